From an optimization exercise on the open Yosys and OpenROAD flow, aimed at small area; shortcuts taken in it are not production practice.
At most, simulation tests tie the RTL to the original design; equivalence was not proved.
Runs are listed by start time; runs that overlapped did not see each other's results, and the first one shown may already differ from the original design.
Not every run is shown, and edits may drop behaviour that the tests do not exercise.
Function not checked in runs 1, 7 to 9, 14, 15 and 17: the RTL went through the layout flow alone.
No activity file was given, so power comes from the tool's default toggle rates.

## design/flow/design.v

```verilog
module koki_ham_enc (
    input  wire [3:0] nib,
    output wire [6:0] cw
);
    wire p0 = nib[3];
    wire p1 = nib[2];
    wire p2 = nib[1];
    wire p3 = nib[0];
    assign cw[0] = p0 ^ p1 ^ p3;
    assign cw[1] = p0 ^ p2 ^ p3;
    assign cw[2] = p0;
    assign cw[3] = p1 ^ p2 ^ p3;
    assign cw[4] = p1;
    assign cw[5] = p2;
    assign cw[6] = p3;
endmodule
module koki_ham_syn (
    input  wire [6:0] cw,
    output wire [2:0] syn
);
    assign syn[0] = cw[0] ^ cw[2] ^ cw[4] ^ cw[6];
    assign syn[1] = cw[1] ^ cw[2] ^ cw[5] ^ cw[6];
    assign syn[2] = cw[3] ^ cw[4] ^ cw[5] ^ cw[6];
endmodule
module koki_ham_cor (
    input  wire [6:0] cw,
    input  wire [2:0] syn,
    output wire [6:0] fixed
);
    wire [7:0] flip = 8'd1 << syn;
    assign fixed = cw ^ flip[7:1];
endmodule
module koki_ham_dec (
    input  wire [6:0] cw,
    output wire [3:0] nib
);
    wire [2:0] syn;
    wire [6:0] fixed;
    koki_ham_syn u_syn (.cw(cw), .syn(syn));
    koki_ham_cor u_cor (.cw(cw), .syn(syn), .fixed(fixed));
    assign nib = {fixed[2], fixed[4], fixed[5], fixed[6]};
endmodule
module koki_crc12 (
    input  wire [7:0]  raw,
    output reg  [11:0] crc,
    output wire [19:0] code
);
    reg [7:0] msg;
    reg       fb;
    integer   k;
    always @* begin
        msg = raw + 8'd1;
        crc = 12'd0;
        for (k = 0; k < 8; k = k + 1) begin
            fb  = crc[0] ^ msg[k];
            crc = crc >> 1;
            if (fb)
                crc = crc ^ 12'hF01;
        end
    end
    assign code = {crc, raw};
endmodule
module koki_grid #(
    parameter LAST_CELL = 1'b0
) (
    input  wire [19:0] code,
    output reg  [35:0] grid
);
    wire [6:0] cw [0:4];
    integer i, j;
    genvar g;
    generate
        for (g = 0; g < 5; g = g + 1) begin : g_blk
            koki_ham_enc u_enc (.nib(code[4*g +: 4]), .cw(cw[g]));
        end
    endgenerate
    always @* begin
        grid = 36'd0;
        for (i = 0; i < 7; i = i + 1)
            for (j = 0; j < 5; j = j + 1)
                grid[5*i + j] = cw[j][i];
        grid[35] = LAST_CELL;
    end
endmodule
module koki_codetable (
    input  wire [7:0] fwd_raw,
    output reg  [7:0] fwd_id,
    output reg        fwd_valid,
    input  wire [7:0] rev_id,
    output reg  [7:0] rev_raw,
    output wire       rev_valid
);
    always @* begin
        fwd_valid = 1'b1;
        case (fwd_raw)
            8'd0: fwd_id = 8'd0;
            8'd1: fwd_id = 8'd1;
            8'd2: begin fwd_id = 8'd0; fwd_valid = 1'b0; end
            8'd3: begin fwd_id = 8'd0; fwd_valid = 1'b0; end
            8'd4: fwd_id = 8'd2;
            8'd5: fwd_id = 8'd3;
            8'd6: fwd_id = 8'd4;
            8'd7: fwd_id = 8'd5;
            8'd8: begin fwd_id = 8'd0; fwd_valid = 1'b0; end
            8'd9: begin fwd_id = 8'd0; fwd_valid = 1'b0; end
            8'd10: fwd_id = 8'd6;
            8'd11: fwd_id = 8'd7;
            8'd12: fwd_id = 8'd8;
            8'd13: fwd_id = 8'd9;
            8'd14: fwd_id = 8'd10;
            8'd15: begin fwd_id = 8'd0; fwd_valid = 1'b0; end
            8'd16: fwd_id = 8'd11;
            8'd17: begin fwd_id = 8'd0; fwd_valid = 1'b0; end
            8'd18: fwd_id = 8'd12;
            8'd19: fwd_id = 8'd13;
            8'd20: fwd_id = 8'd14;
            8'd21: fwd_id = 8'd15;
            8'd22: fwd_id = 8'd16;
            8'd23: fwd_id = 8'd17;
            8'd24: fwd_id = 8'd18;
            8'd25: fwd_id = 8'd19;
            8'd26: fwd_id = 8'd20;
            8'd27: fwd_id = 8'd21;
            8'd28: fwd_id = 8'd22;
            8'd29: fwd_id = 8'd23;
            8'd30: fwd_id = 8'd24;
            8'd31: fwd_id = 8'd25;
            8'd32: fwd_id = 8'd26;
            8'd33: fwd_id = 8'd27;
            8'd34: begin fwd_id = 8'd0; fwd_valid = 1'b0; end
            8'd35: fwd_id = 8'd28;
            8'd36: fwd_id = 8'd29;
            8'd37: fwd_id = 8'd30;
            8'd38: fwd_id = 8'd31;
            8'd39: fwd_id = 8'd32;
            8'd40: fwd_id = 8'd33;
            8'd41: fwd_id = 8'd34;
            8'd42: fwd_id = 8'd35;
            8'd43: fwd_id = 8'd36;
            8'd44: fwd_id = 8'd37;
            8'd45: fwd_id = 8'd38;
            8'd46: fwd_id = 8'd39;
            8'd47: fwd_id = 8'd40;
            8'd48: fwd_id = 8'd41;
            8'd49: fwd_id = 8'd42;
            8'd50: fwd_id = 8'd43;
            8'd51: begin fwd_id = 8'd0; fwd_valid = 1'b0; end
            8'd52: fwd_id = 8'd44;
            8'd53: fwd_id = 8'd45;
            8'd54: fwd_id = 8'd46;
            8'd55: fwd_id = 8'd47;
            8'd56: fwd_id = 8'd48;
            8'd57: fwd_id = 8'd49;
            8'd58: fwd_id = 8'd50;
            8'd59: fwd_id = 8'd51;
            8'd60: begin fwd_id = 8'd0; fwd_valid = 1'b0; end
            8'd61: fwd_id = 8'd52;
            8'd62: fwd_id = 8'd53;
            8'd63: fwd_id = 8'd54;
            8'd64: fwd_id = 8'd55;
            8'd65: fwd_id = 8'd56;
            8'd66: fwd_id = 8'd57;
            8'd67: fwd_id = 8'd58;
            8'd68: begin fwd_id = 8'd0; fwd_valid = 1'b0; end
            8'd69: fwd_id = 8'd59;
            8'd70: fwd_id = 8'd60;
            8'd71: fwd_id = 8'd61;
            8'd72: fwd_id = 8'd62;
            8'd73: fwd_id = 8'd63;
            8'd74: fwd_id = 8'd64;
            8'd75: fwd_id = 8'd65;
            8'd76: fwd_id = 8'd66;
            8'd77: fwd_id = 8'd67;
            8'd78: fwd_id = 8'd68;
            8'd79: fwd_id = 8'd69;
            8'd80: fwd_id = 8'd70;
            8'd81: fwd_id = 8'd71;
            8'd82: fwd_id = 8'd72;
            8'd83: fwd_id = 8'd73;
            8'd84: fwd_id = 8'd74;
            8'd85: begin fwd_id = 8'd0; fwd_valid = 1'b0; end
            8'd86: fwd_id = 8'd75;
            8'd87: fwd_id = 8'd76;
            8'd88: fwd_id = 8'd77;
            8'd89: fwd_id = 8'd78;
            8'd90: begin fwd_id = 8'd0; fwd_valid = 1'b0; end
            8'd91: fwd_id = 8'd79;
            8'd92: fwd_id = 8'd80;
            8'd93: fwd_id = 8'd81;
            8'd94: fwd_id = 8'd82;
            8'd95: fwd_id = 8'd83;
            8'd96: fwd_id = 8'd84;
            8'd97: fwd_id = 8'd85;
            8'd98: fwd_id = 8'd86;
            8'd99: fwd_id = 8'd87;
            8'd100: fwd_id = 8'd88;
            8'd101: fwd_id = 8'd89;
            8'd102: begin fwd_id = 8'd0; fwd_valid = 1'b0; end
            8'd103: fwd_id = 8'd90;
            8'd104: fwd_id = 8'd91;
            8'd105: fwd_id = 8'd92;
            8'd106: fwd_id = 8'd93;
            8'd107: fwd_id = 8'd94;
            8'd108: fwd_id = 8'd95;
            8'd109: fwd_id = 8'd96;
            8'd110: fwd_id = 8'd97;
            8'd111: fwd_id = 8'd98;
            8'd112: fwd_id = 8'd99;
            8'd113: fwd_id = 8'd100;
            8'd114: fwd_id = 8'd101;
            8'd115: fwd_id = 8'd102;
            8'd116: fwd_id = 8'd103;
            8'd117: fwd_id = 8'd104;
            8'd118: fwd_id = 8'd105;
            8'd119: begin fwd_id = 8'd0; fwd_valid = 1'b0; end
            8'd120: fwd_id = 8'd106;
            8'd121: fwd_id = 8'd107;
            8'd122: fwd_id = 8'd108;
            8'd123: fwd_id = 8'd109;
            8'd124: fwd_id = 8'd110;
            8'd125: fwd_id = 8'd111;
            8'd126: fwd_id = 8'd112;
            8'd127: fwd_id = 8'd113;
            8'd128: fwd_id = 8'd114;
            8'd129: fwd_id = 8'd115;
            8'd130: fwd_id = 8'd116;
            8'd131: fwd_id = 8'd117;
            8'd132: fwd_id = 8'd118;
            8'd133: fwd_id = 8'd119;
            8'd134: fwd_id = 8'd120;
            8'd135: fwd_id = 8'd121;
            8'd136: begin fwd_id = 8'd0; fwd_valid = 1'b0; end
            8'd137: fwd_id = 8'd122;
            8'd138: fwd_id = 8'd123;
            8'd139: fwd_id = 8'd124;
            8'd140: fwd_id = 8'd125;
            8'd141: fwd_id = 8'd126;
            8'd142: fwd_id = 8'd127;
            8'd143: fwd_id = 8'd128;
            8'd144: fwd_id = 8'd129;
            8'd145: fwd_id = 8'd130;
            8'd146: fwd_id = 8'd131;
            8'd147: fwd_id = 8'd132;
            8'd148: fwd_id = 8'd133;
            8'd149: fwd_id = 8'd134;
            8'd150: fwd_id = 8'd135;
            8'd151: fwd_id = 8'd136;
            8'd152: fwd_id = 8'd137;
            8'd153: begin fwd_id = 8'd0; fwd_valid = 1'b0; end
            8'd154: fwd_id = 8'd138;
            8'd155: fwd_id = 8'd139;
            8'd156: fwd_id = 8'd140;
            8'd157: fwd_id = 8'd141;
            8'd158: fwd_id = 8'd142;
            8'd159: fwd_id = 8'd143;
            8'd160: fwd_id = 8'd144;
            8'd161: fwd_id = 8'd145;
            8'd162: fwd_id = 8'd146;
            8'd163: fwd_id = 8'd147;
            8'd164: fwd_id = 8'd148;
            8'd165: begin fwd_id = 8'd0; fwd_valid = 1'b0; end
            8'd166: fwd_id = 8'd149;
            8'd167: fwd_id = 8'd150;
            8'd168: fwd_id = 8'd151;
            8'd169: fwd_id = 8'd152;
            8'd170: begin fwd_id = 8'd0; fwd_valid = 1'b0; end
            8'd171: fwd_id = 8'd153;
            8'd172: fwd_id = 8'd154;
            8'd173: fwd_id = 8'd155;
            8'd174: fwd_id = 8'd156;
            8'd175: fwd_id = 8'd157;
            8'd176: fwd_id = 8'd158;
            8'd177: fwd_id = 8'd159;
            8'd178: fwd_id = 8'd160;
            8'd179: fwd_id = 8'd161;
            8'd180: fwd_id = 8'd162;
            8'd181: fwd_id = 8'd163;
            8'd182: fwd_id = 8'd164;
            8'd183: fwd_id = 8'd165;
            8'd184: fwd_id = 8'd166;
            8'd185: fwd_id = 8'd167;
            8'd186: fwd_id = 8'd168;
            8'd187: begin fwd_id = 8'd0; fwd_valid = 1'b0; end
            8'd188: fwd_id = 8'd169;
            8'd189: fwd_id = 8'd170;
            8'd190: fwd_id = 8'd171;
            8'd191: fwd_id = 8'd172;
            8'd192: fwd_id = 8'd173;
            8'd193: fwd_id = 8'd174;
            8'd194: fwd_id = 8'd175;
            8'd195: begin fwd_id = 8'd0; fwd_valid = 1'b0; end
            8'd196: fwd_id = 8'd176;
            8'd197: fwd_id = 8'd177;
            8'd198: fwd_id = 8'd178;
            8'd199: fwd_id = 8'd179;
            8'd200: fwd_id = 8'd180;
            8'd201: fwd_id = 8'd181;
            8'd202: fwd_id = 8'd182;
            8'd203: fwd_id = 8'd183;
            8'd204: begin fwd_id = 8'd0; fwd_valid = 1'b0; end
            8'd205: fwd_id = 8'd184;
            8'd206: fwd_id = 8'd185;
            8'd207: fwd_id = 8'd186;
            8'd208: fwd_id = 8'd187;
            8'd209: fwd_id = 8'd188;
            8'd210: fwd_id = 8'd189;
            8'd211: fwd_id = 8'd190;
            8'd212: fwd_id = 8'd191;
            8'd213: fwd_id = 8'd192;
            8'd214: fwd_id = 8'd193;
            8'd215: fwd_id = 8'd194;
            8'd216: fwd_id = 8'd195;
            8'd217: fwd_id = 8'd196;
            8'd218: fwd_id = 8'd197;
            8'd219: fwd_id = 8'd198;
            8'd220: fwd_id = 8'd199;
            8'd221: begin fwd_id = 8'd0; fwd_valid = 1'b0; end
            8'd222: fwd_id = 8'd200;
            8'd223: fwd_id = 8'd201;
            8'd224: fwd_id = 8'd202;
            8'd225: fwd_id = 8'd203;
            8'd226: fwd_id = 8'd204;
            8'd227: fwd_id = 8'd205;
            8'd228: fwd_id = 8'd206;
            8'd229: fwd_id = 8'd207;
            8'd230: fwd_id = 8'd208;
            8'd231: begin fwd_id = 8'd0; fwd_valid = 1'b0; end
            8'd232: fwd_id = 8'd209;
            8'd233: fwd_id = 8'd210;
            8'd234: fwd_id = 8'd211;
            8'd235: fwd_id = 8'd212;
            8'd236: fwd_id = 8'd213;
            8'd237: fwd_id = 8'd214;
            8'd238: begin fwd_id = 8'd0; fwd_valid = 1'b0; end
            8'd239: fwd_id = 8'd215;
            8'd240: begin fwd_id = 8'd0; fwd_valid = 1'b0; end
            8'd241: fwd_id = 8'd216;
            8'd242: fwd_id = 8'd217;
            8'd243: fwd_id = 8'd218;
            8'd244: fwd_id = 8'd219;
            8'd245: fwd_id = 8'd220;
            8'd246: fwd_id = 8'd221;
            8'd247: fwd_id = 8'd222;
            8'd248: fwd_id = 8'd223;
            8'd249: fwd_id = 8'd224;
            8'd250: begin fwd_id = 8'd0; fwd_valid = 1'b0; end
            8'd251: fwd_id = 8'd225;
            8'd252: fwd_id = 8'd226;
            8'd253: fwd_id = 8'd227;
            8'd254: fwd_id = 8'd228;
            8'd255: begin fwd_id = 8'd0; fwd_valid = 1'b0; end
            default: begin fwd_id = 8'd0; fwd_valid = 1'b0; end
        endcase
    end
    assign rev_valid = (rev_id <= 8'd228);
    always @* begin
        case (rev_id)
            8'd0: rev_raw = 8'd0;
            8'd1: rev_raw = 8'd1;
            8'd2: rev_raw = 8'd4;
            8'd3: rev_raw = 8'd5;
            8'd4: rev_raw = 8'd6;
            8'd5: rev_raw = 8'd7;
            8'd6: rev_raw = 8'd10;
            8'd7: rev_raw = 8'd11;
            8'd8: rev_raw = 8'd12;
            8'd9: rev_raw = 8'd13;
            8'd10: rev_raw = 8'd14;
            8'd11: rev_raw = 8'd16;
            8'd12: rev_raw = 8'd18;
            8'd13: rev_raw = 8'd19;
            8'd14: rev_raw = 8'd20;
            8'd15: rev_raw = 8'd21;
            8'd16: rev_raw = 8'd22;
            8'd17: rev_raw = 8'd23;
            8'd18: rev_raw = 8'd24;
            8'd19: rev_raw = 8'd25;
            8'd20: rev_raw = 8'd26;
            8'd21: rev_raw = 8'd27;
            8'd22: rev_raw = 8'd28;
            8'd23: rev_raw = 8'd29;
            8'd24: rev_raw = 8'd30;
            8'd25: rev_raw = 8'd31;
            8'd26: rev_raw = 8'd32;
            8'd27: rev_raw = 8'd33;
            8'd28: rev_raw = 8'd35;
            8'd29: rev_raw = 8'd36;
            8'd30: rev_raw = 8'd37;
            8'd31: rev_raw = 8'd38;
            8'd32: rev_raw = 8'd39;
            8'd33: rev_raw = 8'd40;
            8'd34: rev_raw = 8'd41;
            8'd35: rev_raw = 8'd42;
            8'd36: rev_raw = 8'd43;
            8'd37: rev_raw = 8'd44;
            8'd38: rev_raw = 8'd45;
            8'd39: rev_raw = 8'd46;
            8'd40: rev_raw = 8'd47;
            8'd41: rev_raw = 8'd48;
            8'd42: rev_raw = 8'd49;
            8'd43: rev_raw = 8'd50;
            8'd44: rev_raw = 8'd52;
            8'd45: rev_raw = 8'd53;
            8'd46: rev_raw = 8'd54;
            8'd47: rev_raw = 8'd55;
            8'd48: rev_raw = 8'd56;
            8'd49: rev_raw = 8'd57;
            8'd50: rev_raw = 8'd58;
            8'd51: rev_raw = 8'd59;
            8'd52: rev_raw = 8'd61;
            8'd53: rev_raw = 8'd62;
            8'd54: rev_raw = 8'd63;
            8'd55: rev_raw = 8'd64;
            8'd56: rev_raw = 8'd65;
            8'd57: rev_raw = 8'd66;
            8'd58: rev_raw = 8'd67;
            8'd59: rev_raw = 8'd69;
            8'd60: rev_raw = 8'd70;
            8'd61: rev_raw = 8'd71;
            8'd62: rev_raw = 8'd72;
            8'd63: rev_raw = 8'd73;
            8'd64: rev_raw = 8'd74;
            8'd65: rev_raw = 8'd75;
            8'd66: rev_raw = 8'd76;
            8'd67: rev_raw = 8'd77;
            8'd68: rev_raw = 8'd78;
            8'd69: rev_raw = 8'd79;
            8'd70: rev_raw = 8'd80;
            8'd71: rev_raw = 8'd81;
            8'd72: rev_raw = 8'd82;
            8'd73: rev_raw = 8'd83;
            8'd74: rev_raw = 8'd84;
            8'd75: rev_raw = 8'd86;
            8'd76: rev_raw = 8'd87;
            8'd77: rev_raw = 8'd88;
            8'd78: rev_raw = 8'd89;
            8'd79: rev_raw = 8'd91;
            8'd80: rev_raw = 8'd92;
            8'd81: rev_raw = 8'd93;
            8'd82: rev_raw = 8'd94;
            8'd83: rev_raw = 8'd95;
            8'd84: rev_raw = 8'd96;
            8'd85: rev_raw = 8'd97;
            8'd86: rev_raw = 8'd98;
            8'd87: rev_raw = 8'd99;
            8'd88: rev_raw = 8'd100;
            8'd89: rev_raw = 8'd101;
            8'd90: rev_raw = 8'd103;
            8'd91: rev_raw = 8'd104;
            8'd92: rev_raw = 8'd105;
            8'd93: rev_raw = 8'd106;
            8'd94: rev_raw = 8'd107;
            8'd95: rev_raw = 8'd108;
            8'd96: rev_raw = 8'd109;
            8'd97: rev_raw = 8'd110;
            8'd98: rev_raw = 8'd111;
            8'd99: rev_raw = 8'd112;
            8'd100: rev_raw = 8'd113;
            8'd101: rev_raw = 8'd114;
            8'd102: rev_raw = 8'd115;
            8'd103: rev_raw = 8'd116;
            8'd104: rev_raw = 8'd117;
            8'd105: rev_raw = 8'd118;
            8'd106: rev_raw = 8'd120;
            8'd107: rev_raw = 8'd121;
            8'd108: rev_raw = 8'd122;
            8'd109: rev_raw = 8'd123;
            8'd110: rev_raw = 8'd124;
            8'd111: rev_raw = 8'd125;
            8'd112: rev_raw = 8'd126;
            8'd113: rev_raw = 8'd127;
            8'd114: rev_raw = 8'd128;
            8'd115: rev_raw = 8'd129;
            8'd116: rev_raw = 8'd130;
            8'd117: rev_raw = 8'd131;
            8'd118: rev_raw = 8'd132;
            8'd119: rev_raw = 8'd133;
            8'd120: rev_raw = 8'd134;
            8'd121: rev_raw = 8'd135;
            8'd122: rev_raw = 8'd137;
            8'd123: rev_raw = 8'd138;
            8'd124: rev_raw = 8'd139;
            8'd125: rev_raw = 8'd140;
            8'd126: rev_raw = 8'd141;
            8'd127: rev_raw = 8'd142;
            8'd128: rev_raw = 8'd143;
            8'd129: rev_raw = 8'd144;
            8'd130: rev_raw = 8'd145;
            8'd131: rev_raw = 8'd146;
            8'd132: rev_raw = 8'd147;
            8'd133: rev_raw = 8'd148;
            8'd134: rev_raw = 8'd149;
            8'd135: rev_raw = 8'd150;
            8'd136: rev_raw = 8'd151;
            8'd137: rev_raw = 8'd152;
            8'd138: rev_raw = 8'd154;
            8'd139: rev_raw = 8'd155;
            8'd140: rev_raw = 8'd156;
            8'd141: rev_raw = 8'd157;
            8'd142: rev_raw = 8'd158;
            8'd143: rev_raw = 8'd159;
            8'd144: rev_raw = 8'd160;
            8'd145: rev_raw = 8'd161;
            8'd146: rev_raw = 8'd162;
            8'd147: rev_raw = 8'd163;
            8'd148: rev_raw = 8'd164;
            8'd149: rev_raw = 8'd166;
            8'd150: rev_raw = 8'd167;
            8'd151: rev_raw = 8'd168;
            8'd152: rev_raw = 8'd169;
            8'd153: rev_raw = 8'd171;
            8'd154: rev_raw = 8'd172;
            8'd155: rev_raw = 8'd173;
            8'd156: rev_raw = 8'd174;
            8'd157: rev_raw = 8'd175;
            8'd158: rev_raw = 8'd176;
            8'd159: rev_raw = 8'd177;
            8'd160: rev_raw = 8'd178;
            8'd161: rev_raw = 8'd179;
            8'd162: rev_raw = 8'd180;
            8'd163: rev_raw = 8'd181;
            8'd164: rev_raw = 8'd182;
            8'd165: rev_raw = 8'd183;
            8'd166: rev_raw = 8'd184;
            8'd167: rev_raw = 8'd185;
            8'd168: rev_raw = 8'd186;
            8'd169: rev_raw = 8'd188;
            8'd170: rev_raw = 8'd189;
            8'd171: rev_raw = 8'd190;
            8'd172: rev_raw = 8'd191;
            8'd173: rev_raw = 8'd192;
            8'd174: rev_raw = 8'd193;
            8'd175: rev_raw = 8'd194;
            8'd176: rev_raw = 8'd196;
            8'd177: rev_raw = 8'd197;
            8'd178: rev_raw = 8'd198;
            8'd179: rev_raw = 8'd199;
            8'd180: rev_raw = 8'd200;
            8'd181: rev_raw = 8'd201;
            8'd182: rev_raw = 8'd202;
            8'd183: rev_raw = 8'd203;
            8'd184: rev_raw = 8'd205;
            8'd185: rev_raw = 8'd206;
            8'd186: rev_raw = 8'd207;
            8'd187: rev_raw = 8'd208;
            8'd188: rev_raw = 8'd209;
            8'd189: rev_raw = 8'd210;
            8'd190: rev_raw = 8'd211;
            8'd191: rev_raw = 8'd212;
            8'd192: rev_raw = 8'd213;
            8'd193: rev_raw = 8'd214;
            8'd194: rev_raw = 8'd215;
            8'd195: rev_raw = 8'd216;
            8'd196: rev_raw = 8'd217;
            8'd197: rev_raw = 8'd218;
            8'd198: rev_raw = 8'd219;
            8'd199: rev_raw = 8'd220;
            8'd200: rev_raw = 8'd222;
            8'd201: rev_raw = 8'd223;
            8'd202: rev_raw = 8'd224;
            8'd203: rev_raw = 8'd225;
            8'd204: rev_raw = 8'd226;
            8'd205: rev_raw = 8'd227;
            8'd206: rev_raw = 8'd228;
            8'd207: rev_raw = 8'd229;
            8'd208: rev_raw = 8'd230;
            8'd209: rev_raw = 8'd232;
            8'd210: rev_raw = 8'd233;
            8'd211: rev_raw = 8'd234;
            8'd212: rev_raw = 8'd235;
            8'd213: rev_raw = 8'd236;
            8'd214: rev_raw = 8'd237;
            8'd215: rev_raw = 8'd239;
            8'd216: rev_raw = 8'd241;
            8'd217: rev_raw = 8'd242;
            8'd218: rev_raw = 8'd243;
            8'd219: rev_raw = 8'd244;
            8'd220: rev_raw = 8'd245;
            8'd221: rev_raw = 8'd246;
            8'd222: rev_raw = 8'd247;
            8'd223: rev_raw = 8'd248;
            8'd224: rev_raw = 8'd249;
            8'd225: rev_raw = 8'd251;
            8'd226: rev_raw = 8'd252;
            8'd227: rev_raw = 8'd253;
            8'd228: rev_raw = 8'd254;
            default: rev_raw = 8'd0;
        endcase
    end
endmodule
module koki_h74 (
    input  wire        clk,
    input  wire        rst,
    input  wire        cmd_we,
    input  wire [31:0] cmd,
    output wire [35:0] res,
    output wire [1:0]  status      
);
    localparam [3:0] OP_FWD   = 4'h1;
    localparam [3:0] OP_REV   = 4'h2;
    localparam [3:0] OP_CRC12 = 4'h3;
    localparam [3:0] OP_CODE  = 4'h4;
    localparam [3:0] OP_ENC   = 4'h5;
    localparam [3:0] OP_SYN   = 4'h6;
    localparam [3:0] OP_COR   = 4'h7;
    localparam [3:0] OP_DEC   = 4'h8;
    localparam [3:0] OP_SLICE = 4'h9;
    localparam [3:0] OP_GRID  = 4'hA;
    localparam [3:0] OP_MARK  = 4'hB;
    localparam [35:0] INVALID_WORD = {36{1'b1}};
    wire [3:0]  op  = cmd[31:28];
    wire [4:0]  rsv = cmd[27:23];
    wire [2:0]  b   = cmd[22:20];
    wire [19:0] a   = cmd[19:0];
    wire b_zero  = (b == 3'd0);
    wire a_fits8 = (a[19:8] == 12'd0);
    wire a_fits7 = (a[19:7] == 13'd0);
    wire a_fits4 = (a[19:4] == 16'd0);
    reg legal;
    always @* begin
        case (op)
            OP_FWD, OP_REV, OP_CRC12, OP_CODE, OP_MARK:
                             legal = b_zero & a_fits8;
            OP_ENC:          legal = b_zero & a_fits4;
            OP_SYN, OP_DEC:  legal = b_zero & a_fits7;
            OP_COR:          legal = a_fits7;
            OP_SLICE:        legal = (b <= 3'd4);
            OP_GRID:         legal = b_zero;
            default:         legal = 1'b0;
        endcase
        if (rsv != 5'd0)
            legal = 1'b0;
    end
    wire [7:0] fwd_id;
    wire       fwd_valid;
    wire [7:0] rev_raw;
    wire       rev_valid;
    koki_codetable u_ct (
        .fwd_raw   (a[7:0]),
        .fwd_id    (fwd_id),
        .fwd_valid (fwd_valid),
        .rev_id    (a[7:0]),
        .rev_raw   (rev_raw),
        .rev_valid (rev_valid)
    );
    wire [7:0]  ck_raw = (op == OP_MARK) ? rev_raw : a[7:0];
    wire [11:0] ck_crc;
    wire [19:0] ck_code;
    koki_crc12 u_ck (.raw(ck_raw), .crc(ck_crc), .code(ck_code));
    wire [19:0] gp_code = (op == OP_MARK) ? ck_code : a;
    wire [35:0] gp_grid;
    koki_grid #(.LAST_CELL(1'b0)) u_gp (.code(gp_code), .grid(gp_grid));
    wire [6:0] hc_enc;
    wire [2:0] hc_syn;
    wire [6:0] hc_cor;
    wire [3:0] hc_dec;
    koki_ham_enc u_enc (.nib(a[3:0]), .cw(hc_enc));
    koki_ham_syn u_syn (.cw(a[6:0]), .syn(hc_syn));
    koki_ham_cor u_cor (.cw(a[6:0]), .syn(b), .fixed(hc_cor));
    koki_ham_dec u_dec (.cw(a[6:0]), .nib(hc_dec));
    wire [3:0] sl_nib = a[4*b +: 4];
    reg [35:0] result;
    reg        result_inv;
    always @* begin
        result     = 36'd0;
        result_inv = 1'b0;
        case (op)
            OP_FWD: begin
                if (fwd_valid) result = {28'd0, fwd_id};
                else begin result = INVALID_WORD; result_inv = 1'b1; end
            end
            OP_REV: begin
                if (rev_valid) result = {28'd0, rev_raw};
                else begin result = INVALID_WORD; result_inv = 1'b1; end
            end
            OP_CRC12: result = {24'd0, ck_crc};
            OP_CODE:  result = {16'd0, ck_code};
            OP_ENC:   result = {29'd0, hc_enc};
            OP_SYN:   result = {33'd0, hc_syn};
            OP_COR:   result = {29'd0, hc_cor};
            OP_DEC:   result = {32'd0, hc_dec};
            OP_SLICE: result = {32'd0, sl_nib};
            OP_GRID:  result = gp_grid;
            OP_MARK: begin
                if (rev_valid) result = gp_grid;
                else begin result = INVALID_WORD; result_inv = 1'b1; end
            end
            default: ;
        endcase
    end
    reg [35:0] res_q;
    reg        inv_q;
    reg        ill_q;
    always @(posedge clk) begin
        if (rst) begin
            res_q <= 36'd0;
            inv_q <= 1'b0;
            ill_q <= 1'b0;
        end else if (cmd_we) begin
            if (legal) begin
                res_q <= result;
                inv_q <= result_inv;
            end else begin
                ill_q <= 1'b1;
            end
        end
    end
    assign res    = res_q;
    assign status = {ill_q, inv_q};
endmodule
```

## design/flow/run.sh

```bash
#!/bin/bash
# synth_recipe.tcl (not shown) runs the flow's synth.tcl, then flattens the netlist and writes it again
# the make line also repeats each setting of config.mk as NAME=value (left out here)
make -C /OpenROAD-flow-scripts/flow DESIGN_CONFIG=/design/flow/config.mk WORK_HOME=/design/flow/orfs CLKGATE_MAP_FILE= SYNTH_SCRIPT=/design/flow/synth_recipe.tcl finish
```

## design/flow/config.mk

```make
export PLATFORM = sky130hd
export DESIGN_NAME = koki_h74
export DESIGN_NICKNAME = koki_h74
export VERILOG_FILES = /design/flow/design.v
export SDC_FILE = /design/flow/constraint.sdc
export NUM_CORES = 4
export LEC_CHECK = 0
export CAP_MARGIN = 20
export CORE_MARGIN = 2
export CORE_UTILIZATION = 35
export SLEW_MARGIN = 20
export SYNTH_MEMORY_MAX_BITS = 32768
```

## design/flow/constraint.sdc

```tcl
create_clock -name core_clock -period 7.0 [get_ports {clk}]
set_input_delay 1.4000 -clock core_clock [delete_from_list [all_inputs] [get_ports {clk}]]
set_output_delay 1.4000 -clock core_clock [all_outputs]
set_load 0.01 [all_outputs]
```

==> flow_summary.ini, run 1 <==
[run_status]
status = finished clean

[worst_setup_path]
crit_type = in -> reg
crit_required_ps = 7180
critPathMaxStageDelay_ps = 520
r2r_cells = 3
cp_cell_sequence = clkdlybuf4s50_1 -> buf_4 -> ha_1 -> nand2_1 -> a31oi_1 -> o31ai_1 -> o221a_1 -> o41ai_4 -> inv_2 -> ha_1 -> inv_1 -> a221oi_2 -> xnor2_2 -> nand2_1 -> a2111oi_0 -> a2111oi_0 -> and4bb_1 -> a2111oi_2
startpoint_type = input port
regToRegSetupSlack_ps = 6020
r2r-start = res_q[17]$_SDFFE_PP0P_
critPathArrivalTime_ps = 6540
crit_path_max_fanout = 29
cp_slowest_cell = ha_1
r2r-end = res_q[17]$_SDFFE_PP0P_
crit_path_end_kind = flop

[routing]
wl_mm = 37.4
route.detailed.drc = 0
drt_first_pass_iters = 6
viasPerCell = 6.86
wl_per_cell_um = 25.7
ant_nets = 0
drtIter0Drc = 1577
vias = 9982

[clocking]
clockBufferDepth = 2
clkSlewWorstSetupHoldPaths_ps = 60
cts.sinks = 38
post_cts.repair.setup_buffers = 0
cts_tree = built
cts_hold_buffers = 0
cts_made_buffers = 5
cts_root_buffer = clkbuf_16
clk_latency_ps = 280
ctsHtreeMaxLevel = 2
cts_resized = 0

[yosys]
ys.flop_type = dfxtp_1
yosys_warnings = 4
synth-edff-count = 0
yosysUniqueCellTypes = 94
ys_ff_latch = 38
syn_avg_cell_area_um2 = 6.78
syn_nets = 1215
netlist_area_um2 = 7860
synthArstFlopShare_pct = 0
ys_seq_area_share_pct = 9.68
syn_inst = 1159

[grt]
gr-usage-all-layers_pct = 30.3
antenna_found_initial = 0
overflow = 0
grt_pass1_wl_mm = 56.4
grt_pass1_vias = 9117
grt_max_degree = 67

[final_layout]
final_design_area_no_fill_um2 = 8920
layout.nets = 1232
final_layout_size_suffix_gt1_share_pct = 9.27
areaGrowthSynthToFinish_pct = 13.4
diodes = 0
final_common_cell = nor2_1
mostFrequentLayoutCells = 123 x nor2_1, 105 x nand2_1, 91 x a21oi_1, 85 x o21ai_0, 67 x clkdlybuf4s50_1
final_util_pct = 40.6

[timing]
finalCriticalPeriod_ps = 6370
hold_viol_final = 0
rsz0062_at_grt = false
maxSlewHeadroom_pct = 25.6
worstMarginPinSlew_ps = 1110
finalMaxSlewViolations = 0
max_freq_mhz = 157
hold_ws_ps = 471
setup_viol = 0
min_period_over_period_pct = 91.0
skew_ps = 0
fin_tns_setup_ps = 0

[power]
power.share.clock_pct = 24.1
swShare_pct = 43.9
p_per_area_nw_per_um2 = 122
switching_power_w = 0.000479
seqPwrFrac_pct = 19.9
combPwrFrac_pct = 56.0
p_int_w = 0.000612
p_leak_nw = 3.05
ir_drop_v = 0.0000807

[worst_hold_path]
holdPathEnd = ill_q$_SDFFE_PP0P_
hold_path.class = reg -> reg
hold-path-cell-count = 2
min_from = ill_q$_SDFFE_PP0P_

[run]
drv_cap = 0

[place]
place.gp.congestion = 1.03
placed_area_um2 = 8750
hpwl_mm = 27.2
numPortBuffers = 72

[die]
io_pins = 73
dieArea_um2 = 23700
num_rows = 54
die_w_um = 154
core_um2 = 22000
start_util_pct = 35.8
die-height_um = 154
==> how the worst max path moves through the flow <==
stage | startpoint | cells past startpoint | end
after floorplan | cmd[1] | 19 | res_q[17]$_SDFFE_PP0P_
after global placement | cmd[1] | 14 | res_q[4]$_SDFFE_PP0P_
after detailed placement | cmd[0] | 18 | res_q[19]$_SDFFE_PP0P_
after CTS | cmd[0] | 18 | res_q[19]$_SDFFE_PP0P_
after global routing | cmd[0] | 18 | res_q[19]$_SDFFE_PP0P_
final | cmd[0] | 18 | res_q[19]$_SDFFE_PP0P_
==> through the flow <==
stage / power, W / std cells / setup WS (ps)
after floorplan: 0.000626 / 1159 / 1410
after global placement: 0.000812 / 1449 / 521
after detailed placement: 0.000807 / 1449 / 442
after CTS: 0.00107 / 1456 / 718
after global routing: 0.00114 / 1456 / 277
final: 0.00109 / 1456 / 632
==> Yosys cell counts, drive strengths merged, types with 19 or more instances <==
cell | n | share of area, %
buf | 50 | 4.5
o211ai | 25 | 2.4
ha | 21 | 3.3
a211oi | 30 | 2.9
a311oi | 19 | 2.1
dfxtp | 38 | 9.7
nor2 | 124 | 6.0
a31oi | 22 | 1.8
xnor2 | 38 | 5.0
nand2 | 106 | 5.1
nand3 | 27 | 1.7
clkbuf | 66 | 3.2
a21oi | 92 | 6.0
nor3 | 40 | 2.5
o21ai | 92 | 5.9
nand2b | 31 | 2.5
nor2b | 27 | 2.1
==> cells by family (layout without fill, tap and decap cells) <==
kind of cell	after synthesis	count (layout)	share of synthesized area (%)
AND/OR/NAND/NOR	443	443	27.6
adder cells (fa/ha/maj)	22	22	3.47
buffers and inverters	136	153	8.56
flip-flops	38	38	9.68
multiplexers	28	28	4.46
XOR/XNOR	53	53	7.56
AO/OA/AOI/OAI	439	439	38.7
==> worst max-delay path, delay by kind of cell <==
kind | cells | cell delay [ps]
AO/OA/AOI/OAI | 8 | 2070
XOR/XNOR | 1 | 360
adder cells (fa/ha/maj) | 2 | 820
buffers and inverters | 4 | 1130
AND/OR/NAND/NOR | 3 | 780
==> sequential cells by signal (all words and copies together), names as in the netlist <==
signal / flops
inv_q: 1
ill_q: 1
res_q: 36
==> area by class of cell <==
type / instances / area, um2
tap: 280 / 350
sequential: 38 / 761
fill: 2330 / 13000
timing repair buffer: 126 / 1130
inverter: 20 / 75.1
clock buffer: 6 / 139
clock inverter: 1 / 30.0
multi-input combinational: 985 / 6430
==> layer usage <==
layer	vias up	GRT usage (%)	wire length [um]
met5	-	0	0
met4	0	11.2	1430
met3	109	7.38	4570
met2	723	44.8	15600
met1	4731	42.5	15800
li1	4419	-	-
==> power by group through the flow <==
stage	Clock, W	Sequential, W	Combinational, W
floorplan	0	0.000222	0.000404
global placement	0	0.000222	0.000590
detailed placement	0	0.000222	0.000585
global route	0.000275	0.000217	0.000644
CTS	0.000262	0.000217	0.000588
finish	0.000263	0.000217	0.000611
==> run 2: changes to the inputs <==
==> design/flow/design.v (replaced) <==
module koki_core (
    input wire cmd_we,
    input wire [31:0] cmd,
    input wire [19:0] m_q,
    input wire grid_q,
    input wire inv_q,
    input wire ill_q,
    output wire [19:0] m_d,
    output wire grid_d,
    output wire inv_d,
    output wire ill_d,
    output wire [35:0] res,
    output wire [1:0] status
);
  wire new_n118, new_n119, new_n120, new_n121, new_n122, new_n123, new_n124, new_n125, new_n126, new_n127, new_n128, new_n129, new_n130, new_n131, new_n132, new_n133, new_n134, new_n135, new_n136, new_n137, new_n138, new_n139, new_n140, new_n141, new_n142, new_n143, new_n144, new_n145, new_n146, new_n147, new_n148, new_n149, new_n150, new_n151, new_n152, new_n153, new_n154, new_n155, new_n156, new_n157, new_n158, new_n159, new_n160, new_n161, new_n162, new_n163, new_n164, new_n165, new_n166, new_n167, new_n168, new_n169, new_n170, new_n171, new_n172, new_n173, new_n174, new_n175, new_n176, new_n177, new_n178, new_n179, new_n180, new_n181, new_n182, new_n183, new_n184, new_n185, new_n186, new_n187, new_n188, new_n189, new_n190, new_n191, new_n192, new_n193, new_n194, new_n195, new_n196, new_n197, new_n198, new_n199, new_n200, new_n201, new_n202, new_n203, new_n204, new_n205, new_n206, new_n207, new_n208, new_n209, new_n210, new_n211, new_n212, new_n213, new_n214, new_n215, new_n216, new_n217, new_n218, new_n219, new_n220, new_n221, new_n222, new_n223, new_n224, new_n225, new_n226, new_n227, new_n228, new_n229, new_n230, new_n231, new_n232, new_n233, new_n234, new_n235, new_n236, new_n237, new_n238, new_n239, new_n240, new_n241, new_n242, new_n243, new_n244, new_n245, new_n246, new_n247, new_n248, new_n249, new_n250, new_n251, new_n252, new_n253, new_n254, new_n255, new_n256, new_n257, new_n258, new_n259, new_n260, new_n261, new_n262, new_n263, new_n264, new_n265, new_n266, new_n267, new_n268, new_n269, new_n270, new_n271, new_n272, new_n273, new_n274, new_n275, new_n276, new_n277, new_n278, new_n279, new_n280, new_n281, new_n282, new_n283, new_n284, new_n285, new_n286, new_n287, new_n288, new_n289, new_n290, new_n291, new_n292, new_n293, new_n294, new_n295, new_n296, new_n297, new_n298, new_n299, new_n300, new_n301, new_n302, new_n303, new_n304, new_n305, new_n306, new_n307, new_n308, new_n309, new_n310, new_n311, new_n312, new_n313, new_n314, new_n315, new_n316, new_n317, new_n318, new_n319, new_n320, new_n321, new_n322, new_n323, new_n324, new_n325, new_n326, new_n327, new_n328, new_n329, new_n330, new_n331, new_n332, new_n333, new_n334, new_n335, new_n336, new_n337, new_n338, new_n339, new_n340, new_n341, new_n342, new_n343, new_n344, new_n345, new_n346, new_n347, new_n348, new_n349, new_n350, new_n351, new_n352, new_n353, new_n354, new_n355, new_n356, new_n357, new_n358, new_n359, new_n360, new_n361, new_n362, new_n363, new_n364, new_n365, new_n366, new_n367, new_n368, new_n369, new_n370, new_n371, new_n372, new_n373, new_n374, new_n375, new_n376, new_n377, new_n378, new_n379, new_n380, new_n381, new_n382, new_n383, new_n384, new_n385, new_n386, new_n387, new_n388, new_n389, new_n390, new_n391, new_n392, new_n393, new_n394, new_n395, new_n396, new_n397, new_n398, new_n399, new_n400, new_n401, new_n402, new_n403, new_n404, new_n405, new_n406, new_n407, new_n408, new_n409, new_n410, new_n411, new_n412, new_n413, new_n414, new_n415, new_n416, new_n417, new_n418, new_n419, new_n420, new_n421, new_n422, new_n423, new_n424, new_n425, new_n426, new_n427, new_n428, new_n429, new_n430, new_n431, new_n432, new_n433, new_n434, new_n435, new_n436, new_n437, new_n438, new_n439, new_n440, new_n441, new_n442, new_n443, new_n444, new_n445, new_n446, new_n447, new_n448, new_n449, new_n450, new_n451, new_n452, new_n453, new_n454, new_n455, new_n456, new_n457, new_n458, new_n459, new_n460, new_n461, new_n462, new_n463, new_n464, new_n465, new_n466, new_n467, new_n468, new_n469, new_n470, new_n471, new_n472, new_n473, new_n474, new_n475, new_n476, new_n477, new_n478, new_n479, new_n480, new_n481, new_n482, new_n483, new_n484, new_n485, new_n486, new_n487, new_n488, new_n489, new_n490, new_n491, new_n492, new_n493, new_n494, new_n495, new_n496, new_n497, new_n498, new_n499, new_n500, new_n501, new_n502, new_n503, new_n504, new_n505, new_n506, new_n507, new_n508, new_n509, new_n510, new_n511, new_n512, new_n513, new_n514, new_n515, new_n516, new_n517, new_n518, new_n519, new_n520, new_n521, new_n522, new_n523, new_n524, new_n525, new_n526, new_n527, new_n528, new_n529, new_n530, new_n531, new_n532, new_n533, new_n534, new_n535, new_n536, new_n537, new_n538, new_n540, new_n541, new_n542, new_n543, new_n544, new_n545, new_n546, new_n547, new_n548, new_n549, new_n550, new_n551, new_n552, new_n553, new_n554, new_n555, new_n556, new_n557, new_n558, new_n559, new_n560, new_n561, new_n562, new_n563, new_n564, new_n565, new_n566, new_n567, new_n568, new_n569, new_n570, new_n571, new_n572, new_n573, new_n574, new_n575, new_n576, new_n577, new_n578, new_n579, new_n580, new_n582, new_n583, new_n584, new_n585, new_n586, new_n587, new_n588, new_n589, new_n590, new_n591, new_n592, new_n593, new_n594, new_n595, new_n596, new_n597, new_n598, new_n599, new_n600, new_n601, new_n602, new_n603, new_n604, new_n605, new_n606, new_n607, new_n608, new_n609, new_n610, new_n611, new_n612, new_n613, new_n615, new_n616, new_n617, new_n618, new_n619, new_n620, new_n621, new_n622, new_n623, new_n624, new_n625, new_n626, new_n627, new_n628, new_n629, new_n630, new_n631, new_n632, new_n633, new_n634, new_n635, new_n636, new_n637, new_n638, new_n639, new_n640, new_n641, new_n642, new_n643, new_n644, new_n645, new_n646, new_n648, new_n649, new_n650, new_n651, new_n652, new_n653, new_n654, new_n655, new_n656, new_n657, new_n658, new_n659, new_n660, new_n661, new_n662, new_n663, new_n665, new_n666, new_n667, new_n668, new_n669, new_n670, new_n671, new_n672, new_n673, new_n674, new_n675, new_n677, new_n678, new_n679, new_n680, new_n681, new_n682, new_n683, new_n684, new_n685, new_n686, new_n687, new_n688, new_n689, new_n690, new_n691, new_n692, new_n693, new_n695, new_n696, new_n697, new_n698, new_n699, new_n700, new_n701, new_n702, new_n704, new_n705, new_n706, new_n707, new_n708, new_n709, new_n710, new_n711, new_n712, new_n713, new_n714, new_n715, new_n717, new_n718, new_n719, new_n720, new_n721, new_n722, new_n723, new_n724, new_n725, new_n726, new_n728, new_n729, new_n730, new_n731, new_n732, new_n733, new_n734, new_n735, new_n736, new_n738, new_n739, new_n740, new_n741, new_n742, new_n744, new_n745, new_n746, new_n747, new_n749, new_n750, new_n751, new_n752, new_n754, new_n755, new_n756, new_n757, new_n759, new_n760, new_n761, new_n762, new_n764, new_n765, new_n766, new_n767, new_n769, new_n770, new_n771, new_n772, new_n774, new_n775, new_n776, new_n777, new_n779, new_n780, new_n781, new_n783, new_n784, new_n786, new_n787, new_n788, new_n789, new_n790, new_n791, new_n792, new_n793, new_n794, new_n795, new_n796, new_n797, new_n798, new_n799, new_n800, new_n801, new_n802, new_n803, new_n804, new_n805, new_n806, new_n807, new_n808, new_n809, new_n810, new_n811, new_n812, new_n813, new_n814, new_n815, new_n816, new_n817, new_n818, new_n819, new_n820, new_n821, new_n823, new_n825, new_n826, new_n827, new_n828, new_n829, new_n830, new_n831, new_n833, new_n834, new_n835, new_n836, new_n837, new_n838, new_n839, new_n840, new_n841, new_n842, new_n844, new_n845, new_n846, new_n847, new_n848, new_n849, new_n850, new_n851, new_n853, new_n854, new_n855, new_n856, new_n857, new_n858, new_n859, new_n860, new_n862, new_n863, new_n864, new_n865, new_n866, new_n867, new_n868, new_n869, new_n871, new_n872, new_n873, new_n874, new_n875, new_n876, new_n877, new_n878, new_n880, new_n881, new_n882, new_n883, new_n884, new_n886, new_n887, new_n888, new_n889, new_n890, new_n892, new_n893, new_n894, new_n895, new_n896, new_n898, new_n899, new_n900, new_n901, new_n902, new_n904, new_n905, new_n907, new_n908, new_n910, new_n911, new_n913, new_n914, new_n916, new_n917, new_n919, new_n920, new_n921, new_n922, new_n923, new_n925, new_n926, new_n927, new_n928, new_n929, new_n930, new_n931, new_n932, new_n934, new_n935, new_n936, new_n937, new_n938, new_n939, new_n940, new_n941, new_n943, new_n944, new_n945, new_n946, new_n947, new_n948, new_n949, new_n950, new_n952, new_n953, new_n954, new_n955, new_n956, new_n957, new_n958, new_n959, new_n961, new_n963, new_n965, new_n967, new_n969, new_n971, new_n973, new_n975, new_n977, new_n979, new_n981, new_n983, new_n985, new_n987, new_n989;
  assign new_n118 = ~cmd[16] & ~cmd[17] ;
  assign new_n119 = ~cmd[18] & ~cmd[19] ;
  assign new_n120 = new_n118 & new_n119;
  assign new_n121 = ~cmd[12] & ~cmd[13] ;
  assign new_n122 = ~cmd[14] & ~cmd[15] ;
  assign new_n123 = new_n121 & new_n122;
  assign new_n124 = ~cmd[8] & ~cmd[9] ;
  assign new_n125 = ~cmd[10] & ~cmd[11] ;
  assign new_n126 = new_n124 & new_n125;
  assign new_n127 = new_n123 & new_n126;
  assign new_n128 = new_n120 & new_n127;
  assign new_n129 = ~cmd[20] & ~cmd[21] ;
  assign new_n130 = ~cmd[22] & new_n129;
  assign new_n131 = cmd[28] & cmd[29] ;
  assign new_n132 = cmd[30] & new_n131;
  assign new_n133 = ~new_n130 & ~new_n132;
  assign new_n134 = ~cmd[28] & ~cmd[29] ;
  assign new_n135 = ~cmd[30] & new_n134;
  assign new_n136 = ~cmd[7] & cmd[31] ;
  assign new_n137 = new_n135 & ~new_n136;
  assign new_n138 = ~new_n133 & ~new_n137;
  assign new_n139 = new_n128 & new_n138;
  assign new_n140 = cmd[29] & ~new_n130;
  assign new_n141 = ~new_n131 & ~new_n134;
  assign new_n142 = cmd[31] & new_n141;
  assign new_n143 = cmd[22] & ~new_n129;
  assign new_n144 = new_n142 & ~new_n143;
  assign new_n145 = ~new_n140 & new_n144;
  assign new_n146 = ~new_n139 & ~new_n145;
  assign new_n147 = cmd_we & ~cmd[23] ;
  assign new_n148 = ~cmd[24] & ~cmd[25] ;
  assign new_n149 = ~cmd[26] & ~cmd[27] ;
  assign new_n150 = new_n148 & new_n149;
  assign new_n151 = new_n147 & new_n150;
  assign new_n152 = ~new_n146 & new_n151;
  assign new_n153 = ~cmd[30] & ~cmd[31] ;
  assign new_n154 = new_n131 & new_n153;
  assign new_n155 = new_n152 & new_n154;
  assign new_n156 = cmd[1] & cmd[2] ;
  assign new_n157 = ~cmd[1] & ~cmd[2] ;
  assign new_n158 = cmd[0] & cmd[1] ;
  assign new_n159 = cmd[2] & new_n158;
  assign new_n160 = ~new_n157 & ~new_n159;
  assign new_n161 = cmd[3] & ~new_n160;
  assign new_n162 = ~cmd[2] & ~cmd[3] ;
  assign new_n163 = ~cmd[6] & ~new_n162;
  assign new_n164 = ~new_n161 & ~new_n163;
  assign new_n165 = new_n156 & ~new_n164;
  assign new_n166 = cmd[5] & ~new_n165;
  assign new_n167 = cmd[0] & cmd[2] ;
  assign new_n168 = ~new_n156 & ~new_n167;
  assign new_n169 = cmd[4] & ~cmd[5] ;
  assign new_n170 = cmd[1] & new_n169;
  assign new_n171 = cmd[7] & ~new_n170;
  assign new_n172 = ~cmd[2] & cmd[3] ;
  assign new_n173 = ~new_n158 & new_n172;
  assign new_n174 = new_n170 & new_n173;
  assign new_n175 = ~new_n171 & ~new_n174;
  assign new_n176 = ~cmd[5] & ~new_n175;
  assign new_n177 = ~new_n168 & ~new_n176;
  assign new_n178 = ~new_n166 & new_n177;
  assign new_n179 = cmd[4] & cmd[5] ;
  assign new_n180 = ~cmd[0] & new_n157;
  assign new_n181 = ~cmd[3] & ~new_n180;
  assign new_n182 = new_n179 & ~new_n181;
  assign new_n183 = ~cmd[4] & ~cmd[5] ;
  assign new_n184 = cmd[3] & new_n183;
  assign new_n185 = new_n168 & new_n184;
  assign new_n186 = ~cmd[3] & ~cmd[4] ;
  assign new_n187 = cmd[5] & new_n186;
  assign new_n188 = ~new_n159 & new_n187;
  assign new_n189 = cmd[6] & cmd[7] ;
  assign new_n190 = ~cmd[4] & cmd[6] ;
  assign new_n191 = ~new_n189 & ~new_n190;
  assign new_n192 = cmd[2] & cmd[7] ;
  assign new_n193 = new_n186 & new_n192;
  assign new_n194 = ~new_n191 & ~new_n193;
  assign new_n195 = ~new_n188 & new_n194;
  assign new_n196 = ~new_n185 & new_n195;
  assign new_n197 = ~new_n182 & new_n196;
  assign new_n198 = ~new_n178 & new_n197;
  assign new_n199 = ~cmd[6] & cmd[7] ;
  assign new_n200 = cmd[3] & ~new_n157;
  assign new_n201 = new_n183 & new_n200;
  assign new_n202 = cmd[2] & cmd[3] ;
  assign new_n203 = new_n179 & new_n202;
  assign new_n204 = new_n169 & ~new_n200;
  assign new_n205 = ~new_n203 & ~new_n204;
  assign new_n206 = ~new_n201 & new_n205;
  assign new_n207 = new_n199 & ~new_n206;
  assign new_n208 = ~cmd[5] & cmd[6] ;
  assign new_n209 = ~cmd[7] & ~new_n208;
  assign new_n210 = ~new_n173 & new_n209;
  assign new_n211 = ~cmd[3] & new_n156;
  assign new_n212 = cmd[5] & cmd[6] ;
  assign new_n213 = ~cmd[7] & new_n212;
  assign new_n214 = new_n173 & ~new_n213;
  assign new_n215 = ~new_n211 & ~new_n214;
  assign new_n216 = ~new_n210 & new_n215;
  assign new_n217 = ~cmd[0] & ~cmd[2] ;
  assign new_n218 = ~new_n167 & ~new_n217;
  assign new_n219 = ~cmd[4] & ~cmd[6] ;
  assign new_n220 = cmd[1] & new_n162;
  assign new_n221 = ~new_n161 & ~new_n220;
  assign new_n222 = new_n219 & ~new_n221;
  assign new_n223 = new_n218 & new_n222;
  assign new_n224 = cmd[3] & ~new_n173;
  assign new_n225 = cmd[1] & ~cmd[5] ;
  assign new_n226 = ~cmd[6] & new_n225;
  assign new_n227 = cmd[4] & ~new_n163;
  assign new_n228 = ~new_n226 & new_n227;
  assign new_n229 = ~new_n224 & new_n228;
  assign new_n230 = cmd[4] & ~cmd[6] ;
  assign new_n231 = cmd[5] & ~new_n230;
  assign new_n232 = new_n163 & new_n231;
  assign new_n233 = cmd[4] & cmd[6] ;
  assign new_n234 = new_n200 & ~new_n233;
  assign new_n235 = ~cmd[5] & ~cmd[6] ;
  assign new_n236 = ~new_n168 & ~new_n235;
  assign new_n237 = new_n234 & new_n236;
  assign new_n238 = ~new_n232 & ~new_n237;
  assign new_n239 = ~new_n229 & new_n238;
  assign new_n240 = ~new_n223 & new_n239;
  assign new_n241 = ~new_n216 & ~new_n240;
  assign new_n242 = ~new_n207 & ~new_n241;
  assign new_n243 = ~new_n198 & new_n242;
  assign new_n244 = ~cmd[5] & ~cmd[7] ;
  assign new_n245 = ~cmd[6] & ~cmd[7] ;
  assign new_n246 = ~new_n183 & new_n245;
  assign new_n247 = ~new_n191 & ~new_n209;
  assign new_n248 = ~new_n246 & ~new_n247;
  assign new_n249 = new_n234 & ~new_n248;
  assign new_n250 = cmd[5] & cmd[7] ;
  assign new_n251 = new_n230 & ~new_n250;
  assign new_n252 = ~new_n249 & ~new_n251;
  assign new_n253 = ~new_n244 & ~new_n252;
  assign new_n254 = new_n200 & ~new_n244;
  assign new_n255 = ~new_n219 & ~new_n233;
  assign new_n256 = ~new_n200 & ~new_n250;
  assign new_n257 = ~new_n255 & ~new_n256;
  assign new_n258 = ~new_n254 & new_n257;
  assign new_n259 = ~cmd[4] & new_n213;
  assign new_n260 = ~new_n189 & ~new_n245;
  assign new_n261 = ~new_n163 & new_n183;
  assign new_n262 = ~new_n260 & new_n261;
  assign new_n263 = ~new_n259 & ~new_n262;
  assign new_n264 = ~new_n258 & new_n263;
  assign new_n265 = ~new_n253 & new_n264;
  assign new_n266 = new_n243 & ~new_n265;
  assign new_n267 = ~cmd[29] & ~new_n266;
  assign new_n268 = cmd[3] & ~cmd[6] ;
  assign new_n269 = new_n183 & ~new_n268;
  assign new_n270 = ~new_n165 & new_n269;
  assign new_n271 = ~cmd[7] & new_n270;
  assign new_n272 = cmd[5] & new_n202;
  assign new_n273 = ~new_n179 & ~new_n272;
  assign new_n274 = ~cmd[6] & ~new_n273;
  assign new_n275 = cmd[7] & ~new_n270;
  assign new_n276 = ~new_n274 & ~new_n275;
  assign new_n277 = ~new_n271 & new_n276;
  assign new_n278 = ~new_n267 & new_n277;
  assign new_n279 = ~cmd[4] & ~new_n200;
  assign new_n280 = new_n235 & ~new_n279;
  assign new_n281 = ~new_n250 & ~new_n268;
  assign new_n282 = cmd[4] & ~new_n281;
  assign new_n283 = ~cmd[6] & new_n250;
  assign new_n284 = ~new_n244 & ~new_n283;
  assign new_n285 = ~new_n282 & new_n284;
  assign new_n286 = ~new_n280 & ~new_n285;
  assign new_n287 = new_n186 & new_n208;
  assign new_n288 = ~new_n286 & ~new_n287;
  assign new_n289 = new_n267 & ~new_n288;
  assign new_n290 = cmd[3] & cmd[4] ;
  assign new_n291 = ~new_n186 & ~new_n290;
  assign new_n292 = ~cmd[3] & cmd[6] ;
  assign new_n293 = new_n180 & new_n292;
  assign new_n294 = ~new_n208 & ~new_n293;
  assign new_n295 = ~new_n291 & ~new_n294;
  assign new_n296 = cmd[7] & cmd[29] ;
  assign new_n297 = ~new_n295 & new_n296;
  assign new_n298 = cmd[6] & new_n169;
  assign new_n299 = new_n159 & new_n298;
  assign new_n300 = new_n297 & ~new_n299;
  assign new_n301 = ~new_n231 & ~new_n280;
  assign new_n302 = new_n300 & new_n301;
  assign new_n303 = ~new_n289 & ~new_n302;
  assign new_n304 = ~new_n278 & new_n303;
  assign new_n305 = ~cmd[7] & cmd[29] ;
  assign new_n306 = new_n219 & ~new_n305;
  assign new_n307 = cmd[7] & ~cmd[29] ;
  assign new_n308 = ~new_n305 & ~new_n307;
  assign new_n309 = ~new_n190 & ~new_n260;
  assign new_n310 = ~new_n308 & ~new_n309;
  assign new_n311 = ~new_n306 & ~new_n310;
  assign new_n312 = ~new_n304 & ~new_n311;
  assign new_n313 = ~new_n248 & new_n304;
  assign new_n314 = ~new_n312 & ~new_n313;
  assign new_n315 = ~cmd[29] & new_n243;
  assign new_n316 = new_n265 & new_n315;
  assign new_n317 = new_n277 & ~new_n288;
  assign new_n318 = ~new_n163 & ~new_n279;
  assign new_n319 = cmd[5] & ~new_n224;
  assign new_n320 = ~new_n318 & new_n319;
  assign new_n321 = new_n305 & ~new_n320;
  assign new_n322 = ~new_n219 & new_n321;
  assign new_n323 = ~new_n207 & new_n267;
  assign new_n324 = ~new_n322 & ~new_n323;
  assign new_n325 = cmd[6] & ~new_n250;
  assign new_n326 = new_n285 & ~new_n325;
  assign new_n327 = ~new_n324 & ~new_n326;
  assign new_n328 = ~cmd[5] & ~new_n180;
  assign new_n329 = new_n290 & new_n328;
  assign new_n330 = ~new_n230 & ~new_n280;
  assign new_n331 = ~new_n329 & ~new_n330;
  assign new_n332 = new_n300 & ~new_n331;
  assign new_n333 = ~cmd[2] & ~cmd[5] ;
  assign new_n334 = ~new_n220 & new_n333;
  assign new_n335 = new_n219 & new_n305;
  assign new_n336 = ~new_n272 & new_n335;
  assign new_n337 = ~new_n334 & new_n336;
  assign new_n338 = ~new_n332 & ~new_n337;
  assign new_n339 = ~new_n327 & new_n338;
  assign new_n340 = ~new_n317 & ~new_n339;
  assign new_n341 = ~new_n316 & ~new_n340;
  assign new_n342 = new_n199 & new_n304;
  assign new_n343 = ~new_n199 & new_n308;
  assign new_n344 = ~cmd[4] & ~new_n343;
  assign new_n345 = ~new_n342 & new_n344;
  assign new_n346 = new_n268 & ~new_n328;
  assign new_n347 = ~new_n159 & new_n208;
  assign new_n348 = ~new_n168 & new_n235;
  assign new_n349 = ~new_n347 & ~new_n348;
  assign new_n350 = ~cmd[3] & ~new_n349;
  assign new_n351 = ~new_n346 & ~new_n350;
  assign new_n352 = new_n180 & ~new_n230;
  assign new_n353 = ~new_n351 & ~new_n352;
  assign new_n354 = new_n297 & ~new_n353;
  assign new_n355 = ~new_n345 & new_n354;
  assign new_n356 = ~new_n169 & ~new_n347;
  assign new_n357 = cmd[2] & ~new_n356;
  assign new_n358 = cmd[0] & ~cmd[4] ;
  assign new_n359 = ~cmd[2] & ~new_n212;
  assign new_n360 = new_n358 & new_n359;
  assign new_n361 = ~new_n233 & ~new_n360;
  assign new_n362 = ~new_n357 & new_n361;
  assign new_n363 = new_n200 & ~new_n362;
  assign new_n364 = new_n321 & ~new_n363;
  assign new_n365 = ~new_n315 & ~new_n364;
  assign new_n366 = ~new_n355 & new_n365;
  assign new_n367 = cmd[0] & new_n366;
  assign new_n368 = new_n341 & ~new_n367;
  assign new_n369 = ~new_n341 & new_n367;
  assign new_n370 = ~cmd[1] & ~new_n369;
  assign new_n371 = ~new_n368 & ~new_n370;
  assign new_n372 = ~new_n304 & new_n371;
  assign new_n373 = new_n304 & ~new_n371;
  assign new_n374 = cmd[2] & ~new_n373;
  assign new_n375 = ~new_n372 & ~new_n374;
  assign new_n376 = ~new_n314 & ~new_n375;
  assign new_n377 = ~cmd[31] & ~new_n141;
  assign new_n378 = ~new_n142 & ~new_n377;
  assign new_n379 = new_n314 & new_n375;
  assign new_n380 = new_n378 & ~new_n379;
  assign new_n381 = ~new_n376 & new_n380;
  assign new_n382 = cmd[3] & ~new_n381;
  assign new_n383 = ~cmd[3] & new_n381;
  assign new_n384 = ~new_n382 & ~new_n383;
  assign new_n385 = ~new_n372 & new_n378;
  assign new_n386 = ~new_n373 & new_n385;
  assign new_n387 = cmd[2] & ~new_n386;
  assign new_n388 = ~cmd[2] & new_n386;
  assign new_n389 = ~new_n387 & ~new_n388;
  assign new_n390 = new_n366 & new_n378;
  assign new_n391 = cmd[0] & ~new_n390;
  assign new_n392 = ~cmd[0] & new_n390;
  assign new_n393 = ~new_n391 & ~new_n392;
  assign new_n394 = ~new_n368 & new_n378;
  assign new_n395 = ~new_n369 & new_n394;
  assign new_n396 = cmd[1] & ~new_n395;
  assign new_n397 = ~cmd[1] & new_n395;
  assign new_n398 = ~new_n396 & ~new_n397;
  assign new_n399 = ~new_n393 & ~new_n398;
  assign new_n400 = ~new_n389 & new_n399;
  assign new_n401 = ~new_n384 & new_n400;
  assign new_n402 = ~new_n345 & new_n378;
  assign new_n403 = cmd[3] & ~new_n379;
  assign new_n404 = ~new_n376 & ~new_n403;
  assign new_n405 = cmd[4] & new_n308;
  assign new_n406 = new_n219 & new_n244;
  assign new_n407 = ~cmd[5] & ~cmd[29] ;
  assign new_n408 = new_n230 & new_n407;
  assign new_n409 = ~new_n406 & ~new_n408;
  assign new_n410 = ~new_n405 & new_n409;
  assign new_n411 = new_n404 & new_n410;
  assign new_n412 = new_n402 & new_n411;
  assign new_n413 = new_n345 & new_n378;
  assign new_n414 = ~new_n405 & ~new_n413;
  assign new_n415 = ~new_n404 & ~new_n414;
  assign new_n416 = cmd[4] & ~new_n378;
  assign new_n417 = ~new_n415 & ~new_n416;
  assign new_n418 = ~new_n412 & new_n417;
  assign new_n419 = new_n401 & ~new_n418;
  assign new_n420 = ~new_n345 & ~new_n411;
  assign new_n421 = ~cmd[29] & new_n378;
  assign new_n422 = ~new_n420 & new_n421;
  assign new_n423 = cmd[29] & new_n402;
  assign new_n424 = ~new_n412 & new_n423;
  assign new_n425 = ~new_n422 & ~new_n424;
  assign new_n426 = cmd[5] & ~new_n425;
  assign new_n427 = ~cmd[5] & new_n425;
  assign new_n428 = ~new_n426 & ~new_n427;
  assign new_n429 = new_n419 & new_n428;
  assign new_n430 = cmd[5] & new_n424;
  assign new_n431 = new_n260 & new_n430;
  assign new_n432 = ~cmd[5] & new_n422;
  assign new_n433 = ~new_n430 & ~new_n432;
  assign new_n434 = ~cmd[6] & ~new_n433;
  assign new_n435 = cmd[7] & ~new_n430;
  assign new_n436 = ~new_n434 & new_n435;
  assign new_n437 = ~new_n431 & ~new_n436;
  assign new_n438 = new_n389 & ~new_n399;
  assign new_n439 = ~new_n400 & ~new_n438;
  assign new_n440 = ~new_n418 & new_n439;
  assign new_n441 = ~new_n401 & new_n418;
  assign new_n442 = ~new_n419 & ~new_n441;
  assign new_n443 = ~new_n439 & ~new_n442;
  assign new_n444 = ~new_n440 & ~new_n443;
  assign new_n445 = ~new_n401 & new_n444;
  assign new_n446 = cmd[31] & new_n420;
  assign new_n447 = ~cmd[5] & ~new_n446;
  assign new_n448 = new_n445 & ~new_n447;
  assign new_n449 = ~new_n445 & new_n447;
  assign new_n450 = ~new_n448 & ~new_n449;
  assign new_n451 = new_n437 & new_n450;
  assign new_n452 = ~new_n437 & ~new_n450;
  assign new_n453 = ~new_n451 & ~new_n452;
  assign new_n454 = new_n384 & ~new_n400;
  assign new_n455 = ~cmd[6] & ~new_n398;
  assign new_n456 = cmd[6] & new_n398;
  assign new_n457 = ~new_n455 & ~new_n456;
  assign new_n458 = ~new_n429 & new_n457;
  assign new_n459 = new_n454 & ~new_n458;
  assign new_n460 = ~new_n454 & new_n458;
  assign new_n461 = ~new_n459 & ~new_n460;
  assign new_n462 = new_n453 & new_n461;
  assign new_n463 = ~new_n429 & new_n462;
  assign new_n464 = new_n429 & ~new_n453;
  assign new_n465 = ~new_n453 & ~new_n461;
  assign new_n466 = ~new_n464 & ~new_n465;
  assign new_n467 = ~new_n463 & new_n466;
  assign new_n468 = new_n155 & ~new_n467;
  assign new_n469 = ~new_n134 & ~new_n305;
  assign new_n470 = ~new_n406 & new_n469;
  assign new_n471 = ~cmd[31] & ~new_n470;
  assign new_n472 = cmd[30] & ~new_n471;
  assign new_n473 = new_n152 & ~new_n472;
  assign new_n474 = cmd[30] & new_n141;
  assign new_n475 = ~new_n131 & ~new_n474;
  assign new_n476 = ~cmd[31] & ~new_n475;
  assign new_n477 = ~cmd[29] & cmd[31] ;
  assign new_n478 = ~new_n476 & ~new_n477;
  assign new_n479 = ~new_n393 & new_n478;
  assign new_n480 = ~new_n212 & ~new_n235;
  assign new_n481 = ~new_n156 & ~new_n157;
  assign new_n482 = ~new_n480 & new_n481;
  assign new_n483 = new_n480 & ~new_n481;
  assign new_n484 = ~new_n482 & ~new_n483;
  assign new_n485 = ~new_n132 & ~new_n484;
  assign new_n486 = ~cmd[21] & ~new_n485;
  assign new_n487 = ~new_n291 & new_n480;
  assign new_n488 = new_n291 & ~new_n480;
  assign new_n489 = ~new_n487 & ~new_n488;
  assign new_n490 = ~new_n132 & ~new_n489;
  assign new_n491 = ~cmd[22] & ~new_n490;
  assign new_n492 = new_n218 & new_n255;
  assign new_n493 = ~new_n218 & ~new_n255;
  assign new_n494 = ~new_n132 & ~new_n493;
  assign new_n495 = ~new_n492 & new_n494;
  assign new_n496 = ~cmd[20] & ~new_n495;
  assign new_n497 = new_n491 & ~new_n496;
  assign new_n498 = new_n486 & new_n497;
  assign new_n499 = ~cmd[0] & ~new_n498;
  assign new_n500 = cmd[0] & new_n498;
  assign new_n501 = new_n132 & ~new_n500;
  assign new_n502 = ~new_n499 & new_n501;
  assign new_n503 = ~new_n491 & ~new_n496;
  assign new_n504 = ~new_n486 & new_n503;
  assign new_n505 = cmd[6] & ~new_n504;
  assign new_n506 = ~cmd[6] & new_n504;
  assign new_n507 = ~new_n505 & ~new_n506;
  assign new_n508 = cmd[31] & new_n134;
  assign new_n509 = ~new_n507 & new_n508;
  assign new_n510 = cmd[28] & ~cmd[29] ;
  assign new_n511 = cmd[30] & new_n510;
  assign new_n512 = cmd[3] & new_n511;
  assign new_n513 = new_n496 & new_n512;
  assign new_n514 = new_n474 & ~new_n512;
  assign new_n515 = ~new_n496 & new_n514;
  assign new_n516 = cmd[16] & cmd[22] ;
  assign new_n517 = cmd[31] & new_n510;
  assign new_n518 = ~cmd[22] & new_n517;
  assign new_n519 = ~cmd[20] & cmd[21] ;
  assign new_n520 = ~cmd[8] & new_n519;
  assign new_n521 = ~cmd[0] & new_n129;
  assign new_n522 = ~new_n520 & ~new_n521;
  assign new_n523 = cmd[20] & cmd[21] ;
  assign new_n524 = ~cmd[12] & new_n523;
  assign new_n525 = cmd[20] & ~cmd[21] ;
  assign new_n526 = ~cmd[4] & new_n525;
  assign new_n527 = ~new_n524 & ~new_n526;
  assign new_n528 = new_n522 & new_n527;
  assign new_n529 = new_n518 & new_n528;
  assign new_n530 = ~new_n516 & ~new_n529;
  assign new_n531 = ~new_n515 & new_n530;
  assign new_n532 = ~new_n513 & new_n531;
  assign new_n533 = ~new_n509 & new_n532;
  assign new_n534 = ~new_n502 & new_n533;
  assign new_n535 = ~new_n479 & new_n534;
  assign new_n536 = new_n473 & ~new_n535;
  assign new_n537 = m_q[0] & ~new_n473;
  assign new_n538 = ~new_n536 & ~new_n537;
  assign m_d[0] = new_n468 | ~new_n538;
  assign new_n540 = ~m_q[1] & ~new_n473;
  assign new_n541 = ~new_n398 & new_n478;
  assign new_n542 = new_n154 & new_n393;
  assign new_n543 = ~cmd[1] & cmd[28] ;
  assign new_n544 = cmd[28] & ~new_n486;
  assign new_n545 = new_n491 & new_n496;
  assign new_n546 = new_n544 & new_n545;
  assign new_n547 = ~cmd[28] & new_n486;
  assign new_n548 = cmd[29] & ~new_n547;
  assign new_n549 = ~new_n546 & new_n548;
  assign new_n550 = ~cmd[0] & ~cmd[3] ;
  assign new_n551 = cmd[0] & cmd[3] ;
  assign new_n552 = ~new_n550 & ~new_n551;
  assign new_n553 = ~cmd[29] & ~new_n552;
  assign new_n554 = ~new_n549 & ~new_n553;
  assign new_n555 = new_n543 & ~new_n554;
  assign new_n556 = ~new_n543 & ~new_n549;
  assign new_n557 = cmd[30] & ~new_n556;
  assign new_n558 = ~new_n555 & new_n557;
  assign new_n559 = ~new_n491 & new_n496;
  assign new_n560 = ~new_n486 & new_n559;
  assign new_n561 = cmd[5] & new_n560;
  assign new_n562 = ~cmd[5] & ~new_n560;
  assign new_n563 = new_n135 & ~new_n562;
  assign new_n564 = ~new_n561 & new_n563;
  assign new_n565 = cmd[30] & new_n553;
  assign new_n566 = ~cmd[17] & ~new_n518;
  assign new_n567 = ~new_n565 & new_n566;
  assign new_n568 = ~cmd[1] & new_n130;
  assign new_n569 = ~cmd[5] & new_n525;
  assign new_n570 = ~cmd[9] & new_n519;
  assign new_n571 = ~cmd[13] & new_n523;
  assign new_n572 = ~new_n570 & ~new_n571;
  assign new_n573 = ~new_n569 & new_n572;
  assign new_n574 = ~new_n568 & new_n573;
  assign new_n575 = ~new_n567 & new_n574;
  assign new_n576 = new_n473 & ~new_n575;
  assign new_n577 = ~new_n564 & new_n576;
  assign new_n578 = ~new_n558 & new_n577;
  assign new_n579 = ~new_n542 & new_n578;
  assign new_n580 = ~new_n541 & new_n579;
  assign m_d[1] = ~new_n540 & ~new_n580;
  assign new_n582 = new_n393 & new_n398;
  assign new_n583 = ~new_n399 & ~new_n582;
  assign new_n584 = new_n155 & new_n583;
  assign new_n585 = ~m_q[2] & ~new_n473;
  assign new_n586 = ~new_n389 & new_n478;
  assign new_n587 = new_n486 & new_n503;
  assign new_n588 = cmd[4] & new_n587;
  assign new_n589 = ~cmd[4] & ~new_n587;
  assign new_n590 = new_n508 & ~new_n589;
  assign new_n591 = ~new_n588 & new_n590;
  assign new_n592 = ~new_n486 & new_n497;
  assign new_n593 = cmd[2] & ~new_n592;
  assign new_n594 = ~cmd[2] & new_n592;
  assign new_n595 = ~new_n593 & ~new_n594;
  assign new_n596 = new_n132 & ~new_n595;
  assign new_n597 = cmd[14] & new_n523;
  assign new_n598 = cmd[2] & new_n129;
  assign new_n599 = ~new_n597 & ~new_n598;
  assign new_n600 = cmd[10] & new_n519;
  assign new_n601 = cmd[6] & new_n525;
  assign new_n602 = ~new_n600 & ~new_n601;
  assign new_n603 = new_n599 & new_n602;
  assign new_n604 = new_n518 & ~new_n603;
  assign new_n605 = new_n474 & ~new_n489;
  assign new_n606 = cmd[18] & cmd[22] ;
  assign new_n607 = ~new_n605 & ~new_n606;
  assign new_n608 = ~new_n604 & new_n607;
  assign new_n609 = new_n473 & new_n608;
  assign new_n610 = ~new_n596 & new_n609;
  assign new_n611 = ~new_n591 & new_n610;
  assign new_n612 = ~new_n586 & new_n611;
  assign new_n613 = ~new_n585 & ~new_n612;
  assign m_d[2] = new_n584 | new_n613;
  assign new_n615 = ~m_q[3] & ~new_n473;
  assign new_n616 = ~new_n393 & ~new_n439;
  assign new_n617 = ~new_n389 & new_n393;
  assign new_n618 = ~new_n616 & ~new_n617;
  assign new_n619 = new_n154 & new_n618;
  assign new_n620 = ~new_n384 & new_n478;
  assign new_n621 = new_n486 & new_n559;
  assign new_n622 = ~cmd[3] & ~new_n621;
  assign new_n623 = cmd[3] & new_n621;
  assign new_n624 = new_n132 & ~new_n623;
  assign new_n625 = ~new_n622 & new_n624;
  assign new_n626 = new_n508 & ~new_n595;
  assign new_n627 = cmd[1] & new_n218;
  assign new_n628 = ~cmd[1] & ~new_n218;
  assign new_n629 = new_n511 & ~new_n628;
  assign new_n630 = ~new_n627 & new_n629;
  assign new_n631 = cmd[3] & new_n130;
  assign new_n632 = cmd[15] & new_n523;
  assign new_n633 = cmd[19] & cmd[22] ;
  assign new_n634 = ~new_n632 & ~new_n633;
  assign new_n635 = cmd[11] & new_n519;
  assign new_n636 = cmd[7] & new_n525;
  assign new_n637 = ~new_n635 & ~new_n636;
  assign new_n638 = new_n634 & new_n637;
  assign new_n639 = ~new_n631 & new_n638;
  assign new_n640 = new_n517 & ~new_n639;
  assign new_n641 = ~new_n630 & ~new_n640;
  assign new_n642 = new_n473 & new_n641;
  assign new_n643 = ~new_n626 & new_n642;
  assign new_n644 = ~new_n625 & new_n643;
  assign new_n645 = ~new_n620 & new_n644;
  assign new_n646 = ~new_n619 & new_n645;
  assign m_d[3] = ~new_n615 & ~new_n646;
  assign new_n648 = new_n132 & new_n587;
  assign new_n649 = new_n418 & new_n648;
  assign new_n650 = cmd[2] & new_n511;
  assign new_n651 = ~new_n132 & ~new_n478;
  assign new_n652 = ~new_n648 & ~new_n651;
  assign new_n653 = ~new_n418 & new_n652;
  assign new_n654 = ~new_n650 & ~new_n653;
  assign new_n655 = ~new_n649 & new_n654;
  assign new_n656 = new_n473 & ~new_n655;
  assign new_n657 = m_q[4] & ~new_n473;
  assign new_n658 = ~new_n401 & ~new_n454;
  assign new_n659 = ~new_n583 & ~new_n658;
  assign new_n660 = ~new_n384 & new_n583;
  assign new_n661 = ~new_n659 & ~new_n660;
  assign new_n662 = new_n155 & new_n661;
  assign new_n663 = ~new_n657 & ~new_n662;
  assign m_d[4] = new_n656 | ~new_n663;
  assign new_n665 = ~m_q[5] & ~new_n473;
  assign new_n666 = new_n154 & new_n444;
  assign new_n667 = new_n132 & new_n560;
  assign new_n668 = ~new_n651 & ~new_n667;
  assign new_n669 = new_n428 & new_n668;
  assign new_n670 = ~new_n428 & new_n667;
  assign new_n671 = cmd[1] & new_n511;
  assign new_n672 = new_n473 & ~new_n671;
  assign new_n673 = ~new_n670 & new_n672;
  assign new_n674 = ~new_n669 & new_n673;
  assign new_n675 = ~new_n666 & new_n674;
  assign m_d[5] = ~new_n665 & ~new_n675;
  assign new_n677 = ~new_n419 & ~new_n428;
  assign new_n678 = ~new_n429 & ~new_n677;
  assign new_n679 = ~new_n658 & new_n678;
  assign new_n680 = ~new_n428 & new_n658;
  assign new_n681 = ~new_n679 & ~new_n680;
  assign new_n682 = new_n155 & ~new_n681;
  assign new_n683 = cmd[6] & new_n433;
  assign new_n684 = ~new_n434 & ~new_n683;
  assign new_n685 = new_n473 & new_n478;
  assign new_n686 = ~new_n684 & new_n685;
  assign new_n687 = m_q[6] & ~new_n473;
  assign new_n688 = new_n132 & ~new_n507;
  assign new_n689 = cmd[0] & new_n511;
  assign new_n690 = ~new_n688 & ~new_n689;
  assign new_n691 = new_n473 & ~new_n690;
  assign new_n692 = ~new_n687 & ~new_n691;
  assign new_n693 = ~new_n686 & new_n692;
  assign m_d[6] = new_n682 | ~new_n693;
  assign new_n695 = ~new_n429 & ~new_n442;
  assign new_n696 = ~new_n684 & new_n695;
  assign new_n697 = new_n684 & ~new_n695;
  assign new_n698 = ~new_n696 & ~new_n697;
  assign new_n699 = new_n155 & ~new_n698;
  assign new_n700 = ~new_n437 & new_n685;
  assign new_n701 = m_q[7] & ~new_n473;
  assign new_n702 = ~new_n700 & ~new_n701;
  assign m_d[7] = new_n699 | ~new_n702;
  assign new_n704 = ~new_n141 & new_n685;
  assign new_n705 = ~new_n467 & new_n704;
  assign new_n706 = ~new_n212 & ~new_n678;
  assign new_n707 = cmd[7] & ~new_n706;
  assign new_n708 = ~cmd[7] & new_n706;
  assign new_n709 = ~new_n707 & ~new_n708;
  assign new_n710 = new_n155 & new_n709;
  assign new_n711 = m_q[8] & ~new_n473;
  assign new_n712 = cmd[29] & new_n473;
  assign new_n713 = cmd[8] & new_n712;
  assign new_n714 = ~new_n711 & ~new_n713;
  assign new_n715 = ~new_n710 & new_n714;
  assign m_d[8] = new_n705 | ~new_n715;
  assign new_n717 = ~new_n462 & ~new_n465;
  assign new_n718 = new_n684 & new_n717;
  assign new_n719 = ~new_n684 & ~new_n717;
  assign new_n720 = ~new_n718 & ~new_n719;
  assign new_n721 = new_n155 & new_n720;
  assign new_n722 = new_n393 & new_n704;
  assign new_n723 = m_q[9] & ~new_n473;
  assign new_n724 = cmd[9] & new_n712;
  assign new_n725 = ~new_n723 & ~new_n724;
  assign new_n726 = ~new_n722 & new_n725;
  assign m_d[9] = new_n721 | ~new_n726;
  assign new_n728 = ~new_n678 & ~new_n709;
  assign new_n729 = ~cmd[7] & new_n678;
  assign new_n730 = ~new_n728 & ~new_n729;
  assign new_n731 = new_n155 & new_n730;
  assign new_n732 = new_n583 & new_n704;
  assign new_n733 = m_q[10] & ~new_n473;
  assign new_n734 = cmd[10] & new_n712;
  assign new_n735 = ~new_n733 & ~new_n734;
  assign new_n736 = ~new_n732 & new_n735;
  assign m_d[10] = new_n731 | ~new_n736;
  assign new_n738 = new_n618 & new_n704;
  assign new_n739 = m_q[11] & ~new_n473;
  assign new_n740 = cmd[11] & new_n712;
  assign new_n741 = ~new_n739 & ~new_n740;
  assign new_n742 = ~new_n738 & new_n741;
  assign m_d[11] = new_n468 | ~new_n742;
  assign new_n744 = new_n661 & new_n704;
  assign new_n745 = m_q[12] & ~new_n473;
  assign new_n746 = cmd[12] & new_n712;
  assign new_n747 = ~new_n745 & ~new_n746;
  assign m_d[12] = new_n744 | ~new_n747;
  assign new_n749 = new_n444 & new_n704;
  assign new_n750 = m_q[13] & ~new_n473;
  assign new_n751 = cmd[13] & new_n712;
  assign new_n752 = ~new_n750 & ~new_n751;
  assign m_d[13] = new_n749 | ~new_n752;
  assign new_n754 = ~new_n681 & new_n704;
  assign new_n755 = m_q[14] & ~new_n473;
  assign new_n756 = cmd[14] & new_n712;
  assign new_n757 = ~new_n755 & ~new_n756;
  assign m_d[14] = new_n754 | ~new_n757;
  assign new_n759 = ~new_n698 & new_n704;
  assign new_n760 = m_q[15] & ~new_n473;
  assign new_n761 = cmd[15] & new_n712;
  assign new_n762 = ~new_n760 & ~new_n761;
  assign m_d[15] = new_n759 | ~new_n762;
  assign new_n764 = new_n704 & new_n709;
  assign new_n765 = m_q[16] & ~new_n473;
  assign new_n766 = cmd[16] & new_n712;
  assign new_n767 = ~new_n765 & ~new_n766;
  assign m_d[16] = new_n764 | ~new_n767;
  assign new_n769 = new_n704 & new_n720;
  assign new_n770 = m_q[17] & ~new_n473;
  assign new_n771 = cmd[17] & new_n712;
  assign new_n772 = ~new_n770 & ~new_n771;
  assign m_d[17] = new_n769 | ~new_n772;
  assign new_n774 = new_n704 & new_n730;
  assign new_n775 = m_q[18] & ~new_n473;
  assign new_n776 = cmd[18] & new_n712;
  assign new_n777 = ~new_n775 & ~new_n776;
  assign m_d[18] = new_n774 | ~new_n777;
  assign new_n779 = m_q[19] & ~new_n473;
  assign new_n780 = cmd[19] & new_n712;
  assign new_n781 = ~new_n779 & ~new_n780;
  assign m_d[19] = new_n705 | ~new_n781;
  assign new_n783 = grid_q & ~new_n473;
  assign new_n784 = cmd[31] & new_n712;
  assign grid_d = new_n783 | new_n784;
  assign new_n786 = ~cmd[4] & ~new_n188;
  assign new_n787 = new_n371 & new_n786;
  assign new_n788 = ~new_n182 & ~new_n787;
  assign new_n789 = ~new_n161 & ~new_n224;
  assign new_n790 = ~new_n788 & new_n789;
  assign new_n791 = ~new_n225 & ~new_n358;
  assign new_n792 = ~cmd[1] & cmd[5] ;
  assign new_n793 = ~cmd[0] & cmd[4] ;
  assign new_n794 = ~new_n792 & ~new_n793;
  assign new_n795 = new_n791 & new_n794;
  assign new_n796 = new_n202 & new_n795;
  assign new_n797 = new_n189 & ~new_n796;
  assign new_n798 = ~new_n790 & new_n797;
  assign new_n799 = new_n266 & new_n272;
  assign new_n800 = new_n172 & new_n795;
  assign new_n801 = new_n167 & new_n188;
  assign new_n802 = ~cmd[6] & ~new_n801;
  assign new_n803 = ~new_n800 & new_n802;
  assign new_n804 = ~new_n175 & ~new_n803;
  assign new_n805 = new_n181 & ~new_n482;
  assign new_n806 = ~new_n222 & ~new_n805;
  assign new_n807 = ~cmd[3] & ~new_n482;
  assign new_n808 = ~new_n795 & new_n807;
  assign new_n809 = new_n175 & ~new_n483;
  assign new_n810 = ~new_n808 & new_n809;
  assign new_n811 = ~new_n806 & new_n810;
  assign new_n812 = ~new_n804 & ~new_n811;
  assign new_n813 = ~new_n799 & new_n812;
  assign new_n814 = ~cmd[29] & new_n153;
  assign new_n815 = ~new_n813 & new_n814;
  assign new_n816 = ~new_n798 & new_n815;
  assign new_n817 = new_n296 & new_n378;
  assign new_n818 = ~new_n730 & new_n817;
  assign new_n819 = ~new_n816 & ~new_n818;
  assign new_n820 = new_n473 & ~new_n819;
  assign new_n821 = inv_q & ~new_n473;
  assign inv_d = new_n820 | new_n821;
  assign new_n823 = cmd_we & ~new_n473;
  assign ill_d = ill_q | new_n823;
  assign new_n825 = m_q[2] & ~m_q[3] ;
  assign new_n826 = ~m_q[2] & m_q[3] ;
  assign new_n827 = ~new_n825 & ~new_n826;
  assign new_n828 = grid_q & ~new_n827;
  assign new_n829 = m_q[0] & ~new_n828;
  assign new_n830 = ~m_q[0] & new_n828;
  assign new_n831 = ~inv_q & ~new_n830;
  assign res[0] = new_n829 | ~new_n831;
  assign new_n833 = ~grid_q & ~inv_q;
  assign new_n834 = ~m_q[1] & new_n833;
  assign new_n835 = ~m_q[4] & ~m_q[7] ;
  assign new_n836 = m_q[4] & m_q[7] ;
  assign new_n837 = ~new_n835 & ~new_n836;
  assign new_n838 = ~m_q[6] & new_n837;
  assign new_n839 = grid_q & ~inv_q;
  assign new_n840 = m_q[6] & ~new_n837;
  assign new_n841 = new_n839 & ~new_n840;
  assign new_n842 = ~new_n838 & new_n841;
  assign res[1] = ~new_n834 & ~new_n842;
  assign new_n844 = ~m_q[2] & new_n833;
  assign new_n845 = ~m_q[8] & ~m_q[11] ;
  assign new_n846 = m_q[8] & m_q[11] ;
  assign new_n847 = ~new_n845 & ~new_n846;
  assign new_n848 = ~m_q[10] & new_n847;
  assign new_n849 = m_q[10] & ~new_n847;
  assign new_n850 = new_n839 & ~new_n849;
  assign new_n851 = ~new_n848 & new_n850;
  assign res[2] = ~new_n844 & ~new_n851;
  assign new_n853 = ~m_q[3] & new_n833;
  assign new_n854 = ~m_q[12] & ~m_q[15] ;
  assign new_n855 = m_q[12] & m_q[15] ;
  assign new_n856 = ~new_n854 & ~new_n855;
  assign new_n857 = ~m_q[14] & new_n856;
  assign new_n858 = m_q[14] & ~new_n856;
  assign new_n859 = new_n839 & ~new_n858;
  assign new_n860 = ~new_n857 & new_n859;
  assign res[3] = ~new_n853 & ~new_n860;
  assign new_n862 = ~m_q[4] & new_n833;
  assign new_n863 = ~m_q[16] & ~m_q[19] ;
  assign new_n864 = m_q[16] & m_q[19] ;
  assign new_n865 = ~new_n863 & ~new_n864;
  assign new_n866 = ~m_q[18] & new_n865;
  assign new_n867 = m_q[18] & ~new_n865;
  assign new_n868 = new_n839 & ~new_n867;
  assign new_n869 = ~new_n866 & new_n868;
  assign res[4] = ~new_n862 & ~new_n869;
  assign new_n871 = ~m_q[5] & new_n833;
  assign new_n872 = ~m_q[0] & ~m_q[1] ;
  assign new_n873 = m_q[0] & m_q[1] ;
  assign new_n874 = ~new_n872 & ~new_n873;
  assign new_n875 = ~m_q[3] & new_n874;
  assign new_n876 = m_q[3] & ~new_n874;
  assign new_n877 = new_n839 & ~new_n876;
  assign new_n878 = ~new_n875 & new_n877;
  assign res[5] = ~new_n871 & ~new_n878;
  assign new_n880 = ~m_q[6] & new_n833;
  assign new_n881 = ~m_q[5] & new_n837;
  assign new_n882 = m_q[5] & ~new_n837;
  assign new_n883 = new_n839 & ~new_n882;
  assign new_n884 = ~new_n881 & new_n883;
  assign res[6] = ~new_n880 & ~new_n884;
  assign new_n886 = ~m_q[7] & new_n833;
  assign new_n887 = ~m_q[9] & new_n847;
  assign new_n888 = m_q[9] & ~new_n847;
  assign new_n889 = new_n839 & ~new_n888;
  assign new_n890 = ~new_n887 & new_n889;
  assign res[7] = ~new_n886 & ~new_n890;
  assign new_n892 = ~m_q[8] & new_n833;
  assign new_n893 = ~m_q[13] & new_n856;
  assign new_n894 = m_q[13] & ~new_n856;
  assign new_n895 = new_n839 & ~new_n894;
  assign new_n896 = ~new_n893 & new_n895;
  assign res[8] = ~new_n892 & ~new_n896;
  assign new_n898 = ~m_q[9] & new_n833;
  assign new_n899 = ~m_q[17] & new_n865;
  assign new_n900 = m_q[17] & ~new_n865;
  assign new_n901 = new_n839 & ~new_n900;
  assign new_n902 = ~new_n899 & new_n901;
  assign res[9] = ~new_n898 & ~new_n902;
  assign new_n904 = ~m_q[10] & new_n833;
  assign new_n905 = ~m_q[3] & new_n839;
  assign res[10] = ~new_n904 & ~new_n905;
  assign new_n907 = ~m_q[11] & new_n833;
  assign new_n908 = ~m_q[7] & new_n839;
  assign res[11] = ~new_n907 & ~new_n908;
  assign new_n910 = ~m_q[12] & new_n833;
  assign new_n911 = ~m_q[11] & new_n839;
  assign res[12] = ~new_n910 & ~new_n911;
  assign new_n913 = ~m_q[15] & new_n839;
  assign new_n914 = ~m_q[13] & new_n833;
  assign res[13] = ~new_n913 & ~new_n914;
  assign new_n916 = ~m_q[19] & new_n839;
  assign new_n917 = ~m_q[14] & new_n833;
  assign res[14] = ~new_n916 & ~new_n917;
  assign new_n919 = ~m_q[15] & new_n833;
  assign new_n920 = ~m_q[2] & new_n874;
  assign new_n921 = m_q[2] & ~new_n874;
  assign new_n922 = new_n839 & ~new_n921;
  assign new_n923 = ~new_n920 & new_n922;
  assign res[15] = ~new_n919 & ~new_n923;
  assign new_n925 = ~m_q[16] & new_n833;
  assign new_n926 = ~m_q[5] & ~m_q[6] ;
  assign new_n927 = m_q[5] & m_q[6] ;
  assign new_n928 = ~new_n926 & ~new_n927;
  assign new_n929 = ~m_q[4] & new_n928;
  assign new_n930 = m_q[4] & ~new_n928;
  assign new_n931 = new_n839 & ~new_n930;
  assign new_n932 = ~new_n929 & new_n931;
  assign res[16] = ~new_n925 & ~new_n932;
  assign new_n934 = ~m_q[17] & new_n833;
  assign new_n935 = ~m_q[9] & ~m_q[10] ;
  assign new_n936 = m_q[9] & m_q[10] ;
  assign new_n937 = ~new_n935 & ~new_n936;
  assign new_n938 = ~m_q[8] & new_n937;
  assign new_n939 = m_q[8] & ~new_n937;
  assign new_n940 = new_n839 & ~new_n939;
  assign new_n941 = ~new_n938 & new_n940;
  assign res[17] = ~new_n934 & ~new_n941;
  assign new_n943 = ~m_q[18] & new_n833;
  assign new_n944 = ~m_q[13] & ~m_q[14] ;
  assign new_n945 = m_q[13] & m_q[14] ;
  assign new_n946 = ~new_n944 & ~new_n945;
  assign new_n947 = ~m_q[12] & new_n946;
  assign new_n948 = m_q[12] & ~new_n946;
  assign new_n949 = new_n839 & ~new_n948;
  assign new_n950 = ~new_n947 & new_n949;
  assign res[18] = ~new_n943 & ~new_n950;
  assign new_n952 = ~m_q[19] & new_n833;
  assign new_n953 = ~m_q[17] & ~m_q[18] ;
  assign new_n954 = m_q[17] & m_q[18] ;
  assign new_n955 = ~new_n953 & ~new_n954;
  assign new_n956 = ~m_q[16] & new_n955;
  assign new_n957 = m_q[16] & ~new_n955;
  assign new_n958 = new_n839 & ~new_n957;
  assign new_n959 = ~new_n956 & new_n958;
  assign res[19] = ~new_n952 & ~new_n959;
  assign new_n961 = m_q[2] & grid_q;
  assign res[20] = inv_q | new_n961;
  assign new_n963 = m_q[6] & grid_q;
  assign res[21] = inv_q | new_n963;
  assign new_n965 = m_q[10] & grid_q;
  assign res[22] = inv_q | new_n965;
  assign new_n967 = m_q[14] & grid_q;
  assign res[23] = inv_q | new_n967;
  assign new_n969 = m_q[18] & grid_q;
  assign res[24] = inv_q | new_n969;
  assign new_n971 = m_q[1] & grid_q;
  assign res[25] = inv_q | new_n971;
  assign new_n973 = m_q[5] & grid_q;
  assign res[26] = inv_q | new_n973;
  assign new_n975 = m_q[9] & grid_q;
  assign res[27] = inv_q | new_n975;
  assign new_n977 = m_q[13] & grid_q;
  assign res[28] = inv_q | new_n977;
  assign new_n979 = m_q[17] & grid_q;
  assign res[29] = inv_q | new_n979;
  assign new_n981 = m_q[0] & grid_q;
  assign res[30] = inv_q | new_n981;
  assign new_n983 = m_q[4] & grid_q;
  assign res[31] = inv_q | new_n983;
  assign new_n985 = m_q[8] & grid_q;
  assign res[32] = inv_q | new_n985;
  assign new_n987 = m_q[12] & grid_q;
  assign res[33] = inv_q | new_n987;
  assign new_n989 = m_q[16] & grid_q;
  assign res[34] = inv_q | new_n989;
  assign res[35] = inv_q;
  assign status[0] = inv_q;
  assign status[1] = ill_q;
endmodule
module koki_h74 (
    input  wire        clk,
    input  wire        rst,
    input  wire        cmd_we,
    input  wire [31:0] cmd,
    output wire [35:0] res,
    output wire [1:0]  status      
);
    reg  [19:0] m_q;
    reg         grid_q, inv_q, ill_q;
    wire [19:0] m_d;
    wire        grid_d, inv_d, ill_d;
    koki_core u_core (
        .cmd_we(cmd_we), .cmd(cmd),
        .m_q(m_q), .grid_q(grid_q), .inv_q(inv_q), .ill_q(ill_q),
        .m_d(m_d), .grid_d(grid_d), .inv_d(inv_d), .ill_d(ill_d),
        .res(res), .status(status)
    );
    always @(posedge clk) begin
        if (rst) begin
            m_q    <= 20'd0;
            grid_q <= 1'b0;
            inv_q  <= 1'b0;
            ill_q  <= 1'b0;
        end else begin
            m_q    <= m_d;
            grid_q <= grid_d;
            inv_q  <= inv_d;
            ill_q  <= ill_d;
        end
    end
endmodule
--- a/design/flow/config.mk
+++ b/design/flow/config.mk
@@ -7,2 +7,3 @@
 export LEC_CHECK = 0
+export ABC_AREA = 1
 export CAP_MARGIN = 20
==> run 2 against run 1 <==
Still clean. Combinational power is 41% lower. Critical path depth is 17 higher. First-iteration DRC count decreased by 65%. Sequential power shrank 39%. Setup slack worse by 84 ps. Via count decreased by 48%. Design area down 43%. Synthesized area shrank 47%. Sequential cell count fell by 15. Critical path type unchanged. Critical endpoint is now m_q[10]$_SDFF_PP0_.
==> flow_summary.ini, run 2 <==
[timing]
min_period_over_period_pct = 92.2
finalMaxSlewViolations = 0
rsz0062_at_grt = false
worstMarginPinSlew_ps = 888
skew_ps = 0
fin_tns_setup_ps = 0
finalCriticalPeriod_ps = 6450
max_freq_mhz = 155
hold_viol_final = 0
hold_ws_ps = 479
setup_viol = 0
maxSlewHeadroom_pct = 40.6

[final_layout]
mostFrequentLayoutCells = 145 x nand2_1, 106 x inv_1, 71 x clkdlybuf4s50_1, 60 x nor2_1
diodes = 0
top_register = m_q
reg_top3 = m_q x20, grid_q x1, ill_q x1
areaGrowthSynthToFinish_pct = 22.4
stdcell_count = 904
layout.nets = 829
final_common_cell = nand2_1
largest_reg_flops = 20
final_layout_size_suffix_gt1_share_pct = 7.23

[place]
placedCellCount = 900
place.gp.congestion = 0.982
numPortBuffers = 72
hpwl_mm = 13.4

[grt]
gr-usage-all-layers_pct = 25.4
grt_max_degree = 26
overflow = 0
grt_pass1_vias = 4990
antenna_found_initial = 0
grt_pass1_wl_mm = 25.9

[worst_setup_path]
crit_path_end_kind = flop
critPathArrivalTime_ps = 6550
critPathMaxStageDelay_ps = 560
path_common_cell = nand2_1
crit_type = in -> reg
crit_required_ps = 7100
cp_slowest_cell = clkdlybuf4s50_1
crit_path_max_fanout = 9
regToRegSetupSlack_ps = 5770
r2r_cells = 2
startpoint_type = input port

[clocking]
cts_tree = built
cts.sinks = 23
ctsHtreeMaxLevel = 1
clkSlewWorstSetupHoldPaths_ps = 60
cts_resized = 0
cts_hold_buffers = 0
clockBufferDepth = 2
post_cts.repair.setup_buffers = 0
cts_root_buffer = clkbuf_16
clk_latency_ps = 250
cts_made_buffers = 3

[worst_hold_path]
hold-path-cell-count = 2
min_from = ill_q$_SDFF_PP0_
hold_path.class = reg -> reg
holdPathEnd = ill_q$_SDFF_PP0_

[routing]
drtIter0Drc = 546
ant_nets = 0
wl_per_cell_um = 18.4
vias = 5174
viasPerCell = 5.72
wl_mm = 16.6
route.detailed.drc = 0
drt_first_pass_iters = 5

[yosys]
ys.flop_type = dfxtp_1
syn_nets = 764
yosysTopAreaCell = nand2_1
syn_inst = 697
ys_top_cells_by_count = 145 x nand2_1, 106 x inv_1, 60 x nor2_1
synthArstFlopShare_pct = 0
synth-edff-count = 0
synth_area_leaders = nand2_1 13%, dfxtp_1 11%, ha_1 9.7%
ys_ff_latch = 23
synth.most_common_cell = nand2_1
yosysUniqueCellTypes = 55
yosys_warnings = 1
syn_avg_cell_area_um2 = 5.93
netlist_area_um2 = 4130
ys_seq_area_share_pct = 11.1
yosysTopAreaCellShare_pct = 13.2

[die]
io_pins = 73
start_util_pct = 36.0
die-height_um = 113
dieArea_um2 = 12700
die_w_um = 113
core_um2 = 11500
num_rows = 39

[power]
p_per_area_nw_per_um2 = 123
ir_drop_v = 0.000117
p_leak_nw = 2.35

[run_status]
status = finished clean

[run]
drv_cap = 0
==> run 2: metrics by stage <==
step / utilization [%] / setup WS, ps / cell area [um2] / total power (W)
global placement: 43.4 / 399 / 4970 / 0.000486
global route: 44.1 / 63.7 / 5060 / 0.000664
CTS: 44.1 / 522 / 5050 / 0.000613
finish: 44.1 / 548 / 5060 / 0.000623
floorplan: - / 1500 / 4130 / 0.000377
detailed placement: 43.4 / 279 / 4970 / 0.000483
==> run 2: power by group <==
part | leakage [nW] | internal (W) | total, W | switching [W]
registers | 0.185 | 0.000131 | 0.000132 | 0.000000358
logic | 2.12 | 0.000125 | 0.000362 | 0.000236
clock network | 0.0409 | 0.0000770 | 0.000129 | 0.0000524
total | 2.35 | 0.000333 | 0.000623 | 0.000289
==> run 2: cells by family (layout without fill, tap and decap cells) <==
family | count (synthesis) | in the layout | synth area share, %
XOR/XNOR | 27 | 27 | 5.91
adder cells (fa/ha/maj) | 32 | 32 | 9.69
AO/OA/AOI/OAI | 179 | 179 | 26.1
buffers and inverters | 145 | 209 | 14.9
flip-flops | 23 | 23 | 11.1
AND/OR/NAND/NOR | 291 | 291 | 32.2
==> run 2: cell type report <==
class	count	area (um2)
Fill cell	1219	6410
Multi-Input combinational cell	529	3050
Timing Repair Buffer	86	828
Sequential cell	23	460
Inverter	119	455
Tap cell	143	179
Clock buffer	3	75.1
Clock inverter	1	5.00
==> run 2: metal layers <==
layer	track usage (%)	share of wire (%)	wire [um]	vias to the layer above
met5	0	0	0	-
met4	7.80	2.9	480	0
met3	4.64	9.0	1500	38
met2	42.1	45	7500	262
met1	33.5	43	7140	2398
li1	-	-	-	2476
==> run 2: worst max-delay path by stage <==
| stage | from | slack (ps) | to | cells after the start |
|---|---|---|---|---|
| floorplan | cmd[1] | 1500 | flop | 32 |
| global placement | cmd[3] | 400 | m_q[10]$_SDFF_PP0_ | 30 |
| detailed placement | cmd[6] | 280 | m_q[10]$_SDFF_PP0_ | 31 |
| CTS | cmd[6] | 520 | m_q[10]$_SDFF_PP0_ | 31 |
| global route | cmd[2] | 60 | flop | 34 |
| finish | cmd[2] | 550 | m_q[10]$_SDFF_PP0_ | 35 |
==> run 2: critical path: cells and delay by family <==
family / cells / cell delay (ps)
simple gates: 19 / 2030
fa+ha+maj: 4 / 1000
xor+xnor: 2 / 420
compound gates: 5 / 740
buf+inv: 5 / 950
==> run 3: changes to the inputs <==
==> design/flow/flow/run.sh (new file) <==
#!/bin/bash
# Own layout flow: the standard layout (standard.sh), with the port
# buffers that global placement inserts made from the smallest buffer cell.
set -euo pipefail
export BUFFER_PORTS_ARGS="-buffer_cell sky130_fd_sc_hd__buf_1"
bash standard.sh > standard.log 2>&1
==> design/flow/standard.sh (new file) <==
#!/bin/bash
# synth_recipe.tcl (not shown) runs the flow's synth.tcl, then flattens the netlist and writes it again
# the make line also repeats each setting of config.mk as NAME=value (left out here)
make -C /OpenROAD-flow-scripts/flow DESIGN_CONFIG=/design/flow/config.mk WORK_HOME=/design/flow/orfs CLKGATE_MAP_FILE= SYNTH_SCRIPT=/design/flow/synth_recipe.tcl "${@:-finish}"
removed: design/flow/run.sh
==> run 3 against run 2 <==
Setup slack improved by 300 ps. Die area did not move. Combinational power shrank 7.5%. Clock skew is the same. Total power decreased by 5.5%. Critical path depth is 5 lower. Highest routed layer unchanged.
==> flow_summary.ini, run 3 <==
[final_layout]
reg_top3 = m_q x20, grid_q x1, ill_q x1
final_common_cell = nand2_1
top_register = m_q
fill_cells = 1244
multi_input_area_um2 = 3050
regArea_um2 = 460
final_design_area_no_fill_um2 = 4580
mostFrequentLayoutCells = 145 x nand2_1, 106 x inv_1, 72 x buf_1, 60 x nor2_1
diodes = 0
layout.nets = 826
largest_reg_flops = 20
final_layout_size_suffix_gt1_share_pct = 6.86
areaGrowthSynthToFinish_pct = 10.9

[routing]
vias = 5065
drtIter0Drc = 662
routed.top_layer = met4
route.detailed.drc = 0
viasPerCell = 5.62
drt_first_pass_iters = 5
wl_met1_mm = 6.57
ant_nets = 0
wl_per_cell_um = 16.5
wl_mm = 14.9
dr_wl_met3_mm = 1.44
met2_length_mm = 6.60

[worst_setup_path]
startpoint_type = input port
regToRegSetupSlack_ps = 5880
critPathMaxStageDelay_ps = 390
crit_path_end_kind = flop
critPathArrivalTime_ps = 6310
crit_path_max_fanout = 17
crit_type = in -> reg
path_common_cell = nand2_1
cp_slowest_cell = ha_1
crit_required_ps = 7160

[yosys]
ys.flop_type = dfxtp_1
yosys_warnings = 1
netlist_area_um2 = 4130
syn_inst = 697
yosysTopAreaCellShare_pct = 13.2
yosysTopAreaCell = nand2_1
syn_nets = 764
synth-edff-count = 0
ys_seq_area_share_pct = 11.1
syn_avg_cell_area_um2 = 5.93
ys_ff_latch = 23
synthArstFlopShare_pct = 0
yosysUniqueCellTypes = 55
ys_top_cells_by_count = 145 x nand2_1, 106 x inv_1, 60 x nor2_1
synth_area_leaders = nand2_1 13%, dfxtp_1 11%, ha_1 9.7%
synth.most_common_cell = nand2_1

[worst_hold_path]
hold_path.class = reg -> reg

[grt]
gr-usage-all-layers_pct = 22.8
grt_max_degree = 26
antenna_found_initial = 0
grt_pass1_vias = 4613
grt_pass1_wl_mm = 23.8
overflow = 0

[timing]
setup_viol = 0
min_period_over_period_pct = 87.8
fin_tns_setup_ps = 0
finalMaxSlewViolations = 0
maxSlewHeadroom_pct = 46.9
hold_viol_final = 0
skew_ps = 0
max_freq_mhz = 163
finalCriticalPeriod_ps = 6150
setup_ws_ps = 852
rsz0062_at_grt = false
worstMarginPinSlew_ps = 794

[clocking]
clockBufferDepth = 2
cts.sinks = 23
clk_latency_ps = 250
cts_made_buffers = 3
cts_resized = 0
cts_tree = built
cts_hold_buffers = 0
ctsHtreeMaxLevel = 1
cts_root_buffer = clkbuf_16
clkSlewWorstSetupHoldPaths_ps = 60
post_cts.repair.setup_buffers = 0

[run]
drv_cap = 0

[place]
place.gp.congestion = 0.990
placed_area_um2 = 4500
numPortBuffers = 72
hpwl_mm = 11.9
dp_slack_ps = 689

[power]
p_per_area_nw_per_um2 = 128
p_leak_nw = 2.15
p_int_w = 0.000317
swShare_pct = 46.1
seqPwrFrac_pct = 22.4
power.share.clock_pct = 20.7
combPwrFrac_pct = 56.9
ir_drop_v = 0.0000784
switching_power_w = 0.000271

[die]
die-height_um = 113
num_rows = 39
core_um2 = 11500
start_util_pct = 36.0
die_w_um = 113
dieArea_um2 = 12700
io_pins = 73

[run_status]
status = finished clean
-- run 3: worst paths after layout --
path | cells after the start | startpoint | to
max | 30 | cmd[6] | flop
min | 2 | ill_q$_SDFF_PP0_ | ill_q$_SDFF_PP0_
max reg2reg | 2 | flop | flop
min reg2reg | 2 | ill_q$_SDFF_PP0_ | ill_q$_SDFF_PP0_
-- run 3: layer usage --
metal / track usage [%] / up-vias
li1: - / 2471
met1: 32.0 / 2279
met2: 36.3 / 286
met3: 3.73 / 29
met4: 5.61 / 0
met5: 0 / -
-- run 3: power groups by stage --
stage / logic, W / registers (W) / clock network (W)
global route: 0.000372 / 0.000132 / 0.000131
floorplan: 0.000242 / 0.000135 / 0
detailed placement: 0.000324 / 0.000135 / 0
finish: 0.000335 / 0.000132 / 0.000122
CTS: 0.000326 / 0.000132 / 0.000124
global placement: 0.000327 / 0.000135 / 0
-- run 3: logic make-up after synthesis --
logic type               count (synthesis)  synth area share (%)
AO/OA/AOI/OAI                          179                  26.1
XOR/XNOR                                27                  5.91
adder cells (fa/ha/maj)                 32                  9.69
buffers and inverters                  145                  14.9
flip-flops                              23                  11.1
AND/OR/NAND/NOR                        291                  32.2
-- run 3: worst max-delay path: cells and delay by family --
kind | cells | cell delay, ps
fa+ha+maj | 4 | 1110
buf+inv | 3 | 680
xor+xnor | 2 | 500
compound gates | 6 | 890
simple gates | 15 | 1700
-- run 3: final cells by class --
cell class	instances	area share, %
Multi-Input combinational cell	529	66.6
Sequential cell	23	10.1
Inverter	119	9.94
Timing Repair Buffer	83	7.70
Tap cell	143	3.91
Clock buffer	3	1.64
Clock inverter	1	0.109
-- run 3: per-stage QoR --
step	cells	hold slack [ps]	total power, W	util (%)
floorplan	697	438	0.000377	-
global placement	897	455	0.000462	39.2
detailed placement	897	470	0.000459	39.2
CTS	901	484	0.000582	39.9
global route	901	539	0.000635	39.9
finish	901	479	0.000588	39.9
==> run 4: changes to the inputs <==
==> design/flow/flow/run.sh (replaced) <==
#!/bin/bash
# Own layout flow: the standard layout (standard.sh) with
#  - synthesis by flow/synth.tcl: the standard flow's synthesis script, but ABC maps
#    for area (flow/abc.script) and no adder cells are extracted;
#  - the port buffers that global placement inserts made from buf_1.
# Registers, their names and cell types are those of the standard synthesis.
set -euo pipefail
HERE=$(pwd)
export OWN_ABC_SCRIPT="$HERE/flow/abc.script"
export BUFFER_PORTS_ARGS="-buffer_cell sky130_fd_sc_hd__buf_1"
bash standard.sh SYNTH_SCRIPT="$HERE/flow/synth.tcl" ADDER_MAP_FILE= finish > standard.log 2>&1
==> design/flow/flow/abc.script (new file) <==
strash
dch
amap -F 200 -A 50
topo
stime -c
==> design/flow/flow/synth.tcl (new file) <==
# The standard flow's synthesis script (synth_recipe.tcl) with two changes: every abc
# call maps with the area-oriented script flow/abc.script, and the caller
# sets ADDER_MAP_FILE empty so no half/full adder cells are extracted.
proc synth {args} { yosys synth -nofsm -noshare {*}$args }
proc abc {args} {
  set i [lsearch -exact $args -script]
  if { $i >= 0 } {
    set args [lreplace $args [expr {$i + 1}] [expr {$i + 1}] $::env(OWN_ABC_SCRIPT)]
  }
  yosys abc {*}$args
}
source $::env(SCRIPTS_DIR)/synth.tcl
# left out here: clear keep_hierarchy, flatten, clean up, hide names made inside functions, write 1_2_yosys.v
==> run 4 against run 3 <==
Die area down 19%. Via count is 2.8% higher. Setup slack lost 520 ps. First-iteration DRC count is 37% lower. Largest cell class unchanged. Largest power group unchanged.
==> flow_summary.ini, run 4 <==
[run_status]
status = finished clean

[clocking]
cts.sinks = 23
cts_made_buffers = 3
clkSlewWorstSetupHoldPaths_ps = 80
clockBufferDepth = 2
cts_hold_buffers = 0
ctsHtreeMaxLevel = 1
cts_tree = built
clk_latency_ps = 250
cts_root_buffer = clkbuf_8

[power]
ir_drop_v = 0.0000885
p_leak_nw = 1.75
fin_total_pwr_w = 0.000574
p_per_area_nw_per_um2 = 119

[timing]
min_period_over_period_pct = 95.3
maxSlewHeadroom_pct = 32.9
hold_viol_final = 0
setup_ws_ps = 332
skew_ps = 0
worstMarginPinSlew_ps = 981
finalCriticalPeriod_ps = 6670
finalMaxSlewViolations = 0
rsz0062_at_grt = true
max_freq_mhz = 150
setup_viol = 0
fin_tns_setup_ps = 0

[worst_hold_path]
hold_path.class = reg -> reg

[routing]
drtIter0Drc = 420
drt_first_pass_iters = 7
route.detailed.drc = 0
routed.top_layer = met4
wl_met1_mm = 6.17
dr_wl_met3_mm = 1.34
met2_length_mm = 7.36
vias = 5205
wl_mm = 15.5
ant_nets = 0
viasPerCell = 6.09
wl_per_cell_um = 18.2

[worst_setup_path]
crit_path_max_fanout = 4
crit_type = in -> reg
crit_path_end_kind = flop
critPathMaxStageDelay_ps = 340
cp_slowest_cell = a222oi_1
crit_required_ps = 7110
critPathArrivalTime_ps = 6780
startpoint_type = input port

[die]
num_rows = 35
start_util_pct = 35.9
io_pins = 73
core_um2 = 9200
die_w_um = 101
die-height_um = 101
dieArea_um2 = 10200

[final_layout]
diodes = 0
final_design_area_no_fill_um2 = 4820
final_layout_size_suffix_gt1_share_pct = 23.4
areaGrowthSynthToFinish_pct = 46.0
reg_top3 = m_q x20, grid_q x1, ill_q x1
fill_cells = 942
mostFrequentLayoutCells = 106 x buf_4, 94 x nor2_1, 77 x clkinv_1, 67 x buf_1, 58 x o21ai_0
regArea_um2 = 460
multi_input_area_um2 = 2720
top_register = m_q
final_common_cell = buf_4
largest_reg_flops = 20
layout.nets = 779

[grt]
overflow = 0
grt_pass1_vias = 4711
grt_max_degree = 25
grt_pass1_wl_mm = 23.9
antenna_found_initial = 0
gr-usage-all-layers_pct = 29.0

[yosys]
ys_ff_latch = 23
yosysTopAreaCellShare_pct = 13.9
synth.most_common_cell = nor2_1
syn_inst = 560
ys.flop_type = dfxtp_1
syn_nets = 595
synth_area_leaders = dfxtp_1 14%, nor2_1 12%, o21ai_0 12%
yosysUniqueCellTypes = 41
netlist_area_um2 = 3300
yosys_warnings = 1
syn_avg_cell_area_um2 = 5.90
ys_seq_area_share_pct = 13.9
synth-edff-count = 0
ys_top_cells_by_count = 107 x nor2_1, 88 x clkinv_1, 76 x o21ai_0
synthArstFlopShare_pct = 0
yosysTopAreaCell = dfxtp_1

[run]
drv_cap = 0

[place]
place.gp.congestion = 0.985
dp_slack_ps = -409
placed_area_um2 = 4450
numPortBuffers = 72
hpwl_mm = 12.2
run 4: cell count changes in the layout (fill, tap and decap cells not counted), sizes merged, moves of 9 or more:
cell,previous run,this run
ha,32,0
o22ai,28,19
nand3,43,13
clkinv,6,77
o21a,1,12
nand2,155,43
buf,83,177
inv,114,10
o21ai,53,76
o221ai,6,21
nor2,61,107
xor2,22,0
a222oi,0,16
run 4: final timing paths:
check	from	endpoint	slack, ps	cells after the start
min	ill_q$_SDFF_PP0_	ill_q$_SDFF_PP0_	480	2
max	cmd[6]	m_q[11]$_SDFF_PP0_	330	39
min reg2reg	ill_q$_SDFF_PP0_	ill_q$_SDFF_PP0_	480	2
max reg2reg	flop	flop	5810	3
run 4: timing repair:
action	in CTS	in global routing
setup buffers	1	11
pin swaps	1	20
cloned	0	0
setup endpoints to repair	6	14
endpoints found under the hold margin	0	0
gates resized for setup	5	82
run 4: worst max-delay path, delay by kind of cell:
family                 cells  cell delay, ps
and+or+nand+nor           13            1290
AOI/OAI and AO/OA         17            2890
buffers and inverters      9            1200
run 4: layout make-up:
class	count	share of cell area, %
multi-input combinational	446	56.4
timing repair buffer	182	23.4
sequential	23	9.55
inverter	88	6.93
tap	111	2.88
clock buffer	4	0.934
run 4: logic make-up after synthesis:
kind of cell	after synthesis	synth area share (%)
AOI/OAI and AO/OA	244	49.2
DFF	23	13.9
buffers and inverters	91	10.7
and+or+nand+nor	202	26.2
run 4: per-stage QoR:
step	util (%)	instances	hold WS (ps)
floorplan	-	560	438
global placement	48.3	838	451
detailed placement	48.3	838	471
CTS	49.0	843	485
global route	52.4	854	521
finish	52.4	854	484
run 4: per-layer routing:
metal	GRT usage, %	vias to the layer above
met3	3.45	52
met2	48.7	317
met1	37.8	2343
met5	0	-
met4	11.7	0
li1	-	2493
run 4: power breakdown:
part,total (W),internal [W],switching (W)
Combinational,0.000363,0.000154,0.000209
Sequential,0.000132,0.000131,0.000000372
Clock,0.0000795,0.0000405,0.0000390
Total,0.000574,0.000326,0.000248
==> run 5: changes to the inputs <==
==> design/flow/flow/abc.script (replaced) <==
strash
dch -f
map -D 3500
topo
stime -c
--- a/design/flow/config.mk
+++ b/design/flow/config.mk
@@ -11,2 +11,3 @@
 export CORE_UTILIZATION = 35
+export GPL_TIMING_DRIVEN = 0
 export SLEW_MARGIN = 20
==> run 5 against run 4 <==
Combinational power shrank 23%. First-iteration DRC count shrank 11%. Sequential power is essentially flat. Non-clock buffer count decreased by 100. Largest cell class unchanged.
==> flow_summary.ini, run 5 <==
[routing]
ant_nets = 0
drtIter0Drc = 375
wl_per_cell_um = 17.8
vias = 5019
route.detailed.drc = 0
viasPerCell = 5.92
wl_mm = 15.1
drt_first_pass_iters = 5

[die]
num_rows = 36
die_w_um = 104
core_um2 = 9770
dieArea_um2 = 10900
start_util_pct = 36.0
die-height_um = 104
io_pins = 73

[yosys]
synth_area_leaders = dfxtp_1 13%, nand2_1 13%, clkinv_1 10%
synthArstFlopShare_pct = 0
ys_ff_latch = 23
yosysTopAreaCellShare_pct = 13.1
synth-simple-area-share_pct = 33.1
synthAdderAreaFrac_pct = 0
yosysTopAreaCell = dfxtp_1
syn_nets = 667
synth-edff-count = 0
yosys_warnings = 1
netlist_area_um2 = 3520
synth.most_common_cell = nand2_1
ys_top_cells_by_count = 118 x nand2_1, 96 x clkinv_1, 81 x nor2_1
yosysUniqueCellTypes = 39
synth_xor_area_share_pct = 4.97
synthMuxAreaShare_pct = 0
syn_avg_cell_area_um2 = 5.57
ys_seq_area_share_pct = 13.1
ys.flop_type = dfxtp_1
syn_inst = 632
synth-compound-area-share_pct = 38.0
synth_comb_area_leader = compound AO/OA/AOI/OAI gates

[worst_setup_path]
crit_path_end_kind = flop
cp_slowest_cell = xor2_1
critPathMaxStageDelay_ps = 440
critPathArrivalTime_ps = 6660
path_common_cell = nand3_1
r2r_cells = 4
crit_type = in -> reg
crit_required_ps = 7190
startpoint_type = input port
crit_path_max_fanout = 15

[grt]
grt_max_degree = 26
gr-usage-all-layers_pct = 26.9
overflow = 0
grt_pass1_vias = 4535
antenna_found_initial = 0
grt_pass1_wl_mm = 23.8

[timing]
hold_ws_ps = 495
skew_ps = 0
worstMarginPinSlew_ps = 981
setup_viol = 0
hold_viol_final = 0
maxSlewHeadroom_pct = 34.4
min_period_over_period_pct = 92.4
finalMaxSlewViolations = 0
finalCriticalPeriod_ps = 6470
rsz0062_at_grt = false
max_freq_mhz = 155
setup_ws_ps = 530

[power]
ir_drop_v = 0.0000530
seqPwrFrac_pct = 26.6
power.share.clock_pct = 17.1
swShare_pct = 48.4
p_leak_nw = 1.49
switching_power_w = 0.000240
combPwrFrac_pct = 56.4
p_per_area_nw_per_um2 = 119
p_int_w = 0.000256

[final_layout]
final_design_area_no_fill_um2 = 4160
areaGrowthSynthToFinish_pct = 18.1
stdcell_count = 848
top_register = m_q
final_common_cell = nand2_1
layout.nets = 751
final_layout_size_suffix_gt1_share_pct = 7.55
reg_top3 = m_q x20, grid_q x1, ill_q x1
diodes = 0
mostFrequentLayoutCells = 116 x nand2_1, 88 x clkinv_1, 74 x nor2_1, 68 x a21oi_1, 63 x buf_1
largest_reg_flops = 20

[clocking]
clkSlewWorstSetupHoldPaths_ps = 80
cts.sinks = 23
clockBufferDepth = 2
cts_made_buffers = 3
cts_hold_buffers = 0
cts_tree = built
clk_latency_ps = 270
cts_root_buffer = clkbuf_8
ctsHtreeMaxLevel = 1

[place]
placedCellCount = 838
placed_area_um2 = 3970
hpwl_mm = 12.0
numPortBuffers = 72
dp_slack_ps = -1180
place.gp.congestion = 0.971

[worst_hold_path]
hold_path.class = reg -> reg
hold-path-cell-count = 2

[run]
drv_cap = 0

[run_status]
status = finished clean
-- run 5: changes by cell type after synthesis, moves of 8 or more --
cell      before  now
o22ai_1       19    8
o221ai_1      21    1
nand3_1       13   45
a22oi_1       11   35
o21ai_0       76   48
a222oi_1      16    0
nand2_1       43  118
a21oi_1       41   69
xor2_1         0   20
clkinv_1      88   96
o21a_1        12    2
nor2_1       107   81
-- run 5: cell families (layout without fill, tap and decap cells) --
logic type,after synthesis,in the layout
XOR/XNOR,20,20
AO/OA/AOI/OAI,213,213
buffers and inverters,99,182
flip-flops,23,23
AND/OR/NAND/NOR,277,277
-- run 5: area by class of cell --
type / instances / area, um2
inverter: 96 / 385
multi-input combinational: 510 / 2730
clock buffer: 3 / 41.3
buffer: 3 / 22.5
sequential: 23 / 460
fill: 1122 / 5610
timing repair buffer: 79 / 348
clock inverter: 1 / 7.51
tap: 133 / 166
-- run 5: repair_timing --
item,in CTS,in global routing
pin swaps,0,3
endpoints found under the setup margin,16,15
gates resized for setup,23,30
setup buffers,0,6
cloned,0,0
-- run 5: worst paths after layout --
path | start | endpoint | slack, ps
setup / recovery | cmd[4] | m_q[8]$_SDFF_PP0_ | 530
hold / removal | grid_q$_SDFF_PP0_ | grid_q$_SDFF_PP0_ | 490
setup reg to reg | m_q[6]$_SDFF_PP0_ | m_q[6]$_SDFF_PP0_ | 5780
hold reg to reg | grid_q$_SDFF_PP0_ | grid_q$_SDFF_PP0_ | 490
-- run 5: stage by stage --
step           setup TNS [ps]  total power (W)  utilization (%)
6_report                    0         0.000496             42.6
5_1_grt                     0         0.000533             42.6
2_1_floorplan               0         0.000316                -
4_1_cts                     0         0.000481             41.6
3_3_place_gp           -14930         0.000393             40.5
3_5_place_dp           -14940         0.000396             40.7
-- run 5: power by group through the flow --
| stage | Clock, W | Combinational [W] | Sequential (W) |
|---|---|---|---|
| 2_1_floorplan | 0 | 0.000181 | 0.000135 |
| 3_3_place_gp | 0 | 0.000258 | 0.000135 |
| 3_5_place_dp | 0 | 0.000261 | 0.000135 |
| 4_1_cts | 0.0000847 | 0.000265 | 0.000132 |
| 5_1_grt | 0.0000907 | 0.000310 | 0.000132 |
| 6_report | 0.0000846 | 0.000279 | 0.000132 |
-- run 5: worst max-delay path: cells and delay by family --
kind / cells / cell delay (ps)
simple gates: 16 / 2250
compound gates: 7 / 1330
buf+inv: 7 / 1260
xor+xnor: 1 / 440
-- run 5: routing by layer --
metal  vias up  track usage [%]  part of all wire, %
met2       217             47.1                   48
li1       2441                -                    -
met4         0             10.9                  4.0
met1      2316             34.1                   43
met5         -                0                    0
met3        45             1.69                  5.2
==> run 6: too many edits to list; what changed since run 5 <==
design/flow/design.v: 924 -> 935 lines; modules unchanged: 0
  koki_core: edited, 892 -> 908 lines, shown in part
  koki_h74: edited, 32 -> 27 lines
==> module koki_core as of run 6, first 15 of 908 lines <==
module koki_core (
    input wire rst,
    input wire cmd_we,
    input wire [31:0] cmd,
    input wire [19:0] m_q,
    input wire grid_q,
    input wire inv_q,
    input wire ill_q,
    output wire [19:0] m_d,
    output wire grid_d,
    output wire inv_d,
    output wire ill_d,
    output wire [35:0] res,
    output wire [1:0] status
);
==> module koki_h74 as of run 6 <==
module koki_h74 (
    input  wire        clk,
    input  wire        rst,
    input  wire        cmd_we,
    input  wire [31:0] cmd,
    output wire [35:0] res,
    output wire [1:0]  status      
);
    reg  [19:0] m_q;
    reg         grid_q, ill_q;
    reg         ninv_q;                   
    wire        inv_q = ~ninv_q;
    wire [19:0] m_d;
    wire        grid_d, inv_d, ill_d;
    koki_core u_core (
        .rst(rst), .cmd_we(cmd_we), .cmd(cmd),
        .m_q(m_q), .grid_q(grid_q), .inv_q(inv_q), .ill_q(ill_q),
        .m_d(m_d), .grid_d(grid_d), .inv_d(inv_d), .ill_d(ill_d),
        .res(res), .status(status)
    );
    always @(posedge clk) begin
        m_q    <= m_d;
        grid_q <= grid_d;
        ninv_q <= ~inv_d;
        ill_q  <= ill_d;
    end
endmodule
--- a/design/flow/config.mk
+++ b/design/flow/config.mk
@@ -13,2 +13,3 @@
 export SLEW_MARGIN = 20
+export SYNTH_HIERARCHICAL = 1
 export SYNTH_MEMORY_MAX_BITS = 32768
==> run 6 against run 5 <==
Fmax grew 0.86%. Sequential power is essentially flat. Still clean. Setup slack gained 55 ps. Clock power shrank 2%. Die area shrank 1.3%. Critical path depth shrank 3.
==> flow_summary.ini, run 6 <==
[place]
place.gp.congestion = 1.06
numPortBuffers = 72
placedCellCount = 821
hpwl_mm = 10.9

[worst_setup_path]
startpoint_type = input port
crit_type = in -> reg
crit_path_max_fanout = 10
critPathArrivalTime_ps = 6560
critPathMaxStageDelay_ps = 490
path_common_cell = nand2_1
cp_slowest_cell = clkinv_1
crit_required_ps = 7140
crit_path_end_kind = flop

[yosys]
netlist_area_um2 = 3470
syn_nets = 651
synth.most_common_cell = clkinv_1
yosysTopAreaCell = dfxtp_1
yosysTopAreaCellShare_pct = 13.3
synth-edff-count = 0
synthArstFlopShare_pct = 0
syn_inst = 616
synth_area_leaders = dfxtp_1 13%, clkinv_1 11%, nor2_1 11%
synth_xor_area_share_pct = 8.82
ys_ff_latch = 23
ys_top_cells_by_count = 104 x clkinv_1, 102 x nor2_1, 89 x nand2_1
synth_comb_area_leader = compound AO/OA/AOI/OAI gates
yosys_warnings = 7
ys_seq_area_share_pct = 13.3
yosysUniqueCellTypes = 32
synth-compound-area-share_pct = 33.6
synthAdderAreaFrac_pct = 0
ys.flop_type = dfxtp_1
synth-simple-area-share_pct = 32.5
syn_avg_cell_area_um2 = 5.64
synthMuxAreaShare_pct = 0

[run]
drv_cap = 0

[die]
core_um2 = 9680
io_pins = 73
num_rows = 36
dieArea_um2 = 10700
start_util_pct = 35.9
die_w_um = 104
die-height_um = 104

[final_layout]
mostFrequentLayoutCells = 102 x clkinv_1, 102 x nor2_1, 89 x nand2_1, 71 x buf_1, 60 x o21ai_0
layout.nets = 728
stdcell_count = 825
fill_cells = 1073
final_layout_size_suffix_gt1_share_pct = 3.18
top_register = m_q
largest_reg_flops = 20
diodes = 0
regArea_um2 = 460
multi_input_area_um2 = 2600
areaGrowthSynthToFinish_pct = 14.2

[clocking]
cts.sinks = 23
clockBufferDepth = 2
post_cts.repair.setup_buffers = 0
cts_hold_buffers = 0
cts_root_buffer = clkbuf_8
cts_resized = 0
cts_tree = built
cts_made_buffers = 3
ctsHtreeMaxLevel = 1
clkSlewWorstSetupHoldPaths_ps = 80
clk_latency_ps = 260

[routing]
vias = 4709
viasPerCell = 5.71
wl_mm = 13.5
ant_nets = 0
route.detailed.drc = 0
drtIter0Drc = 469
drt_first_pass_iters = 5
wl_per_cell_um = 16.4

[timing]
finalMaxSlewViolations = 0
max_freq_mhz = 156
hold_viol_final = 0
min_period_over_period_pct = 91.6
finalCriticalPeriod_ps = 6410
fin_tns_setup_ps = 0
rsz0062_at_grt = false
maxSlewHeadroom_pct = 32.9
worstMarginPinSlew_ps = 1010
skew_ps = 0
setup_viol = 0

[grt]
grt_max_degree = 33
antenna_found_initial = 0
gr-usage-all-layers_pct = 24.2
grt_pass1_vias = 4193
grt_pass1_wl_mm = 21.5
overflow = 0

[power]
p_per_area_nw_per_um2 = 129
ir_drop_v = 0.0000890
p_leak_nw = 1.37

[run_status]
status = finished clean

[worst_hold_path]
hold_path.class = reg -> reg
[run 6: area by class of cell]
| class | count | area share (%) |
|---|---|---|
| inverter | 104 | 10.0 |
| clock inverter | 1 | 0.126 |
| multi-input combinational | 486 | 65.6 |
| buffer | 3 | 0.568 |
| clock buffer | 3 | 1.04 |
| timing repair buffer | 72 | 6.85 |
| tap | 133 | 4.20 |
| sequential | 23 | 11.6 |
[run 6: routing by layer]
layer | wire [um] | vias to the layer above | track usage [%]
met5 | 0 | - | 0
met4 | 542 | 0 | 10.8
met3 | 1040 | 40 | 2.58
met2 | 6020 | 266 | 39.1
met1 | 5940 | 2098 | 32.6
li1 | - | 2305 | -
[run 6: final timing paths]
check,from,to,slack [ps],cells after the start
worst min-delay path,ill_q$_DFF_P_,ill_q$_DFF_P_,490,2
worst min register to register,ill_q$_DFF_P_,ill_q$_DFF_P_,490,2
worst max-delay path,cmd[2],m_q[9]$_DFF_P_,590,28
worst max register to register,grid_q$_DFF_P_,grid_q$_DFF_P_,4670,2
[run 6: per-module statistics from Yosys, one instance, submodules excluded]
module / flops+latches / area [um2] / times used / cells
koki_h74: 23 / 468 / 1 / 25
koki_core: 0 / 3010 / 1 / 591
[run 6: through the flow]
step                      power (W)  setup WS [ps]  cell area (um2)  hold WS (ps)  utilization [%]
after floorplan            0.000332           2080             3470           441                -
after global placement     0.000421            361             3910           458             40.4
after detailed placement   0.000421            380             3910           476             40.4
after CTS                  0.000506            657             3960           496             40.9
after global routing       0.000547           61.2             3970           548             41.0
final                      0.000513            586             3970           487             41.0
[run 6: critical path: cells and delay by family]
| family | cells | cell delay, ps |
|---|---|---|
| xor gates and xnor gates | 5 | 1470 |
| buffers and inverters | 5 | 1200 |
| AOI/OAI and AO/OA | 7 | 1030 |
| and+or+nand+nor | 11 | 1440 |
[run 6: logic make-up (layout without fill, tap and decap cells)]
kind of cell	count (synthesis)	in the layout
and+or+nand+nor	266	266
buffers and inverters	107	183
AOI/OAI and AO/OA	185	185
DFF	23	23
xor gates and xnor gates	35	35
[run 6: power breakdown]
part	internal (W)	leakage [nW]	switching, W
logic	0.0000852	1.16	0.000213
clock network	0.0000398	0.0255	0.0000435
registers	0.000131	0.186	0.000000351
--- run 7: outline of the changes from run 6 ---
design/flow/design.v: 935 -> 878 lines; modules unchanged: 1
  koki_core: edited, 908 -> 851 lines, shown in part
==> module koki_core as of run 7, first 15 of 851 lines <==
module koki_core (
    input wire rst,
    input wire cmd_we,
    input wire [31:0] cmd,
    input wire [19:0] m_q,
    input wire grid_q,
    input wire inv_q,
    input wire ill_q,
    output wire [19:0] m_d,
    output wire grid_d,
    output wire inv_d,
    output wire ill_d,
    output wire [35:0] res,
    output wire [1:0] status
);
==> run 7 against run 6 <==
Combinational power about the same. Clock skew unchanged. Global-route usage increased by 1.8 points. Clock-buffer cell count increased by 1. Sequential power about the same. Largest power group unchanged.
==> flow_summary.ini, run 7 <==
[run_status]
status = finished clean

[routing]
wl_per_cell_um = 18.1
drtIter0Drc = 428
ant_nets = 0
drt_first_pass_iters = 5
route.detailed.drc = 0
viasPerCell = 5.98
vias = 4503
wl_mm = 13.6

[clocking]
cts_hold_buffers = 0
clockBufferDepth = 2
clk_latency_ps = 260
cts_tree = built
cts_made_buffers = 3
clkSlewWorstSetupHoldPaths_ps = 80
cts_root_buffer = clkbuf_8
ctsHtreeMaxLevel = 1
cts.sinks = 23

[die]
core_um2 = 9200
num_rows = 35
io_pins = 73
die-height_um = 101
die_w_um = 101
start_util_pct = 35.8
dieArea_um2 = 10200

[yosys]
synth.most_common_cell = nand2_1
synth-edff-count = 0
syn_nets = 594
syn_inst = 559
netlist_area_um2 = 3290
yosys_warnings = 7
synthArstFlopShare_pct = 0
syn_avg_cell_area_um2 = 5.89
ys_seq_area_share_pct = 14.0
ys.flop_type = dfxtp_1
synth_area_leaders = dfxtp_1 14%, nand2_1 11%, clkinv_1 10%
yosysTopAreaCellShare_pct = 14.0
yosysTopAreaCell = dfxtp_1
ys_top_cells_by_count = 95 x nand2_1, 89 x clkinv_1, 63 x nor2_1
yosysUniqueCellTypes = 38
ys_ff_latch = 23

[grt]
grt_pass1_vias = 4026
grt_max_degree = 25
gr-usage-all-layers_pct = 26.1
antenna_found_initial = 0
overflow = 0
grt_pass1_wl_mm = 21.0

[place]
place.gp.congestion = 1.00
numPortBuffers = 72
placed_area_um2 = 3720
hpwl_mm = 10.8
placedCellCount = 743

[timing]
setup_viol = 0
finalMaxSlewViolations = 0
finalCriticalPeriod_ps = 6470
worstMarginPinSlew_ps = 829
hold_viol_final = 0
skew_ps = 0
min_period_over_period_pct = 92.4
maxSlewHeadroom_pct = 44.7
hold_ws_ps = 496
max_freq_mhz = 155

[worst_setup_path]
critPathArrivalTime_ps = 6610
crit_path_end_kind = flop
crit_path_start = cmd[6]
startpoint_type = input port
crit_type = in -> reg
crit_path_max_fanout = 16
cp_slowest_cell = or3b_2
r2r-start = ninv_q$_DFF_P_
path_common_cell = nand2_1
critPathMaxStageDelay_ps = 470
crit_required_ps = 7140

[worst_hold_path]
hold_path.class = reg -> reg
min_from = ill_q$_DFF_P_

[final_layout]
mostFrequentLayoutCells = 94 x nand2_1, 82 x clkinv_1, 64 x buf_1, 58 x nor2_1, 47 x a21oi_1
areaGrowthSynthToFinish_pct = 18.4
final_layout_size_suffix_gt1_share_pct = 8.26
stdcell_count = 753
final_design_area_no_fill_um2 = 3900
diodes = 0
final_common_cell = nand2_1
top_register = m_q
layout.nets = 678
final_util_pct = 42.4
largest_reg_flops = 20

[power]
ir_drop_v = 0.0000707
fin_total_pwr_w = 0.000509
p_per_area_nw_per_um2 = 130
p_leak_nw = 1.40

[run]
drv_cap = 0
==> run 7: logic make-up after synthesis <==
group | after synthesis | synth area share (%)
flip-flops | 23 | 14.0
AO/OA/AOI/OAI | 193 | 38.3
buffers and inverters | 92 | 10.8
AND/OR/NAND/NOR | 218 | 28.0
multiplexers | 1 | 0.304
XOR/XNOR | 32 | 8.51
==> run 7: worst paths after layout <==
check,slack (ps),cells after the start,endpoint
setup / recovery,530,32,m_q[9]$_DFF_P_
hold / removal,500,1,ill_q$_DFF_P_
setup reg to reg,5670,4,ninv_q$_DFF_P_
hold reg to reg,500,1,ill_q$_DFF_P_
==> run 7: cell type report <==
cell class	count	area [um2]
repair buffers	79	339
plain buffers	3	22.5
clock buffers	4	45.0
multi-input cells	444	2530
fillers	1057	5300
flip-flops and latches	23	460
inverters	89	357
well taps	111	139
==> run 7: metal layers <==
| layer | GRT usage, % | routed length (um) |
|---|---|---|
| met1 | 35.0 | 6100 |
| met2 | 44.5 | 6370 |
| met3 | 2.08 | 855 |
| met4 | 7.80 | 310 |
| met5 | 0 | 0 |
==> run 7: modules after synthesis, one instance, submodules excluded <==
module     cells inside  flops+latches  cell area, um2  copies in the design
koki_core           534              0            2830                     1
koki_h74             25             23             468                     1
==> run 7: power by group <==
group | switching [W] | internal, W
combinational | 0.000206 | 0.0000896
clock | 0.0000410 | 0.0000407
sequential | 0.000000391 | 0.000131
total | 0.000247 | 0.000262
==> run 7: worst max-delay path: cells and delay by family <==
| kind | cells | cell delay, ps |
|---|---|---|
| AND/OR/NAND/NOR | 17 | 2710 |
| AO/OA/AOI/OAI | 9 | 1410 |
| buffers and inverters | 6 | 1070 |
==> run 7: what timing repair did <==
item,4_1_cts,5_1_grt
setup buffers,0,6
gates resized for setup,8,31
endpoints found under the setup margin,13,9
==> run 7: per-stage QoR <==
step / setup WS (ps) / setup TNS [ps]
global route: -27.9 / -27.9
finish: 530 / 0
global placement: -1160 / -10030
detailed placement: -1070 / -9110
CTS: 6.14 / 0
floorplan: 1010 / 0
==> run 8: changes to the inputs <==
==> design/flow/flow/abc.script (replaced) <==
strash
dch -f
map -D 3000
topo
stime -c
==> run 8 against run 7 <==
Total power fell by 2.9%. Sequential cell count is the same. Via count grew 4.7%. Synthesized cell count rose by 5.2%. Clock-buffer cell count stayed put. Routed wire length fell by 1.9%. Critical path depth shrank 8. Worst hold slack got worse by 5.3 ps. Core utilization up 0.23 points. First-iteration DRC count grew 20%. Clock skew unchanged. Cell count grew 6.4%.
==> flow_summary.ini, run 8 <==
[timing]
hold_viol_final = 0
setup_ws_ps = 468
skew_ps = 0
finalMaxSlewViolations = 0
worstMarginPinSlew_ps = 726
maxSlewHeadroom_pct = 51.6
finalCriticalPeriod_ps = 6530
min_period_over_period_pct = 93.3
setup_viol = 0
rsz0062_at_grt = false
max_freq_mhz = 153

[yosys]
yosysUniqueCellTypes = 38
ys.flop_type = dfxtp_1
syn_avg_cell_area_um2 = 5.77
yosysTopAreaCellShare_pct = 13.6
synth.most_common_cell = nand2_1
synth-edff-count = 0
synth_area_leaders = dfxtp_1 14%, nand2_1 12%, clkinv_1 10%
yosys_warnings = 7
netlist_area_um2 = 3390
syn_inst = 588
ys_seq_area_share_pct = 13.6
syn_nets = 623
ys_ff_latch = 23
yosysTopAreaCell = dfxtp_1
ys_top_cells_by_count = 107 x nand2_1, 92 x clkinv_1, 65 x nor2_1
synthArstFlopShare_pct = 0

[power]
p_leak_nw = 1.47
swShare_pct = 47.0
seqPwrFrac_pct = 26.7
fin_total_pwr_w = 0.000494
p_per_area_nw_per_um2 = 124
power.share.clock_pct = 16.3
switching_power_w = 0.000232
p_int_w = 0.000262
combPwrFrac_pct = 57.0
ir_drop_v = 0.0000653

[die]
start_util_pct = 36.4
dieArea_um2 = 10500
core_um2 = 9330
num_rows = 35
die-height_um = 102
io_pins = 73
die_w_um = 102

[worst_setup_path]
startpoint_type = input port
r2r-end = ninv_q$_DFF_P_
regToRegSetupSlack_ps = 5700
crit_required_ps = 7130
critPathArrivalTime_ps = 6660
crit_path_end_kind = flop
crit_type = in -> reg
r2r-start = ninv_q$_DFF_P_
crit_path_max_fanout = 15
r2r_cells = 4

[grt]
grt_pass1_wl_mm = 21.0
overflow = 0
antenna_found_initial = 0
gr-usage-all-layers_pct = 25.2
grt_max_degree = 24
grt_pass1_vias = 4119

[routing]
wl_per_cell_um = 16.7
vias = 4714
ant_nets = 0
drt_first_pass_iters = 5
wl_mm = 13.4
route.detailed.drc = 0
viasPerCell = 5.89
drtIter0Drc = 512

[final_layout]
diodes = 0
final_common_cell = nand2_1
areaGrowthSynthToFinish_pct = 17.1
fill_cells = 1050
largest_reg_flops = 20
final_layout_size_suffix_gt1_share_pct = 5.80
mostFrequentLayoutCells = 107 x nand2_1, 87 x clkinv_1, 66 x buf_1, 63 x nor2_1, 51 x a21oi_1
top_register = m_q
layout.nets = 708
final_util_pct = 42.6

[run_status]
status = finished clean

[clocking]
cts.sinks = 23
cts_tree = built
cts_made_buffers = 3
ctsHtreeMaxLevel = 1
cts_root_buffer = clkbuf_8
clkSlewWorstSetupHoldPaths_ps = 80
clk_latency_ps = 260
clockBufferDepth = 2

[worst_hold_path]
hold-path-cell-count = 1
hold_path.class = reg -> reg
min_from = ill_q$_DFF_P_
holdPathEnd = ill_q$_DFF_P_

[place]
hpwl_mm = 10.7
dp_slack_ps = -203
place.gp.congestion = 0.964
numPortBuffers = 72

[run]
drv_cap = 0
run 8: worst max-delay path, cell delays in order:
cell and delay (ps):
clkdlybuf4s15_1 580, clkinv_1 520, nand3_1 200, o311ai_0 140, a31oi_1 190, nor3_1 70
or4_2 590, nand2_1 120, o21ai_0 100, or2_2 300, nand2_1 80, nand3b_1 100
and2_2 200, or2_2 280, a21oi_1 350, nand4_1 350, clkinv_1 110, nand3_1 140
nand2_1 140, nand2_1 100, nand3_1 120, nand3_1 130, nand3_1 200, o2111ai_1 140
run 8: per-module statistics from Yosys, one instance, submodules excluded:
module / copies in the design / area (um2) / cells / flops+latches
koki_core: 1 / 2930 / 563 / 0
koki_h74: 1 / 468 / 25 / 23
run 8: layer usage:
metal  vias to the layer above  wire length (um)  global-route usage (%)
met4                         0               257                    6.46
met2                       264              6020                    40.3
li1                       2291                 -                       -
met3                        23              1120                    1.64
met1                      2136              5980                    36.7
met5                         -                 0                       0
run 8: final cells by class:
type	count	area (um2)	area share, %
multi-input cells	470	2570	64.7
repair buffers	80	352	8.84
plain buffers	3	22.5	0.567
inverters	92	364	9.16
well taps	129	161	4.06
flip-flops and latches	23	460	11.6
clock buffers	4	45.0	1.13
run 8: metrics by stage:
stage | hold slack [ps] | area [um2] | cells | setup TNS [ps]
floorplan | 463 | 3390 | 588 | 0
global placement | 471 | 3820 | 789 | -690
detailed placement | 477 | 3840 | 790 | -743
CTS | 495 | 3880 | 794 | 0
global route | 532 | 3980 | 801 | 0
finish | 491 | 3980 | 801 | 0
run 8: kinds of logic after synthesis:
logic type	synth area share, %
and+or+nand+nor	33.6
xor gates and xnor gates	7.23
DFF	13.6
AOI/OAI and AO/OA	34.5
muxes	0.295
buffers and inverters	10.8
run 8: worst max-delay path by stage:
stage / endpoint / cells past startpoint / from / slack (ps)
after CTS: m_q[11]$_DFF_P_ / 26 / cmd[4] / 80
after global placement: m_q[11]$_DFF_P_ / 26 / cmd[4] / -170
after floorplan: m_q[9]$_DFF_P_ / 24 / cmd[0] / 1420
after global routing: m_q[11]$_DFF_P_ / 24 / cmd[7] / 20
after detailed placement: m_q[11]$_DFF_P_ / 26 / cmd[4] / -200
final: m_q[11]$_DFF_P_ / 24 / cmd[7] / 470
run 8: power groups by stage:
stage	logic [W]	registers, W	clock network, W
6_report	0.000282	0.000132	0.0000804
5_1_grt	0.000312	0.000132	0.0000876
4_1_cts	0.000270	0.000132	0.0000810
3_5_place_dp	0.000268	0.000135	0
3_3_place_gp	0.000266	0.000135	0
2_1_floorplan	0.000191	0.000135	0
run 8: repair_timing:
item,CTS,global route
hold buffers,0,0
endpoints found under the setup margin,0,11
setup buffers,0,7
resized for setup,0,14
hold endpoints to repair,0,0
==> run 9: changes to the inputs <==
==> design/flow/design.v (replaced) <==
module koki_core (
    input wire rst,
    input wire cmd_we,
    input wire [31:0] cmd,
    input wire [19:0] m_q,
    input wire grid_q,
    input wire inv_q,
    input wire ill_q,
    output wire [19:0] m_d,
    output wire grid_d,
    output wire inv_d,
    output wire ill_d,
    output wire [35:0] res,
    output wire [1:0] status
);
  wire new_n119, new_n120, new_n121, new_n122, new_n123, new_n124, new_n125, new_n126, new_n127, new_n128, new_n129, new_n130, new_n131, new_n132, new_n133, new_n134, new_n135, new_n136, new_n137, new_n138, new_n139, new_n140, new_n141, new_n142, new_n143, new_n144, new_n145, new_n146, new_n147, new_n148, new_n149, new_n150, new_n151, new_n152, new_n153, new_n154, new_n155, new_n156, new_n157, new_n158, new_n159, new_n160, new_n161, new_n162, new_n163, new_n164, new_n165, new_n166, new_n167, new_n168, new_n169, new_n170, new_n171, new_n172, new_n173, new_n174, new_n175, new_n176, new_n177, new_n178, new_n179, new_n180, new_n181, new_n182, new_n183, new_n184, new_n185, new_n186, new_n187, new_n188, new_n189, new_n190, new_n191, new_n192, new_n193, new_n194, new_n195, new_n196, new_n197, new_n198, new_n199, new_n200, new_n201, new_n202, new_n203, new_n204, new_n205, new_n206, new_n207, new_n208, new_n209, new_n210, new_n211, new_n212, new_n213, new_n214, new_n215, new_n216, new_n217, new_n218, new_n219, new_n220, new_n221, new_n222, new_n223, new_n224, new_n225, new_n226, new_n227, new_n228, new_n229, new_n230, new_n231, new_n232, new_n233, new_n234, new_n235, new_n236, new_n237, new_n238, new_n239, new_n240, new_n241, new_n242, new_n243, new_n244, new_n245, new_n246, new_n247, new_n248, new_n249, new_n250, new_n251, new_n252, new_n253, new_n254, new_n255, new_n256, new_n257, new_n258, new_n259, new_n260, new_n261, new_n262, new_n263, new_n264, new_n265, new_n266, new_n267, new_n268, new_n269, new_n270, new_n271, new_n272, new_n273, new_n274, new_n275, new_n276, new_n277, new_n278, new_n279, new_n280, new_n281, new_n282, new_n283, new_n284, new_n285, new_n286, new_n287, new_n288, new_n289, new_n290, new_n291, new_n292, new_n293, new_n294, new_n295, new_n296, new_n297, new_n298, new_n299, new_n300, new_n301, new_n302, new_n303, new_n304, new_n305, new_n306, new_n307, new_n308, new_n309, new_n310, new_n311, new_n312, new_n313, new_n314, new_n315, new_n316, new_n317, new_n318, new_n319, new_n320, new_n321, new_n322, new_n323, new_n324, new_n325, new_n326, new_n327, new_n328, new_n329, new_n330, new_n331, new_n332, new_n333, new_n334, new_n335, new_n336, new_n337, new_n338, new_n339, new_n340, new_n341, new_n342, new_n343, new_n344, new_n345, new_n346, new_n347, new_n348, new_n349, new_n350, new_n351, new_n352, new_n353, new_n354, new_n355, new_n356, new_n357, new_n358, new_n359, new_n360, new_n361, new_n362, new_n363, new_n364, new_n365, new_n366, new_n367, new_n368, new_n369, new_n370, new_n371, new_n372, new_n373, new_n374, new_n375, new_n376, new_n377, new_n378, new_n379, new_n380, new_n381, new_n382, new_n383, new_n384, new_n385, new_n386, new_n387, new_n388, new_n389, new_n390, new_n391, new_n392, new_n393, new_n394, new_n395, new_n396, new_n397, new_n398, new_n399, new_n400, new_n401, new_n402, new_n403, new_n404, new_n405, new_n406, new_n407, new_n408, new_n409, new_n410, new_n411, new_n412, new_n413, new_n414, new_n415, new_n416, new_n417, new_n418, new_n419, new_n420, new_n421, new_n422, new_n423, new_n424, new_n425, new_n426, new_n427, new_n428, new_n429, new_n430, new_n431, new_n432, new_n433, new_n434, new_n435, new_n436, new_n437, new_n438, new_n439, new_n440, new_n441, new_n442, new_n443, new_n444, new_n445, new_n446, new_n447, new_n448, new_n449, new_n450, new_n451, new_n452, new_n453, new_n454, new_n455, new_n456, new_n457, new_n458, new_n459, new_n460, new_n461, new_n462, new_n463, new_n464, new_n465, new_n466, new_n467, new_n468, new_n469, new_n470, new_n471, new_n472, new_n473, new_n474, new_n475, new_n476, new_n477, new_n478, new_n479, new_n480, new_n481, new_n482, new_n483, new_n484, new_n485, new_n486, new_n487, new_n488, new_n489, new_n490, new_n491, new_n492, new_n493, new_n494, new_n495, new_n496, new_n497, new_n498, new_n499, new_n500, new_n501, new_n502, new_n503, new_n504, new_n505, new_n506, new_n507, new_n508, new_n509, new_n510, new_n511, new_n512, new_n513, new_n514, new_n515, new_n516, new_n517, new_n518, new_n519, new_n520, new_n521, new_n522, new_n523, new_n524, new_n525, new_n526, new_n527, new_n528, new_n529, new_n530, new_n531, new_n532, new_n534, new_n535, new_n536, new_n537, new_n538, new_n539, new_n540, new_n541, new_n542, new_n543, new_n544, new_n545, new_n546, new_n547, new_n548, new_n549, new_n550, new_n551, new_n552, new_n553, new_n554, new_n555, new_n556, new_n557, new_n558, new_n560, new_n561, new_n562, new_n563, new_n564, new_n565, new_n566, new_n567, new_n568, new_n569, new_n570, new_n571, new_n572, new_n573, new_n574, new_n575, new_n576, new_n577, new_n578, new_n579, new_n580, new_n581, new_n582, new_n583, new_n584, new_n586, new_n587, new_n588, new_n589, new_n590, new_n591, new_n592, new_n593, new_n594, new_n595, new_n596, new_n597, new_n598, new_n599, new_n600, new_n601, new_n602, new_n603, new_n604, new_n605, new_n606, new_n607, new_n609, new_n610, new_n611, new_n612, new_n613, new_n614, new_n615, new_n616, new_n617, new_n618, new_n619, new_n620, new_n622, new_n623, new_n624, new_n625, new_n626, new_n627, new_n628, new_n629, new_n630, new_n631, new_n632, new_n633, new_n634, new_n635, new_n636, new_n638, new_n639, new_n640, new_n641, new_n642, new_n643, new_n644, new_n645, new_n647, new_n648, new_n649, new_n650, new_n651, new_n652, new_n653, new_n654, new_n655, new_n656, new_n658, new_n659, new_n660, new_n661, new_n662, new_n663, new_n664, new_n665, new_n666, new_n667, new_n668, new_n669, new_n670, new_n672, new_n673, new_n674, new_n675, new_n676, new_n677, new_n678, new_n679, new_n680, new_n681, new_n682, new_n683, new_n684, new_n686, new_n687, new_n688, new_n689, new_n690, new_n691, new_n693, new_n694, new_n695, new_n696, new_n697, new_n699, new_n700, new_n701, new_n702, new_n704, new_n705, new_n706, new_n707, new_n709, new_n710, new_n711, new_n712, new_n714, new_n715, new_n716, new_n717, new_n719, new_n720, new_n721, new_n722, new_n724, new_n725, new_n726, new_n727, new_n729, new_n730, new_n731, new_n732, new_n734, new_n735, new_n736, new_n738, new_n739, new_n741, new_n742, new_n743, new_n744, new_n745, new_n746, new_n747, new_n748, new_n749, new_n750, new_n751, new_n752, new_n753, new_n754, new_n755, new_n756, new_n757, new_n758, new_n760, new_n761, new_n763, new_n764, new_n765, new_n766, new_n767, new_n768, new_n769, new_n770, new_n771, new_n773, new_n774, new_n775, new_n776, new_n777, new_n778, new_n779, new_n780, new_n781, new_n783, new_n784, new_n785, new_n786, new_n787, new_n788, new_n789, new_n790, new_n791, new_n793, new_n794, new_n795, new_n796, new_n797, new_n798, new_n799, new_n800, new_n801, new_n803, new_n804, new_n805, new_n806, new_n807, new_n808, new_n809, new_n810, new_n811, new_n813, new_n814, new_n815, new_n816, new_n817, new_n818, new_n819, new_n820, new_n822, new_n823, new_n824, new_n825, new_n826, new_n827, new_n828, new_n829, new_n830, new_n832, new_n833, new_n834, new_n835, new_n836, new_n837, new_n838, new_n839, new_n841, new_n842, new_n843, new_n844, new_n845, new_n846, new_n847, new_n848, new_n850, new_n851, new_n852, new_n853, new_n854, new_n855, new_n856, new_n858, new_n859, new_n861, new_n862, new_n864, new_n865, new_n867, new_n868, new_n870, new_n872, new_n873, new_n874, new_n875, new_n876, new_n878, new_n879, new_n880, new_n881, new_n883, new_n884, new_n885, new_n886, new_n888, new_n889, new_n890, new_n891, new_n893, new_n894, new_n895, new_n896, new_n897, new_n899, new_n901, new_n905, new_n907, new_n910, new_n912, new_n914, new_n917, new_n919, new_n921, new_n923;
  assign new_n119 = cmd[28] & ~cmd[31] ;
  assign new_n120 = ~cmd[28] & ~cmd[29] ;
  assign new_n121 = cmd[28] & cmd[29] ;
  assign new_n122 = ~new_n120 & ~new_n121;
  assign new_n123 = cmd[31] & new_n122;
  assign new_n124 = ~cmd[16] & ~cmd[17] ;
  assign new_n125 = ~cmd[18] & ~cmd[19] ;
  assign new_n126 = new_n124 & new_n125;
  assign new_n127 = ~cmd[12] & ~cmd[13] ;
  assign new_n128 = ~cmd[14] & ~cmd[15] ;
  assign new_n129 = new_n127 & new_n128;
  assign new_n130 = ~cmd[8] & ~cmd[9] ;
  assign new_n131 = ~cmd[10] & ~cmd[11] ;
  assign new_n132 = new_n130 & new_n131;
  assign new_n133 = new_n129 & new_n132;
  assign new_n134 = new_n126 & new_n133;
  assign new_n135 = ~new_n123 & ~new_n134;
  assign new_n136 = ~cmd[25] & ~cmd[26] ;
  assign new_n137 = ~cmd[27] & new_n136;
  assign new_n138 = ~rst & cmd_we;
  assign new_n139 = ~cmd[23] & ~cmd[24] ;
  assign new_n140 = new_n138 & new_n139;
  assign new_n141 = new_n137 & new_n140;
  assign new_n142 = ~new_n135 & new_n141;
  assign new_n143 = ~cmd[20] & ~cmd[21] ;
  assign new_n144 = ~cmd[22] & new_n143;
  assign new_n145 = cmd[28] & ~cmd[29] ;
  assign new_n146 = cmd[31] & new_n145;
  assign new_n147 = ~new_n144 & ~new_n146;
  assign new_n148 = cmd[22] & ~new_n143;
  assign new_n149 = ~cmd[30] & ~new_n148;
  assign new_n150 = ~new_n147 & new_n149;
  assign new_n151 = new_n142 & new_n150;
  assign new_n152 = cmd[29] & new_n151;
  assign new_n153 = new_n119 & new_n152;
  assign new_n154 = ~cmd[28] & cmd[31] ;
  assign new_n155 = ~new_n119 & ~new_n154;
  assign new_n156 = cmd[7] & ~new_n155;
  assign new_n157 = cmd[3] & ~cmd[7] ;
  assign new_n158 = ~cmd[0] & cmd[4] ;
  assign new_n159 = ~cmd[1] & cmd[5] ;
  assign new_n160 = ~new_n158 & ~new_n159;
  assign new_n161 = cmd[2] & ~cmd[6] ;
  assign new_n162 = cmd[1] & ~cmd[5] ;
  assign new_n163 = ~new_n161 & ~new_n162;
  assign new_n164 = ~new_n160 & new_n163;
  assign new_n165 = ~cmd[3] & cmd[7] ;
  assign new_n166 = ~cmd[2] & cmd[6] ;
  assign new_n167 = ~new_n165 & ~new_n166;
  assign new_n168 = ~new_n164 & new_n167;
  assign new_n169 = ~new_n157 & ~new_n168;
  assign new_n170 = cmd[4] & ~new_n169;
  assign new_n171 = ~cmd[0] & ~cmd[1] ;
  assign new_n172 = cmd[2] & ~new_n171;
  assign new_n173 = ~cmd[3] & cmd[4] ;
  assign new_n174 = ~new_n172 & new_n173;
  assign new_n175 = ~cmd[1] & ~cmd[2] ;
  assign new_n176 = cmd[3] & ~new_n175;
  assign new_n177 = ~cmd[5] & ~cmd[6] ;
  assign new_n178 = cmd[7] & new_n177;
  assign new_n179 = ~new_n176 & new_n178;
  assign new_n180 = ~new_n174 & new_n179;
  assign new_n181 = ~new_n170 & new_n180;
  assign new_n182 = ~new_n156 & ~new_n181;
  assign new_n183 = ~cmd[6] & ~cmd[7] ;
  assign new_n184 = ~new_n157 & ~new_n165;
  assign new_n185 = cmd[5] & cmd[6] ;
  assign new_n186 = ~new_n177 & ~new_n185;
  assign new_n187 = cmd[3] & ~cmd[4] ;
  assign new_n188 = ~new_n173 & ~new_n187;
  assign new_n189 = new_n186 & new_n188;
  assign new_n190 = ~new_n184 & new_n189;
  assign new_n191 = ~cmd[2] & ~cmd[3] ;
  assign new_n192 = cmd[2] & new_n157;
  assign new_n193 = ~new_n191 & ~new_n192;
  assign new_n194 = cmd[4] & ~cmd[7] ;
  assign new_n195 = ~new_n186 & ~new_n194;
  assign new_n196 = ~new_n193 & new_n195;
  assign new_n197 = ~new_n190 & ~new_n196;
  assign new_n198 = new_n172 & ~new_n197;
  assign new_n199 = new_n183 & ~new_n198;
  assign new_n200 = ~cmd[3] & ~cmd[4] ;
  assign new_n201 = cmd[1] & cmd[2] ;
  assign new_n202 = new_n200 & ~new_n201;
  assign new_n203 = ~cmd[6] & ~new_n202;
  assign new_n204 = cmd[0] & cmd[1] ;
  assign new_n205 = ~cmd[2] & ~new_n204;
  assign new_n206 = cmd[3] & cmd[4] ;
  assign new_n207 = ~new_n205 & new_n206;
  assign new_n208 = ~new_n203 & ~new_n207;
  assign new_n209 = ~cmd[5] & new_n208;
  assign new_n210 = ~cmd[4] & ~new_n176;
  assign new_n211 = ~cmd[5] & new_n210;
  assign new_n212 = ~cmd[6] & ~new_n211;
  assign new_n213 = ~cmd[7] & ~new_n212;
  assign new_n214 = cmd[6] & new_n200;
  assign new_n215 = ~cmd[2] & new_n214;
  assign new_n216 = ~new_n213 & ~new_n215;
  assign new_n217 = ~new_n209 & ~new_n216;
  assign new_n218 = new_n208 & ~new_n214;
  assign new_n219 = cmd[7] & ~new_n218;
  assign new_n220 = cmd[5] & ~new_n219;
  assign new_n221 = ~new_n187 & new_n208;
  assign new_n222 = cmd[5] & ~new_n221;
  assign new_n223 = ~new_n199 & new_n222;
  assign new_n224 = new_n216 & ~new_n223;
  assign new_n225 = ~new_n199 & ~new_n217;
  assign new_n226 = ~new_n224 & new_n225;
  assign new_n227 = new_n170 & ~new_n226;
  assign new_n228 = ~cmd[4] & new_n169;
  assign new_n229 = new_n226 & new_n228;
  assign new_n230 = ~new_n227 & ~new_n229;
  assign new_n231 = new_n220 & ~new_n230;
  assign new_n232 = ~new_n217 & ~new_n231;
  assign new_n233 = ~new_n199 & ~new_n232;
  assign new_n234 = ~new_n199 & new_n220;
  assign new_n235 = new_n161 & new_n200;
  assign new_n236 = cmd[6] & cmd[7] ;
  assign new_n237 = ~new_n183 & ~new_n236;
  assign new_n238 = ~cmd[5] & ~new_n237;
  assign new_n239 = ~new_n235 & new_n238;
  assign new_n240 = ~new_n217 & new_n239;
  assign new_n241 = ~new_n234 & ~new_n240;
  assign new_n242 = ~new_n230 & new_n241;
  assign new_n243 = new_n224 & ~new_n234;
  assign new_n244 = ~new_n242 & new_n243;
  assign new_n245 = ~new_n233 & ~new_n244;
  assign new_n246 = ~cmd[6] & cmd[7] ;
  assign new_n247 = new_n245 & new_n246;
  assign new_n248 = ~new_n237 & ~new_n245;
  assign new_n249 = ~new_n238 & ~new_n248;
  assign new_n250 = ~new_n247 & new_n249;
  assign new_n251 = ~cmd[4] & ~new_n192;
  assign new_n252 = new_n186 & ~new_n251;
  assign new_n253 = new_n157 & ~new_n205;
  assign new_n254 = ~new_n165 & ~new_n253;
  assign new_n255 = cmd[2] & new_n204;
  assign new_n256 = ~cmd[5] & ~new_n255;
  assign new_n257 = ~new_n254 & new_n256;
  assign new_n258 = new_n252 & ~new_n257;
  assign new_n259 = ~new_n197 & ~new_n205;
  assign new_n260 = new_n258 & ~new_n259;
  assign new_n261 = ~cmd[7] & new_n209;
  assign new_n262 = ~new_n260 & new_n261;
  assign new_n263 = cmd[5] & ~new_n210;
  assign new_n264 = ~new_n211 & ~new_n263;
  assign new_n265 = ~new_n262 & new_n264;
  assign new_n266 = new_n250 & new_n265;
  assign new_n267 = ~new_n182 & ~new_n266;
  assign new_n268 = cmd[7] & new_n155;
  assign new_n269 = cmd[29] & ~new_n268;
  assign new_n270 = ~new_n267 & ~new_n269;
  assign new_n271 = ~cmd[29] & new_n177;
  assign new_n272 = ~new_n270 & ~new_n271;
  assign new_n273 = cmd[4] & ~new_n272;
  assign new_n274 = cmd[5] & new_n157;
  assign new_n275 = new_n161 & new_n274;
  assign new_n276 = new_n155 & ~new_n275;
  assign new_n277 = ~cmd[2] & new_n171;
  assign new_n278 = ~cmd[4] & new_n277;
  assign new_n279 = cmd[5] & ~new_n278;
  assign new_n280 = new_n188 & new_n236;
  assign new_n281 = ~new_n279 & new_n280;
  assign new_n282 = cmd[5] & ~cmd[7] ;
  assign new_n283 = ~new_n161 & ~new_n210;
  assign new_n284 = new_n282 & ~new_n283;
  assign new_n285 = cmd[4] & new_n192;
  assign new_n286 = ~new_n284 & ~new_n285;
  assign new_n287 = ~new_n281 & new_n286;
  assign new_n288 = ~new_n181 & new_n287;
  assign new_n289 = ~cmd[4] & ~cmd[7] ;
  assign new_n290 = ~cmd[2] & new_n289;
  assign new_n291 = new_n253 & new_n290;
  assign new_n292 = cmd[3] & ~new_n253;
  assign new_n293 = new_n279 & new_n292;
  assign new_n294 = ~new_n291 & ~new_n293;
  assign new_n295 = ~cmd[6] & ~new_n294;
  assign new_n296 = new_n176 & new_n194;
  assign new_n297 = ~new_n257 & ~new_n296;
  assign new_n298 = cmd[6] & ~new_n277;
  assign new_n299 = ~new_n297 & new_n298;
  assign new_n300 = ~new_n295 & ~new_n299;
  assign new_n301 = new_n288 & new_n300;
  assign new_n302 = new_n276 & ~new_n301;
  assign new_n303 = cmd[29] & ~new_n302;
  assign new_n304 = cmd[0] & ~new_n303;
  assign new_n305 = cmd[0] & ~cmd[4] ;
  assign new_n306 = ~new_n158 & ~new_n305;
  assign new_n307 = ~new_n161 & ~new_n166;
  assign new_n308 = new_n306 & new_n307;
  assign new_n309 = ~new_n306 & ~new_n307;
  assign new_n310 = ~new_n308 & ~new_n309;
  assign new_n311 = ~new_n184 & new_n306;
  assign new_n312 = ~new_n175 & ~new_n201;
  assign new_n313 = new_n186 & ~new_n312;
  assign new_n314 = ~new_n186 & new_n312;
  assign new_n315 = ~new_n313 & ~new_n314;
  assign new_n316 = ~new_n311 & new_n315;
  assign new_n317 = ~new_n310 & new_n316;
  assign new_n318 = ~new_n197 & new_n317;
  assign new_n319 = new_n177 & new_n289;
  assign new_n320 = ~new_n170 & ~new_n319;
  assign new_n321 = ~new_n228 & new_n320;
  assign new_n322 = ~new_n318 & new_n321;
  assign new_n323 = new_n226 & new_n322;
  assign new_n324 = ~new_n226 & ~new_n322;
  assign new_n325 = ~new_n155 & ~new_n324;
  assign new_n326 = ~new_n323 & new_n325;
  assign new_n327 = ~cmd[29] & ~new_n326;
  assign new_n328 = ~new_n304 & ~new_n327;
  assign new_n329 = cmd[1] & new_n144;
  assign new_n330 = cmd[20] & cmd[21] ;
  assign new_n331 = cmd[13] & new_n330;
  assign new_n332 = cmd[17] & cmd[22] ;
  assign new_n333 = ~new_n331 & ~new_n332;
  assign new_n334 = cmd[20] & ~cmd[21] ;
  assign new_n335 = cmd[5] & new_n334;
  assign new_n336 = ~cmd[20] & cmd[21] ;
  assign new_n337 = cmd[9] & new_n336;
  assign new_n338 = ~new_n335 & ~new_n337;
  assign new_n339 = new_n333 & new_n338;
  assign new_n340 = ~new_n329 & new_n339;
  assign new_n341 = new_n328 & new_n340;
  assign new_n342 = ~new_n328 & ~new_n340;
  assign new_n343 = ~new_n341 & ~new_n342;
  assign new_n344 = new_n230 & ~new_n241;
  assign new_n345 = ~new_n155 & ~new_n242;
  assign new_n346 = ~new_n344 & new_n345;
  assign new_n347 = ~cmd[29] & ~new_n346;
  assign new_n348 = ~new_n159 & ~new_n162;
  assign new_n349 = new_n197 & ~new_n348;
  assign new_n350 = ~new_n175 & ~new_n349;
  assign new_n351 = new_n319 & ~new_n350;
  assign new_n352 = new_n155 & ~new_n281;
  assign new_n353 = ~new_n260 & new_n352;
  assign new_n354 = ~new_n351 & new_n353;
  assign new_n355 = ~new_n266 & new_n354;
  assign new_n356 = ~new_n347 & ~new_n355;
  assign new_n357 = new_n343 & new_n356;
  assign new_n358 = ~new_n341 & ~new_n357;
  assign new_n359 = ~new_n155 & ~new_n245;
  assign new_n360 = ~cmd[29] & ~new_n359;
  assign new_n361 = ~new_n237 & new_n258;
  assign new_n362 = cmd[7] & new_n185;
  assign new_n363 = new_n276 & ~new_n362;
  assign new_n364 = ~new_n361 & new_n363;
  assign new_n365 = cmd[7] & ~new_n252;
  assign new_n366 = new_n212 & new_n365;
  assign new_n367 = ~new_n262 & ~new_n366;
  assign new_n368 = new_n364 & new_n367;
  assign new_n369 = ~new_n360 & ~new_n368;
  assign new_n370 = ~new_n358 & new_n369;
  assign new_n371 = new_n358 & ~new_n369;
  assign new_n372 = ~cmd[14] & new_n330;
  assign new_n373 = ~cmd[10] & new_n336;
  assign new_n374 = ~new_n372 & ~new_n373;
  assign new_n375 = ~cmd[6] & new_n334;
  assign new_n376 = ~cmd[2] & new_n143;
  assign new_n377 = ~new_n375 & ~new_n376;
  assign new_n378 = new_n374 & new_n377;
  assign new_n379 = ~new_n371 & ~new_n378;
  assign new_n380 = ~new_n370 & ~new_n379;
  assign new_n381 = cmd[3] & new_n144;
  assign new_n382 = cmd[15] & new_n330;
  assign new_n383 = cmd[19] & cmd[22] ;
  assign new_n384 = ~new_n382 & ~new_n383;
  assign new_n385 = cmd[7] & new_n334;
  assign new_n386 = cmd[11] & new_n336;
  assign new_n387 = ~new_n385 & ~new_n386;
  assign new_n388 = new_n384 & new_n387;
  assign new_n389 = ~new_n381 & new_n388;
  assign new_n390 = new_n380 & ~new_n389;
  assign new_n391 = new_n250 & new_n272;
  assign new_n392 = new_n364 & ~new_n391;
  assign new_n393 = new_n155 & ~new_n392;
  assign new_n394 = new_n250 & ~new_n364;
  assign new_n395 = ~cmd[29] & ~new_n394;
  assign new_n396 = ~new_n393 & ~new_n395;
  assign new_n397 = ~new_n380 & new_n389;
  assign new_n398 = ~new_n390 & ~new_n397;
  assign new_n399 = ~new_n396 & new_n398;
  assign new_n400 = ~new_n390 & ~new_n399;
  assign new_n401 = cmd[4] & ~new_n270;
  assign new_n402 = ~cmd[4] & ~new_n272;
  assign new_n403 = ~new_n401 & ~new_n402;
  assign new_n404 = ~new_n400 & ~new_n403;
  assign new_n405 = ~new_n273 & ~new_n404;
  assign new_n406 = ~cmd[31] & ~new_n405;
  assign new_n407 = ~cmd[29] & ~new_n406;
  assign new_n408 = cmd[5] & cmd[29] ;
  assign new_n409 = ~new_n405 & new_n408;
  assign new_n410 = cmd[6] & new_n409;
  assign new_n411 = ~new_n407 & ~new_n410;
  assign new_n412 = new_n272 & ~new_n411;
  assign new_n413 = cmd[7] & new_n411;
  assign new_n414 = ~new_n412 & ~new_n413;
  assign new_n415 = ~new_n146 & ~new_n400;
  assign new_n416 = new_n403 & ~new_n415;
  assign new_n417 = ~new_n404 & ~new_n416;
  assign new_n418 = new_n396 & ~new_n398;
  assign new_n419 = ~new_n399 & ~new_n418;
  assign new_n420 = ~new_n343 & ~new_n356;
  assign new_n421 = ~new_n357 & ~new_n420;
  assign new_n422 = ~new_n303 & ~new_n327;
  assign new_n423 = cmd[0] & new_n144;
  assign new_n424 = cmd[12] & new_n330;
  assign new_n425 = cmd[16] & cmd[22] ;
  assign new_n426 = ~new_n424 & ~new_n425;
  assign new_n427 = cmd[4] & new_n334;
  assign new_n428 = cmd[8] & new_n336;
  assign new_n429 = ~new_n427 & ~new_n428;
  assign new_n430 = new_n426 & new_n429;
  assign new_n431 = ~new_n423 & new_n430;
  assign new_n432 = new_n422 & ~new_n431;
  assign new_n433 = ~new_n422 & new_n431;
  assign new_n434 = ~new_n432 & ~new_n433;
  assign new_n435 = ~new_n421 & new_n434;
  assign new_n436 = ~new_n370 & ~new_n371;
  assign new_n437 = ~cmd[22] & ~new_n378;
  assign new_n438 = ~cmd[18] & cmd[22] ;
  assign new_n439 = ~new_n437 & ~new_n438;
  assign new_n440 = new_n436 & new_n439;
  assign new_n441 = ~new_n436 & ~new_n439;
  assign new_n442 = ~new_n440 & ~new_n441;
  assign new_n443 = new_n435 & new_n442;
  assign new_n444 = ~new_n419 & new_n443;
  assign new_n445 = ~new_n435 & ~new_n442;
  assign new_n446 = ~new_n444 & ~new_n445;
  assign new_n447 = ~new_n417 & new_n446;
  assign new_n448 = new_n417 & ~new_n446;
  assign new_n449 = ~new_n447 & ~new_n448;
  assign new_n450 = cmd[31] & ~new_n405;
  assign new_n451 = ~cmd[5] & new_n450;
  assign new_n452 = cmd[5] & ~new_n450;
  assign new_n453 = ~new_n451 & ~new_n452;
  assign new_n454 = new_n419 & new_n443;
  assign new_n455 = ~new_n417 & new_n454;
  assign new_n456 = ~new_n419 & ~new_n443;
  assign new_n457 = ~new_n455 & ~new_n456;
  assign new_n458 = new_n453 & ~new_n457;
  assign new_n459 = ~new_n453 & new_n457;
  assign new_n460 = ~new_n458 & ~new_n459;
  assign new_n461 = new_n421 & ~new_n460;
  assign new_n462 = ~new_n421 & new_n460;
  assign new_n463 = ~new_n461 & ~new_n462;
  assign new_n464 = new_n449 & new_n463;
  assign new_n465 = ~new_n449 & ~new_n463;
  assign new_n466 = ~new_n464 & ~new_n465;
  assign new_n467 = new_n417 & new_n454;
  assign new_n468 = cmd[6] & ~new_n408;
  assign new_n469 = ~new_n407 & new_n468;
  assign new_n470 = ~new_n185 & ~new_n271;
  assign new_n471 = new_n405 & ~new_n470;
  assign new_n472 = ~cmd[6] & new_n409;
  assign new_n473 = ~new_n471 & ~new_n472;
  assign new_n474 = ~new_n469 & new_n473;
  assign new_n475 = ~new_n467 & new_n474;
  assign new_n476 = ~new_n466 & new_n475;
  assign new_n477 = new_n466 & ~new_n474;
  assign new_n478 = ~new_n476 & ~new_n477;
  assign new_n479 = new_n414 & ~new_n478;
  assign new_n480 = ~new_n414 & new_n478;
  assign new_n481 = ~new_n479 & ~new_n480;
  assign new_n482 = new_n153 & new_n481;
  assign new_n483 = new_n122 & new_n151;
  assign new_n484 = ~new_n121 & ~new_n144;
  assign new_n485 = cmd[30] & ~cmd[31] ;
  assign new_n486 = ~new_n484 & new_n485;
  assign new_n487 = new_n142 & new_n486;
  assign new_n488 = ~new_n152 & ~new_n487;
  assign new_n489 = ~new_n122 & new_n155;
  assign new_n490 = ~new_n488 & new_n489;
  assign new_n491 = ~new_n483 & ~new_n490;
  assign new_n492 = new_n434 & ~new_n491;
  assign new_n493 = ~new_n186 & ~new_n188;
  assign new_n494 = ~new_n189 & ~new_n493;
  assign new_n495 = ~cmd[30] & ~new_n494;
  assign new_n496 = ~cmd[22] & ~new_n495;
  assign new_n497 = ~cmd[30] & ~new_n315;
  assign new_n498 = new_n310 & new_n497;
  assign new_n499 = ~new_n330 & ~new_n498;
  assign new_n500 = ~new_n496 & ~new_n499;
  assign new_n501 = ~cmd[6] & new_n500;
  assign new_n502 = cmd[6] & ~new_n500;
  assign new_n503 = ~new_n501 & ~new_n502;
  assign new_n504 = ~cmd[7] & cmd[31] ;
  assign new_n505 = new_n120 & ~new_n504;
  assign new_n506 = new_n151 & ~new_n505;
  assign new_n507 = new_n120 & new_n506;
  assign new_n508 = ~new_n503 & new_n507;
  assign new_n509 = ~cmd[7] & cmd[29] ;
  assign new_n510 = ~new_n120 & ~new_n509;
  assign new_n511 = ~new_n319 & new_n510;
  assign new_n512 = new_n487 & ~new_n511;
  assign new_n513 = ~rst & ~new_n506;
  assign new_n514 = ~new_n512 & new_n513;
  assign new_n515 = m_q[0] & new_n514;
  assign new_n516 = cmd[3] & new_n310;
  assign new_n517 = ~cmd[3] & ~new_n310;
  assign new_n518 = new_n145 & ~new_n517;
  assign new_n519 = ~new_n516 & new_n518;
  assign new_n520 = ~cmd[22] & new_n334;
  assign new_n521 = ~cmd[0] & ~new_n520;
  assign new_n522 = cmd[0] & new_n520;
  assign new_n523 = new_n121 & ~new_n522;
  assign new_n524 = ~new_n521 & new_n523;
  assign new_n525 = ~cmd[28] & cmd[29] ;
  assign new_n526 = new_n310 & new_n525;
  assign new_n527 = ~new_n524 & ~new_n526;
  assign new_n528 = ~new_n519 & new_n527;
  assign new_n529 = new_n512 & ~new_n528;
  assign new_n530 = ~new_n515 & ~new_n529;
  assign new_n531 = ~new_n508 & new_n530;
  assign new_n532 = ~new_n492 & new_n531;
  assign m_d[0] = new_n482 | ~new_n532;
  assign new_n534 = ~new_n421 & ~new_n491;
  assign new_n535 = new_n153 & ~new_n434;
  assign new_n536 = m_q[1] & new_n514;
  assign new_n537 = cmd[22] & new_n336;
  assign new_n538 = ~new_n310 & ~new_n315;
  assign new_n539 = new_n495 & new_n538;
  assign new_n540 = ~new_n537 & ~new_n539;
  assign new_n541 = ~cmd[5] & new_n540;
  assign new_n542 = cmd[5] & ~new_n540;
  assign new_n543 = ~new_n541 & ~new_n542;
  assign new_n544 = new_n507 & new_n543;
  assign new_n545 = new_n122 & ~new_n315;
  assign new_n546 = ~cmd[22] & new_n336;
  assign new_n547 = ~cmd[1] & new_n546;
  assign new_n548 = cmd[1] & ~new_n122;
  assign new_n549 = ~new_n546 & new_n548;
  assign new_n550 = ~new_n547 & ~new_n549;
  assign new_n551 = ~new_n545 & new_n550;
  assign new_n552 = new_n519 & ~new_n551;
  assign new_n553 = ~new_n519 & new_n551;
  assign new_n554 = new_n512 & ~new_n553;
  assign new_n555 = ~new_n552 & new_n554;
  assign new_n556 = ~new_n544 & ~new_n555;
  assign new_n557 = ~new_n536 & new_n556;
  assign new_n558 = ~new_n535 & new_n557;
  assign m_d[1] = new_n534 | ~new_n558;
  assign new_n560 = new_n442 & ~new_n491;
  assign new_n561 = new_n421 & new_n434;
  assign new_n562 = ~new_n421 & ~new_n434;
  assign new_n563 = ~new_n561 & ~new_n562;
  assign new_n564 = new_n153 & ~new_n563;
  assign new_n565 = new_n496 & ~new_n499;
  assign new_n566 = cmd[2] & ~new_n565;
  assign new_n567 = ~cmd[2] & new_n565;
  assign new_n568 = ~new_n566 & ~new_n567;
  assign new_n569 = ~new_n122 & new_n568;
  assign new_n570 = new_n122 & new_n494;
  assign new_n571 = new_n512 & ~new_n570;
  assign new_n572 = ~new_n569 & new_n571;
  assign new_n573 = cmd[22] & new_n334;
  assign new_n574 = new_n310 & new_n315;
  assign new_n575 = new_n495 & new_n574;
  assign new_n576 = ~new_n573 & ~new_n575;
  assign new_n577 = ~cmd[4] & new_n576;
  assign new_n578 = cmd[4] & ~new_n576;
  assign new_n579 = ~new_n577 & ~new_n578;
  assign new_n580 = new_n507 & new_n579;
  assign new_n581 = m_q[2] & new_n514;
  assign new_n582 = ~new_n580 & ~new_n581;
  assign new_n583 = ~new_n572 & new_n582;
  assign new_n584 = ~new_n564 & new_n583;
  assign m_d[2] = new_n560 | ~new_n584;
  assign new_n586 = new_n419 & ~new_n491;
  assign new_n587 = new_n442 & new_n561;
  assign new_n588 = ~new_n442 & ~new_n561;
  assign new_n589 = ~new_n587 & ~new_n588;
  assign new_n590 = new_n153 & ~new_n589;
  assign new_n591 = new_n507 & ~new_n568;
  assign new_n592 = m_q[3] & new_n514;
  assign new_n593 = cmd[28] & new_n512;
  assign new_n594 = cmd[22] & new_n143;
  assign new_n595 = cmd[3] & ~new_n594;
  assign new_n596 = ~cmd[3] & new_n594;
  assign new_n597 = cmd[29] & ~new_n596;
  assign new_n598 = ~new_n595 & new_n597;
  assign new_n599 = ~cmd[0] & ~new_n315;
  assign new_n600 = cmd[0] & new_n315;
  assign new_n601 = ~cmd[29] & ~new_n600;
  assign new_n602 = ~new_n599 & new_n601;
  assign new_n603 = ~new_n598 & ~new_n602;
  assign new_n604 = new_n593 & new_n603;
  assign new_n605 = ~new_n592 & ~new_n604;
  assign new_n606 = ~new_n591 & new_n605;
  assign new_n607 = ~new_n590 & new_n606;
  assign m_d[3] = new_n586 | ~new_n607;
  assign new_n609 = new_n417 & ~new_n491;
  assign new_n610 = ~new_n443 & new_n563;
  assign new_n611 = new_n419 & ~new_n610;
  assign new_n612 = ~new_n419 & new_n610;
  assign new_n613 = ~new_n611 & ~new_n612;
  assign new_n614 = new_n153 & new_n613;
  assign new_n615 = m_q[4] & new_n514;
  assign new_n616 = cmd[2] & ~cmd[29] ;
  assign new_n617 = ~new_n579 & ~new_n616;
  assign new_n618 = new_n593 & ~new_n617;
  assign new_n619 = ~new_n615 & ~new_n618;
  assign new_n620 = ~new_n614 & new_n619;
  assign m_d[4] = new_n609 | ~new_n620;
  assign new_n622 = new_n153 & ~new_n449;
  assign new_n623 = ~cmd[29] & ~cmd[31] ;
  assign new_n624 = cmd[5] & ~new_n623;
  assign new_n625 = ~cmd[5] & ~cmd[29] ;
  assign new_n626 = ~new_n624 & ~new_n625;
  assign new_n627 = new_n405 & new_n626;
  assign new_n628 = ~new_n405 & ~new_n626;
  assign new_n629 = ~new_n491 & ~new_n628;
  assign new_n630 = ~new_n627 & new_n629;
  assign new_n631 = m_q[5] & new_n514;
  assign new_n632 = cmd[1] & ~cmd[29] ;
  assign new_n633 = ~new_n543 & ~new_n632;
  assign new_n634 = new_n593 & ~new_n633;
  assign new_n635 = ~new_n631 & ~new_n634;
  assign new_n636 = ~new_n630 & new_n635;
  assign m_d[5] = new_n622 | ~new_n636;
  assign new_n638 = new_n153 & new_n460;
  assign new_n639 = ~new_n474 & ~new_n491;
  assign new_n640 = m_q[6] & new_n514;
  assign new_n641 = cmd[0] & ~cmd[29] ;
  assign new_n642 = new_n503 & ~new_n641;
  assign new_n643 = new_n593 & ~new_n642;
  assign new_n644 = ~new_n640 & ~new_n643;
  assign new_n645 = ~new_n639 & new_n644;
  assign m_d[6] = new_n638 | ~new_n645;
  assign new_n647 = ~cmd[5] & new_n454;
  assign new_n648 = new_n417 & ~new_n647;
  assign new_n649 = ~new_n455 & ~new_n648;
  assign new_n650 = new_n474 & ~new_n649;
  assign new_n651 = ~new_n474 & new_n649;
  assign new_n652 = ~new_n650 & ~new_n651;
  assign new_n653 = new_n153 & ~new_n652;
  assign new_n654 = ~new_n414 & ~new_n491;
  assign new_n655 = m_q[7] & new_n514;
  assign new_n656 = ~new_n654 & ~new_n655;
  assign m_d[7] = new_n653 | ~new_n656;
  assign new_n658 = new_n481 & new_n490;
  assign new_n659 = ~cmd[6] & new_n467;
  assign new_n660 = ~new_n453 & new_n659;
  assign new_n661 = new_n453 & ~new_n467;
  assign new_n662 = ~new_n660 & ~new_n661;
  assign new_n663 = new_n414 & ~new_n662;
  assign new_n664 = ~new_n414 & new_n662;
  assign new_n665 = ~new_n663 & ~new_n664;
  assign new_n666 = new_n153 & new_n665;
  assign new_n667 = cmd[8] & new_n152;
  assign new_n668 = m_q[8] & new_n514;
  assign new_n669 = ~new_n667 & ~new_n668;
  assign new_n670 = ~new_n666 & new_n669;
  assign m_d[8] = new_n658 | ~new_n670;
  assign new_n672 = new_n185 & new_n467;
  assign new_n673 = ~new_n414 & new_n672;
  assign new_n674 = new_n414 & ~new_n672;
  assign new_n675 = ~new_n673 & ~new_n674;
  assign new_n676 = new_n466 & new_n675;
  assign new_n677 = ~new_n466 & ~new_n675;
  assign new_n678 = ~new_n676 & ~new_n677;
  assign new_n679 = new_n153 & new_n678;
  assign new_n680 = ~new_n434 & new_n490;
  assign new_n681 = m_q[9] & new_n514;
  assign new_n682 = cmd[9] & new_n152;
  assign new_n683 = ~new_n681 & ~new_n682;
  assign new_n684 = ~new_n680 & new_n683;
  assign m_d[9] = new_n679 | ~new_n684;
  assign new_n686 = new_n119 & new_n675;
  assign new_n687 = ~cmd[10] & ~new_n686;
  assign new_n688 = new_n152 & ~new_n687;
  assign new_n689 = m_q[10] & new_n514;
  assign new_n690 = new_n490 & ~new_n563;
  assign new_n691 = ~new_n689 & ~new_n690;
  assign m_d[10] = new_n688 | ~new_n691;
  assign new_n693 = new_n490 & ~new_n589;
  assign new_n694 = cmd[11] & new_n152;
  assign new_n695 = m_q[11] & new_n514;
  assign new_n696 = ~new_n694 & ~new_n695;
  assign new_n697 = ~new_n693 & new_n696;
  assign m_d[11] = new_n482 | ~new_n697;
  assign new_n699 = new_n490 & new_n613;
  assign new_n700 = cmd[12] & new_n152;
  assign new_n701 = m_q[12] & new_n514;
  assign new_n702 = ~new_n700 & ~new_n701;
  assign m_d[12] = new_n699 | ~new_n702;
  assign new_n704 = ~new_n449 & new_n490;
  assign new_n705 = m_q[13] & new_n514;
  assign new_n706 = cmd[13] & new_n152;
  assign new_n707 = ~new_n705 & ~new_n706;
  assign m_d[13] = new_n704 | ~new_n707;
  assign new_n709 = new_n460 & new_n490;
  assign new_n710 = m_q[14] & new_n514;
  assign new_n711 = cmd[14] & new_n152;
  assign new_n712 = ~new_n710 & ~new_n711;
  assign m_d[14] = new_n709 | ~new_n712;
  assign new_n714 = new_n490 & ~new_n652;
  assign new_n715 = cmd[15] & new_n152;
  assign new_n716 = m_q[15] & new_n514;
  assign new_n717 = ~new_n715 & ~new_n716;
  assign m_d[15] = new_n714 | ~new_n717;
  assign new_n719 = new_n490 & new_n665;
  assign new_n720 = cmd[16] & new_n152;
  assign new_n721 = m_q[16] & new_n514;
  assign new_n722 = ~new_n720 & ~new_n721;
  assign m_d[16] = new_n719 | ~new_n722;
  assign new_n724 = new_n490 & new_n678;
  assign new_n725 = cmd[17] & new_n152;
  assign new_n726 = m_q[17] & new_n514;
  assign new_n727 = ~new_n725 & ~new_n726;
  assign m_d[17] = new_n724 | ~new_n727;
  assign new_n729 = new_n490 & new_n675;
  assign new_n730 = m_q[18] & new_n514;
  assign new_n731 = cmd[18] & new_n152;
  assign new_n732 = ~new_n730 & ~new_n731;
  assign m_d[18] = new_n729 | ~new_n732;
  assign new_n734 = cmd[19] & new_n152;
  assign new_n735 = m_q[19] & new_n514;
  assign new_n736 = ~new_n734 & ~new_n735;
  assign m_d[19] = new_n658 | ~new_n736;
  assign new_n738 = cmd[31] & new_n152;
  assign new_n739 = grid_q & new_n514;
  assign grid_d = new_n738 | new_n739;
  assign new_n741 = inv_q & new_n514;
  assign new_n742 = ~cmd[29] & new_n255;
  assign new_n743 = ~new_n155 & ~new_n742;
  assign new_n744 = ~new_n172 & new_n200;
  assign new_n745 = new_n362 & ~new_n744;
  assign new_n746 = ~new_n743 & new_n745;
  assign new_n747 = ~new_n347 & new_n746;
  assign new_n748 = cmd[3] & cmd[5] ;
  assign new_n749 = ~new_n290 & ~new_n748;
  assign new_n750 = ~new_n282 & ~new_n749;
  assign new_n751 = ~new_n226 & new_n750;
  assign new_n752 = ~new_n317 & ~new_n751;
  assign new_n753 = new_n175 & new_n200;
  assign new_n754 = new_n623 & ~new_n753;
  assign new_n755 = ~new_n349 & new_n754;
  assign new_n756 = ~new_n752 & new_n755;
  assign new_n757 = ~new_n747 & ~new_n756;
  assign new_n758 = new_n506 & ~new_n757;
  assign inv_d = new_n741 | new_n758;
  assign new_n760 = cmd_we & new_n514;
  assign new_n761 = ~rst & ill_q;
  assign ill_d = new_n760 | new_n761;
  assign new_n763 = ~m_q[0] & ~inv_q;
  assign new_n764 = grid_q & ~inv_q;
  assign new_n765 = ~m_q[2] & ~m_q[3] ;
  assign new_n766 = m_q[2] & m_q[3] ;
  assign new_n767 = ~new_n765 & ~new_n766;
  assign new_n768 = new_n764 & new_n767;
  assign new_n769 = ~new_n763 & ~new_n768;
  assign new_n770 = ~m_q[0] & grid_q;
  assign new_n771 = new_n767 & new_n770;
  assign res[0] = new_n769 | new_n771;
  assign new_n773 = ~grid_q & ~inv_q;
  assign new_n774 = ~m_q[1] & new_n773;
  assign new_n775 = ~m_q[4] & ~m_q[6] ;
  assign new_n776 = m_q[4] & m_q[6] ;
  assign new_n777 = ~new_n775 & ~new_n776;
  assign new_n778 = ~m_q[7] & new_n777;
  assign new_n779 = m_q[7] & ~new_n777;
  assign new_n780 = new_n764 & ~new_n779;
  assign new_n781 = ~new_n778 & new_n780;
  assign res[1] = ~new_n774 & ~new_n781;
  assign new_n783 = ~m_q[8] & ~m_q[11] ;
  assign new_n784 = m_q[8] & m_q[11] ;
  assign new_n785 = ~new_n783 & ~new_n784;
  assign new_n786 = m_q[10] & new_n764;
  assign new_n787 = new_n785 & new_n786;
  assign new_n788 = ~m_q[10] & new_n764;
  assign new_n789 = ~new_n785 & new_n788;
  assign new_n790 = ~m_q[2] & new_n773;
  assign new_n791 = ~new_n789 & ~new_n790;
  assign res[2] = ~new_n787 & new_n791;
  assign new_n793 = ~m_q[12] & ~m_q[15] ;
  assign new_n794 = m_q[12] & m_q[15] ;
  assign new_n795 = ~new_n793 & ~new_n794;
  assign new_n796 = m_q[14] & new_n764;
  assign new_n797 = new_n795 & new_n796;
  assign new_n798 = ~m_q[14] & new_n764;
  assign new_n799 = ~new_n795 & new_n798;
  assign new_n800 = ~m_q[3] & new_n773;
  assign new_n801 = ~new_n799 & ~new_n800;
  assign res[3] = ~new_n797 & new_n801;
  assign new_n803 = ~m_q[16] & ~m_q[18] ;
  assign new_n804 = m_q[16] & m_q[18] ;
  assign new_n805 = ~new_n803 & ~new_n804;
  assign new_n806 = m_q[19] & new_n764;
  assign new_n807 = new_n805 & new_n806;
  assign new_n808 = ~m_q[19] & new_n764;
  assign new_n809 = ~new_n805 & new_n808;
  assign new_n810 = ~m_q[4] & new_n773;
  assign new_n811 = ~new_n809 & ~new_n810;
  assign res[4] = ~new_n807 & new_n811;
  assign new_n813 = ~m_q[5] & new_n773;
  assign new_n814 = ~m_q[0] & ~m_q[1] ;
  assign new_n815 = m_q[0] & m_q[1] ;
  assign new_n816 = ~new_n814 & ~new_n815;
  assign new_n817 = ~m_q[3] & new_n816;
  assign new_n818 = m_q[3] & ~new_n816;
  assign new_n819 = new_n764 & ~new_n818;
  assign new_n820 = ~new_n817 & new_n819;
  assign res[5] = ~new_n813 & ~new_n820;
  assign new_n822 = ~m_q[4] & ~m_q[7] ;
  assign new_n823 = m_q[4] & m_q[7] ;
  assign new_n824 = ~new_n822 & ~new_n823;
  assign new_n825 = m_q[5] & new_n764;
  assign new_n826 = new_n824 & new_n825;
  assign new_n827 = ~m_q[5] & new_n764;
  assign new_n828 = ~new_n824 & new_n827;
  assign new_n829 = ~m_q[6] & new_n773;
  assign new_n830 = ~new_n828 & ~new_n829;
  assign res[6] = ~new_n826 & new_n830;
  assign new_n832 = ~m_q[7] & new_n773;
  assign new_n833 = ~m_q[8] & ~m_q[9] ;
  assign new_n834 = m_q[8] & m_q[9] ;
  assign new_n835 = ~new_n833 & ~new_n834;
  assign new_n836 = ~m_q[11] & new_n835;
  assign new_n837 = m_q[11] & ~new_n835;
  assign new_n838 = new_n764 & ~new_n837;
  assign new_n839 = ~new_n836 & new_n838;
  assign res[7] = ~new_n832 & ~new_n839;
  assign new_n841 = ~m_q[12] & ~m_q[13] ;
  assign new_n842 = m_q[12] & m_q[13] ;
  assign new_n843 = ~new_n841 & ~new_n842;
  assign new_n844 = ~m_q[15] & new_n843;
  assign new_n845 = m_q[15] & ~new_n843;
  assign new_n846 = new_n764 & ~new_n845;
  assign new_n847 = ~new_n844 & new_n846;
  assign new_n848 = ~m_q[8] & new_n773;
  assign res[8] = ~new_n847 & ~new_n848;
  assign new_n850 = ~m_q[16] & ~m_q[17] ;
  assign new_n851 = m_q[16] & m_q[17] ;
  assign new_n852 = ~new_n850 & ~new_n851;
  assign new_n853 = new_n806 & new_n852;
  assign new_n854 = new_n808 & ~new_n852;
  assign new_n855 = ~m_q[9] & new_n773;
  assign new_n856 = ~new_n854 & ~new_n855;
  assign res[9] = ~new_n853 & new_n856;
  assign new_n858 = ~m_q[3] & new_n764;
  assign new_n859 = ~m_q[10] & new_n773;
  assign res[10] = ~new_n858 & ~new_n859;
  assign new_n861 = ~m_q[7] & new_n764;
  assign new_n862 = ~m_q[11] & new_n773;
  assign res[11] = ~new_n861 & ~new_n862;
  assign new_n864 = ~m_q[11] & new_n764;
  assign new_n865 = ~m_q[12] & new_n773;
  assign res[12] = ~new_n864 & ~new_n865;
  assign new_n867 = ~m_q[15] & new_n764;
  assign new_n868 = ~m_q[13] & new_n773;
  assign res[13] = ~new_n867 & ~new_n868;
  assign new_n870 = ~m_q[14] & new_n773;
  assign res[14] = ~new_n808 & ~new_n870;
  assign new_n872 = ~m_q[15] & new_n773;
  assign new_n873 = ~m_q[2] & new_n816;
  assign new_n874 = m_q[2] & ~new_n816;
  assign new_n875 = new_n764 & ~new_n874;
  assign new_n876 = ~new_n873 & new_n875;
  assign res[15] = ~new_n872 & ~new_n876;
  assign new_n878 = new_n777 & new_n825;
  assign new_n879 = ~new_n777 & new_n827;
  assign new_n880 = ~m_q[16] & new_n773;
  assign new_n881 = ~new_n879 & ~new_n880;
  assign res[16] = ~new_n878 & new_n881;
  assign new_n883 = new_n786 & new_n835;
  assign new_n884 = new_n788 & ~new_n835;
  assign new_n885 = ~m_q[17] & new_n773;
  assign new_n886 = ~new_n884 & ~new_n885;
  assign res[17] = ~new_n883 & new_n886;
  assign new_n888 = new_n798 & ~new_n843;
  assign new_n889 = new_n796 & new_n843;
  assign new_n890 = ~m_q[18] & new_n773;
  assign new_n891 = ~new_n889 & ~new_n890;
  assign res[18] = ~new_n888 & new_n891;
  assign new_n893 = ~m_q[19] & new_n773;
  assign new_n894 = ~m_q[18] & new_n852;
  assign new_n895 = m_q[18] & ~new_n852;
  assign new_n896 = new_n764 & ~new_n895;
  assign new_n897 = ~new_n894 & new_n896;
  assign res[19] = ~new_n893 & ~new_n897;
  assign new_n899 = m_q[2] & grid_q;
  assign res[20] = inv_q | new_n899;
  assign new_n901 = m_q[6] & grid_q;
  assign res[21] = inv_q | new_n901;
  assign res[22] = inv_q | new_n786;
  assign res[23] = inv_q | new_n796;
  assign new_n905 = m_q[18] & grid_q;
  assign res[24] = inv_q | new_n905;
  assign new_n907 = m_q[1] & grid_q;
  assign res[25] = inv_q | new_n907;
  assign res[26] = inv_q | new_n825;
  assign new_n910 = m_q[9] & grid_q;
  assign res[27] = inv_q | new_n910;
  assign new_n912 = m_q[13] & grid_q;
  assign res[28] = inv_q | new_n912;
  assign new_n914 = m_q[17] & grid_q;
  assign res[29] = inv_q | new_n914;
  assign res[30] = ~new_n763 & ~new_n773;
  assign new_n917 = m_q[4] & grid_q;
  assign res[31] = inv_q | new_n917;
  assign new_n919 = ~m_q[8] & ~inv_q;
  assign res[32] = ~new_n773 & ~new_n919;
  assign new_n921 = m_q[12] & grid_q;
  assign res[33] = inv_q | new_n921;
  assign new_n923 = m_q[16] & grid_q;
  assign res[34] = inv_q | new_n923;
  assign res[35] = inv_q;
  assign status[0] = inv_q;
  assign status[1] = ill_q;
endmodule
module koki_h74 (
    input  wire        clk,
    input  wire        rst,
    input  wire        cmd_we,
    input  wire [31:0] cmd,
    output wire [35:0] res,
    output wire [1:0]  status      
);
    reg  [19:0] m_q;
    reg         grid_q, ill_q;
    reg         ninv_q;                   
    wire        inv_q = ~ninv_q;
    wire [19:0] m_d;
    wire        grid_d, inv_d, ill_d;
    koki_core u_core (
        .rst(rst), .cmd_we(cmd_we), .cmd(cmd),
        .m_q(m_q), .grid_q(grid_q), .inv_q(inv_q), .ill_q(ill_q),
        .m_d(m_d), .grid_d(grid_d), .inv_d(inv_d), .ill_d(ill_d),
        .res(res), .status(status)
    );
    always @(posedge clk) begin
        m_q    <= m_d;
        grid_q <= grid_d;
        ninv_q <= ~inv_d;
        ill_q  <= ill_d;
    end
endmodule
==> design/flow/flow/abc.script (replaced) <==
strash
dch
map -D 4000
topo
stime -c
==> run 9 against run 8 <==
Still clean on timing, DRC and antenna. Setup slack lost 13 ps. Worst hold slack lost 7.7 ps. Critical path depth grew 12. Clock power is essentially flat. Sequential cell count is the same. Routed wire length shrank 9.3%. Fmax shrank 0.19%. Synthesized cell count shrank 6.5%. Clock-buffer cell count is the same. First-iteration DRC count shrank 14%. Register-to-register slack lost 60 ps. Total power grew 9.5%. Largest cell class unchanged.
==> flow_summary.ini, run 9 <==
[clocking]
cts.sinks = 23
ctsHtreeMaxLevel = 1
clkSlewWorstSetupHoldPaths_ps = 80
cts_hold_buffers = 0
clockBufferDepth = 2
clk_latency_ps = 260
cts_made_buffers = 3
cts_root_buffer = clkbuf_8
cts_tree = built

[yosys]
syn_nets = 585
syn_avg_cell_area_um2 = 5.73
ys.flop_type = dfxtp_1
netlist_area_um2 = 3150
synth-edff-count = 0
synth.most_common_cell = nand2_1
syn_inst = 550
synth_area_leaders = dfxtp_1 15%, nand2_1 13%, clkinv_1 10%
yosysTopAreaCellShare_pct = 14.6
yosys_warnings = 7
yosysUniqueCellTypes = 32
ys_top_cells_by_count = 106 x nand2_1, 86 x clkinv_1, 72 x nor2_1
yosysTopAreaCell = dfxtp_1
synthArstFlopShare_pct = 0
ys_seq_area_share_pct = 14.6
ys_ff_latch = 23

[die]
num_rows = 34
core_um2 = 8720
io_pins = 73
start_util_pct = 36.1
die-height_um = 98.9
die_w_um = 98.9
dieArea_um2 = 9770

[timing]
min_period_over_period_pct = 93.5
hold_viol_final = 0
setup_viol = 0
fin_tns_setup_ps = 0
maxSlewHeadroom_pct = 42.4
finalCriticalPeriod_ps = 6540
finalMaxSlewViolations = 0
skew_ps = 0
worstMarginPinSlew_ps = 863
max_freq_mhz = 153

[worst_setup_path]
crit_family = simple AND/OR/NAND/NOR gates
startpoint_type = input port
crit_path_max_fanout = 10
crit_required_ps = 7130
path_common_cell = nand2_1
crit_type = in -> reg
critPathArrivalTime_ps = 6670
crit_path_end_kind = flop
cp_num_buf_inv = 3
critPathMaxStageDelay_ps = 320
cp_slowest_cell = or2_2

[routing]
wl_per_cell_um = 16.4
viasPerCell = 5.78
wl_mm = 12.1
ant_nets = 0
drt_first_pass_iters = 5
drtIter0Drc = 442
vias = 4281
route.detailed.drc = 0

[final_layout]
fill_cells = 960
final_layout_size_suffix_gt1_share_pct = 7.90
areaGrowthSynthToFinish_pct = 19.2
final_design_area_no_fill_um2 = 3750
layout.nets = 669
diodes = 0
multi_input_area_um2 = 2410
final_common_cell = nand2_1
mostFrequentLayoutCells = 105 x nand2_1, 80 x clkinv_1, 66 x nor2_1, 66 x buf_1, 57 x a21oi_1
final_util_pct = 43.1
regArea_um2 = 460
top_register = m_q
largest_reg_flops = 20

[place]
place.gp.congestion = 0.963
numPortBuffers = 72
placed_area_um2 = 3560
hpwl_mm = 9.71

[power]
p_per_area_nw_per_um2 = 144
ir_drop_v = 0.0000695
p_leak_nw = 1.40

[run_status]
status = finished clean

[run]
drv_cap = 0

[grt]
antenna_found_initial = 0
grt_pass1_wl_mm = 19.2
overflow = 0
grt_pass1_vias = 3847
grt_max_degree = 26
gr-usage-all-layers_pct = 23.7

[worst_hold_path]
hold_path.class = reg -> reg
-- run 9: power by group --
part / internal [W] / switching, W / leakage, nW
Clock: 0.0000406 / 0.0000398 / 0.0228
Sequential: 0.000131 / 0.000000348 / 0.186
Combinational: 0.000115 / 0.000214 / 1.19
-- run 9: kinds of logic (layout without fill, tap and decap cells) --
| family | Yosys count | in the layout | share of synthesized area (%) |
|---|---|---|---|
| simple gates | 227 | 227 | 29.6 |
| compound gates | 180 | 180 | 36.2 |
| buf+inv | 89 | 172 | 11.0 |
| xor+xnor | 30 | 30 | 8.34 |
| flops | 23 | 23 | 14.6 |
| mux | 1 | 1 | 0.318 |
-- run 9: cell type report --
class	count	area share, %
Timing Repair Buffer	79	9.10
Multi-Input combinational cell	438	64.2
Inverter	86	9.00
Tap cell	108	3.60
Sequential cell	23	12.3
Buffer	3	0.600
Clock buffer	4	1.20
-- run 9: timing repair --
| item | 4_1_cts | 5_1_grt |
|---|---|---|
| cloned | 0 | 0 |
| setup buffers | 2 | 5 |
| gates resized for setup | 15 | 29 |
| setup endpoints to repair | 15 | 13 |
| pin swaps | 2 | 5 |
-- run 9: modules after synthesis (local to each module, per instance) --
module | cells | times used
koki_core | 525 | 1
koki_h74 | 25 | 1
-- run 9: stage by stage --
| stage | hold WS (ps) | worst slack [ps] | power (W) | cells |
|---|---|---|---|---|
| detailed placement | 459 | -1410 | 0.000418 | 730 |
| floorplan | 429 | 849 | 0.000338 | 550 |
| global route | 508 | -53.2 | 0.000578 | 741 |
| finish | 483 | 456 | 0.000541 | 741 |
| CTS | 477 | 0.350 | 0.000515 | 736 |
| global placement | 445 | -1330 | 0.000419 | 730 |
-- run 9: per-layer routing --
| layer | vias to the layer above | track usage (%) | part of all wire (%) |
|---|---|---|---|
| li1 | 2112 | - | - |
| met3 | 28 | 1.35 | 7.4 |
| met4 | 0 | 6.43 | 2.1 |
| met2 | 221 | 40.5 | 46 |
| met5 | - | 0 | 0 |
| met1 | 1920 | 32.4 | 44 |
-- run 9: worst paths after layout --
kind         slack [ps]              end            from  cells past startpoint
max                 460  m_q[11]$_DFF_P_          cmd[3]                     36
min                 480    ill_q$_DFF_P_   ill_q$_DFF_P_                      2
max reg2reg        5640   ninv_q$_DFF_P_  ninv_q$_DFF_P_                      4
min reg2reg         480    ill_q$_DFF_P_   ill_q$_DFF_P_                      2
-- run 9: worst reg2reg max path: stages, from the launching register on --
cell      delay, ps
dfxtp_1         300
clkinv_1         90
clkinv_1        410
o22ai_1         350
clkinv_1         90
--- run 10: outline of the changes from run 9 ---
design/flow/design.v: 853 -> 866 lines; modules unchanged: 1
  koki_core: edited, 826 -> 839 lines, shown in part
==> module koki_core as of run 10, first 15 of 839 lines <==
module koki_core (
    input wire rst,
    input wire cmd_we,
    input wire [31:0] cmd,
    input wire [19:0] m_q,
    input wire grid_q,
    input wire inv_q,
    input wire ill_q,
    output wire [19:0] m_d,
    output wire grid_d,
    output wire inv_d,
    output wire ill_d,
    output wire [35:0] res,
    output wire [1:0] status
);
==> run 10 against run 9 <==
Critical endpoint is now m_q[0]$_DFF_P_. Highest routed layer unchanged. Still clean. Largest cell class unchanged. Design area decreased by 0.17%. Die area increased by 2.2%. Routed wire length decreased by 1.5%. First-iteration DRC count decreased by 15%.
==> flow_summary.ini, run 10 <==
[worst_setup_path]
r2r-start = ninv_q$_DFF_P_
r2r-end = ninv_q$_DFF_P_
crit_path_max_fanout = 15
path_common_cell = nand2_1
crit_family = simple AND/OR/NAND/NOR gates
cp_num_buf_inv = 5
crit_type = in -> reg
critPathMaxStageDelay_ps = 400
critPathArrivalTime_ps = 6610
regToRegSetupSlack_ps = 5730
crit_path_start = cmd[6]
crit_path_end_kind = flop
startpoint_type = input port
r2r_cells = 4
crit_required_ps = 7130
cp_slowest_cell = a2111oi_0

[final_layout]
stdcell_count = 750
mostFrequentLayoutCells = 104 x nor2_1, 87 x clkinv_1, 73 x nand2_1, 67 x buf_1, 57 x a21oi_1
diodes = 0
final_common_cell = nor2_1
top_register = m_q
largest_reg_flops = 20
final_util_pct = 41.4
layout.nets = 675
final_layout_size_suffix_gt1_share_pct = 5.16
areaGrowthSynthToFinish_pct = 16.3

[clocking]
cts_tree = built
ctsHtreeMaxLevel = 1
cts.sinks = 23
clk_latency_ps = 260
cts_root_buffer = clkbuf_8
cts_hold_buffers = 0
clockBufferDepth = 2
cts_made_buffers = 3
clkSlewWorstSetupHoldPaths_ps = 70

[grt]
gr-usage-all-layers_pct = 23.7
grt_pass1_vias = 3933
met3_usage_pct = 2.58
overflow = 0
antenna_found_initial = 0
grt_use_met1_pct = 31.8
busiest_layer = met2
use_met2_pct = 39.1
grt_max_degree = 26
grt_pass1_wl_mm = 19.3

[yosys]
syn_inst = 560
ys_ff_latch = 23
synth-simple-area-share_pct = 28.1
synthAdderAreaFrac_pct = 0
yosysTopAreaCell = dfxtp_1
synth-compound-area-share_pct = 35.8
yosysUniqueCellTypes = 33
syn_nets = 595
netlist_area_um2 = 3220
synth.most_common_cell = nor2_1
synth_comb_area_leader = compound AO/OA/AOI/OAI gates
synthArstFlopShare_pct = 0
yosys_warnings = 7
syn_avg_cell_area_um2 = 5.75
ys_seq_area_share_pct = 14.3
synth_area_leaders = dfxtp_1 14%, nor2_1 12%, clkinv_1 10%
synth-edff-count = 0
synth_xor_area_share_pct = 10.6
ys_top_cells_by_count = 107 x nor2_1, 90 x clkinv_1, 73 x nand2_1
yosysTopAreaCellShare_pct = 14.3
synthMuxAreaShare_pct = 0
ys.flop_type = dfxtp_1

[timing]
hold_viol_final = 0
setup_viol = 0
skew_ps = 0
max_freq_mhz = 154
hold_ws_ps = 469
min_period_over_period_pct = 92.7
finalCriticalPeriod_ps = 6490
maxSlewHeadroom_pct = 40.8
finalMaxSlewViolations = 0
worstMarginPinSlew_ps = 885

[die]
die-height_um = 99.9
core_um2 = 9060
dieArea_um2 = 9990
num_rows = 35
die_w_um = 99.9
io_pins = 73
start_util_pct = 35.5

[worst_hold_path]
hold-path-cell-count = 2
holdPathEnd = ill_q$_DFF_P_
hold_path.class = reg -> reg
min_from = ill_q$_DFF_P_

[routing]
viasPerCell = 5.79
vias = 4342
route.detailed.drc = 0
drt_first_pass_iters = 5
ant_nets = 0
wl_per_cell_um = 15.9
wl_mm = 12.0
drtIter0Drc = 376

[run_status]
status = finished clean

[power]
p_leak_nw = 1.37
ir_drop_v = 0.0000703
fin_total_pwr_w = 0.000526
p_per_area_nw_per_um2 = 140

[place]
place.gp.congestion = 0.963
numPortBuffers = 72
placedCellCount = 744
hpwl_mm = 9.85

[run]
drv_cap = 0
-- run 10: cells by family (layout without fill, tap and decap cells) --
kind of cell    Yosys count  in the layout
xor+xnor                 39             39
simple gates            222            222
flops                    23             23
buf+inv                  93            172
compound gates          183            183
-- run 10: stage by stage --
stage,setup TNS (ps),setup WS [ps],area (um2)
finish,0,514,3750
detailed placement,-5270,-660,3640
global route,-56.4,-21.2,3750
floorplan,0,1300,3220
global placement,-4550,-609,3630
CTS,0,95.4,3700
-- run 10: worst max-delay path by stage --
stage               cells past startpoint               to
finish                                 32   m_q[0]$_DFF_P_
floorplan                              30   m_q[8]$_DFF_P_
global placement                       33  m_q[11]$_DFF_P_
global route                           35  m_q[11]$_DFF_P_
detailed placement                     33   m_q[8]$_DFF_P_
CTS                                    34  m_q[11]$_DFF_P_
-- run 10: final cells by class --
class                      instances  area [um2]
buffer                             3        22.5
clock buffer                       3        41.3
clock inverter                     1        5.00
fill                             999        5320
inverter                          90         340
multi-input combinational        444        2430
sequential                        23         460
tap                              111         139
timing repair buffer              75         305
-- run 10: what timing repair did --
item                                    in CTS  in global routing
pin swaps                                    0                  1
gates resized for setup                      7                  9
hold endpoints to repair                     0                  0
endpoints found under the setup margin       9                  9
gates cloned                                 0                  0
setup buffers                                0                  2
-- run 10: modules after synthesis, one instance, submodules excluded --
module	flops+latches	cell area, um2	cells	copies in the design
koki_core	0	2750	535	1
koki_h74	23	468	25	1
-- run 10: per-layer routing --
layer	wire length [um]	share of wire [%]
met4	389	3.3
met2	5350	45
met5	0	0
met1	5220	44
met3	1000	8.4
-- run 10: worst min-delay path: cells and delay by family, from the launching register on --
kind	cells	cell delay (ps)
AOI/OAI and AO/OA	1	40
and+or+nand+nor	1	70
DFF	1	330
-- run 10: power by group --
| group | leakage (nW) | switching (W) | internal (W) |
|---|---|---|---|
| logic | 1.15 | 0.000207 | 0.000106 |
| registers | 0.186 | 0.000000335 | 0.000131 |
| clock network | 0.0255 | 0.0000411 | 0.0000397 |
==> run 11: changes to the inputs <==
--- a/design/flow/config.mk
+++ b/design/flow/config.mk
@@ -11,2 +11,4 @@
 export CORE_UTILIZATION = 35
+export CTS_CLUSTER_DIAMETER = 200
+export CTS_CLUSTER_SIZE = 30
 export GPL_TIMING_DRIVEN = 0
==> run 11 against run 10 <==
Total power unchanged. Setup slack unchanged. Register-to-register slack is essentially flat. Highest routed layer unchanged. Still clean on timing, DRC and antenna. Critical endpoint unchanged. Core utilization is the same. Die area unchanged. Fmax stayed put.
==> flow_summary.ini, run 11 <==
[clocking]
clk_latency_ps = 260
cts_root_buffer = clkbuf_8
cts_made_buffers = 3
clockBufferDepth = 2
cts.sinks = 23
cts_tree = built
ctsHtreeMaxLevel = 1
clkSlewWorstSetupHoldPaths_ps = 70

[power]
ir_drop_v = 0.0000703
p_leak_nw = 1.37
seqPwrFrac_pct = 25.0
combPwrFrac_pct = 59.6
power.share.clock_pct = 15.4
switching_power_w = 0.000249
p_int_w = 0.000277
swShare_pct = 47.3
p_per_area_nw_per_um2 = 140
fin_total_pwr_w = 0.000526

[worst_setup_path]
r2r_cells = 4
crit_path_max_fanout = 15
crit_path_end_kind = flop
regToRegSetupSlack_ps = 5730
crit_family = simple AND/OR/NAND/NOR gates
critPathArrivalTime_ps = 6610
cp_slowest_cell = a2111oi_0
r2r-start = ninv_q$_DFF_P_
critPathMaxStageDelay_ps = 400
path_common_cell = nand2_1
cp.depth = 32
crit_type = in -> reg
startpoint_type = input port
cp_num_buf_inv = 5
r2r-end = ninv_q$_DFF_P_
crit_required_ps = 7130

[timing]
hold_viol_final = 0
finalCriticalPeriod_ps = 6490
setup_ws_ps = 514
worstMarginPinSlew_ps = 885
setup_viol = 0
finalMaxSlewViolations = 0
min_period_over_period_pct = 92.7
max_freq_mhz = 154
maxSlewHeadroom_pct = 40.8
skew_ps = 0

[grt]
gr-usage-all-layers_pct = 23.7
busiest_layer = met2
grt_pass1_wl_mm = 19.3
overflow = 0
grt_pass1_vias = 3933
grt_use_met1_pct = 31.8
use_met2_pct = 39.1
antenna_found_initial = 0
met3_usage_pct = 2.58
grt_max_degree = 26

[routing]
ant_nets = 0
wl_per_cell_um = 15.9
vias = 4342
viasPerCell = 5.79
wl_mm = 12.0
route.detailed.drc = 0
drt_first_pass_iters = 5
drtIter0Drc = 376

[die]
die-height_um = 99.9
core_um2 = 9060
start_util_pct = 35.5
io_pins = 73
num_rows = 35
dieArea_um2 = 9990
die_w_um = 99.9

[place]
dp_slack_ps = -660
hpwl_mm = 9.85
placed_area_um2 = 3640
place.gp.congestion = 0.963
numPortBuffers = 72

[final_layout]
layout.nets = 675
fill_cells = 999
mostFrequentLayoutCells = 104 x nor2_1, 87 x clkinv_1, 73 x nand2_1, 67 x buf_1, 57 x a21oi_1
areaGrowthSynthToFinish_pct = 16.3
top_register = m_q
final_design_area_no_fill_um2 = 3750
diodes = 0
largest_reg_flops = 20
final_layout_size_suffix_gt1_share_pct = 5.16
final_common_cell = nor2_1

[yosys]
yosysTopAreaCellShare_pct = 14.3
synth.most_common_cell = nor2_1
ys_ff_latch = 23
yosys_warnings = 7
syn_nets = 595
yosysTopAreaCell = dfxtp_1
synthArstFlopShare_pct = 0
ys_seq_area_share_pct = 14.3
synth_area_leaders = dfxtp_1 14%, nor2_1 12%, clkinv_1 10%
syn_inst = 560
synth-edff-count = 0
ys.flop_type = dfxtp_1
ys_top_cells_by_count = 107 x nor2_1, 90 x clkinv_1, 73 x nand2_1
yosysUniqueCellTypes = 33
netlist_area_um2 = 3220
syn_avg_cell_area_um2 = 5.75

[run_status]
status = finished clean

[worst_hold_path]
hold-path-cell-count = 2
hold_path.class = reg -> reg
holdPathEnd = ill_q$_DFF_P_
min_from = ill_q$_DFF_P_

[run]
drv_cap = 0
[run 11: power by group through the flow]
stage,Combinational [W],Sequential (W),Clock (W)
2_1_floorplan,0.000204,0.000135,0
3_3_place_gp,0.000284,0.000135,0
3_5_place_dp,0.000288,0.000135,0
4_1_cts,0.000292,0.000132,0.0000817
5_1_grt,0.000346,0.000132,0.0000862
6_report,0.000313,0.000132,0.0000808
[run 11: cell families after synthesis]
| kind of cell | Yosys count | share of synthesized area (%) |
|---|---|---|
| simple gates | 222 | 28.1 |
| xor+xnor | 39 | 10.6 |
| flops | 23 | 14.3 |
| compound gates | 183 | 35.8 |
| buf+inv | 93 | 11.2 |
[run 11: through the flow]
| stage | hold WS, ps | utilization (%) | instances | setup TNS (ps) |
|---|---|---|---|---|
| floorplan | 438 | - | 560 | 0 |
| CTS | 474 | 40.9 | 748 | 0 |
| global placement | 455 | 40.1 | 743 | -4550 |
| detailed placement | 458 | 40.2 | 744 | -5270 |
| finish | 469 | 41.4 | 750 | 0 |
| global route | 484 | 41.4 | 750 | -56.4 |
[run 11: how the worst max path moves through the flow]
stage	startpoint	to
after detailed placement	cmd[5]	m_q[8]$_DFF_P_
after floorplan	cmd[5]	m_q[8]$_DFF_P_
final	cmd[6]	m_q[0]$_DFF_P_
after global routing	cmd[6]	m_q[11]$_DFF_P_
after CTS	cmd[7]	m_q[11]$_DFF_P_
after global placement	cmd[5]	m_q[11]$_DFF_P_
[run 11: what timing repair did]
item / CTS / global route
setup endpoints to repair: 9 / 9
setup buffers: 0 / 2
resized for setup: 7 / 9
hold buffers: 0 / 0
pin swaps: 0 / 1
[run 11: cell type report]
cell class	count	area (um2)	share of cell area [%]
multi-input combinational	444	2430	65.0
sequential	23	460	12.3
inverter	90	340	9.08
timing repair buffer	75	305	8.14
tap	111	139	3.70
clock buffer	3	41.3	1.10
buffer	3	22.5	0.601
clock inverter	1	5.00	0.134
[run 11: modules after synthesis, one instance, submodules excluded]
module	cells	area, um2	copies in the design	flip-flops and latches
koki_h74	25	468	1	23
koki_core	535	2750	1	0
[run 11: worst reg2reg max path: cells and delay by family (launching register included)]
family / cells / cell delay [ps]
AOI/OAI and AO/OA: 1 / 270
DFF: 1 / 300
buffers and inverters: 3 / 600
[run 11: per-layer routing]
metal  vias to the layer above  share of wire, %
li1                       2139                 -
met1                      1936                44
met2                       227                45
met3                        40               8.4
met4                         0               3.3
met5                         -                 0
==> run 12: changes to the inputs <==
==> design/flow/flow/abc.script (replaced) <==
strash
dch
map -D 4000 -B 0.1
topo
stime -c
--- a/design/flow/config.mk
+++ b/design/flow/config.mk
@@ -11,4 +11,2 @@
 export CORE_UTILIZATION = 35
-export CTS_CLUSTER_DIAMETER = 200
-export CTS_CLUSTER_SIZE = 30
 export GPL_TIMING_DRIVEN = 0
==> run 12 against run 11 <==
Setup slack better by 120 ps. Core utilization is 0.25 points lower. Cell count up 0.40%. Routed wire length up 2.4%. Non-clock buffer count unchanged.
==> flow_summary.ini, run 12 <==
[run_status]
status = finished clean

[yosys]
syn_inst = 563
yosys_warnings = 7
syn_avg_cell_area_um2 = 5.73
ys.flop_type = dfxtp_1
yosysTopAreaCell = dfxtp_1
yosysUniqueCellTypes = 37
synthMuxAreaShare_pct = 0.349
synth.most_common_cell = nor2_1
ys_ff_latch = 23
synth_comb_area_leader = compound AO/OA/AOI/OAI gates
ys_top_cells_by_count = 104 x nor2_1, 92 x clkinv_1, 86 x nand2_1
synth-edff-count = 0
yosysTopAreaCellShare_pct = 14.3
ys_seq_area_share_pct = 14.3
synthArstFlopShare_pct = 0
netlist_area_um2 = 3230
synth-simple-area-share_pct = 28.8
synth-compound-area-share_pct = 35.1
synth_area_leaders = dfxtp_1 14%, nor2_1 12%, clkinv_1 11%
synthAdderAreaFrac_pct = 0
syn_nets = 598
synth_xor_area_share_pct = 10.0

[power]
swShare_pct = 47.9
p_leak_nw = 1.35
combPwrFrac_pct = 57.3
p_int_w = 0.000264
power.share.clock_pct = 16.8
ir_drop_v = 0.0000639
seqPwrFrac_pct = 26.0
p_per_area_nw_per_um2 = 135
switching_power_w = 0.000243

[timing]
rsz0062_at_grt = false
min_period_over_period_pct = 90.9
hold_viol_final = 0
skew_ps = 0
setup_viol = 0
finalCriticalPeriod_ps = 6360
worstMarginPinSlew_ps = 813
max_freq_mhz = 157
finalMaxSlewViolations = 0
maxSlewHeadroom_pct = 45.6
hold_ws_ps = 479

[clocking]
clk_latency_ps = 260
cts_made_buffers = 3
cts.sinks = 23
ctsHtreeMaxLevel = 1
cts_tree = built
clkSlewWorstSetupHoldPaths_ps = 90
clockBufferDepth = 2
cts_root_buffer = clkbuf_8

[final_layout]
regArea_um2 = 460
fill_cells = 1020
diodes = 0
multi_input_area_um2 = 2410
largest_reg_flops = 20
final_common_cell = nor2_1
layout.nets = 678
top_register = m_q
final_design_area_no_fill_um2 = 3740
mostFrequentLayoutCells = 102 x nor2_1, 87 x clkinv_1, 86 x nand2_1, 67 x buf_1, 51 x a21oi_1
areaGrowthSynthToFinish_pct = 16.1
final_layout_size_suffix_gt1_share_pct = 5.45

[worst_setup_path]
r2r-end = ninv_q$_DFF_P_
crit_end = m_q[8]$_DFF_P_
crit_path_start = cmd[5]
r2r_cells = 4
critPathArrivalTime_ps = 6560
startpoint_type = input port
crit_required_ps = 7200
path_common_cell = nand2_1
crit_type = in -> reg
crit_path_max_fanout = 14
critPathMaxStageDelay_ps = 340
r2r-start = ninv_q$_DFF_P_
crit_path_end_kind = flop
cp_slowest_cell = or2_2
regToRegSetupSlack_ps = 5780

[die]
io_pins = 73
die-height_um = 100
die_w_um = 100
start_util_pct = 35.4
core_um2 = 9110
dieArea_um2 = 10000
num_rows = 35

[grt]
overflow = 0
antenna_found_initial = 0
grt_pass1_wl_mm = 19.1
grt_max_degree = 21
grt_pass1_vias = 3782
gr-usage-all-layers_pct = 23.8

[routing]
vias = 4339
routed.top_layer = met4
wl_met1_mm = 5.47
ant_nets = 0
met2_length_mm = 5.30
dr_wl_met3_mm = 1.15
drt_first_pass_iters = 5
wl_mm = 12.2
wl_per_cell_um = 16.3
drtIter0Drc = 422
viasPerCell = 5.76
route.detailed.drc = 0

[run]
drv_cap = 0

[worst_hold_path]
hold_path.class = reg -> reg

[place]
hpwl_mm = 9.91
placed_area_um2 = 3650
place.gp.congestion = 0.950
numPortBuffers = 72
==> run 12: cell count changes after synthesis, moves of 3 or more <==
cell and change:
a21oi_1 -6, nand3_1 -4, a31oi_1 -7, nand2_1 +13, nor2_1 -3
==> run 12: through the flow <==
| step | TNS, ps | std cells | power, W | utilization (%) | setup slack (ps) |
|---|---|---|---|---|---|
| after floorplan | 0 | 563 | 0.000332 | - | 1600 |
| after global placement | -2580 | 746 | 0.000411 | 39.9 | -434 |
| after detailed placement | -1930 | 747 | 0.000412 | 40.1 | -332 |
| after CTS | 0 | 751 | 0.000495 | 40.6 | 144 |
| after global routing | 0 | 753 | 0.000543 | 41.1 | 7.87 |
| final | 0 | 753 | 0.000506 | 41.1 | 639 |
==> run 12: kinds of logic (layout without fill, tap and decap cells) <==
group | Yosys count | count (layout)
AND/OR/NAND/NOR | 229 | 229
AO/OA/AOI/OAI | 178 | 178
buffers and inverters | 95 | 174
XOR/XNOR | 37 | 37
flip-flops | 23 | 23
multiplexers | 1 | 1
==> run 12: worst max-delay path, delay by kind of cell <==
kind,cells,cell delay (ps)
muxes,1,300
AOI/OAI and AO/OA,5,940
and+or+nand+nor,20,2780
xor gates and xnor gates,1,320
buffers and inverters,3,810
==> run 12: final cells by class <==
| type | count | area share, % |
|---|---|---|
| Multi-Input combinational cell | 445 | 64.4 |
| Clock buffer | 3 | 1.10 |
| Tap cell | 111 | 3.71 |
| Timing Repair Buffer | 75 | 8.09 |
| Sequential cell | 23 | 12.3 |
| Clock inverter | 1 | 0.201 |
| Inverter | 92 | 9.63 |
| Buffer | 3 | 0.602 |
==> run 12: worst min-delay path by stage <==
stage	slack, ps	from	to	cells after the start
after global routing	530	ill_q$_DFF_P_	ill_q$_DFF_P_	2
final	480	ill_q$_DFF_P_	ill_q$_DFF_P_	2
after detailed placement	470	ill_q$_DFF_P_	ill_q$_DFF_P_	2
after floorplan	440	ill_q$_DFF_P_	ill_q$_DFF_P_	2
after CTS	480	ill_q$_DFF_P_	ill_q$_DFF_P_	2
after global placement	450	ill_q$_DFF_P_	ill_q$_DFF_P_	2
==> run 12: Yosys stat by module, one instance, submodules excluded <==
module / copies in the design / flops+latches
koki_core: 1 / 0
koki_h74: 1 / 23
==> run 12: power groups by stage <==
| stage | Clock, W | Sequential [W] | Combinational [W] |
|---|---|---|---|
| finish | 0.0000848 | 0.000132 | 0.000290 |
| global route | 0.0000909 | 0.000132 | 0.000320 |
| CTS | 0.0000849 | 0.000132 | 0.000279 |
| detailed placement | 0 | 0.000135 | 0.000277 |
| global placement | 0 | 0.000135 | 0.000276 |
| floorplan | 0 | 0.000135 | 0.000197 |
==> run 12: per-layer routing <==
metal  GRT usage [%]  vias to the layer above
met5               0                        -
met4            6.74                        0
li1                -                     2122
met3            3.55                       37
met2            37.6                      230
met1            33.8                     1950
==> run 12: timing repair <==
| item | 4_1_cts | 5_1_grt |
|---|---|---|
| hold buffers | 0 | 0 |
| endpoints found under the setup margin | 6 | 12 |
| gates cloned | 0 | 0 |
| resized for setup | 1 | 13 |
| setup buffers | 0 | 2 |
==> run 13: changes to the inputs <==
--- a/design/flow/config.mk
+++ b/design/flow/config.mk
@@ -10,3 +10,3 @@
 export CORE_MARGIN = 2
-export CORE_UTILIZATION = 35
+export CORE_UTILIZATION = 55
 export GPL_TIMING_DRIVEN = 0
==> run 13 against run 12 <==
Worst hold slack improved by 18 ps. Sequential cell count unchanged. Synthesized area unchanged.
==> flow_summary.ini, run 13 <==
[run_status]
status = finished clean

[yosys]
synth-edff-count = 0
synth.most_common_cell = nor2_1
ys_top_cells_by_count = 104 x nor2_1, 92 x clkinv_1, 86 x nand2_1
netlist_area_um2 = 3230
yosysUniqueCellTypes = 37
synthArstFlopShare_pct = 0
ys_ff_latch = 23
synth_area_leaders = dfxtp_1 14%, nor2_1 12%, clkinv_1 11%
syn_inst = 563
yosysTopAreaCellShare_pct = 14.3
ys.flop_type = dfxtp_1
yosys_warnings = 7
yosysTopAreaCell = dfxtp_1
ys_seq_area_share_pct = 14.3
syn_nets = 598
syn_avg_cell_area_um2 = 5.73

[timing]
skew_ps = 0
setup_ws_ps = 526
max_freq_mhz = 154
min_period_over_period_pct = 92.5
hold_viol_final = 0
setup_viol = 0
finalCriticalPeriod_ps = 6470
maxSlewHeadroom_pct = 36.2
finalMaxSlewViolations = 0
worstMarginPinSlew_ps = 954

[worst_setup_path]
crit_type = in -> reg
startpoint_type = input port
path_common_cell = nand2_1
crit_path_start = cmd[6]
crit_required_ps = 7190
cp_slowest_cell = o21ai_0
crit_path_max_fanout = 12
critPathArrivalTime_ps = 6670
crit_path_end_kind = flop
critPathMaxStageDelay_ps = 480
r2r-start = ninv_q$_DFF_P_

[grt]
antenna_found_initial = 0
gr-usage-all-layers_pct = 37.7
grt_max_degree = 26
overflow = 0
grt_pass1_vias = 3890
grt_pass1_wl_mm = 19.1

[run]
drv_cap = 0

[place]
dp_slack_ps = -394
hpwl_mm = 9.82
place.gp.congestion = 1.03
placed_area_um2 = 3600
numPortBuffers = 72

[final_layout]
final_layout_size_suffix_gt1_share_pct = 5.28
final_design_area_no_fill_um2 = 3700
final_common_cell = nor2_1
mostFrequentLayoutCells = 102 x nor2_1, 87 x clkinv_1, 86 x nand2_1, 68 x buf_1, 51 x a21oi_1
largest_reg_flops = 20
areaGrowthSynthToFinish_pct = 14.7
top_register = m_q
diodes = 0
layout.nets = 680

[clocking]
cts_hold_buffers = 0
clkSlewWorstSetupHoldPaths_ps = 90
cts_made_buffers = 3
cts.sinks = 23
clockBufferDepth = 2
ctsHtreeMaxLevel = 1
clk_latency_ps = 270
cts_tree = built
cts_root_buffer = clkbuf_8

[routing]
wl_per_cell_um = 17.3
viasPerCell = 6.28
ant_nets = 0
drtIter0Drc = 671
wl_mm = 12.4
drt_first_pass_iters = 6
route.detailed.drc = 0
vias = 4497

[die]
die-height_um = 80.6
core_um2 = 5570
num_rows = 27
io_pins = 73
die_w_um = 80.6
start_util_pct = 57.9
dieArea_um2 = 6490

[power]
p_leak_nw = 1.36
ir_drop_v = 0.000179
p_per_area_nw_per_um2 = 142
fin_total_pwr_w = 0.000525

[worst_hold_path]
min_from = ill_q$_DFF_P_
hold_path.class = reg -> reg
-- run 13: cell counts after synthesis --
No cell type changed its count.
-- run 13: area by class of cell --
class                   count  area, um2
well taps                  72       90.1
clock buffers               3       41.3
fillers                   556       1880
clock inverters             1       5.00
inverters                  92        360
plain buffers               3       22.5
multi-input cells         445       2400
repair buffers             77        317
flip-flops and latches     23        460
-- run 13: metrics by stage --
step / instances / hold slack, ps / util, % / TNS (ps)
finish: 716 / 498 / 66.4 / 0
global route: 716 / 507 / 66.4 / -6.68
CTS: 712 / 499 / 65.4 / 0
detailed placement: 708 / 478 / 64.6 / -2020
global placement: 707 / 450 / 64.3 / -1660
floorplan: 563 / 438 / - / 0
-- run 13: report_power, final --
part,total [W],switching [W],leakage (nW),internal [W]
logic,0.000306,0.000207,1.15,0.0000985
registers,0.000132,0.000000366,0.186,0.000131
clock network,0.0000875,0.0000477,0.0255,0.0000399
-- run 13: logic make-up (layout without fill, tap and decap cells) --
kind of cell	count (synthesis)	after routing	synth area share, %
xor gates and xnor gates	37	37	10.0
AOI/OAI and AO/OA	178	178	35.1
buffers and inverters	95	176	11.4
muxes	1	1	0.349
and+or+nand+nor	229	229	28.8
DFF	23	23	14.3
-- run 13: path summary, 6_finish.rpt --
path / endpoint / slack (ps) / cells past startpoint
max: m_q[8]$_DFF_P_ / 530 / 32
min: ill_q$_DFF_P_ / 500 / 2
max reg2reg: ninv_q$_DFF_P_ / 5740 / 4
min reg2reg: ill_q$_DFF_P_ / 500 / 2
-- run 13: critical path: cells and delay by family --
kind	cells	cell delay (ps)
buffers and inverters	3	660
and+or+nand+nor	19	2310
xor gates and xnor gates	3	880
AOI/OAI and AO/OA	7	1420
-- run 13: per-module statistics from Yosys, one instance, submodules excluded --
module | area, um2 | cells
koki_core | 2760 | 538
koki_h74 | 468 | 25
-- run 13: metal layers --
metal	vias to the layer above	part of all wire [%]	track usage (%)
met5	-	0	0
met4	0	1.5	7.97
met3	36	15	11.1
met2	337	44	60.2
met1	1996	40	50.2
li1	2128	-	-
-- run 13: what timing repair did --
| action | in CTS | in global routing |
|---|---|---|
| pin swaps | 0 | 1 |
| gates resized for setup | 1 | 10 |
| gates cloned | 0 | 0 |
| endpoints found under the setup margin | 4 | 13 |
| setup buffers | 0 | 4 |
## Run 14: large edit since run 13, in outline
design/flow/design.v: 866 -> 869 lines; modules unchanged: 1
  koki_core: edited, 839 -> 842 lines, shown in part
==> module koki_core as of run 14, first 15 of 842 lines <==
module koki_core (
    input wire rst,
    input wire cmd_we,
    input wire [31:0] cmd,
    input wire [19:0] m_q,
    input wire grid_q,
    input wire inv_q,
    input wire ill_q,
    output wire [19:0] m_d,
    output wire grid_d,
    output wire inv_d,
    output wire ill_d,
    output wire [35:0] res,
    output wire [1:0] status
);
--- a/design/flow/config.mk
+++ b/design/flow/config.mk
@@ -10,3 +10,3 @@
 export CORE_MARGIN = 2
-export CORE_UTILIZATION = 55
+export CORE_UTILIZATION = 35
 export GPL_TIMING_DRIVEN = 0
==> run 14 against run 13 <==
Global-route usage shrank 14 points. Worst hold slack got worse by 12 ps. Core utilization is 24 points lower. Sequential share of layout area decreased by 0.20 points. Die area rose by 53%. Highest routed layer unchanged. Sequential power about the same. Largest power group unchanged. Largest cell class unchanged. Via count is 5.0% lower. Routed wire length shrank 1.0%. Sequential cell count unchanged. Synthesized area down 0.58%. Design area grew 1.7%. First-iteration DRC count shrank 62%.
==> flow_summary.ini, run 14 <==
[final_layout]
top_register = m_q
final_layout_size_suffix_gt1_share_pct = 6.13
diodes = 0
areaGrowthSynthToFinish_pct = 17.2
layout.nets = 672
stdcell_count = 744
final_common_cell = nand2_1
final_design_area_no_fill_um2 = 3760
largest_reg_flops = 20
final_util_pct = 42.7
mostFrequentLayoutCells = 90 x nand2_1, 84 x clkinv_1, 83 x nor2_1, 65 x buf_1, 47 x o21ai_0

[yosys]
synth_area_leaders = dfxtp_1 14%, clkinv_1 11%, nand2_1 11%
yosysTopAreaCell = dfxtp_1
yosysTopAreaCellShare_pct = 14.4
syn_avg_cell_area_um2 = 5.80
ys_seq_area_share_pct = 14.4
syn_inst = 553
syn_nets = 588
ys_ff_latch = 23
yosys_warnings = 7
synth-edff-count = 0
ys.flop_type = dfxtp_1
yosysUniqueCellTypes = 34
synthArstFlopShare_pct = 0
ys_top_cells_by_count = 90 x clkinv_1, 90 x nand2_1, 86 x nor2_1
netlist_area_um2 = 3210

[timing]
skew_ps = 0
maxSlewHeadroom_pct = 39.2
min_period_over_period_pct = 93.9
hold_viol_final = 0
finalCriticalPeriod_ps = 6580
setup_viol = 0
worstMarginPinSlew_ps = 903
finalMaxSlewViolations = 0
hold_ws_ps = 486
max_freq_mhz = 152

[place]
hpwl_mm = 9.66
place.gp.congestion = 0.971
placedCellCount = 734
placed_area_um2 = 3630
numPortBuffers = 72

[grt]
gr-usage-all-layers_pct = 24.0
antenna_found_initial = 0
grt_max_degree = 24
grt_pass1_wl_mm = 19.5
overflow = 0
grt_pass1_vias = 3885

[worst_setup_path]
crit_path_max_fanout = 14
path_common_cell = nand2_1
cp_slowest_cell = or3_2
crit_path_start = cmd[7]
r2r-start = ninv_q$_DFF_P_
critPathArrivalTime_ps = 6730
crit_required_ps = 7160
startpoint_type = input port
r2r_cells = 4
critPathMaxStageDelay_ps = 410
crit_path_end_kind = flop
crit_type = in -> reg

[routing]
drtIter0Drc = 258
wl_mm = 12.3
vias = 4272
drt_first_pass_iters = 5
viasPerCell = 5.74
route.detailed.drc = 0
wl_per_cell_um = 16.5
ant_nets = 0

[die]
core_um2 = 8810
dieArea_um2 = 9940
die-height_um = 99.7
die_w_um = 99.7
start_util_pct = 36.4
io_pins = 73
num_rows = 34

[worst_hold_path]
hold-path-cell-count = 2
hold_path.class = reg -> reg
min_from = ill_q$_DFF_P_

[run_status]
status = finished clean

[clocking]
cts_made_buffers = 3
cts.sinks = 23
clk_latency_ps = 270
ctsHtreeMaxLevel = 1
cts_root_buffer = clkbuf_8
cts_tree = built
clkSlewWorstSetupHoldPaths_ps = 90
cts_hold_buffers = 0
clockBufferDepth = 2

[power]
ir_drop_v = 0.0000687
p_per_area_nw_per_um2 = 132
p_leak_nw = 1.42

[run]
drv_cap = 0
-- run 14: cell types whose count changed in the layout (fill, tap and decap cells not counted), moves of 4 or more --
cell	previous run	this run
o22ai_1	11	5
o221ai_1	6	11
xnor2_1	12	6
o21ai_0	42	47
a22oi_1	23	29
nor2_1	102	83
a21oi_1	51	38
xor2_1	25	29
a211oi_1	1	5
nand2_1	86	90
-- run 14: per-stage QoR --
| stage | total power, W | setup TNS (ps) | setup WS, ps |
|---|---|---|---|
| finish | 0.000498 | 0 | 425 |
| CTS | 0.000486 | 0 | 44.6 |
| global placement | 0.000401 | -8000 | -782 |
| global route | 0.000530 | -32.6 | -32.6 |
| floorplan | 0.000323 | 0 | 1140 |
| detailed placement | 0.000402 | -9560 | -878 |
-- run 14: worst paths after layout --
path	end	slack [ps]
hold / removal	ill_q$_DFF_P_	490
hold reg to reg	ill_q$_DFF_P_	490
setup reg to reg	ninv_q$_DFF_P_	5540
setup / recovery	m_q[8]$_DFF_P_	420
-- run 14: report_power, final --
part	leakage [nW]	internal, W	total [W]	switching, W
registers	0.186	0.000131	0.000132	0.000000345
logic	1.21	0.0000856	0.000280	0.000194
clock network	0.0255	0.0000399	0.0000865	0.0000466
-- run 14: critical path, delay by kind of cell --
kind | cells | cell delay, ps
AO/OA/AOI/OAI | 9 | 1810
AND/OR/NAND/NOR | 14 | 2670
buffers and inverters | 3 | 710
XOR/XNOR | 1 | 140
-- run 14: per-module statistics from Yosys, one instance, submodules excluded --
module	flip-flops and latches	cell area (um2)	cells inside
koki_core	0	2740	528
koki_h74	23	468	25
-- run 14: cell families after synthesis --
kind of cell / share of synthesized area, %
flip-flops: 14.4
AND/OR/NAND/NOR: 28.6
AO/OA/AOI/OAI: 36.2
XOR/XNOR: 9.56
buffers and inverters: 11.2
-- run 14: cell type report --
cell class	instances	area (um2)
Timing Repair Buffer	79	339
Multi-Input combinational cell	437	2400
Clock inverter	1	5.00
Clock buffer	3	41.3
Fill cell	1001	5050
Tap cell	108	135
Inverter	90	355
Buffer	3	22.5
Sequential cell	23	460
-- run 14: metal layers --
metal / wire length [um] / GRT usage [%] / up-vias / part of all wire, %
li1: - / - / 2118 / -
met1: 5340 / 31.7 / 1919 / 44
met2: 5640 / 41.3 / 202 / 46
met3: 884 / 1.69 / 33 / 7.2
met4: 386 / 8.43 / 0 / 3.1
met5: 0 / 0 / - / 0
-- run 14: repair_timing --
action	in CTS	in global routing
endpoints found under the setup margin	14	14
setup buffers	0	6
resized for setup	7	17
## Run 15: large edit since run 14, in outline
design/flow/design.v: 869 -> 865 lines; modules unchanged: 1
  koki_core: edited, 842 -> 838 lines, shown in part
==> module koki_core as of run 15, first 15 of 838 lines <==
module koki_core (
    input wire rst,
    input wire cmd_we,
    input wire [31:0] cmd,
    input wire [19:0] m_q,
    input wire grid_q,
    input wire inv_q,
    input wire ill_q,
    output wire [19:0] m_d,
    output wire grid_d,
    output wire inv_d,
    output wire ill_d,
    output wire [35:0] res,
    output wire [1:0] status
);
==> run 15 against run 14 <==
Highest routed layer unchanged. Clock power fell by 4.7%. Sequential power about the same. Fmax is essentially flat. Still clean.
==> flow_summary.ini, run 15 <==
[run_status]
status = finished clean

[yosys]
synthArstFlopShare_pct = 0
ys_top_cells_by_count = 109 x nand2_1, 94 x nor2_1, 86 x clkinv_1
synth.most_common_cell = nand2_1
ys_ff_latch = 23
yosysTopAreaCell = dfxtp_1
yosys_warnings = 7
yosysUniqueCellTypes = 34
synth-edff-count = 0
syn_avg_cell_area_um2 = 5.77
synth_area_leaders = dfxtp_1 14%, nand2_1 13%, nor2_1 11%
netlist_area_um2 = 3220
syn_inst = 558
ys_seq_area_share_pct = 14.3
syn_nets = 593
yosysTopAreaCellShare_pct = 14.3
ys.flop_type = dfxtp_1

[grt]
grt_max_degree = 19
grt_pass1_vias = 3941
overflow = 0
gr-usage-all-layers_pct = 24.0
antenna_found_initial = 0
grt_pass1_wl_mm = 19.4

[place]
numPortBuffers = 72
dp_slack_ps = -296
place.gp.congestion = 0.964
hpwl_mm = 10.1

[final_layout]
fill_cells = 989
largest_reg_flops = 20
areaGrowthSynthToFinish_pct = 15.8
diodes = 0
top_register = m_q
final_common_cell = nand2_1
layout.nets = 674
final_layout_size_suffix_gt1_share_pct = 4.86
mostFrequentLayoutCells = 109 x nand2_1, 93 x nor2_1, 83 x clkinv_1, 66 x buf_1, 36 x o21ai_0

[routing]
drt_first_pass_iters = 5
vias = 4317
ant_nets = 0
drtIter0Drc = 395
wl_per_cell_um = 16.5
route.detailed.drc = 0
viasPerCell = 5.79
wl_mm = 12.3

[worst_setup_path]
critPathArrivalTime_ps = 6750
regToRegSetupSlack_ps = 5720
crit_type = in -> reg
r2r-end = ninv_q$_DFF_P_
path_common_cell = nand2_1
crit_path_max_fanout = 13
cp_slowest_cell = maj3_1
startpoint_type = input port
critPathMaxStageDelay_ps = 370
r2r_cells = 4
r2r-start = ninv_q$_DFF_P_
crit_path_end_kind = flop
crit_required_ps = 7180

[timing]
rsz0062_at_grt = false
worstMarginPinSlew_ps = 894
min_period_over_period_pct = 93.9
finalCriticalPeriod_ps = 6570
max_freq_mhz = 152
setup_viol = 0
skew_ps = 0
setup_ws_ps = 430
hold_viol_final = 0
maxSlewHeadroom_pct = 40.2
finalMaxSlewViolations = 0

[clocking]
clkSlewWorstSetupHoldPaths_ps = 80
clk_latency_ps = 260
cts_root_buffer = clkbuf_8
cts.sinks = 23
clockBufferDepth = 2
cts_hold_buffers = 0
cts_made_buffers = 3
cts_tree = built
ctsHtreeMaxLevel = 1

[die]
start_util_pct = 36.6
num_rows = 34
io_pins = 73
dieArea_um2 = 9980
core_um2 = 8810
die-height_um = 99.9
die_w_um = 99.9

[power]
p_leak_nw = 1.37
ir_drop_v = 0.0000597
p_per_area_nw_per_um2 = 134
fin_total_pwr_w = 0.000499

[worst_hold_path]
holdPathEnd = ill_q$_DFF_P_
hold-path-cell-count = 1
min_from = ill_q$_DFF_P_
hold_path.class = reg -> reg

[run]
drv_cap = 0
==> run 15: cell count changes in the layout (fill, tap and decap cells not counted), moves of 5 or more <==
cell and delta:
o21ai_0 -11, a221oi_1 +7, nand3_1 +5, nor2_1 +10, a22oi_1 -11, nand2_1 +19
==> run 15: layer usage <==
layer  part of all wire [%]  track usage, %
met5                      0               0
met4                    3.7            9.91
met3                    6.8            1.11
met2                     47            41.4
met1                     43            31.3
==> run 15: how the worst max path moves through the flow <==
stage | slack (ps) | start | cells past startpoint | endpoint
CTS | 150 | cmd[2] | 29 | m_q[0]$_DFF_P_
global placement | -280 | cmd[5] | 30 | m_q[0]$_DFF_P_
detailed placement | -300 | cmd[6] | 29 | m_q[0]$_DFF_P_
floorplan | 1530 | cmd[6] | 28 | m_q[8]$_DFF_P_
finish | 430 | cmd[5] | 29 | m_q[0]$_DFF_P_
global route | 10 | cmd[5] | 30 | m_q[0]$_DFF_P_
==> run 15: repair_timing <==
item                                    CTS  global route
resized for setup                         2             8
hold endpoints to repair                  0             0
setup buffers                             0             3
endpoints found under the setup margin    3            13
==> run 15: per-stage QoR <==
step           area [um2]  TNS, ps  hold slack, ps  utilization (%)  cells
6_report             3730        0             495             42.3    746
4_1_cts              3690        0             502             41.9    743
2_1_floorplan        3220        0             463                -    558
5_1_grt              3730        0             514             42.3    746
3_3_place_gp         3620    -1630             480             41.2    738
3_5_place_dp         3640    -1790             483             41.4    739
==> run 15: modules after synthesis (local to each module, per instance) <==
module     flip-flops and latches  times used  cell area (um2)  cells inside
koki_core                       0           1             2750           533
koki_h74                       23           1              468            25
==> run 15: layout make-up <==
class,instances,area [um2],area share (%)
Buffer,3,22.5,0.604
Clock buffer,4,45.0,1.21
Inverter,86,334,8.96
Multi-Input combinational cell,446,2420,64.8
Sequential cell,23,460,12.3
Tap cell,108,135,3.62
Timing Repair Buffer,76,315,8.46
==> run 15: cells by family after synthesis <==
| family | Yosys count | share of synthesized area [%] |
|---|---|---|
| compound gates | 160 | 33.6 |
| simple gates | 250 | 31.5 |
| xor+xnor | 35 | 9.52 |
| fa+ha+maj | 1 | 0.311 |
| flops | 23 | 14.3 |
| buf+inv | 89 | 10.7 |
==> run 15: critical path, delay by kind of cell <==
family | cells | cell delay, ps
simple gates | 14 | 2120
compound gates | 8 | 1370
buf+inv | 3 | 760
xor+xnor | 3 | 730
fa+ha+maj | 1 | 370
==> run 15: report_power, final <==
part / internal (W) / switching [W] / total, W
Combinational: 0.0000862 / 0.000199 / 0.000285
Sequential: 0.000131 / 0.000000391 / 0.000132
Clock: 0.0000406 / 0.0000418 / 0.0000824
Total: 0.000258 / 0.000241 / 0.000499
==> run 16: changes to the inputs <==
==> design/flow/design.v (replaced) <==
module koki_core (
    input wire rst,
    input wire cmd_we,
    input wire [31:0] cmd,
    input wire [19:0] m_q,
    input wire grid_q,
    input wire inv_q,
    input wire ill_q,
    output wire [19:0] m_d,
    output wire grid_d,
    output wire inv_d,
    output wire ill_d,
    output wire [35:0] res,
    output wire [1:0] status
);
  wire new_n119, new_n120, new_n121, new_n122, new_n123, new_n124, new_n125, new_n126, new_n127, new_n128, new_n129, new_n130, new_n131, new_n132, new_n133, new_n134, new_n135, new_n136, new_n137, new_n138, new_n139, new_n140, new_n141, new_n142, new_n143, new_n144, new_n145, new_n146, new_n147, new_n148, new_n149, new_n150, new_n151, new_n152, new_n153, new_n154, new_n155, new_n156, new_n157, new_n158, new_n159, new_n160, new_n161, new_n162, new_n163, new_n164, new_n165, new_n166, new_n167, new_n168, new_n169, new_n170, new_n171, new_n172, new_n173, new_n174, new_n175, new_n176, new_n177, new_n178, new_n179, new_n180, new_n181, new_n182, new_n183, new_n184, new_n185, new_n186, new_n187, new_n188, new_n189, new_n190, new_n191, new_n192, new_n193, new_n194, new_n195, new_n196, new_n197, new_n198, new_n199, new_n200, new_n201, new_n202, new_n203, new_n204, new_n205, new_n206, new_n207, new_n208, new_n209, new_n210, new_n211, new_n212, new_n213, new_n214, new_n215, new_n216, new_n217, new_n218, new_n219, new_n220, new_n221, new_n222, new_n223, new_n224, new_n225, new_n226, new_n227, new_n228, new_n229, new_n230, new_n231, new_n232, new_n233, new_n234, new_n235, new_n236, new_n237, new_n238, new_n239, new_n240, new_n241, new_n242, new_n243, new_n244, new_n245, new_n246, new_n247, new_n248, new_n249, new_n250, new_n251, new_n252, new_n253, new_n254, new_n255, new_n256, new_n257, new_n258, new_n259, new_n260, new_n261, new_n262, new_n263, new_n264, new_n265, new_n266, new_n267, new_n268, new_n269, new_n270, new_n271, new_n272, new_n273, new_n274, new_n275, new_n276, new_n277, new_n278, new_n279, new_n280, new_n281, new_n282, new_n283, new_n284, new_n285, new_n286, new_n287, new_n288, new_n289, new_n290, new_n291, new_n292, new_n293, new_n294, new_n295, new_n296, new_n297, new_n298, new_n299, new_n300, new_n301, new_n302, new_n303, new_n304, new_n305, new_n306, new_n307, new_n308, new_n309, new_n310, new_n311, new_n312, new_n313, new_n314, new_n315, new_n316, new_n317, new_n318, new_n319, new_n320, new_n321, new_n322, new_n323, new_n324, new_n325, new_n326, new_n327, new_n328, new_n329, new_n330, new_n331, new_n332, new_n333, new_n334, new_n335, new_n336, new_n337, new_n338, new_n339, new_n340, new_n341, new_n342, new_n343, new_n344, new_n345, new_n346, new_n347, new_n348, new_n349, new_n350, new_n351, new_n352, new_n353, new_n354, new_n355, new_n356, new_n357, new_n358, new_n359, new_n360, new_n361, new_n362, new_n363, new_n364, new_n365, new_n366, new_n367, new_n368, new_n369, new_n370, new_n371, new_n372, new_n373, new_n374, new_n375, new_n376, new_n377, new_n378, new_n379, new_n380, new_n381, new_n382, new_n383, new_n384, new_n385, new_n386, new_n387, new_n388, new_n389, new_n390, new_n391, new_n392, new_n393, new_n394, new_n395, new_n396, new_n397, new_n398, new_n399, new_n400, new_n401, new_n402, new_n403, new_n404, new_n405, new_n406, new_n407, new_n408, new_n409, new_n410, new_n411, new_n412, new_n413, new_n414, new_n415, new_n416, new_n417, new_n418, new_n419, new_n420, new_n421, new_n422, new_n423, new_n424, new_n425, new_n426, new_n427, new_n428, new_n429, new_n430, new_n431, new_n432, new_n433, new_n434, new_n435, new_n436, new_n437, new_n438, new_n439, new_n440, new_n441, new_n442, new_n443, new_n444, new_n445, new_n446, new_n447, new_n448, new_n449, new_n450, new_n451, new_n452, new_n453, new_n454, new_n455, new_n456, new_n457, new_n458, new_n459, new_n460, new_n461, new_n462, new_n463, new_n464, new_n465, new_n466, new_n467, new_n468, new_n469, new_n470, new_n471, new_n472, new_n473, new_n474, new_n475, new_n476, new_n477, new_n478, new_n479, new_n480, new_n481, new_n482, new_n483, new_n484, new_n485, new_n486, new_n487, new_n488, new_n489, new_n490, new_n491, new_n492, new_n493, new_n494, new_n495, new_n496, new_n497, new_n498, new_n499, new_n500, new_n501, new_n502, new_n503, new_n504, new_n505, new_n506, new_n507, new_n508, new_n509, new_n510, new_n511, new_n512, new_n513, new_n514, new_n515, new_n516, new_n517, new_n518, new_n519, new_n520, new_n521, new_n522, new_n523, new_n524, new_n525, new_n526, new_n527, new_n528, new_n529, new_n530, new_n531, new_n532, new_n533, new_n534, new_n535, new_n537, new_n538, new_n539, new_n540, new_n541, new_n542, new_n543, new_n544, new_n545, new_n546, new_n547, new_n548, new_n549, new_n550, new_n551, new_n552, new_n553, new_n554, new_n555, new_n556, new_n557, new_n558, new_n559, new_n561, new_n562, new_n563, new_n564, new_n565, new_n566, new_n567, new_n568, new_n569, new_n570, new_n571, new_n572, new_n573, new_n574, new_n575, new_n576, new_n577, new_n578, new_n579, new_n580, new_n581, new_n582, new_n584, new_n585, new_n586, new_n587, new_n588, new_n589, new_n590, new_n591, new_n592, new_n593, new_n594, new_n595, new_n596, new_n597, new_n598, new_n599, new_n600, new_n601, new_n602, new_n604, new_n605, new_n606, new_n607, new_n608, new_n609, new_n610, new_n611, new_n612, new_n613, new_n614, new_n615, new_n616, new_n618, new_n619, new_n620, new_n621, new_n622, new_n623, new_n624, new_n625, new_n626, new_n627, new_n628, new_n629, new_n630, new_n631, new_n633, new_n634, new_n635, new_n636, new_n637, new_n638, new_n639, new_n640, new_n641, new_n642, new_n643, new_n644, new_n645, new_n646, new_n648, new_n649, new_n650, new_n651, new_n652, new_n653, new_n654, new_n655, new_n656, new_n657, new_n659, new_n660, new_n661, new_n662, new_n663, new_n664, new_n665, new_n666, new_n667, new_n668, new_n669, new_n670, new_n671, new_n672, new_n673, new_n675, new_n676, new_n677, new_n678, new_n679, new_n680, new_n681, new_n682, new_n683, new_n684, new_n686, new_n687, new_n688, new_n689, new_n690, new_n691, new_n693, new_n694, new_n695, new_n696, new_n697, new_n699, new_n700, new_n701, new_n702, new_n704, new_n705, new_n706, new_n707, new_n709, new_n710, new_n711, new_n712, new_n714, new_n715, new_n716, new_n717, new_n719, new_n720, new_n721, new_n722, new_n724, new_n725, new_n726, new_n727, new_n729, new_n730, new_n731, new_n732, new_n734, new_n735, new_n736, new_n738, new_n739, new_n741, new_n742, new_n743, new_n744, new_n745, new_n746, new_n747, new_n748, new_n749, new_n750, new_n751, new_n752, new_n753, new_n754, new_n755, new_n756, new_n757, new_n758, new_n759, new_n760, new_n761, new_n762, new_n763, new_n764, new_n765, new_n766, new_n767, new_n768, new_n769, new_n771, new_n772, new_n774, new_n775, new_n776, new_n777, new_n778, new_n779, new_n780, new_n781, new_n782, new_n784, new_n785, new_n786, new_n787, new_n788, new_n789, new_n790, new_n791, new_n792, new_n793, new_n795, new_n796, new_n797, new_n798, new_n799, new_n800, new_n801, new_n802, new_n803, new_n805, new_n806, new_n807, new_n808, new_n809, new_n810, new_n811, new_n812, new_n813, new_n815, new_n816, new_n817, new_n818, new_n819, new_n820, new_n821, new_n822, new_n823, new_n825, new_n826, new_n827, new_n828, new_n829, new_n830, new_n831, new_n832, new_n834, new_n835, new_n836, new_n837, new_n838, new_n839, new_n840, new_n842, new_n843, new_n844, new_n845, new_n846, new_n847, new_n848, new_n850, new_n851, new_n852, new_n853, new_n854, new_n855, new_n856, new_n858, new_n859, new_n860, new_n861, new_n862, new_n863, new_n864, new_n866, new_n868, new_n870, new_n872, new_n874, new_n876, new_n877, new_n878, new_n879, new_n881, new_n882, new_n883, new_n884, new_n885, new_n887, new_n888, new_n889, new_n890, new_n891, new_n893, new_n894, new_n895, new_n896, new_n897, new_n899, new_n900, new_n901, new_n902, new_n903, new_n906, new_n908, new_n910, new_n912, new_n914, new_n916, new_n918, new_n920, new_n922, new_n925, new_n927, new_n929, new_n931;
  assign new_n119 = cmd[28] & ~cmd[31] ;
  assign new_n120 = ~cmd[20] & ~cmd[21] ;
  assign new_n121 = ~cmd[22] & new_n120;
  assign new_n122 = cmd[28] & cmd[29] ;
  assign new_n123 = cmd[30] & new_n122;
  assign new_n124 = ~new_n121 & ~new_n123;
  assign new_n125 = ~cmd[12] & ~cmd[13] ;
  assign new_n126 = ~cmd[14] & ~cmd[15] ;
  assign new_n127 = new_n125 & new_n126;
  assign new_n128 = ~cmd[8] & ~cmd[9] ;
  assign new_n129 = ~cmd[10] & ~cmd[11] ;
  assign new_n130 = new_n128 & new_n129;
  assign new_n131 = new_n127 & new_n130;
  assign new_n132 = ~cmd[29] & cmd[31] ;
  assign new_n133 = cmd[7] & new_n132;
  assign new_n134 = ~cmd[16] & ~cmd[17] ;
  assign new_n135 = ~cmd[18] & ~cmd[19] ;
  assign new_n136 = new_n134 & new_n135;
  assign new_n137 = ~new_n133 & new_n136;
  assign new_n138 = new_n131 & new_n137;
  assign new_n139 = ~cmd[28] & cmd[29] ;
  assign new_n140 = cmd[31] & new_n139;
  assign new_n141 = ~new_n138 & ~new_n140;
  assign new_n142 = ~new_n124 & ~new_n141;
  assign new_n143 = cmd[22] & ~new_n120;
  assign new_n144 = cmd[28] & new_n132;
  assign new_n145 = ~new_n143 & new_n144;
  assign new_n146 = ~new_n142 & ~new_n145;
  assign new_n147 = ~cmd[25] & ~cmd[26] ;
  assign new_n148 = ~cmd[27] & new_n147;
  assign new_n149 = ~rst & cmd_we;
  assign new_n150 = ~cmd[23] & ~cmd[24] ;
  assign new_n151 = new_n149 & new_n150;
  assign new_n152 = new_n148 & new_n151;
  assign new_n153 = ~new_n146 & new_n152;
  assign new_n154 = ~cmd[30] & new_n153;
  assign new_n155 = cmd[29] & new_n154;
  assign new_n156 = new_n119 & new_n155;
  assign new_n157 = ~cmd[6] & cmd[29] ;
  assign new_n158 = ~cmd[29] & ~cmd[31] ;
  assign new_n159 = cmd[6] & new_n158;
  assign new_n160 = ~new_n157 & ~new_n159;
  assign new_n161 = cmd[5] & ~cmd[29] ;
  assign new_n162 = ~cmd[5] & cmd[29] ;
  assign new_n163 = ~cmd[5] & ~cmd[6] ;
  assign new_n164 = ~cmd[0] & cmd[4] ;
  assign new_n165 = ~cmd[1] & ~cmd[2] ;
  assign new_n166 = cmd[1] & cmd[2] ;
  assign new_n167 = ~new_n165 & ~new_n166;
  assign new_n168 = cmd[5] & cmd[6] ;
  assign new_n169 = ~new_n163 & ~new_n168;
  assign new_n170 = ~new_n167 & new_n169;
  assign new_n171 = new_n167 & ~new_n169;
  assign new_n172 = ~new_n170 & ~new_n171;
  assign new_n173 = ~new_n164 & new_n172;
  assign new_n174 = ~cmd[2] & cmd[6] ;
  assign new_n175 = cmd[2] & ~cmd[6] ;
  assign new_n176 = ~new_n174 & ~new_n175;
  assign new_n177 = cmd[3] & ~cmd[7] ;
  assign new_n178 = cmd[1] & ~cmd[5] ;
  assign new_n179 = ~new_n177 & ~new_n178;
  assign new_n180 = new_n176 & new_n179;
  assign new_n181 = ~new_n173 & new_n180;
  assign new_n182 = new_n174 & ~new_n177;
  assign new_n183 = ~cmd[3] & cmd[7] ;
  assign new_n184 = ~new_n182 & ~new_n183;
  assign new_n185 = ~new_n181 & new_n184;
  assign new_n186 = ~cmd[3] & ~cmd[4] ;
  assign new_n187 = cmd[5] & cmd[7] ;
  assign new_n188 = ~cmd[5] & ~cmd[7] ;
  assign new_n189 = ~new_n187 & ~new_n188;
  assign new_n190 = ~new_n186 & ~new_n189;
  assign new_n191 = ~cmd[6] & new_n166;
  assign new_n192 = ~new_n190 & ~new_n191;
  assign new_n193 = ~new_n163 & ~new_n192;
  assign new_n194 = cmd[3] & ~cmd[4] ;
  assign new_n195 = ~cmd[3] & cmd[4] ;
  assign new_n196 = ~new_n194 & ~new_n195;
  assign new_n197 = new_n169 & new_n196;
  assign new_n198 = ~cmd[3] & new_n174;
  assign new_n199 = new_n197 & new_n198;
  assign new_n200 = ~new_n193 & ~new_n199;
  assign new_n201 = ~new_n185 & ~new_n200;
  assign new_n202 = ~cmd[4] & new_n201;
  assign new_n203 = ~cmd[0] & ~cmd[2] ;
  assign new_n204 = cmd[3] & ~new_n165;
  assign new_n205 = ~new_n203 & new_n204;
  assign new_n206 = cmd[4] & new_n205;
  assign new_n207 = ~cmd[0] & ~cmd[1] ;
  assign new_n208 = cmd[2] & ~new_n207;
  assign new_n209 = ~cmd[6] & new_n208;
  assign new_n210 = new_n206 & new_n209;
  assign new_n211 = ~cmd[7] & ~new_n210;
  assign new_n212 = cmd[5] & ~new_n211;
  assign new_n213 = new_n185 & ~new_n212;
  assign new_n214 = ~cmd[5] & ~new_n205;
  assign new_n215 = cmd[6] & new_n214;
  assign new_n216 = cmd[4] & ~new_n215;
  assign new_n217 = new_n213 & new_n216;
  assign new_n218 = ~new_n202 & ~new_n217;
  assign new_n219 = ~new_n190 & ~new_n211;
  assign new_n220 = cmd[7] & new_n206;
  assign new_n221 = ~new_n169 & ~new_n220;
  assign new_n222 = ~new_n219 & ~new_n221;
  assign new_n223 = ~cmd[5] & ~new_n194;
  assign new_n224 = new_n167 & ~new_n223;
  assign new_n225 = ~cmd[2] & ~cmd[3] ;
  assign new_n226 = cmd[2] & cmd[3] ;
  assign new_n227 = ~cmd[4] & ~cmd[6] ;
  assign new_n228 = ~new_n226 & new_n227;
  assign new_n229 = ~new_n225 & new_n228;
  assign new_n230 = ~new_n224 & new_n229;
  assign new_n231 = ~new_n169 & new_n219;
  assign new_n232 = ~new_n230 & ~new_n231;
  assign new_n233 = ~new_n222 & new_n232;
  assign new_n234 = new_n218 & ~new_n233;
  assign new_n235 = ~new_n201 & ~new_n234;
  assign new_n236 = new_n163 & ~new_n235;
  assign new_n237 = cmd[7] & ~new_n236;
  assign new_n238 = ~cmd[29] & ~new_n237;
  assign new_n239 = ~cmd[5] & new_n204;
  assign new_n240 = ~cmd[4] & ~new_n239;
  assign new_n241 = ~cmd[6] & ~new_n240;
  assign new_n242 = ~new_n235 & new_n241;
  assign new_n243 = cmd[6] & ~cmd[7] ;
  assign new_n244 = cmd[0] & new_n166;
  assign new_n245 = new_n239 & new_n244;
  assign new_n246 = cmd[4] & ~cmd[5] ;
  assign new_n247 = ~cmd[4] & cmd[5] ;
  assign new_n248 = ~new_n204 & new_n247;
  assign new_n249 = ~new_n246 & ~new_n248;
  assign new_n250 = ~new_n245 & new_n249;
  assign new_n251 = new_n243 & ~new_n250;
  assign new_n252 = ~cmd[6] & ~cmd[7] ;
  assign new_n253 = cmd[5] & new_n252;
  assign new_n254 = ~new_n228 & new_n253;
  assign new_n255 = ~new_n206 & new_n254;
  assign new_n256 = new_n167 & new_n196;
  assign new_n257 = new_n188 & new_n228;
  assign new_n258 = ~new_n256 & new_n257;
  assign new_n259 = cmd[6] & cmd[7] ;
  assign new_n260 = new_n207 & new_n225;
  assign new_n261 = ~new_n223 & ~new_n260;
  assign new_n262 = new_n259 & ~new_n261;
  assign new_n263 = new_n195 & ~new_n244;
  assign new_n264 = new_n262 & ~new_n263;
  assign new_n265 = ~new_n258 & ~new_n264;
  assign new_n266 = ~new_n255 & new_n265;
  assign new_n267 = ~new_n251 & new_n266;
  assign new_n268 = ~new_n242 & new_n267;
  assign new_n269 = ~new_n235 & new_n268;
  assign new_n270 = ~cmd[5] & new_n269;
  assign new_n271 = ~cmd[28] & cmd[31] ;
  assign new_n272 = ~new_n119 & ~new_n271;
  assign new_n273 = cmd[7] & new_n272;
  assign new_n274 = ~new_n270 & new_n273;
  assign new_n275 = ~new_n238 & ~new_n274;
  assign new_n276 = cmd[4] & ~new_n275;
  assign new_n277 = ~cmd[4] & new_n275;
  assign new_n278 = ~new_n276 & ~new_n277;
  assign new_n279 = ~new_n218 & new_n233;
  assign new_n280 = ~cmd[29] & ~new_n234;
  assign new_n281 = ~new_n279 & new_n280;
  assign new_n282 = ~new_n272 & ~new_n281;
  assign new_n283 = cmd[29] & ~new_n268;
  assign new_n284 = ~new_n282 & ~new_n283;
  assign new_n285 = cmd[1] & new_n121;
  assign new_n286 = cmd[20] & ~cmd[21] ;
  assign new_n287 = cmd[5] & new_n286;
  assign new_n288 = cmd[17] & cmd[22] ;
  assign new_n289 = ~new_n287 & ~new_n288;
  assign new_n290 = ~cmd[20] & cmd[21] ;
  assign new_n291 = cmd[9] & new_n290;
  assign new_n292 = cmd[20] & cmd[21] ;
  assign new_n293 = cmd[13] & new_n292;
  assign new_n294 = ~new_n291 & ~new_n293;
  assign new_n295 = new_n289 & new_n294;
  assign new_n296 = ~new_n285 & new_n295;
  assign new_n297 = ~new_n284 & new_n296;
  assign new_n298 = new_n284 & ~new_n296;
  assign new_n299 = ~new_n297 & ~new_n298;
  assign new_n300 = cmd[29] & new_n272;
  assign new_n301 = cmd[0] & cmd[2] ;
  assign new_n302 = ~new_n203 & ~new_n301;
  assign new_n303 = ~new_n167 & new_n195;
  assign new_n304 = ~new_n302 & new_n303;
  assign new_n305 = new_n262 & ~new_n304;
  assign new_n306 = cmd[1] & ~new_n302;
  assign new_n307 = ~cmd[5] & ~new_n306;
  assign new_n308 = ~cmd[4] & ~new_n307;
  assign new_n309 = new_n204 & ~new_n308;
  assign new_n310 = ~new_n248 & ~new_n309;
  assign new_n311 = ~cmd[7] & ~new_n310;
  assign new_n312 = ~cmd[1] & new_n302;
  assign new_n313 = new_n246 & new_n312;
  assign new_n314 = new_n207 & new_n247;
  assign new_n315 = ~new_n195 & ~new_n314;
  assign new_n316 = ~cmd[2] & ~new_n315;
  assign new_n317 = ~cmd[6] & ~new_n239;
  assign new_n318 = ~new_n316 & new_n317;
  assign new_n319 = ~new_n313 & new_n318;
  assign new_n320 = ~new_n311 & ~new_n319;
  assign new_n321 = new_n205 & ~new_n228;
  assign new_n322 = ~new_n214 & ~new_n321;
  assign new_n323 = new_n226 & new_n246;
  assign new_n324 = new_n252 & ~new_n323;
  assign new_n325 = ~new_n322 & new_n324;
  assign new_n326 = ~cmd[3] & new_n187;
  assign new_n327 = ~new_n325 & ~new_n326;
  assign new_n328 = ~new_n320 & new_n327;
  assign new_n329 = ~new_n305 & ~new_n328;
  assign new_n330 = new_n300 & ~new_n329;
  assign new_n331 = new_n189 & new_n213;
  assign new_n332 = ~cmd[4] & ~new_n331;
  assign new_n333 = cmd[5] & new_n259;
  assign new_n334 = ~new_n206 & new_n333;
  assign new_n335 = cmd[2] & new_n188;
  assign new_n336 = ~cmd[6] & ~new_n335;
  assign new_n337 = ~new_n190 & new_n336;
  assign new_n338 = ~new_n334 & ~new_n337;
  assign new_n339 = ~new_n260 & ~new_n338;
  assign new_n340 = new_n201 & ~new_n339;
  assign new_n341 = ~new_n332 & ~new_n340;
  assign new_n342 = ~new_n202 & ~new_n341;
  assign new_n343 = cmd[28] & ~cmd[29] ;
  assign new_n344 = ~cmd[31] & new_n343;
  assign new_n345 = ~new_n217 & new_n344;
  assign new_n346 = ~new_n342 & new_n345;
  assign new_n347 = ~new_n330 & ~new_n346;
  assign new_n348 = cmd[0] & new_n121;
  assign new_n349 = cmd[8] & new_n290;
  assign new_n350 = cmd[16] & cmd[22] ;
  assign new_n351 = ~new_n349 & ~new_n350;
  assign new_n352 = ~new_n348 & new_n351;
  assign new_n353 = ~new_n347 & ~new_n352;
  assign new_n354 = ~cmd[29] & ~new_n346;
  assign new_n355 = ~new_n353 & ~new_n354;
  assign new_n356 = new_n299 & new_n355;
  assign new_n357 = ~new_n297 & ~new_n356;
  assign new_n358 = new_n269 & new_n272;
  assign new_n359 = ~new_n281 & ~new_n358;
  assign new_n360 = ~new_n274 & ~new_n338;
  assign new_n361 = ~new_n359 & new_n360;
  assign new_n362 = ~new_n235 & new_n338;
  assign new_n363 = ~new_n272 & ~new_n362;
  assign new_n364 = ~cmd[29] & ~new_n363;
  assign new_n365 = cmd[4] & new_n264;
  assign new_n366 = new_n300 & ~new_n333;
  assign new_n367 = ~new_n254 & new_n366;
  assign new_n368 = ~new_n365 & new_n367;
  assign new_n369 = new_n338 & new_n368;
  assign new_n370 = new_n359 & new_n369;
  assign new_n371 = ~new_n364 & ~new_n370;
  assign new_n372 = ~new_n361 & new_n371;
  assign new_n373 = new_n357 & ~new_n372;
  assign new_n374 = ~new_n357 & new_n372;
  assign new_n375 = cmd[2] & new_n121;
  assign new_n376 = cmd[6] & new_n286;
  assign new_n377 = cmd[18] & cmd[22] ;
  assign new_n378 = ~new_n376 & ~new_n377;
  assign new_n379 = ~new_n375 & new_n378;
  assign new_n380 = ~new_n374 & ~new_n379;
  assign new_n381 = ~new_n373 & ~new_n380;
  assign new_n382 = ~new_n237 & ~new_n252;
  assign new_n383 = cmd[4] & cmd[6] ;
  assign new_n384 = ~new_n235 & ~new_n383;
  assign new_n385 = cmd[5] & ~new_n227;
  assign new_n386 = ~new_n384 & new_n385;
  assign new_n387 = ~new_n382 & ~new_n386;
  assign new_n388 = ~new_n241 & ~new_n387;
  assign new_n389 = new_n368 & ~new_n388;
  assign new_n390 = ~new_n272 & ~new_n387;
  assign new_n391 = ~new_n389 & ~new_n390;
  assign new_n392 = ~cmd[29] & ~new_n272;
  assign new_n393 = ~new_n300 & ~new_n392;
  assign new_n394 = new_n391 & ~new_n393;
  assign new_n395 = new_n381 & ~new_n394;
  assign new_n396 = ~new_n381 & new_n391;
  assign new_n397 = ~cmd[3] & ~new_n396;
  assign new_n398 = ~new_n395 & ~new_n397;
  assign new_n399 = new_n278 & new_n398;
  assign new_n400 = ~new_n276 & ~new_n399;
  assign new_n401 = ~new_n162 & ~new_n400;
  assign new_n402 = ~new_n161 & ~new_n401;
  assign new_n403 = new_n160 & ~new_n402;
  assign new_n404 = ~new_n160 & new_n402;
  assign new_n405 = ~new_n403 & ~new_n404;
  assign new_n406 = ~cmd[31] & new_n161;
  assign new_n407 = ~new_n162 & ~new_n406;
  assign new_n408 = new_n400 & ~new_n407;
  assign new_n409 = ~new_n400 & new_n407;
  assign new_n410 = ~new_n408 & ~new_n409;
  assign new_n411 = new_n405 & new_n410;
  assign new_n412 = ~new_n395 & ~new_n396;
  assign new_n413 = cmd[3] & new_n121;
  assign new_n414 = cmd[7] & new_n286;
  assign new_n415 = cmd[19] & cmd[22] ;
  assign new_n416 = ~new_n414 & ~new_n415;
  assign new_n417 = cmd[11] & new_n290;
  assign new_n418 = cmd[15] & new_n292;
  assign new_n419 = ~new_n417 & ~new_n418;
  assign new_n420 = new_n416 & new_n419;
  assign new_n421 = ~new_n413 & new_n420;
  assign new_n422 = ~new_n412 & new_n421;
  assign new_n423 = new_n412 & ~new_n421;
  assign new_n424 = ~new_n422 & ~new_n423;
  assign new_n425 = cmd[4] & new_n286;
  assign new_n426 = cmd[12] & new_n292;
  assign new_n427 = ~new_n425 & ~new_n426;
  assign new_n428 = new_n352 & new_n427;
  assign new_n429 = ~new_n347 & new_n428;
  assign new_n430 = new_n347 & ~new_n428;
  assign new_n431 = ~new_n429 & ~new_n430;
  assign new_n432 = ~new_n299 & ~new_n355;
  assign new_n433 = ~new_n356 & ~new_n432;
  assign new_n434 = ~new_n431 & ~new_n433;
  assign new_n435 = ~new_n373 & ~new_n374;
  assign new_n436 = cmd[14] & new_n292;
  assign new_n437 = cmd[10] & new_n290;
  assign new_n438 = ~new_n436 & ~new_n437;
  assign new_n439 = new_n379 & new_n438;
  assign new_n440 = new_n435 & ~new_n439;
  assign new_n441 = ~new_n435 & new_n439;
  assign new_n442 = ~new_n440 & ~new_n441;
  assign new_n443 = new_n434 & new_n442;
  assign new_n444 = new_n424 & new_n443;
  assign new_n445 = ~new_n278 & ~new_n398;
  assign new_n446 = ~new_n132 & ~new_n399;
  assign new_n447 = ~new_n445 & new_n446;
  assign new_n448 = new_n444 & new_n447;
  assign new_n449 = new_n410 & ~new_n448;
  assign new_n450 = ~new_n405 & ~new_n449;
  assign new_n451 = ~new_n411 & ~new_n450;
  assign new_n452 = ~new_n158 & ~new_n243;
  assign new_n453 = ~new_n402 & ~new_n452;
  assign new_n454 = ~new_n157 & ~new_n453;
  assign new_n455 = cmd[7] & ~new_n454;
  assign new_n456 = new_n259 & new_n402;
  assign new_n457 = cmd[29] & new_n453;
  assign new_n458 = ~new_n456 & ~new_n457;
  assign new_n459 = ~new_n455 & new_n458;
  assign new_n460 = new_n424 & new_n447;
  assign new_n461 = ~new_n424 & ~new_n447;
  assign new_n462 = ~new_n460 & ~new_n461;
  assign new_n463 = ~new_n433 & new_n442;
  assign new_n464 = new_n431 & ~new_n433;
  assign new_n465 = ~new_n442 & ~new_n464;
  assign new_n466 = ~new_n463 & ~new_n465;
  assign new_n467 = ~new_n462 & new_n466;
  assign new_n468 = ~new_n444 & ~new_n466;
  assign new_n469 = new_n462 & new_n468;
  assign new_n470 = ~new_n467 & ~new_n469;
  assign new_n471 = new_n459 & ~new_n470;
  assign new_n472 = ~new_n459 & new_n470;
  assign new_n473 = ~new_n471 & ~new_n472;
  assign new_n474 = new_n451 & new_n473;
  assign new_n475 = ~new_n451 & ~new_n473;
  assign new_n476 = ~new_n474 & ~new_n475;
  assign new_n477 = new_n156 & new_n476;
  assign new_n478 = ~new_n139 & ~new_n343;
  assign new_n479 = ~cmd[30] & new_n478;
  assign new_n480 = ~new_n300 & new_n479;
  assign new_n481 = ~cmd[28] & new_n158;
  assign new_n482 = cmd[30] & ~new_n481;
  assign new_n483 = ~new_n480 & ~new_n482;
  assign new_n484 = new_n153 & new_n483;
  assign new_n485 = ~new_n431 & new_n484;
  assign new_n486 = new_n154 & ~new_n481;
  assign new_n487 = new_n188 & new_n227;
  assign new_n488 = cmd[7] & cmd[29] ;
  assign new_n489 = ~new_n343 & ~new_n488;
  assign new_n490 = ~new_n487 & ~new_n489;
  assign new_n491 = cmd[30] & ~cmd[31] ;
  assign new_n492 = ~new_n490 & new_n491;
  assign new_n493 = new_n153 & new_n492;
  assign new_n494 = ~new_n486 & ~new_n493;
  assign new_n495 = ~rst & new_n494;
  assign new_n496 = m_q[0] & new_n495;
  assign new_n497 = new_n343 & new_n493;
  assign new_n498 = ~cmd[3] & ~new_n302;
  assign new_n499 = cmd[3] & new_n302;
  assign new_n500 = ~new_n498 & ~new_n499;
  assign new_n501 = new_n497 & new_n500;
  assign new_n502 = ~new_n227 & ~new_n383;
  assign new_n503 = new_n302 & ~new_n502;
  assign new_n504 = ~new_n302 & new_n502;
  assign new_n505 = ~new_n503 & ~new_n504;
  assign new_n506 = ~new_n123 & ~new_n505;
  assign new_n507 = ~cmd[20] & ~new_n506;
  assign new_n508 = ~new_n123 & new_n172;
  assign new_n509 = ~cmd[21] & new_n123;
  assign new_n510 = ~new_n508 & ~new_n509;
  assign new_n511 = ~new_n507 & new_n510;
  assign new_n512 = ~new_n169 & ~new_n196;
  assign new_n513 = ~new_n197 & ~new_n512;
  assign new_n514 = ~new_n123 & new_n513;
  assign new_n515 = ~cmd[22] & new_n123;
  assign new_n516 = ~new_n514 & ~new_n515;
  assign new_n517 = new_n511 & new_n516;
  assign new_n518 = cmd[6] & ~new_n517;
  assign new_n519 = ~cmd[6] & new_n517;
  assign new_n520 = ~new_n518 & ~new_n519;
  assign new_n521 = ~cmd[28] & new_n132;
  assign new_n522 = new_n154 & new_n521;
  assign new_n523 = ~new_n520 & new_n522;
  assign new_n524 = new_n139 & ~new_n505;
  assign new_n525 = ~cmd[22] & new_n286;
  assign new_n526 = ~cmd[0] & ~new_n525;
  assign new_n527 = cmd[0] & new_n525;
  assign new_n528 = new_n122 & ~new_n527;
  assign new_n529 = ~new_n526 & new_n528;
  assign new_n530 = ~new_n524 & ~new_n529;
  assign new_n531 = new_n493 & ~new_n530;
  assign new_n532 = ~new_n523 & ~new_n531;
  assign new_n533 = ~new_n501 & new_n532;
  assign new_n534 = ~new_n496 & new_n533;
  assign new_n535 = ~new_n485 & new_n534;
  assign m_d[0] = new_n477 | ~new_n535;
  assign new_n537 = ~new_n433 & new_n484;
  assign new_n538 = new_n156 & new_n431;
  assign new_n539 = m_q[1] & new_n495;
  assign new_n540 = new_n507 & new_n510;
  assign new_n541 = new_n516 & new_n540;
  assign new_n542 = cmd[5] & ~new_n541;
  assign new_n543 = ~cmd[5] & new_n541;
  assign new_n544 = ~new_n542 & ~new_n543;
  assign new_n545 = new_n522 & ~new_n544;
  assign new_n546 = new_n172 & ~new_n478;
  assign new_n547 = ~cmd[22] & new_n290;
  assign new_n548 = cmd[1] & ~new_n547;
  assign new_n549 = ~cmd[1] & new_n547;
  assign new_n550 = new_n478 & ~new_n549;
  assign new_n551 = ~new_n548 & new_n550;
  assign new_n552 = ~new_n546 & ~new_n551;
  assign new_n553 = new_n493 & new_n552;
  assign new_n554 = ~new_n545 & ~new_n553;
  assign new_n555 = ~new_n539 & new_n554;
  assign new_n556 = new_n501 & ~new_n555;
  assign new_n557 = ~new_n501 & new_n555;
  assign new_n558 = ~new_n556 & ~new_n557;
  assign new_n559 = ~new_n538 & ~new_n558;
  assign m_d[1] = new_n537 | ~new_n559;
  assign new_n561 = new_n442 & new_n484;
  assign new_n562 = ~new_n431 & new_n433;
  assign new_n563 = ~new_n464 & ~new_n562;
  assign new_n564 = new_n156 & ~new_n563;
  assign new_n565 = m_q[2] & new_n495;
  assign new_n566 = ~new_n507 & ~new_n510;
  assign new_n567 = new_n516 & new_n566;
  assign new_n568 = cmd[4] & ~new_n567;
  assign new_n569 = ~cmd[4] & new_n567;
  assign new_n570 = ~new_n568 & ~new_n569;
  assign new_n571 = new_n522 & ~new_n570;
  assign new_n572 = new_n511 & ~new_n516;
  assign new_n573 = cmd[2] & ~new_n572;
  assign new_n574 = ~cmd[2] & new_n572;
  assign new_n575 = ~new_n573 & ~new_n574;
  assign new_n576 = new_n122 & ~new_n575;
  assign new_n577 = ~new_n478 & ~new_n513;
  assign new_n578 = ~new_n576 & ~new_n577;
  assign new_n579 = new_n493 & ~new_n578;
  assign new_n580 = ~new_n571 & ~new_n579;
  assign new_n581 = ~new_n565 & new_n580;
  assign new_n582 = ~new_n564 & new_n581;
  assign m_d[2] = new_n561 | ~new_n582;
  assign new_n584 = new_n424 & new_n484;
  assign new_n585 = new_n442 & new_n562;
  assign new_n586 = ~new_n442 & ~new_n562;
  assign new_n587 = ~new_n585 & ~new_n586;
  assign new_n588 = new_n156 & ~new_n587;
  assign new_n589 = m_q[3] & new_n495;
  assign new_n590 = new_n522 & ~new_n575;
  assign new_n591 = new_n120 & new_n516;
  assign new_n592 = ~cmd[3] & new_n591;
  assign new_n593 = ~new_n306 & ~new_n312;
  assign new_n594 = ~cmd[29] & ~new_n593;
  assign new_n595 = cmd[3] & ~new_n591;
  assign new_n596 = ~new_n594 & ~new_n595;
  assign new_n597 = ~new_n592 & new_n596;
  assign new_n598 = cmd[28] & new_n493;
  assign new_n599 = ~new_n597 & new_n598;
  assign new_n600 = ~new_n590 & ~new_n599;
  assign new_n601 = ~new_n589 & new_n600;
  assign new_n602 = ~new_n588 & new_n601;
  assign m_d[3] = new_n584 | ~new_n602;
  assign new_n604 = new_n447 & new_n484;
  assign new_n605 = ~new_n463 & new_n563;
  assign new_n606 = new_n424 & new_n605;
  assign new_n607 = ~new_n424 & ~new_n605;
  assign new_n608 = ~new_n606 & ~new_n607;
  assign new_n609 = new_n156 & ~new_n608;
  assign new_n610 = m_q[4] & new_n495;
  assign new_n611 = new_n122 & new_n493;
  assign new_n612 = ~new_n570 & new_n611;
  assign new_n613 = cmd[2] & new_n497;
  assign new_n614 = ~new_n612 & ~new_n613;
  assign new_n615 = ~new_n610 & new_n614;
  assign new_n616 = ~new_n609 & new_n615;
  assign m_d[4] = new_n604 | ~new_n616;
  assign new_n618 = ~new_n434 & ~new_n442;
  assign new_n619 = ~new_n424 & new_n443;
  assign new_n620 = ~new_n618 & ~new_n619;
  assign new_n621 = new_n447 & ~new_n620;
  assign new_n622 = ~new_n447 & new_n620;
  assign new_n623 = ~new_n621 & ~new_n622;
  assign new_n624 = new_n156 & ~new_n623;
  assign new_n625 = new_n410 & new_n484;
  assign new_n626 = m_q[5] & new_n495;
  assign new_n627 = cmd[1] & new_n497;
  assign new_n628 = ~new_n544 & new_n611;
  assign new_n629 = ~new_n627 & ~new_n628;
  assign new_n630 = ~new_n626 & new_n629;
  assign new_n631 = ~new_n625 & new_n630;
  assign m_d[5] = new_n624 | ~new_n631;
  assign new_n633 = ~new_n424 & ~new_n443;
  assign new_n634 = new_n444 & ~new_n447;
  assign new_n635 = ~new_n633 & ~new_n634;
  assign new_n636 = new_n410 & ~new_n635;
  assign new_n637 = ~new_n410 & new_n635;
  assign new_n638 = ~new_n636 & ~new_n637;
  assign new_n639 = new_n156 & ~new_n638;
  assign new_n640 = new_n405 & new_n484;
  assign new_n641 = m_q[6] & new_n495;
  assign new_n642 = cmd[0] & new_n497;
  assign new_n643 = ~new_n520 & new_n611;
  assign new_n644 = ~new_n642 & ~new_n643;
  assign new_n645 = ~new_n641 & new_n644;
  assign new_n646 = ~new_n640 & new_n645;
  assign m_d[6] = new_n639 | ~new_n646;
  assign new_n648 = ~new_n459 & new_n484;
  assign new_n649 = m_q[7] & new_n495;
  assign new_n650 = ~new_n410 & new_n448;
  assign new_n651 = ~new_n444 & ~new_n447;
  assign new_n652 = ~new_n650 & ~new_n651;
  assign new_n653 = new_n405 & ~new_n652;
  assign new_n654 = ~new_n405 & new_n652;
  assign new_n655 = ~new_n653 & ~new_n654;
  assign new_n656 = new_n156 & ~new_n655;
  assign new_n657 = ~new_n649 & ~new_n656;
  assign m_d[7] = new_n648 | ~new_n657;
  assign new_n659 = new_n478 & new_n484;
  assign new_n660 = new_n476 & new_n659;
  assign new_n661 = ~new_n449 & ~new_n650;
  assign new_n662 = ~new_n459 & ~new_n661;
  assign new_n663 = new_n411 & new_n448;
  assign new_n664 = ~new_n459 & new_n663;
  assign new_n665 = new_n459 & ~new_n663;
  assign new_n666 = ~new_n664 & ~new_n665;
  assign new_n667 = new_n661 & ~new_n666;
  assign new_n668 = ~new_n662 & ~new_n667;
  assign new_n669 = new_n156 & new_n668;
  assign new_n670 = m_q[8] & new_n495;
  assign new_n671 = cmd[8] & new_n155;
  assign new_n672 = ~new_n670 & ~new_n671;
  assign new_n673 = ~new_n669 & new_n672;
  assign m_d[8] = new_n660 | ~new_n673;
  assign new_n675 = new_n410 & ~new_n663;
  assign new_n676 = new_n473 & ~new_n675;
  assign new_n677 = ~new_n473 & new_n675;
  assign new_n678 = ~new_n676 & ~new_n677;
  assign new_n679 = new_n156 & ~new_n678;
  assign new_n680 = new_n431 & new_n659;
  assign new_n681 = m_q[9] & new_n495;
  assign new_n682 = cmd[9] & new_n155;
  assign new_n683 = ~new_n681 & ~new_n682;
  assign new_n684 = ~new_n680 & new_n683;
  assign m_d[9] = new_n679 | ~new_n684;
  assign new_n686 = new_n119 & new_n666;
  assign new_n687 = ~cmd[10] & ~new_n686;
  assign new_n688 = new_n155 & ~new_n687;
  assign new_n689 = m_q[10] & new_n495;
  assign new_n690 = ~new_n563 & new_n659;
  assign new_n691 = ~new_n689 & ~new_n690;
  assign m_d[10] = new_n688 | ~new_n691;
  assign new_n693 = ~new_n587 & new_n659;
  assign new_n694 = m_q[11] & new_n495;
  assign new_n695 = cmd[11] & new_n155;
  assign new_n696 = ~new_n694 & ~new_n695;
  assign new_n697 = ~new_n693 & new_n696;
  assign m_d[11] = new_n477 | ~new_n697;
  assign new_n699 = ~new_n608 & new_n659;
  assign new_n700 = m_q[12] & new_n495;
  assign new_n701 = cmd[12] & new_n155;
  assign new_n702 = ~new_n700 & ~new_n701;
  assign m_d[12] = new_n699 | ~new_n702;
  assign new_n704 = ~new_n623 & new_n659;
  assign new_n705 = m_q[13] & new_n495;
  assign new_n706 = cmd[13] & new_n155;
  assign new_n707 = ~new_n705 & ~new_n706;
  assign m_d[13] = new_n704 | ~new_n707;
  assign new_n709 = ~new_n638 & new_n659;
  assign new_n710 = m_q[14] & new_n495;
  assign new_n711 = cmd[14] & new_n155;
  assign new_n712 = ~new_n710 & ~new_n711;
  assign m_d[14] = new_n709 | ~new_n712;
  assign new_n714 = ~new_n655 & new_n659;
  assign new_n715 = m_q[15] & new_n495;
  assign new_n716 = cmd[15] & new_n155;
  assign new_n717 = ~new_n715 & ~new_n716;
  assign m_d[15] = new_n714 | ~new_n717;
  assign new_n719 = new_n659 & new_n668;
  assign new_n720 = m_q[16] & new_n495;
  assign new_n721 = cmd[16] & new_n155;
  assign new_n722 = ~new_n720 & ~new_n721;
  assign m_d[16] = new_n719 | ~new_n722;
  assign new_n724 = new_n659 & ~new_n678;
  assign new_n725 = m_q[17] & new_n495;
  assign new_n726 = cmd[17] & new_n155;
  assign new_n727 = ~new_n725 & ~new_n726;
  assign m_d[17] = new_n724 | ~new_n727;
  assign new_n729 = new_n659 & new_n666;
  assign new_n730 = m_q[18] & new_n495;
  assign new_n731 = cmd[18] & new_n155;
  assign new_n732 = ~new_n730 & ~new_n731;
  assign m_d[18] = new_n729 | ~new_n732;
  assign new_n734 = m_q[19] & new_n495;
  assign new_n735 = cmd[19] & new_n155;
  assign new_n736 = ~new_n734 & ~new_n735;
  assign m_d[19] = new_n660 | ~new_n736;
  assign new_n738 = grid_q & new_n495;
  assign new_n739 = cmd[31] & new_n155;
  assign grid_d = new_n738 | new_n739;
  assign new_n741 = inv_q & new_n495;
  assign new_n742 = new_n164 & new_n333;
  assign new_n743 = ~new_n487 & ~new_n742;
  assign new_n744 = ~cmd[2] & ~new_n743;
  assign new_n745 = new_n244 & new_n487;
  assign new_n746 = new_n169 & ~new_n176;
  assign new_n747 = cmd[0] & ~cmd[4] ;
  assign new_n748 = cmd[7] & ~new_n747;
  assign new_n749 = ~cmd[7] & ~new_n164;
  assign new_n750 = ~new_n748 & ~new_n749;
  assign new_n751 = new_n746 & new_n750;
  assign new_n752 = ~new_n745 & ~new_n751;
  assign new_n753 = ~new_n744 & new_n752;
  assign new_n754 = new_n180 & ~new_n747;
  assign new_n755 = new_n185 & new_n754;
  assign new_n756 = new_n753 & ~new_n755;
  assign new_n757 = ~new_n167 & new_n512;
  assign new_n758 = ~new_n256 & ~new_n757;
  assign new_n759 = ~new_n753 & new_n758;
  assign new_n760 = new_n344 & ~new_n759;
  assign new_n761 = ~new_n756 & new_n760;
  assign new_n762 = new_n186 & ~new_n208;
  assign new_n763 = cmd[29] & ~new_n762;
  assign new_n764 = new_n186 & new_n244;
  assign new_n765 = ~new_n763 & ~new_n764;
  assign new_n766 = new_n333 & ~new_n393;
  assign new_n767 = ~new_n765 & new_n766;
  assign new_n768 = ~new_n761 & ~new_n767;
  assign new_n769 = new_n154 & ~new_n768;
  assign inv_d = new_n741 | new_n769;
  assign new_n771 = cmd_we & new_n494;
  assign new_n772 = ~ill_q & ~new_n771;
  assign ill_d = ~rst & ~new_n772;
  assign new_n774 = grid_q & ~inv_q;
  assign new_n775 = ~m_q[3] & new_n774;
  assign new_n776 = m_q[2] & new_n775;
  assign new_n777 = ~m_q[2] & new_n774;
  assign new_n778 = m_q[3] & new_n777;
  assign new_n779 = ~new_n776 & ~new_n778;
  assign new_n780 = m_q[0] & ~new_n779;
  assign new_n781 = ~m_q[0] & ~inv_q;
  assign new_n782 = new_n779 & new_n781;
  assign res[0] = ~new_n780 & ~new_n782;
  assign new_n784 = ~m_q[4] & ~m_q[6] ;
  assign new_n785 = m_q[4] & m_q[6] ;
  assign new_n786 = ~new_n784 & ~new_n785;
  assign new_n787 = m_q[7] & new_n774;
  assign new_n788 = new_n786 & new_n787;
  assign new_n789 = ~m_q[7] & new_n774;
  assign new_n790 = ~new_n786 & new_n789;
  assign new_n791 = ~grid_q & ~inv_q;
  assign new_n792 = ~m_q[1] & new_n791;
  assign new_n793 = ~new_n790 & ~new_n792;
  assign res[1] = ~new_n788 & new_n793;
  assign new_n795 = ~m_q[8] & ~m_q[10] ;
  assign new_n796 = m_q[8] & m_q[10] ;
  assign new_n797 = ~new_n795 & ~new_n796;
  assign new_n798 = m_q[11] & new_n774;
  assign new_n799 = new_n797 & new_n798;
  assign new_n800 = ~m_q[11] & new_n774;
  assign new_n801 = ~new_n797 & new_n800;
  assign new_n802 = ~m_q[2] & new_n791;
  assign new_n803 = ~new_n801 & ~new_n802;
  assign res[2] = ~new_n799 & new_n803;
  assign new_n805 = ~m_q[12] & ~m_q[14] ;
  assign new_n806 = m_q[12] & m_q[14] ;
  assign new_n807 = ~new_n805 & ~new_n806;
  assign new_n808 = m_q[15] & new_n774;
  assign new_n809 = new_n807 & new_n808;
  assign new_n810 = ~m_q[15] & new_n774;
  assign new_n811 = ~new_n807 & new_n810;
  assign new_n812 = ~m_q[3] & new_n791;
  assign new_n813 = ~new_n811 & ~new_n812;
  assign res[3] = ~new_n809 & new_n813;
  assign new_n815 = ~m_q[16] & ~m_q[18] ;
  assign new_n816 = m_q[16] & m_q[18] ;
  assign new_n817 = ~new_n815 & ~new_n816;
  assign new_n818 = m_q[19] & new_n774;
  assign new_n819 = new_n817 & new_n818;
  assign new_n820 = ~m_q[19] & new_n774;
  assign new_n821 = ~new_n817 & new_n820;
  assign new_n822 = ~m_q[4] & new_n791;
  assign new_n823 = ~new_n821 & ~new_n822;
  assign res[4] = ~new_n819 & new_n823;
  assign new_n825 = ~m_q[0] & ~m_q[1] ;
  assign new_n826 = m_q[0] & m_q[1] ;
  assign new_n827 = ~new_n825 & ~new_n826;
  assign new_n828 = new_n774 & new_n827;
  assign new_n829 = m_q[3] & new_n828;
  assign new_n830 = new_n775 & ~new_n827;
  assign new_n831 = ~m_q[5] & new_n791;
  assign new_n832 = ~new_n830 & ~new_n831;
  assign res[5] = ~new_n829 & new_n832;
  assign new_n834 = ~m_q[4] & ~m_q[5] ;
  assign new_n835 = m_q[4] & m_q[5] ;
  assign new_n836 = ~new_n834 & ~new_n835;
  assign new_n837 = new_n787 & new_n836;
  assign new_n838 = new_n789 & ~new_n836;
  assign new_n839 = ~m_q[6] & new_n791;
  assign new_n840 = ~new_n838 & ~new_n839;
  assign res[6] = ~new_n837 & new_n840;
  assign new_n842 = ~m_q[8] & ~m_q[9] ;
  assign new_n843 = m_q[8] & m_q[9] ;
  assign new_n844 = ~new_n842 & ~new_n843;
  assign new_n845 = new_n798 & new_n844;
  assign new_n846 = new_n800 & ~new_n844;
  assign new_n847 = ~m_q[7] & new_n791;
  assign new_n848 = ~new_n846 & ~new_n847;
  assign res[7] = ~new_n845 & new_n848;
  assign new_n850 = ~m_q[12] & ~m_q[13] ;
  assign new_n851 = m_q[12] & m_q[13] ;
  assign new_n852 = ~new_n850 & ~new_n851;
  assign new_n853 = new_n808 & new_n852;
  assign new_n854 = new_n810 & ~new_n852;
  assign new_n855 = ~m_q[8] & new_n791;
  assign new_n856 = ~new_n854 & ~new_n855;
  assign res[8] = ~new_n853 & new_n856;
  assign new_n858 = ~m_q[16] & ~m_q[17] ;
  assign new_n859 = m_q[16] & m_q[17] ;
  assign new_n860 = ~new_n858 & ~new_n859;
  assign new_n861 = new_n818 & new_n860;
  assign new_n862 = new_n820 & ~new_n860;
  assign new_n863 = ~m_q[9] & new_n791;
  assign new_n864 = ~new_n862 & ~new_n863;
  assign res[9] = ~new_n861 & new_n864;
  assign new_n866 = ~m_q[10] & new_n791;
  assign res[10] = ~new_n775 & ~new_n866;
  assign new_n868 = ~m_q[11] & new_n791;
  assign res[11] = ~new_n789 & ~new_n868;
  assign new_n870 = ~m_q[12] & new_n791;
  assign res[12] = ~new_n800 & ~new_n870;
  assign new_n872 = ~m_q[13] & new_n791;
  assign res[13] = ~new_n810 & ~new_n872;
  assign new_n874 = ~m_q[14] & new_n791;
  assign res[14] = ~new_n820 & ~new_n874;
  assign new_n876 = m_q[2] & new_n828;
  assign new_n877 = new_n777 & ~new_n827;
  assign new_n878 = ~m_q[15] & new_n791;
  assign new_n879 = ~new_n877 & ~new_n878;
  assign res[15] = ~new_n876 & new_n879;
  assign new_n881 = ~m_q[16] & new_n791;
  assign new_n882 = ~m_q[6] & new_n836;
  assign new_n883 = m_q[6] & ~new_n836;
  assign new_n884 = new_n774 & ~new_n883;
  assign new_n885 = ~new_n882 & new_n884;
  assign res[16] = ~new_n881 & ~new_n885;
  assign new_n887 = ~m_q[17] & new_n791;
  assign new_n888 = ~m_q[10] & new_n844;
  assign new_n889 = m_q[10] & ~new_n844;
  assign new_n890 = new_n774 & ~new_n889;
  assign new_n891 = ~new_n888 & new_n890;
  assign res[17] = ~new_n887 & ~new_n891;
  assign new_n893 = ~m_q[18] & new_n791;
  assign new_n894 = ~m_q[14] & new_n852;
  assign new_n895 = m_q[14] & ~new_n852;
  assign new_n896 = new_n774 & ~new_n895;
  assign new_n897 = ~new_n894 & new_n896;
  assign res[18] = ~new_n893 & ~new_n897;
  assign new_n899 = ~m_q[19] & new_n791;
  assign new_n900 = ~m_q[18] & new_n860;
  assign new_n901 = m_q[18] & ~new_n860;
  assign new_n902 = new_n774 & ~new_n901;
  assign new_n903 = ~new_n900 & new_n902;
  assign res[19] = ~new_n899 & ~new_n903;
  assign res[20] = ~new_n777 & ~new_n791;
  assign new_n906 = m_q[6] & grid_q;
  assign res[21] = inv_q | new_n906;
  assign new_n908 = m_q[10] & grid_q;
  assign res[22] = inv_q | new_n908;
  assign new_n910 = m_q[14] & grid_q;
  assign res[23] = inv_q | new_n910;
  assign new_n912 = m_q[18] & grid_q;
  assign res[24] = inv_q | new_n912;
  assign new_n914 = m_q[1] & grid_q;
  assign res[25] = inv_q | new_n914;
  assign new_n916 = m_q[5] & grid_q;
  assign res[26] = inv_q | new_n916;
  assign new_n918 = m_q[9] & grid_q;
  assign res[27] = inv_q | new_n918;
  assign new_n920 = m_q[13] & grid_q;
  assign res[28] = inv_q | new_n920;
  assign new_n922 = m_q[17] & grid_q;
  assign res[29] = inv_q | new_n922;
  assign res[30] = ~new_n781 & ~new_n791;
  assign new_n925 = m_q[4] & grid_q;
  assign res[31] = inv_q | new_n925;
  assign new_n927 = m_q[8] & grid_q;
  assign res[32] = inv_q | new_n927;
  assign new_n929 = m_q[12] & grid_q;
  assign res[33] = inv_q | new_n929;
  assign new_n931 = m_q[16] & grid_q;
  assign res[34] = inv_q | new_n931;
  assign res[35] = inv_q;
  assign status[0] = inv_q;
  assign status[1] = ill_q;
endmodule
module koki_h74 (
    input  wire        clk,
    input  wire        rst,
    input  wire        cmd_we,
    input  wire [31:0] cmd,
    output wire [35:0] res,
    output wire [1:0]  status      
);
    reg  [19:0] m_q;
    reg         grid_q, ill_q;
    reg         ninv_q;                   
    wire        inv_q = ~ninv_q;
    wire [19:0] m_d;
    wire        grid_d, inv_d, ill_d;
    koki_core u_core (
        .rst(rst), .cmd_we(cmd_we), .cmd(cmd),
        .m_q(m_q), .grid_q(grid_q), .inv_q(inv_q), .ill_q(ill_q),
        .m_d(m_d), .grid_d(grid_d), .inv_d(inv_d), .ill_d(ill_d),
        .res(res), .status(status)
    );
    always @(posedge clk) begin
        m_q    <= m_d;
        grid_q <= grid_d;
        ninv_q <= ~inv_d;
        ill_q  <= ill_d;
    end
endmodule
==> run 16 against run 15 <==
Still clean on timing, DRC and antenna. Core utilization shrank 0.11 points. Worst hold slack worse by 11 ps. Critical endpoint unchanged. Design area decreased by 0.27%. Via count rose by 0.46%. Fmax decreased by 0.67%. Largest power group unchanged. Clock skew unchanged. Synthesized area shrank 0.54%. Synthesized cell count down 0.54%.
==> flow_summary.ini, run 16 <==
[run_status]
status = finished clean

[final_layout]
fill_cells = 973
final_design_area_no_fill_um2 = 3720
layout.nets = 670
areaGrowthSynthToFinish_pct = 16.1
final_layout_size_suffix_gt1_share_pct = 5.05
diodes = 0
final_common_cell = nor2_1
top_register = m_q
final_util_pct = 42.2
mostFrequentLayoutCells = 96 x nor2_1, 85 x nand2_1, 83 x clkinv_1, 66 x buf_1, 48 x a21oi_1
largest_reg_flops = 20

[die]
dieArea_um2 = 9930
core_um2 = 8810
start_util_pct = 36.4
io_pins = 73
num_rows = 34
die-height_um = 99.6
die_w_um = 99.6

[yosys]
synth_xor_area_share_pct = 10.1
yosys_warnings = 7
ys.flop_type = dfxtp_1
synth-edff-count = 0
syn_inst = 555
ys_seq_area_share_pct = 14.4
synth_comb_area_leader = compound AO/OA/AOI/OAI gates
syn_nets = 590
synthArstFlopShare_pct = 0
yosysTopAreaCellShare_pct = 14.4
yosysUniqueCellTypes = 36
yosysTopAreaCell = dfxtp_1
netlist_area_um2 = 3200
synthMuxAreaShare_pct = 0
synth-compound-area-share_pct = 35.1
ys_ff_latch = 23
synth.most_common_cell = nor2_1
syn_avg_cell_area_um2 = 5.77
synth_area_leaders = dfxtp_1 14%, nor2_1 11%, clkinv_1 10%
synth-simple-area-share_pct = 29.5
ys_top_cells_by_count = 98 x nor2_1, 87 x clkinv_1, 85 x nand2_1
synthAdderAreaFrac_pct = 0

[power]
swShare_pct = 48.0
p_per_area_nw_per_um2 = 137
switching_power_w = 0.000244
power.share.clock_pct = 16.0
ir_drop_v = 0.0000925
seqPwrFrac_pct = 25.8
p_int_w = 0.000265
combPwrFrac_pct = 58.1
p_leak_nw = 1.35

[place]
numPortBuffers = 72
place.gp.congestion = 0.968
hpwl_mm = 10.1
placed_area_um2 = 3620
dp_slack_ps = -314

[routing]
vias = 4337
route.detailed.drc = 0
wl_per_cell_um = 16.7
drt_first_pass_iters = 5
drtIter0Drc = 475
wl_mm = 12.4
ant_nets = 0
viasPerCell = 5.85

[grt]
grt_pass1_wl_mm = 19.3
grt_pass1_vias = 3791
gr-usage-all-layers_pct = 24.1
grt_max_degree = 25
antenna_found_initial = 0
overflow = 0

[timing]
skew_ps = 0
hold_ws_ps = 484
setup_ws_ps = 386
finalMaxSlewViolations = 0
fin_tns_setup_ps = 0
finalCriticalPeriod_ps = 6610
min_period_over_period_pct = 94.5
worstMarginPinSlew_ps = 984
hold_viol_final = 0
maxSlewHeadroom_pct = 34.2
setup_viol = 0
max_freq_mhz = 151
rsz0062_at_grt = false

[clocking]
cts_tree = built
clockBufferDepth = 2
cts.sinks = 23
ctsHtreeMaxLevel = 1
clk_latency_ps = 260
cts_root_buffer = clkbuf_8
cts_made_buffers = 3
clkSlewWorstSetupHoldPaths_ps = 80

[worst_setup_path]
path_common_cell = nand2_1
critPathMaxStageDelay_ps = 330
startpoint_type = input port
regToRegSetupSlack_ps = 5730
crit_required_ps = 7170
r2r-start = ninv_q$_DFF_P_
crit_type = in -> reg
crit_path_end_kind = flop
r2r-end = ninv_q$_DFF_P_
critPathArrivalTime_ps = 6780
crit_path_max_fanout = 13
r2r_cells = 4
cp_slowest_cell = or2_2

[worst_hold_path]
min_from = ill_q$_DFF_P_
holdPathEnd = ill_q$_DFF_P_
hold_path.class = reg -> reg
hold-path-cell-count = 2

[run]
drv_cap = 0
## run 16: worst max path at each step
stage / from / end / slack (ps) / cells past startpoint
final: cmd[5] / m_q[0]$_DFF_P_ / 390 / 30
after global routing: cmd[1] / m_q[0]$_DFF_P_ / 5 / 29
after CTS: cmd[5] / m_q[0]$_DFF_P_ / 90 / 30
after detailed placement: cmd[5] / m_q[0]$_DFF_P_ / -310 / 29
after global placement: cmd[2] / m_q[0]$_DFF_P_ / -280 / 29
after floorplan: cmd[2] / m_q[8]$_DFF_P_ / 1260 / 26
## run 16: cell families after synthesis
group	count (synthesis)
and+or+nand+nor	231
buffers and inverters	90
AOI/OAI and AO/OA	174
DFF	23
xor gates and xnor gates	37
## run 16: per-layer routing
layer,part of all wire (%),GRT usage (%)
met1,45,33.1
met3,8.6,3.58
met5,0,0
met2,45,39.4
met4,2.1,6.53
## run 16: final cells by class
type | count | area [um2] | share of cell area (%)
buffer | 3 | 22.5 | 0.606
clock buffer | 3 | 41.3 | 1.11
clock inverter | 1 | 5.00 | 0.135
inverter | 87 | 338 | 9.08
multi-input combinational | 442 | 2410 | 64.9
sequential | 23 | 460 | 12.4
tap | 108 | 135 | 3.63
timing repair buffer | 75 | 304 | 8.18
## run 16: worst max-delay path, delay by kind of cell
family,cells,cell delay (ps)
AO/OA/AOI/OAI,11,1920
XOR/XNOR,4,970
buffers and inverters,2,440
AND/OR/NAND/NOR,13,2020
## run 16: power groups by stage
stage	combinational, W	sequential [W]	clock (W)
CTS	0.000280	0.000132	0.0000830
global route	0.000322	0.000132	0.0000909
finish	0.000296	0.000132	0.0000816
detailed placement	0.000278	0.000135	0
global placement	0.000278	0.000135	0
floorplan	0.000194	0.000135	0
## run 16: what timing repair did
item / in CTS / in global routing
hold buffers: 0 / 0
resized for setup: 4 / 12
setup buffers: 0 / 2
gates cloned: 0 / 0
setup endpoints to repair: 5 / 11
## run 16: through the flow
step                      total power (W)  instances
final                            0.000509        742
after global routing             0.000545        742
after CTS                        0.000495        740
after detailed placement         0.000413        736
after global placement           0.000413        735
after floorplan                  0.000329        555
## run 16: Yosys stat by module (local to each module, per instance)
module	cells inside	times used	cell area (um2)
koki_core	530	1	2730
koki_h74	25	1	468
==> run 17: too many edits to list; what changed since run 16 <==
design/flow/design.v: 861 -> 864 lines; modules unchanged: 1
  koki_core: edited, 834 -> 837 lines, shown in part
==> module koki_core as of run 17, first 15 of 837 lines <==
module koki_core (
    input wire rst,
    input wire cmd_we,
    input wire [31:0] cmd,
    input wire [19:0] m_q,
    input wire grid_q,
    input wire inv_q,
    input wire ill_q,
    output wire [19:0] m_d,
    output wire grid_d,
    output wire inv_d,
    output wire ill_d,
    output wire [35:0] res,
    output wire [1:0] status
);
==> run 17 against run 16 <==
Die area rose by 0.34%. Synthesized cell count rose by 2.2%. Fmax rose by 1.9%. Cell count rose by 1.5%. Highest routed layer unchanged.
==> flow_summary.ini, run 17 <==
[grt]
overflow = 0
antenna_found_initial = 0
grt_pass1_wl_mm = 20.6
grt_pass1_vias = 4153
grt_max_degree = 26
gr-usage-all-layers_pct = 25.6

[run]
drv_cap = 0

[yosys]
yosysUniqueCellTypes = 32
yosysTopAreaCell = dfxtp_1
ys_top_cells_by_count = 122 x nand2_1, 86 x clkinv_1, 84 x nor2_1
syn_avg_cell_area_um2 = 5.67
synthArstFlopShare_pct = 0
synth.most_common_cell = nand2_1
syn_inst = 567
yosysTopAreaCellShare_pct = 14.3
synth_area_leaders = dfxtp_1 14%, nand2_1 14%, clkinv_1 10%
synth-edff-count = 0
ys_ff_latch = 23
yosys_warnings = 7
ys.flop_type = dfxtp_1
netlist_area_um2 = 3210
ys_seq_area_share_pct = 14.3
syn_nets = 602

[worst_setup_path]
path_common_cell = nand2_1
crit_type = in -> reg
critPathArrivalTime_ps = 6610
cp_slowest_cell = xor2_1
critPathMaxStageDelay_ps = 470
crit_path_max_fanout = 16
startpoint_type = input port
crit_required_ps = 7120
cp_num_buf_inv = 2
cp.depth = 29
crit_path_end_kind = flop
crit_family = compound AO/OA/AOI/OAI gates
r2r_cells = 4

[final_layout]
areaGrowthSynthToFinish_pct = 15.8
top_register = m_q
fill_cells = 1001
final_common_cell = nand2_1
diodes = 0
layout.nets = 681
final_util_pct = 42.2
largest_reg_flops = 20
mostFrequentLayoutCells = 122 x nand2_1, 83 x nor2_1, 82 x clkinv_1, 66 x buf_1, 42 x a21oi_1
final_layout_size_suffix_gt1_share_pct = 4.50

[power]
p_leak_nw = 1.41
swShare_pct = 47.8
p_int_w = 0.000262
power.share.clock_pct = 15.8
switching_power_w = 0.000240
p_per_area_nw_per_um2 = 135
seqPwrFrac_pct = 26.2
combPwrFrac_pct = 58.0
ir_drop_v = 0.0000638

[timing]
finalMaxSlewViolations = 0
worstMarginPinSlew_ps = 780
hold_viol_final = 0
hold_ws_ps = 503
setup_viol = 0
finalCriticalPeriod_ps = 6490
maxSlewHeadroom_pct = 47.8
max_freq_mhz = 154
min_period_over_period_pct = 92.8
setup_ws_ps = 507
skew_ps = 0
rsz0062_at_grt = false

[routing]
vias = 4407
ant_nets = 0
drt_first_pass_iters = 5
route.detailed.drc = 0
drtIter0Drc = 244
wl_per_cell_um = 17.0
wl_mm = 12.8
viasPerCell = 5.85

[die]
die-height_um = 99.8
io_pins = 73
start_util_pct = 36.5
core_um2 = 8810
num_rows = 34
dieArea_um2 = 9960
die_w_um = 99.8

[clocking]
ctsHtreeMaxLevel = 1
clkSlewWorstSetupHoldPaths_ps = 70
clockBufferDepth = 2
cts.sinks = 23
cts_tree = built
cts_root_buffer = clkbuf_8
cts_made_buffers = 3
clk_latency_ps = 250

[worst_hold_path]
hold_path.class = reg -> reg
hold-path-cell-count = 1

[place]
place.gp.congestion = 0.979
hpwl_mm = 10.7
numPortBuffers = 72
dp_slack_ps = -510

[run_status]
status = finished clean
run 17: cell types whose count changed after synthesis, moves of 5 or more:
cell     change
nand2_1     +37
a21oi_1      -5
nand3_1      +8
a22oi_1      -6
nor2_1      -14
run 17: path summary, 6_finish.rpt:
path,start,end,slack (ps)
setup / recovery,cmd[5],m_q[0]$_DFF_P_,510
setup reg to reg,ninv_q$_DFF_P_,ninv_q$_DFF_P_,5680
hold / removal,ill_q$_DFF_P_,ill_q$_DFF_P_,500
hold reg to reg,ill_q$_DFF_P_,ill_q$_DFF_P_,500
run 17: metrics by stage:
step | cells | TNS (ps) | instance area [um2] | total power, W
4_1_cts | 752 | 0 | 3680 | 0.000494
6_report | 753 | 0 | 3720 | 0.000502
3_3_place_gp | 747 | -6200 | 3620 | 0.000415
2_1_floorplan | 567 | 0 | 3210 | 0.000336
3_5_place_dp | 748 | -5230 | 3630 | 0.000415
5_1_grt | 753 | 0 | 3720 | 0.000544
run 17: layout make-up:
class,instances,area [um2],share of cell area (%)
well taps,108,135,3.63
clock inverters,1,5.00,0.135
inverters,86,330,8.88
flip-flops and latches,23,460,12.4
clock buffers,3,41.3,1.11
repair buffers,74,297,7.97
plain buffers,3,22.5,0.605
multi-input cells,455,2430,65.3
run 17: per-module statistics from Yosys (local to each module, per instance):
module	flops+latches	cells inside	times used	cell area, um2
koki_core	0	542	1	2750
koki_h74	23	25	1	468
run 17: routing by layer:
layer	GRT usage, %	part of all wire [%]
met5	0	0
met1	31.1	41
met2	46.4	48
met4	11.3	4.3
met3	1.74	6.1
run 17: logic make-up (layout without fill, tap and decap cells):
kind of cell | count (synthesis) | count (layout) | share of synthesized area (%)
AND/OR/NAND/NOR | 258 | 258 | 32.5
AO/OA/AOI/OAI | 159 | 159 | 32.1
buffers and inverters | 89 | 167 | 10.7
XOR/XNOR | 38 | 38 | 10.4
flip-flops | 23 | 23 | 14.3
run 17: what timing repair did:
item / CTS / global route
setup buffers: 0 / 1
hold buffers: 0 / 0
endpoints found under the setup margin: 11 / 17
pin swaps: 0 / 1
gates cloned: 0 / 0
resized for setup: 4 / 9
run 17: power by group through the flow:
stage,sequential [W],combinational [W],clock (W)
floorplan,0.000135,0.000201,0
global placement,0.000135,0.000280,0
detailed placement,0.000135,0.000281,0
CTS,0.000132,0.000282,0.0000804
global route,0.000132,0.000326,0.0000855
finish,0.000132,0.000291,0.0000793
==> run 18: changes to the inputs <==
==> design/flow/design.v (replaced) <==
module koki_core (
    input wire rst,
    input wire cmd_we,
    input wire [31:0] cmd,
    input wire [19:0] m_q,
    input wire grid_q,
    input wire inv_q,
    input wire ill_q,
    output wire [19:0] m_d,
    output wire grid_d,
    output wire inv_d,
    output wire ill_d,
    output wire [35:0] res,
    output wire [1:0] status
);
  wire new_n119, new_n120, new_n121, new_n122, new_n123, new_n124, new_n125, new_n126, new_n127, new_n128, new_n129, new_n130, new_n131, new_n132, new_n133, new_n134, new_n135, new_n136, new_n137, new_n138, new_n139, new_n140, new_n141, new_n142, new_n143, new_n144, new_n145, new_n146, new_n147, new_n148, new_n149, new_n150, new_n151, new_n152, new_n153, new_n154, new_n155, new_n156, new_n157, new_n158, new_n159, new_n160, new_n161, new_n162, new_n163, new_n164, new_n165, new_n166, new_n167, new_n168, new_n169, new_n170, new_n171, new_n172, new_n173, new_n174, new_n175, new_n176, new_n177, new_n178, new_n179, new_n180, new_n181, new_n182, new_n183, new_n184, new_n185, new_n186, new_n187, new_n188, new_n189, new_n190, new_n191, new_n192, new_n193, new_n194, new_n195, new_n196, new_n197, new_n198, new_n199, new_n200, new_n201, new_n202, new_n203, new_n204, new_n205, new_n206, new_n207, new_n208, new_n209, new_n210, new_n211, new_n212, new_n213, new_n214, new_n215, new_n216, new_n217, new_n218, new_n219, new_n220, new_n221, new_n222, new_n223, new_n224, new_n225, new_n226, new_n227, new_n228, new_n229, new_n230, new_n231, new_n232, new_n233, new_n234, new_n235, new_n236, new_n237, new_n238, new_n239, new_n240, new_n241, new_n242, new_n243, new_n244, new_n245, new_n246, new_n247, new_n248, new_n249, new_n250, new_n251, new_n252, new_n253, new_n254, new_n255, new_n256, new_n257, new_n258, new_n259, new_n260, new_n261, new_n262, new_n263, new_n264, new_n265, new_n266, new_n267, new_n268, new_n269, new_n270, new_n271, new_n272, new_n273, new_n274, new_n275, new_n276, new_n277, new_n278, new_n279, new_n280, new_n281, new_n282, new_n283, new_n284, new_n285, new_n286, new_n287, new_n288, new_n289, new_n290, new_n291, new_n292, new_n293, new_n294, new_n295, new_n296, new_n297, new_n298, new_n299, new_n300, new_n301, new_n302, new_n303, new_n304, new_n305, new_n306, new_n307, new_n308, new_n309, new_n310, new_n311, new_n312, new_n313, new_n314, new_n315, new_n316, new_n317, new_n318, new_n319, new_n320, new_n321, new_n322, new_n323, new_n324, new_n325, new_n326, new_n327, new_n328, new_n329, new_n330, new_n331, new_n332, new_n333, new_n334, new_n335, new_n336, new_n337, new_n338, new_n339, new_n340, new_n341, new_n342, new_n343, new_n344, new_n345, new_n346, new_n347, new_n348, new_n349, new_n350, new_n351, new_n352, new_n353, new_n354, new_n355, new_n356, new_n357, new_n358, new_n359, new_n360, new_n361, new_n362, new_n363, new_n364, new_n365, new_n366, new_n367, new_n368, new_n369, new_n370, new_n371, new_n372, new_n373, new_n374, new_n375, new_n376, new_n377, new_n378, new_n379, new_n380, new_n381, new_n382, new_n383, new_n384, new_n385, new_n386, new_n387, new_n388, new_n389, new_n390, new_n391, new_n392, new_n393, new_n394, new_n395, new_n396, new_n397, new_n398, new_n399, new_n400, new_n401, new_n402, new_n403, new_n404, new_n405, new_n406, new_n407, new_n408, new_n409, new_n410, new_n411, new_n412, new_n413, new_n414, new_n415, new_n416, new_n417, new_n418, new_n419, new_n420, new_n421, new_n422, new_n423, new_n424, new_n425, new_n426, new_n427, new_n428, new_n429, new_n430, new_n431, new_n432, new_n433, new_n434, new_n435, new_n436, new_n437, new_n438, new_n439, new_n440, new_n441, new_n442, new_n443, new_n444, new_n445, new_n446, new_n447, new_n448, new_n449, new_n450, new_n451, new_n452, new_n453, new_n454, new_n455, new_n456, new_n457, new_n458, new_n459, new_n460, new_n461, new_n462, new_n463, new_n464, new_n465, new_n466, new_n467, new_n468, new_n469, new_n470, new_n471, new_n472, new_n473, new_n474, new_n475, new_n476, new_n477, new_n478, new_n479, new_n480, new_n481, new_n482, new_n483, new_n484, new_n485, new_n486, new_n487, new_n488, new_n489, new_n490, new_n491, new_n492, new_n493, new_n494, new_n495, new_n496, new_n497, new_n498, new_n499, new_n500, new_n501, new_n502, new_n503, new_n504, new_n505, new_n506, new_n507, new_n508, new_n509, new_n510, new_n511, new_n512, new_n513, new_n514, new_n515, new_n516, new_n517, new_n518, new_n519, new_n520, new_n521, new_n522, new_n523, new_n524, new_n525, new_n526, new_n527, new_n528, new_n529, new_n530, new_n531, new_n532, new_n533, new_n534, new_n535, new_n537, new_n538, new_n539, new_n540, new_n541, new_n542, new_n543, new_n544, new_n545, new_n546, new_n547, new_n548, new_n549, new_n550, new_n551, new_n552, new_n553, new_n554, new_n555, new_n556, new_n557, new_n558, new_n559, new_n561, new_n562, new_n563, new_n564, new_n565, new_n566, new_n567, new_n568, new_n569, new_n570, new_n571, new_n572, new_n573, new_n574, new_n575, new_n576, new_n577, new_n578, new_n579, new_n580, new_n581, new_n582, new_n584, new_n585, new_n586, new_n587, new_n588, new_n589, new_n590, new_n591, new_n592, new_n593, new_n594, new_n595, new_n596, new_n597, new_n598, new_n599, new_n600, new_n601, new_n602, new_n604, new_n605, new_n606, new_n607, new_n608, new_n609, new_n610, new_n611, new_n612, new_n613, new_n614, new_n615, new_n616, new_n618, new_n619, new_n620, new_n621, new_n622, new_n623, new_n624, new_n625, new_n626, new_n627, new_n628, new_n629, new_n630, new_n631, new_n633, new_n634, new_n635, new_n636, new_n637, new_n638, new_n639, new_n640, new_n641, new_n642, new_n643, new_n644, new_n645, new_n646, new_n648, new_n649, new_n650, new_n651, new_n652, new_n653, new_n654, new_n655, new_n656, new_n657, new_n659, new_n660, new_n661, new_n662, new_n663, new_n664, new_n665, new_n666, new_n667, new_n668, new_n669, new_n670, new_n671, new_n672, new_n673, new_n674, new_n676, new_n677, new_n678, new_n679, new_n680, new_n681, new_n682, new_n683, new_n684, new_n685, new_n687, new_n688, new_n689, new_n690, new_n691, new_n692, new_n694, new_n695, new_n696, new_n697, new_n698, new_n700, new_n701, new_n702, new_n703, new_n705, new_n706, new_n707, new_n708, new_n710, new_n711, new_n712, new_n713, new_n715, new_n716, new_n717, new_n718, new_n720, new_n721, new_n722, new_n723, new_n725, new_n726, new_n727, new_n728, new_n730, new_n731, new_n732, new_n733, new_n735, new_n736, new_n737, new_n739, new_n740, new_n742, new_n743, new_n744, new_n745, new_n746, new_n747, new_n748, new_n749, new_n750, new_n751, new_n752, new_n753, new_n754, new_n755, new_n756, new_n757, new_n758, new_n759, new_n760, new_n761, new_n762, new_n763, new_n764, new_n765, new_n766, new_n767, new_n768, new_n769, new_n770, new_n772, new_n773, new_n775, new_n776, new_n777, new_n778, new_n779, new_n780, new_n781, new_n782, new_n783, new_n785, new_n786, new_n787, new_n788, new_n789, new_n790, new_n791, new_n792, new_n793, new_n794, new_n796, new_n797, new_n798, new_n799, new_n800, new_n801, new_n802, new_n803, new_n804, new_n806, new_n807, new_n808, new_n809, new_n810, new_n811, new_n812, new_n813, new_n814, new_n816, new_n817, new_n818, new_n819, new_n820, new_n821, new_n822, new_n823, new_n824, new_n826, new_n827, new_n828, new_n829, new_n830, new_n831, new_n832, new_n833, new_n835, new_n836, new_n837, new_n838, new_n839, new_n840, new_n841, new_n843, new_n844, new_n845, new_n846, new_n847, new_n848, new_n849, new_n851, new_n852, new_n853, new_n854, new_n855, new_n856, new_n857, new_n859, new_n860, new_n861, new_n862, new_n863, new_n864, new_n865, new_n867, new_n869, new_n871, new_n873, new_n875, new_n877, new_n878, new_n879, new_n880, new_n882, new_n883, new_n884, new_n885, new_n886, new_n888, new_n889, new_n890, new_n891, new_n892, new_n894, new_n895, new_n896, new_n897, new_n898, new_n900, new_n901, new_n902, new_n903, new_n904, new_n907, new_n909, new_n911, new_n913, new_n915, new_n917, new_n919, new_n921, new_n923, new_n926, new_n928, new_n930, new_n932;
  assign new_n119 = cmd[28] & ~cmd[31] ;
  assign new_n120 = ~cmd[20] & ~cmd[21] ;
  assign new_n121 = ~cmd[22] & new_n120;
  assign new_n122 = cmd[28] & cmd[29] ;
  assign new_n123 = cmd[30] & new_n122;
  assign new_n124 = ~new_n121 & ~new_n123;
  assign new_n125 = ~cmd[12] & ~cmd[13] ;
  assign new_n126 = ~cmd[14] & ~cmd[15] ;
  assign new_n127 = new_n125 & new_n126;
  assign new_n128 = ~cmd[8] & ~cmd[9] ;
  assign new_n129 = ~cmd[10] & ~cmd[11] ;
  assign new_n130 = new_n128 & new_n129;
  assign new_n131 = new_n127 & new_n130;
  assign new_n132 = ~cmd[29] & cmd[31] ;
  assign new_n133 = cmd[7] & new_n132;
  assign new_n134 = ~cmd[16] & ~cmd[17] ;
  assign new_n135 = ~cmd[18] & ~cmd[19] ;
  assign new_n136 = new_n134 & new_n135;
  assign new_n137 = ~new_n133 & new_n136;
  assign new_n138 = new_n131 & new_n137;
  assign new_n139 = ~cmd[28] & cmd[29] ;
  assign new_n140 = cmd[31] & new_n139;
  assign new_n141 = ~new_n138 & ~new_n140;
  assign new_n142 = ~new_n124 & ~new_n141;
  assign new_n143 = cmd[22] & ~new_n120;
  assign new_n144 = cmd[28] & new_n132;
  assign new_n145 = ~new_n143 & new_n144;
  assign new_n146 = ~new_n142 & ~new_n145;
  assign new_n147 = ~cmd[25] & ~cmd[26] ;
  assign new_n148 = ~cmd[27] & new_n147;
  assign new_n149 = ~rst & cmd_we;
  assign new_n150 = ~cmd[23] & ~cmd[24] ;
  assign new_n151 = new_n149 & new_n150;
  assign new_n152 = new_n148 & new_n151;
  assign new_n153 = ~new_n146 & new_n152;
  assign new_n154 = ~cmd[30] & new_n153;
  assign new_n155 = cmd[29] & new_n154;
  assign new_n156 = new_n119 & new_n155;
  assign new_n157 = ~cmd[6] & cmd[29] ;
  assign new_n158 = cmd[5] & ~cmd[29] ;
  assign new_n159 = ~cmd[5] & cmd[29] ;
  assign new_n160 = ~cmd[5] & ~cmd[6] ;
  assign new_n161 = ~cmd[0] & cmd[4] ;
  assign new_n162 = ~cmd[1] & ~cmd[2] ;
  assign new_n163 = cmd[1] & cmd[2] ;
  assign new_n164 = ~new_n162 & ~new_n163;
  assign new_n165 = cmd[5] & cmd[6] ;
  assign new_n166 = ~new_n160 & ~new_n165;
  assign new_n167 = ~new_n164 & new_n166;
  assign new_n168 = new_n164 & ~new_n166;
  assign new_n169 = ~new_n167 & ~new_n168;
  assign new_n170 = ~new_n161 & new_n169;
  assign new_n171 = ~cmd[2] & cmd[6] ;
  assign new_n172 = cmd[2] & ~cmd[6] ;
  assign new_n173 = ~new_n171 & ~new_n172;
  assign new_n174 = cmd[3] & ~cmd[7] ;
  assign new_n175 = cmd[1] & ~cmd[5] ;
  assign new_n176 = ~new_n174 & ~new_n175;
  assign new_n177 = new_n173 & new_n176;
  assign new_n178 = ~new_n170 & new_n177;
  assign new_n179 = new_n171 & ~new_n174;
  assign new_n180 = ~cmd[3] & cmd[7] ;
  assign new_n181 = ~new_n179 & ~new_n180;
  assign new_n182 = ~new_n178 & new_n181;
  assign new_n183 = ~cmd[3] & ~cmd[4] ;
  assign new_n184 = cmd[5] & cmd[7] ;
  assign new_n185 = ~cmd[5] & ~cmd[7] ;
  assign new_n186 = ~new_n184 & ~new_n185;
  assign new_n187 = ~new_n183 & ~new_n186;
  assign new_n188 = ~cmd[6] & new_n163;
  assign new_n189 = ~new_n187 & ~new_n188;
  assign new_n190 = ~new_n160 & ~new_n189;
  assign new_n191 = ~cmd[5] & new_n171;
  assign new_n192 = new_n183 & new_n191;
  assign new_n193 = ~new_n190 & ~new_n192;
  assign new_n194 = ~new_n182 & ~new_n193;
  assign new_n195 = ~cmd[4] & new_n194;
  assign new_n196 = ~cmd[0] & ~cmd[2] ;
  assign new_n197 = cmd[3] & ~new_n162;
  assign new_n198 = ~new_n196 & new_n197;
  assign new_n199 = cmd[4] & new_n198;
  assign new_n200 = ~cmd[0] & ~cmd[1] ;
  assign new_n201 = cmd[2] & ~new_n200;
  assign new_n202 = ~cmd[6] & new_n201;
  assign new_n203 = new_n199 & new_n202;
  assign new_n204 = ~cmd[7] & ~new_n203;
  assign new_n205 = cmd[5] & ~new_n204;
  assign new_n206 = new_n182 & ~new_n205;
  assign new_n207 = ~cmd[5] & ~new_n198;
  assign new_n208 = cmd[6] & new_n207;
  assign new_n209 = cmd[4] & ~new_n208;
  assign new_n210 = new_n206 & new_n209;
  assign new_n211 = ~new_n195 & ~new_n210;
  assign new_n212 = ~new_n187 & ~new_n204;
  assign new_n213 = cmd[7] & new_n199;
  assign new_n214 = ~new_n166 & ~new_n213;
  assign new_n215 = ~new_n212 & ~new_n214;
  assign new_n216 = cmd[3] & ~cmd[4] ;
  assign new_n217 = ~cmd[5] & ~new_n216;
  assign new_n218 = new_n164 & ~new_n217;
  assign new_n219 = ~cmd[2] & ~cmd[3] ;
  assign new_n220 = cmd[2] & cmd[3] ;
  assign new_n221 = ~cmd[4] & ~cmd[6] ;
  assign new_n222 = ~new_n220 & new_n221;
  assign new_n223 = ~new_n219 & new_n222;
  assign new_n224 = ~new_n218 & new_n223;
  assign new_n225 = ~new_n166 & new_n212;
  assign new_n226 = ~new_n224 & ~new_n225;
  assign new_n227 = ~new_n215 & new_n226;
  assign new_n228 = new_n211 & ~new_n227;
  assign new_n229 = ~new_n194 & ~new_n228;
  assign new_n230 = new_n160 & ~new_n229;
  assign new_n231 = cmd[7] & ~new_n230;
  assign new_n232 = ~cmd[29] & ~new_n231;
  assign new_n233 = ~cmd[5] & new_n197;
  assign new_n234 = ~cmd[4] & ~new_n233;
  assign new_n235 = ~cmd[6] & ~new_n234;
  assign new_n236 = ~new_n229 & new_n235;
  assign new_n237 = cmd[6] & ~cmd[7] ;
  assign new_n238 = cmd[0] & new_n163;
  assign new_n239 = new_n233 & new_n238;
  assign new_n240 = cmd[4] & ~cmd[5] ;
  assign new_n241 = ~cmd[4] & cmd[5] ;
  assign new_n242 = ~new_n197 & new_n241;
  assign new_n243 = ~new_n240 & ~new_n242;
  assign new_n244 = ~new_n239 & new_n243;
  assign new_n245 = new_n237 & ~new_n244;
  assign new_n246 = ~cmd[6] & ~cmd[7] ;
  assign new_n247 = cmd[5] & new_n246;
  assign new_n248 = ~new_n222 & new_n247;
  assign new_n249 = ~new_n199 & new_n248;
  assign new_n250 = ~cmd[3] & cmd[4] ;
  assign new_n251 = ~new_n216 & ~new_n250;
  assign new_n252 = new_n164 & new_n251;
  assign new_n253 = new_n185 & new_n222;
  assign new_n254 = ~new_n252 & new_n253;
  assign new_n255 = cmd[6] & cmd[7] ;
  assign new_n256 = new_n200 & new_n219;
  assign new_n257 = ~new_n217 & ~new_n256;
  assign new_n258 = new_n255 & ~new_n257;
  assign new_n259 = ~new_n238 & new_n250;
  assign new_n260 = new_n258 & ~new_n259;
  assign new_n261 = ~new_n254 & ~new_n260;
  assign new_n262 = ~new_n249 & new_n261;
  assign new_n263 = ~new_n245 & new_n262;
  assign new_n264 = ~new_n236 & new_n263;
  assign new_n265 = ~new_n229 & new_n264;
  assign new_n266 = ~cmd[5] & new_n265;
  assign new_n267 = ~cmd[28] & cmd[31] ;
  assign new_n268 = ~new_n119 & ~new_n267;
  assign new_n269 = cmd[7] & new_n268;
  assign new_n270 = ~new_n266 & new_n269;
  assign new_n271 = ~new_n232 & ~new_n270;
  assign new_n272 = cmd[4] & ~new_n271;
  assign new_n273 = ~cmd[4] & new_n271;
  assign new_n274 = ~new_n272 & ~new_n273;
  assign new_n275 = ~new_n231 & ~new_n246;
  assign new_n276 = cmd[4] & cmd[6] ;
  assign new_n277 = ~new_n229 & ~new_n276;
  assign new_n278 = cmd[5] & ~new_n221;
  assign new_n279 = ~new_n277 & new_n278;
  assign new_n280 = ~new_n275 & ~new_n279;
  assign new_n281 = ~new_n235 & ~new_n280;
  assign new_n282 = cmd[4] & new_n260;
  assign new_n283 = cmd[29] & new_n268;
  assign new_n284 = cmd[5] & new_n255;
  assign new_n285 = new_n283 & ~new_n284;
  assign new_n286 = ~new_n248 & new_n285;
  assign new_n287 = ~new_n282 & new_n286;
  assign new_n288 = ~new_n281 & new_n287;
  assign new_n289 = ~new_n268 & ~new_n280;
  assign new_n290 = ~new_n288 & ~new_n289;
  assign new_n291 = ~new_n211 & new_n227;
  assign new_n292 = ~cmd[29] & ~new_n228;
  assign new_n293 = ~new_n291 & new_n292;
  assign new_n294 = ~new_n268 & ~new_n293;
  assign new_n295 = cmd[29] & ~new_n264;
  assign new_n296 = ~new_n294 & ~new_n295;
  assign new_n297 = cmd[1] & new_n121;
  assign new_n298 = cmd[20] & cmd[21] ;
  assign new_n299 = cmd[13] & new_n298;
  assign new_n300 = cmd[17] & cmd[22] ;
  assign new_n301 = ~new_n299 & ~new_n300;
  assign new_n302 = ~cmd[20] & cmd[21] ;
  assign new_n303 = cmd[9] & new_n302;
  assign new_n304 = cmd[20] & ~cmd[21] ;
  assign new_n305 = cmd[5] & new_n304;
  assign new_n306 = ~new_n303 & ~new_n305;
  assign new_n307 = new_n301 & new_n306;
  assign new_n308 = ~new_n297 & new_n307;
  assign new_n309 = ~new_n296 & new_n308;
  assign new_n310 = cmd[0] & cmd[2] ;
  assign new_n311 = ~new_n196 & ~new_n310;
  assign new_n312 = ~new_n164 & new_n250;
  assign new_n313 = ~new_n311 & new_n312;
  assign new_n314 = new_n258 & ~new_n313;
  assign new_n315 = cmd[1] & ~new_n311;
  assign new_n316 = ~cmd[5] & ~new_n315;
  assign new_n317 = ~cmd[4] & ~new_n316;
  assign new_n318 = new_n197 & ~new_n317;
  assign new_n319 = ~new_n242 & ~new_n318;
  assign new_n320 = ~cmd[7] & ~new_n319;
  assign new_n321 = new_n200 & new_n241;
  assign new_n322 = ~new_n250 & ~new_n321;
  assign new_n323 = ~cmd[2] & ~new_n322;
  assign new_n324 = ~cmd[1] & new_n311;
  assign new_n325 = new_n240 & new_n324;
  assign new_n326 = ~cmd[6] & ~new_n233;
  assign new_n327 = ~new_n325 & new_n326;
  assign new_n328 = ~new_n323 & new_n327;
  assign new_n329 = ~new_n320 & ~new_n328;
  assign new_n330 = new_n198 & ~new_n222;
  assign new_n331 = ~new_n207 & ~new_n330;
  assign new_n332 = new_n220 & new_n240;
  assign new_n333 = new_n246 & ~new_n332;
  assign new_n334 = ~new_n331 & new_n333;
  assign new_n335 = ~cmd[3] & new_n184;
  assign new_n336 = ~new_n334 & ~new_n335;
  assign new_n337 = ~new_n329 & new_n336;
  assign new_n338 = ~new_n314 & ~new_n337;
  assign new_n339 = new_n283 & ~new_n338;
  assign new_n340 = new_n186 & new_n206;
  assign new_n341 = ~cmd[4] & ~new_n340;
  assign new_n342 = ~new_n199 & new_n284;
  assign new_n343 = cmd[2] & new_n185;
  assign new_n344 = ~cmd[6] & ~new_n343;
  assign new_n345 = ~new_n187 & new_n344;
  assign new_n346 = ~new_n342 & ~new_n345;
  assign new_n347 = ~new_n256 & ~new_n346;
  assign new_n348 = new_n194 & ~new_n347;
  assign new_n349 = ~new_n341 & ~new_n348;
  assign new_n350 = ~new_n195 & ~new_n349;
  assign new_n351 = cmd[28] & ~cmd[29] ;
  assign new_n352 = ~cmd[31] & new_n351;
  assign new_n353 = ~new_n210 & new_n352;
  assign new_n354 = ~new_n350 & new_n353;
  assign new_n355 = ~new_n339 & ~new_n354;
  assign new_n356 = cmd[0] & new_n121;
  assign new_n357 = cmd[8] & new_n302;
  assign new_n358 = cmd[16] & cmd[22] ;
  assign new_n359 = ~new_n357 & ~new_n358;
  assign new_n360 = ~new_n356 & new_n359;
  assign new_n361 = ~new_n355 & new_n360;
  assign new_n362 = cmd[29] & ~new_n339;
  assign new_n363 = ~new_n361 & ~new_n362;
  assign new_n364 = new_n296 & ~new_n308;
  assign new_n365 = ~new_n309 & ~new_n364;
  assign new_n366 = ~new_n363 & new_n365;
  assign new_n367 = ~new_n309 & ~new_n366;
  assign new_n368 = new_n265 & new_n268;
  assign new_n369 = ~new_n293 & ~new_n368;
  assign new_n370 = ~new_n270 & ~new_n346;
  assign new_n371 = ~new_n369 & new_n370;
  assign new_n372 = ~new_n229 & new_n346;
  assign new_n373 = ~new_n268 & ~new_n372;
  assign new_n374 = ~cmd[29] & ~new_n373;
  assign new_n375 = new_n287 & new_n346;
  assign new_n376 = new_n369 & new_n375;
  assign new_n377 = ~new_n374 & ~new_n376;
  assign new_n378 = ~new_n371 & new_n377;
  assign new_n379 = new_n367 & ~new_n378;
  assign new_n380 = ~new_n367 & new_n378;
  assign new_n381 = cmd[2] & new_n121;
  assign new_n382 = cmd[6] & new_n304;
  assign new_n383 = cmd[18] & cmd[22] ;
  assign new_n384 = ~new_n382 & ~new_n383;
  assign new_n385 = ~new_n381 & new_n384;
  assign new_n386 = ~new_n380 & ~new_n385;
  assign new_n387 = ~new_n379 & ~new_n386;
  assign new_n388 = new_n290 & ~new_n387;
  assign new_n389 = ~cmd[29] & ~new_n268;
  assign new_n390 = ~new_n283 & ~new_n389;
  assign new_n391 = new_n290 & ~new_n390;
  assign new_n392 = new_n387 & ~new_n391;
  assign new_n393 = cmd[3] & ~new_n392;
  assign new_n394 = ~new_n388 & ~new_n393;
  assign new_n395 = new_n274 & ~new_n394;
  assign new_n396 = ~new_n272 & ~new_n395;
  assign new_n397 = ~new_n159 & ~new_n396;
  assign new_n398 = ~new_n158 & ~new_n397;
  assign new_n399 = cmd[6] & new_n398;
  assign new_n400 = ~new_n157 & ~new_n399;
  assign new_n401 = cmd[7] & ~new_n400;
  assign new_n402 = ~cmd[29] & ~cmd[31] ;
  assign new_n403 = ~new_n237 & ~new_n402;
  assign new_n404 = ~cmd[7] & ~cmd[29] ;
  assign new_n405 = ~new_n403 & ~new_n404;
  assign new_n406 = ~new_n398 & new_n405;
  assign new_n407 = ~new_n401 & ~new_n406;
  assign new_n408 = ~new_n388 & ~new_n392;
  assign new_n409 = cmd[3] & new_n121;
  assign new_n410 = cmd[7] & new_n304;
  assign new_n411 = cmd[19] & cmd[22] ;
  assign new_n412 = ~new_n410 & ~new_n411;
  assign new_n413 = cmd[11] & new_n302;
  assign new_n414 = cmd[15] & new_n298;
  assign new_n415 = ~new_n413 & ~new_n414;
  assign new_n416 = new_n412 & new_n415;
  assign new_n417 = ~new_n409 & new_n416;
  assign new_n418 = ~new_n408 & new_n417;
  assign new_n419 = new_n408 & ~new_n417;
  assign new_n420 = ~new_n418 & ~new_n419;
  assign new_n421 = ~new_n274 & new_n394;
  assign new_n422 = ~new_n132 & ~new_n395;
  assign new_n423 = ~new_n421 & new_n422;
  assign new_n424 = new_n420 & new_n423;
  assign new_n425 = ~new_n420 & ~new_n423;
  assign new_n426 = ~new_n424 & ~new_n425;
  assign new_n427 = cmd[4] & new_n304;
  assign new_n428 = cmd[12] & new_n298;
  assign new_n429 = ~new_n427 & ~new_n428;
  assign new_n430 = new_n360 & new_n429;
  assign new_n431 = ~new_n355 & new_n430;
  assign new_n432 = new_n355 & ~new_n430;
  assign new_n433 = ~new_n431 & ~new_n432;
  assign new_n434 = new_n363 & ~new_n365;
  assign new_n435 = ~new_n366 & ~new_n434;
  assign new_n436 = ~new_n433 & ~new_n435;
  assign new_n437 = ~new_n379 & ~new_n380;
  assign new_n438 = cmd[14] & new_n298;
  assign new_n439 = cmd[10] & new_n302;
  assign new_n440 = ~new_n438 & ~new_n439;
  assign new_n441 = new_n385 & new_n440;
  assign new_n442 = new_n437 & ~new_n441;
  assign new_n443 = ~new_n437 & new_n441;
  assign new_n444 = ~new_n442 & ~new_n443;
  assign new_n445 = new_n436 & new_n444;
  assign new_n446 = new_n420 & new_n445;
  assign new_n447 = ~new_n435 & new_n444;
  assign new_n448 = new_n433 & ~new_n435;
  assign new_n449 = ~new_n444 & ~new_n448;
  assign new_n450 = ~new_n447 & ~new_n449;
  assign new_n451 = ~new_n446 & ~new_n450;
  assign new_n452 = new_n426 & ~new_n451;
  assign new_n453 = ~new_n426 & ~new_n450;
  assign new_n454 = ~new_n452 & ~new_n453;
  assign new_n455 = new_n407 & ~new_n454;
  assign new_n456 = ~new_n407 & new_n454;
  assign new_n457 = ~new_n455 & ~new_n456;
  assign new_n458 = cmd[6] & new_n402;
  assign new_n459 = ~new_n157 & ~new_n458;
  assign new_n460 = ~new_n398 & new_n459;
  assign new_n461 = new_n398 & ~new_n459;
  assign new_n462 = ~new_n460 & ~new_n461;
  assign new_n463 = ~cmd[31] & new_n158;
  assign new_n464 = ~new_n159 & ~new_n463;
  assign new_n465 = new_n396 & ~new_n464;
  assign new_n466 = ~new_n396 & new_n464;
  assign new_n467 = ~new_n465 & ~new_n466;
  assign new_n468 = new_n462 & ~new_n467;
  assign new_n469 = new_n423 & new_n446;
  assign new_n470 = new_n467 & ~new_n469;
  assign new_n471 = ~new_n462 & new_n470;
  assign new_n472 = ~new_n468 & ~new_n471;
  assign new_n473 = new_n457 & ~new_n472;
  assign new_n474 = ~new_n457 & new_n472;
  assign new_n475 = ~new_n473 & ~new_n474;
  assign new_n476 = new_n156 & ~new_n475;
  assign new_n477 = ~new_n139 & ~new_n351;
  assign new_n478 = ~cmd[30] & new_n477;
  assign new_n479 = ~new_n283 & new_n478;
  assign new_n480 = ~cmd[28] & new_n402;
  assign new_n481 = cmd[30] & ~new_n480;
  assign new_n482 = ~new_n479 & ~new_n481;
  assign new_n483 = new_n153 & new_n482;
  assign new_n484 = ~new_n433 & new_n483;
  assign new_n485 = new_n154 & ~new_n480;
  assign new_n486 = new_n185 & new_n221;
  assign new_n487 = cmd[7] & cmd[29] ;
  assign new_n488 = ~new_n351 & ~new_n487;
  assign new_n489 = ~new_n486 & ~new_n488;
  assign new_n490 = cmd[30] & ~cmd[31] ;
  assign new_n491 = ~new_n489 & new_n490;
  assign new_n492 = new_n153 & new_n491;
  assign new_n493 = ~new_n485 & ~new_n492;
  assign new_n494 = ~rst & new_n493;
  assign new_n495 = m_q[0] & new_n494;
  assign new_n496 = new_n351 & new_n492;
  assign new_n497 = ~cmd[3] & ~new_n311;
  assign new_n498 = cmd[3] & new_n311;
  assign new_n499 = ~new_n497 & ~new_n498;
  assign new_n500 = new_n496 & new_n499;
  assign new_n501 = ~new_n221 & ~new_n276;
  assign new_n502 = new_n311 & ~new_n501;
  assign new_n503 = ~new_n311 & new_n501;
  assign new_n504 = ~new_n502 & ~new_n503;
  assign new_n505 = ~new_n123 & ~new_n504;
  assign new_n506 = ~cmd[20] & ~new_n505;
  assign new_n507 = ~new_n166 & ~new_n251;
  assign new_n508 = new_n166 & new_n251;
  assign new_n509 = ~new_n507 & ~new_n508;
  assign new_n510 = ~new_n123 & new_n509;
  assign new_n511 = ~cmd[22] & new_n123;
  assign new_n512 = ~new_n510 & ~new_n511;
  assign new_n513 = ~new_n506 & new_n512;
  assign new_n514 = ~new_n123 & ~new_n169;
  assign new_n515 = cmd[21] & new_n123;
  assign new_n516 = ~new_n514 & ~new_n515;
  assign new_n517 = new_n513 & ~new_n516;
  assign new_n518 = cmd[6] & ~new_n517;
  assign new_n519 = ~cmd[6] & new_n517;
  assign new_n520 = ~new_n518 & ~new_n519;
  assign new_n521 = ~cmd[28] & new_n132;
  assign new_n522 = new_n154 & new_n521;
  assign new_n523 = ~new_n520 & new_n522;
  assign new_n524 = new_n139 & ~new_n504;
  assign new_n525 = ~cmd[22] & new_n304;
  assign new_n526 = ~cmd[0] & ~new_n525;
  assign new_n527 = cmd[0] & new_n525;
  assign new_n528 = new_n122 & ~new_n527;
  assign new_n529 = ~new_n526 & new_n528;
  assign new_n530 = ~new_n524 & ~new_n529;
  assign new_n531 = new_n492 & ~new_n530;
  assign new_n532 = ~new_n523 & ~new_n531;
  assign new_n533 = ~new_n500 & new_n532;
  assign new_n534 = ~new_n495 & new_n533;
  assign new_n535 = ~new_n484 & new_n534;
  assign m_d[0] = new_n476 | ~new_n535;
  assign new_n537 = ~new_n435 & new_n483;
  assign new_n538 = new_n156 & new_n433;
  assign new_n539 = m_q[1] & new_n494;
  assign new_n540 = new_n506 & new_n512;
  assign new_n541 = ~new_n516 & new_n540;
  assign new_n542 = cmd[5] & ~new_n541;
  assign new_n543 = ~cmd[5] & new_n541;
  assign new_n544 = ~new_n542 & ~new_n543;
  assign new_n545 = new_n522 & ~new_n544;
  assign new_n546 = new_n169 & ~new_n477;
  assign new_n547 = ~cmd[22] & new_n302;
  assign new_n548 = cmd[1] & ~new_n547;
  assign new_n549 = ~cmd[1] & new_n547;
  assign new_n550 = new_n477 & ~new_n549;
  assign new_n551 = ~new_n548 & new_n550;
  assign new_n552 = ~new_n546 & ~new_n551;
  assign new_n553 = new_n492 & new_n552;
  assign new_n554 = ~new_n545 & ~new_n553;
  assign new_n555 = ~new_n539 & new_n554;
  assign new_n556 = new_n500 & ~new_n555;
  assign new_n557 = ~new_n500 & new_n555;
  assign new_n558 = ~new_n556 & ~new_n557;
  assign new_n559 = ~new_n538 & ~new_n558;
  assign m_d[1] = new_n537 | ~new_n559;
  assign new_n561 = new_n444 & new_n483;
  assign new_n562 = ~new_n433 & new_n435;
  assign new_n563 = ~new_n448 & ~new_n562;
  assign new_n564 = new_n156 & ~new_n563;
  assign new_n565 = m_q[2] & new_n494;
  assign new_n566 = new_n513 & new_n516;
  assign new_n567 = cmd[4] & ~new_n566;
  assign new_n568 = ~cmd[4] & new_n566;
  assign new_n569 = ~new_n567 & ~new_n568;
  assign new_n570 = new_n522 & ~new_n569;
  assign new_n571 = ~new_n506 & ~new_n512;
  assign new_n572 = ~new_n516 & new_n571;
  assign new_n573 = cmd[2] & ~new_n572;
  assign new_n574 = ~cmd[2] & new_n572;
  assign new_n575 = ~new_n573 & ~new_n574;
  assign new_n576 = new_n122 & ~new_n575;
  assign new_n577 = ~new_n477 & ~new_n509;
  assign new_n578 = ~new_n576 & ~new_n577;
  assign new_n579 = new_n492 & ~new_n578;
  assign new_n580 = ~new_n570 & ~new_n579;
  assign new_n581 = ~new_n565 & new_n580;
  assign new_n582 = ~new_n564 & new_n581;
  assign m_d[2] = new_n561 | ~new_n582;
  assign new_n584 = new_n420 & new_n483;
  assign new_n585 = new_n444 & new_n562;
  assign new_n586 = ~new_n444 & ~new_n562;
  assign new_n587 = ~new_n585 & ~new_n586;
  assign new_n588 = new_n156 & ~new_n587;
  assign new_n589 = m_q[3] & new_n494;
  assign new_n590 = new_n522 & ~new_n575;
  assign new_n591 = new_n120 & new_n512;
  assign new_n592 = ~cmd[3] & new_n591;
  assign new_n593 = ~new_n315 & ~new_n324;
  assign new_n594 = ~cmd[29] & ~new_n593;
  assign new_n595 = cmd[3] & ~new_n591;
  assign new_n596 = ~new_n594 & ~new_n595;
  assign new_n597 = ~new_n592 & new_n596;
  assign new_n598 = cmd[28] & new_n492;
  assign new_n599 = ~new_n597 & new_n598;
  assign new_n600 = ~new_n590 & ~new_n599;
  assign new_n601 = ~new_n589 & new_n600;
  assign new_n602 = ~new_n588 & new_n601;
  assign m_d[3] = new_n584 | ~new_n602;
  assign new_n604 = new_n423 & new_n483;
  assign new_n605 = ~new_n447 & new_n563;
  assign new_n606 = new_n420 & new_n605;
  assign new_n607 = ~new_n420 & ~new_n605;
  assign new_n608 = ~new_n606 & ~new_n607;
  assign new_n609 = new_n156 & ~new_n608;
  assign new_n610 = m_q[4] & new_n494;
  assign new_n611 = new_n122 & new_n492;
  assign new_n612 = ~new_n569 & new_n611;
  assign new_n613 = cmd[2] & new_n496;
  assign new_n614 = ~new_n612 & ~new_n613;
  assign new_n615 = ~new_n610 & new_n614;
  assign new_n616 = ~new_n609 & new_n615;
  assign m_d[4] = new_n604 | ~new_n616;
  assign new_n618 = ~new_n436 & ~new_n444;
  assign new_n619 = ~new_n420 & new_n445;
  assign new_n620 = ~new_n618 & ~new_n619;
  assign new_n621 = new_n423 & ~new_n620;
  assign new_n622 = ~new_n423 & new_n620;
  assign new_n623 = ~new_n621 & ~new_n622;
  assign new_n624 = new_n156 & ~new_n623;
  assign new_n625 = new_n467 & new_n483;
  assign new_n626 = m_q[5] & new_n494;
  assign new_n627 = ~new_n544 & new_n611;
  assign new_n628 = cmd[1] & new_n496;
  assign new_n629 = ~new_n627 & ~new_n628;
  assign new_n630 = ~new_n626 & new_n629;
  assign new_n631 = ~new_n625 & new_n630;
  assign m_d[5] = new_n624 | ~new_n631;
  assign new_n633 = ~new_n420 & ~new_n445;
  assign new_n634 = ~new_n423 & new_n446;
  assign new_n635 = ~new_n633 & ~new_n634;
  assign new_n636 = new_n467 & ~new_n635;
  assign new_n637 = ~new_n467 & new_n635;
  assign new_n638 = ~new_n636 & ~new_n637;
  assign new_n639 = new_n156 & ~new_n638;
  assign new_n640 = new_n462 & new_n483;
  assign new_n641 = m_q[6] & new_n494;
  assign new_n642 = ~new_n520 & new_n611;
  assign new_n643 = cmd[0] & new_n496;
  assign new_n644 = ~new_n642 & ~new_n643;
  assign new_n645 = ~new_n641 & new_n644;
  assign new_n646 = ~new_n640 & new_n645;
  assign m_d[6] = new_n639 | ~new_n646;
  assign new_n648 = ~new_n407 & new_n483;
  assign new_n649 = m_q[7] & new_n494;
  assign new_n650 = ~new_n467 & new_n469;
  assign new_n651 = ~new_n423 & ~new_n446;
  assign new_n652 = ~new_n650 & ~new_n651;
  assign new_n653 = new_n462 & ~new_n652;
  assign new_n654 = ~new_n462 & new_n652;
  assign new_n655 = ~new_n653 & ~new_n654;
  assign new_n656 = new_n156 & ~new_n655;
  assign new_n657 = ~new_n649 & ~new_n656;
  assign m_d[7] = new_n648 | ~new_n657;
  assign new_n659 = new_n477 & new_n483;
  assign new_n660 = ~new_n475 & new_n659;
  assign new_n661 = ~new_n470 & ~new_n650;
  assign new_n662 = ~new_n407 & ~new_n661;
  assign new_n663 = new_n462 & new_n469;
  assign new_n664 = new_n467 & new_n663;
  assign new_n665 = new_n407 & ~new_n664;
  assign new_n666 = ~new_n407 & new_n664;
  assign new_n667 = ~new_n665 & ~new_n666;
  assign new_n668 = new_n661 & ~new_n667;
  assign new_n669 = ~new_n662 & ~new_n668;
  assign new_n670 = new_n156 & new_n669;
  assign new_n671 = m_q[8] & new_n494;
  assign new_n672 = cmd[8] & new_n155;
  assign new_n673 = ~new_n671 & ~new_n672;
  assign new_n674 = ~new_n670 & new_n673;
  assign m_d[8] = new_n660 | ~new_n674;
  assign new_n676 = new_n467 & ~new_n663;
  assign new_n677 = new_n457 & new_n676;
  assign new_n678 = ~new_n457 & ~new_n676;
  assign new_n679 = ~new_n677 & ~new_n678;
  assign new_n680 = new_n156 & ~new_n679;
  assign new_n681 = new_n433 & new_n659;
  assign new_n682 = m_q[9] & new_n494;
  assign new_n683 = cmd[9] & new_n155;
  assign new_n684 = ~new_n682 & ~new_n683;
  assign new_n685 = ~new_n681 & new_n684;
  assign m_d[9] = new_n680 | ~new_n685;
  assign new_n687 = new_n119 & new_n667;
  assign new_n688 = ~cmd[10] & ~new_n687;
  assign new_n689 = new_n155 & ~new_n688;
  assign new_n690 = m_q[10] & new_n494;
  assign new_n691 = ~new_n563 & new_n659;
  assign new_n692 = ~new_n690 & ~new_n691;
  assign m_d[10] = new_n689 | ~new_n692;
  assign new_n694 = ~new_n587 & new_n659;
  assign new_n695 = m_q[11] & new_n494;
  assign new_n696 = cmd[11] & new_n155;
  assign new_n697 = ~new_n695 & ~new_n696;
  assign new_n698 = ~new_n694 & new_n697;
  assign m_d[11] = new_n476 | ~new_n698;
  assign new_n700 = ~new_n608 & new_n659;
  assign new_n701 = m_q[12] & new_n494;
  assign new_n702 = cmd[12] & new_n155;
  assign new_n703 = ~new_n701 & ~new_n702;
  assign m_d[12] = new_n700 | ~new_n703;
  assign new_n705 = ~new_n623 & new_n659;
  assign new_n706 = m_q[13] & new_n494;
  assign new_n707 = cmd[13] & new_n155;
  assign new_n708 = ~new_n706 & ~new_n707;
  assign m_d[13] = new_n705 | ~new_n708;
  assign new_n710 = ~new_n638 & new_n659;
  assign new_n711 = m_q[14] & new_n494;
  assign new_n712 = cmd[14] & new_n155;
  assign new_n713 = ~new_n711 & ~new_n712;
  assign m_d[14] = new_n710 | ~new_n713;
  assign new_n715 = ~new_n655 & new_n659;
  assign new_n716 = m_q[15] & new_n494;
  assign new_n717 = cmd[15] & new_n155;
  assign new_n718 = ~new_n716 & ~new_n717;
  assign m_d[15] = new_n715 | ~new_n718;
  assign new_n720 = new_n659 & new_n669;
  assign new_n721 = m_q[16] & new_n494;
  assign new_n722 = cmd[16] & new_n155;
  assign new_n723 = ~new_n721 & ~new_n722;
  assign m_d[16] = new_n720 | ~new_n723;
  assign new_n725 = new_n659 & ~new_n679;
  assign new_n726 = m_q[17] & new_n494;
  assign new_n727 = cmd[17] & new_n155;
  assign new_n728 = ~new_n726 & ~new_n727;
  assign m_d[17] = new_n725 | ~new_n728;
  assign new_n730 = new_n659 & new_n667;
  assign new_n731 = m_q[18] & new_n494;
  assign new_n732 = cmd[18] & new_n155;
  assign new_n733 = ~new_n731 & ~new_n732;
  assign m_d[18] = new_n730 | ~new_n733;
  assign new_n735 = m_q[19] & new_n494;
  assign new_n736 = cmd[19] & new_n155;
  assign new_n737 = ~new_n735 & ~new_n736;
  assign m_d[19] = new_n660 | ~new_n737;
  assign new_n739 = grid_q & new_n494;
  assign new_n740 = cmd[31] & new_n155;
  assign grid_d = new_n739 | new_n740;
  assign new_n742 = cmd[2] & ~new_n238;
  assign new_n743 = new_n486 & ~new_n742;
  assign new_n744 = new_n166 & ~new_n173;
  assign new_n745 = cmd[0] & ~cmd[4] ;
  assign new_n746 = cmd[7] & ~new_n745;
  assign new_n747 = ~cmd[7] & ~new_n161;
  assign new_n748 = ~new_n746 & ~new_n747;
  assign new_n749 = new_n744 & new_n748;
  assign new_n750 = ~cmd[2] & new_n161;
  assign new_n751 = new_n284 & new_n750;
  assign new_n752 = ~new_n749 & ~new_n751;
  assign new_n753 = ~new_n743 & new_n752;
  assign new_n754 = new_n177 & ~new_n745;
  assign new_n755 = new_n182 & new_n754;
  assign new_n756 = new_n753 & ~new_n755;
  assign new_n757 = ~new_n164 & new_n507;
  assign new_n758 = ~new_n252 & ~new_n757;
  assign new_n759 = ~new_n753 & new_n758;
  assign new_n760 = new_n352 & ~new_n759;
  assign new_n761 = ~new_n756 & new_n760;
  assign new_n762 = new_n183 & new_n238;
  assign new_n763 = new_n183 & ~new_n201;
  assign new_n764 = new_n268 & ~new_n763;
  assign new_n765 = ~new_n762 & ~new_n764;
  assign new_n766 = new_n284 & ~new_n390;
  assign new_n767 = ~new_n765 & new_n766;
  assign new_n768 = ~new_n761 & ~new_n767;
  assign new_n769 = new_n154 & ~new_n768;
  assign new_n770 = inv_q & new_n494;
  assign inv_d = new_n769 | new_n770;
  assign new_n772 = cmd_we & new_n493;
  assign new_n773 = ~ill_q & ~new_n772;
  assign ill_d = ~rst & ~new_n773;
  assign new_n775 = grid_q & ~inv_q;
  assign new_n776 = ~m_q[3] & new_n775;
  assign new_n777 = m_q[2] & new_n776;
  assign new_n778 = ~m_q[2] & new_n775;
  assign new_n779 = m_q[3] & new_n778;
  assign new_n780 = ~new_n777 & ~new_n779;
  assign new_n781 = m_q[0] & ~new_n780;
  assign new_n782 = ~m_q[0] & ~inv_q;
  assign new_n783 = new_n780 & new_n782;
  assign res[0] = ~new_n781 & ~new_n783;
  assign new_n785 = ~m_q[4] & ~m_q[6] ;
  assign new_n786 = m_q[4] & m_q[6] ;
  assign new_n787 = ~new_n785 & ~new_n786;
  assign new_n788 = m_q[7] & new_n775;
  assign new_n789 = new_n787 & new_n788;
  assign new_n790 = ~m_q[7] & new_n775;
  assign new_n791 = ~new_n787 & new_n790;
  assign new_n792 = ~grid_q & ~inv_q;
  assign new_n793 = ~m_q[1] & new_n792;
  assign new_n794 = ~new_n791 & ~new_n793;
  assign res[1] = ~new_n789 & new_n794;
  assign new_n796 = ~m_q[8] & ~m_q[10] ;
  assign new_n797 = m_q[8] & m_q[10] ;
  assign new_n798 = ~new_n796 & ~new_n797;
  assign new_n799 = m_q[11] & new_n775;
  assign new_n800 = new_n798 & new_n799;
  assign new_n801 = ~m_q[11] & new_n775;
  assign new_n802 = ~new_n798 & new_n801;
  assign new_n803 = ~m_q[2] & new_n792;
  assign new_n804 = ~new_n802 & ~new_n803;
  assign res[2] = ~new_n800 & new_n804;
  assign new_n806 = ~m_q[12] & ~m_q[14] ;
  assign new_n807 = m_q[12] & m_q[14] ;
  assign new_n808 = ~new_n806 & ~new_n807;
  assign new_n809 = m_q[15] & new_n775;
  assign new_n810 = new_n808 & new_n809;
  assign new_n811 = ~m_q[15] & new_n775;
  assign new_n812 = ~new_n808 & new_n811;
  assign new_n813 = ~m_q[3] & new_n792;
  assign new_n814 = ~new_n812 & ~new_n813;
  assign res[3] = ~new_n810 & new_n814;
  assign new_n816 = ~m_q[16] & ~m_q[18] ;
  assign new_n817 = m_q[16] & m_q[18] ;
  assign new_n818 = ~new_n816 & ~new_n817;
  assign new_n819 = m_q[19] & new_n775;
  assign new_n820 = new_n818 & new_n819;
  assign new_n821 = ~m_q[19] & new_n775;
  assign new_n822 = ~new_n818 & new_n821;
  assign new_n823 = ~m_q[4] & new_n792;
  assign new_n824 = ~new_n822 & ~new_n823;
  assign res[4] = ~new_n820 & new_n824;
  assign new_n826 = ~m_q[0] & ~m_q[1] ;
  assign new_n827 = m_q[0] & m_q[1] ;
  assign new_n828 = ~new_n826 & ~new_n827;
  assign new_n829 = new_n775 & new_n828;
  assign new_n830 = m_q[3] & new_n829;
  assign new_n831 = new_n776 & ~new_n828;
  assign new_n832 = ~m_q[5] & new_n792;
  assign new_n833 = ~new_n831 & ~new_n832;
  assign res[5] = ~new_n830 & new_n833;
  assign new_n835 = ~m_q[4] & ~m_q[5] ;
  assign new_n836 = m_q[4] & m_q[5] ;
  assign new_n837 = ~new_n835 & ~new_n836;
  assign new_n838 = new_n788 & new_n837;
  assign new_n839 = new_n790 & ~new_n837;
  assign new_n840 = ~m_q[6] & new_n792;
  assign new_n841 = ~new_n839 & ~new_n840;
  assign res[6] = ~new_n838 & new_n841;
  assign new_n843 = ~m_q[8] & ~m_q[9] ;
  assign new_n844 = m_q[8] & m_q[9] ;
  assign new_n845 = ~new_n843 & ~new_n844;
  assign new_n846 = new_n799 & new_n845;
  assign new_n847 = new_n801 & ~new_n845;
  assign new_n848 = ~m_q[7] & new_n792;
  assign new_n849 = ~new_n847 & ~new_n848;
  assign res[7] = ~new_n846 & new_n849;
  assign new_n851 = ~m_q[12] & ~m_q[13] ;
  assign new_n852 = m_q[12] & m_q[13] ;
  assign new_n853 = ~new_n851 & ~new_n852;
  assign new_n854 = new_n809 & new_n853;
  assign new_n855 = new_n811 & ~new_n853;
  assign new_n856 = ~m_q[8] & new_n792;
  assign new_n857 = ~new_n855 & ~new_n856;
  assign res[8] = ~new_n854 & new_n857;
  assign new_n859 = ~m_q[16] & ~m_q[17] ;
  assign new_n860 = m_q[16] & m_q[17] ;
  assign new_n861 = ~new_n859 & ~new_n860;
  assign new_n862 = new_n819 & new_n861;
  assign new_n863 = new_n821 & ~new_n861;
  assign new_n864 = ~m_q[9] & new_n792;
  assign new_n865 = ~new_n863 & ~new_n864;
  assign res[9] = ~new_n862 & new_n865;
  assign new_n867 = ~m_q[10] & new_n792;
  assign res[10] = ~new_n776 & ~new_n867;
  assign new_n869 = ~m_q[11] & new_n792;
  assign res[11] = ~new_n790 & ~new_n869;
  assign new_n871 = ~m_q[12] & new_n792;
  assign res[12] = ~new_n801 & ~new_n871;
  assign new_n873 = ~m_q[13] & new_n792;
  assign res[13] = ~new_n811 & ~new_n873;
  assign new_n875 = ~m_q[14] & new_n792;
  assign res[14] = ~new_n821 & ~new_n875;
  assign new_n877 = m_q[2] & new_n829;
  assign new_n878 = new_n778 & ~new_n828;
  assign new_n879 = ~m_q[15] & new_n792;
  assign new_n880 = ~new_n878 & ~new_n879;
  assign res[15] = ~new_n877 & new_n880;
  assign new_n882 = ~m_q[16] & new_n792;
  assign new_n883 = ~m_q[6] & new_n837;
  assign new_n884 = m_q[6] & ~new_n837;
  assign new_n885 = new_n775 & ~new_n884;
  assign new_n886 = ~new_n883 & new_n885;
  assign res[16] = ~new_n882 & ~new_n886;
  assign new_n888 = ~m_q[17] & new_n792;
  assign new_n889 = ~m_q[10] & new_n845;
  assign new_n890 = m_q[10] & ~new_n845;
  assign new_n891 = new_n775 & ~new_n890;
  assign new_n892 = ~new_n889 & new_n891;
  assign res[17] = ~new_n888 & ~new_n892;
  assign new_n894 = ~m_q[18] & new_n792;
  assign new_n895 = ~m_q[14] & new_n853;
  assign new_n896 = m_q[14] & ~new_n853;
  assign new_n897 = new_n775 & ~new_n896;
  assign new_n898 = ~new_n895 & new_n897;
  assign res[18] = ~new_n894 & ~new_n898;
  assign new_n900 = ~m_q[19] & new_n792;
  assign new_n901 = ~m_q[18] & new_n861;
  assign new_n902 = m_q[18] & ~new_n861;
  assign new_n903 = new_n775 & ~new_n902;
  assign new_n904 = ~new_n901 & new_n903;
  assign res[19] = ~new_n900 & ~new_n904;
  assign res[20] = ~new_n778 & ~new_n792;
  assign new_n907 = m_q[6] & grid_q;
  assign res[21] = inv_q | new_n907;
  assign new_n909 = m_q[10] & grid_q;
  assign res[22] = inv_q | new_n909;
  assign new_n911 = m_q[14] & grid_q;
  assign res[23] = inv_q | new_n911;
  assign new_n913 = m_q[18] & grid_q;
  assign res[24] = inv_q | new_n913;
  assign new_n915 = m_q[1] & grid_q;
  assign res[25] = inv_q | new_n915;
  assign new_n917 = m_q[5] & grid_q;
  assign res[26] = inv_q | new_n917;
  assign new_n919 = m_q[9] & grid_q;
  assign res[27] = inv_q | new_n919;
  assign new_n921 = m_q[13] & grid_q;
  assign res[28] = inv_q | new_n921;
  assign new_n923 = m_q[17] & grid_q;
  assign res[29] = inv_q | new_n923;
  assign res[30] = ~new_n782 & ~new_n792;
  assign new_n926 = m_q[4] & grid_q;
  assign res[31] = inv_q | new_n926;
  assign new_n928 = m_q[8] & grid_q;
  assign res[32] = inv_q | new_n928;
  assign new_n930 = m_q[12] & grid_q;
  assign res[33] = inv_q | new_n930;
  assign new_n932 = m_q[16] & grid_q;
  assign res[34] = inv_q | new_n932;
  assign res[35] = inv_q;
  assign status[0] = inv_q;
  assign status[1] = ill_q;
endmodule
module koki_h74 (
    input  wire        clk,
    input  wire        rst,
    input  wire        cmd_we,
    input  wire [31:0] cmd,
    output wire [35:0] res,
    output wire [1:0]  status      
);
    reg  [19:0] m_q;
    reg         grid_q, ill_q;
    reg         ninv_q;                   
    wire        inv_q = ~ninv_q;
    wire [19:0] m_d;
    wire        grid_d, inv_d, ill_d;
    koki_core u_core (
        .rst(rst), .cmd_we(cmd_we), .cmd(cmd),
        .m_q(m_q), .grid_q(grid_q), .inv_q(inv_q), .ill_q(ill_q),
        .m_d(m_d), .grid_d(grid_d), .inv_d(inv_d), .ill_d(ill_d),
        .res(res), .status(status)
    );
    always @(posedge clk) begin
        m_q    <= m_d;
        grid_q <= grid_d;
        ninv_q <= ~inv_d;
        ill_q  <= ill_d;
    end
endmodule
==> run 18 against run 17 <==
Clock power rose by 3.9%. Routed wire length fell by 2.7%. Clock-buffer cell count stayed put. Fmax grew 0.74%. First-iteration DRC count increased by 110%. Still clean. Critical endpoint is now m_q[8]$_DFF_P_.
==> flow_summary.ini, run 18 <==
[timing]
hold_viol_final = 0
worstMarginPinSlew_ps = 854
maxSlewHeadroom_pct = 42.9
skew_ps = 0
finalCriticalPeriod_ps = 6450
hold_ws_ps = 478
setup_viol = 0
rsz0062_at_grt = false
min_period_over_period_pct = 92.1
finalMaxSlewViolations = 0
max_freq_mhz = 155

[worst_hold_path]
hold-path-cell-count = 2
holdPathEnd = ill_q$_DFF_P_
hold_path.class = reg -> reg
min_from = ill_q$_DFF_P_

[routing]
route.detailed.drc = 0
viasPerCell = 5.82
wl_per_cell_um = 16.9
drt_first_pass_iters = 5
ant_nets = 0
vias = 4286
wl_mm = 12.4
drtIter0Drc = 509

[grt]
grt_pass1_wl_mm = 19.7
antenna_found_initial = 0
overflow = 0
gr-usage-all-layers_pct = 24.5
grt_max_degree = 24
grt_pass1_vias = 3866

[worst_setup_path]
startpoint_type = input port
crit_path_end_kind = flop
critPathArrivalTime_ps = 6600
path_common_cell = nand2_1
cp_slowest_cell = o31ai_1
r2r-end = ninv_q$_DFF_P_
crit_type = in -> reg
crit_path_max_fanout = 14
regToRegSetupSlack_ps = 5740
r2r_cells = 4
critPathMaxStageDelay_ps = 340
r2r-start = ninv_q$_DFF_P_
crit_required_ps = 7150

[yosys]
synthArstFlopShare_pct = 0
netlist_area_um2 = 3210
yosysTopAreaCellShare_pct = 14.3
synth-simple-area-share_pct = 29.5
yosysUniqueCellTypes = 37
synth_xor_area_share_pct = 10.6
yosysTopAreaCell = dfxtp_1
yosys_warnings = 7
ys_top_cells_by_count = 94 x nor2_1, 90 x clkinv_1, 79 x nand2_1
ys_ff_latch = 23
ys.flop_type = dfxtp_1
syn_inst = 551
synth-compound-area-share_pct = 34.3
syn_avg_cell_area_um2 = 5.83
synth_comb_area_leader = compound AO/OA/AOI/OAI gates
syn_nets = 586
synth-edff-count = 0
ys_seq_area_share_pct = 14.3
synthAdderAreaFrac_pct = 0
synthMuxAreaShare_pct = 0
synth_area_leaders = dfxtp_1 14%, nor2_1 11%, clkinv_1 11%
synth.most_common_cell = nor2_1

[final_layout]
final_layout_size_suffix_gt1_share_pct = 5.25
diodes = 0
areaGrowthSynthToFinish_pct = 15.6
largest_reg_flops = 20
final_common_cell = nor2_1
layout.nets = 664
stdcell_count = 736
mostFrequentLayoutCells = 92 x nor2_1, 88 x clkinv_1, 79 x nand2_1, 65 x buf_1, 45 x a21oi_1
top_register = m_q
final_util_pct = 42.2

[clocking]
cts_tree = built
cts_resized = 0
post_cts.repair.setup_buffers = 0
ctsHtreeMaxLevel = 1
cts_hold_buffers = 0
clkSlewWorstSetupHoldPaths_ps = 80
cts_root_buffer = clkbuf_8
clk_latency_ps = 260
clockBufferDepth = 2
cts_made_buffers = 3
cts.sinks = 23

[die]
io_pins = 73
dieArea_um2 = 9960
num_rows = 34
die_w_um = 99.8
start_util_pct = 36.5
core_um2 = 8810
die-height_um = 99.8

[run_status]
status = finished clean

[place]
numPortBuffers = 72
placedCellCount = 732
place.gp.congestion = 0.962
hpwl_mm = 10.1

[power]
fin_total_pwr_w = 0.000496
ir_drop_v = 0.0000604
p_per_area_nw_per_um2 = 134
p_leak_nw = 1.33

[run]
drv_cap = 0
[run 18: cell type report]
| cell class | count | area, um2 |
|---|---|---|
| Buffer | 3 | 22.5 |
| Clock buffer | 3 | 41.3 |
| Clock inverter | 1 | 5.00 |
| Fill cell | 997 | 5090 |
| Inverter | 90 | 345 |
| Multi-Input combinational cell | 435 | 2410 |
| Sequential cell | 23 | 460 |
| Tap cell | 108 | 135 |
| Timing Repair Buffer | 73 | 294 |
[run 18: modules after synthesis (local to each module, per instance)]
module	cells	area, um2	flip-flops and latches	times used
koki_core	526	2740	0	1
koki_h74	25	468	23	1
[run 18: power by group]
group          switching, W  internal [W]
Sequential      0.000000371      0.000131
Combinational      0.000193     0.0000890
Clock             0.0000426     0.0000397
Total              0.000236      0.000260
[run 18: how the worst max path moves through the flow]
stage	slack, ps	startpoint	cells past startpoint	to
6_report	550	cmd[3]	29	m_q[8]$_DFF_P_
5_1_grt	20	cmd[3]	29	m_q[16]$_DFF_P_
4_1_cts	170	cmd[3]	29	m_q[8]$_DFF_P_
3_5_place_dp	-90	cmd[3]	29	m_q[8]$_DFF_P_
3_3_place_gp	-30	cmd[3]	29	m_q[8]$_DFF_P_
2_1_floorplan	1750	cmd[1]	28	m_q[8]$_DFF_P_
[run 18: per-layer routing]
metal | part of all wire, % | track usage (%) | vias up
met3 | 8.5 | 3.34 | 23
met1 | 45 | 34.4 | 1945
met4 | 2.2 | 8.11 | 0
met5 | 0 | 0 | -
met2 | 44 | 38.6 | 224
li1 | - | - | 2094
[run 18: logic make-up (layout without fill, tap and decap cells)]
group / after synthesis / count (layout)
DFF: 23 / 23
xor gates and xnor gates: 39 / 39
buffers and inverters: 93 / 170
and+or+nand+nor: 226 / 226
AOI/OAI and AO/OA: 170 / 170
[run 18: stage by stage]
stage               setup slack, ps  cell area, um2  TNS [ps]
floorplan                      1750            3210         0
global placement              -34.0            3620     -65.7
detailed placement            -87.6            3640      -174
CTS                             167            3680         0
global route                   19.6            3710         0
finish                          555            3710         0
[run 18: worst max-delay path, delay by kind of cell]
family / cells / cell delay, ps
AOI/OAI and AO/OA: 12 / 2710
xor gates and xnor gates: 2 / 360
buffers and inverters: 2 / 460
and+or+nand+nor: 13 / 1650
==> run 19: changes to the inputs <==
--- a/design/flow/config.mk
+++ b/design/flow/config.mk
@@ -8,3 +8,3 @@
 export ABC_AREA = 1
-export CAP_MARGIN = 20
+export CAP_MARGIN = 0
 export CORE_MARGIN = 2
@@ -12,3 +12,3 @@
 export GPL_TIMING_DRIVEN = 0
-export SLEW_MARGIN = 20
+export SLEW_MARGIN = 0
 export SYNTH_HIERARCHICAL = 1
==> run 19 against run 18 <==
Clock power grew 2%. Still clean on timing, DRC and antenna. Synthesized cell count is the same. Sequential cell count is the same. First-iteration DRC count shrank 28%. Via count grew 0.21%. Core utilization is essentially flat.
==> flow_summary.ini, run 19 <==
[run_status]
status = finished clean

[yosys]
netlist_area_um2 = 3210
syn_nets = 586
synth-edff-count = 0
yosys_warnings = 7
yosysUniqueCellTypes = 37
yosysTopAreaCell = dfxtp_1
yosysTopAreaCellShare_pct = 14.3
synth_area_leaders = dfxtp_1 14%, nor2_1 11%, clkinv_1 11%
synth.most_common_cell = nor2_1
ys_ff_latch = 23
syn_inst = 551
syn_avg_cell_area_um2 = 5.83
ys_seq_area_share_pct = 14.3
ys_top_cells_by_count = 94 x nor2_1, 90 x clkinv_1, 79 x nand2_1
ys.flop_type = dfxtp_1
synthArstFlopShare_pct = 0

[clocking]
cts.sinks = 23
cts_made_buffers = 3
cts_tree = built
clkSlewWorstSetupHoldPaths_ps = 80
clk_latency_ps = 270
clockBufferDepth = 2
cts_root_buffer = clkbuf_8
cts_hold_buffers = 0
post_cts.repair.setup_buffers = 0
ctsHtreeMaxLevel = 1

[power]
p_leak_nw = 1.33
fin_total_pwr_w = 0.000495
p_per_area_nw_per_um2 = 134
ir_drop_v = 0.0000536

[final_layout]
diodes = 0
top_register = m_q
layout.nets = 664
areaGrowthSynthToFinish_pct = 15.5
largest_reg_flops = 20
mostFrequentLayoutCells = 93 x nor2_1, 88 x clkinv_1, 79 x nand2_1, 66 x buf_1, 45 x a21oi_1
stdcell_count = 736
final_common_cell = nor2_1
final_layout_size_suffix_gt1_share_pct = 4.94

[worst_setup_path]
crit_type = in -> reg
critPathArrivalTime_ps = 6550
path_common_cell = nand2_1
crit_path_max_fanout = 9
critPathMaxStageDelay_ps = 330
cp.depth = 29
crit_required_ps = 7160
crit_path_end_kind = flop
cp_num_buf_inv = 2
crit_end = m_q[8]$_DFF_P_
crit_family = compound AO/OA/AOI/OAI gates
r2r-end = ninv_q$_DFF_P_
startpoint_type = input port
crit_path_start = cmd[1]
r2r_cells = 4
r2r-start = ninv_q$_DFF_P_
regToRegSetupSlack_ps = 5760
cp_slowest_cell = buf_1

[die]
core_um2 = 8810
num_rows = 34
start_util_pct = 36.5
dieArea_um2 = 9960
die_w_um = 99.8
die-height_um = 99.8
io_pins = 73

[run]
drv_cap = 0

[grt]
gr-usage-all-layers_pct = 24.4
grt_max_degree = 30
grt_pass1_vias = 3841
overflow = 0
antenna_found_initial = 0
grt_pass1_wl_mm = 19.6

[routing]
ant_nets = 0
wl_per_cell_um = 16.8
wl_mm = 12.4
vias = 4295
viasPerCell = 5.84
drt_first_pass_iters = 5
drtIter0Drc = 365
route.detailed.drc = 0

[place]
place.gp.congestion = 0.962
numPortBuffers = 72
hpwl_mm = 10.2
placedCellCount = 732

[timing]
finalMaxSlewViolations = 0
setup_viol = 0
min_period_over_period_pct = 91.4
worstMarginPinSlew_ps = 1300
rsz0062_at_grt = false
hold_ws_ps = 484
maxSlewHeadroom_pct = 13.0
max_freq_mhz = 156
skew_ps = 0
finalCriticalPeriod_ps = 6400
hold_viol_final = 0

[worst_hold_path]
hold_path.class = reg -> reg
## run 19: Yosys stat by module (local to each module, per instance)
module / flops+latches / copies in the design
koki_core: 0 / 1
koki_h74: 23 / 1
## run 19: area by class of cell
type / instances / area (um2)
buffer: 3 / 22.5
clock buffer: 3 / 41.3
clock inverter: 1 / 5.00
fill: 983 / 5100
inverter: 90 / 345
multi-input combinational: 435 / 2410
sequential: 23 / 460
tap: 108 / 135
timing repair buffer: 73 / 293
## run 19: through the flow
step	instance area, um2	utilization, %	setup TNS, ps	worst slack [ps]
2_1_floorplan	3210	-	0	1750
3_3_place_gp	3620	41.1	-65.7	-34.0
3_5_place_dp	3630	41.3	-270	-125
4_1_cts	3680	41.8	0	156
5_1_grt	3710	42.1	0	20.9
6_report	3710	42.1	0	602
## run 19: report_power, final
group	switching [W]	internal (W)	leakage, nW
logic	0.000191	0.0000888	1.12
registers	0.000000372	0.000131	0.186
clock network	0.0000438	0.0000398	0.0255
total	0.000235	0.000260	1.33
## run 19: how the worst min path moves through the flow
stage               endpoint           from  slack [ps]  cells past startpoint
5_1_grt        ill_q$_DFF_P_  ill_q$_DFF_P_         520                      2
4_1_cts        ill_q$_DFF_P_  ill_q$_DFF_P_         490                      2
3_3_place_gp   ill_q$_DFF_P_  ill_q$_DFF_P_         460                      2
6_report       ill_q$_DFF_P_  ill_q$_DFF_P_         480                      2
3_5_place_dp   ill_q$_DFF_P_  ill_q$_DFF_P_         470                      2
2_1_floorplan  ill_q$_DFF_P_  ill_q$_DFF_P_         440                      2
## run 19: kinds of logic after synthesis
group / Yosys count / share of synthesized area (%)
AND/OR/NAND/NOR: 226 / 29.5
AO/OA/AOI/OAI: 170 / 34.3
buffers and inverters: 93 / 11.2
XOR/XNOR: 39 / 10.6
flip-flops: 23 / 14.3
## run 19: repair_timing
item                                    CTS  global route
gates resized for setup                   0            10
endpoints found under the hold margin     0             0
endpoints found under the setup margin    0             9
## run 19: metal layers
| layer | vias to the layer above | track usage [%] | share of wire [%] |
|---|---|---|---|
| met3 | 30 | 2.92 | 6.8 |
| li1 | 2094 | - | - |
| met2 | 220 | 37.3 | 44 |
| met1 | 1951 | 35.1 | 46 |
| met5 | - | 0 | 0 |
| met4 | 0 | 9.48 | 2.9 |
## run 19: worst min-delay path: stages, from the launching register on
cell and delay (ps):
dfxtp_1 340, a31oi_1 40, nor2_1 70
==> run 20: changes to the inputs <==
--- a/design/flow/config.mk
+++ b/design/flow/config.mk
@@ -10,3 +10,4 @@
 export CORE_MARGIN = 2
-export CORE_UTILIZATION = 35
+export CORE_UTILIZATION = 60
+export CTS_BUF_LIST = sky130_fd_sc_hd__clkbuf_4
 export GPL_TIMING_DRIVEN = 0
==> run 20 against run 19 <==
Critical endpoint unchanged. Via count increased by 3.2%. Combinational power about the same. Global-route usage increased by 15 points. Design area decreased by 2.4%. Fmax increased by 1.9%. Highest routed layer unchanged. Sequential cell count unchanged. Clock power decreased by 22%. Critical path type unchanged. First-iteration DRC count increased by 24%. Worst hold slack improved by 4.9 ps. Synthesized area unchanged. Register-to-register slack got worse by 90 ps. Still clean.
==> flow_summary.ini, run 20 <==
[timing]
min_period_over_period_pct = 89.7
hold_viol_final = 0
fin_tns_setup_ps = 0
finalMaxSlewViolations = 0
skew_ps = 0
max_freq_mhz = 159
rsz0062_at_grt = false
finalCriticalPeriod_ps = 6280
worstMarginPinSlew_ps = 1300
maxSlewHeadroom_pct = 12.8
setup_viol = 0

[final_layout]
fill_cells = 470
areaGrowthSynthToFinish_pct = 12.7
mostFrequentLayoutCells = 93 x nor2_1, 86 x clkinv_1, 79 x nand2_1, 66 x buf_1, 45 x a21oi_1
regArea_um2 = 460
final_common_cell = nor2_1
layout.nets = 663
multi_input_area_um2 = 2390
top_register = m_q
diodes = 0
final_layout_size_suffix_gt1_share_pct = 4.78
largest_reg_flops = 20
final_design_area_no_fill_um2 = 3620

[yosys]
syn_nets = 586
synthArstFlopShare_pct = 0
yosysUniqueCellTypes = 37
yosysTopAreaCellShare_pct = 14.3
synth.most_common_cell = nor2_1
netlist_area_um2 = 3210
ys_top_cells_by_count = 94 x nor2_1, 90 x clkinv_1, 79 x nand2_1
ys.flop_type = dfxtp_1
ys_ff_latch = 23
synth-edff-count = 0
yosys_warnings = 7
yosysTopAreaCell = dfxtp_1
syn_inst = 551
ys_seq_area_share_pct = 14.3
syn_avg_cell_area_um2 = 5.83
synth_area_leaders = dfxtp_1 14%, nor2_1 11%, clkinv_1 11%

[clocking]
cts_tree = built
post_cts.repair.setup_buffers = 0
cts_root_buffer = clkbuf_4
cts_made_buffers = 3
ctsHtreeMaxLevel = 1
clockBufferDepth = 2
clkSlewWorstSetupHoldPaths_ps = 120
clk_latency_ps = 320
cts_resized = 0
cts.sinks = 23
cts_hold_buffers = 0

[place]
place.gp.congestion = 1.03
placed_area_um2 = 3570
hpwl_mm = 9.63
numPortBuffers = 72

[grt]
grt_pass1_wl_mm = 19.1
overflow = 0
antenna_found_initial = 0
use_met2_pct = 69.3
grt_pass1_vias = 3990
grt_use_met1_pct = 45.4
met3_usage_pct = 4.94
grt_max_degree = 32
gr-usage-all-layers_pct = 39.6
busiest_layer = met2

[worst_setup_path]
cp_slowest_cell = xor2_1
cp_num_buf_inv = 1
path_common_cell = nand2_1
crit_path_max_fanout = 14
critPathMaxStageDelay_ps = 460
crit_type = in -> reg
crit_family = compound AO/OA/AOI/OAI gates
critPathArrivalTime_ps = 6490
crit_path_end_kind = flop
startpoint_type = input port
crit_required_ps = 7210

[worst_hold_path]
hold_path.class = reg -> reg

[power]
p_leak_nw = 1.31
ir_drop_v = 0.0000635
p_per_area_nw_per_um2 = 133

[die]
io_pins = 73
core_um2 = 5140
die-height_um = 77.2
start_util_pct = 62.5
die_w_um = 77.2
dieArea_um2 = 5950
num_rows = 26

[routing]
route.detailed.drc = 0
wl_mm = 12.0
ant_nets = 0
drt_first_pass_iters = 9
viasPerCell = 6.36
drtIter0Drc = 454
vias = 4433
wl_per_cell_um = 17.2

[run_status]
status = finished clean

[run]
drv_cap = 0
run 20: cell count changes in the layout (fill, tap and decap cells not counted), sizes merged:
cell      change
clkinv        -3
buf           -1
clkbuf        +1
clkinvlp      +1
inv           +1
run 20: power by group:
group	switching (W)	total [W]	internal [W]
clock network	0.0000389	0.0000652	0.0000262
registers	0.000000358	0.000132	0.000131
logic	0.000195	0.000283	0.0000881
total	0.000234	0.000480	0.000246
run 20: worst paths after layout:
| check | to | start | slack, ps | cells past startpoint |
|---|---|---|---|---|
| setup / recovery | m_q[8]$_DFF_P_ | cmd[3] | 720 | 29 |
| hold / removal | ill_q$_DFF_P_ | ill_q$_DFF_P_ | 490 | 2 |
| setup reg to reg | ninv_q$_DFF_P_ | ninv_q$_DFF_P_ | 5670 | 4 |
| hold reg to reg | ill_q$_DFF_P_ | ill_q$_DFF_P_ | 490 | 2 |
run 20: kinds of logic (layout without fill, tap and decap cells):
logic type / after synthesis / count (layout) / synth area share, %
and+or+nand+nor: 226 / 226 / 29.5
AOI/OAI and AO/OA: 170 / 170 / 34.3
buffers and inverters: 93 / 169 / 11.2
xor gates and xnor gates: 39 / 39 / 10.6
DFF: 23 / 23 / 14.3
run 20: metrics by stage:
step                      total power (W)  instances  setup slack (ps)  utilization [%]  hold slack (ps)
after floorplan                  0.000327        551              1750                -              438
after global placement           0.000396        693               202             69.4              454
after detailed placement         0.000402        693              92.3             69.5              469
after CTS                        0.000465        697               421             70.1              496
after global routing             0.000508        697              61.4             70.4              574
final                            0.000480        697               721             70.4              489
run 20: per-module statistics from Yosys (local to each module, per instance):
module	times used	flops+latches
koki_core	1	0
koki_h74	1	23
run 20: area by class of cell:
class	count	area share, %
repair buffers	72	7.67
plain buffers	3	0.622
inverters	90	9.64
multi-input cells	435	66.1
flip-flops and latches	23	12.7
clock buffers	4	0.830
well taps	70	2.42
run 20: routing by layer:
layer	share of wire, %	wire length [um]
met5	0	0
met1	39	4650
met3	8.1	974
met4	5.8	702
met2	47	5700
run 20: worst register-to-register path: stages, from the launching register on:
cell and delay (ps):
dfxtp_1 320, clkinv_1 120, clkinv_1 410, o22ai_1 280
clkinv_1 100

-- re-timing with driven ports --
The results above use ideal ports. As a check the final layouts listed here were re-extracted and re-timed, cells and wires unchanged. Step 1, drivers: a clkbuf_16 drives clk and a buf_2 each remaining input, both assumed. Step 2 adds t to the input delays and takes it off the output delays; t is the mean of the earliest and latest rising clock arrival at the registers after step 1. Input paths then give back, and output paths get back, about the clock's delay inside the block. Slacks: ideal / step 1 / step 2; pairs: ideal / step 1.
| run | shift t [ns] | slack for setup (ns) | latest minus earliest clock arrival (ns) |
|---|---|---|---|
| run 1 | 0.317 | 0.632 / 0.647 / 0.330 | 0.006 / 0.007 |
| run 2 | 0.294 | 0.548 / 0.562 / 0.268 | 0.006 / 0.006 |
| run 3 | 0.280 | 0.852 / 0.860 / 0.579 | 0.003 / 0.003 |
| run 4 | 0.283 | 0.332 / 0.337 / 0.054 | 0.005 / 0.006 |
| run 5 | 0.293 | 0.530 / 0.534 / 0.241 | 0.001 / 0.002 |
| run 6 | 0.288 | 0.586 / 0.585 / 0.297 | 0.003 / 0.003 |
| run 7 | 0.291 | 0.530 / 0.538 / 0.247 | 0.008 / 0.008 |
| run 8 | 0.290 | 0.468 / 0.472 / 0.181 | 0.004 / 0.003 |
| run 9 | 0.281 | 0.456 / 0.443 / 0.162 | 0.001 / 0.002 |
| run 10 | 0.286 | 0.514 / 0.518 / 0.232 | 0.008 / 0.008 |
| run 11 | 0.286 | 0.514 / 0.518 / 0.232 | 0.008 / 0.008 |
| run 12 | 0.294 | 0.639 / 0.646 / 0.351 | 0.007 / 0.007 |
| run 13 | 0.298 | 0.526 / 0.535 / 0.237 | 0.006 / 0.005 |
| run 14 | 0.299 | 0.425 / 0.432 / 0.132 | 0.011 / 0.011 |
| run 15 | 0.285 | 0.430 / 0.430 / 0.145 | 0.003 / 0.002 |
| run 16 | 0.286 | 0.386 / 0.392 / 0.106 | 0.005 / 0.004 |
| run 17 | 0.281 | 0.507 / 0.511 / 0.230 | 0.008 / 0.008 |
| run 18 | 0.289 | 0.555 / 0.560 / 0.271 | 0.002 / 0.002 |
| run 19 | 0.292 | 0.602 / 0.606 / 0.313 | 0.003 / 0.003 |
| run 20 | 0.347 | 0.721 / 0.727 / 0.380 | 0.001 / 0.002 |
After both steps setup and hold are still met in every run listed. For run 20, which loses most, drivers alone change the setup slack by +0.006 ns; drivers and shift together by -0.341 ns.
